Context: an optimization exercise on an open-source flow, tuned for small area, a short achievable clock period and few clock cycles. The choices shown serve that exercise and are no tape-out recipe. The RTL was checked by simulation tests, not by an equivalence proof against the original design. Runs are listed by start time; runs that overlapped did not see each other's results, and the first one shown may already differ from the original design. Some runs may be left out. An edit can pass the tests and still lose a function that they never use. Power and IR drop assume default switching activity.

**flow/design.v**
```verilog
module rs485_frame_asm (
    input  wire         clk,
    input  wire         rst,
    input  wire [255:0] addr_map,
    input  wire         in_valid,
    input  wire [7:0]   in_data,
    output wire         in_ready,
    output wire         out_valid,
    output wire [7:0]   out_data,
    output wire         out_last,
    input  wire         out_ready,
    output wire         idle
);
    localparam [8:0] CAP = 9'd260;
    localparam [1:0] S_IDLE   = 2'd0,
                     S_SETTLE = 2'd1,
                     S_CRC    = 2'd2,
                     S_OUT    = 2'd3;
    reg [1:0]   state;
    reg [255:0] addr_mask;    
    reg [7:0]   mem [0:259];  
    reg [8:0]   head;         
    reg [8:0]   len;          
    reg [8:0]   flen;         
    reg [8:0]   idx;          
    reg [15:0]  crc;          
    wire [9:0] tail_sum = {1'b0, head} + {1'b0, len};
    wire [9:0] p1_sum   = {1'b0, head} + 10'd1;
    wire [9:0] p2_sum   = {1'b0, head} + 10'd2;
    wire [9:0] pi_sum   = {1'b0, head} + {1'b0, idx};
    wire [9:0] pn_sum   = {1'b0, head} + {1'b0, flen};
    wire [8:0] tail_pos = (tail_sum >= {1'b0, CAP}) ? tail_sum[8:0] - CAP : tail_sum[8:0];
    wire [8:0] p1_pos   = (p1_sum   >= {1'b0, CAP}) ? p1_sum[8:0]   - CAP : p1_sum[8:0];
    wire [8:0] p2_pos   = (p2_sum   >= {1'b0, CAP}) ? p2_sum[8:0]   - CAP : p2_sum[8:0];
    wire [8:0] pi_pos   = (pi_sum   >= {1'b0, CAP}) ? pi_sum[8:0]   - CAP : pi_sum[8:0];
    wire [8:0] pn_pos   = (pn_sum   >= {1'b0, CAP}) ? pn_sum[8:0]   - CAP : pn_sum[8:0];
    wire [7:0] b0 = mem[head];
    wire [7:0] b1 = mem[p1_pos];
    wire [7:0] b2 = mem[p2_pos];
    wire [7:0] bi = mem[pi_pos];
    wire [8:0] n_exp = {1'b0, b2} + 9'd5;
    reg [15:0] crc_next;
    integer k;
    always @(*) begin
        crc_next = crc ^ {8'h00, bi};
        for (k = 0; k < 8; k = k + 1)
            crc_next = crc_next[0] ? ((crc_next >> 1) ^ 16'hA001) : (crc_next >> 1);
    end
    assign in_ready  = (state == S_IDLE);
    assign idle      = (state == S_IDLE);
    assign out_valid = (state == S_OUT);
    assign out_data  = bi;
    assign out_last  = (idx == flen - 9'd1);
    always @(posedge clk) begin
        if (in_ready && in_valid && !rst)
            mem[tail_pos] <= in_data;
    end
    always @(posedge clk) begin
        if (rst) begin
            state     <= S_IDLE;
            addr_mask <= addr_map;
            head      <= 9'd0;
            len       <= 9'd0;
            flen      <= 9'd5;
            idx       <= 9'd0;
            crc       <= 16'hFFFF;
        end else begin
            case (state)
                S_IDLE: begin
                    if (in_valid) begin
                        len   <= len + 9'd1;
                        state <= S_SETTLE;
                    end
                end
                S_SETTLE: begin
                    if (len == 9'd0) begin
                        state <= S_IDLE;
                    end else if (!addr_mask[b0]) begin
                        head <= p1_pos;
                        len  <= len - 9'd1;
                    end else if (len <= 9'd2) begin
                        state <= S_IDLE;
                    end else if (b1 != 8'h03) begin
                        head <= p1_pos;
                        len  <= len - 9'd1;
                    end else if (len < n_exp) begin
                        state <= S_IDLE;
                    end else begin
                        flen  <= n_exp;
                        idx   <= 9'd0;
                        crc   <= 16'hFFFF;
                        state <= S_CRC;
                    end
                end
                S_CRC: begin
                    if (idx < flen - 9'd2) begin
                        crc <= crc_next;
                        idx <= idx + 9'd1;
                    end else if (idx == flen - 9'd2) begin
                        if (bi == crc[7:0]) begin
                            idx <= idx + 9'd1;
                        end else begin
                            head  <= p1_pos;
                            len   <= len - 9'd1;
                            state <= S_SETTLE;
                        end
                    end else begin
                        if (bi == crc[15:8]) begin
                            idx   <= 9'd0;
                            state <= S_OUT;
                        end else begin
                            head  <= p1_pos;
                            len   <= len - 9'd1;
                            state <= S_SETTLE;
                        end
                    end
                end
                S_OUT: begin
                    if (out_ready) begin
                        if (out_last) begin
                            head  <= pn_pos;
                            len   <= len - flen;
                            state <= S_IDLE;
                        end else begin
                            idx <= idx + 9'd1;
                        end
                    end
                end
            endcase
        end
    end
endmodule
```
**flow/run.sh**
```bash
#!/bin/bash
# synth_recipe.tcl (not shown) runs the flow's synth.tcl, then flattens the netlist and writes it again
# the make line also repeats each setting of config.mk as NAME=value (left out here)
make -C /OpenROAD-flow-scripts/flow DESIGN_CONFIG=/design/flow/config.mk WORK_HOME=/design/flow/orfs CLKGATE_MAP_FILE= SYNTH_SCRIPT=/design/flow/synth_recipe.tcl finish
```
**flow/config.mk**
```make
export PLATFORM = sky130hd
export DESIGN_NAME = rs485_frame_asm
export DESIGN_NICKNAME = rs485_frame_asm
export VERILOG_FILES = /design/flow/design.v
export SDC_FILE = /design/flow/constraint.sdc
export NUM_CORES = 8
export LEC_CHECK = 0
export CAP_MARGIN = 20
export CORE_MARGIN = 2
export CORE_UTILIZATION = 30
export PLACE_DENSITY = 0.5
export SLEW_MARGIN = 20
export SYNTH_MEMORY_MAX_BITS = 4096
```
**flow/constraint.sdc**
```tcl
create_clock -name core_clock -period 12.0 [get_ports {clk}]
set_input_delay 2.4000 -clock core_clock [delete_from_list [all_inputs] [get_ports {clk}]]
set_output_delay 2.4000 -clock core_clock [all_outputs]
set_load 0.01 [all_outputs]
```
==> impl_metrics.env, run 1 <==
export IMPL_netSwitchingFraction_pct=46.1
export IMPL_status="finished clean"
export IMPL_synth_area_leaders="edfxtp_1, mux4_2, nand2_1"
export IMPL_drv_slew=0
export IMPL_p_leak_nw=52.0
export IMPL_cts_setup_buffers=0
export IMPL_syn_area_um2=148000
export IMPL_cts_htree_levels=5
export IMPL_fin_worst_skew_ps=52.9
export IMPL_routabilityCongestion=1.11
export IMPL_root_buffer="clkbuf_16"
export IMPL_fmax_ghz=0.0870
export IMPL_via_per_inst=6.98
export IMPL_start_kind="register"
export IMPL_drive_gt1_share_pct=27.2
export IMPL_nNetsFinal=10900
export IMPL_synth_top_area_share_pct=47.5
export IMPL_path_clk_slew_ps=60
export IMPL_synth_async_reset_ratio_pct=0
export IMPL_ys_ff_latch=2399
export IMPL_cts_sinks=2399
export IMPL_die_x_um=705
export IMPL_synth_top_flop_cell="edfxtp_1"
export IMPL_routedWlPerCell_um=48.1
export IMPL_p_total_mw=40.5
export IMPL_io_pins=280
export IMPL_antenna_found_initial=140
export IMPL_combPwrFrac_pct=53.9
export IMPL_gr_total_overflow=0
export IMPL_intPower_mw=21.8
export IMPL_maxCapViolations=0
export IMPL_synth_top_area_cell="edfxtp_1"
export IMPL_core_area_um2=490000
export IMPL_hpwlAfterDp_um=606000
export IMPL_n_fill_cell=47000
export IMPL_start_util_pct=30.1
export IMPL_irDropWorstVdd_mv=0.171
export IMPL_p_seq_share_pct=23.6
export IMPL_slew_headroom_pct=3.45
export IMPL_grt_pass1_wl_um=1100000
export IMPL_syn_avg_cell_area_um2=14.1
export IMPL_path_class="register to primary output"
export IMPL_first_pass_iters=9
export IMPL_fin_ws_ps=503
export IMPL_layoutNonFillerInstCount=17400
export IMPL_period_needed_ps=11500
export IMPL_fin_util_pct=34.6
export IMPL_hold_buffers=0
export IMPL_via_count=121000
export IMPL_totalWireLength_um=839000
export IMPL_cts_buffers=295
export IMPL_p_per_area_nw_per_um2=239
export IMPL_clockBufferDepth=4
export IMPL_finalSetupTns_ps=0
export IMPL_dieArea_um2=498000
export IMPL_grt_pass1_vias=111000
export IMPL_hp_class="register to register"
export IMPL_crit_arrival_ps=9100
export IMPL_setup_viol=0
export IMPL_critPathCaptureType="primary output"
export IMPL_netlist_instances=10500
export IMPL_post_cts_resized=0
export IMPL_hold_viol_final=0
export IMPL_path_max_fanout=19
export IMPL_synth_warnings=1
export IMPL_area_growth_pct=14.7
export IMPL_grt_max_degree=129
export IMPL_critical_path_required_ps=9600
export IMPL_rsz0062_at_grt="false"
export IMPL_power_frac_clock_pct=22.5
export IMPL_antenna_left=0
export IMPL_place_ws_ps=1740
export IMPL_ys_seq_area_share_pct=48.4
export IMPL_grt_total_usage_pct=32.6
export IMPL_p_switching_mw=18.7
export IMPL_chipHeight_um=705
export IMPL_synth_cell_types=107
export IMPL_port_buffers=279
export IMPL_synth_edf_count=2336
export IMPL_min_period_over_period_pct=95.8
export IMPL_clkLatencyLatePin_ps=1040
export IMPL_drc=0
export IMPL_fp_row_count=257
export IMPL_dp_cells=16800
export IMPL_drtIter0Drc=23200
export IMPL_tritoncts="done"
export IMPL_syn_nets=10800
export IMPL_worst_slew_pin_slew_ps=1440
-- worst max-delay path, cell delays in order (launching register included) --
cell and delay, ps:
dfxtp_1 850, ha_1 330, nand2_1 120, o31ai_2 580
a2bb2oi_1 840, nand3_1 530, nor3_4 950, nor2_4 340
buf_4 320, mux2i_1 650, o21ai_0 210, a211oi_1 320
buf_4 170, nor4_1 100, buf_4 230, nand2b_1 190
o21ai_0 670, clkdlybuf4s50_1 680
-- layout make-up --
class	count	area (um^2)	share of cell area, %
multi-input cells	7098	72800	43.0
flip-flops and latches	2399	71400	42.2
well taps	6475	8100	4.78
clock buffers	354	7690	4.54
repair buffers	714	6770	4.00
clock inverters	178	1950	1.15
diodes	126	315	0.186
inverters	74	298	0.176
-- placed cells by master, fill, tap and decap left out, types with 270 or more instances in the layout --
cell type,netlist,routed
o21ai_0,306,299
nand3_1,389,386
clkdlybuf4s50_1,0,270
mux2i_1,379,374
nand2_1,1063,1041
clkbuf_16,0,298
edfxtp_1,2336,2336
mux4_2,1763,1763
nor2_1,703,631
a21oi_1,393,390
buf_4,57,379
-- cell usage after synthesis (17+ instances only) --
cell       number
or4_1          38
edfxtp_1     2336
a221oi_1       28
mux4_2       1763
buf_2         220
o41ai_1        39
nand3_1       389
nand2b_1       31
nor4_1        200
o311ai_0       65
a32o_1         17
xnor2_1        79
o21ai_0       306
ha_1           80
o221ai_1       32
nand2_1      1063
nor3_1        197
inv_1          69
nor2b_1        37
buf_1         119
mux2i_1       379
and3_1         62
xor2_1         37
a211oi_1      128
clkbuf_1      479
buf_4          57
o211ai_1      104
a21oi_1       393
buf_6          26
dfxtp_1        63
nor2_1        703
a22oi_1       125
mux2_2         64
a2111oi_0      39
a311oi_1       53
o22ai_1        30
a32oi_1        25
a31oi_1       103
a21o_1         24
nand4_1        93
and2_1         20
o31ai_1        31
o2111ai_1      32
-- stage by stage --
stage,hold WS [ps],cell area [um^2]
2_1_floorplan,461,148000
3_3_place_gp,526,159000
3_5_place_dp,520,159000
4_1_cts,536,169000
5_1_grt,559,169000
6_report,522,169000
-- cells by family after synthesis --
logic type	Yosys count	synth area share (%)
and+or+nand+nor	2918	9.01
DFF	2399	48.4
xor gates and xnor gates	119	0.730
muxes	2207	30.0
adders and majority gates	84	0.732
buffers and inverters	979	2.98
AOI/OAI and AO/OA	1770	8.20
-- registers in the layout (all words and copies together), names as in the netlist, named ones only --
name / count
state: 2
addr_mask: 256
idx: 9
len: 9
crc: 16
mem: 2080
flen: 9
head: 9
-- worst paths after layout --
kind / endpoint / startpoint / depth (start not counted) / slack (ps)
worst max-delay path: out_data[1] / head[4]$_SDFFE_PP0P_ / 17 / 500
worst min-delay path: crc[0]$_SDFFE_PP1P_ / crc[0]$_SDFFE_PP1P_ / 2 / 520
worst max register to register: crc[10]$_SDFFE_PP1P_ / head[2]$_SDFFE_PP0P_ / 31 / 1070
worst min register to register: crc[0]$_SDFFE_PP1P_ / crc[0]$_SDFFE_PP1P_ / 2 / 520
-- power by group through the flow --
stage / combinational, mW / clock (mW) / sequential [mW]
3_5_place_dp: 20.7 / 0 / 9.75
3_3_place_gp: 20.8 / 0 / 9.74
6_report: 21.8 / 9.11 / 9.57
2_1_floorplan: 11.8 / 0 / 9.56
5_1_grt: 21.8 / 9.46 / 9.58
4_1_cts: 20.8 / 9.17 / 9.57
-- routing by layer --
metal  vias to the layer above  GRT usage, %  share of wire [%]
met2                     11700          45.9                 41
met1                     63100          40.6                 36
met5                         -         0.250              0.074
met4                        62          22.8                8.5
met3                      2497          13.2                 14
li1                      44100             -                  -
Testbench counts, summed over its fixed seeds: cycles 65,040.
==> inputs of run 2 (changes only) <==
==> flow/design.v (replaced) <==
module rs485_frame_asm (
    input  wire         clk,
    input  wire         rst,
    input  wire [255:0] addr_map,
    input  wire         in_valid,
    input  wire [7:0]   in_data,
    output wire         in_ready,
    output wire         out_valid,
    output wire [7:0]   out_data,
    output wire         out_last,
    input  wire         out_ready,
    output wire         idle
);
    localparam integer R  = 288;    
    localparam integer TD = 3;      
    localparam integer NT = R >> TD;  
    localparam integer K  = 3;      
    localparam [8:0]   RM = 9'd287;
    function [15:0] crcstep;
        input [15:0] c;
        input [7:0]  b;
        integer i;
        reg [15:0] r;
        begin
            r = c ^ {8'h00, b};
            for (i = 0; i < 8; i = i + 1)
                r = r[0] ? ((r >> 1) ^ 16'hA001) : (r >> 1);
            crcstep = r;
        end
    endfunction
    function [8:0] inc9;
        input [8:0] x;
        inc9 = (x == RM) ? 9'd0 : x + 9'd1;
    endfunction
    function [8:0] dec9;
        input [8:0] x;
        dec9 = (x == 9'd0) ? RM : x - 9'd1;
    endfunction
    function [8:0] subm;
        input [8:0] a;
        input [8:0] b;
        reg [9:0] d;
        begin
            d = {1'b0, a} - {1'b0, b};
            subm = d[9] ? (d[8:0] + 9'd288) : d[8:0];
        end
    endfunction
    reg [8*R-1:0] ring;
    reg [8:0]     T;              
    reg [255:0]   addr_mask;
    reg [7:0]     ib0, ib1;       
    reg [1:0]     icnt;
    reg           in_ready_r;
    reg [8:0]     wp;             
    reg           prev_isaddr;    
    reg [15:0]    pcrc;           
    reg [8:0]     prev_slot;
    reg [K-1:0]   ev;             
    reg [K-1:0]   enk;            
    reg [8:0]     est  [0:K-1];   
    reg [15:0]    ecrc [0:K-1];
    reg [8:0]     erem [0:K-1];   
    reg [8:0]     qs [0:7];       
    reg [8:0]     qe [0:7];       
    reg [7:0]     qd;             
    reg [3:0]     qh, qm, qt;     
    reg           ef;             
    reg [8:0]     last_end;
    reg           le_v, le_p;
    reg           ov_v;           
    reg [8:0]     ov;
    reg           ins_v;          
    reg [8:0]     ins_s, ins_e;
    reg           resc;           
    reg [8:0]     rs;
    reg           rb_v;
    reg [7:0]     rb_byte;
    reg [8:0]     rb_slot;
    reg           ord_v;          
    reg [8:0]     rd_s, rd_e;
    reg           out_valid_r, out_last_r;
    reg [7:0]     out_data_r;
    reg           idle_r;
    assign in_ready  = in_ready_r;
    assign out_valid = out_valid_r;
    assign out_data  = out_data_r;
    assign out_last  = out_last_r;
    assign idle      = idle_r;
    wire [8:0] Tn = inc9(T);      
    wire [7:0] tapv [0:NT-1];
    genvar gt;
    generate
        for (gt = 0; gt < NT; gt = gt + 1) begin : g_tap
            assign tapv[gt] = ring[8*(((gt+1)<<TD)-1) +: 8];
        end
    endgenerate
    wire [8:0] ostage = subm(T, rd_s);
    wire       oal    = (ostage[TD-1:0] == {TD{1'b1}});
    wire [7:0] obyte  = tapv[ostage[8:TD]];
    wire [8:0] rstage = subm(T, rs);
    wire       ral    = (rstage[TD-1:0] == {TD{1'b1}});
    wire [7:0] rbyte  = tapv[rstage[8:TD]];
    wire [2:0] qm_i = qm[2:0];
    wire [3:0] qt_m1 = qt - 4'd1;
    wire       pend  = (qm != qt);
    wire [8:0] P0s = qs[qm_i];
    wire [8:0] P0e = qe[qm_i];
    wire [8:0] tls = qs[qt_m1[2:0]];
    wire [8:0] relP0s = subm(P0s, wp);
    wire [8:0] relLE  = subm(last_end, wp);
    wire [8:0] relTL  = subm(tls, wp);
    wire [8:0] relOV  = subm(ov, wp);
    wire [8:0] relIS  = subm(ins_s, wp);
    wire [8:0] relE [0:K-1];
    genvar ge;
    generate
        for (ge = 0; ge < K; ge = ge + 1) begin : g_rel
            assign relE[ge] = subm(est[ge], wp);
        end
    endgenerate
    wire nestedP0 = pend & le_v & (relP0s <= relLE);
    reg [K-1:0] e_dead_le;    
    reg [K-1:0] e_block;
    integer k;
    always @(*) begin
        for (k = 0; k < K; k = k + 1) begin
            e_dead_le[k] = le_p & (relE[k] <= relLE);
            e_block[k]   = ev[k] & ~e_dead_le[k] & (relE[k] < relP0s);
        end
    end
    wire can_emit = pend & ~nestedP0 & ~ef & ~(|e_block) & ~ins_v;
    wire emit     = can_emit;
    wire [8:0] relP0e = subm(P0e, wp);
    wire trigger = ov_v & ~(|ev) & ~pend & ~ins_v & ~le_p & ~resc;
    wire ring_empty = ~ord_v & (qh == qt) & ~(|ev) & ~ov_v & ~ins_v &
                      ~prev_isaddr & ~resc;
    reg  wp_live;
    always @(*) begin
        wp_live = (ord_v & (rd_s == wp)) | (~ord_v & (qh != qt) & (qs[qh[2:0]] == wp)) |
                  (ov_v & (ov == wp)) | (ins_v & (ins_s == wp));
        for (k = 0; k < K; k = k + 1)
            wp_live = wp_live | (ev[k] & (est[k] == wp));
    end
    wire can_write = ring_empty | ((wp == Tn) & ~wp_live);
    wire res_ok = ~ins_v & ~nestedP0 & ~trigger;
    wire live_consume = ~resc & (icnt != 2'd0) & res_ok & can_write;
    wire resc_consume = resc & rb_v & ~ins_v & ~nestedP0;
    wire consume = live_consume | resc_consume;
    wire [7:0] cbyte = resc ? rb_byte : ib0;
    wire [8:0] cslot = resc ? rb_slot : Tn;
    wire       c_isaddr = addr_mask[cbyte];
    reg [15:0] ecrc_n [0:K-1];
    reg [K-1:0] e_done, e_pass;
    always @(*) begin
        for (k = 0; k < K; k = k + 1) begin
            ecrc_n[k] = crcstep(ecrc[k], cbyte);
            e_done[k] = consume & ev[k] & enk[k] & (erem[k] == 9'd1) & ~e_dead_le[k];
            e_pass[k] = e_done[k] & (ecrc_n[k] == 16'h0000) &
                        ~(emit & (relE[k] <= relP0e));
        end
    end
    reg [1:0]  p1_i;
    reg        p2_v;
    reg [8:0]  p2_s, p2_rel;
    reg        p1_v;
    always @(*) begin
        p1_v = 1'b0; p1_i = 2'd0;
        for (k = 0; k < K; k = k + 1)
            if (e_pass[k] && (!p1_v || relE[k] < relE[p1_i])) begin
                p1_v = 1'b1; p1_i = k[1:0];
            end
        p2_v = 1'b0; p2_s = 9'd0; p2_rel = 9'd0;
        for (k = 0; k < K; k = k + 1)
            if (e_pass[k] && (k[1:0] != p1_i) && (!p2_v || relE[k] < p2_rel)) begin
                p2_v = 1'b1; p2_s = est[k]; p2_rel = relE[k];
            end
    end
    wire [8:0] E1s   = est[p1_i];
    wire [8:0] E1rel = relE[p1_i];
    wire [3:0] qcount = qt - qh;
    wire q_full   = (qcount == 4'd8);
    wire conflict = pend & (relTL > E1rel);
    wire ins_fast = p1_v & ~p2_v & ~conflict & ~q_full;
    wire ins_slow = p1_v & ~ins_fast;
    wire sp_pop   = ins_v & pend & (relTL > relIS);
    wire sp_trunc = ins_v & ~sp_pop & q_full;
    wire sp_ins   = ins_v & ~sp_pop & ~q_full;
    reg        tr_v;
    reg [8:0]  tr_s, tr_rel;
    always @(*) begin
        tr_v = 1'b0; tr_s = 9'd0; tr_rel = 9'd0;
        if (consume && ins_slow && p2_v) begin
            tr_v = 1'b1; tr_s = p2_s; tr_rel = p2_rel;
        end else if (sp_pop) begin
            tr_v = 1'b1; tr_s = tls; tr_rel = relTL;
        end else if (sp_trunc) begin
            tr_v = 1'b1; tr_s = ins_s; tr_rel = relIS;
        end
    end
    reg [K-1:0] e_kill;
    always @(*) begin
        for (k = 0; k < K; k = k + 1)
            e_kill[k] = e_dead_le[k] | (tr_v & (relE[k] >= tr_rel));
    end
    wire cr_want = consume & prev_isaddr & (cbyte == 8'h03);
    reg [1:0] free_i;
    reg       free_v;
    always @(*) begin
        free_v = 1'b0; free_i = 2'd0;
        for (k = K - 1; k >= 0; k = k - 1)
            if (!ev[k]) begin free_v = 1'b1; free_i = k[1:0]; end
    end
    wire cr_block = ov_v | tr_v;
    wire cr_do    = cr_want & ~cr_block & free_v;
    wire cr_ovf   = cr_want & ~cr_block & ~free_v;
    wire out_free = ~out_valid_r | out_ready;
    wire rd_take  = ord_v & oal & out_free;
    wire rd_lastb = (rd_s == rd_e);
    wire q_emitted = (qh != qm);
    wire [3:0] qh1 = qh + 4'd1;
    wire rd_next = ((qh1 != qm) | emit) & ~qd[qh1[2:0]];
    wire quiet = (icnt == 2'd0) & ~resc & ~ins_v & ~nestedP0 & ~can_emit & ~le_p &
                 ~trigger & ~q_emitted & ~ord_v & ~out_valid_r;
    always @(posedge clk) begin
        ring <= {ring[8*(R-1)-1:0], live_consume ? ib0 : ring[8*R-1 -: 8]};
    end
    wire push = in_valid & in_ready_r;
    reg [1:0] icnt_n;
    always @(*) begin
        icnt_n = icnt + {1'b0, push} - {1'b0, live_consume};
    end
    always @(posedge clk) begin
        if (rst) begin
            addr_mask <= addr_map;
            T <= 9'd0;
            icnt <= 2'd0;
            in_ready_r <= 1'b0;
            wp <= 9'd0;
            prev_isaddr <= 1'b0;
            ev <= {K{1'b0}};
            qh <= 4'd0; qm <= 4'd0; qt <= 4'd0;
            ef <= 1'b0;
            le_v <= 1'b0; le_p <= 1'b0;
            ov_v <= 1'b0;
            ins_v <= 1'b0;
            resc <= 1'b0;
            rb_v <= 1'b0;
            ord_v <= 1'b0;
            out_valid_r <= 1'b0;
            idle_r <= 1'b1;
        end else begin
            T <= Tn;
            icnt <= icnt_n;
            in_ready_r <= (icnt_n != 2'd2);
            case (icnt)
                2'd0: if (push) ib0 <= in_data;
                2'd1: begin
                    if (push && live_consume) ib0 <= in_data;
                    else if (push) ib1 <= in_data;
                end
                default: if (live_consume) ib0 <= ib1;
            endcase
            if (live_consume) wp <= inc9(Tn);
            if (consume) begin
                prev_isaddr <= c_isaddr;
                pcrc        <= crcstep(16'hFFFF, cbyte);
                prev_slot   <= cslot;
            end
            for (k = 0; k < K; k = k + 1) begin
                if (e_kill[k]) begin
                    ev[k] <= 1'b0;
                end else if (consume && ev[k]) begin
                    ecrc[k] <= ecrc_n[k];
                    if (!enk[k]) begin
                        enk[k]  <= 1'b1;
                        erem[k] <= {1'b0, cbyte} + 9'd2;
                    end else if (erem[k] == 9'd1) begin
                        ev[k] <= 1'b0;
                    end else begin
                        erem[k] <= erem[k] - 9'd1;
                    end
                end
                if (cr_do && free_i == k[1:0]) begin
                    ev[k]   <= 1'b1;
                    enk[k]  <= 1'b0;
                    est[k]  <= prev_slot;
                    ecrc[k] <= crcstep(pcrc, cbyte);
                end
            end
            if (cr_ovf) begin
                ov_v <= 1'b1;
                ov   <= prev_slot;
            end else if (tr_v) begin
                if (!ov_v || tr_rel < relOV) begin
                    ov_v <= 1'b1;
                    ov   <= tr_s;
                end
            end else if (le_p && ov_v && relOV <= relLE) begin
                if (inc9(last_end) == wp) ov_v <= 1'b0;
                else ov <= inc9(last_end);
            end else if (trigger) begin
                ov_v <= 1'b0;
            end
            ef <= live_consume ? 1'b0 : (ef | emit);
            le_p <= emit;
            if (emit) begin
                last_end <= P0e;
                le_v <= 1'b1;
            end else if (!nestedP0) begin
                le_v <= 1'b0;
            end
            if (consume && ins_fast) begin
                qs[qt[2:0]] <= E1s;
                qe[qt[2:0]] <= cslot;
                qd[qt[2:0]] <= 1'b0;
            end else if (sp_ins) begin
                qs[qt[2:0]] <= ins_s;
                qe[qt[2:0]] <= ins_e;
                qd[qt[2:0]] <= 1'b0;
            end
            if (nestedP0) qd[qm_i] <= 1'b1;
            if ((consume && ins_fast) || sp_ins) qt <= qt + 4'd1;
            else if (sp_pop) qt <= qt - 4'd1;
            if (emit || nestedP0) qm <= qm + 4'd1;
            if (consume && ins_slow) begin
                ins_v <= 1'b1;
                ins_s <= E1s;
                ins_e <= cslot;
            end else if (sp_trunc || sp_ins) begin
                ins_v <= 1'b0;
            end
            if (trigger) begin
                resc <= 1'b1;
                rs   <= ov;
                rb_v <= 1'b0;
                prev_isaddr <= 1'b0;
            end else if (resc) begin
                if (ral && (!rb_v || resc_consume) && rs != wp) begin
                    rb_v    <= 1'b1;
                    rb_byte <= rbyte;
                    rb_slot <= rs;
                    rs      <= inc9(rs);
                end else if (resc_consume || !rb_v) begin
                    rb_v <= 1'b0;
                    if (rs == wp) resc <= 1'b0;
                end
            end
            if (!ord_v) begin
                if (q_emitted) begin
                    if (qd[qh[2:0]]) begin
                        qh <= qh + 4'd1;
                    end else begin
                        ord_v <= 1'b1;
                        rd_s  <= qs[qh[2:0]];
                        rd_e  <= qe[qh[2:0]];
                    end
                end
            end else if (rd_take) begin
                rd_s <= inc9(rd_s);
                if (rd_lastb) begin
                    qh <= qh + 4'd1;
                    if (rd_next) begin
                        rd_s <= qs[qh1[2:0]];
                        rd_e <= qe[qh1[2:0]];
                    end else begin
                        ord_v <= 1'b0;
                    end
                end
            end
            if (rd_take) begin
                out_valid_r <= 1'b1;
                out_data_r  <= obyte;
                out_last_r  <= rd_lastb;
            end else if (out_ready) begin
                out_valid_r <= 1'b0;
            end
            idle_r <= quiet & ~push;
        end
    end
endmodule
==> run 2 against run 1 <==
The layout now fails its checks (negative setup slack). Critical path depth rose by 53. Cell count fell by 27%. Clock power rose by 3.5%. Total power fell by 39%. Synthesized cell count fell by 32%. Fmax fell by 14%. Critical path type is now register to register. Highest routed layer unchanged.
==> impl_metrics.env, run 2 <==
export IMPL_status="failed layout checks"
export IMPL_violatedChecks="negative setup slack"
export IMPL_critical_path_max_stage_delay_ps=500
export IMPL_period_needed_ps=13290
export IMPL_grt_total_usage_pct=18.0
export IMPL_synth_cell_types=113
export IMPL_grt_pass1_wl_um=426000
export IMPL_r2r_cells=70
export IMPL_p_switching_mw=6.70
export IMPL_root_buffer="clkbuf_16"
export IMPL_core_area_um2=318000
export IMPL_top_register="ring"
export IMPL_path_max_fanout=8
export IMPL_p_total_mw=24.7
export IMPL_via_per_inst=4.78
export IMPL_path_clk_slew_ps=60
export IMPL_maxCapViolations=0
export IMPL_power_frac_clock_pct=38.2
export IMPL_io_pins=280
export IMPL_intPower_mw=18.0
export IMPL_path_common_cell="a21o_1"
export IMPL_rsz0062_at_grt="true"
export IMPL_critical_path_required_ps=12580
export IMPL_syn_area_um2=95700
export IMPL_combPwrFrac_pct=16.1
export IMPL_hpwlAfterDp_um=215000
export IMPL_synth_area_leaders="dfxtp_1, edfxtp_1, ha_1"
export IMPL_totalWireLength_um=299000
export IMPL_slew_headroom_pct=11.3
export IMPL_chipHeight_um=569
export IMPL_synth_warnings=5
export IMPL_clkLatencyLatePin_ps=930
export IMPL_synth_most_common_cell="dfxtp_1"
export IMPL_dieArea_um2=323000
export IMPL_fin_worst_skew_ps=85.7
export IMPL_syn_nets=7703
export IMPL_tritoncts="done"
export IMPL_dp_cells=12100
export IMPL_synthSimpleGateAreaFrac_pct=7.66
export IMPL_worst_slew_pin_slew_ps=1330
export IMPL_synth_comb_area_leader="compound AO/OA/AOI/OAI gates"
export IMPL_first_pass_iters=6
export IMPL_gr_total_overflow=0
export IMPL_drive_gt1_share_pct=20.8
export IMPL_synth_top_flop_cell="dfxtp_1"
export IMPL_hold_viol_final=0
export IMPL_min_period_over_period_pct=111
export IMPL_hold_buffers=0
export IMPL_layoutNonFillerInstCount=12700
export IMPL_final_area_um2=120000
export IMPL_fp_row_count=207
export IMPL_r2r_slack_ps=-1290
export IMPL_place_ws_ps=-1810
export IMPL_grt_max_degree=129
export IMPL_p_seq_share_pct=45.7
export IMPL_clockBufferDepth=4
export IMPL_cts_sinks=2995
export IMPL_irDropWorstVdd_mv=0.124
export IMPL_synth_async_reset_ratio_pct=0
export IMPL_cts_htree_levels=5
export IMPL_final_common_cell="dfxtp_1"
export IMPL_n_fill_cell=30000
export IMPL_synth_adder_area_share_pct=4.53
export IMPL_antenna_left=0
export IMPL_area_growth_pct=25.9
export IMPL_hp_class="register to register"
export IMPL_syn_avg_cell_area_um2=13.5
export IMPL_synth_xor_area_share_pct=3.19
export IMPL_synth_top_area_cell="dfxtp_1"
export IMPL_drtIter0Drc=5232
export IMPL_critPathSlowestCell="mux4_2"
export IMPL_ys_seq_area_share_pct=69.3
export IMPL_port_buffers=279
export IMPL_via_count=60500
export IMPL_routabilityCongestion=0.931
export IMPL_drv_slew=0
export IMPL_path_class="register to register"
export IMPL_synth_edf_count=638
export IMPL_r2r_end="ecrc[1][11]$_DFFE_PP_"
export IMPL_synth_top_cells_by_count="dfxtp_1, edfxtp_1, nand2_1, ha_1, nor2_1"
export IMPL_synth_compound_area_share_pct=7.89
export IMPL_drc=0
export IMPL_setup_viol=90
export IMPL_fmax_ghz=0.0752
export IMPL_min_from="ring[221]$_DFF_P_"
export IMPL_p_per_area_nw_per_um2=205
export IMPL_place_area_um2=109000
export IMPL_fin_ws_ps=-1290
export IMPL_start_kind="register"
export IMPL_most_common_layout_cells="dfxtp_1, buf_4, edfxtp_1, nand2_1, clkbuf_16"
export IMPL_start_util_pct=30.1
export IMPL_die_x_um=569
export IMPL_p_leak_nw=46.3
export IMPL_critPathCaptureType="register"
export IMPL_netSwitchingFraction_pct=27.2
export IMPL_ys_ff_latch=2995
export IMPL_routedWlPerCell_um=23.6
export IMPL_nNetsFinal=8837
export IMPL_cts_buffers=301
export IMPL_largest_reg_flops=2304
export IMPL_netlist_instances=7096
export IMPL_synth_top_area_share_pct=49.3
export IMPL_hold_depth=0
export IMPL_crit_end="ecrc[1][11]$_DFFE_PP_"
export IMPL_antenna_found_initial=21
export IMPL_crit_arrival_ps=13870
export IMPL_synth_mux_area_share_pct=5.61
export IMPL_grt_pass1_vias=59800
run 2: changes by cell type in the layout (fill, tap and decap cells not counted), sizes merged, moves of 150 or more:
cell / delta
xnor2: +150
nand2: -450
ha: +248
mux2i: -257
nor4: -169
dfxtp: +2294
nor2: -399
a21oi: -169
mux4: -1631
edfxtp: -1698
buf: +332
nand3: -157
run 2: layout make-up:
class | count | area, um^2 | share of cell area, %
Antenna cell | 16 | 40.0 | 0.0332
Clock buffer | 387 | 8470 | 7.03
Clock inverter | 152 | 1640 | 1.36
Inverter | 198 | 754 | 0.626
Multi-Input combinational cell | 3679 | 28900 | 24.0
Sequential cell | 2995 | 66400 | 55.1
Tap cell | 4180 | 5230 | 4.34
Timing Repair Buffer | 1055 | 9060 | 7.52
run 2: worst min-delay path by stage:
stage	end	slack, ps
floorplan	ring[1000]$_DFF_P_	310
global placement	ring[383]$_DFF_P_	310
detailed placement	ring[1161]$_DFF_P_	310
CTS	ring[229]$_DFF_P_	260
global route	ring[2294]$_DFF_P_	280
finish	ring[229]$_DFF_P_	250
run 2: cell families (layout without fill, tap and decap cells):
logic type               Yosys count  after routing
AO/OA/AOI/OAI                   1072           1074
XOR/XNOR                         345            345
adder cells (fa/ha/maj)          340            340
buffers and inverters            425           1792
flip-flops                      2995           2995
multiplexers                     351            351
other                              0             16
AND/OR/NAND/NOR                 1568           1569
run 2: critical path, delay by kind of cell, from the launching register on:
family	cells	cell delay, ps
fa+ha+maj	6	1550
buf+inv	11	1620
xor+xnor	1	180
flops	1	420
simple gates	11	1520
compound gates	37	6290
mux	4	1370
run 2: power groups by stage:
| stage | clock (mW) | combinational (mW) | sequential (mW) |
|---|---|---|---|
| 6_report | 9.43 | 3.97 | 11.3 |
| 4_1_cts | 9.67 | 3.90 | 11.3 |
| 5_1_grt | 10.1 | 4.26 | 11.3 |
| 2_1_floorplan | 0 | 2.03 | 11.3 |
| 3_5_place_dp | 0 | 3.77 | 11.5 |
| 3_3_place_gp | 0 | 3.75 | 11.5 |
run 2: per-stage QoR:
step           hold WS [ps]  utilization (%)  setup TNS (ps)
2_1_floorplan           310                -          -67880
3_3_place_gp            310             34.4         -154780
3_5_place_dp            312             34.4         -156690
4_1_cts                 259             37.7         -101160
5_1_grt                 280             37.9         -159680
6_report                251             37.9         -106030
run 2: repair_timing:
item                       CTS  global route
setup endpoints to repair   91            91
pin swaps                   40            39
setup buffers               24            15
gates cloned                 4             3
gates resized for setup     79            61
run 2: layer usage:
metal,part of all wire (%),routed length (um),GRT usage (%)
met1,45,134000,24.5
met2,45,134000,28.5
met3,6.8,20300,3.69
met4,3.6,10800,6.05
met5,0.013,40,0
Testbench counts for the RTL of run 2, summed over its fixed seeds: cycles 17,021.
==> inputs of run 3 (changes only) <==
==> flow/design.v (replaced) <==
module rs485_frame_asm (
    input  wire         clk,
    input  wire         rst,
    input  wire [255:0] addr_map,
    input  wire         in_valid,
    input  wire [7:0]   in_data,
    output wire         in_ready,
    output wire         out_valid,
    output wire [7:0]   out_data,
    output wire         out_last,
    input  wire         out_ready,
    output wire         idle
);
    localparam integer R  = 288;         
    localparam integer TD = 3;           
    localparam integer NT = R >> TD;
    localparam integer K  = 3;           
    localparam [8:0]   RM = 9'd287;
    function [15:0] crcstep;
        input [15:0] c;
        input [7:0]  b;
        integer i;
        reg [15:0] r;
        begin
            r = c ^ {8'h00, b};
            for (i = 0; i < 8; i = i + 1)
                r = r[0] ? ((r >> 1) ^ 16'hA001) : (r >> 1);
            crcstep = r;
        end
    endfunction
    function [8:0] inc9;
        input [8:0] x;
        inc9 = (x == RM) ? 9'd0 : x + 9'd1;
    endfunction
    function [8:0] subm;
        input [8:0] a;
        input [8:0] b;
        reg [9:0] d;
        begin
            d = {1'b0, a} - {1'b0, b};
            subm = d[9] ? (d[8:0] + 9'd288) : d[8:0];
        end
    endfunction
    reg [8*R-1:0] ring;
    reg [8:0]     T;              
    reg [255:0]   addr_mask;
    reg [7:0]     ib0, ib1;       
    reg [1:0]     icnt;
    reg           in_ready_r;
    reg [8:0]     wp;             
    reg           prev_isaddr;    
    reg [15:0]    pcrc;           
    reg [8:0]     prev_slot;
    reg           pins_v;         
    reg [2:0]     pins_q;         
    reg           pdead;          
    reg [K-1:0]   ev;             
    reg [K-1:0]   enk;            
    reg [8:0]     est  [0:K-1];   
    reg [15:0]    ecrc [0:K-1];
    reg [8:0]     erem [0:K-1];   
    reg [3:0]     ecnt [0:K-1];   
    reg [K-1:0]   ehv;            
    reg [2:0]     ehq  [0:K-1];   
    reg [K*K-1:0] older;          
    reg [8:0]     qs [0:7];       
    reg [8:0]     qe [0:7];       
    reg [3:0]     qh, qm, qt;     
    reg           ef;             
    reg           ov_v;           
    reg [8:0]     ov;
    reg           ovh_v;          
    reg [2:0]     ovh_q;
    reg           ins_v;          
    reg [8:0]     ins_s, ins_e;
    reg [3:0]     ins_c;          
    reg [K-1:0]   ins_nw;         
    reg           resc;           
    reg [8:0]     rs;
    reg           ord_v;          
    reg [8:0]     rd_s, rd_e;
    reg [8:0]     rd_st;          
    reg           out_valid_r, out_last_r;
    reg [7:0]     out_data_r;
    reg           idle_r;
    assign in_ready  = in_ready_r;
    assign out_valid = out_valid_r;
    assign out_data  = out_data_r;
    assign out_last  = out_last_r;
    assign idle      = idle_r;
    integer k, j;
    wire [8:0] Tn = inc9(T);      
    wire       pend   = (qm != qt);
    wire [3:0] npend  = qt - qm;
    wire [3:0] qcount = qt - qh;
    wire       q_full = (qcount == 4'd8);
    wire [3:0] qt_m1  = qt - 4'd1;
    wire [8:0] P0e    = qe[qm[2:0]];
    wire [8:0] tls    = qs[qt_m1[2:0]];
    reg blocked;
    always @(*) begin
        blocked = 1'b0;
        for (k = 0; k < K; k = k + 1)
            if (ev[k] && ecnt[k] == 4'd0) blocked = 1'b1;
    end
    wire emit = pend & ~ef & ~blocked & ~ins_v;
    reg [K-1:0] e_host_em;
    always @(*) begin
        for (k = 0; k < K; k = k + 1)
            e_host_em[k] = emit & ehv[k] & (ehq[k] == qm[2:0]);
    end
    wire trig_cond = ov_v & ~(|ev) & ~pend & ~ins_v & ~resc;
    wire ring_empty = ~ord_v & (qh == qt) & ~(|ev) & ~ov_v & ~ins_v &
                      ~prev_isaddr & ~resc;
    reg  wp_live;
    always @(*) begin
        wp_live = (ord_v & (rd_s == wp)) | (~ord_v & (qh != qt) & (qs[qh[2:0]] == wp)) |
                  (ov_v & (ov == wp)) | (ins_v & (ins_s == wp));
        for (k = 0; k < K; k = k + 1)
            wp_live = wp_live | (ev[k] & (est[k] == wp));
    end
    wire can_write = ring_empty | ((wp == Tn) & ~wp_live);
    wire [7:0] rtap = ring[8*R-1 -: 8];    
    wire live_consume = ~resc & (icnt != 2'd0) & ~ins_v & ~trig_cond & can_write;
    wire resc_consume = resc & (rs == Tn) & (rs != wp) & ~ins_v;
    wire consume = live_consume | resc_consume;
    wire [7:0] cbyte = resc ? rtap : ib0;
    wire [8:0] cslot = resc ? rs : Tn;
    wire       c_isaddr = addr_mask[cbyte];
    reg [K-1:0] e_done, e_pass;
    always @(*) begin
        for (k = 0; k < K; k = k + 1) begin
            e_done[k] = consume & ev[k] & enk[k] & (erem[k] == 9'd1) & ~e_host_em[k];
            e_pass[k] = e_done[k] & (ecrc[k][15:8] == 8'h00) & (ecrc[k][7:0] == cbyte);
        end
    end
    reg [1:0] p1_i, p2_i;
    reg       p1_v, p2_v;
    always @(*) begin
        p1_v = 1'b0; p1_i = 2'd0;
        for (k = 0; k < K; k = k + 1)
            if (e_pass[k] && (!p1_v || older[k*K+p1_i])) begin
                p1_v = 1'b1; p1_i = k[1:0];
            end
        p2_v = 1'b0; p2_i = 2'd0;
        for (k = 0; k < K; k = k + 1)
            if (e_pass[k] && (k[1:0] != p1_i) && (!p2_v || older[k*K+p2_i])) begin
                p2_v = 1'b1; p2_i = k[1:0];
            end
    end
    reg [K-1:0] nw_p1, nw_p2;     
    always @(*) begin
        for (k = 0; k < K; k = k + 1) begin
            nw_p1[k] = older[p1_i*K+k];
            nw_p2[k] = older[p2_i*K+k];
        end
    end
    wire p1_host  = ehv[p1_i];
    wire conflict = (ecnt[p1_i] != npend);         
    wire tr_ovl   = p1_v & p1_host;
    wire tr_two   = p1_v & ~p1_host & p2_v;
    wire ins_fast = p1_v & ~p1_host & ~p2_v & ~conflict & ~q_full;
    wire ins_slow = p1_v & ~p1_host & ~ins_fast;
    wire sp_pop   = ins_v & (npend != ins_c);
    wire sp_trunc = ins_v & ~sp_pop & q_full;
    wire sp_ins   = ins_v & ~sp_pop & ~q_full;
    reg        tr_v;
    reg [8:0]  tr_s;
    reg        tr_hv;
    reg [2:0]  tr_hq;
    reg [K-1:0] tr_kill;
    always @(*) begin
        tr_v = 1'b0; tr_s = 9'd0; tr_hv = 1'b0; tr_hq = 3'd0; tr_kill = {K{1'b0}};
        if (tr_ovl) begin
            tr_v = 1'b1; tr_s = est[p1_i]; tr_hv = 1'b1; tr_hq = ehq[p1_i];
            tr_kill = nw_p1;
        end else if (tr_two) begin
            tr_v = 1'b1; tr_s = est[p2_i]; tr_hv = ehv[p2_i]; tr_hq = ehq[p2_i];
            tr_kill = nw_p2;
        end else if (sp_pop) begin
            tr_v = 1'b1; tr_s = tls;
            for (k = 0; k < K; k = k + 1)
                tr_kill[k] = (ecnt[k] == npend);
        end else if (sp_trunc) begin
            tr_v = 1'b1; tr_s = ins_s;
            tr_kill = ins_nw;
        end
    end
    wire cr_want = consume & prev_isaddr & (cbyte == 8'h03);
    wire       nh_v = ins_fast | pins_v;
    wire [2:0] nh_q = ins_fast ? qt[2:0] : pins_q;
    wire       pins_em = pins_v & emit & (pins_q == qm[2:0]);
    wire       nh_dead = ~ins_fast & (pdead | pins_em);
    reg [1:0] free_i;
    reg       free_v;
    always @(*) begin
        free_v = 1'b0; free_i = 2'd0;
        for (k = K - 1; k >= 0; k = k - 1)
            if (!ev[k]) begin free_v = 1'b1; free_i = k[1:0]; end
    end
    wire cr_ok  = cr_want & ~ov_v & ~tr_v & ~nh_dead;
    wire cr_do  = cr_ok & free_v;
    wire cr_ovf = cr_ok & ~free_v;
    wire [3:0] npend_n = npend + {3'd0, ins_fast | sp_ins} - {3'd0, emit} - {3'd0, sp_pop};
    wire [7:0] tapv [0:NT-1];
    genvar gt;
    generate
        for (gt = 0; gt < NT; gt = gt + 1) begin : g_tap
            assign tapv[gt] = ring[8*(((gt+1)<<TD)-1) +: 8];
        end
    endgenerate
    wire       oal      = (rd_st[TD-1:0] == {TD{1'b1}});
    wire [7:0] obyte    = tapv[rd_st[8:TD]];
    wire       out_free = ~out_valid_r | out_ready;
    wire       rd_take  = ord_v & oal & out_free;
    wire       rd_lastb = (rd_s == rd_e);
    wire       q_emitted = (qh != qm);
    wire [3:0] qh1 = qh + 4'd1;
    wire       rd_next = (qh1 != qm) | emit;
    wire [8:0] rd_st_inc = (rd_st == RM) ? 9'd0 : rd_st + 9'd1;
    wire quiet = (icnt == 2'd0) & ~resc & ~ins_v & ~emit & ~trig_cond &
                 ~q_emitted & ~ord_v & ~out_valid_r;
    always @(posedge clk) begin
        ring <= {ring[8*(R-1)-1:0], live_consume ? ib0 : rtap};
    end
    wire push = in_valid & in_ready_r;
    wire [1:0] icnt_n = icnt + {1'b0, push} - {1'b0, live_consume};
    always @(posedge clk) begin
        if (rst) begin
            addr_mask <= addr_map;
            T <= 9'd0;
            icnt <= 2'd0;
            in_ready_r <= 1'b0;
            wp <= 9'd0;
            prev_isaddr <= 1'b0;
            pins_v <= 1'b0;
            pdead <= 1'b0;
            ev <= {K{1'b0}};
            ehv <= {K{1'b0}};
            qh <= 4'd0; qm <= 4'd0; qt <= 4'd0;
            ef <= 1'b0;
            ov_v <= 1'b0;
            ovh_v <= 1'b0;
            ins_v <= 1'b0;
            resc <= 1'b0;
            ord_v <= 1'b0;
            out_valid_r <= 1'b0;
            idle_r <= 1'b1;
        end else begin
            T <= Tn;
            icnt <= icnt_n;
            in_ready_r <= (icnt_n != 2'd2);
            case (icnt)
                2'd0: if (push) ib0 <= in_data;
                2'd1: begin
                    if (push && live_consume) ib0 <= in_data;
                    else if (push) ib1 <= in_data;
                end
                default: if (live_consume) ib0 <= ib1;
            endcase
            if (live_consume) wp <= inc9(Tn);
            if (consume) begin
                prev_isaddr <= c_isaddr;
                pcrc        <= crcstep(16'hFFFF, cbyte);
                prev_slot   <= cslot;
                pins_v      <= ins_fast;
                pins_q      <= qt[2:0];
                pdead       <= 1'b0;
            end else if (sp_ins) begin
                pins_v      <= 1'b1;
                pins_q      <= qt[2:0];
            end else if (ins_v) begin
                pins_v      <= 1'b0;
            end else if (pins_em) begin
                pins_v      <= 1'b0;
                pdead       <= 1'b1;
            end
            for (k = 0; k < K; k = k + 1) begin
                if (emit) ecnt[k] <= ecnt[k] - 4'd1 + {3'd0, (ins_fast && older[p1_i*K+k])};
                else if (ins_fast) ecnt[k] <= ecnt[k] + {3'd0, older[p1_i*K+k]};
                else if (sp_ins) ecnt[k] <= ecnt[k] + {3'd0, ins_nw[k]};
                if (ins_fast && older[p1_i*K+k]) begin
                    ehv[k] <= 1'b1; ehq[k] <= qt[2:0];
                end else if (sp_ins && ins_nw[k]) begin
                    ehv[k] <= 1'b1; ehq[k] <= qt[2:0];
                end
                if (e_host_em[k] || tr_kill[k]) begin
                    ev[k] <= 1'b0;
                end else if (consume && ev[k]) begin
                    ecrc[k] <= crcstep(ecrc[k], cbyte);
                    if (!enk[k]) begin
                        enk[k]  <= 1'b1;
                        erem[k] <= {1'b0, cbyte} + 9'd2;
                    end else if (erem[k] == 9'd1) begin
                        ev[k] <= 1'b0;
                    end else begin
                        erem[k] <= erem[k] - 9'd1;
                    end
                end
                if (cr_do && free_i == k[1:0]) begin
                    ev[k]   <= 1'b1;
                    enk[k]  <= 1'b0;
                    est[k]  <= prev_slot;
                    ecrc[k] <= crcstep(pcrc, cbyte);
                    ecnt[k] <= npend_n;
                    ehv[k]  <= nh_v;
                    ehq[k]  <= nh_q;
                    for (j = 0; j < K; j = j + 1) begin
                        older[j*K+k] <= (j != k);
                        older[k*K+j] <= 1'b0;
                    end
                end
            end
            if (cr_ovf) begin
                ov_v  <= 1'b1;
                ov    <= prev_slot;
                ovh_v <= nh_v;
                ovh_q <= nh_q;
            end else if (tr_v) begin
                ov_v  <= 1'b1;
                ov    <= tr_s;
                ovh_v <= tr_hv;
                ovh_q <= tr_hq;
            end else if (emit && ov_v && ovh_v && ovh_q == qm[2:0]) begin
                ovh_v <= 1'b0;
                if (inc9(P0e) == wp) ov_v <= 1'b0;
                else ov <= inc9(P0e);
            end else if (trig_cond) begin
                ov_v <= 1'b0;
            end else if ((ins_fast || sp_ins) && ov_v && !ovh_v) begin
                ovh_v <= 1'b1;
                ovh_q <= qt[2:0];
            end
            ef <= live_consume ? 1'b0 : (ef | emit);
            if (consume && ins_fast) begin
                qs[qt[2:0]] <= est[p1_i];
                qe[qt[2:0]] <= cslot;
            end else if (sp_ins) begin
                qs[qt[2:0]] <= ins_s;
                qe[qt[2:0]] <= ins_e;
            end
            if (ins_fast || sp_ins) qt <= qt + 4'd1;
            else if (sp_pop) qt <= qt - 4'd1;
            if (emit) qm <= qm + 4'd1;
            if (ins_slow) begin
                ins_v  <= 1'b1;
                ins_s  <= est[p1_i];
                ins_e  <= cslot;
                ins_c  <= ecnt[p1_i] - {3'd0, emit};
                ins_nw <= nw_p1 & ~(tr_two ? nw_p2 | (1 << p2_i) : {K{1'b0}});
            end else if (sp_trunc || sp_ins) begin
                ins_v <= 1'b0;
            end else if (ins_v) begin
                ins_nw <= ins_nw & ~tr_kill;
            end
            if (trig_cond) begin
                resc <= 1'b1;
                rs   <= ov;
                prev_isaddr <= 1'b0;
                pins_v <= 1'b0;
            end else if (resc) begin
                if (resc_consume) rs <= inc9(rs);
                if (rs == wp) resc <= 1'b0;
            end
            if (!ord_v) begin
                if (q_emitted) begin
                    ord_v <= 1'b1;
                    rd_s  <= qs[qh[2:0]];
                    rd_e  <= qe[qh[2:0]];
                    rd_st <= subm(Tn, qs[qh[2:0]]);
                end
            end else if (rd_take) begin
                rd_s <= inc9(rd_s);
                if (rd_lastb) begin
                    qh <= qh1;
                    if (rd_next) begin
                        rd_s  <= qs[qh1[2:0]];
                        rd_e  <= qe[qh1[2:0]];
                        rd_st <= subm(Tn, qs[qh1[2:0]]);
                    end else begin
                        ord_v <= 1'b0;
                    end
                end
            end else begin
                rd_st <= rd_st_inc;
            end
            if (rd_take) begin
                out_valid_r <= 1'b1;
                out_data_r  <= obyte;
                out_last_r  <= rd_lastb;
            end else if (out_ready) begin
                out_valid_r <= 1'b0;
            end
            idle_r <= quiet & ~push;
        end
    end
endmodule
==> run 3 against run 2 <==
The run now finishes clean. Setup slack gained 4400 ps. Die area down 9.5%. Sequential power is essentially flat. Cell count fell by 18%. Critical path type unchanged.
==> impl_metrics.env, run 3 <==
export IMPL_status="finished clean"
export IMPL_fmax_ghz=0.112
export IMPL_syn_avg_cell_area_um2=14.6
export IMPL_multi_input_area_um2=18600
export IMPL_start_kind="register"
export IMPL_synth_top_flop_cell="dfxtp_1"
export IMPL_antenna_found_initial=11
export IMPL_synth_top_cells_by_count="dfxtp_1, edfxtp_1, nand2_1, nor2_1, nand3_1"
export IMPL_grt_total_usage_pct=14.3
export IMPL_final_common_cell="dfxtp_1"
export IMPL_synth_top_area_cell="dfxtp_1"
export IMPL_ys_ff_latch=3013
export IMPL_port_buffers=279
export IMPL_hold_viol_final=0
export IMPL_routabilityCongestion=0.870
export IMPL_syn_area_um2=86500
export IMPL_path_max_fanout=58
export IMPL_hold_buffers=0
export IMPL_synth_warnings=6
export IMPL_critPathCaptureType="register"
export IMPL_totalWireLength_um=213000
export IMPL_path_class="register to register"
export IMPL_critical_path_required_ps=12550
export IMPL_clkLatencyLatePin_ps=860
export IMPL_ys_seq_area_share_pct=77.3
export IMPL_p_leak_nw=38.6
export IMPL_cts_htree_levels=5
export IMPL_gr_total_overflow=0
export IMPL_syn_nets=6284
export IMPL_slew_headroom_pct=26.4
export IMPL_seqCellArea_um2=66900
export IMPL_irDropWorstVdd_mv=0.129
export IMPL_io_pins=280
export IMPL_hpwlAfterDp_um=142000
export IMPL_fin_util_pct=36.2
export IMPL_nNetsFinal=6749
export IMPL_synth_top_area_share_pct=54.6
export IMPL_via_per_inst=4.45
export IMPL_crit_arrival_ps=9470
export IMPL_place_area_um2=94100
export IMPL_synth_async_reset_ratio_pct=0
export IMPL_final_area_um2=104000
export IMPL_hp_class="register to register"
export IMPL_drtIter0Drc=3272
export IMPL_clockBufferDepth=4
export IMPL_p_total_mw=22.2
export IMPL_min_period_over_period_pct=74.4
export IMPL_drv_slew=0
export IMPL_routedWlPerCell_um=20.5
export IMPL_grt_pass1_wl_um=313000
export IMPL_rsz0062_at_grt="false"
export IMPL_fp_row_count=197
export IMPL_most_common_layout_cells="dfxtp_1, edfxtp_1, nand2_1, clkbuf_16, clkdlybuf4s50_1"
export IMPL_period_needed_ps=8920
export IMPL_antenna_left=0
export IMPL_dieArea_um2=293000
export IMPL_synth_area_leaders="dfxtp_1, edfxtp_1, mux4_2"
export IMPL_synth_cell_types=101
export IMPL_drive_gt1_share_pct=12.2
export IMPL_via_count=46300
export IMPL_setup_viol=0
export IMPL_largest_reg_flops=2304
export IMPL_cts_sinks=3013
export IMPL_worst_slew_pin_slew_ps=1100
export IMPL_n_fill_cell=27300
export IMPL_cts_buffers=300
export IMPL_area_growth_pct=20.2
export IMPL_die_x_um=541
export IMPL_drc=0
export IMPL_maxCapViolations=0
export IMPL_core_area_um2=287000
export IMPL_synth_edf_count=653
export IMPL_path_clk_slew_ps=60
export IMPL_root_buffer="clkbuf_16"
export IMPL_fin_worst_skew_ps=64.3
export IMPL_p_per_area_nw_per_um2=214
export IMPL_finalSetupTns_ps=0
export IMPL_first_pass_iters=6
export IMPL_cts_setup_buffers=0
export IMPL_netlist_instances=5926
export IMPL_tritoncts="done"
export IMPL_hold_slack_ps=270
export IMPL_grt_max_degree=83
export IMPL_post_cts_resized=0
export IMPL_grt_pass1_vias=46700
export IMPL_synth_most_common_cell="dfxtp_1"
export IMPL_top_register="ring"
export IMPL_chipHeight_um=541
export IMPL_start_util_pct=30.1
run 3: cell types whose count changed after synthesis, moves of 25 or more:
cell / previous run / this run
mux2_2: 94 / 49
a31oi_1: 50 / 20
mux4_2: 132 / 102
a21oi_1: 214 / 129
ha_1: 328 / 86
o21ai_0: 176 / 127
a22o_1: 46 / 14
nor2_1: 304 / 236
and2_1: 32 / 7
xnor2_1: 229 / 190
nand2_1: 612 / 523
inv_1: 192 / 83
a21o_1: 62 / 15
run 3: power by group:
| part | switching (mW) | total [mW] | internal (mW) |
|---|---|---|---|
| registers | 0.276 | 11.3 | 11.0 |
| clock network | 3.79 | 9.24 | 5.44 |
| logic | 1.13 | 1.73 | 0.599 |
| total | 5.20 | 22.2 | 17.1 |
run 3: worst paths after layout:
path                      start              endpoint  slack, ps  cells after the start
min reg2reg  ring[1875]$_DFF_P_    ring[1883]$_DFF_P_        270                      0
min          ring[1875]$_DFF_P_    ring[1883]$_DFF_P_        270                      0
max             resc$_SDFF_PP0_  ecnt[1][3]$_DFFE_PP_       3080                     23
max reg2reg     resc$_SDFF_PP0_  ecnt[1][3]$_DFFE_PP_       3080                     23
run 3: kinds of logic (layout without fill, tap and decap cells):
kind of cell	Yosys count	count (layout)	share of synthesized area, %
and+or+nand+nor	1284	1284	6.86
buffers and inverters	311	1007	1.48
xor gates and xnor gates	318	318	3.24
DFF	3013	3013	77.3
adders and majority gates	91	91	1.35
other	0	7	0
AOI/OAI and AO/OA	660	660	5.35
muxes	249	249	4.43
run 3: worst max-delay path: stages (launching register included):
cell and delay (ps):
dfxtp_1 800, buf_4 390, mux2i_4 270, buf_4 550
inv_4 430, xnor2_1 280, ha_1 170, nor4b_1 290
nand3_1 330, or2_1 370, a2111oi_4 550, o221ai_2 430
a41oi_1 460, nor3_1 80, a221oi_1 390, or4b_1 900
nand2_1 460, ha_1 230, ha_1 140, inv_1 50
fa_1 390, xnor2_1 150, xnor2_1 260, o21ai_0 120
run 3: cell type report:
type | instances | area share, %
clock buffers | 424 | 8.33
repair buffers | 386 | 3.47
inverters | 88 | 0.320
well taps | 3781 | 4.55
diodes | 7 | 0.0168
flip-flops and latches | 3013 | 64.3
multi-input cells | 2602 | 17.9
clock inverters | 109 | 1.12
run 3: stage by stage:
| stage | setup WS (ps) | cells |
|---|---|---|
| after floorplan | 5060 | 5926 |
| after global placement | 2950 | 9868 |
| after detailed placement | 2810 | 9868 |
| after CTS | 2790 | 10400 |
| after global routing | 2410 | 10400 |
| final | 3080 | 10400 |
run 3: metal layers:
layer  track usage (%)  part of all wire [%]  vias up
met5                 0                 0.021        -
met4              4.47                   3.0        6
met3              2.65                   5.3      393
met2              22.9                    46     1342
met1              19.6                    46    22800
li1                  -                     -    21800
Testbench counts for the RTL of run 3, summed over its fixed seeds: cycles 17,085.
==> inputs of run 4 (changes only) <==
--- a/flow/config.mk
+++ b/flow/config.mk
@@ -6,4 +6,5 @@
 export NUM_CORES = 8
 export LEC_CHECK = 0
+export ABC_CLOCK_PERIOD_IN_PS = 4000
 export CAP_MARGIN = 20
 export CORE_MARGIN = 2
==> run 4 against run 3 <==
Combinational power barely moved. Non-clock buffer count stayed put. Clock-buffer cell count is the same. Cell count did not move. Routed wire length did not move. Die area unchanged. Largest cell class unchanged. Highest routed layer unchanged.
==> impl_metrics.env, run 4 <==
export IMPL_rr_startpoint="resc$_SDFF_PP0_"
export IMPL_syn_nets=6284
export IMPL_routedWlPerCell_um=20.5
export IMPL_final_common_cell="dfxtp_1"
export IMPL_grt_pass1_vias=46700
export IMPL_ys_ff_latch=3013
export IMPL_grt_pass1_wl_um=313000
export IMPL_synth_mux_area_share_pct=4.43
export IMPL_core_area_um2=287000
export IMPL_dieArea_um2=293000
export IMPL_worstSetupStartpoint="resc$_SDFF_PP0_"
export IMPL_post_cts_resized=0
export IMPL_synth_cell_types=101
export IMPL_synth_warnings=6
export IMPL_path_clk_slew_ps=60
export IMPL_fp_row_count=197
export IMPL_cts_htree_levels=5
export IMPL_synth_async_reset_ratio_pct=0
export IMPL_via_count=46300
export IMPL_critPathCaptureType="register"
export IMPL_clockBufferDepth=4
export IMPL_drive_gt1_share_pct=12.2
export IMPL_port_buffers=279
export IMPL_routabilityCongestion=0.870
export IMPL_setup_viol=0
export IMPL_syn_avg_cell_area_um2=14.6
export IMPL_synth_top_area_share_pct=54.6
export IMPL_p_leak_nw=38.6
export IMPL_largest_reg_flops=2304
export IMPL_antenna_left=0
export IMPL_via_per_inst=4.45
export IMPL_synth_top_flop_cell="dfxtp_1"
export IMPL_irDropWorstVdd_mv=0.129
export IMPL_nNetsFinal=6749
export IMPL_synth_compound_area_share_pct=5.35
export IMPL_synth_comb_area_leader="simple AND/OR/NAND/NOR gates"
export IMPL_path_max_fanout=58
export IMPL_tritoncts="done"
export IMPL_chipHeight_um=541
export IMPL_root_buffer="clkbuf_16"
export IMPL_most_common_layout_cells="dfxtp_1, edfxtp_1, nand2_1, clkbuf_16, clkdlybuf4s50_1"
export IMPL_path_class="register to register"
export IMPL_die_x_um=541
export IMPL_start_util_pct=30.1
export IMPL_final_area_um2=104000
export IMPL_synthSimpleGateAreaFrac_pct=6.86
export IMPL_place_area_um2=94100
export IMPL_grt_max_degree=83
export IMPL_synth_most_common_cell="dfxtp_1"
export IMPL_slew_headroom_pct=26.4
export IMPL_crit_arrival_ps=9470
export IMPL_hold_viol_final=0
export IMPL_synth_area_leaders="dfxtp_1, edfxtp_1, mux4_2"
export IMPL_antenna_found_initial=11
export IMPL_p_per_area_nw_per_um2=214
export IMPL_netlist_instances=5926
export IMPL_cts_sinks=3013
export IMPL_grt_total_usage_pct=14.3
export IMPL_synth_top_cells_by_count="dfxtp_1, edfxtp_1, nand2_1, nor2_1, nand3_1"
export IMPL_synth_edf_count=653
export IMPL_drtIter0Drc=3272
export IMPL_area_growth_pct=20.2
export IMPL_min_period_over_period_pct=74.4
export IMPL_finalSetupTns_ps=0
export IMPL_p_total_mw=22.2
export IMPL_synth_top_area_cell="dfxtp_1"
export IMPL_drv_slew=0
export IMPL_ys_seq_area_share_pct=77.3
export IMPL_hold_buffers=0
export IMPL_fin_ws_ps=3080
export IMPL_cts_setup_buffers=0
export IMPL_status="finished clean"
export IMPL_syn_area_um2=86500
export IMPL_start_kind="register"
export IMPL_fin_worst_skew_ps=64.3
export IMPL_first_pass_iters=6
export IMPL_worst_slew_pin_slew_ps=1100
export IMPL_synth_adder_area_share_pct=1.35
export IMPL_drc=0
export IMPL_hpwlAfterDp_um=142000
export IMPL_cts_buffers=300
export IMPL_rsz0062_at_grt="false"
export IMPL_fmax_ghz=0.112
export IMPL_io_pins=280
export IMPL_top_register="ring"
export IMPL_maxCapViolations=0
export IMPL_totalWireLength_um=213000
export IMPL_period_needed_ps=8920
export IMPL_synth_xor_area_share_pct=3.24
export IMPL_gr_total_overflow=0
export IMPL_critical_path_required_ps=12550
export IMPL_min_from="ring[1875]$_DFF_P_"
export IMPL_clkLatencyLatePin_ps=860
export IMPL_hp_class="register to register"
export IMPL_place_ws_ps=2810
==> run 4: cell type report <==
cell class              count  area [um^2]
multi-input cells        2602        18600
inverters                  88          333
fillers                 27300       183000
diodes                      7         17.5
clock inverters           109         1160
clock buffers             424         8660
well taps                3781         4730
flip-flops and latches   3013        66900
repair buffers            386         3610
==> run 4: routing by layer <==
metal | up-vias | GRT usage [%] | part of all wire [%]
met1 | 22800 | 19.6 | 46
met5 | - | 0 | 0.021
met2 | 1342 | 22.9 | 46
met3 | 393 | 2.65 | 5.3
met4 | 6 | 4.47 | 3.0
li1 | 21800 | - | -
==> run 4: path summary, 6_finish.rpt <==
check / end / slack, ps / cells after the start
max: ecnt[1][3]$_DFFE_PP_ / 3080 / 23
min: ring[1883]$_DFF_P_ / 270 / 0
max reg2reg: ecnt[1][3]$_DFFE_PP_ / 3080 / 23
min reg2reg: ring[1883]$_DFF_P_ / 270 / 0
==> run 4: power by group <==
group	switching (mW)	internal, mW
logic	1.13	0.599
clock network	3.79	5.44
registers	0.276	11.0
==> run 4: cell families after synthesis <==
group,after synthesis
buffers and inverters,311
and+or+nand+nor,1284
DFF,3013
xor gates and xnor gates,318
AOI/OAI and AO/OA,660
adders and majority gates,91
muxes,249
==> run 4: worst max-delay path, stage by stage (launching register included) <==
cell       delay, ps
dfxtp_1          800
buf_4            390
mux2i_4          270
buf_4            550
inv_4            430
xnor2_1          280
ha_1             170
nor4b_1          290
nand3_1          330
or2_1            370
a2111oi_4        550
o221ai_2         430
a41oi_1          460
nor3_1            80
a221oi_1         390
or4b_1           900
nand2_1          460
ha_1             230
ha_1             140
inv_1             50
fa_1             390
xnor2_1          150
xnor2_1          260
o21ai_0          120
==> run 4: metrics by stage <==
step           hold WS [ps]  std cells  utilization, %
2_1_floorplan           310       5926               -
3_3_place_gp            309       9868            32.7
3_5_place_dp            312       9868            32.7
4_1_cts                 272      10400            36.2
5_1_grt                 276      10400            36.2
6_report                270      10400            36.2
==> inputs of run 5 (changes only) <==
--- a/flow/design.v
+++ b/flow/design.v
@@ -12,9 +12,9 @@
     output wire         idle
 );
-    localparam integer R  = 288;         
+    localparam integer R  = 264;         
     localparam integer TD = 3;           
     localparam integer NT = R >> TD;
     localparam integer K  = 3;           
-    localparam [8:0]   RM = 9'd287;
+    localparam [8:0]   RM = 9'd263;
     function [15:0] crcstep;
         input [15:0] c;
@@ -39,5 +39,5 @@
         begin
             d = {1'b0, a} - {1'b0, b};
-            subm = d[9] ? (d[8:0] + 9'd288) : d[8:0];
+            subm = d[9] ? (d[8:0] + 9'd264) : d[8:0];
         end
     endfunction
@@ -64,4 +64,5 @@
     reg [2:0]     ehq  [0:K-1];   
     reg [K*K-1:0] older;          
+    reg [K-1:0]   enn;            
     reg [8:0]     qs [0:7];       
     reg [8:0]     qe [0:7];       
@@ -131,21 +132,25 @@
     always @(*) begin
         for (k = 0; k < K; k = k + 1) begin
-            e_done[k] = consume & ev[k] & enk[k] & (erem[k] == 9'd1) & ~e_host_em[k];
+            e_done[k] = consume & ev[k] & enk[k] & (erem[k] == 9'd1);
             e_pass[k] = e_done[k] & (ecrc[k][15:8] == 8'h00) & (ecrc[k][7:0] == cbyte);
         end
     end
-    reg [1:0] p1_i, p2_i;
-    reg       p1_v, p2_v;
+    reg [K-1:0] p1_oh, p2_oh;
+    reg [1:0]   p1_i, p2_i;
+    reg         p1_v, p2_v;
     always @(*) begin
-        p1_v = 1'b0; p1_i = 2'd0;
-        for (k = 0; k < K; k = k + 1)
-            if (e_pass[k] && (!p1_v || older[k*K+p1_i])) begin
-                p1_v = 1'b1; p1_i = k[1:0];
-            end
-        p2_v = 1'b0; p2_i = 2'd0;
-        for (k = 0; k < K; k = k + 1)
-            if (e_pass[k] && (k[1:0] != p1_i) && (!p2_v || older[k*K+p2_i])) begin
-                p2_v = 1'b1; p2_i = k[1:0];
-            end
+        for (k = 0; k < K; k = k + 1) begin
+            p1_oh[k] = e_pass[k];
+            for (j = 0; j < K; j = j + 1)
+                if (j != k && e_pass[j] && older[j*K+k]) p1_oh[k] = 1'b0;
+        end
+        for (k = 0; k < K; k = k + 1) begin
+            p2_oh[k] = e_pass[k] & ~p1_oh[k];
+            for (j = 0; j < K; j = j + 1)
+                if (j != k && e_pass[j] && !p1_oh[j] && older[j*K+k]) p2_oh[k] = 1'b0;
+        end
+        p1_v = |p1_oh; p2_v = |p2_oh;
+        p1_i = p1_oh[1] ? 2'd1 : p1_oh[2] ? 2'd2 : 2'd0;
+        p2_i = p2_oh[1] ? 2'd1 : p2_oh[2] ? 2'd2 : 2'd0;
     end
     reg [K-1:0] nw_p1, nw_p2;     
@@ -157,5 +162,5 @@
     end
     wire p1_host  = ehv[p1_i];
-    wire conflict = (ecnt[p1_i] != npend);         
+    wire conflict = enn[p1_i];                     
     wire tr_ovl   = p1_v & p1_host;
     wire tr_two   = p1_v & ~p1_host & p2_v;
@@ -280,4 +285,7 @@
                 else if (ins_fast) ecnt[k] <= ecnt[k] + {3'd0, older[p1_i*K+k]};
                 else if (sp_ins) ecnt[k] <= ecnt[k] + {3'd0, ins_nw[k]};
+                if (ins_fast && older[k*K+p1_i]) enn[k] <= 1'b1;
+                else if (sp_ins && !ins_nw[k]) enn[k] <= 1'b1;
+                else if (sp_pop) enn[k] <= (ecnt[k] != npend - 4'd1);
                 if (ins_fast && older[p1_i*K+k]) begin
                     ehv[k] <= 1'b1; ehq[k] <= qt[2:0];
@@ -304,4 +312,5 @@
                     ecrc[k] <= crcstep(pcrc, cbyte);
                     ecnt[k] <= npend_n;
+                    enn[k]  <= 1'b0;
                     ehv[k]  <= nh_v;
                     ehq[k]  <= nh_q;
@@ -318,8 +327,13 @@
                 ovh_q <= nh_q;
             end else if (tr_v) begin
-                ov_v  <= 1'b1;
-                ov    <= tr_s;
                 ovh_v <= tr_hv;
                 ovh_q <= tr_hq;
+                ov_v  <= 1'b1;
+                ov    <= tr_s;
+                if (emit && tr_hv && tr_hq == qm[2:0]) begin
+                    ovh_v <= 1'b0;
+                    if (inc9(P0e) == wp) ov_v <= 1'b0;
+                    else ov <= inc9(P0e);
+                end
             end else if (emit && ov_v && ovh_v && ovh_q == qm[2:0]) begin
                 ovh_v <= 1'b0;
--- a/flow/config.mk
+++ b/flow/config.mk
@@ -6,5 +6,4 @@
 export NUM_CORES = 8
 export LEC_CHECK = 0
-export ABC_CLOCK_PERIOD_IN_PS = 4000
 export CAP_MARGIN = 20
 export CORE_MARGIN = 2
==> run 5 against run 4 <==
Still clean. Utilization is 0.083 points higher. Critical path depth is 8 lower. Setup slack better by 1000 ps. Clock skew is 24 ps higher. Critical path type unchanged. Critical endpoint is now est[2][0]$_DFFE_PP_. Largest cell class unchanged.
==> impl_metrics.env, run 5 <==
export IMPL_syn_area_um2=83900
export IMPL_min_period_over_period_pct=65.9
export IMPL_status="finished clean"
export IMPL_critical_path_required_ps=12440
export IMPL_path_cells="mux2i_4 -> buf_4 -> inv_2 -> xnor2_1 -> ha_1 -> and4b_1 -> nand3_1 -> o2bb2ai_1 -> or2_4 -> a31oi_2 -> o21ai_1 -> nand3_1 -> nand3b_1 -> or4_1 -> nor2_1"
export IMPL_p_per_area_nw_per_um2=211
export IMPL_worst_slew_pin_slew_ps=1130
export IMPL_cts_setup_buffers=0
export IMPL_crit_arrival_ps=8350
export IMPL_drc=0
export IMPL_largest_reg_flops=2112
export IMPL_fmax_ghz=0.126
export IMPL_synth_comb_area_leader="simple AND/OR/NAND/NOR gates"
export IMPL_clockBufferDepth=4
export IMPL_tritoncts="done"
export IMPL_p_total_mw=21.4
export IMPL_drtIter0Drc=3439
export IMPL_via_per_inst=4.50
export IMPL_synth_most_common_cell="dfxtp_1"
export IMPL_start_util_pct=30.1
export IMPL_synth_adder_area_share_pct=1.39
export IMPL_dieArea_um2=284000
export IMPL_path_max_fanout=31
export IMPL_critical_path_max_stage_delay_ps=920
export IMPL_via_count=46500
export IMPL_gr_total_overflow=0
export IMPL_maxCapViolations=0
export IMPL_fin_worst_skew_ps=88.5
export IMPL_hpwlAfterDp_um=147000
export IMPL_antenna_found_initial=17
export IMPL_setup_viol=0
export IMPL_synth_warnings=6
export IMPL_synth_compound_area_share_pct=5.79
export IMPL_drive_gt1_share_pct=12.1
export IMPL_grt_pass1_vias=46400
export IMPL_synth_cell_types=108
export IMPL_die_x_um=533
export IMPL_root_buffer="clkbuf_16"
export IMPL_nNetsFinal=6743
export IMPL_start_kind="register"
export IMPL_grt_total_usage_pct=14.9
export IMPL_hold_viol_final=0
export IMPL_critPathSlowestCell="or4_1"
export IMPL_rsz0062_at_grt="false"
export IMPL_period_needed_ps=7910
export IMPL_cts_sinks=2824
export IMPL_top_register="ring"
export IMPL_cts_htree_levels=5
export IMPL_synth_top_flop_cell="dfxtp_1"
export IMPL_grt_max_degree=97
export IMPL_critPathCaptureType="register"
export IMPL_area_growth_pct=20.5
export IMPL_cts_buffers=288
export IMPL_fp_row_count=194
export IMPL_synth_area_leaders="dfxtp_1, edfxtp_1, mux4_2"
export IMPL_drv_slew=0
export IMPL_synth_async_reset_ratio_pct=0
export IMPL_path_common_cell="nand3_1"
export IMPL_ys_seq_area_share_pct=75.2
export IMPL_synth_xor_area_share_pct=3.61
export IMPL_synthSimpleGateAreaFrac_pct=7.93
export IMPL_chipHeight_um=533
export IMPL_first_pass_iters=5
export IMPL_syn_nets=6287
export IMPL_hold_buffers=0
export IMPL_synth_top_cells_by_count="dfxtp_1, edfxtp_1, nand2_1, nor2_1, xnor2_1"
export IMPL_totalWireLength_um=217000
export IMPL_syn_avg_cell_area_um2=14.2
export IMPL_synth_top_area_cell="dfxtp_1"
export IMPL_slew_headroom_pct=24.5
export IMPL_p_leak_nw=37.3
export IMPL_grt_pass1_wl_um=315000
export IMPL_core_area_um2=279000
export IMPL_antenna_left=0
export IMPL_path_class="register to register"
export IMPL_netlist_instances=5928
export IMPL_clkLatencyLatePin_ps=870
export IMPL_post_cts_resized=0
export IMPL_path_clk_slew_ps=60
export IMPL_final_common_cell="dfxtp_1"
export IMPL_routabilityCongestion=0.870
export IMPL_io_pins=280
export IMPL_most_common_layout_cells="dfxtp_1, edfxtp_1, nand2_1, clkbuf_16, clkdlybuf4s50_1"
export IMPL_routedWlPerCell_um=21.0
export IMPL_synth_top_area_share_pct=51.7
export IMPL_ys_ff_latch=2824
export IMPL_synth_mux_area_share_pct=4.53
export IMPL_finalSetupTns_ps=0
export IMPL_hp_class="register to register"
export IMPL_irDropWorstVdd_mv=0.107
export IMPL_port_buffers=279
export IMPL_synth_edf_count=656
## run 5: through the flow
| stage | instances | setup WS (ps) | area, um^2 | util, % | hold slack, ps |
|---|---|---|---|---|---|
| 5_1_grt | 10300 | 3700 | 101000 | 36.3 | 285 |
| 6_report | 10300 | 4090 | 101000 | 36.3 | 286 |
| 4_1_cts | 10300 | 4120 | 101000 | 36.3 | 283 |
| 3_3_place_gp | 9816 | 4430 | 91600 | 32.8 | 310 |
| 2_1_floorplan | 5928 | 4940 | 83900 | - | 310 |
| 3_5_place_dp | 9818 | 4100 | 91600 | 32.8 | 312 |
## run 5: worst paths after layout
| check | start | to | slack [ps] | cells past startpoint |
|---|---|---|---|---|
| hold / removal | ring[1268]$_DFF_P_ | ring[1276]$_DFF_P_ | 290 | 0 |
| hold reg to reg | ring[1268]$_DFF_P_ | ring[1276]$_DFF_P_ | 290 | 0 |
| setup reg to reg | resc$_SDFF_PP0_ | est[2][0]$_DFFE_PP_ | 4090 | 15 |
| setup / recovery | resc$_SDFF_PP0_ | est[2][0]$_DFFE_PP_ | 4090 | 15 |
## run 5: layer usage
metal	part of all wire [%]	routed length [um]	global-route usage [%]	up-vias
li1	-	-	-	21800
met1	45	98800	20.0	23000
met2	47	102000	24.3	1224
met3	5.0	10900	2.70	379
met4	2.8	6140	4.55	4
met5	0.012	26	0	-
## run 5: cell type report
type / instances / area, um^2
Fill cell: 26500 / 178000
Sequential cell: 2824 / 63100
Multi-Input combinational cell: 2765 / 19700
Clock buffer: 391 / 8130
Tap cell: 3724 / 4660
Timing Repair Buffer: 396 / 3690
Clock inverter: 114 / 1370
Inverter: 109 / 412
Antenna cell: 12 / 30.0
## run 5: worst max-delay path, delay by kind of cell (launching register included)
family	cells	cell delay (ps)
AOI/OAI and AO/OA	3	1260
xor gates and xnor gates	1	360
adders and majority gates	1	210
buffers and inverters	2	800
DFF	1	860
muxes	1	330
and+or+nand+nor	7	3670
## run 5: report_power, final
| group | switching [mW] | internal [mW] |
|---|---|---|
| clock network | 3.63 | 5.26 |
| logic | 1.19 | 0.657 |
| registers | 0.252 | 10.4 |
## run 5: kinds of logic (layout without fill, tap and decap cells)
| group | Yosys count | in the layout |
|---|---|---|
| other | 0 | 12 |
| muxes | 250 | 250 |
| xor gates and xnor gates | 340 | 340 |
| buffers and inverters | 339 | 1010 |
| DFF | 2824 | 2824 |
| adders and majority gates | 91 | 91 |
| AOI/OAI and AO/OA | 696 | 696 |
| and+or+nand+nor | 1388 | 1388 |
Testbench counts for the RTL of run 5, summed over its fixed seeds: cycles 17,061.
==> inputs of run 6 (changes only) <==
--- a/flow/config.mk
+++ b/flow/config.mk
@@ -8,6 +8,6 @@
 export CAP_MARGIN = 20
 export CORE_MARGIN = 2
-export CORE_UTILIZATION = 30
-export PLACE_DENSITY = 0.5
+export CORE_UTILIZATION = 60
+export PLACE_DENSITY = 0.7
 export SLEW_MARGIN = 20
 export SYNTH_MEMORY_MAX_BITS = 4096
==> run 6 against run 5 <==
Setup slack worse by 29 ps. Total power is 2.7% lower. Fmax down 0.37%. Via count rose by 3.0%. Clock-buffer cell count fell by 1. Clock skew fell by 0.80 ps. Die area is 50% lower. Largest cell class unchanged.
==> impl_metrics.env, run 6 <==
export IMPL_fmax_ghz=0.126
export IMPL_synth_async_reset_ratio_pct=0
export IMPL_grt_max_degree=85
export IMPL_drv_slew=0
export IMPL_start_util_pct=60.3
export IMPL_grt_total_usage_pct=29.7
export IMPL_cts_setup_buffers=0
export IMPL_synth_most_common_cell="dfxtp_1"
export IMPL_slew_headroom_pct=14.8
export IMPL_path_cells="buf_4 -> mux2i_4 -> buf_4 -> inv_2 -> xnor2_1 -> ha_1 -> nand3b_1 -> nor4_1 -> o2bb2ai_1 -> or2_4 -> a31oi_2 -> o21ai_1 -> nand3_1 -> nand3b_1 -> or4_1 -> nor2_1"
export IMPL_most_common_layout_cells="dfxtp_1, edfxtp_1, nand2_1, clkbuf_16, clkdlybuf4s50_1"
export IMPL_top_register="ring"
export IMPL_fin_worst_skew_ps=87.7
export IMPL_synth_cell_types=108
export IMPL_syn_avg_cell_area_um2=14.2
export IMPL_critPathCaptureType="register"
export IMPL_place_area_um2=89200
export IMPL_area_growth_pct=16.7
export IMPL_post_cts_resized=0
export IMPL_ys_ff_latch=2824
export IMPL_finalSetupTns_ps=0
export IMPL_antenna_found_initial=21
export IMPL_critPathSlowestCell="or4_1"
export IMPL_synth_top_area_share_pct=51.7
export IMPL_totalWireLength_um=213000
export IMPL_cts_htree_levels=5
export IMPL_tritoncts="done"
export IMPL_hpwlAfterDp_um=138000
export IMPL_via_per_inst=5.67
export IMPL_fin_util_pct=70.3
export IMPL_min_period_over_period_pct=66.1
export IMPL_critical_path_max_stage_delay_ps=930
export IMPL_final_area_um2=97900
export IMPL_clkLatencyLatePin_ps=890
export IMPL_final_common_cell="dfxtp_1"
export IMPL_io_pins=280
export IMPL_gr_total_overflow=0
export IMPL_nNetsFinal=6718
export IMPL_irDropWorstVdd_mv=0.163
export IMPL_start_kind="register"
export IMPL_hold_buffers=0
export IMPL_p_leak_nw=36.8
export IMPL_path_max_fanout=54
export IMPL_layoutNonFillerInstCount=8432
export IMPL_synth_edf_count=656
export IMPL_worst_slew_pin_slew_ps=1280
export IMPL_grt_pass1_vias=48000
export IMPL_rsz0062_at_grt="false"
export IMPL_port_buffers=279
export IMPL_syn_area_um2=83900
export IMPL_drtIter0Drc=4516
export IMPL_drc=0
export IMPL_syn_nets=6287
export IMPL_path_clk_slew_ps=60
export IMPL_path_class="register to register"
export IMPL_first_pass_iters=6
export IMPL_maxCapViolations=0
export IMPL_cts_buffers=276
export IMPL_fp_row_count=137
export IMPL_crit_arrival_ps=8410
export IMPL_synth_top_cells_by_count="dfxtp_1, edfxtp_1, nand2_1, nor2_1, xnor2_1"
export IMPL_p_per_area_nw_per_um2=212
export IMPL_hold_slack_ps=265
export IMPL_period_needed_ps=7930
export IMPL_die_x_um=378
export IMPL_setup_viol=0
export IMPL_largest_reg_flops=2112
export IMPL_critical_path_required_ps=12480
export IMPL_status="finished clean"
export IMPL_hp_class="register to register"
export IMPL_cpLargestDelayFamily="simple AND/OR/NAND/NOR gates"
export IMPL_routedWlPerCell_um=25.2
export IMPL_routabilityCongestion=0.945
export IMPL_ys_seq_area_share_pct=75.2
export IMPL_drive_gt1_share_pct=11.5
export IMPL_synth_top_flop_cell="dfxtp_1"
export IMPL_seqCellArea_um2=63100
export IMPL_r2r_slack_ps=4070
export IMPL_multi_input_area_um2=19700
export IMPL_hold_viol_final=0
export IMPL_chipHeight_um=378
export IMPL_dieArea_um2=143000
export IMPL_clockBufferDepth=4
export IMPL_core_area_um2=139000
export IMPL_dp_cells=7955
export IMPL_root_buffer="clkbuf_16"
export IMPL_synth_area_leaders="dfxtp_1, edfxtp_1, mux4_2"
export IMPL_via_count=47800
export IMPL_antenna_left=0
export IMPL_synth_top_area_cell="dfxtp_1"
export IMPL_netlist_instances=5928
export IMPL_path_buf_inv=3
export IMPL_synth_warnings=6
export IMPL_cts_sinks=2824
export IMPL_grt_pass1_wl_um=311000
export IMPL_n_fill_cell=9143
## run 6: worst paths after layout
check | to | startpoint | cells after the start
setup / recovery | est[1][5]$_DFFE_PP_ | resc$_SDFF_PP0_ | 16
hold reg to reg | ring[1514]$_DFF_P_ | ring[1506]$_DFF_P_ | 0
setup reg to reg | est[1][5]$_DFFE_PP_ | resc$_SDFF_PP0_ | 16
hold / removal | ring[1514]$_DFF_P_ | ring[1506]$_DFF_P_ | 0
## run 6: power breakdown
part | switching [mW] | internal, mW | total [mW] | leakage, nW
combinational | 1.12 | 0.654 | 1.78 | 8.88
sequential | 0.309 | 10.4 | 10.7 | 23.7
clock | 3.46 | 4.86 | 8.32 | 4.28
## run 6: metrics by stage
| step | power (mW) | worst slack (ps) |
|---|---|---|
| CTS | 20.9 | 4200 |
| global placement | 12.6 | 4390 |
| finish | 20.8 | 4070 |
| detailed placement | 12.6 | 4200 |
| global route | 21.4 | 3620 |
| floorplan | 11.8 | 4940 |
## run 6: per-layer routing
metal / global-route usage (%) / share of wire (%) / up-vias
li1: - / - / 21700
met1: 40.3 / 42 / 23700
met2: 47.9 / 47 / 1972
met3: 4.91 / 7.0 / 473
met4: 11.7 / 3.8 / 0
met5: 0 / 0 / -
## run 6: logic make-up (layout without fill, tap and decap cells)
group | Yosys count | count (layout) | synth area share [%]
fa+ha+maj | 91 | 91 | 1.39
flops | 2824 | 2824 | 75.2
compound gates | 696 | 696 | 5.79
mux | 250 | 250 | 4.53
other cells | 0 | 20 | 0
simple gates | 1388 | 1388 | 7.93
buf+inv | 339 | 947 | 1.57
xor+xnor | 340 | 340 | 3.61
## run 6: cell type report
cell class	count	share of cell area [%]
diodes	20	0.0511
clock buffers	390	8.24
clock inverters	65	0.612
inverters	109	0.420
multi-input cells	2765	20.2
flip-flops and latches	2824	64.5
well taps	1876	2.40
repair buffers	383	3.66
## run 6: worst reg2reg max path, stage by stage (launching register included)
cell and delay (ps):
dfxtp_1 310, buf_4 380, mux2i_4 310, buf_4 590, inv_2 520, xnor2_1 380
ha_1 250, nand3b_1 90, nor4_1 580, o2bb2ai_1 320, or2_4 400, a31oi_2 270
o21ai_1 450, nand3_1 600, nand3b_1 420, or4_1 930, nor2_1 780
==> inputs of run 7 (changes only) <==
--- a/flow/design.v
+++ b/flow/design.v
@@ -132,5 +132,5 @@
     always @(*) begin
         for (k = 0; k < K; k = k + 1) begin
-            e_done[k] = consume & ev[k] & enk[k] & (erem[k] == 9'd1);
+            e_done[k] = ev[k] & enk[k] & (erem[k] == 9'd1);
             e_pass[k] = e_done[k] & (ecrc[k][15:8] == 8'h00) & (ecrc[k][7:0] == cbyte);
         end
@@ -163,8 +163,9 @@
     wire p1_host  = ehv[p1_i];
     wire conflict = enn[p1_i];                     
-    wire tr_ovl   = p1_v & p1_host;
-    wire tr_two   = p1_v & ~p1_host & p2_v;
-    wire ins_fast = p1_v & ~p1_host & ~p2_v & ~conflict & ~q_full;
-    wire ins_slow = p1_v & ~p1_host & ~ins_fast;
+    wire tr_ovl   = consume & p1_v & p1_host;
+    wire tr_two   = consume & p1_v & ~p1_host & p2_v;
+    wire ins_fr   = p1_v & ~p1_host & ~p2_v & ~conflict & ~q_full;
+    wire ins_fast = consume & ins_fr;
+    wire ins_slow = consume & p1_v & ~p1_host & ~ins_fr;
     wire sp_pop   = ins_v & (npend != ins_c);
     wire sp_trunc = ins_v & ~sp_pop & q_full;
@@ -293,17 +294,15 @@
                     ehv[k] <= 1'b1; ehq[k] <= qt[2:0];
                 end
-                if (e_host_em[k] || tr_kill[k]) begin
-                    ev[k] <= 1'b0;
-                end else if (consume && ev[k]) begin
+                if (consume && ev[k]) begin
                     ecrc[k] <= crcstep(ecrc[k], cbyte);
                     if (!enk[k]) begin
                         enk[k]  <= 1'b1;
                         erem[k] <= {1'b0, cbyte} + 9'd2;
-                    end else if (erem[k] == 9'd1) begin
-                        ev[k] <= 1'b0;
                     end else begin
                         erem[k] <= erem[k] - 9'd1;
                     end
                 end
+                if (e_host_em[k] || tr_kill[k] || (consume && e_done[k]))
+                    ev[k] <= 1'b0;
                 if (cr_do && free_i == k[1:0]) begin
                     ev[k]   <= 1'b1;
@@ -347,5 +346,5 @@
             end
             ef <= live_consume ? 1'b0 : (ef | emit);
-            if (consume && ins_fast) begin
+            if (consume && p1_v && !q_full) begin
                 qs[qt[2:0]] <= est[p1_i];
                 qe[qt[2:0]] <= cslot;
@@ -357,15 +356,17 @@
             else if (sp_pop) qt <= qt - 4'd1;
             if (emit) qm <= qm + 4'd1;
-            if (ins_slow) begin
-                ins_v  <= 1'b1;
+            if (consume && p1_v) begin
                 ins_s  <= est[p1_i];
                 ins_e  <= cslot;
                 ins_c  <= ecnt[p1_i] - {3'd0, emit};
-                ins_nw <= nw_p1 & ~(tr_two ? nw_p2 | (1 << p2_i) : {K{1'b0}});
-            end else if (sp_trunc || sp_ins) begin
-                ins_v <= 1'b0;
+                ins_nw <= nw_p1 & ~(p2_v ? nw_p2 | (1 << p2_i) : {K{1'b0}});
             end else if (ins_v) begin
                 ins_nw <= ins_nw & ~tr_kill;
             end
+            if (ins_slow) begin
+                ins_v  <= 1'b1;
+            end else if (sp_trunc || sp_ins) begin
+                ins_v <= 1'b0;
+            end
             if (trig_cond) begin
                 resc <= 1'b1;
--- a/flow/config.mk
+++ b/flow/config.mk
@@ -10,4 +10,5 @@
 export CORE_UTILIZATION = 60
 export PLACE_DENSITY = 0.7
+export SETUP_SLACK_MARGIN = 5
 export SLEW_MARGIN = 20
 export SYNTH_MEMORY_MAX_BITS = 4096
==> run 7 against run 6 <==
Utilization grew 0.20 points. Area after synthesis decreased by 0.84%. Fmax is 21% higher. Combinational power is 17% lower.
==> impl_metrics.env, run 7 <==
export IMPL_irDropWorstVdd_mv=0.158
export IMPL_path_class="register to register"
export IMPL_tritoncts="done"
export IMPL_core_area_um2=138000
export IMPL_rsz0062_at_grt="false"
export IMPL_synth_most_common_cell="dfxtp_1"
export IMPL_hold_viol_final=0
export IMPL_syn_area_um2=83200
export IMPL_io_pins=280
export IMPL_path_max_fanout=70
export IMPL_final_area_um2=97100
export IMPL_dieArea_um2=142000
export IMPL_grt_pass1_vias=47300
export IMPL_fmax_ghz=0.152
export IMPL_totalWireLength_um=205000
export IMPL_crit_end="ecnt[1][3]$_DFFE_PP_"
export IMPL_p_leak_nw=36.5
export IMPL_synth_top_cells_by_count="dfxtp_1, edfxtp_1, nand2_1, nor2_1, xnor2_1"
export IMPL_synth_top_area_share_pct=52.1
export IMPL_top_register="ring"
export IMPL_critPathCaptureType="register"
export IMPL_most_common_layout_cells="dfxtp_1, edfxtp_1, nand2_1, clkbuf_16, clkdlybuf4s50_1"
export IMPL_cts_htree_levels=5
export IMPL_nNetsFinal=6566
export IMPL_min_period_over_period_pct=54.8
export IMPL_clkLatencyLatePin_ps=890
export IMPL_cts_buffers=275
export IMPL_synth_edf_count=656
export IMPL_synth_warnings=6
export IMPL_p_total_mw=20.7
export IMPL_r2r_slack_ps=5420
export IMPL_r2r_cells=21
export IMPL_start_kind="register"
export IMPL_syn_avg_cell_area_um2=14.4
export IMPL_rr_startpoint="resc$_SDFF_PP0_"
export IMPL_period_needed_ps=6580
export IMPL_finalSetupTns_ps=0
export IMPL_path_cells="mux2i_4 -> buf_8 -> inv_2 -> xnor2_1 -> ha_1 -> and4_1 -> and4_1 -> a2111oi_0 -> o221ai_2 -> nand2_1 -> a21oi_2 -> nand2_1 -> a2111oi_4 -> nand2b_1 -> ha_1 -> ha_1 -> inv_1 -> fa_1 -> xor2_1 -> xnor2_1 -> o21ai_0"
export IMPL_drtIter0Drc=4652
export IMPL_port_buffers=279
export IMPL_area_growth_pct=16.7
export IMPL_drc=0
export IMPL_synth_area_leaders="dfxtp_1, edfxtp_1, mux4_2"
export IMPL_synth_cell_types=102
export IMPL_first_pass_iters=5
export IMPL_r2r_end="ecnt[1][3]$_DFFE_PP_"
export IMPL_path_buf_inv=3
export IMPL_fin_ws_ps=5420
export IMPL_hpwlAfterDp_um=130000
export IMPL_critical_path_max_stage_delay_ps=600
export IMPL_dp_cells=7721
export IMPL_antenna_left=0
export IMPL_cp_depth=21
export IMPL_setup_viol=0
export IMPL_gr_total_overflow=0
export IMPL_hp_class="register to register"
export IMPL_ys_seq_area_share_pct=75.8
export IMPL_root_buffer="clkbuf_16"
export IMPL_drive_gt1_share_pct=11.9
export IMPL_grt_pass1_wl_um=302000
export IMPL_fin_worst_skew_ps=102
export IMPL_cts_sinks=2824
export IMPL_via_count=46600
export IMPL_start_util_pct=60.5
export IMPL_synth_top_flop_cell="dfxtp_1"
export IMPL_worstSetupStartpoint="resc$_SDFF_PP0_"
export IMPL_synth_top_area_cell="dfxtp_1"
export IMPL_critPathSlowestCell="dfxtp_4"
export IMPL_largest_reg_flops=2112
export IMPL_cpLargestDelayFamily="compound AO/OA/AOI/OAI gates"
export IMPL_final_common_cell="dfxtp_1"
export IMPL_via_per_inst=5.68
export IMPL_grt_total_usage_pct=28.8
export IMPL_path_common_cell="ha_1"
export IMPL_slew_headroom_pct=20.6
export IMPL_fp_row_count=136
export IMPL_routabilityCongestion=0.987
export IMPL_chipHeight_um=376
export IMPL_path_clk_slew_ps=60
export IMPL_place_area_um2=88200
export IMPL_worst_slew_pin_slew_ps=1190
export IMPL_n_fill_cell=8839
export IMPL_grt_max_degree=85
export IMPL_critical_path_required_ps=12550
export IMPL_antenna_found_initial=20
export IMPL_drv_slew=0
export IMPL_status="finished clean"
export IMPL_p_per_area_nw_per_um2=213
export IMPL_min_from="ring[494]$_DFF_P_"
export IMPL_layoutNonFillerInstCount=8202
export IMPL_synth_async_reset_ratio_pct=0
export IMPL_netlist_instances=5788
export IMPL_die_x_um=376
export IMPL_routedWlPerCell_um=25.0
export IMPL_place_ws_ps=4270
export IMPL_maxCapViolations=0
export IMPL_syn_nets=6147
export IMPL_ys_ff_latch=2824
export IMPL_clockBufferDepth=4
export IMPL_crit_arrival_ps=7130
## run 7: cell types whose count changed after synthesis, moves of 15 or more
cell	before	now
a22o_1	30	58
nand2_1	539	498
a22oi_1	86	41
a221oi_1	29	55
buf_1	50	35
o21ai_0	123	102
mux2i_1	103	76
or4_1	19	4
mux2_2	44	59
## run 7: cell families after synthesis
logic type | Yosys count | share of synthesized area, %
and+or+nand+nor | 1297 | 7.48
muxes | 238 | 4.46
buffers and inverters | 324 | 1.52
adders and majority gates | 91 | 1.40
DFF | 2824 | 75.8
AOI/OAI and AO/OA | 679 | 5.78
xor gates and xnor gates | 335 | 3.54
## run 7: cell type report
type	instances	area, um^2	share of cell area [%]
Sequential cell	2824	63100	65.0
Multi-Input combinational cell	2641	19100	19.7
Clock buffer	369	7810	8.04
Timing Repair Buffer	364	3470	3.57
Tap cell	1794	2240	2.31
Clock inverter	96	968	0.997
Inverter	101	382	0.393
Antenna cell	13	32.5	0.0335
## run 7: how the worst min path moves through the flow
stage | endpoint | slack [ps] | cells past startpoint
2_1_floorplan | ring[1000]$_DFF_P_ | 310 | 0
3_3_place_gp | ring[1260]$_DFF_P_ | 310 | 0
3_5_place_dp | ring[1574]$_DFF_P_ | 310 | 0
4_1_cts | ring[502]$_DFF_P_ | 270 | 0
5_1_grt | ring[486]$_DFF_P_ | 280 | 0
6_report | ring[502]$_DFF_P_ | 270 | 0
## run 7: routing by layer
layer / routed length [um] / track usage [%]
met5: 27 / 0
met4: 7160 / 10.8
met3: 14200 / 5.44
met2: 97700 / 46.7
met1: 86000 / 38.7
## run 7: power breakdown
| group | internal (mW) | switching, mW | leakage (nW) |
|---|---|---|---|
| combinational | 0.549 | 0.921 | 8.54 |
| clock | 4.93 | 3.48 | 4.34 |
| sequential | 10.4 | 0.345 | 23.7 |
| total | 15.9 | 4.75 | 36.5 |
## run 7: through the flow
step | hold WS (ps) | utilization (%)
2_1_floorplan | 310 | -
3_3_place_gp | 310 | 64.1
3_5_place_dp | 312 | 64.1
4_1_cts | 266 | 70.5
5_1_grt | 276 | 70.5
6_report | 274 | 70.5
## run 7: repair_timing
action                                  CTS  global route
gates resized for setup                   8             6
pin swaps                                 0             1
endpoints found under the setup margin   66            39
gates cloned                              0             1
setup buffers                             0             2
hold buffers                              0             0
Testbench counts for the RTL of run 7, summed over its fixed seeds: cycles 17,061.
==> inputs of run 8 (changes only) <==
--- a/flow/design.v
+++ b/flow/design.v
@@ -114,12 +114,19 @@
     wire ring_empty = ~ord_v & (qh == qt) & ~(|ev) & ~ov_v & ~ins_v &
                       ~prev_isaddr & ~resc;
-    reg  wp_live;
+    wire [8:0] wp1 = inc9(wp);
+    reg  m_wp0, m_wp1;
     always @(*) begin
-        wp_live = (ord_v & (rd_s == wp)) | (~ord_v & (qh != qt) & (qs[qh[2:0]] == wp)) |
-                  (ov_v & (ov == wp)) | (ins_v & (ins_s == wp));
-        for (k = 0; k < K; k = k + 1)
-            wp_live = wp_live | (ev[k] & (est[k] == wp));
+        m_wp0 = (ord_v & (rd_s == wp)) | (~ord_v & (qh != qt) & (qs[qh[2:0]] == wp)) |
+                (ov_v & (ov == wp)) | (ins_v & (ins_s == wp));
+        m_wp1 = (ord_v & (rd_s == wp1)) | (~ord_v & (qh != qt) & (qs[qh[2:0]] == wp1)) |
+                (ov_v & (ov == wp1)) | (ins_v & (ins_s == wp1));
+        for (k = 0; k < K; k = k + 1) begin
+            m_wp0 = m_wp0 | (ev[k] & (est[k] == wp));
+            m_wp1 = m_wp1 | (ev[k] & (est[k] == wp1));
+        end
     end
-    wire can_write = ring_empty | ((wp == Tn) & ~wp_live);
+    reg  wl0, wl1, cons_last, sync_r;
+    wire wp_live   = cons_last ? wl1 : wl0;
+    wire can_write = ring_empty | (sync_r & ~wp_live);
     wire [7:0] rtap = ring[8*R-1 -: 8];    
     wire live_consume = ~resc & (icnt != 2'd0) & ~ins_v & ~trig_cond & can_write;
@@ -197,5 +204,5 @@
     wire [2:0] nh_q = ins_fast ? qt[2:0] : pins_q;
     wire       pins_em = pins_v & emit & (pins_q == qm[2:0]);
-    wire       nh_dead = ~ins_fast & (pdead | pins_em);
+    wire       nh_dead = pdead | pins_em;
     reg [1:0] free_i;
     reg       free_v;
@@ -205,7 +212,15 @@
             if (!ev[k]) begin free_v = 1'b1; free_i = k[1:0]; end
     end
-    wire cr_ok  = cr_want & ~ov_v & ~tr_v & ~nh_dead;
+    wire cr_ok  = cr_want & ~ov_v & ~nh_dead;
     wire cr_do  = cr_ok & free_v;
-    wire cr_ovf = cr_ok & ~free_v;
+    wire cr_ovf = cr_ok & ~free_v & ~tr_v;
+    reg [3:0] ecnt_p1 [0:K-1];
+    reg [3:0] ecnt_m1 [0:K-1];
+    always @(*) begin
+        for (k = 0; k < K; k = k + 1) begin
+            ecnt_p1[k] = ecnt[k] + 4'd1;
+            ecnt_m1[k] = ecnt[k] - 4'd1;
+        end
+    end
     wire [3:0] npend_n = npend + {3'd0, ins_fast | sp_ins} - {3'd0, emit} - {3'd0, sp_pop};
     wire [7:0] tapv [0:NT-1];
@@ -223,5 +238,6 @@
     wire       q_emitted = (qh != qm);
     wire [3:0] qh1 = qh + 4'd1;
-    wire       rd_next = (qh1 != qm) | emit;
+    wire       rd_next = (qh1 != qm);    
+    reg  [8:0] pf_st;                    
     wire [8:0] rd_st_inc = (rd_st == RM) ? 9'd0 : rd_st + 9'd1;
     wire quiet = (icnt == 2'd0) & ~resc & ~ins_v & ~emit & ~trig_cond &
@@ -236,4 +252,8 @@
             addr_mask <= addr_map;
             T <= 9'd0;
+            sync_r <= 1'b0;
+            cons_last <= 1'b0;
+            wl0 <= 1'b0;
+            wl1 <= 1'b0;
             icnt <= 2'd0;
             in_ready_r <= 1'b0;
@@ -255,4 +275,9 @@
         end else begin
             T <= Tn;
+            wl0 <= m_wp0;
+            wl1 <= m_wp1;
+            cons_last <= live_consume;
+            sync_r <= live_consume | (wp == inc9(Tn));
+            pf_st <= subm(inc9(Tn), qs[qh1[2:0]]);
             icnt <= icnt_n;
             in_ready_r <= (icnt_n != 2'd2);
@@ -283,7 +308,8 @@
             end
             for (k = 0; k < K; k = k + 1) begin
-                if (emit) ecnt[k] <= ecnt[k] - 4'd1 + {3'd0, (ins_fast && older[p1_i*K+k])};
-                else if (ins_fast) ecnt[k] <= ecnt[k] + {3'd0, older[p1_i*K+k]};
-                else if (sp_ins) ecnt[k] <= ecnt[k] + {3'd0, ins_nw[k]};
+                if ((ins_fast && older[p1_i*K+k] && !emit) || (sp_ins && ins_nw[k]))
+                    ecnt[k] <= ecnt_p1[k];
+                else if (emit && !(ins_fast && older[p1_i*K+k]))
+                    ecnt[k] <= ecnt_m1[k];
                 if (ins_fast && older[k*K+p1_i]) enn[k] <= 1'b1;
                 else if (sp_ins && !ins_nw[k]) enn[k] <= 1'b1;
@@ -306,5 +332,5 @@
                     ev[k] <= 1'b0;
                 if (cr_do && free_i == k[1:0]) begin
-                    ev[k]   <= 1'b1;
+                    ev[k]   <= ~tr_v;
                     enk[k]  <= 1'b0;
                     est[k]  <= prev_slot;
@@ -360,5 +386,6 @@
                 ins_e  <= cslot;
                 ins_c  <= ecnt[p1_i] - {3'd0, emit};
-                ins_nw <= nw_p1 & ~(p2_v ? nw_p2 | (1 << p2_i) : {K{1'b0}});
+                ins_nw <= (nw_p1 | (cr_do ? (1 << free_i) : {K{1'b0}})) &
+                          ~(p2_v ? nw_p2 | (1 << p2_i) : {K{1'b0}});
             end else if (ins_v) begin
                 ins_nw <= ins_nw & ~tr_kill;
@@ -392,5 +419,5 @@
                         rd_s  <= qs[qh1[2:0]];
                         rd_e  <= qe[qh1[2:0]];
-                        rd_st <= subm(Tn, qs[qh1[2:0]]);
+                        rd_st <= pf_st;
                     end else begin
                         ord_v <= 1'b0;
==> run 8 against run 7 <==
Total power is essentially flat. Utilization is 0.077 points lower. Fmax fell by 0.30%. Hold slack lost 20 ps. Die area rose by 0.67%. Setup slack got worse by 19 ps. Sequential power hardly changed. Design area grew 0.87%. Register-to-register slack worse by 20 ps. Non-clock buffer count grew 7. Routed wire length increased by 0.73%. First-iteration DRC count is 8.0% lower. Highest routed layer unchanged.
==> impl_metrics.env, run 8 <==
export IMPL_synth_area_leaders="dfxtp_1, edfxtp_1, mux4_2"
export IMPL_period_needed_ps=6590
export IMPL_top_register="ring"
export IMPL_syn_area_um2=83800
export IMPL_grt_max_degree=195
export IMPL_ys_ff_latch=2837
export IMPL_r2r_slack_ps=5410
export IMPL_path_max_fanout=65
export IMPL_grt_pass1_vias=47200
export IMPL_cts_htree_levels=5
export IMPL_drc=0
export IMPL_syn_nets=6204
export IMPL_status="finished clean"
export IMPL_r2r_end="ecnt[0][3]$_DFFE_PP_"
export IMPL_nNetsFinal=6636
export IMPL_io_pins=280
export IMPL_hpwlAfterDp_um=131000
export IMPL_maxCapViolations=0
export IMPL_core_area_um2=139000
export IMPL_drv_slew=0
export IMPL_fin_worst_skew_ps=74.9
export IMPL_critical_path_required_ps=12580
export IMPL_slew_headroom_pct=19.2
export IMPL_synth_top_area_share_pct=51.9
export IMPL_tritoncts="done"
export IMPL_fmax_ghz=0.152
export IMPL_critPathCaptureType="register"
export IMPL_synth_top_flop_cell="dfxtp_1"
export IMPL_path_class="register to register"
export IMPL_first_pass_iters=6
export IMPL_synth_async_reset_ratio_pct=0
export IMPL_fp_row_count=137
export IMPL_min_from="ring[774]$_DFF_P_"
export IMPL_hp_class="register to register"
export IMPL_die_x_um=378
export IMPL_path_clk_slew_ps=60
export IMPL_r2r_cells=24
export IMPL_crit_arrival_ps=7180
export IMPL_rr_startpoint="resc$_SDFF_PP0_"
export IMPL_irDropWorstVdd_mv=0.143
export IMPL_worst_slew_pin_slew_ps=1210
export IMPL_layoutNonFillerInstCount=8374
export IMPL_antenna_found_initial=26
export IMPL_root_buffer="clkbuf_16"
export IMPL_ys_seq_area_share_pct=75.7
export IMPL_hold_path_end="ring[782]$_DFF_P_"
export IMPL_hold_viol_final=0
export IMPL_area_growth_pct=16.9
export IMPL_rsz0062_at_grt="false"
export IMPL_port_buffers=279
export IMPL_largest_reg_flops=2112
export IMPL_min_period_over_period_pct=55.0
export IMPL_netlist_instances=5851
export IMPL_finalSetupTns_ps=0
export IMPL_via_per_inst=5.60
export IMPL_clockBufferDepth=4
export IMPL_via_count=46900
export IMPL_dp_cells=7869
export IMPL_grt_pass1_wl_um=304000
export IMPL_synth_cell_types=94
export IMPL_grt_total_usage_pct=29.0
export IMPL_cts_buffers=280
export IMPL_drtIter0Drc=4280
export IMPL_antenna_left=0
export IMPL_cts_sinks=2837
export IMPL_hold_depth=0
export IMPL_p_per_area_nw_per_um2=211
export IMPL_syn_avg_cell_area_um2=14.3
export IMPL_dieArea_um2=143000
export IMPL_start_util_pct=60.3
export IMPL_p_leak_nw=37.0
export IMPL_synth_top_area_cell="dfxtp_1"
export IMPL_final_common_cell="dfxtp_1"
export IMPL_drive_gt1_share_pct=11.5
export IMPL_routabilityCongestion=0.922
export IMPL_synth_top_cells_by_count="dfxtp_1, edfxtp_1, nand2_1, nor2_1, xnor2_1"
export IMPL_totalWireLength_um=207000
export IMPL_setup_viol=0
export IMPL_synth_warnings=8
export IMPL_clkLatencyLatePin_ps=890
export IMPL_routedWlPerCell_um=24.7
export IMPL_synth_most_common_cell="dfxtp_1"
export IMPL_chipHeight_um=378
export IMPL_synth_edf_count=665
export IMPL_start_kind="register"
export IMPL_gr_total_overflow=0
export IMPL_most_common_layout_cells="dfxtp_1, edfxtp_1, nand2_1, clkbuf_16, clkdlybuf4s50_1"
## run 8: cell count changes after synthesis, sizes merged, moves of 10 or more
cell    change
a22oi      +32
mux2i      +14
nand2      +31
xnor2      +15
mux2       -17
a22o       -21
a221oi     -19
a31oi      -10
xor2       +56
clkbuf     +16
o22ai      -11
buf        -17
a211oi     -11
## run 8: cells by family (layout without fill, tap and decap cells)
| logic type | count (synthesis) | after routing | synth area share [%] |
|---|---|---|---|
| AOI/OAI and AO/OA | 609 | 609 | 4.97 |
| xor gates and xnor gates | 410 | 410 | 4.38 |
| adders and majority gates | 85 | 85 | 1.31 |
| buffers and inverters | 324 | 948 | 1.49 |
| DFF | 2837 | 2837 | 75.7 |
| muxes | 243 | 243 | 4.59 |
| other | 0 | 23 | 0 |
| and+or+nand+nor | 1343 | 1343 | 7.54 |
## run 8: area by class of cell
class	count	area [um^2]
Fill cell	8947	41100
Clock inverter	83	758
Timing Repair Buffer	371	3580
Tap cell	1876	2350
Sequential cell	2837	63500
Timing Repair inverter	1	5.00
Multi-Input combinational cell	2690	19400
Clock buffer	391	8010
Antenna cell	23	57.6
Inverter	102	389
## run 8: what timing repair did
action                                  4_1_cts  5_1_grt
setup buffers                                 3        2
gates cloned                                  2        0
endpoints found under the setup margin       39        4
hold endpoints to repair                      0        0
gates resized for setup                       9       14
hold buffers                                  0        0
pin swaps                                     0        1
## run 8: worst max-delay path, stage by stage (launching register included)
cell	delay, ps
dfxtp_2	420
buf_8	240
mux2i_4	320
buf_16	290
inv_4	110
buf_6	260
xnor2_1	260
ha_1	170
and4_2	350
nand4_1	270
nor2_4	250
or2_1	150
buf_6	250
o21ai_0	190
nor4b_2	360
and3_4	360
or2_4	250
ha_1	180
ha_1	140
inv_1	60
fa_1	400
xnor2_1	150
xnor2_1	200
nor2b_1	180
or3_1	390
## run 8: worst max path at each step
stage	startpoint	endpoint	slack [ps]
2_1_floorplan	qt[0]$_SDFFE_PP0P_	qe[0][0]$_DFFE_PP_	5090
3_5_place_dp	resc$_SDFF_PP0_	ecnt[0][3]$_DFFE_PP_	3690
4_1_cts	resc$_SDFF_PP0_	ecnt[0][3]$_DFFE_PP_	5000
6_report	resc$_SDFF_PP0_	ecnt[0][3]$_DFFE_PP_	5410
3_3_place_gp	resc$_SDFF_PP0_	ecnt[0][3]$_DFFE_PP_	3880
5_1_grt	resc$_SDFF_PP0_	ecnt[0][3]$_DFFE_PP_	5030
## run 8: through the flow
stage / setup WS [ps] / area, um^2 / utilization, % / power, mW / hold slack, ps
6_report: 5410 / 98000 / 70.5 / 20.7 / 254
3_5_place_dp: 3690 / 88900 / 64.0 / 12.4 / 312
2_1_floorplan: 5090 / 83800 / - / 11.7 / 310
4_1_cts: 5000 / 97800 / 70.4 / 20.8 / 250
3_3_place_gp: 3880 / 88900 / 64.0 / 12.4 / 310
5_1_grt: 5030 / 98000 / 70.5 / 21.3 / 257
## run 8: power by group
group	total [mW]	switching, mW	internal [mW]	leakage [nW]
clock network	8.41	3.52	4.89	4.32
logic	1.57	0.987	0.579	8.92
registers	10.7	0.281	10.4	23.8
total	20.7	4.78	15.9	37.0
## run 8: per-layer routing
metal | GRT usage [%] | vias to the layer above | share of wire, %
met2 | 47.6 | 1913 | 48
met1 | 38.1 | 23100 | 41
met5 | 0 | - | 0.0068
li1 | - | 21400 | -
met4 | 11.9 | 2 | 3.9
met3 | 5.34 | 462 | 7.2
Testbench counts for the RTL of run 8, summed over its fixed seeds: cycles 17,061.
==> inputs of run 9 (changes only) <==
--- a/flow/config.mk
+++ b/flow/config.mk
@@ -9,4 +9,6 @@
 export CORE_MARGIN = 2
 export CORE_UTILIZATION = 60
+export CTS_CLUSTER_DIAMETER = 80
+export CTS_CLUSTER_SIZE = 24
 export PLACE_DENSITY = 0.7
 export SETUP_SLACK_MARGIN = 5
==> run 9 against run 8 <==
Still clean on timing, DRC and antenna. Flip-flop and latch count is the same. First-iteration DRC count grew 0.35%. Via count shrank 3.2%. Design area shrank 4.5%. Clock power shrank 37%. Sequential power is essentially flat. Area after synthesis is the same. Combinational power is essentially flat. Clock skew shrank 4.0 ps. Hold slack gained 9.6 ps. Critical path depth is the same. Critical endpoint unchanged. Largest power group unchanged. Highest routed layer unchanged.
==> impl_metrics.env, run 9 <==
export IMPL_p_seq_share_pct=60.8
export IMPL_fmax_ghz=0.152
export IMPL_synth_most_common_cell="dfxtp_1"
export IMPL_routedWlPerCell_um=24.1
export IMPL_path_clk_slew_ps=100
export IMPL_core_area_um2=139000
export IMPL_routabilityCongestion=0.922
export IMPL_drv_slew=0
export IMPL_drtIter0Drc=4295
export IMPL_synth_top_area_share_pct=51.9
export IMPL_path_class="register to register"
export IMPL_path_max_fanout=65
export IMPL_cts_htree_levels=4
export IMPL_p_leak_nw=34.8
export IMPL_grt_pass1_vias=44600
export IMPL_period_needed_ps=6590
export IMPL_p_switching_mw=4.25
export IMPL_drive_gt1_share_pct=8.51
export IMPL_via_per_inst=5.60
export IMPL_syn_nets=6204
export IMPL_critPathCaptureType="register"
export IMPL_grt_pass1_wl_um=286000
export IMPL_clkLatencyLatePin_ps=810
export IMPL_p_total_mw=17.6
export IMPL_nNetsFinal=6502
export IMPL_synth_warnings=8
export IMPL_status="finished clean"
export IMPL_tritoncts="done"
export IMPL_worst_slew_pin_slew_ps=1240
export IMPL_ys_seq_area_share_pct=75.7
export IMPL_synth_edf_count=665
export IMPL_grt_max_degree=195
export IMPL_totalWireLength_um=195000
export IMPL_r2r_cells=24
export IMPL_n_fill_cell=9638
export IMPL_top_register="ring"
export IMPL_fin_worst_skew_ps=70.9
export IMPL_chipHeight_um=378
export IMPL_power_frac_clock_pct=30.4
export IMPL_ys_ff_latch=2837
export IMPL_syn_area_um2=83800
export IMPL_hold_depth=0
export IMPL_final_common_cell="dfxtp_1"
export IMPL_hold_buffers=0
export IMPL_setup_viol=0
export IMPL_hp_class="register to register"
export IMPL_drc=0
export IMPL_finalSetupTns_ps=0
export IMPL_synth_top_flop_cell="dfxtp_1"
export IMPL_via_count=45300
export IMPL_hold_path_end="ring[718]$_DFF_P_"
export IMPL_root_buffer="clkbuf_16"
export IMPL_critical_path_required_ps=12520
export IMPL_netlist_instances=5851
export IMPL_min_period_over_period_pct=54.9
export IMPL_netSwitchingFraction_pct=24.2
export IMPL_irDropWorstVdd_mv=0.140
export IMPL_first_pass_iters=5
export IMPL_maxCapViolations=0
export IMPL_fin_util_pct=67.3
export IMPL_largest_reg_flops=2112
export IMPL_clockBufferDepth=3
export IMPL_area_growth_pct=11.6
export IMPL_die_x_um=378
export IMPL_start_util_pct=60.3
export IMPL_synth_top_area_cell="dfxtp_1"
export IMPL_start_kind="register"
export IMPL_gr_total_overflow=0
export IMPL_combPwrFrac_pct=8.9
export IMPL_antenna_left=0
export IMPL_io_pins=280
export IMPL_fp_row_count=137
export IMPL_slew_headroom_pct=17.0
export IMPL_crit_arrival_ps=7110
export IMPL_synth_cell_types=94
export IMPL_intPower_mw=13.3
export IMPL_syn_avg_cell_area_um2=14.3
export IMPL_dieArea_um2=143000
export IMPL_synth_top_cells_by_count="dfxtp_1, edfxtp_1, nand2_1, nor2_1, xnor2_1"
export IMPL_antenna_found_initial=25
export IMPL_min_from="ring[710]$_DFF_P_"
export IMPL_rsz0062_at_grt="false"
export IMPL_p_per_area_nw_per_um2=188
export IMPL_r2r_slack_ps=5410
export IMPL_r2r_end="ecnt[0][3]$_DFFE_PP_"
export IMPL_synth_async_reset_ratio_pct=0
export IMPL_hpwlAfterDp_um=131000
export IMPL_hold_viol_final=0
export IMPL_rr_startpoint="resc$_SDFF_PP0_"
export IMPL_grt_total_usage_pct=27.3
export IMPL_cts_buffers=145
export IMPL_synth_area_leaders="dfxtp_1, edfxtp_1, mux4_2"
export IMPL_final_area_um2=93500
export IMPL_place_area_um2=88900
export IMPL_port_buffers=279
export IMPL_cts_sinks=2837
export IMPL_most_common_layout_cells="dfxtp_1, edfxtp_1, nand2_1, clkdlybuf4s50_1, xnor2_1"
run 9: changes by cell type in the layout (fill, tap and decap cells not counted), sizes merged:
cell      before  now
clkinv        59   17
buf           91   92
clkinvlp       8    3
diode         23   22
bufinv        11    1
clkbuf       392  169
inv          108  117
run 9: what timing repair did:
action / CTS / global route
pin swaps: 0 / 1
setup endpoints to repair: 39 / 4
setup buffers: 3 / 2
gates resized for setup: 10 / 12
cloned: 2 / 0
run 9: how the worst max path moves through the flow:
stage / from / endpoint / slack, ps / cells after the start
finish: resc$_SDFF_PP0_ / ecnt[0][3]$_DFFE_PP_ / 5410 / 24
global route: resc$_SDFF_PP0_ / ecnt[0][3]$_DFFE_PP_ / 5030 / 24
global placement: resc$_SDFF_PP0_ / ecnt[0][3]$_DFFE_PP_ / 3880 / 22
CTS: resc$_SDFF_PP0_ / ecnt[0][3]$_DFFE_PP_ / 5030 / 24
detailed placement: resc$_SDFF_PP0_ / ecnt[0][3]$_DFFE_PP_ / 3690 / 22
floorplan: qt[0]$_SDFFE_PP0P_ / qe[0][0]$_DFFE_PP_ / 5090 / 15
run 9: power by group through the flow:
stage | combinational [mW] | sequential, mW | clock [mW]
4_1_cts | 1.54 | 10.7 | 5.41
6_report | 1.56 | 10.7 | 5.33
5_1_grt | 1.69 | 10.7 | 5.75
3_3_place_gp | 1.50 | 10.9 | 0
2_1_floorplan | 0.992 | 10.7 | 0
3_5_place_dp | 1.52 | 10.9 | 0
run 9: per-layer routing:
metal / part of all wire (%) / wire [um] / GRT usage, % / up-vias
li1: - / - / - / 21000
met1: 42 / 82600 / 37.3 / 22300
met2: 48 / 92900 / 44.3 / 1700
met3: 7.1 / 13900 / 4.84 / 326
met4: 2.9 / 5630 / 9.12 / 2
met5: 0.0067 / 13 / 0 / -
run 9: kinds of logic after synthesis:
| group | share of synthesized area [%] |
|---|---|
| buffers and inverters | 1.49 |
| AND/OR/NAND/NOR | 7.54 |
| XOR/XNOR | 4.38 |
| flip-flops | 75.7 |
| AO/OA/AOI/OAI | 4.97 |
| multiplexers | 4.59 |
| adder cells (fa/ha/maj) | 1.31 |
run 9: area by class of cell:
| cell class | instances | area [um^2] | share of cell area, % |
|---|---|---|---|
| Timing Repair inverter | 1 | 5.00 | 0.00535 |
| Clock inverter | 35 | 571 | 0.610 |
| Clock buffer | 168 | 3760 | 4.02 |
| Tap cell | 1876 | 2350 | 2.51 |
| Multi-Input combinational cell | 2690 | 19300 | 20.7 |
| Inverter | 102 | 389 | 0.416 |
| Timing Repair Buffer | 372 | 3590 | 3.83 |
| Sequential cell | 2837 | 63500 | 67.9 |
| Antenna cell | 22 | 55.1 | 0.0589 |
run 9: critical path, stage by stage (launching register included):
cell	delay, ps
dfxtp_2	430
buf_8	250
mux2i_4	330
buf_16	280
inv_4	120
buf_6	260
xnor2_1	250
ha_1	170
and4_2	340
nand4_1	270
nor2_4	240
or2_1	150
buf_6	250
o21ai_0	180
nor4b_2	370
and3_4	360
or2_4	260
ha_1	180
ha_1	140
inv_1	60
fa_1	400
xnor2_1	150
xnor2_1	200
nor2b_1	180
or3_1	390
run 9: stage by stage:
stage | worst slack (ps) | cells | hold WS (ps)
floorplan | 5090 | 5851 | 310
global placement | 3880 | 7868 | 310
detailed placement | 3690 | 7869 | 312
CTS | 5030 | 8077 | 258
global route | 5030 | 8102 | 261
finish | 5410 | 8103 | 264
==> inputs of run 10 (changes only) <==
--- a/flow/design.v
+++ b/flow/design.v
@@ -49,5 +49,7 @@
     reg           in_ready_r;
     reg [8:0]     wp;             
-    reg           prev_isaddr;    
+    reg           pbv;            
+    reg [7:0]     pb;
+    reg           pia_r;          
     reg [15:0]    pcrc;           
     reg [8:0]     prev_slot;
@@ -60,9 +62,8 @@
     reg [15:0]    ecrc [0:K-1];
     reg [8:0]     erem [0:K-1];   
-    reg [3:0]     ecnt [0:K-1];   
+    reg [3:0]     eb   [0:K-1];   
     reg [K-1:0]   ehv;            
     reg [2:0]     ehq  [0:K-1];   
     reg [K*K-1:0] older;          
-    reg [K-1:0]   enn;            
     reg [8:0]     qs [0:7];       
     reg [8:0]     qe [0:7];       
@@ -75,5 +76,5 @@
     reg           ins_v;          
     reg [8:0]     ins_s, ins_e;
-    reg [3:0]     ins_c;          
+    reg [3:0]     ins_b;          
     reg [K-1:0]   ins_nw;         
     reg           resc;           
@@ -93,5 +94,4 @@
     wire [8:0] Tn = inc9(T);      
     wire       pend   = (qm != qt);
-    wire [3:0] npend  = qt - qm;
     wire [3:0] qcount = qt - qh;
     wire       q_full = (qcount == 4'd8);
@@ -103,5 +103,5 @@
         blocked = 1'b0;
         for (k = 0; k < K; k = k + 1)
-            if (ev[k] && ecnt[k] == 4'd0) blocked = 1'b1;
+            if (ev[k] && eb[k] == qm) blocked = 1'b1;
     end
     wire emit = pend & ~ef & ~blocked & ~ins_v;
@@ -113,5 +113,5 @@
     wire trig_cond = ov_v & ~(|ev) & ~pend & ~ins_v & ~resc;
     wire ring_empty = ~ord_v & (qh == qt) & ~(|ev) & ~ov_v & ~ins_v &
-                      ~prev_isaddr & ~resc;
+                      ~pia_r & ~cons_last & ~resc;
     wire [8:0] wp1 = inc9(wp);
     reg  m_wp0, m_wp1;
@@ -135,5 +135,5 @@
     wire [7:0] cbyte = resc ? rtap : ib0;
     wire [8:0] cslot = resc ? rs : Tn;
-    wire       c_isaddr = addr_mask[cbyte];
+    wire       prev_isaddr = pbv & addr_mask[pb];
     reg [K-1:0] e_done, e_pass;
     always @(*) begin
@@ -169,5 +169,5 @@
     end
     wire p1_host  = ehv[p1_i];
-    wire conflict = enn[p1_i];                     
+    wire conflict = (eb[p1_i] != qt);              
     wire tr_ovl   = consume & p1_v & p1_host;
     wire tr_two   = consume & p1_v & ~p1_host & p2_v;
@@ -175,5 +175,5 @@
     wire ins_fast = consume & ins_fr;
     wire ins_slow = consume & p1_v & ~p1_host & ~ins_fr;
-    wire sp_pop   = ins_v & (npend != ins_c);
+    wire sp_pop   = ins_v & (qt != ins_b);
     wire sp_trunc = ins_v & ~sp_pop & q_full;
     wire sp_ins   = ins_v & ~sp_pop & ~q_full;
@@ -194,5 +194,5 @@
             tr_v = 1'b1; tr_s = tls;
             for (k = 0; k < K; k = k + 1)
-                tr_kill[k] = (ecnt[k] == npend);
+                tr_kill[k] = (eb[k] == qt);
         end else if (sp_trunc) begin
             tr_v = 1'b1; tr_s = ins_s;
@@ -215,13 +215,5 @@
     wire cr_do  = cr_ok & free_v;
     wire cr_ovf = cr_ok & ~free_v & ~tr_v;
-    reg [3:0] ecnt_p1 [0:K-1];
-    reg [3:0] ecnt_m1 [0:K-1];
-    always @(*) begin
-        for (k = 0; k < K; k = k + 1) begin
-            ecnt_p1[k] = ecnt[k] + 4'd1;
-            ecnt_m1[k] = ecnt[k] - 4'd1;
-        end
-    end
-    wire [3:0] npend_n = npend + {3'd0, ins_fast | sp_ins} - {3'd0, emit} - {3'd0, sp_pop};
+    wire [3:0] qt1 = qt + 4'd1;
     wire [7:0] tapv [0:NT-1];
     genvar gt;
@@ -259,5 +251,6 @@
             in_ready_r <= 1'b0;
             wp <= 9'd0;
-            prev_isaddr <= 1'b0;
+            pbv <= 1'b0;
+            pia_r <= 1'b0;
             pins_v <= 1'b0;
             pdead <= 1'b0;
@@ -275,4 +268,5 @@
         end else begin
             T <= Tn;
+            pia_r <= prev_isaddr;
             wl0 <= m_wp0;
             wl1 <= m_wp1;
@@ -292,5 +286,6 @@
             if (live_consume) wp <= inc9(Tn);
             if (consume) begin
-                prev_isaddr <= c_isaddr;
+                pbv         <= 1'b1;
+                pb          <= cbyte;
                 pcrc        <= crcstep(16'hFFFF, cbyte);
                 prev_slot   <= cslot;
@@ -308,11 +303,6 @@
             end
             for (k = 0; k < K; k = k + 1) begin
-                if ((ins_fast && older[p1_i*K+k] && !emit) || (sp_ins && ins_nw[k]))
-                    ecnt[k] <= ecnt_p1[k];
-                else if (emit && !(ins_fast && older[p1_i*K+k]))
-                    ecnt[k] <= ecnt_m1[k];
-                if (ins_fast && older[k*K+p1_i]) enn[k] <= 1'b1;
-                else if (sp_ins && !ins_nw[k]) enn[k] <= 1'b1;
-                else if (sp_pop) enn[k] <= (ecnt[k] != npend - 4'd1);
+                if ((ins_fast && older[p1_i*K+k]) || (sp_ins && ins_nw[k]))
+                    eb[k] <= qt1;
                 if (ins_fast && older[p1_i*K+k]) begin
                     ehv[k] <= 1'b1; ehq[k] <= qt[2:0];
@@ -336,6 +326,5 @@
                     est[k]  <= prev_slot;
                     ecrc[k] <= crcstep(pcrc, cbyte);
-                    ecnt[k] <= npend_n;
-                    enn[k]  <= 1'b0;
+                    eb[k]   <= ins_fast ? qt1 : qt;
                     ehv[k]  <= nh_v;
                     ehq[k]  <= nh_q;
@@ -385,5 +374,5 @@
                 ins_s  <= est[p1_i];
                 ins_e  <= cslot;
-                ins_c  <= ecnt[p1_i] - {3'd0, emit};
+                ins_b  <= eb[p1_i];
                 ins_nw <= (nw_p1 | (cr_do ? (1 << free_i) : {K{1'b0}})) &
                           ~(p2_v ? nw_p2 | (1 << p2_i) : {K{1'b0}});
@@ -399,5 +388,5 @@
                 resc <= 1'b1;
                 rs   <= ov;
-                prev_isaddr <= 1'b0;
+                pbv  <= 1'b0;
                 pins_v <= 1'b0;
             end else if (resc) begin
==> run 10 against run 9 <==
Cell count decreased by 6.5%. Critical path type unchanged. First-iteration DRC count decreased by 8.1%. Register-to-register slack improved by 70 ps.
==> impl_metrics.env, run 10 <==
export IMPL_finalSetupTns_ps=0
export IMPL_grt_total_usage_pct=26.7
export IMPL_critPathCaptureType="register"
export IMPL_rr_startpoint="resc$_SDFF_PP0_"
export IMPL_synth_warnings=6
export IMPL_min_period_over_period_pct=54.3
export IMPL_gr_total_overflow=0
export IMPL_synth_top_cells_by_count="dfxtp_1, edfxtp_1, nor2_1, xnor2_1, xor2_1"
export IMPL_io_pins=280
export IMPL_p_leak_nw=34.4
export IMPL_core_area_um2=138000
export IMPL_drv_slew=0
export IMPL_min_from="ring[488]$_DFF_P_"
export IMPL_synth_async_reset_ratio_pct=0
export IMPL_synth_top_area_share_pct=52.1
export IMPL_chipHeight_um=377
export IMPL_most_common_layout_cells="dfxtp_1, edfxtp_1, clkdlybuf4s50_1, xnor2_1, xor2_1"
export IMPL_maxCapViolations=0
export IMPL_critPathSlowestCell="nand3_1"
export IMPL_synth_top_flop_cell="dfxtp_1"
export IMPL_slew_headroom_pct=23.6
export IMPL_top_register="ring"
export IMPL_start_kind="register"
export IMPL_final_common_cell="dfxtp_1"
export IMPL_setup_viol=0
export IMPL_synth_most_common_cell="dfxtp_1"
export IMPL_routabilityCongestion=0.916
export IMPL_hold_viol_final=0
export IMPL_via_count=42700
export IMPL_worstSetupStartpoint="resc$_SDFF_PP0_"
export IMPL_area_growth_pct=11.3
export IMPL_synth_edf_count=669
export IMPL_syn_area_um2=83500
export IMPL_ys_seq_area_share_pct=76.2
export IMPL_use_met1_pct=37.7
export IMPL_critical_path_max_stage_delay_ps=680
export IMPL_routedWlPerCell_um=25.0
export IMPL_cts_htree_levels=4
export IMPL_dieArea_um2=142000
export IMPL_fp_row_count=136
export IMPL_drive_gt1_share_pct=11.0
export IMPL_via_per_inst=5.64
export IMPL_first_pass_iters=5
export IMPL_fin_util_pct=67.4
export IMPL_cpLargestDelayFamily="simple AND/OR/NAND/NOR gates"
export IMPL_cts_buffers=144
export IMPL_ys_ff_latch=2842
export IMPL_totalWireLength_um=190000
export IMPL_largest_reg_flops=2112
export IMPL_clockBufferDepth=3
export IMPL_port_buffers=279
export IMPL_path_clk_slew_ps=100
export IMPL_drc=0
export IMPL_path_buf_inv=2
export IMPL_path_class="register to register"
export IMPL_grt_util_met2_pct=43.4
export IMPL_synth_cell_types=104
export IMPL_synth_top_area_cell="dfxtp_1"
export IMPL_status="finished clean"
export IMPL_crit_arrival_ps=6940
export IMPL_tritoncts="done"
export IMPL_start_util_pct=60.6
export IMPL_antenna_left=0
export IMPL_syn_avg_cell_area_um2=15.5
export IMPL_rsz0062_at_grt="false"
export IMPL_drtIter0Drc=3948
export IMPL_irDropWorstVdd_mv=0.145
export IMPL_antenna_found_initial=9
export IMPL_worst_slew_pin_slew_ps=1140
export IMPL_die_x_um=377
export IMPL_grt_pass1_vias=42300
export IMPL_period_needed_ps=6520
export IMPL_critical_path_required_ps=12420
export IMPL_hp_class="register to register"
export IMPL_p_per_area_nw_per_um2=186
export IMPL_busiest_layer="met2"
export IMPL_cts_setup_buffers=0
export IMPL_path_cells="buf_4 -> mux2i_1 -> buf_4 -> xor2_1 -> ha_1 -> and4_1 -> nand3_1 -> a311oi_1 -> nand2_1 -> a31o_2 -> or3_1 -> nand3_1 -> nor2_1 -> a21oi_2"
export IMPL_grtUsageMet3_pct=4.24
export IMPL_synth_area_leaders="dfxtp_1, edfxtp_1, mux4_2"
export IMPL_fin_worst_skew_ps=50.4
export IMPL_cts_sinks=2842
export IMPL_path_max_fanout=20
export IMPL_hpwlAfterDp_um=131000
export IMPL_clkLatencyLatePin_ps=820
export IMPL_nNetsFinal=6048
export IMPL_root_buffer="clkbuf_16"
export IMPL_syn_nets=5710
export IMPL_fmax_ghz=0.153
export IMPL_netlist_instances=5374
export IMPL_grt_max_degree=200
export IMPL_grt_pass1_wl_um=277000
## run 10: changes by cell type after synthesis, moves of 37 or more
cell      change
nand3_1     -121
clkbuf_1     -69
nand2_1     -333
xnor2_1      -37
mux4_2       +70
a311oi_1     -43
## run 10: repair_timing
action	in CTS	in global routing
gates resized for setup	0	2
endpoints found under the setup margin	0	10
hold buffers	0	0
## run 10: where the power goes
| part | internal [mW] | switching [mW] | leakage, nW |
|---|---|---|---|
| Combinational | 0.561 | 0.772 | 8.48 |
| Clock | 2.31 | 3.00 | 2.08 |
| Sequential | 10.4 | 0.231 | 23.8 |
| Total | 13.3 | 4.00 | 34.4 |
## run 10: final timing paths
path | slack [ps] | endpoint | cells after the start
worst max-delay path | 5480 | ov[2]$_DFFE_PP_ | 14
worst max register to register | 5480 | ov[2]$_DFFE_PP_ | 14
worst min register to register | 310 | ring[496]$_DFF_P_ | 0
worst min-delay path | 310 | ring[496]$_DFF_P_ | 0
## run 10: layout make-up
cell class,instances,area (um^2)
tap,1794,2240
multi-input combinational,2248,18900
fill,9439,44900
sequential,2842,63600
inverter,98,368
timing repair buffer,378,3550
antenna,8,20.0
clock inverter,39,607
clock buffer,167,3690
## run 10: kinds of logic after synthesis
group                    synth area share, %
AO/OA/AOI/OAI                           4.54
XOR/XNOR                                4.26
adder cells (fa/ha/maj)                 1.04
buffers and inverters                   1.41
flip-flops                              76.2
multiplexers                            7.13
AND/OR/NAND/NOR                         5.45
## run 10: stage by stage
stage	instance area, um^2	worst slack (ps)	instances	power [mW]	hold slack [ps]
6_report	93000	5480	7574	17.3	312
3_5_place_dp	88600	5320	7360	12.2	312
5_1_grt	93000	5110	7571	17.9	301
2_1_floorplan	83500	5690	5374	11.6	310
3_3_place_gp	88600	5300	7359	12.1	310
4_1_cts	92900	5230	7566	17.4	302
## run 10: routing by layer
| metal | wire length (um) | vias to the layer above |
|---|---|---|
| met4 | 4550 | 2 |
| li1 | - | 19700 |
| met5 | 11 | - |
| met1 | 82700 | 21300 |
| met3 | 11900 | 274 |
| met2 | 90500 | 1435 |
Testbench counts for the RTL of run 10, summed over its fixed seeds: cycles 17,061.
==> inputs of run 11 (changes only) <==
--- a/flow/design.v
+++ b/flow/design.v
@@ -66,4 +66,7 @@
     reg [2:0]     ehq  [0:K-1];   
     reg [K*K-1:0] older;          
+    reg [K-1:0]   lp_done;        
+    reg [K-1:0]   lp_pass;        
+    reg           lp_03;
     reg [8:0]     qs [0:7];       
     reg [8:0]     qe [0:7];       
@@ -139,6 +142,6 @@
     always @(*) begin
         for (k = 0; k < K; k = k + 1) begin
-            e_done[k] = ev[k] & enk[k] & (erem[k] == 9'd1);
-            e_pass[k] = e_done[k] & (ecrc[k][15:8] == 8'h00) & (ecrc[k][7:0] == cbyte);
+            e_done[k] = ev[k] & lp_done[k];
+            e_pass[k] = e_done[k] & lp_pass[k];
         end
     end
@@ -200,5 +203,5 @@
         end
     end
-    wire cr_want = consume & prev_isaddr & (cbyte == 8'h03);
+    wire cr_want = consume & prev_isaddr & lp_03;
     wire       nh_v = ins_fast | pins_v;
     wire [2:0] nh_q = ins_fast ? qt[2:0] : pins_q;
@@ -235,4 +238,28 @@
     wire quiet = (icnt == 2'd0) & ~resc & ~ins_v & ~emit & ~trig_cond &
                  ~q_emitted & ~ord_v & ~out_valid_r;
+    wire [7:0] rtap2 = ring[8*(R-1)-1 -: 8];    
+    wire       la_resc = (resc & (rs != wp)) | trig_cond;
+    reg  [7:0] nb;
+    always @(*) begin
+        if (la_resc)                         nb = rtap2;
+        else if (live_consume)               nb = (icnt == 2'd2) ? ib1 : in_data;
+        else                                 nb = (icnt != 2'd0) ? ib0 : in_data;
+    end
+    reg [15:0] crc_nx [0:K-1];
+    reg [K-1:0] done_nx;
+    always @(*) begin
+        for (k = 0; k < K; k = k + 1) begin
+            if (cr_do && free_i == k[1:0]) begin
+                crc_nx[k]  = crcstep(pcrc, cbyte);
+                done_nx[k] = 1'b0;
+            end else if (consume && ev[k]) begin
+                crc_nx[k]  = crcstep(ecrc[k], cbyte);
+                done_nx[k] = enk[k] & (erem[k] == 9'd2);
+            end else begin
+                crc_nx[k]  = ecrc[k];
+                done_nx[k] = enk[k] & (erem[k] == 9'd1);
+            end
+        end
+    end
     always @(posedge clk) begin
         ring <= {ring[8*(R-1)-1:0], live_consume ? ib0 : rtap};
@@ -269,4 +296,9 @@
             T <= Tn;
             pia_r <= prev_isaddr;
+            lp_03 <= (nb == 8'h03);
+            for (k = 0; k < K; k = k + 1) begin
+                lp_done[k] <= done_nx[k];
+                lp_pass[k] <= (crc_nx[k] == {8'h00, nb});
+            end
             wl0 <= m_wp0;
             wl1 <= m_wp1;
==> run 11 against run 10 <==
Clock-buffer cell count up 3. Global-route usage down 0.30 points. Critical path depth down 2. Area after synthesis up 1.4%. Sequential power about the same. Clock skew up 16 ps. Synthesized cell count up 4.3%. First-iteration DRC count up 9.4%. Flip-flop and latch count up 7. Highest routed layer unchanged.
==> impl_metrics.env, run 11 <==
export IMPL_status="finished clean"
export IMPL_layoutNonFillerInstCount=7877
export IMPL_synth_area_leaders="dfxtp_1, edfxtp_1, mux4_2"
export IMPL_fp_row_count=137
export IMPL_synth_top_flop_cell="dfxtp_1"
export IMPL_cts_setup_buffers=0
export IMPL_synth_top_cells_by_count="dfxtp_1, edfxtp_1, nand2_1, xnor2_1, nor2_1"
export IMPL_most_common_layout_cells="dfxtp_1, edfxtp_1, nand2_1, clkdlybuf4s50_1, xnor2_1"
export IMPL_dieArea_um2=144000
export IMPL_syn_nets=5930
export IMPL_setup_viol=0
export IMPL_synth_async_reset_ratio_pct=0
export IMPL_start_kind="register"
export IMPL_synth_cell_types=94
export IMPL_drive_gt1_share_pct=9.41
export IMPL_antenna_left=0
export IMPL_grt_pass1_wl_um=284000
export IMPL_drtIter0Drc=4320
export IMPL_syn_area_um2=84700
export IMPL_path_class="register to register"
export IMPL_fin_worst_skew_ps=66.3
export IMPL_post_cts_resized=0
export IMPL_port_buffers=279
export IMPL_routedWlPerCell_um=24.4
export IMPL_critical_path_required_ps=12570
export IMPL_finalSetupTns_ps=0
export IMPL_gr_total_overflow=0
export IMPL_clkLatencyLatePin_ps=810
export IMPL_period_needed_ps=5590
export IMPL_p_per_area_nw_per_um2=189
export IMPL_slew_headroom_pct=20.1
export IMPL_netlist_instances=5607
export IMPL_synth_top_area_share_pct=51.4
export IMPL_maxCapViolations=0
export IMPL_hp_class="register to register"
export IMPL_synth_most_common_cell="dfxtp_1"
export IMPL_synth_top_area_cell="dfxtp_1"
export IMPL_fmax_ghz=0.179
export IMPL_area_growth_pct=11.2
export IMPL_cts_htree_levels=4
export IMPL_clockBufferDepth=3
export IMPL_largest_reg_flops=2112
export IMPL_ys_ff_latch=2849
export IMPL_grt_max_degree=174
export IMPL_via_count=44400
export IMPL_hpwlAfterDp_um=131000
export IMPL_root_buffer="clkbuf_16"
export IMPL_ys_seq_area_share_pct=75.4
export IMPL_syn_avg_cell_area_um2=15.1
export IMPL_top_register="ring"
export IMPL_synth_warnings=7
export IMPL_via_per_inst=5.64
export IMPL_rsz0062_at_grt="false"
export IMPL_min_period_over_period_pct=46.6
export IMPL_worst_slew_pin_slew_ps=1200
export IMPL_path_max_fanout=35
export IMPL_hold_viol_final=0
export IMPL_critPathCaptureType="register"
export IMPL_start_util_pct=60.6
export IMPL_core_area_um2=140000
export IMPL_cts_buffers=143
export IMPL_io_pins=280
export IMPL_grt_pass1_vias=43900
export IMPL_synth_edf_count=676
export IMPL_first_pass_iters=6
export IMPL_antenna_found_initial=21
export IMPL_totalWireLength_um=193000
export IMPL_hold_buffers=0
export IMPL_p_leak_nw=34.9
export IMPL_die_x_um=380
export IMPL_routabilityCongestion=0.922
export IMPL_drc=0
export IMPL_dp_cells=7663
export IMPL_irDropWorstVdd_mv=0.162
export IMPL_chipHeight_um=380
export IMPL_nNetsFinal=6256
export IMPL_final_common_cell="dfxtp_1"
export IMPL_grt_total_usage_pct=26.4
export IMPL_path_clk_slew_ps=100
export IMPL_drv_slew=0
export IMPL_crit_arrival_ps=6160
export IMPL_tritoncts="done"
export IMPL_cts_sinks=2849
-- run 11: cell types whose count changed after synthesis, moves of 15 or more --
| cell | before | now |
|---|---|---|
| mux4_1 | 0 | 16 |
| mux2_2 | 76 | 61 |
| a22o_1 | 35 | 51 |
| xnor2_1 | 201 | 242 |
| a221oi_1 | 30 | 57 |
| mux2i_1 | 107 | 178 |
| o21ai_0 | 96 | 130 |
| a22oi_1 | 72 | 47 |
| nand2_1 | 195 | 301 |
| nor2_1 | 210 | 233 |
| mux4_2 | 178 | 141 |
-- run 11: final cells by class --
class                   instances  area, um^2
fillers                      9589       45600
diodes                         10        25.0
clock inverters                33         542
inverters                      87         327
well taps                    1876        2350
flip-flops and latches       2849       63800
repair buffers                381        3580
multi-input cells            2471       19800
clock buffers                 170        3740
-- run 11: per-stage QoR --
stage	power (mW)	hold WS (ps)	setup slack (ps)	utilization, %	cell area [um^2]
2_1_floorplan	11.9	310	6630	-	84700
3_3_place_gp	12.7	310	6630	64.3	89800
3_5_place_dp	12.7	312	6570	64.3	89800
4_1_cts	17.9	272	6550	67.3	94100
5_1_grt	18.4	274	5770	67.4	94100
6_report	17.8	274	6410	67.4	94100
-- run 11: worst paths after layout --
| kind | from | end | slack (ps) | cells past startpoint |
|---|---|---|---|---|
| max | qt[3]$_SDFFE_PP0P_ | lp_pass[0]$_DFFE_PN_ | 6410 | 12 |
| min | ring[1627]$_DFF_P_ | ring[1635]$_DFF_P_ | 270 | 0 |
| max reg2reg | qt[3]$_SDFFE_PP0P_ | lp_pass[0]$_DFFE_PN_ | 6410 | 12 |
| min reg2reg | ring[1627]$_DFF_P_ | ring[1635]$_DFF_P_ | 270 | 0 |
-- run 11: critical path: stages, from the launching register on --
cell      delay, ps
dfxtp_1         770
xor2_1          160
nor4_2          880
a21oi_1         450
nand2_1         750
inv_1           230
nor2_1          570
buf_4           300
or4_4           460
mux2_2          410
xor2_1          170
nand4_1         160
a211oi_2         40
-- run 11: layer usage --
metal	routed length (um)	global-route usage (%)	vias to the layer above	part of all wire, %
li1	-	-	20400	-
met1	83400	37.2	22000	43
met5	68	0	-	0.035
met3	12900	4.25	320	6.7
met4	5150	7.58	10	2.7
met2	91000	42.7	1668	47
-- run 11: kinds of logic after synthesis --
logic type / Yosys count / share of synthesized area (%)
AO/OA/AOI/OAI: 594 / 4.85
XOR/XNOR: 454 / 4.74
adder cells (fa/ha/maj): 55 / 0.831
buffers and inverters: 287 / 1.47
flip-flops: 2849 / 75.4
multiplexers: 398 / 7.20
AND/OR/NAND/NOR: 970 / 5.54
-- run 11: power breakdown --
part           switching [mW]  total, mW  leakage [nW]  internal (mW)
Sequential              0.279       10.7          23.9           10.4
Clock                    2.98       5.31          2.07           2.33
Combinational            1.12       1.79          8.95          0.669
Testbench counts for the RTL of run 11, summed over its fixed seeds: cycles 17,061.
==> inputs of run 12 (changes only) <==
--- a/flow/config.mk
+++ b/flow/config.mk
@@ -8,8 +8,8 @@
 export CAP_MARGIN = 20
 export CORE_MARGIN = 2
-export CORE_UTILIZATION = 60
+export CORE_UTILIZATION = 70
 export CTS_CLUSTER_DIAMETER = 80
 export CTS_CLUSTER_SIZE = 24
-export PLACE_DENSITY = 0.7
+export PLACE_DENSITY = 0.8
 export SETUP_SLACK_MARGIN = 5
 export SLEW_MARGIN = 20
==> run 12 against run 11 <==
Still clean on timing, DRC and antenna. Clock skew grew 2.5 ps. Clock-buffer cell count is the same. Hold slack gained 13 ps. Setup slack gained 20 ps. Sequential share of layout area grew 0.56 points. Routed wire length grew 11%. Non-clock buffer count shrank 26. Combinational power is essentially flat. Register-to-register slack gained 20 ps. Fmax grew 0.35%. Cell count shrank 3.6%. Area after synthesis is the same.
==> impl_metrics.env, run 12 <==
export IMPL_chipHeight_um=352
export IMPL_syn_avg_cell_area_um2=15.1
export IMPL_grt_pass1_wl_um=310000
export IMPL_via_per_inst=6.09
export IMPL_nNetsFinal=6226
export IMPL_status="finished clean"
export IMPL_start_kind="register"
export IMPL_largest_reg_flops=2112
export IMPL_cts_setup_buffers=0
export IMPL_syn_area_um2=84700
export IMPL_path_class="register to register"
export IMPL_cts_htree_levels=4
export IMPL_synth_top_area_cell="dfxtp_1"
export IMPL_path_max_fanout=65
export IMPL_maxCapViolations=0
export IMPL_fin_worst_skew_ps=68.8
export IMPL_first_pass_iters=6
export IMPL_die_x_um=352
export IMPL_gr_total_overflow=0
export IMPL_drtIter0Drc=5538
export IMPL_fin_ws_ps=6430
export IMPL_cts_buffers=139
export IMPL_synth_warnings=7
export IMPL_p_leak_nw=34.6
export IMPL_hold_buffers=0
export IMPL_clkLatencyLatePin_ps=830
export IMPL_fp_row_count=127
export IMPL_min_from="ring[203]$_DFF_P_"
export IMPL_slew_headroom_pct=17.3
export IMPL_port_buffers=279
export IMPL_synth_area_leaders="dfxtp_1, edfxtp_1, mux4_2"
export IMPL_grt_pass1_vias=47100
export IMPL_clockBufferDepth=3
export IMPL_r2r_cells=10
export IMPL_p_per_area_nw_per_um2=191
export IMPL_antenna_left=0
export IMPL_period_needed_ps=5570
export IMPL_rr_startpoint="pb[2]$_DFFE_PP_"
export IMPL_root_buffer="clkbuf_16"
export IMPL_core_area_um2=120000
export IMPL_synth_top_flop_cell="dfxtp_1"
export IMPL_antenna_found_initial=30
export IMPL_post_cts_resized=0
export IMPL_min_period_over_period_pct=46.4
export IMPL_synth_top_area_share_pct=51.4
export IMPL_place_ws_ps=6520
export IMPL_synth_async_reset_ratio_pct=0
export IMPL_top_register="ring"
export IMPL_setup_viol=0
export IMPL_tritoncts="done"
export IMPL_start_util_pct=70.6
export IMPL_drive_gt1_share_pct=8.85
export IMPL_drv_slew=0
export IMPL_synth_most_common_cell="dfxtp_1"
export IMPL_totalWireLength_um=213000
export IMPL_synth_top_cells_by_count="dfxtp_1, edfxtp_1, nand2_1, xnor2_1, nor2_1"
export IMPL_hp_class="register to register"
export IMPL_synth_edf_count=676
export IMPL_synth_cell_types=94
export IMPL_worst_slew_pin_slew_ps=1240
export IMPL_r2r_slack_ps=6430
export IMPL_irDropWorstVdd_mv=0.171
export IMPL_layoutNonFillerInstCount=7594
export IMPL_area_growth_pct=10.3
export IMPL_fin_util_pct=77.8
export IMPL_drc=0
export IMPL_ys_seq_area_share_pct=75.4
export IMPL_grt_max_degree=185
export IMPL_fmax_ghz=0.180
export IMPL_r2r_end="ov[5]$_DFFE_PP_"
export IMPL_hold_depth=0
export IMPL_hold_viol_final=0
export IMPL_critPathCaptureType="register"
export IMPL_via_count=46200
export IMPL_hold_path_end="ring[211]$_DFF_P_"
export IMPL_most_common_layout_cells="dfxtp_1, edfxtp_1, nand2_1, clkdlybuf4s50_1, xnor2_1"
export IMPL_cts_sinks=2849
export IMPL_dieArea_um2=124000
export IMPL_final_common_cell="dfxtp_1"
export IMPL_p_total_mw=17.8
export IMPL_finalSetupTns_ps=0
export IMPL_grt_total_usage_pct=34.5
export IMPL_crit_arrival_ps=6020
export IMPL_routabilityCongestion=0.949
export IMPL_rsz0062_at_grt="false"
export IMPL_path_clk_slew_ps=100
export IMPL_ys_ff_latch=2849
export IMPL_dp_cells=7371
export IMPL_routedWlPerCell_um=28.0
export IMPL_hpwlAfterDp_um=135000
export IMPL_io_pins=280
export IMPL_critical_path_required_ps=12460
export IMPL_netlist_instances=5607
export IMPL_syn_nets=5930
-- run 12: how the worst max path moves through the flow --
stage / end / start / slack [ps]
6_report: ov[5]$_DFFE_PP_ / pb[2]$_DFFE_PP_ / 6430
5_1_grt: pf_st[7]$_DFFE_PN_ / T[0]$_SDFF_PP0_ / 5980
4_1_cts: ov[7]$_DFFE_PP_ / pb[2]$_DFFE_PP_ / 6580
3_5_place_dp: rd_e[5]$_DFFE_PP_ / out_ready / 6520
3_3_place_gp: rd_e[2]$_DFFE_PP_ / out_ready / 6660
2_1_floorplan: qe[1][0]$_DFFE_PP_ / rst / 6630
-- run 12: layout make-up --
| type | instances | area (um^2) |
|---|---|---|
| multi-input combinational | 2471 | 19800 |
| fill | 6355 | 26600 |
| clock buffer | 170 | 3620 |
| antenna | 27 | 67.6 |
| timing repair buffer | 355 | 3380 |
| clock inverter | 23 | 378 |
| inverter | 87 | 327 |
| tap | 1612 | 2020 |
| sequential | 2849 | 63800 |
-- run 12: power breakdown --
| part | internal, mW | switching (mW) |
|---|---|---|
| logic | 0.664 | 1.15 |
| registers | 10.4 | 0.338 |
| clock network | 2.20 | 3.04 |
-- run 12: through the flow --
stage                     instance area (um^2)  hold slack (ps)
after CTS                                93300              286
after global routing                     93300              295
final                                    93400              288
after detailed placement                 89300              312
after floorplan                          84700              310
after global placement                   89300              309
-- run 12: cells by family after synthesis --
family,count (synthesis),share of synthesized area [%]
AO/OA/AOI/OAI,594,4.85
XOR/XNOR,454,4.74
adder cells (fa/ha/maj),55,0.831
buffers and inverters,287,1.47
flip-flops,2849,75.4
multiplexers,398,7.20
AND/OR/NAND/NOR,970,5.54
-- run 12: worst max-delay path: stages (launching register included) --
cell and delay [ps]:
edfxtp_1 640, buf_4 840, mux4_2 370, nand2_1 70, a311oi_1 520, o21ai_1 170, and3_1 240, or4b_4 590
or3_1 640, and2_1 320, a21oi_1 730
-- run 12: layer usage --
layer | share of wire [%] | track usage [%] | vias to the layer above | routed length, um
met5 | 0.023 | 0 | - | 48
met4 | 4.2 | 14.0 | 6 | 8870
met3 | 7.9 | 6.00 | 524 | 16800
met2 | 49 | 57.7 | 2394 | 104000
met1 | 39 | 45.2 | 23000 | 82900
li1 | - | - | 20300 | -
==> inputs of run 13 (changes only) <==
==> flow/flow/run.sh (new file) <==
#!/bin/bash
set -euo pipefail
bash standard.sh SETUP_SLACK_MARGIN=8 finish > standard_flow.log 2>&1
==> flow/standard.sh (new file) <==
#!/bin/bash
# synth_recipe.tcl (not shown) runs the flow's synth.tcl, then flattens the netlist and writes it again
# the make line also repeats each setting of config.mk as NAME=value (left out here)
make -C /OpenROAD-flow-scripts/flow DESIGN_CONFIG=/design/flow/config.mk WORK_HOME=/design/flow/orfs CLKGATE_MAP_FILE= SYNTH_SCRIPT=/design/flow/synth_recipe.tcl "${@:-finish}"
--- a/flow/config.mk
+++ b/flow/config.mk
@@ -8,9 +8,8 @@
 export CAP_MARGIN = 20
 export CORE_MARGIN = 2
-export CORE_UTILIZATION = 70
+export CORE_UTILIZATION = 60
 export CTS_CLUSTER_DIAMETER = 80
 export CTS_CLUSTER_SIZE = 24
-export PLACE_DENSITY = 0.8
-export SETUP_SLACK_MARGIN = 5
+export PLACE_DENSITY = 0.7
 export SLEW_MARGIN = 20
 export SYNTH_MEMORY_MAX_BITS = 4096
removed: flow/run.sh
==> run 13 against run 12 <==
Flip-flop and latch count unchanged. Register-to-register slack gained 1400 ps. Cell count up 5.3%. Total power grew 0.85%. Hold slack lost 23 ps. Largest cell class unchanged. Largest power group unchanged. Highest routed layer unchanged.
==> impl_metrics.env, run 13 <==
export IMPL_status="finished clean"
export IMPL_top_register="ring"
export IMPL_synth_area_leaders="dfxtp_1, edfxtp_1, mux4_2"
export IMPL_drive_gt1_share_pct=13.6
export IMPL_synth_async_reset_ratio_pct=0
export IMPL_cts_buffers=144
export IMPL_routedWlPerCell_um=24.7
export IMPL_area_growth_pct=13.9
export IMPL_drc=0
export IMPL_use_met1_pct=38.2
export IMPL_cts_sinks=2849
export IMPL_start_util_pct=60.6
export IMPL_most_common_layout_cells="dfxtp_1, edfxtp_1, nand2_1, clkdlybuf4s50_1, xnor2_1"
export IMPL_maxCapViolations=0
export IMPL_grt_util_met2_pct=42.7
export IMPL_synth_cell_types=94
export IMPL_ys_ff_latch=2849
export IMPL_grt_total_usage_pct=27.0
export IMPL_synth_top_area_share_pct=51.4
export IMPL_die_x_um=380
export IMPL_clockBufferDepth=3
export IMPL_finalSetupTns_ps=0
export IMPL_cts_htree_levels=4
export IMPL_gr_total_overflow=0
export IMPL_path_class="input port to register"
export IMPL_hpwlAfterDp_um=132000
export IMPL_final_common_cell="dfxtp_1"
export IMPL_first_pass_iters=7
export IMPL_fp_row_count=137
export IMPL_drv_slew=0
export IMPL_core_area_um2=140000
export IMPL_antenna_found_initial=31
export IMPL_crit_arrival_ps=4840
export IMPL_min_period_over_period_pct=35.0
export IMPL_crit_end="lp_pass[2]$_DFFE_PN_"
export IMPL_synth_top_cells_by_count="dfxtp_1, edfxtp_1, nand2_1, xnor2_1, nor2_1"
export IMPL_rr_startpoint="pb[2]$_DFFE_PP_"
export IMPL_worstSetupStartpoint="in_data[3]"
export IMPL_path_clk_slew_ps=100
export IMPL_largest_reg_flops=2112
export IMPL_r2r_end="lp_pass[2]$_DFFE_PN_"
export IMPL_irDropWorstVdd_mv=0.151
export IMPL_grtUsageMet3_pct=4.92
export IMPL_fmax_ghz=0.238
export IMPL_grt_pass1_vias=44300
export IMPL_nNetsFinal=6370
export IMPL_syn_area_um2=84700
export IMPL_routabilityCongestion=0.908
export IMPL_grt_pass1_wl_um=288000
export IMPL_n_fill_cell=9392
export IMPL_io_pins=280
export IMPL_critPathCaptureType="register"
export IMPL_syn_avg_cell_area_um2=15.1
export IMPL_critical_path_required_ps=12640
export IMPL_hp_class="register to register"
export IMPL_period_needed_ps=4200
export IMPL_ys_seq_area_share_pct=75.4
export IMPL_tritoncts="done"
export IMPL_start_kind="input port"
export IMPL_synth_edf_count=676
export IMPL_totalWireLength_um=197000
export IMPL_antenna_left=0
export IMPL_p_leak_nw=35.8
export IMPL_rsz0062_at_grt="true"
export IMPL_root_buffer="clkbuf_16"
export IMPL_slew_headroom_pct=20.0
export IMPL_netlist_instances=5607
export IMPL_drtIter0Drc=4399
export IMPL_worst_slew_pin_slew_ps=1200
export IMPL_clkLatencyLatePin_ps=840
export IMPL_grt_max_degree=76
export IMPL_synth_top_flop_cell="dfxtp_1"
export IMPL_via_count=45000
export IMPL_path_max_fanout=7
export IMPL_p_per_area_nw_per_um2=186
export IMPL_busiest_layer="met2"
export IMPL_r2r_slack_ps=7880
export IMPL_fin_worst_skew_ps=108
export IMPL_setup_viol=0
export IMPL_synth_top_area_cell="dfxtp_1"
export IMPL_via_per_inst=5.63
export IMPL_chipHeight_um=380
export IMPL_r2r_cells=13
export IMPL_syn_nets=5930
export IMPL_synth_most_common_cell="dfxtp_1"
export IMPL_port_buffers=279
export IMPL_synth_warnings=7
export IMPL_hold_viol_final=0
export IMPL_dieArea_um2=144000
export IMPL_p_total_mw=18.0
[run 13: cell types whose count changed in the layout (fill, tap and decap cells not counted), sizes merged, moves of 4 or more]
cell | previous run | this run
buf | 74 | 211
clkdlybuf4s50 | 278 | 266
clkbuf | 173 | 163
diode | 27 | 19
dlygate4sd2 | 0 | 8
inv | 95 | 100
clkdlybuf4s15 | 0 | 4
clkinv | 14 | 18
[run 13: how the worst min path moves through the flow]
| stage | startpoint | end | slack, ps | depth (start not counted) |
|---|---|---|---|---|
| after CTS | ring[1995]$_DFF_P_ | ring[2003]$_DFF_P_ | 270 | 0 |
| final | ring[1995]$_DFF_P_ | ring[2003]$_DFF_P_ | 260 | 0 |
| after global placement | ring[806]$_DFF_P_ | ring[814]$_DFF_P_ | 310 | 0 |
| after detailed placement | ring[1433]$_DFF_P_ | ring[1441]$_DFF_P_ | 310 | 0 |
| after global routing | ring[1995]$_DFF_P_ | ring[2003]$_DFF_P_ | 260 | 0 |
| after floorplan | ring[992]$_DFF_P_ | ring[1000]$_DFF_P_ | 310 | 0 |
[run 13: per-layer routing]
metal	wire (um)	share of wire, %
met5	64	0.032
met4	5180	2.6
met3	14600	7.4
met2	92400	47
met1	84900	43
[run 13: cell families after synthesis]
group / count (synthesis) / share of synthesized area, %
DFF: 2849 / 75.4
buffers and inverters: 287 / 1.47
and+or+nand+nor: 970 / 5.54
muxes: 398 / 7.20
xor gates and xnor gates: 454 / 4.74
AOI/OAI and AO/OA: 594 / 4.85
adders and majority gates: 55 / 0.831
[run 13: report_power, final]
part	total (mW)	leakage, nW	internal [mW]	switching (mW)
clock	5.32	2.08	2.34	2.98
sequential	10.7	23.9	10.4	0.275
combinational	1.95	9.83	0.765	1.19
total	18.0	35.8	13.5	4.44
[run 13: cell type report]
class	instances	area (um^2)	share of cell area, %
Antenna cell	19	47.5	0.0493
Clock buffer	162	3690	3.83
Clock inverter	37	604	0.627
Inverter	87	347	0.359
Multi-Input combinational cell	2473	20600	21.4
Sequential cell	2849	63800	66.2
Tap cell	1876	2350	2.43
Timing Repair Buffer	492	4920	5.10
[run 13: stage by stage]
stage / hold WS [ps] / setup WS, ps / cells / utilization, % / cell area [um^2]
floorplan: 310 / 7820 / 5607 / - / 84900
global placement: 310 / 6930 / 7651 / 64.3 / 89800
detailed placement: 312 / 6790 / 7652 / 64.3 / 89900
CTS: 269 / 7800 / 7936 / 68.5 / 95800
global route: 264 / 7680 / 7993 / 69.0 / 96500
finish: 264 / 7800 / 7995 / 69.0 / 96500
[run 13: repair_timing]
action                     in CTS  in global routing
hold buffers                    0                  0
pin swaps                      56                 35
setup buffers                  77                 39
setup endpoints to repair     386                206
gates cloned                    8                  1
resized for setup             177                 83
[run 13: worst max-delay path, stage by stage]
cell             delay, ps
clkdlybuf4s50_1        700
nor2_1                 100
a211oi_1               290
a32oi_2                300
a21oi_1                220
a311oi_1               110
or4_1                  530
nor4_1                 190
==> inputs of run 14 (changes only) <==
--- a/flow/design.v
+++ b/flow/design.v
@@ -66,7 +66,7 @@
     reg [2:0]     ehq  [0:K-1];   
     reg [K*K-1:0] older;          
-    reg [K-1:0]   lp_done;        
-    reg [K-1:0]   lp_pass;        
-    reg           lp_03;
+    reg [K-1:0]   la_done, lb_done, lc_done;   
+    reg [K-1:0]   la_pass, lb_pass, lc_pass;   
+    reg           la_03, lb_03, lc_03;
     reg [8:0]     qs [0:7];       
     reg [8:0]     qe [0:7];       
@@ -140,4 +140,8 @@
     wire       prev_isaddr = pbv & addr_mask[pb];
     reg [K-1:0] e_done, e_pass;
+    reg         use_c_r;
+    wire [K-1:0] lp_done = use_c_r ? lc_done : cons_last ? la_done : lb_done;
+    wire [K-1:0] lp_pass = use_c_r ? lc_pass : cons_last ? la_pass : lb_pass;
+    wire         lp_03   = use_c_r ? lc_03   : cons_last ? la_03   : lb_03;
     always @(*) begin
         for (k = 0; k < K; k = k + 1) begin
@@ -239,27 +243,18 @@
                  ~q_emitted & ~ord_v & ~out_valid_r;
     wire [7:0] rtap2 = ring[8*(R-1)-1 -: 8];    
-    wire       la_resc = (resc & (rs != wp)) | trig_cond;
-    reg  [7:0] nb;
+    wire [7:0] nb_a  = (icnt == 2'd2) ? ib1 : in_data;
+    wire [7:0] nb_b  = (icnt != 2'd0) ? ib0 : in_data;
+    reg [15:0] crc_up [0:K-1];                  
+    reg [K-1:0] done_up, done_st;
+    reg [K-1:0] cr_here;
     always @(*) begin
-        if (la_resc)                         nb = rtap2;
-        else if (live_consume)               nb = (icnt == 2'd2) ? ib1 : in_data;
-        else                                 nb = (icnt != 2'd0) ? ib0 : in_data;
-    end
-    reg [15:0] crc_nx [0:K-1];
-    reg [K-1:0] done_nx;
-    always @(*) begin
-        for (k = 0; k < K; k = k + 1) begin
-            if (cr_do && free_i == k[1:0]) begin
-                crc_nx[k]  = crcstep(pcrc, cbyte);
-                done_nx[k] = 1'b0;
-            end else if (consume && ev[k]) begin
-                crc_nx[k]  = crcstep(ecrc[k], cbyte);
-                done_nx[k] = enk[k] & (erem[k] == 9'd2);
-            end else begin
-                crc_nx[k]  = ecrc[k];
-                done_nx[k] = enk[k] & (erem[k] == 9'd1);
-            end
+        for (k = 0; k < K; k = k + 1) begin
+            crc_up[k]  = crcstep(ecrc[k], cbyte);
+            done_up[k] = enk[k] & (erem[k] == 9'd2);
+            done_st[k] = enk[k] & (erem[k] == 9'd1);
+            cr_here[k] = cr_do & (free_i == k[1:0]);
         end
     end
+    wire       use_c = (resc & (rs != wp)) | trig_cond;    
     always @(posedge clk) begin
         ring <= {ring[8*(R-1)-1:0], live_consume ? ib0 : rtap};
@@ -296,9 +291,16 @@
             T <= Tn;
             pia_r <= prev_isaddr;
-            lp_03 <= (nb == 8'h03);
+            la_03 <= (nb_a == 8'h03);
+            lb_03 <= (nb_b == 8'h03);
+            lc_03 <= (rtap2 == 8'h03);
             for (k = 0; k < K; k = k + 1) begin
-                lp_done[k] <= done_nx[k];
-                lp_pass[k] <= (crc_nx[k] == {8'h00, nb});
+                la_done[k] <= ~cr_here[k] & done_up[k];
+                la_pass[k] <= (crc_up[k] == {8'h00, nb_a});
+                lb_done[k] <= ~cr_here[k] & done_st[k];
+                lb_pass[k] <= (ecrc[k] == {8'h00, nb_b});
+                lc_done[k] <= ~cr_here[k] & (resc_consume ? done_up[k] : done_st[k]);
+                lc_pass[k] <= (resc_consume ? crc_up[k] : ecrc[k]) == {8'h00, rtap2};
             end
+            use_c_r <= use_c;
             wl0 <= m_wp0;
             wl1 <= m_wp1;
==> flow/run.sh (new file) <==
#!/bin/bash
# synth_recipe.tcl (not shown) runs the flow's synth.tcl, then flattens the netlist and writes it again
# the make line also repeats each setting of config.mk as NAME=value (left out here)
make -C /OpenROAD-flow-scripts/flow DESIGN_CONFIG=/design/flow/config.mk WORK_HOME=/design/flow/orfs CLKGATE_MAP_FILE= SYNTH_SCRIPT=/design/flow/synth_recipe.tcl finish
--- a/flow/config.mk
+++ b/flow/config.mk
@@ -12,4 +12,5 @@
 export CTS_CLUSTER_SIZE = 24
 export PLACE_DENSITY = 0.7
+export SETUP_SLACK_MARGIN = 5
 export SLEW_MARGIN = 20
 export SYNTH_MEMORY_MAX_BITS = 4096
removed: flow/flow/run.sh
removed: flow/standard.sh
==> run 14 against run 13 <==
First-iteration DRC count down 11%. Fmax down 31%. Setup slack worse by 1900 ps. Combinational power down 19%. Still clean. Clock power up 3%. Die area up 0.93%. Utilization down 1.7 points.
==> impl_metrics.env, run 14 <==
export IMPL_port_buffers=279
export IMPL_ys_ff_latch=2864
export IMPL_cts_buffers=147
export IMPL_hold_depth=0
export IMPL_drv_slew=0
export IMPL_path_class="register to register"
export IMPL_grt_max_degree=184
export IMPL_path_max_fanout=19
export IMPL_path_cells="ha_1 -> xor2_1 -> xor2_1 -> a311o_1 -> a2111oi_2 -> and3_1 -> nand3_1 -> nand2_1 -> nand2_1 -> inv_1 -> buf_4 -> and2_1 -> nand2b_1"
export IMPL_core_area_um2=141000
export IMPL_gr_total_overflow=0
export IMPL_totalWireLength_um=196000
export IMPL_io_pins=280
export IMPL_tritoncts="done"
export IMPL_drtIter0Drc=3928
export IMPL_ys_seq_area_share_pct=75.2
export IMPL_start_util_pct=60.4
export IMPL_p_leak_nw=35.1
export IMPL_drc=0
export IMPL_nNetsFinal=6250
export IMPL_critical_path_required_ps=12430
export IMPL_die_x_um=381
export IMPL_synth_cell_types=94
export IMPL_routabilityCongestion=0.949
export IMPL_fin_worst_skew_ps=63.4
export IMPL_syn_area_um2=85400
export IMPL_setup_viol=0
export IMPL_top_register="ring"
export IMPL_slew_headroom_pct=21.6
export IMPL_hpwlAfterDp_um=134000
export IMPL_irDropWorstVdd_mv=0.184
export IMPL_synth_warnings=7
export IMPL_status="finished clean"
export IMPL_clkLatencyLatePin_ps=820
export IMPL_synth_top_flop_cell="dfxtp_1"
export IMPL_cp_depth=13
export IMPL_critPathCaptureType="register"
export IMPL_synth_edf_count=691
export IMPL_worst_slew_pin_slew_ps=1170
export IMPL_synth_async_reset_ratio_pct=0
export IMPL_crit_arrival_ps=6540
export IMPL_rsz0062_at_grt="false"
export IMPL_start_kind="register"
export IMPL_syn_nets=5913
export IMPL_p_per_area_nw_per_um2=187
export IMPL_most_common_layout_cells="dfxtp_1, edfxtp_1, clkdlybuf4s50_1, xnor2_1, xor2_1"
export IMPL_maxCapViolations=0
export IMPL_hold_path_end="ring[1365]$_DFF_P_"
export IMPL_clockBufferDepth=3
export IMPL_grt_pass1_wl_um=288000
export IMPL_hold_viol_final=0
export IMPL_worstSetupStartpoint="T[0]$_SDFF_PP0_"
export IMPL_finalSetupTns_ps=0
export IMPL_routedWlPerCell_um=24.8
export IMPL_antenna_found_initial=10
export IMPL_critical_path_max_stage_delay_ps=710
export IMPL_cts_htree_levels=4
export IMPL_synth_area_leaders="dfxtp_1, edfxtp_1, mux4_2"
export IMPL_path_buf_inv=2
export IMPL_post_cts_resized=0
export IMPL_root_buffer="clkbuf_16"
export IMPL_grt_total_usage_pct=26.7
export IMPL_hold_buffers=0
export IMPL_drive_gt1_share_pct=10.6
export IMPL_antenna_left=0
export IMPL_min_period_over_period_pct=50.9
export IMPL_period_needed_ps=6110
export IMPL_cts_sinks=2864
export IMPL_cpLargestDelayFamily="simple AND/OR/NAND/NOR gates"
export IMPL_first_pass_iters=8
export IMPL_synth_top_cells_by_count="dfxtp_1, edfxtp_1, xnor2_1, xor2_1, nor2_1"
export IMPL_syn_avg_cell_area_um2=15.3
export IMPL_fin_util_pct=67.3
export IMPL_min_from="ring[1357]$_DFF_P_"
export IMPL_synth_most_common_cell="dfxtp_1"
export IMPL_dieArea_um2=145000
export IMPL_netlist_instances=5587
export IMPL_fmax_ghz=0.164
export IMPL_synth_top_area_share_pct=50.9
export IMPL_hp_class="register to register"
export IMPL_r2r_cells=13
export IMPL_r2r_end="ecrc[2][2]$_DFFE_PP_"
export IMPL_critPathSlowestCell="nand2b_1"
export IMPL_final_common_cell="dfxtp_1"
export IMPL_rr_startpoint="T[0]$_SDFF_PP0_"
export IMPL_largest_reg_flops=2112
export IMPL_grt_pass1_vias=44300
export IMPL_via_count=44700
export IMPL_synth_top_area_cell="dfxtp_1"
export IMPL_r2r_slack_ps=5890
export IMPL_area_growth_pct=11.5
export IMPL_fp_row_count=138
export IMPL_path_clk_slew_ps=90
export IMPL_via_per_inst=5.67
export IMPL_cts_setup_buffers=0
export IMPL_chipHeight_um=381
-- run 14: changes by cell type after synthesis, sizes merged, moves of 22 or more --
| cell | previous run | this run |
|---|---|---|
| nand2 | 301 | 192 |
| mux2 | 61 | 95 |
| a22oi | 47 | 93 |
| a21oi | 121 | 99 |
| mux2i | 180 | 144 |
| o21ai | 133 | 101 |
| a22o | 51 | 23 |
| a221oi | 57 | 33 |
-- run 14: layout make-up --
| class | count | area, um^2 |
|---|---|---|
| sequential | 2864 | 64300 |
| antenna | 6 | 15.0 |
| tap | 1890 | 2360 |
| timing repair buffer | 388 | 3630 |
| inverter | 94 | 353 |
| clock buffer | 167 | 3810 |
| clock inverter | 42 | 682 |
| multi-input combinational | 2429 | 20100 |
| fill | 9635 | 46200 |
-- run 14: kinds of logic (layout without fill, tap and decap cells) --
group / after synthesis / in the layout / share of synthesized area (%)
flops: 2864 / 2864 / 75.2
compound gates: 561 / 561 / 4.61
fa+ha+maj: 58 / 58 / 0.867
mux: 410 / 410 / 7.45
xor+xnor: 487 / 487 / 5.02
other cells: 0 / 6 / 0
simple gates: 913 / 913 / 5.42
buf+inv: 294 / 691 / 1.44
-- run 14: worst max path at each step --
stage	endpoint
after floorplan	qe[1][0]$_DFFE_PP_
after global placement	ecrc[2][9]$_DFFE_PP_
after detailed placement	ecrc[2][1]$_DFFE_PP_
after CTS	ecrc[2][14]$_DFFE_PP_
after global routing	ecrc[2][14]$_DFFE_PP_
final	ecrc[2][2]$_DFFE_PP_
-- run 14: worst reg2reg max path: stages, from the launching register on --
cell,delay [ps]
dfxtp_1,490
ha_1,360
xor2_1,590
xor2_1,130
a311o_1,360
a2111oi_2,400
and3_1,250
nand3_1,440
nand2_1,460
nand2_1,240
inv_1,470
buf_4,380
and2_1,480
nand2b_1,710
-- run 14: metrics by stage --
stage | area (um^2) | power (mW) | setup slack (ps) | hold slack (ps) | cells
3_3_place_gp | 90700 | 12.5 | 6100 | 309 | 7662
3_5_place_dp | 90700 | 12.5 | 5870 | 312 | 7664
2_1_floorplan | 85400 | 11.9 | 6590 | 310 | 5587
4_1_cts | 95200 | 17.9 | 5890 | 287 | 7873
5_1_grt | 95200 | 18.4 | 5540 | 295 | 7877
6_report | 95200 | 17.8 | 5890 | 287 | 7880
-- run 14: power by group --
part           switching [mW]  internal, mW  total (mW)
Combinational           0.924         0.658        1.58
Sequential              0.253          10.5        10.8
Clock                    3.04          2.42        5.46
Total                    4.22          13.6        17.8
-- run 14: routing by layer --
metal	global-route usage, %	share of wire [%]
met2	42.7	47
met5	0	0.017
met3	4.89	7.1
met1	37.9	44
met4	7.05	2.5
Testbench counts for the RTL of run 14, summed over its fixed seeds: cycles 17,061.
==> inputs of run 15 (changes only) <==
==> flow/design.v: back to that of run 11 <==
==> flow/flow/run.sh (new file) <==
#!/bin/bash
set -euo pipefail
bash standard.sh SETUP_SLACK_MARGIN=9 \
  "BUFFER_PORTS_ARGS=-buffer_cell sky130_fd_sc_hd__buf_1" \
  "CTS_ARGS=-sink_clustering_enable -repair_clock_nets -sink_clustering_size 24 -sink_clustering_max_diameter 80 -dont_use_dummy_load" \
  finish > standard_flow.log 2>&1
==> flow/standard.sh (new file) <==
#!/bin/bash
# synth_recipe.tcl (not shown) runs the flow's synth.tcl, then flattens the netlist and writes it again
# the make line also repeats each setting of config.mk as NAME=value (left out here)
make -C /OpenROAD-flow-scripts/flow DESIGN_CONFIG=/design/flow/config.mk WORK_HOME=/design/flow/orfs CLKGATE_MAP_FILE= SYNTH_SCRIPT=/design/flow/synth_recipe.tcl "${@:-finish}"
--- a/flow/config.mk
+++ b/flow/config.mk
@@ -12,5 +12,4 @@
 export CTS_CLUSTER_SIZE = 24
 export PLACE_DENSITY = 0.7
-export SETUP_SLACK_MARGIN = 5
 export SLEW_MARGIN = 20
 export SYNTH_MEMORY_MAX_BITS = 4096
removed: flow/run.sh
==> run 15 against run 14 <==
Die area decreased by 0.92%. Non-clock buffer count increased by 361. Clock skew increased by 50 ps. Utilization increased by 3.9 points. Routed wire length increased by 5.9%. Setup slack improved by 2000 ps. Register-to-register slack improved by 2000 ps. Synthesized cell count increased by 0.36%. Still clean.
==> impl_metrics.env, run 15 <==
export IMPL_synth_top_area_cell="dfxtp_1"
export IMPL_path_max_fanout=9
export IMPL_grt_total_usage_pct=27.7
export IMPL_area_growth_pct=17.6
export IMPL_core_area_um2=140000
export IMPL_routedWlPerCell_um=25.2
export IMPL_status="finished clean"
export IMPL_via_count=47100
export IMPL_antenna_found_initial=26
export IMPL_nNetsFinal=6634
export IMPL_via_per_inst=5.73
export IMPL_syn_area_um2=84700
export IMPL_p_total_mw=18.1
export IMPL_grtUsageMet3_pct=5.43
export IMPL_final_common_cell="dfxtp_1"
export IMPL_synth_top_cells_by_count="dfxtp_1, edfxtp_1, nand2_1, xnor2_1, nor2_1"
export IMPL_setup_viol=0
export IMPL_synth_async_reset_ratio_pct=0
export IMPL_n_fill_cell=8945
export IMPL_tritoncts="done"
export IMPL_syn_avg_cell_area_um2=15.1
export IMPL_period_needed_ps=4140
export IMPL_cts_sinks=2849
export IMPL_grt_pass1_wl_um=296000
export IMPL_p_per_area_nw_per_um2=182
export IMPL_synthSimpleGateAreaFrac_pct=5.54
export IMPL_grt_util_met2_pct=43.2
export IMPL_clkLatencyLatePin_ps=800
export IMPL_synth_compound_area_share_pct=4.85
export IMPL_first_pass_iters=7
export IMPL_maxCapViolations=0
export IMPL_synth_comb_area_leader="multiplexers"
export IMPL_synth_top_area_share_pct=51.4
export IMPL_use_met1_pct=38.8
export IMPL_drive_gt1_share_pct=20.5
export IMPL_hold_viol_final=0
export IMPL_min_period_over_period_pct=34.5
export IMPL_crit_arrival_ps=4600
export IMPL_routabilityCongestion=0.951
export IMPL_path_class="register to register"
export IMPL_synth_mux_area_share_pct=7.20
export IMPL_synth_adder_area_share_pct=0.831
export IMPL_grt_max_degree=60
export IMPL_fin_worst_skew_ps=113
export IMPL_worst_slew_pin_slew_ps=1180
export IMPL_start_util_pct=60.6
export IMPL_multi_input_area_um2=22400
export IMPL_synth_edf_count=676
export IMPL_dp_cells=7653
export IMPL_synth_area_leaders="dfxtp_1, edfxtp_1, mux4_2"
export IMPL_critPathCaptureType="register"
export IMPL_seqCellArea_um2=63900
export IMPL_hpwlAfterDp_um=130000
export IMPL_slew_headroom_pct=21.3
export IMPL_most_common_layout_cells="dfxtp_1, edfxtp_1, nand2_1, buf_1, buf_4"
export IMPL_layoutNonFillerInstCount=8208
export IMPL_irDropWorstVdd_mv=0.164
export IMPL_path_clk_slew_ps=90
export IMPL_synth_top_flop_cell="dfxtp_1"
export IMPL_io_pins=280
export IMPL_grt_pass1_vias=45600
export IMPL_drc=0
export IMPL_antenna_left=0
export IMPL_drtIter0Drc=4906
export IMPL_cts_htree_levels=4
export IMPL_synth_most_common_cell="dfxtp_1"
export IMPL_largest_reg_flops=2112
export IMPL_busiest_layer="met2"
export IMPL_netlist_instances=5607
export IMPL_critical_path_required_ps=12460
export IMPL_root_buffer="clkbuf_16"
export IMPL_finalSetupTns_ps=0
export IMPL_fp_row_count=137
export IMPL_synth_warnings=7
export IMPL_drv_slew=0
export IMPL_die_x_um=380
export IMPL_syn_nets=5930
export IMPL_totalWireLength_um=207000
export IMPL_port_buffers=279
export IMPL_gr_total_overflow=0
export IMPL_start_kind="register"
export IMPL_ys_seq_area_share_pct=75.4
export IMPL_hp_class="register to register"
export IMPL_clockBufferDepth=3
export IMPL_dieArea_um2=144000
export IMPL_rsz0062_at_grt="true"
export IMPL_fmax_ghz=0.242
export IMPL_hold_buffers=0
export IMPL_synth_xor_area_share_pct=4.74
export IMPL_top_register="ring"
export IMPL_chipHeight_um=380
export IMPL_synth_cell_types=94
export IMPL_p_leak_nw=36.9
export IMPL_ys_ff_latch=2849
export IMPL_cts_buffers=146
## run 15: changes by cell type in the layout (fill, tap and decap cells not counted), sizes merged, moves of 24 or more
cell	delta
a221oi	+24
clkdlybuf4s50	-278
mux2	-34
o21ai	+32
a22oi	-46
nand2	+109
buf	+608
a22o	+28
inv	-30
mux2i	+36
## run 15: final timing paths
path / slack (ps) / from / endpoint / cells past startpoint
max reg2reg: 7860 / T[0]$_SDFF_PP0_ / qs[3][1]$_DFFE_PP_ / 20
min reg2reg: 250 / ring[515]$_DFF_P_ / ring[523]$_DFF_P_ / 0
max: 7860 / T[0]$_SDFF_PP0_ / qs[3][1]$_DFFE_PP_ / 20
min: 250 / ring[515]$_DFF_P_ / ring[523]$_DFF_P_ / 0
## run 15: cells by family after synthesis
kind of cell,after synthesis
AOI/OAI and AO/OA,594
xor gates and xnor gates,454
adders and majority gates,55
buffers and inverters,287
DFF,2849
muxes,398
and+or+nand+nor,970
## run 15: per-layer routing
| metal | share of wire, % | vias up | wire length [um] |
|---|---|---|---|
| li1 | - | 21100 | - |
| met1 | 41 | 23100 | 85400 |
| met2 | 46 | 2262 | 95600 |
| met3 | 8.5 | 540 | 17600 |
| met4 | 4.1 | 6 | 8420 |
| met5 | 0.078 | - | 161 |
## run 15: layout make-up
| class | count | share of cell area [%] |
|---|---|---|
| sequential | 2849 | 64.2 |
| multi-input combinational | 2476 | 22.5 |
| timing repair buffer | 749 | 6.84 |
| clock buffer | 146 | 3.67 |
| tap | 1876 | 2.36 |
| inverter | 87 | 0.373 |
| antenna | 23 | 0.0578 |
| timing repair inverter | 2 | 0.0126 |
## run 15: report_power, final
group / internal, mW / switching, mW
registers: 10.4 / 0.271
clock network: 2.17 / 2.77
logic: 1.05 / 1.42
## run 15: critical path: stages, from the launching register on
cell       delay (ps)
dfxtp_4           380
buf_4             150
nand3_1           220
o21ai_2           160
o2111ai_2         170
a2111oi_4         520
buf_4             200
and3_4            220
buf_6             120
nor2_4             30
buf_6             120
buf_6             110
or2_4             260
o31ai_4           300
buf_6             170
nand2_8            50
buf_6             130
buf_6             110
nor2_4            140
buf_6             130
buf_12            130
## run 15: stage by stage
stage / hold slack, ps / setup slack, ps / util (%) / instance area (um^2)
3_3_place_gp: 310 / 6680 / 63.4 / 88600
2_1_floorplan: 310 / 7830 / - / 85500
4_1_cts: 253 / 7940 / 69.5 / 97100
6_report: 253 / 7860 / 71.2 / 99500
3_5_place_dp: 312 / 6660 / 63.4 / 88600
5_1_grt: 263 / 7740 / 71.2 / 99500
## run 15: repair_timing
| item | 4_1_cts | 5_1_grt |
|---|---|---|
| pin swaps | 117 | 123 |
| setup buffers | 228 | 109 |
| gates resized for setup | 434 | 277 |
| setup endpoints to repair | 959 | 629 |
| cloned | 35 | 14 |
Testbench counts for the RTL of run 15, summed over its fixed seeds: cycles 17,061.
==> inputs of run 16 (changes only) <==
--- a/flow/design.v
+++ b/flow/design.v
@@ -33,4 +33,8 @@
         inc9 = (x == RM) ? 9'd0 : x + 9'd1;
     endfunction
+    function [8:0] dec9;
+        input [8:0] x;
+        dec9 = (x == 9'd0) ? RM : x - 9'd1;
+    endfunction
     function [8:0] subm;
         input [8:0] a;
@@ -52,6 +56,4 @@
     reg [7:0]     pb;
     reg           pia_r;          
-    reg [15:0]    pcrc;           
-    reg [8:0]     prev_slot;
     reg           pins_v;         
     reg [2:0]     pins_q;         
@@ -66,7 +68,7 @@
     reg [2:0]     ehq  [0:K-1];   
     reg [K*K-1:0] older;          
-    reg [K-1:0]   lp_done;        
-    reg [K-1:0]   lp_pass;        
-    reg           lp_03;
+    reg [K-1:0]   la_done, lb_done, lc_done;   
+    reg [K-1:0]   la_pass, lb_pass, lc_pass;   
+    reg           la_03, lb_03, lc_03;
     reg [8:0]     qs [0:7];       
     reg [8:0]     qe [0:7];       
@@ -78,5 +80,5 @@
     reg [2:0]     ovh_q;
     reg           ins_v;          
-    reg [8:0]     ins_s, ins_e;
+    reg [8:0]     ins_s;          
     reg [3:0]     ins_b;          
     reg [K-1:0]   ins_nw;         
@@ -138,6 +140,11 @@
     wire [7:0] cbyte = resc ? rtap : ib0;
     wire [8:0] cslot = resc ? rs : Tn;
+    wire [8:0] prev_slot = dec9(resc ? rs : wp);
     wire       prev_isaddr = pbv & addr_mask[pb];
     reg [K-1:0] e_done, e_pass;
+    reg         use_c_r;
+    wire [K-1:0] lp_done = use_c_r ? lc_done : cons_last ? la_done : lb_done;
+    wire [K-1:0] lp_pass = use_c_r ? lc_pass : cons_last ? la_pass : lb_pass;
+    wire         lp_03   = use_c_r ? lc_03   : cons_last ? la_03   : lb_03;
     always @(*) begin
         for (k = 0; k < K; k = k + 1) begin
@@ -239,27 +246,18 @@
                  ~q_emitted & ~ord_v & ~out_valid_r;
     wire [7:0] rtap2 = ring[8*(R-1)-1 -: 8];    
-    wire       la_resc = (resc & (rs != wp)) | trig_cond;
-    reg  [7:0] nb;
-    always @(*) begin
-        if (la_resc)                         nb = rtap2;
-        else if (live_consume)               nb = (icnt == 2'd2) ? ib1 : in_data;
-        else                                 nb = (icnt != 2'd0) ? ib0 : in_data;
-    end
-    reg [15:0] crc_nx [0:K-1];
-    reg [K-1:0] done_nx;
+    wire [7:0] nb_a  = (icnt == 2'd2) ? ib1 : in_data;
+    wire [7:0] nb_b  = (icnt != 2'd0) ? ib0 : in_data;
+    reg [15:0] crc_up [0:K-1];                  
+    reg [K-1:0] done_up, done_st;
+    reg [K-1:0] cr_here;
     always @(*) begin
         for (k = 0; k < K; k = k + 1) begin
-            if (cr_do && free_i == k[1:0]) begin
-                crc_nx[k]  = crcstep(pcrc, cbyte);
-                done_nx[k] = 1'b0;
-            end else if (consume && ev[k]) begin
-                crc_nx[k]  = crcstep(ecrc[k], cbyte);
-                done_nx[k] = enk[k] & (erem[k] == 9'd2);
-            end else begin
-                crc_nx[k]  = ecrc[k];
-                done_nx[k] = enk[k] & (erem[k] == 9'd1);
-            end
+            crc_up[k]  = crcstep(ecrc[k], cbyte);
+            done_up[k] = enk[k] & (erem[k] == 9'd2);
+            done_st[k] = enk[k] & (erem[k] == 9'd1);
+            cr_here[k] = cr_do & (free_i == k[1:0]);
         end
     end
+    wire       use_c = (resc & (rs != wp)) | trig_cond;    
     always @(posedge clk) begin
         ring <= {ring[8*(R-1)-1:0], live_consume ? ib0 : rtap};
@@ -296,9 +294,16 @@
             T <= Tn;
             pia_r <= prev_isaddr;
-            lp_03 <= (nb == 8'h03);
+            la_03 <= (nb_a == 8'h03);
+            lb_03 <= (nb_b == 8'h03);
+            lc_03 <= (rtap2 == 8'h03);
             for (k = 0; k < K; k = k + 1) begin
-                lp_done[k] <= done_nx[k];
-                lp_pass[k] <= (crc_nx[k] == {8'h00, nb});
+                la_done[k] <= ~cr_here[k] & done_up[k];
+                la_pass[k] <= (crc_up[k] == {8'h00, nb_a});
+                lb_done[k] <= ~cr_here[k] & done_st[k];
+                lb_pass[k] <= (ecrc[k] == {8'h00, nb_b});
+                lc_done[k] <= ~cr_here[k] & (resc_consume ? done_up[k] : done_st[k]);
+                lc_pass[k] <= (resc_consume ? crc_up[k] : ecrc[k]) == {8'h00, rtap2};
             end
+            use_c_r <= use_c;
             wl0 <= m_wp0;
             wl1 <= m_wp1;
@@ -320,6 +325,4 @@
                 pbv         <= 1'b1;
                 pb          <= cbyte;
-                pcrc        <= crcstep(16'hFFFF, cbyte);
-                prev_slot   <= cslot;
                 pins_v      <= ins_fast;
                 pins_q      <= qt[2:0];
@@ -357,5 +360,5 @@
                     enk[k]  <= 1'b0;
                     est[k]  <= prev_slot;
-                    ecrc[k] <= crcstep(pcrc, cbyte);
+                    ecrc[k] <= crcstep(crcstep(16'hFFFF, pb), 8'h03);
                     eb[k]   <= ins_fast ? qt1 : qt;
                     ehv[k]  <= nh_v;
@@ -398,5 +401,5 @@
             end else if (sp_ins) begin
                 qs[qt[2:0]] <= ins_s;
-                qe[qt[2:0]] <= ins_e;
+                qe[qt[2:0]] <= prev_slot;
             end
             if (ins_fast || sp_ins) qt <= qt + 4'd1;
@@ -405,5 +408,4 @@
             if (consume && p1_v) begin
                 ins_s  <= est[p1_i];
-                ins_e  <= cslot;
                 ins_b  <= eb[p1_i];
                 ins_nw <= (nw_p1 | (cr_do ? (1 << free_i) : {K{1'b0}})) &
==> run 16 against run 15 <==
Total power down 1.2%. Register-to-register slack worse by 160 ps. Clock skew down 54 ps. Largest power group unchanged. Cell count down 0.93%. Global-route usage up 0.79 points. Via count down 0.76%. Clock-buffer cell count down 5. Design area down 0.35%. Die area down 0.96%. Combinational power down 2%. Flip-flop and latch count down 13.
==> impl_metrics.env, run 16 <==
export IMPL_status="finished clean"
export IMPL_critical_path_max_stage_delay_ps=510
export IMPL_cts_buffers=141
export IMPL_synth_top_area_share_pct=51.9
export IMPL_seqCellArea_um2=63500
export IMPL_fin_worst_skew_ps=59.4
export IMPL_netlist_instances=5514
export IMPL_min_period_over_period_pct=35.8
export IMPL_synth_edf_count=663
export IMPL_via_per_inst=5.74
export IMPL_fin_ws_ps=7710
export IMPL_p_leak_nw=36.6
export IMPL_rsz0062_at_grt="true"
export IMPL_totalWireLength_um=208000
export IMPL_antenna_found_initial=25
export IMPL_drtIter0Drc=4905
export IMPL_synth_top_area_cell="dfxtp_1"
export IMPL_dieArea_um2=143000
export IMPL_nNetsFinal=6565
export IMPL_synth_area_leaders="dfxtp_1, edfxtp_1, mux4_2"
export IMPL_multi_input_area_um2=22700
export IMPL_synth_cell_types=89
export IMPL_io_pins=280
export IMPL_cts_sinks=2836
export IMPL_synth_most_common_cell="dfxtp_1"
export IMPL_drv_slew=0
export IMPL_maxCapViolations=0
export IMPL_grt_util_met2_pct=45.3
export IMPL_worst_slew_pin_slew_ps=1160
export IMPL_synth_top_flop_cell="dfxtp_1"
export IMPL_path_max_fanout=15
export IMPL_grt_max_degree=86
export IMPL_die_x_um=378
export IMPL_busiest_layer="met2"
export IMPL_gr_total_overflow=0
export IMPL_grt_total_usage_pct=28.5
export IMPL_synth_top_cells_by_count="dfxtp_1, edfxtp_1, xnor2_1, nand2_1, nor2_1"
export IMPL_drive_gt1_share_pct=22.3
export IMPL_grtUsageMet3_pct=5.22
export IMPL_most_common_layout_cells="dfxtp_1, edfxtp_1, buf_4, buf_1, xnor2_1"
export IMPL_path_clk_slew_ps=100
export IMPL_grt_pass1_wl_um=296000
export IMPL_largest_reg_flops=2112
export IMPL_critical_path_required_ps=12480
export IMPL_cpLargestDelayFamily="compound AO/OA/AOI/OAI gates"
export IMPL_clkLatencyLatePin_ps=790
export IMPL_finalSetupTns_ps=0
export IMPL_path_cells="buf_4 -> nor2b_1 -> a211oi_1 -> nand2_1 -> a2111oi_4 -> o21a_4 -> o31a_1 -> o2111ai_2 -> and3_1 -> nor4b_2 -> and4bb_4 -> a21oi_1 -> a221o_1"
export IMPL_grt_pass1_vias=45400
export IMPL_root_buffer="clkbuf_16"
export IMPL_setup_viol=0
export IMPL_crit_arrival_ps=4770
export IMPL_final_common_cell="dfxtp_1"
export IMPL_p_per_area_nw_per_um2=181
export IMPL_start_util_pct=60.3
export IMPL_hp_class="register to register"
export IMPL_syn_avg_cell_area_um2=15.2
export IMPL_ys_ff_latch=2836
export IMPL_critPathCaptureType="register"
export IMPL_path_buf_inv=1
export IMPL_path_class="register to register"
export IMPL_slew_headroom_pct=22.4
export IMPL_critPathSlowestCell="a2111oi_4"
export IMPL_drc=0
export IMPL_use_met1_pct=38.9
export IMPL_via_count=46700
export IMPL_synth_warnings=7
export IMPL_fp_row_count=137
export IMPL_chipHeight_um=378
export IMPL_first_pass_iters=7
export IMPL_irDropWorstVdd_mv=0.148
export IMPL_top_register="ring"
export IMPL_routedWlPerCell_um=25.5
export IMPL_place_ws_ps=6350
export IMPL_cts_htree_levels=4
export IMPL_core_area_um2=139000
export IMPL_port_buffers=279
export IMPL_clockBufferDepth=3
export IMPL_tritoncts="done"
export IMPL_syn_nets=5836
export IMPL_syn_area_um2=83800
export IMPL_area_growth_pct=18.3
export IMPL_hpwlAfterDp_um=128000
export IMPL_fmax_ghz=0.233
export IMPL_start_kind="register"
export IMPL_n_fill_cell=8913
export IMPL_routabilityCongestion=0.939
export IMPL_hold_viol_final=0
export IMPL_synth_async_reset_ratio_pct=0
export IMPL_antenna_left=0
export IMPL_final_area_um2=99200
export IMPL_period_needed_ps=4290
export IMPL_ys_seq_area_share_pct=75.6
export IMPL_place_area_um2=88300
run 16: cell type report:
class / instances / area share, %
diodes: 15 / 0.0378
well taps: 1876 / 2.37
flip-flops and latches: 2836 / 64.0
inverters: 93 / 0.402
repair inverters: 2 / 0.0164
multi-input cells: 2391 / 22.8
clock buffers: 141 / 3.56
repair buffers: 778 / 6.78
run 16: path summary, 6_finish.rpt:
path | start | end | slack [ps] | cells after the start
max reg2reg | use_c_r$_DFFE_PN_ | ov[2]$_DFFE_PP_ | 7710 | 13
min reg2reg | ring[1435]$_DFF_P_ | ring[1443]$_DFF_P_ | 270 | 0
max | use_c_r$_DFFE_PN_ | ov[2]$_DFFE_PP_ | 7710 | 13
min | ring[1435]$_DFF_P_ | ring[1443]$_DFF_P_ | 270 | 0
run 16: repair_timing:
item / 4_1_cts / 5_1_grt
setup buffers: 235 / 134
hold buffers: 0 / 0
pin swaps: 141 / 163
resized for setup: 434 / 330
setup endpoints to repair: 1038 / 778
gates cloned: 36 / 11
run 16: per-stage QoR:
step	utilization [%]	cells	power (mW)	hold slack [ps]
finish	71.3	8132	17.9	271
detailed placement	63.5	7559	12.4	312
global placement	63.5	7558	12.4	310
CTS	69.4	7971	17.6	275
floorplan	-	5514	11.9	310
global route	71.3	8129	18.5	275
run 16: report_power, final:
part / internal, mW / switching, mW
clock network: 2.10 / 2.73
logic: 1.12 / 1.31
registers: 10.4 / 0.258
total: 13.6 / 4.30
run 16: kinds of logic (layout without fill, tap and decap cells):
| family | count (synthesis) | count (layout) | synth area share, % |
|---|---|---|---|
| mux | 361 | 361 | 7.12 |
| fa+ha+maj | 54 | 54 | 0.824 |
| other cells | 0 | 15 | 0 |
| flops | 2836 | 2836 | 75.6 |
| simple gates | 941 | 952 | 5.46 |
| xor+xnor | 487 | 487 | 5.14 |
| compound gates | 536 | 537 | 4.42 |
| buf+inv | 299 | 1014 | 1.39 |
run 16: per-layer routing:
metal	up-vias	part of all wire, %
li1	20800	-
met1	23200	41
met2	2115	47
met3	594	7.9
met4	8	4.6
met5	-	0.025
Testbench counts for the RTL of run 16, summed over its fixed seeds: cycles 17,061.
==> inputs of run 17 (changes only) <==
==> flow/design.v: back to that of run 11 <==
==> flow/flow/run.sh (replaced) <==
#!/bin/bash
set -euo pipefail
bash standard.sh SETUP_SLACK_MARGIN=8 \
  "BUFFER_PORTS_ARGS=-buffer_cell sky130_fd_sc_hd__buf_1" \
  "CTS_ARGS=-sink_clustering_enable -repair_clock_nets -sink_clustering_size 24 -sink_clustering_max_diameter 80 -dont_use_dummy_load" \
  finish > standard_flow.log 2>&1
==> run 17 against run 16 <==
Setup slack better by 270 ps. Non-clock buffer count down 286. First-iteration DRC count down 1.7%. Critical path depth unchanged. Hold slack better by 4.2 ps. Largest cell class unchanged. Largest power group unchanged.
==> impl_metrics.env, run 17 <==
export IMPL_io_pins=280
export IMPL_die_x_um=380
export IMPL_port_buffers=279
export IMPL_hold_path_end="ring[290]$_DFF_P_"
export IMPL_p_leak_nw=34.8
export IMPL_routedWlPerCell_um=24.4
export IMPL_hold_viol_final=0
export IMPL_setup_viol=0
export IMPL_nNetsFinal=6374
export IMPL_start_kind="register"
export IMPL_grt_pass1_wl_um=283000
export IMPL_via_count=45400
export IMPL_p_per_area_nw_per_um2=187
export IMPL_cts_buffers=147
export IMPL_synth_edf_count=676
export IMPL_final_common_cell="dfxtp_1"
export IMPL_synth_top_area_cell="dfxtp_1"
export IMPL_netlist_instances=5607
export IMPL_synth_warnings=7
export IMPL_r2r_end="lp_pass[0]$_DFFE_PN_"
export IMPL_r2r_slack_ps=7970
export IMPL_drtIter0Drc=4820
export IMPL_dieArea_um2=144000
export IMPL_min_from="ring[282]$_DFF_P_"
export IMPL_routabilityCongestion=0.950
export IMPL_synth_top_area_share_pct=51.4
export IMPL_n_fill_cell=9592
export IMPL_path_class="register to register"
export IMPL_hold_depth=0
export IMPL_worst_slew_pin_slew_ps=1200
export IMPL_syn_area_um2=84700
export IMPL_gr_total_overflow=0
export IMPL_synth_top_cells_by_count="dfxtp_1, edfxtp_1, nand2_1, xnor2_1, nor2_1"
export IMPL_synth_top_flop_cell="dfxtp_1"
export IMPL_path_max_fanout=7
export IMPL_first_pass_iters=6
export IMPL_chipHeight_um=380
export IMPL_crit_arrival_ps=4610
export IMPL_clkLatencyLatePin_ps=780
export IMPL_top_register="ring"
export IMPL_grt_max_degree=70
export IMPL_critical_path_required_ps=12580
export IMPL_synth_most_common_cell="dfxtp_1"
export IMPL_status="finished clean"
export IMPL_grtUsageMet3_pct=4.65
export IMPL_busiest_layer="met2"
export IMPL_syn_avg_cell_area_um2=15.1
export IMPL_critPathCaptureType="register"
export IMPL_start_util_pct=60.6
export IMPL_antenna_found_initial=27
export IMPL_fmax_ghz=0.248
export IMPL_fin_worst_skew_ps=93.8
export IMPL_via_per_inst=5.72
export IMPL_hold_buffers=0
export IMPL_root_buffer="clkbuf_16"
export IMPL_synth_async_reset_ratio_pct=0
export IMPL_fp_row_count=137
export IMPL_grt_util_met2_pct=41.3
export IMPL_critical_path_max_stage_delay_ps=630
export IMPL_hpwlAfterDp_um=128000
export IMPL_hp_class="register to register"
export IMPL_path_cells="buf_12 -> buf_16 -> mux4_2 -> o22ai_1 -> a211oi_1 -> o21a_1 -> o31ai_4 -> or4b_4 -> or4_4 -> mux2_4 -> xor2_1 -> nand4_1 -> a211oi_2"
export IMPL_path_clk_slew_ps=90
export IMPL_area_growth_pct=11.2
export IMPL_ys_ff_latch=2849
export IMPL_place_ws_ps=6810
export IMPL_grt_total_usage_pct=26.4
export IMPL_maxCapViolations=0
export IMPL_drive_gt1_share_pct=13.2
export IMPL_r2r_cells=13
export IMPL_totalWireLength_um=194000
export IMPL_period_needed_ps=4030
export IMPL_cts_sinks=2849
export IMPL_use_met1_pct=37.6
export IMPL_slew_headroom_pct=20.2
export IMPL_synth_cell_types=94
export IMPL_synth_area_leaders="dfxtp_1, edfxtp_1, mux4_2"
export IMPL_antenna_left=0
export IMPL_drc=0
export IMPL_min_period_over_period_pct=33.5
export IMPL_clockBufferDepth=3
export IMPL_cts_htree_levels=4
export IMPL_rsz0062_at_grt="true"
export IMPL_finalSetupTns_ps=0
export IMPL_irDropWorstVdd_mv=0.152
export IMPL_tritoncts="done"
export IMPL_rr_startpoint="pb[2]$_DFFE_PP_"
export IMPL_syn_nets=5930
export IMPL_fin_ws_ps=7970
export IMPL_critPathSlowestCell="or4_4"
export IMPL_ys_seq_area_share_pct=75.4
export IMPL_most_common_layout_cells="dfxtp_1, edfxtp_1, nand2_1, buf_1, xnor2_1"
export IMPL_core_area_um2=140000
export IMPL_drv_slew=0
export IMPL_grt_pass1_vias=44100
export IMPL_fin_util_pct=67.4
export IMPL_largest_reg_flops=2112
-- run 17: kinds of logic (layout without fill, tap and decap cells) --
logic type                 after synthesis  in the layout  synth area share (%)
DFF                                   2849           2849                  75.4
adders and majority gates               55             55                 0.831
other                                    0             17                     0
AOI/OAI and AO/OA                      594            594                  4.85
muxes                                  398            398                  7.20
xor gates and xnor gates               454            454                  4.74
and+or+nand+nor                        970            973                  5.54
buffers and inverters                  287            726                  1.47
-- run 17: per-layer routing --
metal	vias up	part of all wire, %
met1	22500	43
li1	20600	-
met4	4	3.3
met5	-	0.014
met3	397	7.3
met2	1864	46
-- run 17: stage by stage --
stage               instances  hold slack, ps  area (um^2)  power (mW)
global placement         7649             310        88100        12.6
detailed placement       7650             312        88100        12.6
global route             7940             285        94100        18.1
CTS                      7877             277        93100        17.5
finish                   7942             275        94100        17.6
floorplan                5607             310        84900        11.9
-- run 17: cell type report --
type,instances,area [um^2],share of cell area [%]
inverter,87,350,0.372
timing repair buffer,492,3160,3.35
antenna,17,42.5,0.0452
sequential,2849,63900,67.8
tap,1876,2350,2.49
multi-input combinational,2474,20700,22.0
clock buffer,147,3680,3.91
-- run 17: worst max path at each step --
stage          cells after the start             from                   end  slack [ps]
6_report                          13  pb[2]$_DFFE_PP_  lp_pass[0]$_DFFE_PN_        7970
3_5_place_dp                       6              rst    qe[1][4]$_DFFE_PP_        6810
3_3_place_gp                       6              rst    qe[1][6]$_DFFE_PP_        6840
4_1_cts                           14         register       ov[1]$_DFFE_PP_        8000
5_1_grt                           12  pb[1]$_DFFE_PP_  lp_pass[0]$_DFFE_PN_        7840
2_1_floorplan                      3              rst      ib1[0]$_DFFE_PP_        7820
-- run 17: where the power goes --
| part | switching [mW] | internal (mW) |
|---|---|---|
| Combinational | 1.18 | 0.715 |
| Clock | 2.76 | 2.18 |
| Sequential | 0.275 | 10.4 |
| Total | 4.21 | 13.3 |
-- run 17: repair_timing --
action                                  in CTS  in global routing
gates resized for setup                    136                116
pin swaps                                   48                 38
endpoints found under the setup margin     356                229
setup buffers                               72                 44
cloned                                       8                  4
-- run 17: critical path: cells and delay by family, from the launching register on --
family,cells,cell delay [ps]
flip-flops,1,440
multiplexers,2,680
AO/OA/AOI/OAI,5,900
buffers and inverters,2,330
AND/OR/NAND/NOR,3,1350
XOR/XNOR,1,150
Testbench counts for the RTL of run 17, summed over its fixed seeds: cycles 17,061.
==> inputs of run 18 (changes only) <==
==> flow/flow/run.sh (replaced) <==
#!/bin/bash
set -euo pipefail
bash standard.sh SETUP_SLACK_MARGIN=7 \
  "BUFFER_PORTS_ARGS=-buffer_cell sky130_fd_sc_hd__buf_1" \
  "CTS_ARGS=-sink_clustering_enable -repair_clock_nets -sink_clustering_size 24 -sink_clustering_max_diameter 80 -dont_use_dummy_load" \
  finish > standard_flow.log 2>&1
==> run 18 against run 17 <==
Still clean. Clock power about the same. Clock-buffer cell count fell by 2. Hold slack got worse by 37 ps. Routed wire length down 2.7%. Total power shrank 0.81%. Die area stayed put. Utilization fell by 1.5 points. First-iteration DRC count fell by 16%.
==> impl_metrics.env, run 18 <==
export IMPL_synth_cell_types=94
export IMPL_start_kind="register"
export IMPL_irDropWorstVdd_mv=0.180
export IMPL_synth_top_area_cell="dfxtp_1"
export IMPL_die_x_um=380
export IMPL_fin_worst_skew_ps=111
export IMPL_synth_top_area_share_pct=51.4
export IMPL_setup_viol=0
export IMPL_crit_arrival_ps=5370
export IMPL_synth_edf_count=676
export IMPL_antenna_left=0
export IMPL_grt_pass1_wl_um=277000
export IMPL_drtIter0Drc=4049
export IMPL_hpwlAfterDp_um=129000
export IMPL_intPower_mw=13.2
export IMPL_grt_max_degree=104
export IMPL_n_fill_cell=9765
export IMPL_gr_total_overflow=0
export IMPL_clkLatencyLatePin_ps=800
export IMPL_combPwrFrac_pct=10.2
export IMPL_ys_seq_area_share_pct=75.4
export IMPL_routabilityCongestion=0.927
export IMPL_routedWlPerCell_um=24.0
export IMPL_finalSetupTns_ps=0
export IMPL_antenna_found_initial=21
export IMPL_power_frac_clock_pct=28.2
export IMPL_synth_most_common_cell="dfxtp_1"
export IMPL_rsz0062_at_grt="true"
export IMPL_cts_sinks=2849
export IMPL_area_growth_pct=8.69
export IMPL_maxCapViolations=0
export IMPL_synth_top_flop_cell="dfxtp_1"
export IMPL_cts_buffers=145
export IMPL_drive_gt1_share_pct=9.56
export IMPL_cts_htree_levels=4
export IMPL_core_area_um2=140000
export IMPL_hold_viol_final=0
export IMPL_period_needed_ps=4840
export IMPL_fmax_ghz=0.206
export IMPL_slew_headroom_pct=21.5
export IMPL_netlist_instances=5607
export IMPL_ys_ff_latch=2849
export IMPL_io_pins=280
export IMPL_start_util_pct=60.6
export IMPL_syn_nets=5930
export IMPL_status="finished clean"
export IMPL_syn_area_um2=84700
export IMPL_dieArea_um2=144000
export IMPL_largest_reg_flops=2112
export IMPL_synth_async_reset_ratio_pct=0
export IMPL_min_period_over_period_pct=40.4
export IMPL_via_per_inst=5.63
export IMPL_fp_row_count=137
export IMPL_p_switching_mw=4.19
export IMPL_critPathCaptureType="register"
export IMPL_netSwitchingFraction_pct=24.0
export IMPL_port_buffers=279
export IMPL_syn_avg_cell_area_um2=15.1
export IMPL_drv_slew=0
export IMPL_p_seq_share_pct=61.6
export IMPL_drc=0
export IMPL_path_clk_slew_ps=90
export IMPL_via_count=44100
export IMPL_synth_top_cells_by_count="dfxtp_1, edfxtp_1, nand2_1, xnor2_1, nor2_1"
export IMPL_p_leak_nw=34.0
export IMPL_root_buffer="clkbuf_16"
export IMPL_critical_path_required_ps=12520
export IMPL_worst_slew_pin_slew_ps=1180
export IMPL_nNetsFinal=6269
export IMPL_path_max_fanout=35
export IMPL_hold_buffers=0
export IMPL_path_class="register to register"
export IMPL_hp_class="register to register"
export IMPL_final_common_cell="dfxtp_1"
export IMPL_most_common_layout_cells="dfxtp_1, edfxtp_1, nand2_1, buf_1, xnor2_1"
export IMPL_grt_pass1_vias=43000
export IMPL_fin_util_pct=65.9
export IMPL_top_register="ring"
export IMPL_p_per_area_nw_per_um2=189
export IMPL_chipHeight_um=380
export IMPL_tritoncts="done"
export IMPL_synth_warnings=7
export IMPL_totalWireLength_um=188000
export IMPL_grt_total_usage_pct=25.8
export IMPL_clockBufferDepth=3
export IMPL_synth_area_leaders="dfxtp_1, edfxtp_1, mux4_2"
export IMPL_first_pass_iters=6
run 18: changes by cell type in the layout (fill, tap and decap cells not counted), moves of 7 or more:
cell	delta
buf_4	-65
buf_12	-21
nor2_1	+16
dfxtp_1	+15
nor2_4	-13
dfxtp_4	-10
inv_1	+9
mux2i_1	+9
diode_2	+8
nand2_1	+8
xnor2_1	+7
run 18: layer usage:
layer | vias to the layer above | share of wire, % | GRT usage [%]
li1 | 20400 | - | -
met1 | 21800 | 44 | 36.6
met2 | 1624 | 46 | 40.1
met3 | 335 | 7.0 | 4.97
met4 | 4 | 3.1 | 9.21
met5 | - | 0.015 | 0
run 18: stage by stage:
stage	area [um^2]	std cells	hold WS (ps)	setup slack [ps]	total power, mW
after global routing	92000	7836	240	6960	18.0
after detailed placement	88100	7663	312	5940	12.6
after floorplan	84700	5607	310	7110	11.9
final	92000	7845	238	7160	17.4
after global placement	88000	7662	310	6060	12.6
after CTS	91800	7811	228	6900	17.5
run 18: final cells by class:
type	instances	area [um^2]	share of cell area (%)
diodes	25	62.6	0.0680
clock buffers	145	3630	3.94
inverters	87	327	0.355
multi-input cells	2471	19900	21.6
flip-flops and latches	2849	63800	69.4
well taps	1876	2350	2.55
repair buffers	392	1950	2.11
run 18: worst paths after layout:
check,start,cells after the start,slack [ps],endpoint
max,qt[0]$_SDFFE_PP0P_,12,7160,ehq[0][2]$_DFFE_PP_
min,ring[1731]$_DFF_P_,0,240,ring[1739]$_DFF_P_
max reg2reg,qt[0]$_SDFFE_PP0P_,12,7160,ehq[0][2]$_DFFE_PP_
min reg2reg,ring[1731]$_DFF_P_,0,240,ring[1739]$_DFF_P_
run 18: logic make-up (layout without fill, tap and decap cells):
| group | count (synthesis) | count (layout) | share of synthesized area, % |
|---|---|---|---|
| buffers and inverters | 287 | 624 | 1.47 |
| XOR/XNOR | 454 | 454 | 4.74 |
| AND/OR/NAND/NOR | 970 | 970 | 5.54 |
| other | 0 | 25 | 0 |
| AO/OA/AOI/OAI | 594 | 594 | 4.85 |
| adder cells (fa/ha/maj) | 55 | 55 | 0.831 |
| multiplexers | 398 | 398 | 7.20 |
| flip-flops | 2849 | 2849 | 75.4 |
run 18: power groups by stage:
stage / clock network (mW) / logic [mW] / registers, mW
4_1_cts: 5.00 / 1.73 / 10.7
3_5_place_dp: 0 / 1.71 / 10.9
5_1_grt: 5.32 / 1.89 / 10.8
6_report: 4.92 / 1.78 / 10.7
2_1_floorplan: 0 / 1.14 / 10.8
3_3_place_gp: 0 / 1.69 / 10.9
run 18: repair_timing:
action	CTS	global route
gates resized for setup	16	28
setup endpoints to repair	243	221
setup buffers	3	8
pin swaps	1	4
run 18: worst max-delay path, stage by stage, from the launching register on:
cell     delay [ps]
dfxtp_2         580
inv_2           220
ha_1            350
nand3_1         280
nor2_1          340
a22o_1          370
nand2_1         150
inv_1           200
nor2_1          210
buf_4           240
or4_4           740
nor2_1          470
mux2_2          390
==> inputs of run 19 (changes only) <==
--- a/flow/design.v
+++ b/flow/design.v
@@ -33,4 +33,8 @@
         inc9 = (x == RM) ? 9'd0 : x + 9'd1;
     endfunction
+    function [8:0] dec9;
+        input [8:0] x;
+        dec9 = (x == 9'd0) ? RM : x - 9'd1;
+    endfunction
     function [8:0] subm;
         input [8:0] a;
@@ -52,6 +56,4 @@
     reg [7:0]     pb;
     reg           pia_r;          
-    reg [15:0]    pcrc;           
-    reg [8:0]     prev_slot;
     reg           pins_v;         
     reg [2:0]     pins_q;         
@@ -78,5 +80,5 @@
     reg [2:0]     ovh_q;
     reg           ins_v;          
-    reg [8:0]     ins_s, ins_e;
+    reg [8:0]     ins_s;          
     reg [3:0]     ins_b;          
     reg [K-1:0]   ins_nw;         
@@ -138,4 +140,5 @@
     wire [7:0] cbyte = resc ? rtap : ib0;
     wire [8:0] cslot = resc ? rs : Tn;
+    wire [8:0] prev_slot = dec9(resc ? rs : wp);
     wire       prev_isaddr = pbv & addr_mask[pb];
     reg [K-1:0] e_done, e_pass;
@@ -251,5 +254,5 @@
         for (k = 0; k < K; k = k + 1) begin
             if (cr_do && free_i == k[1:0]) begin
-                crc_nx[k]  = crcstep(pcrc, cbyte);
+                crc_nx[k]  = ecrc[k];
                 done_nx[k] = 1'b0;
             end else if (consume && ev[k]) begin
@@ -320,6 +323,4 @@
                 pbv         <= 1'b1;
                 pb          <= cbyte;
-                pcrc        <= crcstep(16'hFFFF, cbyte);
-                prev_slot   <= cslot;
                 pins_v      <= ins_fast;
                 pins_q      <= qt[2:0];
@@ -357,5 +358,5 @@
                     enk[k]  <= 1'b0;
                     est[k]  <= prev_slot;
-                    ecrc[k] <= crcstep(pcrc, cbyte);
+                    ecrc[k] <= crcstep(crcstep(16'hFFFF, pb), 8'h03);
                     eb[k]   <= ins_fast ? qt1 : qt;
                     ehv[k]  <= nh_v;
@@ -398,5 +399,5 @@
             end else if (sp_ins) begin
                 qs[qt[2:0]] <= ins_s;
-                qe[qt[2:0]] <= ins_e;
+                qe[qt[2:0]] <= prev_slot;
             end
             if (ins_fast || sp_ins) qt <= qt + 4'd1;
@@ -405,5 +406,4 @@
             if (consume && p1_v) begin
                 ins_s  <= est[p1_i];
-                ins_e  <= cslot;
                 ins_b  <= eb[p1_i];
                 ins_nw <= (nw_p1 | (cr_do ? (1 << free_i) : {K{1'b0}})) &
==> flow/flow/run.sh (replaced) <==
#!/bin/bash
set -euo pipefail
bash standard.sh SETUP_SLACK_MARGIN=8 \
  "BUFFER_PORTS_ARGS=-buffer_cell sky130_fd_sc_hd__buf_1" \
  "CTS_ARGS=-sink_clustering_enable -repair_clock_nets -sink_clustering_size 24 -sink_clustering_max_diameter 80 -dont_use_dummy_load" \
  finish > standard_flow.log 2>&1
==> run 19 against run 18 <==
Total power up 1.0%. Critical path type unchanged. Sequential power about the same. Routed wire length up 4.0%. Setup slack better by 920 ps. Non-clock buffer count up 104. First-iteration DRC count up 14%. Clock power down 0.8%. Die area down 0.49%. Critical path depth down 1.
==> impl_metrics.env, run 19 <==
export IMPL_worst_slew_pin_slew_ps=1160
export IMPL_maxCapViolations=0
export IMPL_hold_depth=0
export IMPL_antenna_left=0
export IMPL_via_per_inst=5.69
export IMPL_final_area_um2=93700
export IMPL_status="finished clean"
export IMPL_hold_buffers=0
export IMPL_crit_arrival_ps=4430
export IMPL_critPathCaptureType="register"
export IMPL_finalSetupTns_ps=0
export IMPL_area_growth_pct=11.2
export IMPL_grt_total_usage_pct=26.9
export IMPL_via_count=45600
export IMPL_port_buffers=279
export IMPL_cts_sinks=2821
export IMPL_start_util_pct=60.4
export IMPL_p_total_mw=17.6
export IMPL_path_class="register to register"
export IMPL_most_common_layout_cells="dfxtp_1, edfxtp_1, buf_1, nand2_1, xnor2_1"
export IMPL_grt_max_degree=87
export IMPL_synth_edf_count=648
export IMPL_place_area_um2=87700
export IMPL_core_area_um2=139000
export IMPL_hp_class="register to register"
export IMPL_place_ws_ps=5700
export IMPL_irDropWorstVdd_mv=0.151
export IMPL_dieArea_um2=143000
export IMPL_drtIter0Drc=4602
export IMPL_largest_reg_flops=2112
export IMPL_fin_util_pct=67.2
export IMPL_syn_area_um2=84200
export IMPL_drv_slew=0
export IMPL_cts_htree_levels=4
export IMPL_io_pins=280
export IMPL_path_clk_slew_ps=90
export IMPL_fmax_ghz=0.255
export IMPL_drive_gt1_share_pct=12.3
export IMPL_synth_top_cells_by_count="dfxtp_1, edfxtp_1, nand2_1, xnor2_1, nor2_1"
export IMPL_synth_top_area_share_pct=51.6
export IMPL_critical_path_required_ps=12500
export IMPL_nNetsFinal=6447
export IMPL_busiest_layer="met2"
export IMPL_n_fill_cell=9644
export IMPL_synth_warnings=7
export IMPL_p_per_area_nw_per_um2=188
export IMPL_fin_worst_skew_ps=97.8
export IMPL_die_x_um=379
export IMPL_ys_seq_area_share_pct=74.7
export IMPL_synth_area_leaders="dfxtp_1, edfxtp_1, mux4_2"
export IMPL_syn_avg_cell_area_um2=14.8
export IMPL_synth_cell_types=101
export IMPL_rsz0062_at_grt="true"
export IMPL_grt_pass1_wl_um=284000
export IMPL_setup_viol=0
export IMPL_fp_row_count=137
export IMPL_r2r_cells=11
export IMPL_use_met1_pct=38.7
export IMPL_period_needed_ps=3920
export IMPL_top_register="ring"
export IMPL_min_period_over_period_pct=32.7
export IMPL_drc=0
export IMPL_tritoncts="done"
export IMPL_grt_pass1_vias=44100
export IMPL_routedWlPerCell_um=24.4
export IMPL_ys_ff_latch=2821
export IMPL_start_kind="register"
export IMPL_synth_top_area_cell="dfxtp_1"
export IMPL_hpwlAfterDp_um=131000
export IMPL_clockBufferDepth=3
export IMPL_first_pass_iters=8
export IMPL_synth_most_common_cell="dfxtp_1"
export IMPL_p_leak_nw=34.3
export IMPL_totalWireLength_um=196000
export IMPL_clkLatencyLatePin_ps=790
export IMPL_fin_ws_ps=8080
export IMPL_cts_buffers=144
export IMPL_synth_top_flop_cell="dfxtp_1"
export IMPL_netlist_instances=5709
export IMPL_path_max_fanout=7
export IMPL_grt_util_met2_pct=42.3
export IMPL_routabilityCongestion=0.935
export IMPL_chipHeight_um=379
export IMPL_syn_nets=6028
export IMPL_final_common_cell="dfxtp_1"
export IMPL_root_buffer="clkbuf_16"
export IMPL_grtUsageMet3_pct=4.23
export IMPL_antenna_found_initial=21
export IMPL_synth_async_reset_ratio_pct=0
export IMPL_slew_headroom_pct=22.9
export IMPL_gr_total_overflow=0
export IMPL_hold_viol_final=0
run 19: changes by cell type after synthesis, moves of 19 or more:
cell,before,now
xor2_1,209,178
clkbuf_1,121,149
a22oi_1,47,107
edfxtp_1,676,648
nand2_1,301,282
mux2i_1,178,203
nand3_1,75,100
a221oi_1,57,35
xnor2_1,242,276
mux2_2,61,20
run 19: critical path: stages (launching register included):
cell	delay, ps
edfxtp_1	530
and4_1	380
o31ai_1	310
a31o_2	320
o31ai_2	150
o22a_1	280
or4_4	530
a2111oi_4	350
buf_4	200
o41ai_4	120
a21boi_2	200
a221o_1	270
run 19: per-layer routing:
metal / share of wire, % / vias to the layer above / wire length, um
li1: - / 20900 / -
met3: 7.2 / 366 / 14000
met2: 46 / 1844 / 90200
met4: 3.1 / 2 / 6030
met1: 44 / 22500 / 85600
met5: 0.0036 / - / 7
run 19: repair_timing:
action | in CTS | in global routing
endpoints found under the setup margin | 527 | 201
endpoints found under the hold margin | 0 | 0
setup buffers | 40 | 53
pin swaps | 21 | 29
gates resized for setup | 146 | 119
cloned | 4 | 9
run 19: power by group:
group          switching (mW)  total (mW)  internal (mW)
combinational            1.31        2.07          0.761
sequential              0.280        10.6           10.4
clock                    2.74        4.88           2.14
total                    4.33        17.6           13.3
run 19: cell type report:
cell class	instances	area, um^2	area share (%)
Antenna cell	13	32.5	0.0347
Clock buffer	144	3600	3.85
Inverter	94	383	0.409
Multi-Input combinational cell	2571	21100	22.5
Sequential cell	2821	63000	67.3
Tap cell	1876	2350	2.51
Timing Repair Buffer	496	3210	3.43
run 19: path summary, 6_finish.rpt:
| path | start | end | slack, ps |
|---|---|---|---|
| hold / removal | ring[814]$_DFF_P_ | ring[822]$_DFF_P_ | 250 |
| hold reg to reg | ring[814]$_DFF_P_ | ring[822]$_DFF_P_ | 250 |
| setup / recovery | older[2]$_SDFFCE_PP1P_ | ov[6]$_DFFE_PP_ | 8080 |
| setup reg to reg | older[2]$_SDFFCE_PP1P_ | ov[6]$_DFFE_PP_ | 8080 |
run 19: cell families after synthesis:
logic type,count (synthesis),share of synthesized area (%)
and+or+nand+nor,1004,5.86
muxes,374,6.62
adders and majority gates,51,0.775
buffers and inverters,319,1.52
xor gates and xnor gates,461,4.91
DFF,2821,74.7
AOI/OAI and AO/OA,679,5.56
run 19: metrics by stage:
step / hold slack (ps) / cells
CTS: 263 / 7940
floorplan: 310 / 5709
detailed placement: 312 / 7752
global route: 250 / 8013
global placement: 310 / 7752
finish: 246 / 8015
Testbench counts for the RTL of run 19, summed over its fixed seeds: cycles 17,061.
==> inputs of run 20 (changes only) <==
==> flow/flow/run.sh (replaced) <==
#!/bin/bash
set -euo pipefail
bash standard.sh SETUP_SLACK_MARGIN=8.5 \
  "BUFFER_PORTS_ARGS=-buffer_cell sky130_fd_sc_hd__buf_1" \
  "CTS_ARGS=-sink_clustering_enable -repair_clock_nets -sink_clustering_size 24 -sink_clustering_max_diameter 80 -dont_use_dummy_load" \
  finish > standard_flow.log 2>&1
==> run 20 against run 19 <==
Still clean. First-iteration DRC count up 8.6%. Routed wire length up 4.9%. Area after synthesis unchanged. Utilization up 2.7 points. Synthesized cell count unchanged. Clock-buffer cell count up 1. Design area up 4.1%.
==> impl_metrics.env, run 20 <==
export IMPL_path_class="register to register"
export IMPL_dieArea_um2=143000
export IMPL_top_register="ring"
export IMPL_drv_slew=0
export IMPL_via_count=47600
export IMPL_grt_pass1_wl_um=298000
export IMPL_fp_row_count=137
export IMPL_min_period_over_period_pct=32.3
export IMPL_worstSetupStartpoint="T[1]$_SDFF_PP0_"
export IMPL_p_seq_share_pct=59.3
export IMPL_hold_buffers=0
export IMPL_syn_avg_cell_area_um2=14.8
export IMPL_netSwitchingFraction_pct=25.0
export IMPL_drtIter0Drc=5000
export IMPL_fmax_ghz=0.258
export IMPL_synth_edf_count=648
export IMPL_port_buffers=279
export IMPL_synth_xor_area_share_pct=4.91
export IMPL_finalSetupTns_ps=0
export IMPL_grt_total_usage_pct=28.4
export IMPL_syn_area_um2=84200
export IMPL_antenna_left=0
export IMPL_min_from="ring[1099]$_DFF_P_"
export IMPL_crit_arrival_ps=4350
export IMPL_routedWlPerCell_um=25.0
export IMPL_synth_most_common_cell="dfxtp_1"
export IMPL_clockBufferDepth=3
export IMPL_r2r_cells=13
export IMPL_antenna_found_initial=15
export IMPL_synth_top_area_share_pct=51.6
export IMPL_path_common_cell="buf_4"
export IMPL_most_common_layout_cells="dfxtp_1, edfxtp_1, buf_4, xnor2_1, buf_1"
export IMPL_synthSimpleGateAreaFrac_pct=5.86
export IMPL_critical_path_required_ps=12480
export IMPL_ys_seq_area_share_pct=74.7
export IMPL_worst_slew_pin_slew_ps=1130
export IMPL_combPwrFrac_pct=13.4
export IMPL_netlist_instances=5709
export IMPL_io_pins=280
export IMPL_slew_headroom_pct=24.7
export IMPL_rsz0062_at_grt="true"
export IMPL_p_total_mw=18.0
export IMPL_grt_max_degree=87
export IMPL_maxCapViolations=0
export IMPL_period_needed_ps=3880
export IMPL_p_switching_mw=4.49
export IMPL_cts_htree_levels=4
export IMPL_place_area_um2=88100
export IMPL_first_pass_iters=6
export IMPL_synth_comb_area_leader="multiplexers"
export IMPL_via_per_inst=5.79
export IMPL_synth_async_reset_ratio_pct=0
export IMPL_fin_util_pct=69.9
export IMPL_p_per_area_nw_per_um2=184
export IMPL_nNetsFinal=6655
export IMPL_ys_ff_latch=2821
export IMPL_die_x_um=379
export IMPL_fin_worst_skew_ps=87.4
export IMPL_critPathSlowestCell="or4_4"
export IMPL_status="finished clean"
export IMPL_crit_end="ov[5]$_DFFE_PP_"
export IMPL_path_max_fanout=7
export IMPL_synth_top_cells_by_count="dfxtp_1, edfxtp_1, nand2_1, xnor2_1, nor2_1"
export IMPL_core_area_um2=139000
export IMPL_area_growth_pct=15.7
export IMPL_path_clk_slew_ps=90
export IMPL_synth_warnings=7
export IMPL_irDropWorstVdd_mv=0.164
export IMPL_root_buffer="clkbuf_16"
export IMPL_power_frac_clock_pct=27.2
export IMPL_hold_viol_final=0
export IMPL_routabilityCongestion=0.933
export IMPL_start_kind="register"
export IMPL_synth_mux_area_share_pct=6.62
export IMPL_r2r_end="ov[5]$_DFFE_PP_"
export IMPL_cpLargestDelayFamily="compound AO/OA/AOI/OAI gates"
export IMPL_path_cells="ha_4 -> or4b_4 -> o21ai_4 -> mux2i_4 -> xnor2_4 -> a41oi_4 -> or4_4 -> a2111oi_4 -> buf_4 -> o41ai_4 -> buf_4 -> a22o_1 -> a21o_1"
export IMPL_p_leak_nw=35.9
export IMPL_synth_top_area_cell="dfxtp_1"
export IMPL_final_common_cell="dfxtp_1"
export IMPL_final_area_um2=97500
export IMPL_tritoncts="done"
export IMPL_totalWireLength_um=205000
export IMPL_drc=0
export IMPL_hold_slack_ps=279
export IMPL_drive_gt1_share_pct=18.2
export IMPL_gr_total_overflow=0
export IMPL_chipHeight_um=379
export IMPL_syn_nets=6028
export IMPL_grt_pass1_vias=45500
export IMPL_cp_depth=13
export IMPL_critical_path_max_stage_delay_ps=580
export IMPL_synth_area_leaders="dfxtp_1, edfxtp_1, mux4_2"
export IMPL_start_util_pct=60.4
export IMPL_r2r_slack_ps=8120
export IMPL_hpwlAfterDp_um=135000
export IMPL_synth_adder_area_share_pct=0.775
export IMPL_cts_sinks=2821
export IMPL_synth_cell_types=101
export IMPL_synth_compound_area_share_pct=5.56
export IMPL_setup_viol=0
export IMPL_intPower_mw=13.5
export IMPL_critPathCaptureType="register"
export IMPL_clkLatencyLatePin_ps=800
export IMPL_rr_startpoint="T[1]$_SDFF_PP0_"
export IMPL_largest_reg_flops=2112
export IMPL_synth_top_flop_cell="dfxtp_1"
export IMPL_n_fill_cell=9312
export IMPL_path_buf_inv=2
export IMPL_cts_buffers=145
export IMPL_hp_class="register to register"
-- run 20: cell counts after synthesis --
Identical to the previous run, type by type.
-- run 20: area by class of cell --
| class | instances | area, um^2 | share of cell area [%] |
|---|---|---|---|
| sequential | 2821 | 63000 | 64.7 |
| multi-input combinational | 2573 | 22400 | 23.0 |
| timing repair buffer | 699 | 5620 | 5.76 |
| clock buffer | 145 | 3630 | 3.72 |
| tap | 1876 | 2350 | 2.41 |
| inverter | 94 | 385 | 0.395 |
| antenna | 11 | 27.5 | 0.0282 |
| timing repair inverter | 2 | 15.0 | 0.0154 |
-- run 20: how the worst min path moves through the flow --
stage / to / cells past startpoint
CTS: ring[1107]$_DFF_P_ / 0
global placement: ring[1164]$_DFF_P_ / 0
finish: ring[1107]$_DFF_P_ / 0
floorplan: ring[1000]$_DFF_P_ / 0
detailed placement: ring[1468]$_DFF_P_ / 0
global route: ring[1467]$_DFF_P_ / 0
-- run 20: repair_timing --
action	in CTS	in global routing
pin swaps	130	105
gates resized for setup	387	202
setup buffers	206	87
cloned	22	7
endpoints found under the setup margin	744	364
-- run 20: logic make-up after synthesis --
| family | count (synthesis) |
|---|---|
| adder cells (fa/ha/maj) | 51 |
| AO/OA/AOI/OAI | 679 |
| flip-flops | 2821 |
| buffers and inverters | 319 |
| multiplexers | 374 |
| AND/OR/NAND/NOR | 1004 |
| XOR/XNOR | 461 |
-- run 20: layer usage --
layer | vias to the layer above | GRT usage (%) | routed length (um)
li1 | 21400 | - | -
met1 | 23700 | 41.0 | 88800
met2 | 2068 | 43.6 | 92900
met3 | 452 | 5.20 | 16600
met4 | 10 | 9.32 | 6920
met5 | - | 0 | 56
-- run 20: metrics by stage --
stage               setup WS [ps]  std cells
floorplan                    7930       5709
detailed placement           5630       7742
global route                 7980       8220
global placement             5900       7742
CTS                          8090       8115
finish                       8120       8221
-- run 20: power by group through the flow --
stage	Clock (mW)	Sequential, mW	Combinational (mW)
after floorplan	0	10.7	1.32
after global placement	0	10.8	1.88
after detailed placement	0	10.9	1.90
after CTS	4.98	10.7	2.25
after global routing	5.30	10.7	2.54
final	4.89	10.7	2.42
==> inputs of run 21 (changes only) <==
--- a/flow/design.v
+++ b/flow/design.v
@@ -72,5 +72,4 @@
     reg           lp_03;
     reg [8:0]     qs [0:7];       
-    reg [8:0]     qe [0:7];       
     reg [3:0]     qh, qm, qt;     
     reg           ef;             
@@ -85,6 +84,12 @@
     reg           resc;           
     reg [8:0]     rs;
+    reg           ov_skip;        
+    reg           rsk;            
+    reg [1:0]     rsk_i;
+    reg [8:0]     rsk_rem;
     reg           ord_v;          
-    reg [8:0]     rd_s, rd_e;
+    reg [8:0]     rd_s;
+    reg [1:0]     rd_i;           
+    reg [8:0]     rd_rem;         
     reg [8:0]     rd_st;          
     reg           out_valid_r, out_last_r;
@@ -99,8 +104,9 @@
     wire [8:0] Tn = inc9(T);      
     wire       pend   = (qm != qt);
+    wire       q_emitted = (qh != qm);
     wire [3:0] qcount = qt - qh;
     wire       q_full = (qcount == 4'd8);
     wire [3:0] qt_m1  = qt - 4'd1;
-    wire [8:0] P0e    = qe[qm[2:0]];
+    wire [8:0] P0s    = qs[qm[2:0]];
     wire [8:0] tls    = qs[qt_m1[2:0]];
     reg blocked;
@@ -120,15 +126,30 @@
                       ~pia_r & ~cons_last & ~resc;
     wire [8:0] wp1 = inc9(wp);
-    reg  m_wp0, m_wp1;
+    reg  [K-1:0] e_oldest;
     always @(*) begin
-        m_wp0 = (ord_v & (rd_s == wp)) | (~ord_v & (qh != qt) & (qs[qh[2:0]] == wp)) |
-                (ov_v & (ov == wp)) | (ins_v & (ins_s == wp));
-        m_wp1 = (ord_v & (rd_s == wp1)) | (~ord_v & (qh != qt) & (qs[qh[2:0]] == wp1)) |
-                (ov_v & (ov == wp1)) | (ins_v & (ins_s == wp1));
         for (k = 0; k < K; k = k + 1) begin
-            m_wp0 = m_wp0 | (ev[k] & (est[k] == wp));
-            m_wp1 = m_wp1 | (ev[k] & (est[k] == wp1));
+            e_oldest[k] = ev[k];
+            for (j = 0; j < K; j = j + 1)
+                if (j != k && ev[j] && older[j*K+k]) e_oldest[k] = 1'b0;
         end
     end
+    reg  [8:0] oldest;
+    reg        oldest_v;
+    wire       ins_oldest = ins_v & (qh == qm) & ~(|(ev & ~ins_nw));
+    always @(*) begin
+        oldest_v = 1'b1;
+        oldest   = ov;
+        if (ord_v)                                    oldest = rd_s;
+        else if (q_emitted)                           oldest = qs[qh[2:0]];
+        else if (ins_oldest)                          oldest = ins_s;
+        else if (pend && !blocked)                    oldest = qs[qh[2:0]];
+        else if (|ev) begin
+            for (k = 0; k < K; k = k + 1)
+                if (e_oldest[k]) oldest = est[k];
+        end else if (ins_v)                           oldest = ins_s;
+        else                                          oldest_v = ov_v;
+    end
+    wire m_wp0 = (oldest_v & (oldest == wp))  | (ov_v & (ov == wp));
+    wire m_wp1 = (oldest_v & (oldest == wp1)) | (ov_v & (ov == wp1));
     reg  wl0, wl1, cons_last, sync_r;
     wire wp_live   = cons_last ? wl1 : wl0;
@@ -136,5 +157,6 @@
     wire [7:0] rtap = ring[8*R-1 -: 8];    
     wire live_consume = ~resc & (icnt != 2'd0) & ~ins_v & ~trig_cond & can_write;
-    wire resc_consume = resc & (rs == Tn) & (rs != wp) & ~ins_v;
+    wire resc_consume = resc & ~rsk & (rs == Tn) & (rs != wp) & ~ins_v;
+    wire resc_skip    = resc & rsk & (rs == Tn) & (rs != wp);
     wire consume = live_consume | resc_consume;
     wire [7:0] cbyte = resc ? rtap : ib0;
@@ -170,6 +192,6 @@
     always @(*) begin
         for (k = 0; k < K; k = k + 1) begin
-            nw_p1[k] = older[p1_i*K+k];
-            nw_p2[k] = older[p2_i*K+k];
+            nw_p1[k] = (k[1:0] != p1_i) & older[p1_i*K+k];
+            nw_p2[k] = (k[1:0] != p2_i) & older[p2_i*K+k];
         end
     end
@@ -233,8 +255,6 @@
     wire       out_free = ~out_valid_r | out_ready;
     wire       rd_take  = ord_v & oal & out_free;
-    wire       rd_lastb = (rd_s == rd_e);
-    wire       q_emitted = (qh != qm);
+    wire       rd_lastb = (rd_i == 2'd3) & (rd_rem == 9'd1);
     wire [3:0] qh1 = qh + 4'd1;
-    wire       rd_next = (qh1 != qm);    
     reg  [8:0] pf_st;                    
     wire [8:0] rd_st_inc = (rd_st == RM) ? 9'd0 : rd_st + 9'd1;
@@ -291,4 +311,6 @@
             ov_v <= 1'b0;
             ovh_v <= 1'b0;
+            ov_skip <= 1'b0;
+            rsk <= 1'b0;
             ins_v <= 1'b0;
             resc <= 1'b0;
@@ -308,5 +330,5 @@
             cons_last <= live_consume;
             sync_r <= live_consume | (wp == inc9(Tn));
-            pf_st <= subm(inc9(Tn), qs[qh1[2:0]]);
+            pf_st <= subm(inc9(Tn), qs[qh[2:0]]);
             icnt <= icnt_n;
             in_ready_r <= (icnt_n != 2'd2);
@@ -336,7 +358,7 @@
             end
             for (k = 0; k < K; k = k + 1) begin
-                if ((ins_fast && older[p1_i*K+k]) || (sp_ins && ins_nw[k]))
+                if ((ins_fast && nw_p1[k]) || (sp_ins && ins_nw[k]))
                     eb[k] <= qt1;
-                if (ins_fast && older[p1_i*K+k]) begin
+                if (ins_fast && nw_p1[k]) begin
                     ehv[k] <= 1'b1; ehq[k] <= qt[2:0];
                 end else if (sp_ins && ins_nw[k]) begin
@@ -362,8 +384,9 @@
                     ehv[k]  <= nh_v;
                     ehq[k]  <= nh_q;
-                    for (j = 0; j < K; j = j + 1) begin
-                        older[j*K+k] <= (j != k);
-                        older[k*K+j] <= 1'b0;
-                    end
+                    for (j = 0; j < K; j = j + 1)
+                        if (j != k) begin
+                            older[j*K+k] <= 1'b1;
+                            older[k*K+j] <= 1'b0;
+                        end
                 end
             end
@@ -371,4 +394,5 @@
                 ov_v  <= 1'b1;
                 ov    <= prev_slot;
+                ov_skip <= 1'b0;
                 ovh_v <= nh_v;
                 ovh_q <= nh_q;
@@ -378,13 +402,14 @@
                 ov_v  <= 1'b1;
                 ov    <= tr_s;
+                ov_skip <= 1'b0;
                 if (emit && tr_hv && tr_hq == qm[2:0]) begin
                     ovh_v <= 1'b0;
-                    if (inc9(P0e) == wp) ov_v <= 1'b0;
-                    else ov <= inc9(P0e);
+                    ov    <= P0s;
+                    ov_skip <= 1'b1;
                 end
             end else if (emit && ov_v && ovh_v && ovh_q == qm[2:0]) begin
                 ovh_v <= 1'b0;
-                if (inc9(P0e) == wp) ov_v <= 1'b0;
-                else ov <= inc9(P0e);
+                ov    <= P0s;
+                ov_skip <= 1'b1;
             end else if (trig_cond) begin
                 ov_v <= 1'b0;
@@ -396,8 +421,6 @@
             if (consume && p1_v && !q_full) begin
                 qs[qt[2:0]] <= est[p1_i];
-                qe[qt[2:0]] <= cslot;
             end else if (sp_ins) begin
                 qs[qt[2:0]] <= ins_s;
-                qe[qt[2:0]] <= prev_slot;
             end
             if (ins_fast || sp_ins) qt <= qt + 4'd1;
@@ -420,9 +443,19 @@
                 resc <= 1'b1;
                 rs   <= ov;
+                rsk  <= ov_skip;
+                rsk_i <= 2'd0;
                 pbv  <= 1'b0;
                 pins_v <= 1'b0;
             end else if (resc) begin
-                if (resc_consume) rs <= inc9(rs);
+                if (resc_consume || resc_skip) rs <= inc9(rs);
                 if (rs == wp) resc <= 1'b0;
+                if (resc_skip) begin
+                    if (rsk_i != 2'd3) rsk_i <= rsk_i + 2'd1;
+                    if (rsk_i == 2'd2) rsk_rem <= {1'b0, rtap} + 9'd2;
+                    else if (rsk_i == 2'd3) begin
+                        rsk_rem <= rsk_rem - 9'd1;
+                        if (rsk_rem == 9'd1) rsk <= 1'b0;
+                    end
+                end
             end
             if (!ord_v) begin
@@ -430,15 +463,19 @@
                     ord_v <= 1'b1;
                     rd_s  <= qs[qh[2:0]];
-                    rd_e  <= qe[qh[2:0]];
-                    rd_st <= subm(Tn, qs[qh[2:0]]);
+                    rd_i  <= 2'd0;
+                    rd_st <= pf_st;
+                    qh    <= qh1;
                 end
             end else if (rd_take) begin
                 rd_s <= inc9(rd_s);
+                if (rd_i != 2'd3) rd_i <= rd_i + 2'd1;
+                if (rd_i == 2'd2) rd_rem <= {1'b0, obyte} + 9'd2;
+                else rd_rem <= rd_rem - 9'd1;
                 if (rd_lastb) begin
-                    qh <= qh1;
-                    if (rd_next) begin
-                        rd_s  <= qs[qh1[2:0]];
-                        rd_e  <= qe[qh1[2:0]];
+                    if (q_emitted) begin
+                        rd_s  <= qs[qh[2:0]];
+                        rd_i  <= 2'd0;
                         rd_st <= pf_st;
+                        qh    <= qh1;
                     end else begin
                         ord_v <= 1'b0;
==> flow/flow/run.sh (replaced) <==
#!/bin/bash
set -euo pipefail
bash standard.sh SETUP_SLACK_MARGIN=8 \
  "BUFFER_PORTS_ARGS=-buffer_cell sky130_fd_sc_hd__buf_1" \
  "CTS_ARGS=-sink_clustering_enable -repair_clock_nets -sink_clustering_size 24 -sink_clustering_max_diameter 80 -dont_use_dummy_load" \
  finish > standard_flow.log 2>&1
==> run 21 against run 20 <==
Sequential power is essentially flat. Largest cell class unchanged. Register-to-register slack lost 97 ps. Global-route usage shrank 2.8 points. Clock power shrank 3%. Flip-flop and latch count shrank 57. Die area shrank 4.9%. Combinational power shrank 5%. Highest routed layer unchanged. Utilization shrank 3.8 points. Still clean. Synthesized cell count shrank 5.3%. Via count shrank 12%.
==> impl_metrics.env, run 21 <==
export IMPL_tritoncts="done"
export IMPL_slew_headroom_pct=26.2
export IMPL_chipHeight_um=369
export IMPL_p_switching_mw=4.34
export IMPL_drtIter0Drc=4286
export IMPL_grt_max_degree=94
export IMPL_netSwitchingFraction_pct=24.9
export IMPL_r2r_slack_ps=8030
export IMPL_top_register="ring"
export IMPL_start_util_pct=60.2
export IMPL_grt_pass1_vias=40900
export IMPL_rr_startpoint="T[1]$_SDFF_PP0_"
export IMPL_min_from="ring[1411]$_DFF_P_"
export IMPL_n_fill_cell=9276
export IMPL_path_clk_slew_ps=90
export IMPL_min_period_over_period_pct=33.1
export IMPL_dp_cells=7328
export IMPL_rsz0062_at_grt="true"
export IMPL_maxCapViolations=0
export IMPL_io_pins=280
export IMPL_syn_area_um2=80000
export IMPL_drc=0
export IMPL_p_leak_nw=32.7
export IMPL_totalWireLength_um=176000
export IMPL_setup_viol=0
export IMPL_synth_top_flop_cell="dfxtp_1"
export IMPL_via_per_inst=5.57
export IMPL_syn_avg_cell_area_um2=14.8
export IMPL_irDropWorstVdd_mv=0.127
export IMPL_hpwlAfterDp_um=119000
export IMPL_crit_arrival_ps=4500
export IMPL_intPower_mw=13.1
export IMPL_busiest_layer="met2"
export IMPL_grt_pass1_wl_um=260000
export IMPL_worst_slew_pin_slew_ps=1110
export IMPL_synth_top_cells_by_count="dfxtp_1, edfxtp_1, nand2_1, nor2_1, xnor2_1"
export IMPL_ys_seq_area_share_pct=76.5
export IMPL_fp_row_count=134
export IMPL_synth_async_reset_ratio_pct=0
export IMPL_combPwrFrac_pct=13.1
export IMPL_cts_buffers=139
export IMPL_p_total_mw=17.4
export IMPL_p_seq_share_pct=59.8
export IMPL_area_growth_pct=9.81
export IMPL_hold_viol_final=0
export IMPL_largest_reg_flops=2112
export IMPL_hold_path_end="ring[1419]$_DFF_P_"
export IMPL_drv_slew=0
export IMPL_root_buffer="clkbuf_16"
export IMPL_clockBufferDepth=3
export IMPL_power_frac_clock_pct=27.1
export IMPL_critPathCaptureType="register"
export IMPL_cts_sinks=2764
export IMPL_grt_util_met2_pct=41.1
export IMPL_fin_worst_skew_ps=111
export IMPL_r2r_cells=22
export IMPL_p_per_area_nw_per_um2=198
export IMPL_antenna_found_initial=20
export IMPL_fmax_ghz=0.252
export IMPL_port_buffers=279
export IMPL_hold_depth=0
export IMPL_synth_area_leaders="dfxtp_1, edfxtp_1, mux2i_1"
export IMPL_status="finished clean"
export IMPL_netlist_instances=5409
export IMPL_hold_buffers=0
export IMPL_path_max_fanout=6
export IMPL_ys_ff_latch=2764
export IMPL_synth_top_area_cell="dfxtp_1"
export IMPL_start_kind="register"
export IMPL_critical_path_required_ps=12530
export IMPL_clkLatencyLatePin_ps=770
export IMPL_cts_htree_levels=4
export IMPL_r2r_end="pf_st[8]$_DFFE_PN_"
export IMPL_synth_top_area_share_pct=54.4
export IMPL_core_area_um2=133000
export IMPL_die_x_um=369
export IMPL_drive_gt1_share_pct=10.5
export IMPL_grt_total_usage_pct=25.6
export IMPL_antenna_left=0
export IMPL_synth_edf_count=589
export IMPL_routedWlPerCell_um=23.3
export IMPL_layoutNonFillerInstCount=7553
export IMPL_use_met1_pct=35.8
export IMPL_first_pass_iters=6
export IMPL_synth_most_common_cell="dfxtp_1"
export IMPL_grtUsageMet3_pct=4.15
export IMPL_nNetsFinal=6090
export IMPL_dieArea_um2=136000
export IMPL_hp_class="register to register"
export IMPL_path_class="register to register"
export IMPL_via_count=42100
export IMPL_period_needed_ps=3970
export IMPL_fin_ws_ps=8030
export IMPL_finalSetupTns_ps=0
export IMPL_synth_cell_types=112
export IMPL_routabilityCongestion=0.910
export IMPL_syn_nets=5724
export IMPL_final_common_cell="dfxtp_1"
export IMPL_most_common_layout_cells="dfxtp_1, edfxtp_1, nand2_1, buf_1, nor2_1"
export IMPL_place_ws_ps=5760
export IMPL_gr_total_overflow=0
export IMPL_synth_warnings=10
run 21: cell count changes after synthesis, moves of 34 or more:
cell	delta
mux4_2	-61
edfxtp_1	-59
xnor2_1	-58
a22oi_1	+44
xor2_1	-42
clkbuf_1	-37
nand4_1	-37
a21oi_1	-34
run 21: power by group through the flow:
stage               Clock (mW)  Combinational (mW)  Sequential, mW
floorplan                    0                1.49            10.5
global placement             0                2.07            10.6
detailed placement           0                2.09            10.6
CTS                       4.81                2.17            10.4
global route              5.14                2.44            10.5
finish                    4.72                2.29            10.4
run 21: worst max-delay path, stage by stage (launching register included):
cell	delay, ps
dfxtp_4	370
ha_4	180
and4b_2	260
nand2_2	90
and2_4	150
ha_4	140
nand2b_4	60
nor3b_2	180
nand4_1	150
or2_4	300
nand2_4	90
inv_2	50
ha_4	200
nor2b_4	110
o21ai_1	130
nand2b_1	90
a21o_1	150
a21o_1	170
buf_4	130
xor2_1	240
and3_1	230
a31oi_1	110
xnor2_1	140
run 21: layer usage:
| layer | part of all wire [%] | wire length, um | vias to the layer above |
|---|---|---|---|
| met4 | 3.1 | 5380 | 14 |
| met1 | 44 | 77300 | 20700 |
| met5 | 0.044 | 77 | - |
| li1 | - | - | 19600 |
| met3 | 6.0 | 10500 | 337 |
| met2 | 47 | 82600 | 1417 |
run 21: kinds of logic after synthesis:
group           after synthesis  share of synthesized area, %
flops                      2764                          76.5
fa+ha+maj                    47                         0.744
xor+xnor                    358                          3.99
buf+inv                     275                          1.51
mux                         331                          5.53
compound gates              633                          5.58
simple gates               1001                          6.14
run 21: how the worst max path moves through the flow:
stage | startpoint | to | slack, ps | cells after the start
after global placement | rst | addr_mask[228]$_DFFE_PP_ | 5850 | 4
after CTS | T[1]$_SDFF_PP0_ | pf_st[7]$_DFFE_PN_ | 7970 | 22
after global routing | T[1]$_SDFF_PP0_ | pf_st[7]$_DFFE_PN_ | 7840 | 22
after floorplan | qt[0]$_SDFFE_PP0P_ | ib0[0]$_DFFE_PP_ | 8010 | 16
after detailed placement | rst | addr_mask[228]$_DFFE_PP_ | 5760 | 4
final | T[1]$_SDFF_PP0_ | pf_st[8]$_DFFE_PN_ | 8030 | 22
run 21: stage by stage:
stage / area [um^2] / hold slack [ps] / utilization (%)
final: 87900 / 281 / 66.1
after global routing: 87900 / 286 / 66.1
after CTS: 87200 / 277 / 65.6
after detailed placement: 83100 / 312 / 62.5
after global placement: 83100 / 310 / 62.5
after floorplan: 80100 / 310 / -
run 21: area by class of cell:
type	count	area (um^2)	share of cell area, %
Antenna cell	12	30.0	0.0342
Sequential cell	2764	61300	69.7
Inverter	71	279	0.317
Timing Repair inverter	1	5.00	0.00569
Multi-Input combinational cell	2370	18200	20.7
Clock buffer	139	3480	3.96
Tap cell	1768	2210	2.52
Timing Repair Buffer	428	2400	2.73
run 21: what timing repair did:
item	CTS	global route
resized for setup	110	63
endpoints found under the setup margin	542	197
setup buffers	34	38
pin swaps	20	30
gates cloned	0	2
Testbench counts for the RTL of run 21, summed over its fixed seeds: cycles 17,077.
==> inputs of run 22 (changes only) <==
--- a/flow/design.v
+++ b/flow/design.v
@@ -108,6 +108,8 @@
     wire       q_full = (qcount == 4'd8);
     wire [3:0] qt_m1  = qt - 4'd1;
-    wire [8:0] P0s    = qs[qm[2:0]];
-    wire [8:0] tls    = qs[qt_m1[2:0]];
+    wire [2:0] qx_i   = ins_v ? qt_m1[2:0] : qm[2:0];
+    wire [8:0] qx     = qs[qx_i];
+    wire [8:0] P0s    = qx;
+    wire [8:0] tls    = qx;
     reg blocked;
     always @(*) begin
==> run 22 against run 21 <==
Die area shrank 1.0%. Setup slack lost 100 ps. Design area shrank 0.98%. Via count shrank 1.1%. Total power shrank 1.5%. Area after synthesis shrank 1.0%. Sequential share of layout area grew 0.63 points. Synthesized cell count shrank 0.76%. Sequential power is essentially flat. Clock skew shrank 5.0 ps. First-iteration DRC count shrank 7.8%. Largest cell class unchanged.
==> impl_metrics.env, run 22 <==
export IMPL_synth_mux_area_share_pct=5.19
export IMPL_hold_viol_final=0
export IMPL_ys_seq_area_share_pct=77.2
export IMPL_start_util_pct=60.3
export IMPL_most_common_layout_cells="dfxtp_1, edfxtp_1, nand2_1, buf_1, nor2_1"
export IMPL_grt_total_usage_pct=25.6
export IMPL_top_register="ring"
export IMPL_largest_reg_flops=2112
export IMPL_synth_compound_area_share_pct=5.57
export IMPL_synth_top_area_cell="dfxtp_1"
export IMPL_core_area_um2=131000
export IMPL_cts_sinks=2761
export IMPL_syn_nets=5683
export IMPL_port_buffers=279
export IMPL_synth_edf_count=589
export IMPL_drtIter0Drc=3950
export IMPL_hp_class="register to register"
export IMPL_worst_slew_pin_slew_ps=1230
export IMPL_totalWireLength_um=175000
export IMPL_cts_htree_levels=4
export IMPL_via_per_inst=5.55
export IMPL_synth_comb_area_leader="simple AND/OR/NAND/NOR gates"
export IMPL_path_max_fanout=38
export IMPL_maxCapViolations=0
export IMPL_path_cells="clkbuf_4 -> buf_4 -> inv_4 -> nand2_2 -> or3_1 -> nor2_4"
export IMPL_highest_layer="met5"
export IMPL_dieArea_um2=135000
export IMPL_slew_headroom_pct=17.1
export IMPL_nNetsFinal=6053
export IMPL_die_x_um=367
export IMPL_first_pass_iters=6
export IMPL_critical_path_required_ps=12370
export IMPL_hpwlAfterDp_um=116000
export IMPL_critPathCaptureType="register"
export IMPL_synth_async_reset_ratio_pct=0
export IMPL_fp_row_count=133
export IMPL_period_needed_ps=4080
export IMPL_drv_slew=0
export IMPL_gr_total_overflow=0
export IMPL_synthSimpleGateAreaFrac_pct=5.85
export IMPL_synth_most_common_cell="dfxtp_1"
export IMPL_setup_viol=0
export IMPL_area_growth_pct=9.86
export IMPL_min_period_over_period_pct=34.0
export IMPL_syn_area_um2=79200
export IMPL_irDropWorstVdd_mv=0.161
export IMPL_status="finished clean"
export IMPL_drive_gt1_share_pct=9.69
export IMPL_cpLargestDelayFamily="simple AND/OR/NAND/NOR gates"
export IMPL_rsz0062_at_grt="true"
export IMPL_via_count=41600
export IMPL_critPathSlowestCell="or3_1"
export IMPL_synth_top_cells_by_count="dfxtp_1, edfxtp_1, nor2_1, nand2_1, mux2i_1"
export IMPL_clkLatencyLatePin_ps=780
export IMPL_synth_cell_types=103
export IMPL_path_buf_inv=3
export IMPL_met1_length_um=75400
export IMPL_grt_pass1_vias=40500
export IMPL_p_per_area_nw_per_um2=197
export IMPL_synth_area_leaders="dfxtp_1, edfxtp_1, mux2i_1"
export IMPL_path_class="input port to register"
export IMPL_n_fill_cell=9119
export IMPL_fmax_ghz=0.245
export IMPL_tritoncts="done"
export IMPL_clockBufferDepth=3
export IMPL_critical_path_max_stage_delay_ps=510
export IMPL_antenna_found_initial=22
export IMPL_path_clk_slew_ps=90
export IMPL_hold_buffers=0
export IMPL_synth_top_flop_cell="dfxtp_1"
export IMPL_synth_warnings=10
export IMPL_drc=0
export IMPL_syn_avg_cell_area_um2=14.8
export IMPL_synth_top_area_share_pct=54.9
export IMPL_r2r_slack_ps=8080
export IMPL_synth_adder_area_share_pct=0.752
export IMPL_wl_met2_um=82900
export IMPL_start_kind="input port"
export IMPL_crit_arrival_ps=4450
export IMPL_root_buffer="clkbuf_16"
export IMPL_dr_wl_met3_um=11300
export IMPL_cts_buffers=139
export IMPL_io_pins=280
export IMPL_routedWlPerCell_um=23.4
export IMPL_fin_worst_skew_ps=106
export IMPL_p_leak_nw=32.8
export IMPL_grt_max_degree=186
export IMPL_synth_xor_area_share_pct=3.86
export IMPL_finalSetupTns_ps=0
export IMPL_netlist_instances=5368
export IMPL_chipHeight_um=367
export IMPL_final_area_um2=87000
export IMPL_antenna_left=0
export IMPL_routabilityCongestion=0.928
export IMPL_place_area_um2=82200
export IMPL_final_common_cell="dfxtp_1"
export IMPL_grt_pass1_wl_um=257000
export IMPL_ys_ff_latch=2761
## run 22: through the flow
| stage | std cells | setup WS [ps] | utilization, % | hold slack [ps] | total power, mW |
|---|---|---|---|---|---|
| final | 7505 | 7920 | 66.3 | 219 | 17.2 |
| after global routing | 7503 | 7970 | 66.3 | 218 | 17.7 |
| after CTS | 7455 | 8000 | 65.8 | 215 | 17.1 |
| after detailed placement | 7284 | 5830 | 62.6 | 312 | 12.4 |
| after global placement | 7284 | 5880 | 62.6 | 310 | 12.4 |
| after floorplan | 5368 | 8040 | - | 310 | 11.7 |
## run 22: report_power, final
part	switching [mW]	internal [mW]	leakage, nW	total (mW)
Clock	2.69	2.07	1.71	4.76
Sequential	0.291	10.1	23.1	10.4
Combinational	1.27	0.752	8.00	2.03
## run 22: path summary, 6_finish.rpt
path,from,to,cells past startpoint
setup / recovery,rst,est[0][0]$_DFFE_PP_,6
hold / removal,ring[728]$_DFF_P_,ring[736]$_DFF_P_,0
setup reg to reg,rd_st[3]$_DFFE_PP_,rd_rem[7]$_DFFE_PP_,13
hold reg to reg,ring[728]$_DFF_P_,ring[736]$_DFF_P_,0
## run 22: cell families (layout without fill, tap and decap cells)
logic type                 Yosys count  after routing
buffers and inverters              270            633
muxes                              343            343
and+or+nand+nor                    960            964
adders and majority gates           47             47
AOI/OAI and AO/OA                  644            645
xor gates and xnor gates           343            343
other                                0             14
DFF                               2761           2761
## run 22: cell type report
class | count | area [um^2] | share of cell area (%)
flip-flops and latches | 2761 | 61200 | 70.3
multi-input cells | 2342 | 17400 | 20.0
clock buffers | 139 | 3480 | 4.00
repair buffers | 419 | 2360 | 2.71
well taps | 1755 | 2200 | 2.52
inverters | 75 | 308 | 0.354
diodes | 14 | 35.0 | 0.0403
## run 22: what timing repair did
item	in CTS	in global routing
setup buffers	29	30
gates cloned	3	6
gates resized for setup	97	82
setup endpoints to repair	537	331
pin swaps	12	16
## run 22: layer usage
layer  GRT usage (%)  vias up
met1            35.3    20400
met3            4.18      357
met2            41.3     1502
met4            8.71        8
li1                -    19400
met5               0        -
Testbench counts for the RTL of run 22, summed over its fixed seeds: cycles 17,077.
==> inputs of run 23 (changes only) <==
==> flow/flow/run.sh (replaced) <==
#!/bin/bash
set -euo pipefail
bash standard.sh SETUP_SLACK_MARGIN=8 \
  "BUFFER_PORTS_ARGS=-buffer_cell sky130_fd_sc_hd__buf_1" \
  "CTS_ARGS=-sink_clustering_enable -repair_clock_nets -sink_clustering_size 16 -sink_clustering_max_diameter 60 -dont_use_dummy_load -buf_list sky130_fd_sc_hd__clkbuf_8" \
  finish > standard_flow.log 2>&1
==> run 23 against run 22 <==
First-iteration DRC count shrank 7.4%. Die area is the same. Still clean on timing, DRC and antenna. Register-to-register slack gained 40 ps. Cell count grew 0.96%. Flip-flop and latch count is the same. Combinational power is essentially flat. Synthesized cell count is the same. Critical path type unchanged.
==> impl_metrics.env, run 23 <==
export IMPL_drv_slew=0
export IMPL_critical_path_max_stage_delay_ps=370
export IMPL_start_kind="input port"
export IMPL_critPathCaptureType="register"
export IMPL_critical_path_required_ps=12630
export IMPL_nNetsFinal=6125
export IMPL_drc=0
export IMPL_path_common_cell="nand2_2"
export IMPL_io_pins=280
export IMPL_tritoncts="done"
export IMPL_syn_nets=5683
export IMPL_antenna_left=0
export IMPL_synth_top_flop_cell="dfxtp_1"
export IMPL_hold_viol_final=0
export IMPL_place_ws_ps=5830
export IMPL_n_fill_cell=9254
export IMPL_chipHeight_um=367
export IMPL_irDropWorstVdd_mv=0.113
export IMPL_fin_worst_skew_ps=97.9
export IMPL_hp_class="register to register"
export IMPL_hpwlAfterDp_um=116000
export IMPL_rsz0062_at_grt="false"
export IMPL_crit_arrival_ps=4590
export IMPL_start_util_pct=60.3
export IMPL_largest_reg_flops=2112
export IMPL_synth_warnings=10
export IMPL_hold_slack_ps=245
export IMPL_hold_buffers=0
export IMPL_synth_async_reset_ratio_pct=0
export IMPL_most_common_layout_cells="dfxtp_1, edfxtp_1, nand2_1, buf_1, nor2_1"
export IMPL_fp_row_count=133
export IMPL_ys_seq_area_share_pct=77.2
export IMPL_syn_area_um2=79200
export IMPL_fin_ws_ps=8040
export IMPL_grt_pass1_vias=40700
export IMPL_routabilityCongestion=0.928
export IMPL_fmax_ghz=0.253
export IMPL_synth_top_area_cell="dfxtp_1"
export IMPL_maxCapViolations=0
export IMPL_grt_max_degree=186
export IMPL_p_total_mw=16.6
export IMPL_root_buffer="clkbuf_8"
export IMPL_antenna_found_initial=24
export IMPL_dieArea_um2=135000
export IMPL_cts_htree_levels=4
export IMPL_path_cells="clkbuf_4 -> buf_4 -> inv_4 -> nand2_2 -> o21bai_1 -> nand2_2 -> nor3_4 -> buf_12"
export IMPL_synth_most_common_cell="dfxtp_1"
export IMPL_via_per_inst=5.50
export IMPL_status="finished clean"
export IMPL_die_x_um=367
export IMPL_totalWireLength_um=173000
export IMPL_port_buffers=279
export IMPL_cts_buffers=206
export IMPL_grt_total_usage_pct=25.4
export IMPL_synth_cell_types=103
export IMPL_final_common_cell="dfxtp_1"
export IMPL_area_growth_pct=9.21
export IMPL_top_register="ring"
export IMPL_path_clk_slew_ps=100
export IMPL_ys_ff_latch=2761
export IMPL_worst_slew_pin_slew_ps=1120
export IMPL_min_period_over_period_pct=33.0
export IMPL_p_per_area_nw_per_um2=192
export IMPL_gr_total_overflow=0
export IMPL_synth_top_cells_by_count="dfxtp_1, edfxtp_1, nor2_1, nand2_1, mux2i_1"
export IMPL_first_pass_iters=6
export IMPL_critPathSlowestCell="inv_4"
export IMPL_path_max_fanout=38
export IMPL_synth_area_leaders="dfxtp_1, edfxtp_1, mux2i_1"
export IMPL_slew_headroom_pct=24.3
export IMPL_netlist_instances=5368
export IMPL_grt_pass1_wl_um=255000
export IMPL_place_area_um2=82200
export IMPL_core_area_um2=131000
export IMPL_setup_viol=0
export IMPL_final_area_um2=86500
export IMPL_p_leak_nw=32.6
export IMPL_synth_edf_count=589
export IMPL_drive_gt1_share_pct=10.9
export IMPL_finalSetupTns_ps=0
export IMPL_path_class="input port to register"
export IMPL_via_count=41700
export IMPL_clockBufferDepth=3
export IMPL_routedWlPerCell_um=22.9
export IMPL_period_needed_ps=3960
export IMPL_syn_avg_cell_area_um2=14.8
export IMPL_clkLatencyLatePin_ps=920
export IMPL_synth_top_area_share_pct=54.9
export IMPL_cts_sinks=2761
export IMPL_drtIter0Drc=3657
-- run 23: stage by stage --
step	utilization, %	instances
4_1_cts	65.4	7527
5_1_grt	65.9	7577
3_5_place_dp	62.6	7284
3_3_place_gp	62.6	7284
2_1_floorplan	-	5368
6_report	65.9	7577
-- run 23: cell type report --
| type | instances | area (um^2) | share of cell area, % |
|---|---|---|---|
| Inverter | 75 | 315 | 0.364 |
| Timing Repair Buffer | 424 | 2420 | 2.80 |
| Clock buffer | 206 | 2840 | 3.28 |
| Sequential cell | 2761 | 61200 | 70.8 |
| Antenna cell | 14 | 35.0 | 0.0405 |
| Multi-Input combinational cell | 2342 | 17500 | 20.2 |
| Tap cell | 1755 | 2200 | 2.54 |
-- run 23: critical path, delay by kind of cell --
kind                   cells  cell delay (ps)
buffers and inverters      4              910
and+or+nand+nor            3              850
AOI/OAI and AO/OA          1              340
-- run 23: cells by family (layout without fill, tap and decap cells) --
family	after synthesis	after routing	share of synthesized area [%]
flops	2761	2761	77.2
simple gates	960	964	5.85
compound gates	644	645	5.57
xor+xnor	343	343	3.86
mux	343	343	5.19
buf+inv	270	705	1.56
fa+ha+maj	47	47	0.752
other cells	0	14	0
-- run 23: power by group --
| group | internal (mW) | switching, mW | total, mW |
|---|---|---|---|
| Clock | 1.53 | 2.63 | 4.16 |
| Sequential | 10.1 | 0.287 | 10.4 |
| Combinational | 0.759 | 1.27 | 2.03 |
-- run 23: final timing paths --
kind              depth (start not counted)  slack, ps          startpoint            endpoint
setup / recovery                          8       8040                 rst  qs[0][1]$_DFFE_PP_
hold / removal                            0        240   ring[728]$_DFF_P_   ring[736]$_DFF_P_
setup reg to reg                         14       8120  ev[1]$_SDFFE_PP0P_     ov[0]$_DFFE_PP_
hold reg to reg                           0        240   ring[728]$_DFF_P_   ring[736]$_DFF_P_
-- run 23: layer usage --
| metal | vias to the layer above | global-route usage [%] | part of all wire [%] |
|---|---|---|---|
| li1 | 19500 | - | - |
| met1 | 20300 | 35.0 | 43 |
| met2 | 1502 | 40.4 | 47 |
| met3 | 369 | 4.52 | 6.5 |
| met4 | 6 | 9.27 | 3.4 |
| met5 | - | 0 | 0.022 |
-- run 23: timing repair --
item	in CTS	in global routing
setup endpoints to repair	347	398
pin swaps	16	19
setup buffers	33	32
gates resized for setup	106	80
gates cloned	4	4
==> inputs of run 24 (changes only) <==
--- a/flow/design.v
+++ b/flow/design.v
@@ -12,9 +12,9 @@
     output wire         idle
 );
-    localparam integer R  = 264;         
+    localparam integer R  = 261;         
     localparam integer TD = 3;           
     localparam integer NT = R >> TD;
     localparam integer K  = 3;           
-    localparam [8:0]   RM = 9'd263;
+    localparam [8:0]   RM = 9'd260;
     function [15:0] crcstep;
         input [15:0] c;
@@ -43,5 +43,5 @@
         begin
             d = {1'b0, a} - {1'b0, b};
-            subm = d[9] ? (d[8:0] + 9'd264) : d[8:0];
+            subm = d[9] ? (d[8:0] + 9'd261) : d[8:0];
         end
     endfunction
==> run 24 against run 23 <==
Die area down 0.14%. Clock power down 1%. First-iteration DRC count down 3.1%. Non-clock buffer count up 27. Cell count up 2.0%. Synthesized cell count up 2.5%. Global-route usage up 0.47 points. Largest cell class unchanged. Fmax down 4.9%. Combinational power up 26%. Utilization up 0.44 points. Still clean on timing, DRC and antenna. Register-to-register slack worse by 280 ps. Area after synthesis down 0.14%.
==> impl_metrics.env, run 24 <==
export IMPL_status="finished clean"
export IMPL_min_period_over_period_pct=34.7
export IMPL_critical_path_required_ps=12580
export IMPL_clockBufferDepth=3
export IMPL_finalSetupTns_ps=0
export IMPL_fmax_ghz=0.240
export IMPL_rr_startpoint="T[4]$_SDFF_PP0_"
export IMPL_final_common_cell="dfxtp_1"
export IMPL_critical_path_max_stage_delay_ps=620
export IMPL_path_clk_slew_ps=90
export IMPL_gr_total_overflow=0
export IMPL_io_pins=280
export IMPL_ys_seq_area_share_pct=76.7
export IMPL_synth_top_area_share_pct=54.4
export IMPL_hold_depth=0
export IMPL_path_class="register to register"
export IMPL_syn_area_um2=79100
export IMPL_totalWireLength_um=176000
export IMPL_fin_worst_skew_ps=162
export IMPL_synth_top_cells_by_count="dfxtp_1, edfxtp_1, nand2_1, nor2_1, xnor2_1"
export IMPL_chipHeight_um=367
export IMPL_clkLatencyLatePin_ps=980
export IMPL_synth_top_flop_cell="dfxtp_1"
export IMPL_synth_top_area_cell="dfxtp_1"
export IMPL_start_util_pct=60.3
export IMPL_grt_total_usage_pct=25.8
export IMPL_synth_edf_count=589
export IMPL_place_ws_ps=6420
export IMPL_die_x_um=367
export IMPL_min_from="ring[23]$_DFF_P_"
export IMPL_start_kind="register"
export IMPL_largest_reg_flops=2088
export IMPL_synth_cell_types=103
export IMPL_routedWlPerCell_um=22.8
export IMPL_routabilityCongestion=0.908
export IMPL_dieArea_um2=135000
export IMPL_hold_buffers=0
export IMPL_hold_viol_final=0
export IMPL_path_cells="or4b_4 -> o21ai_4 -> ha_2 -> nand3_2 -> nor3_4 -> nand2_2 -> nand2_2 -> ha_4 -> inv_2 -> fa_2 -> a21oi_2 -> nor2_1 -> nor2_1 -> o21ai_1 -> a21oi_2 -> xnor2_2 -> nand3_2 -> nor3b_2 -> nand3_2 -> xor2_2"
export IMPL_n_fill_cell=9443
export IMPL_p_leak_nw=32.7
export IMPL_nNetsFinal=6276
export IMPL_core_area_um2=131000
export IMPL_worst_slew_pin_slew_ps=1160
export IMPL_first_pass_iters=8
export IMPL_hold_path_end="ring[31]$_DFF_P_"
export IMPL_ys_ff_latch=2737
export IMPL_fin_ws_ps=7840
export IMPL_port_buffers=279
export IMPL_top_register="ring"
export IMPL_setup_viol=0
export IMPL_r2r_slack_ps=7840
export IMPL_syn_avg_cell_area_um2=14.4
export IMPL_period_needed_ps=4160
export IMPL_path_common_cell="nand3_2"
export IMPL_cts_buffers=203
export IMPL_irDropWorstVdd_mv=0.133
export IMPL_most_common_layout_cells="dfxtp_1, edfxtp_1, nand2_1, buf_1, nor2_1"
export IMPL_cts_htree_levels=4
export IMPL_syn_nets=5825
export IMPL_antenna_left=0
export IMPL_dp_cells=7410
export IMPL_synth_async_reset_ratio_pct=0
export IMPL_hp_class="register to register"
export IMPL_synth_area_leaders="dfxtp_1, edfxtp_1, xnor2_1"
export IMPL_slew_headroom_pct=22.5
export IMPL_critPathSlowestCell="or4b_4"
export IMPL_path_max_fanout=5
export IMPL_drc=0
export IMPL_area_growth_pct=9.95
export IMPL_synth_warnings=10
export IMPL_synth_most_common_cell="dfxtp_1"
export IMPL_r2r_cells=20
export IMPL_tritoncts="done"
export IMPL_drtIter0Drc=3545
export IMPL_hpwlAfterDp_um=120000
export IMPL_netlist_instances=5504
export IMPL_fp_row_count=133
export IMPL_cts_sinks=2737
export IMPL_grt_pass1_wl_um=260000
export IMPL_p_per_area_nw_per_um2=196
export IMPL_crit_arrival_ps=4740
export IMPL_grt_pass1_vias=41600
export IMPL_drive_gt1_share_pct=11.7
export IMPL_rsz0062_at_grt="true"
export IMPL_critPathCaptureType="register"
export IMPL_layoutNonFillerInstCount=7728
export IMPL_r2r_end="pf_st[7]$_DFFE_PN_"
export IMPL_grt_max_degree=93
export IMPL_fin_util_pct=66.3
export IMPL_root_buffer="clkbuf_8"
export IMPL_drv_slew=0
export IMPL_antenna_found_initial=25
export IMPL_via_per_inst=5.52
export IMPL_maxCapViolations=0
export IMPL_via_count=42700
-- run 24: changes by cell type after synthesis, moves of 18 or more --
| cell | change |
|---|---|
| mux2i_1 | -61 |
| nand3_1 | +62 |
| clkbuf_1 | +25 |
| a21oi_1 | +24 |
| dfxtp_1 | -24 |
| nand2_1 | +74 |
| inv_1 | +18 |
| xnor2_1 | +25 |
-- run 24: per-layer routing --
metal | wire (um) | up-vias | GRT usage (%)
met4 | 6680 | 6 | 9.70
li1 | - | 20000 | -
met1 | 76700 | 20900 | 35.6
met5 | 42 | - | 0
met3 | 10900 | 387 | 4.33
met2 | 82000 | 1454 | 41.4
-- run 24: metrics by stage --
step	cell area (um^2)	power (mW)	hold WS, ps
final	87000	17.0	263
after CTS	86200	17.0	263
after global placement	82200	12.8	309
after detailed placement	82200	12.9	312
after floorplan	79200	12.0	310
after global routing	87000	17.7	271
-- run 24: worst max-delay path: cells and delay by family, from the launching register on --
kind / cells / cell delay, ps
simple gates: 10 / 1800
xor+xnor: 2 / 340
buf+inv: 1 / 40
compound gates: 4 / 610
fa+ha+maj: 3 / 740
flops: 1 / 350
-- run 24: power breakdown --
group | switching (mW) | internal [mW]
logic | 1.58 | 0.979
registers | 0.312 | 10.1
clock network | 2.60 | 1.51
-- run 24: cell families (layout without fill, tap and decap cells) --
| logic type | Yosys count | count (layout) | synth area share (%) |
|---|---|---|---|
| xor gates and xnor gates | 351 | 351 | 3.96 |
| adders and majority gates | 53 | 53 | 0.848 |
| other | 0 | 20 | 0 |
| muxes | 286 | 286 | 4.43 |
| DFF | 2737 | 2737 | 76.7 |
| buffers and inverters | 297 | 745 | 1.56 |
| AOI/OAI and AO/OA | 676 | 676 | 5.80 |
| and+or+nand+nor | 1104 | 1105 | 6.68 |
-- run 24: area by class of cell --
type | instances | area [um^2] | area share, %
antenna | 20 | 50.0 | 0.0575
clock buffer | 203 | 2790 | 3.21
inverter | 91 | 377 | 0.433
multi-input combinational | 2471 | 18200 | 20.9
sequential | 2737 | 60700 | 69.8
tap | 1755 | 2200 | 2.52
timing repair buffer | 451 | 2640 | 3.04
-- run 24: how the worst max path moves through the flow --
stage               depth (start not counted)       startpoint                  endpoint  slack [ps]
finish                                     20  T[4]$_SDFF_PP0_        pf_st[7]$_DFFE_PN_        7840
global route                               21  T[2]$_SDFF_PP0_        pf_st[7]$_DFFE_PN_        7660
floorplan                                   7       in_data[3]      lp_pass[1]$_DFFE_PN_        7950
detailed placement                          4              rst  addr_mask[135]$_DFFE_PP_        6420
global placement                            4              rst  addr_mask[197]$_DFFE_PP_        6490
CTS                                        20  T[4]$_SDFF_PP0_        pf_st[7]$_DFFE_PN_        7890
-- run 24: timing repair --
action	CTS	global route
hold endpoints to repair	0	0
endpoints found under the setup margin	429	288
gates cloned	3	3
gates resized for setup	144	101
pin swaps	35	36
setup buffers	47	42
Testbench counts for the RTL of run 24, summed over its fixed seeds: cycles 17,074.
==> inputs of run 25 (changes only) <==
==> flow/flow/run.sh (replaced) <==
#!/bin/bash
set -euo pipefail
bash standard.sh SETUP_SLACK_MARGIN=8 \
  "BUFFER_PORTS_ARGS=-buffer_cell sky130_fd_sc_hd__buf_1" \
  "CTS_ARGS=-sink_clustering_enable -repair_clock_nets -sink_clustering_size 20 -sink_clustering_max_diameter 70 -dont_use_dummy_load -buf_list sky130_fd_sc_hd__clkbuf_8" \
  finish > standard_flow.log 2>&1
==> run 25 against run 24 <==
Global-route usage shrank 0.062 points. Clock power shrank 7.8%. Register-to-register slack lost 50 ps. Largest cell class unchanged.
==> impl_metrics.env, run 25 <==
export IMPL_top_register="ring"
export IMPL_place_area_um2=82200
export IMPL_critPathSlowestCell="or4b_4"
export IMPL_final_common_cell="dfxtp_1"
export IMPL_min_period_over_period_pct=35.1
export IMPL_start_util_pct=60.3
export IMPL_path_max_fanout=5
export IMPL_netlist_instances=5504
export IMPL_fin_worst_skew_ps=134
export IMPL_ys_ff_latch=2737
export IMPL_drc=0
export IMPL_gr_total_overflow=0
export IMPL_totalWireLength_um=175000
export IMPL_syn_area_um2=79100
export IMPL_via_count=42500
export IMPL_fmax_ghz=0.238
export IMPL_p_seq_share_pct=62.2
export IMPL_via_per_inst=5.54
export IMPL_largest_reg_flops=2088
export IMPL_path_cells="or4b_4 -> o21ai_4 -> ha_2 -> nand3_2 -> nor3_4 -> nand2_2 -> and2_4 -> buf_12 -> fa_2 -> a21oi_2 -> nor2_1 -> nor2_1 -> o21ai_1 -> a21oi_2 -> xnor2_2 -> nand3_2 -> nor3b_2 -> nand3_1 -> xor2_2"
export IMPL_routabilityCongestion=0.908
export IMPL_rsz0062_at_grt="true"
export IMPL_start_kind="register"
export IMPL_synth_most_common_cell="dfxtp_1"
export IMPL_cts_sinks=2737
export IMPL_synth_area_leaders="dfxtp_1, edfxtp_1, xnor2_1"
export IMPL_intPower_mw=12.3
export IMPL_dieArea_um2=135000
export IMPL_clockBufferDepth=3
export IMPL_p_leak_nw=32.3
export IMPL_routedWlPerCell_um=22.9
export IMPL_core_area_um2=131000
export IMPL_final_area_um2=86300
export IMPL_status="finished clean"
export IMPL_hpwlAfterDp_um=120000
export IMPL_most_common_layout_cells="dfxtp_1, edfxtp_1, nand2_1, buf_1, nor2_1"
export IMPL_syn_avg_cell_area_um2=14.4
export IMPL_path_clk_slew_ps=120
export IMPL_crit_arrival_ps=4780
export IMPL_r2r_slack_ps=7790
export IMPL_syn_nets=5825
export IMPL_synth_cell_types=103
export IMPL_setup_viol=0
export IMPL_synth_top_flop_cell="dfxtp_1"
export IMPL_fp_row_count=133
export IMPL_dp_cells=7410
export IMPL_synth_warnings=10
export IMPL_critPathCaptureType="register"
export IMPL_worst_slew_pin_slew_ps=1190
export IMPL_r2r_end="pf_st[7]$_DFFE_PN_"
export IMPL_clkLatencyLatePin_ps=940
export IMPL_synth_top_area_share_pct=54.4
export IMPL_tritoncts="done"
export IMPL_synth_top_area_cell="dfxtp_1"
export IMPL_grt_max_degree=93
export IMPL_chipHeight_um=367
export IMPL_antenna_found_initial=30
export IMPL_slew_headroom_pct=20.6
export IMPL_grt_pass1_wl_um=259000
export IMPL_grt_total_usage_pct=25.8
export IMPL_period_needed_ps=4210
export IMPL_first_pass_iters=9
export IMPL_grt_pass1_vias=41500
export IMPL_port_buffers=279
export IMPL_area_growth_pct=9.05
export IMPL_hold_viol_final=0
export IMPL_drtIter0Drc=3514
export IMPL_synth_edf_count=589
export IMPL_critical_path_max_stage_delay_ps=610
export IMPL_fin_util_pct=65.8
export IMPL_path_class="register to register"
export IMPL_hp_class="register to register"
export IMPL_p_per_area_nw_per_um2=194
export IMPL_root_buffer="clkbuf_8"
export IMPL_antenna_left=0
export IMPL_layoutNonFillerInstCount=7670
export IMPL_synth_top_cells_by_count="dfxtp_1, edfxtp_1, nand2_1, nor2_1, xnor2_1"
export IMPL_netSwitchingFraction_pct=26.5
export IMPL_die_x_um=367
export IMPL_hold_buffers=0
export IMPL_min_from="ring[1925]$_DFF_P_"
export IMPL_synth_async_reset_ratio_pct=0
export IMPL_r2r_cells=19
export IMPL_finalSetupTns_ps=0
export IMPL_nNetsFinal=6219
export IMPL_hold_path_end="ring[1933]$_DFF_P_"
export IMPL_power_frac_clock_pct=22.7
export IMPL_maxCapViolations=0
export IMPL_io_pins=280
export IMPL_hold_depth=0
export IMPL_combPwrFrac_pct=15.2
export IMPL_cts_htree_levels=4
export IMPL_p_switching_mw=4.42
export IMPL_irDropWorstVdd_mv=0.118
export IMPL_drive_gt1_share_pct=10.8
export IMPL_rr_startpoint="T[5]$_SDFF_PP0_"
export IMPL_critical_path_required_ps=12580
export IMPL_drv_slew=0
export IMPL_ys_seq_area_share_pct=76.7
export IMPL_cts_buffers=166
run 25: cell counts after synthesis:
Identical to the previous run, type by type.
run 25: worst max-delay path by stage:
stage,start,to,cells after the start
2_1_floorplan,in_data[3],lp_pass[1]$_DFFE_PN_,7
3_3_place_gp,rst,addr_mask[197]$_DFFE_PP_,4
3_5_place_dp,rst,addr_mask[135]$_DFFE_PP_,4
4_1_cts,T[3]$_SDFF_PP0_,pf_st[8]$_DFFE_PN_,19
5_1_grt,T[0]$_SDFF_PP0_,pf_st[7]$_DFFE_PN_,22
6_report,T[5]$_SDFF_PP0_,pf_st[7]$_DFFE_PN_,19
run 25: repair_timing:
item                                    in CTS  in global routing
setup buffers                               40                 30
pin swaps                                   41                 29
resized for setup                          141                 94
endpoints found under the setup margin     433                231
cloned                                       4                  1
run 25: kinds of logic after synthesis:
kind of cell,share of synthesized area [%]
AO/OA/AOI/OAI,5.80
XOR/XNOR,3.96
adder cells (fa/ha/maj),0.848
buffers and inverters,1.56
flip-flops,76.7
multiplexers,4.43
AND/OR/NAND/NOR,6.68
run 25: worst max-delay path, delay by kind of cell, from the launching register on:
kind / cells / cell delay (ps)
AO/OA/AOI/OAI: 4 / 640
XOR/XNOR: 2 / 390
adder cells (fa/ha/maj): 2 / 560
buffers and inverters: 1 / 120
flip-flops: 1 / 370
AND/OR/NAND/NOR: 10 / 1870
run 25: metrics by stage:
step	power (mW)	hold slack, ps	setup slack, ps
2_1_floorplan	12.0	310	7950
3_3_place_gp	12.8	309	6490
3_5_place_dp	12.9	312	6420
4_1_cts	16.7	212	7920
5_1_grt	17.3	225	7620
6_report	16.7	237	7790
run 25: final cells by class:
type	count	area [um^2]
tap	1755	2200
clock buffer	166	2280
timing repair buffer	430	2440
inverter	91	374
multi-input combinational	2472	18200
fill	9534	44900
sequential	2737	60700
antenna	19	47.5
run 25: metal layers:
metal  global-route usage, %  routed length [um]
met5                       0                  53
met4                    9.41                6270
met3                    3.72                9960
met2                    41.5               82300
met1                    35.8               76900
run 25: power by group through the flow:
stage	registers, mW	clock network [mW]	logic [mW]
floorplan	10.4	0	1.58
global placement	10.6	0	2.25
detailed placement	10.6	0	2.27
CTS	10.4	3.88	2.41
global route	10.4	4.19	2.70
finish	10.4	3.78	2.53
==> inputs of run 26 (changes only) <==
--- a/flow/design.v
+++ b/flow/design.v
@@ -323,34 +323,17 @@
             T <= Tn;
             pia_r <= prev_isaddr;
-            lp_03 <= (nb == 8'h03);
-            for (k = 0; k < K; k = k + 1) begin
-                lp_done[k] <= done_nx[k];
-                lp_pass[k] <= (crc_nx[k] == {8'h00, nb});
-            end
             wl0 <= m_wp0;
             wl1 <= m_wp1;
             cons_last <= live_consume;
             sync_r <= live_consume | (wp == inc9(Tn));
-            pf_st <= subm(inc9(Tn), qs[qh[2:0]]);
             icnt <= icnt_n;
             in_ready_r <= (icnt_n != 2'd2);
-            case (icnt)
-                2'd0: if (push) ib0 <= in_data;
-                2'd1: begin
-                    if (push && live_consume) ib0 <= in_data;
-                    else if (push) ib1 <= in_data;
-                end
-                default: if (live_consume) ib0 <= ib1;
-            endcase
             if (live_consume) wp <= inc9(Tn);
             if (consume) begin
                 pbv         <= 1'b1;
-                pb          <= cbyte;
                 pins_v      <= ins_fast;
-                pins_q      <= qt[2:0];
                 pdead       <= 1'b0;
             end else if (sp_ins) begin
                 pins_v      <= 1'b1;
-                pins_q      <= qt[2:0];
             end else if (ins_v) begin
                 pins_v      <= 1'b0;
@@ -361,56 +344,26 @@
             for (k = 0; k < K; k = k + 1) begin
                 if ((ins_fast && nw_p1[k]) || (sp_ins && ins_nw[k]))
-                    eb[k] <= qt1;
-                if (ins_fast && nw_p1[k]) begin
-                    ehv[k] <= 1'b1; ehq[k] <= qt[2:0];
-                end else if (sp_ins && ins_nw[k]) begin
-                    ehv[k] <= 1'b1; ehq[k] <= qt[2:0];
-                end
-                if (consume && ev[k]) begin
-                    ecrc[k] <= crcstep(ecrc[k], cbyte);
-                    if (!enk[k]) begin
-                        enk[k]  <= 1'b1;
-                        erem[k] <= {1'b0, cbyte} + 9'd2;
-                    end else begin
-                        erem[k] <= erem[k] - 9'd1;
-                    end
-                end
+                    ehv[k] <= 1'b1;
                 if (e_host_em[k] || tr_kill[k] || (consume && e_done[k]))
                     ev[k] <= 1'b0;
                 if (cr_do && free_i == k[1:0]) begin
                     ev[k]   <= ~tr_v;
-                    enk[k]  <= 1'b0;
-                    est[k]  <= prev_slot;
-                    ecrc[k] <= crcstep(crcstep(16'hFFFF, pb), 8'h03);
-                    eb[k]   <= ins_fast ? qt1 : qt;
                     ehv[k]  <= nh_v;
-                    ehq[k]  <= nh_q;
-                    for (j = 0; j < K; j = j + 1)
-                        if (j != k) begin
-                            older[j*K+k] <= 1'b1;
-                            older[k*K+j] <= 1'b0;
-                        end
                 end
             end
             if (cr_ovf) begin
                 ov_v  <= 1'b1;
-                ov    <= prev_slot;
                 ov_skip <= 1'b0;
                 ovh_v <= nh_v;
-                ovh_q <= nh_q;
             end else if (tr_v) begin
                 ovh_v <= tr_hv;
-                ovh_q <= tr_hq;
                 ov_v  <= 1'b1;
-                ov    <= tr_s;
                 ov_skip <= 1'b0;
                 if (emit && tr_hv && tr_hq == qm[2:0]) begin
                     ovh_v <= 1'b0;
-                    ov    <= P0s;
                     ov_skip <= 1'b1;
                 end
             end else if (emit && ov_v && ovh_v && ovh_q == qm[2:0]) begin
                 ovh_v <= 1'b0;
-                ov    <= P0s;
                 ov_skip <= 1'b1;
             end else if (trig_cond) begin
@@ -418,23 +371,9 @@
             end else if ((ins_fast || sp_ins) && ov_v && !ovh_v) begin
                 ovh_v <= 1'b1;
-                ovh_q <= qt[2:0];
             end
             ef <= live_consume ? 1'b0 : (ef | emit);
-            if (consume && p1_v && !q_full) begin
-                qs[qt[2:0]] <= est[p1_i];
-            end else if (sp_ins) begin
-                qs[qt[2:0]] <= ins_s;
-            end
             if (ins_fast || sp_ins) qt <= qt + 4'd1;
             else if (sp_pop) qt <= qt - 4'd1;
             if (emit) qm <= qm + 4'd1;
-            if (consume && p1_v) begin
-                ins_s  <= est[p1_i];
-                ins_b  <= eb[p1_i];
-                ins_nw <= (nw_p1 | (cr_do ? (1 << free_i) : {K{1'b0}})) &
-                          ~(p2_v ? nw_p2 | (1 << p2_i) : {K{1'b0}});
-            end else if (ins_v) begin
-                ins_nw <= ins_nw & ~tr_kill;
-            end
             if (ins_slow) begin
                 ins_v  <= 1'b1;
@@ -444,55 +383,121 @@
             if (trig_cond) begin
                 resc <= 1'b1;
-                rs   <= ov;
                 rsk  <= ov_skip;
-                rsk_i <= 2'd0;
                 pbv  <= 1'b0;
                 pins_v <= 1'b0;
             end else if (resc) begin
-                if (resc_consume || resc_skip) rs <= inc9(rs);
                 if (rs == wp) resc <= 1'b0;
-                if (resc_skip) begin
-                    if (rsk_i != 2'd3) rsk_i <= rsk_i + 2'd1;
-                    if (rsk_i == 2'd2) rsk_rem <= {1'b0, rtap} + 9'd2;
-                    else if (rsk_i == 2'd3) begin
-                        rsk_rem <= rsk_rem - 9'd1;
-                        if (rsk_rem == 9'd1) rsk <= 1'b0;
-                    end
-                end
+                if (resc_skip && rsk_i == 2'd3 && rsk_rem == 9'd1) rsk <= 1'b0;
             end
             if (!ord_v) begin
                 if (q_emitted) begin
                     ord_v <= 1'b1;
-                    rd_s  <= qs[qh[2:0]];
-                    rd_i  <= 2'd0;
-                    rd_st <= pf_st;
                     qh    <= qh1;
                 end
-            end else if (rd_take) begin
-                rd_s <= inc9(rd_s);
-                if (rd_i != 2'd3) rd_i <= rd_i + 2'd1;
-                if (rd_i == 2'd2) rd_rem <= {1'b0, obyte} + 9'd2;
-                else rd_rem <= rd_rem - 9'd1;
-                if (rd_lastb) begin
-                    if (q_emitted) begin
-                        rd_s  <= qs[qh[2:0]];
-                        rd_i  <= 2'd0;
-                        rd_st <= pf_st;
-                        qh    <= qh1;
-                    end else begin
-                        ord_v <= 1'b0;
+            end else if (rd_take && rd_lastb) begin
+                if (q_emitted) qh <= qh1;
+                else ord_v <= 1'b0;
+            end
+            if (rd_take) out_valid_r <= 1'b1;
+            else if (out_ready) out_valid_r <= 1'b0;
+            idle_r <= quiet & ~push;
+        end
+    end
+    always @(posedge clk) begin
+        lp_03 <= (nb == 8'h03);
+        for (k = 0; k < K; k = k + 1) begin
+            lp_done[k] <= done_nx[k];
+            lp_pass[k] <= (crc_nx[k] == {8'h00, nb});
+        end
+        pf_st <= subm(inc9(Tn), qs[qh[2:0]]);
+        case (icnt)
+            2'd0: if (push) ib0 <= in_data;
+            2'd1: begin
+                if (push && live_consume) ib0 <= in_data;
+                else if (push) ib1 <= in_data;
+            end
+            default: if (live_consume) ib0 <= ib1;
+        endcase
+        if (consume) pb <= cbyte;
+        if (consume || sp_ins) pins_q <= qt[2:0];
+        for (k = 0; k < K; k = k + 1) begin
+            if ((ins_fast && nw_p1[k]) || (sp_ins && ins_nw[k])) begin
+                eb[k]  <= qt1;
+                ehq[k] <= qt[2:0];
+            end
+            if (consume && ev[k]) begin
+                ecrc[k] <= crcstep(ecrc[k], cbyte);
+                if (!enk[k]) begin
+                    enk[k]  <= 1'b1;
+                    erem[k] <= {1'b0, cbyte} + 9'd2;
+                end else begin
+                    erem[k] <= erem[k] - 9'd1;
+                end
+            end
+            if (cr_do && free_i == k[1:0]) begin
+                enk[k]  <= 1'b0;
+                est[k]  <= prev_slot;
+                ecrc[k] <= crcstep(crcstep(16'hFFFF, pb), 8'h03);
+                eb[k]   <= ins_fast ? qt1 : qt;
+                ehq[k]  <= nh_q;
+                for (j = 0; j < K; j = j + 1)
+                    if (j != k) begin
+                        older[j*K+k] <= 1'b1;
+                        older[k*K+j] <= 1'b0;
                     end
-                end
-            end else begin
-                rd_st <= rd_st_inc;
             end
-            if (rd_take) begin
-                out_valid_r <= 1'b1;
-                out_data_r  <= obyte;
-                out_last_r  <= rd_lastb;
-            end else if (out_ready) begin
-                out_valid_r <= 1'b0;
+        end
+        if (cr_ovf) begin
+            ov    <= prev_slot;
+            ovh_q <= nh_q;
+        end else if (tr_v) begin
+            ovh_q <= tr_hq;
+            ov    <= (emit && tr_hv && tr_hq == qm[2:0]) ? P0s : tr_s;
+        end else if (emit && ov_v && ovh_v && ovh_q == qm[2:0]) begin
+            ov    <= P0s;
+        end else if ((ins_fast || sp_ins) && ov_v && !ovh_v) begin
+            ovh_q <= qt[2:0];
+        end
+        if (consume && p1_v && !q_full) qs[qt[2:0]] <= est[p1_i];
+        else if (sp_ins) qs[qt[2:0]] <= ins_s;
+        if (consume && p1_v) begin
+            ins_s  <= est[p1_i];
+            ins_b  <= eb[p1_i];
+            ins_nw <= (nw_p1 | (cr_do ? (1 << free_i) : {K{1'b0}})) &
+                      ~(p2_v ? nw_p2 | (1 << p2_i) : {K{1'b0}});
+        end else if (ins_v) begin
+            ins_nw <= ins_nw & ~tr_kill;
+        end
+        if (trig_cond) begin
+            rs    <= ov;
+            rsk_i <= 2'd0;
+        end else if (resc) begin
+            if (resc_consume || resc_skip) rs <= inc9(rs);
+            if (resc_skip) begin
+                if (rsk_i != 2'd3) rsk_i <= rsk_i + 2'd1;
+                if (rsk_i == 2'd2) rsk_rem <= {1'b0, rtap} + 9'd2;
+                else if (rsk_i == 2'd3) rsk_rem <= rsk_rem - 9'd1;
+            end
+        end
+        if (!ord_v) begin
+            rd_s  <= qs[qh[2:0]];
+            rd_i  <= 2'd0;
+            rd_st <= pf_st;
+        end else if (rd_take) begin
+            rd_s <= inc9(rd_s);
+            if (rd_i != 2'd3) rd_i <= rd_i + 2'd1;
+            if (rd_i == 2'd2) rd_rem <= {1'b0, obyte} + 9'd2;
+            else rd_rem <= rd_rem - 9'd1;
+            if (rd_lastb) begin
+                rd_s  <= qs[qh[2:0]];
+                rd_i  <= 2'd0;
+                rd_st <= pf_st;
             end
-            idle_r <= quiet & ~push;
+        end else begin
+            rd_st <= rd_st_inc;
+        end
+        if (rd_take) begin
+            out_data_r  <= obyte;
+            out_last_r  <= rd_lastb;
         end
     end
==> flow/flow/run.sh (replaced) <==
#!/bin/bash
set -euo pipefail
bash standard.sh SETUP_SLACK_MARGIN=8 \
  "BUFFER_PORTS_ARGS=-buffer_cell sky130_fd_sc_hd__buf_1" \
  "CTS_ARGS=-sink_clustering_enable -repair_clock_nets -sink_clustering_size 16 -sink_clustering_max_diameter 60 -dont_use_dummy_load -buf_list sky130_fd_sc_hd__clkbuf_8" \
  finish > standard_flow.log 2>&1
==> run 26 against run 25 <==
First-iteration DRC count increased by 7.4%. Global-route usage decreased by 0.56 points. Largest power group unchanged. Total power is 1.7% higher. Sequential power is essentially flat.
==> impl_metrics.env, run 26 <==
export IMPL_grt_pass1_wl_um=254000
export IMPL_crit_arrival_ps=1610
export IMPL_synth_xor_area_share_pct=4.24
export IMPL_syn_area_um2=78500
export IMPL_first_pass_iters=6
export IMPL_largest_reg_flops=2088
export IMPL_combPwrFrac_pct=15.0
export IMPL_cp_depth=1
export IMPL_fmax_ghz=0.249
export IMPL_ys_ff_latch=2737
export IMPL_most_common_layout_cells="dfxtp_1, edfxtp_1, nand2_1, buf_1, xnor2_1"
export IMPL_p_per_area_nw_per_um2=198
export IMPL_hpwlAfterDp_um=116000
export IMPL_drc=0
export IMPL_netlist_instances=5463
export IMPL_clockBufferDepth=3
export IMPL_rr_startpoint="older[3]$_SDFFE_PP0P_"
export IMPL_dieArea_um2=134000
export IMPL_r2r_slack_ps=8030
export IMPL_path_cells="clkbuf_2"
export IMPL_synth_edf_count=512
export IMPL_finalSetupTns_ps=0
export IMPL_hold_buffers=0
export IMPL_area_growth_pct=9.37
export IMPL_synth_cell_types=104
export IMPL_synth_async_reset_ratio_pct=0
export IMPL_totalWireLength_um=172000
export IMPL_routedWlPerCell_um=22.4
export IMPL_final_common_cell="dfxtp_1"
export IMPL_worst_slew_pin_slew_ps=1080
export IMPL_io_pins=280
export IMPL_final_area_um2=85900
export IMPL_grt_util_met2_pct=39.5
export IMPL_path_buf_inv=1
export IMPL_top_register="ring"
export IMPL_hold_viol_final=0
export IMPL_drv_slew=0
export IMPL_nNetsFinal=6235
export IMPL_routabilityCongestion=0.934
export IMPL_tritoncts="done"
export IMPL_synth_top_area_share_pct=56.7
export IMPL_start_kind="register"
export IMPL_critPathCaptureType="primary output"
export IMPL_fin_worst_skew_ps=126
export IMPL_grt_pass1_vias=41100
export IMPL_r2r_cells=9
export IMPL_synth_comb_area_leader="simple AND/OR/NAND/NOR gates"
export IMPL_via_count=42200
export IMPL_min_from="ring[1293]$_DFF_P_"
export IMPL_maxCapViolations=0
export IMPL_multi_input_area_um2=17900
export IMPL_p_leak_nw=32.5
export IMPL_synth_most_common_cell="dfxtp_1"
export IMPL_critical_path_required_ps=9600
export IMPL_irDropWorstVdd_mv=0.117
export IMPL_cts_htree_levels=4
export IMPL_netSwitchingFraction_pct=26.4
export IMPL_synthSimpleGateAreaFrac_pct=6.39
export IMPL_synth_top_cells_by_count="dfxtp_1, edfxtp_1, nand2_1, nor2_1, xnor2_1"
export IMPL_via_per_inst=5.49
export IMPL_setup_viol=0
export IMPL_intPower_mw=12.5
export IMPL_hold_path_end="ring[1301]$_DFF_P_"
export IMPL_min_period_over_period_pct=33.5
export IMPL_synth_warnings=10
export IMPL_drtIter0Drc=3773
export IMPL_synth_top_area_cell="dfxtp_1"
export IMPL_chipHeight_um=366
export IMPL_n_fill_cell=9352
export IMPL_cpLargestDelayFamily="flip-flops"
export IMPL_grt_total_usage_pct=25.2
export IMPL_ys_seq_area_share_pct=76.3
export IMPL_gr_total_overflow=0
export IMPL_p_total_mw=17.0
export IMPL_cts_buffers=201
export IMPL_critPathSlowestCell="edfxtp_1"
export IMPL_path_clk_slew_ps=90
export IMPL_synth_mux_area_share_pct=4.68
export IMPL_path_max_fanout=1
export IMPL_grt_max_degree=71
export IMPL_path_class="register to primary output"
export IMPL_syn_nets=5787
export IMPL_core_area_um2=130000
export IMPL_root_buffer="clkbuf_8"
export IMPL_synth_adder_area_share_pct=0.902
export IMPL_slew_headroom_pct=27.9
export IMPL_fp_row_count=132
export IMPL_p_seq_share_pct=60.9
export IMPL_grtUsageMet3_pct=4.41
export IMPL_period_needed_ps=4010
export IMPL_hp_class="register to register"
export IMPL_syn_avg_cell_area_um2=14.4
export IMPL_use_met1_pct=34.9
export IMPL_power_frac_clock_pct=24.1
export IMPL_critical_path_max_stage_delay_ps=510
export IMPL_p_switching_mw=4.48
export IMPL_drive_gt1_share_pct=10.8
export IMPL_synth_compound_area_share_pct=5.76
export IMPL_start_util_pct=60.6
export IMPL_antenna_left=0
export IMPL_busiest_layer="met2"
export IMPL_synth_area_leaders="dfxtp_1, edfxtp_1, xnor2_1"
export IMPL_synth_top_flop_cell="dfxtp_1"
export IMPL_seqCellArea_um2=60000
export IMPL_r2r_end="wl0$_SDFF_PP0_"
export IMPL_clkLatencyLatePin_ps=940
export IMPL_place_area_um2=81500
export IMPL_die_x_um=366
export IMPL_rsz0062_at_grt="true"
export IMPL_antenna_found_initial=32
export IMPL_status="finished clean"
export IMPL_port_buffers=279
export IMPL_hold_depth=0
export IMPL_cts_sinks=2737
run 26: cell types whose count changed in the layout (fill, tap and decap cells not counted), sizes merged, moves of 15 or more:
cell    change
clkbuf     +38
edfxtp     -77
nor2       -23
a21oi      -15
dfxtp      +77
mux2i      +19
run 26: timing repair:
action	in CTS	in global routing
gates resized for setup	118	85
pin swaps	14	29
setup endpoints to repair	373	214
gates cloned	6	4
setup buffers	43	31
run 26: per-stage QoR:
step,std cells,utilization [%],hold WS [ps],setup WS [ps]
final,7676,66.2,242,7990
after detailed placement,7366,62.8,312,6380
after floorplan,5463,-,310,8020
after global routing,7672,66.2,252,7870
after CTS,7616,65.7,246,7900
after global placement,7366,62.8,310,6530
run 26: final cells by class:
class,count,area share (%)
clock buffer,201,3.22
inverter,94,0.478
timing repair inverter,2,0.0175
sequential,2737,69.8
multi-input combinational,2435,20.9
timing repair buffer,440,2.99
tap,1742,2.54
antenna,25,0.0728
run 26: cells by family (layout without fill, tap and decap cells):
kind of cell	count (synthesis)	in the layout
and+or+nand+nor	1048	1048
DFF	2737	2737
xor gates and xnor gates	374	374
muxes	303	303
other	0	25
buffers and inverters	291	737
adders and majority gates	56	56
AOI/OAI and AO/OA	654	654
run 26: power by group through the flow:
stage          clock network, mW  registers, mW  logic (mW)
2_1_floorplan                  0           10.4        1.58
3_3_place_gp                   0           10.5        2.21
3_5_place_dp                   0           10.6        2.23
4_1_cts                     4.19           10.3        2.42
5_1_grt                     4.51           10.4        2.71
6_report                    4.09           10.3        2.56
run 26: worst max-delay path by stage:
stage	start	to	slack, ps
finish	out_data_r[1]$_DFFE_PP_	out_data[1]	7990
global route	T[7]$_SDFF_PP0_	pf_st[7]$_DFF_P_	7870
CTS	out_data_r[3]$_DFFE_PP_	out_data[3]	7900
detailed placement	pb[1]$_DFFE_PN_	ehq[0][2]$_DFFE_PP_	6380
global placement	qm[2]$_SDFFE_PP0P_	ov[4]$_DFFE_PP_	6530
floorplan	T[0]$_SDFF_PP0_	pf_st[8]$_DFF_P_	8020
run 26: metal layers:
metal,routed length (um),vias up
met2,79100,1424
met1,76200,20600
met3,9980,364
met5,34,-
li1,-,19700
met4,6490,6
Testbench counts for the RTL of run 26, summed over its fixed seeds: cycles 17,074.
==> inputs of run 27 (changes only) <==
--- a/flow/design.v
+++ b/flow/design.v
@@ -47,5 +47,6 @@
     endfunction
     reg [8*R-1:0] ring;
-    reg [8:0]     T;              
+    reg [8:0]     Tn;             
+    reg [8:0]     Tnn;            
     reg [255:0]   addr_mask;
     reg [7:0]     ib0, ib1;       
@@ -102,5 +103,4 @@
     assign idle      = idle_r;
     integer k, j;
-    wire [8:0] Tn = inc9(T);      
     wire       pend   = (qm != qt);
     wire       q_emitted = (qh != qm);
@@ -295,5 +295,6 @@
         if (rst) begin
             addr_mask <= addr_map;
-            T <= 9'd0;
+            Tn  <= 9'd1;
+            Tnn <= 9'd2;
             sync_r <= 1'b0;
             cons_last <= 1'b0;
@@ -321,13 +322,14 @@
             idle_r <= 1'b1;
         end else begin
-            T <= Tn;
+            Tn  <= Tnn;
+            Tnn <= inc9(Tnn);
             pia_r <= prev_isaddr;
             wl0 <= m_wp0;
             wl1 <= m_wp1;
             cons_last <= live_consume;
-            sync_r <= live_consume | (wp == inc9(Tn));
+            sync_r <= live_consume | (wp == Tnn);
             icnt <= icnt_n;
             in_ready_r <= (icnt_n != 2'd2);
-            if (live_consume) wp <= inc9(Tn);
+            if (live_consume) wp <= Tnn;
             if (consume) begin
                 pbv         <= 1'b1;
@@ -410,5 +412,5 @@
             lp_pass[k] <= (crc_nx[k] == {8'h00, nb});
         end
-        pf_st <= subm(inc9(Tn), qs[qh[2:0]]);
+        pf_st <= subm(Tnn, qs[qh[2:0]]);
         case (icnt)
             2'd0: if (push) ib0 <= in_data;
==> run 27 against run 26 <==
Clock power about the same. Clock-buffer cell count unchanged. Non-clock buffer count is 29 lower. Combinational power shrank 4%. Clock skew increased by 30 ps. Register-to-register slack is essentially flat. Utilization decreased by 0.53 points. Total power down 0.50%.
==> impl_metrics.env, run 27 <==
export IMPL_synth_top_area_share_pct=57.4
export IMPL_place_area_um2=80900
export IMPL_critPathSlowestCell="edfxtp_1"
export IMPL_top_register="ring"
export IMPL_synthSimpleGateAreaFrac_pct=6.06
export IMPL_area_growth_pct=8.88
export IMPL_path_class="register to primary output"
export IMPL_grt_max_degree=145
export IMPL_slew_headroom_pct=27.2
export IMPL_drive_gt1_share_pct=9.53
export IMPL_cts_htree_levels=4
export IMPL_hp_class="register to register"
export IMPL_synth_edf_count=512
export IMPL_tritoncts="done"
export IMPL_status="finished clean"
export IMPL_first_pass_iters=6
export IMPL_netSwitchingFraction_pct=26.3
export IMPL_nNetsFinal=6167
export IMPL_maxCapViolations=0
export IMPL_synth_top_cells_by_count="dfxtp_1, edfxtp_1, nand2_1, nor2_1, mux2i_1"
export IMPL_start_kind="register"
export IMPL_antenna_left=0
export IMPL_grtUsageMet3_pct=4.48
export IMPL_grt_pass1_wl_um=251000
export IMPL_synth_xor_area_share_pct=4.06
export IMPL_most_common_layout_cells="dfxtp_1, edfxtp_1, nand2_1, buf_1, mux2i_1"
export IMPL_drc=0
export IMPL_fin_worst_skew_ps=156
export IMPL_period_needed_ps=4040
export IMPL_synth_cell_types=99
export IMPL_p_switching_mw=4.44
export IMPL_synth_warnings=10
export IMPL_worst_slew_pin_slew_ps=1080
export IMPL_cpLargestDelayFamily="flip-flops"
export IMPL_irDropWorstVdd_mv=0.129
export IMPL_antenna_found_initial=13
export IMPL_port_buffers=279
export IMPL_synth_most_common_cell="dfxtp_1"
export IMPL_grt_total_usage_pct=25.5
export IMPL_synth_async_reset_ratio_pct=0
export IMPL_use_met1_pct=35.4
export IMPL_start_util_pct=60.4
export IMPL_synth_top_flop_cell="dfxtp_1"
export IMPL_hold_viol_final=0
export IMPL_synth_top_area_cell="dfxtp_1"
export IMPL_grt_pass1_vias=40700
export IMPL_cts_buffers=201
export IMPL_busiest_layer="met2"
export IMPL_syn_nets=5737
export IMPL_critical_path_max_stage_delay_ps=530
export IMPL_totalWireLength_um=170000
export IMPL_finalSetupTns_ps=0
export IMPL_rr_startpoint="qt[1]$_SDFFE_PP0P_"
export IMPL_fp_row_count=132
export IMPL_intPower_mw=12.5
export IMPL_rsz0062_at_grt="true"
export IMPL_final_area_um2=84900
export IMPL_min_from="ring[86]$_DFF_P_"
export IMPL_syn_avg_cell_area_um2=14.4
export IMPL_via_count=41500
export IMPL_hold_slack_ps=223
export IMPL_critPathCaptureType="primary output"
export IMPL_synth_adder_area_share_pct=0.876
export IMPL_routabilityCongestion=0.940
export IMPL_via_per_inst=5.47
export IMPL_final_common_cell="dfxtp_1"
export IMPL_hpwlAfterDp_um=116000
export IMPL_path_cells="buf_1"
export IMPL_ys_seq_area_share_pct=77.1
export IMPL_crit_arrival_ps=1640
export IMPL_routedWlPerCell_um=22.4
export IMPL_p_seq_share_pct=61.3
export IMPL_root_buffer="clkbuf_8"
export IMPL_clockBufferDepth=3
export IMPL_chipHeight_um=364
export IMPL_die_x_um=364
export IMPL_core_area_um2=129000
export IMPL_p_leak_nw=32.4
export IMPL_drtIter0Drc=3906
export IMPL_synth_comb_area_leader="simple AND/OR/NAND/NOR gates"
export IMPL_r2r_cells=14
export IMPL_syn_area_um2=77900
export IMPL_hold_buffers=0
export IMPL_grt_util_met2_pct=40.6
export IMPL_ys_ff_latch=2746
export IMPL_critical_path_required_ps=9600
export IMPL_io_pins=280
export IMPL_clkLatencyLatePin_ps=940
export IMPL_drv_slew=0
export IMPL_fmax_ghz=0.247
export IMPL_path_buf_inv=1
export IMPL_worstSetupStartpoint="out_data_r[0]$_DFFE_PP_"
export IMPL_synth_mux_area_share_pct=4.59
export IMPL_path_max_fanout=1
export IMPL_synth_area_leaders="dfxtp_1, edfxtp_1, mux2i_1"
export IMPL_combPwrFrac_pct=14.5
export IMPL_cts_sinks=2746
export IMPL_dieArea_um2=133000
export IMPL_min_period_over_period_pct=33.7
export IMPL_gr_total_overflow=0
export IMPL_path_clk_slew_ps=100
export IMPL_largest_reg_flops=2088
export IMPL_p_total_mw=16.9
export IMPL_synth_compound_area_share_pct=5.68
export IMPL_p_per_area_nw_per_um2=199
export IMPL_setup_viol=0
export IMPL_power_frac_clock_pct=24.1
export IMPL_cp_depth=1
export IMPL_netlist_instances=5415
export IMPL_hold_depth=0
run 27: cell type report:
cell class,count,area (um^2)
Sequential cell,2746,60100
Fill cell,9411,44300
Antenna cell,15,37.5
Timing Repair inverter,2,10.0
Inverter,91,370
Multi-Input combinational cell,2392,17100
Timing Repair Buffer,411,2290
Clock buffer,201,2770
Tap cell,1742,2180
run 27: per-stage QoR:
stage | setup WS (ps) | util (%) | instances
detailed placement | 6370 | 62.7 | 7324
floorplan | 8010 | - | 5415
global placement | 6390 | 62.7 | 7324
finish | 7960 | 65.7 | 7600
global route | 7890 | 65.7 | 7593
CTS | 7840 | 65.4 | 7557
run 27: repair_timing:
item / in CTS / in global routing
endpoints found under the setup margin: 426 / 162
setup buffers: 24 / 25
hold endpoints to repair: 0 / 0
gates cloned: 8 / 3
pin swaps: 15 / 12
resized for setup: 108 / 45
run 27: layer usage:
layer | vias up | part of all wire [%]
li1 | 19500 | -
met1 | 20300 | 44
met2 | 1446 | 46
met3 | 324 | 6.3
met4 | 0 | 3.2
met5 | - | 0
run 27: logic make-up (layout without fill, tap and decap cells):
kind of cell / count (synthesis) / count (layout)
buffers and inverters: 279 / 705
other: 0 / 15
XOR/XNOR: 356 / 356
adder cells (fa/ha/maj): 54 / 54
flip-flops: 2746 / 2746
AND/OR/NAND/NOR: 1010 / 1011
multiplexers: 304 / 304
AO/OA/AOI/OAI: 666 / 667
run 27: power by group through the flow:
stage	Sequential, mW	Combinational [mW]	Clock, mW
5_1_grt	10.4	2.61	4.52
2_1_floorplan	10.4	1.55	0
6_report	10.4	2.46	4.08
3_3_place_gp	10.5	2.22	0
4_1_cts	10.4	2.39	4.19
3_5_place_dp	10.6	2.24	0
run 27: path summary, 6_finish.rpt:
| kind | end | slack [ps] |
|---|---|---|
| worst max-delay path | out_data[0] | 7960 |
| worst min-delay path | ring[94]$_DFF_P_ | 220 |
| worst max register to register | ov[2]$_DFFE_PP_ | 8020 |
| worst min register to register | ring[94]$_DFF_P_ | 220 |
Testbench counts for the RTL of run 27, summed over its fixed seeds: cycles 17,074.
==> inputs of run 28 (changes only) <==
==> flow/flow/run.sh (replaced) <==
#!/bin/bash
set -euo pipefail
bash standard.sh SETUP_SLACK_MARGIN=8.25 \
  "BUFFER_PORTS_ARGS=-buffer_cell sky130_fd_sc_hd__buf_1" \
  "CTS_ARGS=-sink_clustering_enable -repair_clock_nets -sink_clustering_size 16 -sink_clustering_max_diameter 60 -dont_use_dummy_load -buf_list sky130_fd_sc_hd__clkbuf_8" \
  finish > standard_flow.log 2>&1
==> run 28 against run 27 <==
Combinational power grew 6%. Critical endpoint unchanged. Largest cell class unchanged. Still clean. Sequential power about the same. Critical path type unchanged. Clock power barely moved.
==> impl_metrics.env, run 28 <==
export IMPL_chipHeight_um=364
export IMPL_worst_slew_pin_slew_ps=1130
export IMPL_p_leak_nw=32.9
export IMPL_path_max_fanout=1
export IMPL_p_per_area_nw_per_um2=198
export IMPL_core_area_um2=129000
export IMPL_place_ws_ps=6520
export IMPL_grt_pass1_wl_um=251000
export IMPL_synth_async_reset_ratio_pct=0
export IMPL_cpLargestDelayFamily="flip-flops"
export IMPL_cts_sinks=2746
export IMPL_cts_htree_levels=4
export IMPL_start_util_pct=60.4
export IMPL_synth_area_leaders="dfxtp_1, edfxtp_1, mux2i_1"
export IMPL_p_seq_share_pct=60.7
export IMPL_drc=0
export IMPL_top_register="ring"
export IMPL_grt_total_usage_pct=25.4
export IMPL_period_needed_ps=4030
export IMPL_hpwlAfterDp_um=115000
export IMPL_synth_most_common_cell="dfxtp_1"
export IMPL_hold_path_end="ring[37]$_DFF_P_"
export IMPL_start_kind="register"
export IMPL_synth_warnings=10
export IMPL_synth_edf_count=512
export IMPL_routabilityCongestion=0.940
export IMPL_via_per_inst=5.46
export IMPL_path_clk_slew_ps=100
export IMPL_netlist_instances=5415
export IMPL_hold_buffers=0
export IMPL_drive_gt1_share_pct=11.7
export IMPL_routedWlPerCell_um=22.2
export IMPL_p_switching_mw=4.50
export IMPL_critical_path_required_ps=9600
export IMPL_fmax_ghz=0.248
export IMPL_power_frac_clock_pct=24.0
export IMPL_path_cells="buf_1"
export IMPL_r2r_end="ehq[0][0]$_DFFE_PP_"
export IMPL_setup_viol=0
export IMPL_antenna_left=0
export IMPL_synth_cell_types=99
export IMPL_rr_startpoint="pb[3]$_DFFE_PN_"
export IMPL_syn_avg_cell_area_um2=14.4
export IMPL_cts_buffers=201
export IMPL_critPathCaptureType="primary output"
export IMPL_intPower_mw=12.5
export IMPL_gr_total_overflow=0
export IMPL_drv_slew=0
export IMPL_fp_row_count=132
export IMPL_grt_max_degree=111
export IMPL_area_growth_pct=10.4
export IMPL_synth_top_cells_by_count="dfxtp_1, edfxtp_1, nand2_1, nor2_1, mux2i_1"
export IMPL_synth_top_area_share_pct=57.4
export IMPL_critPathSlowestCell="edfxtp_1"
export IMPL_die_x_um=364
export IMPL_clkLatencyLatePin_ps=920
export IMPL_rsz0062_at_grt="true"
export IMPL_fin_worst_skew_ps=152
export IMPL_largest_reg_flops=2088
export IMPL_most_common_layout_cells="dfxtp_1, edfxtp_1, nand2_1, buf_1, mux2i_1"
export IMPL_maxCapViolations=0
export IMPL_clockBufferDepth=3
export IMPL_totalWireLength_um=171000
export IMPL_cp_depth=1
export IMPL_min_from="ring[29]$_DFF_P_"
export IMPL_r2r_cells=10
export IMPL_fin_ws_ps=7970
export IMPL_drtIter0Drc=3771
export IMPL_tritoncts="done"
export IMPL_nNetsFinal=6232
export IMPL_hold_depth=0
export IMPL_ys_seq_area_share_pct=77.1
export IMPL_hold_viol_final=0
export IMPL_n_fill_cell=9211
export IMPL_grt_pass1_vias=41100
export IMPL_via_count=42000
export IMPL_port_buffers=279
export IMPL_path_class="register to primary output"
export IMPL_final_common_cell="dfxtp_1"
export IMPL_path_buf_inv=1
export IMPL_combPwrFrac_pct=15.3
export IMPL_syn_nets=5737
export IMPL_finalSetupTns_ps=0
export IMPL_dieArea_um2=133000
export IMPL_min_period_over_period_pct=33.6
export IMPL_slew_headroom_pct=24.4
export IMPL_hp_class="register to register"
export IMPL_synth_top_area_cell="dfxtp_1"
export IMPL_synth_top_flop_cell="dfxtp_1"
export IMPL_irDropWorstVdd_mv=0.132
export IMPL_io_pins=280
export IMPL_ys_ff_latch=2746
export IMPL_netSwitchingFraction_pct=26.4
export IMPL_first_pass_iters=9
export IMPL_r2r_slack_ps=8190
export IMPL_status="finished clean"
export IMPL_root_buffer="clkbuf_8"
export IMPL_antenna_found_initial=29
export IMPL_crit_arrival_ps=1630
export IMPL_critical_path_max_stage_delay_ps=530
export IMPL_syn_area_um2=77900
==> run 28: cell counts after synthesis <==
Identical to the previous run, type by type.
==> run 28: how the worst max path moves through the flow <==
stage	startpoint	endpoint	slack [ps]
2_1_floorplan	in_data[6]	lp_pass[2]$_DFF_P_	8160
5_1_grt	out_data_r[0]$_DFFE_PP_	out_data[0]	7900
4_1_cts	out_data_r[0]$_DFFE_PP_	out_data[0]	7880
6_report	out_data_r[0]$_DFFE_PP_	out_data[0]	7970
3_5_place_dp	qt[0]$_SDFFE_PP0P_	ehq[2][2]$_DFFE_PP_	6520
3_3_place_gp	qt[0]$_SDFFE_PP0P_	ehq[2][0]$_DFFE_PP_	6620
==> run 28: kinds of logic after synthesis <==
logic type / share of synthesized area (%)
flip-flops: 77.1
adder cells (fa/ha/maj): 0.876
multiplexers: 4.59
AO/OA/AOI/OAI: 5.68
AND/OR/NAND/NOR: 6.06
XOR/XNOR: 4.06
buffers and inverters: 1.62
==> run 28: power by group through the flow <==
| stage | registers, mW | logic (mW) | clock network [mW] |
|---|---|---|---|
| final | 10.4 | 2.61 | 4.09 |
| after global routing | 10.4 | 2.75 | 4.52 |
| after CTS | 10.4 | 2.38 | 4.19 |
| after detailed placement | 10.6 | 2.24 | 0 |
| after global placement | 10.6 | 2.22 | 0 |
| after floorplan | 10.4 | 1.55 | 0 |
==> run 28: cell type report <==
type | count | area, um^2 | area share, %
repair buffers | 477 | 3080 | 3.58
repair inverters | 1 | 5.00 | 0.00581
multi-input cells | 2392 | 17400 | 20.3
clock buffers | 201 | 2770 | 3.21
inverters | 91 | 384 | 0.446
diodes | 33 | 82.6 | 0.0959
well taps | 1742 | 2180 | 2.53
flip-flops and latches | 2746 | 60100 | 69.9
==> run 28: layer usage <==
metal | global-route usage [%] | wire [um] | vias to the layer above
met5 | 0 | 24 | -
met4 | 12.1 | 7130 | 4
met3 | 4.43 | 10900 | 414
met2 | 39.1 | 77500 | 1554
met1 | 35.1 | 75300 | 20400
li1 | - | - | 19600
==> run 28: stage by stage <==
stage | instance area [um^2] | total power, mW | hold WS (ps) | utilization (%) | std cells
2_1_floorplan | 78000 | 11.9 | 310 | - | 5415
3_3_place_gp | 81000 | 12.8 | 310 | 62.7 | 7328
3_5_place_dp | 81000 | 12.8 | 312 | 62.7 | 7328
4_1_cts | 84700 | 16.9 | 253 | 65.6 | 7572
5_1_grt | 86100 | 17.7 | 247 | 66.6 | 7678
6_report | 86100 | 17.0 | 256 | 66.6 | 7683
==> run 28: repair_timing <==
item / 4_1_cts / 5_1_grt
resized for setup: 135 / 150
endpoints found under the setup margin: 436 / 286
gates cloned: 8 / 7
pin swaps: 20 / 42
setup buffers: 35 / 70
==> run 28: worst register-to-register path, delay by kind of cell, from the launching register on <==
family          cells  cell delay, ps
compound gates      1             340
buf+inv             1             160
flops               1             550
mux                 2             430
simple gates        6            2080
==> inputs of run 29 (changes only) <==
==> flow/flow/run.sh (replaced) <==
#!/bin/bash
set -euo pipefail
bash standard.sh SETUP_SLACK_MARGIN=8 \
  "BUFFER_PORTS_ARGS=-buffer_cell sky130_fd_sc_hd__buf_1" \
  "CTS_ARGS=-sink_clustering_enable -repair_clock_nets -sink_clustering_size 16 -sink_clustering_max_diameter 60 -dont_use_dummy_load -buf_list sky130_fd_sc_hd__clkbuf_8" \
  finish > standard_flow.log 2>&1
--- a/flow/config.mk
+++ b/flow/config.mk
@@ -8,8 +8,8 @@
 export CAP_MARGIN = 20
 export CORE_MARGIN = 2
-export CORE_UTILIZATION = 60
+export CORE_UTILIZATION = 50
 export CTS_CLUSTER_DIAMETER = 80
 export CTS_CLUSTER_SIZE = 24
-export PLACE_DENSITY = 0.7
+export PLACE_DENSITY = 0.6
 export SLEW_MARGIN = 20
 export SYNTH_MEMORY_MAX_BITS = 4096
==> run 29 against run 28 <==
Hold slack worse by 48 ps. Highest routed layer unchanged. Routed wire length up 4.4%. Die area is 20% higher. Design area fell by 0.56%.
==> impl_metrics.env, run 29 <==
export IMPL_status="finished clean"
export IMPL_fmax_ghz=0.238
export IMPL_top_register="ring"
export IMPL_path_class="register to primary output"
export IMPL_fin_util_pct=55.4
export IMPL_synth_top_flop_cell="dfxtp_1"
export IMPL_antenna_found_initial=20
export IMPL_maxCapViolations=0
export IMPL_synth_top_cells_by_count="dfxtp_1, edfxtp_1, nand2_1, nor2_1, mux2i_1"
export IMPL_clockBufferDepth=3
export IMPL_syn_area_um2=77900
export IMPL_drive_gt1_share_pct=9.85
export IMPL_synth_most_common_cell="dfxtp_1"
export IMPL_r2r_slack_ps=8000
export IMPL_syn_nets=5737
export IMPL_hold_depth=0
export IMPL_nNetsFinal=6173
export IMPL_path_cells="buf_6"
export IMPL_netlist_instances=5415
export IMPL_start_kind="register"
export IMPL_layoutNonFillerInstCount=7902
export IMPL_hold_buffers=0
export IMPL_syn_avg_cell_area_um2=14.4
export IMPL_grt_total_usage_pct=22.1
export IMPL_most_common_layout_cells="dfxtp_1, edfxtp_1, nand2_1, buf_1, mux2i_1"
export IMPL_synth_top_area_cell="dfxtp_1"
export IMPL_cts_htree_levels=4
export IMPL_via_count=41200
export IMPL_hold_viol_final=0
export IMPL_io_pins=280
export IMPL_synth_edf_count=512
export IMPL_first_pass_iters=7
export IMPL_dp_cells=7632
export IMPL_cts_sinks=2746
export IMPL_largest_reg_flops=2088
export IMPL_irDropWorstVdd_mv=0.101
export IMPL_core_area_um2=154000
export IMPL_tritoncts="done"
export IMPL_dieArea_um2=159000
export IMPL_synth_top_area_share_pct=57.4
export IMPL_finalSetupTns_ps=0
export IMPL_min_from="ring[1761]$_DFF_P_"
export IMPL_grt_max_degree=170
export IMPL_final_common_cell="dfxtp_1"
export IMPL_routedWlPerCell_um=22.6
export IMPL_worst_slew_pin_slew_ps=1140
export IMPL_path_max_fanout=1
export IMPL_synth_warnings=10
export IMPL_p_leak_nw=32.5
export IMPL_critPathCaptureType="primary output"
export IMPL_setup_viol=0
export IMPL_die_x_um=399
export IMPL_critical_path_required_ps=9600
export IMPL_critical_path_max_stage_delay_ps=610
export IMPL_drc=0
export IMPL_port_buffers=279
export IMPL_totalWireLength_um=178000
export IMPL_fin_worst_skew_ps=124
export IMPL_ys_ff_latch=2746
export IMPL_hold_path_end="ring[1769]$_DFF_P_"
export IMPL_critPathSlowestCell="edfxtp_1"
export IMPL_ys_seq_area_share_pct=77.1
export IMPL_hp_class="register to register"
export IMPL_drv_slew=0
export IMPL_gr_total_overflow=0
export IMPL_root_buffer="clkbuf_8"
export IMPL_path_clk_slew_ps=90
export IMPL_routabilityCongestion=0.883
export IMPL_antenna_left=0
export IMPL_grt_pass1_wl_um=259000
export IMPL_p_per_area_nw_per_um2=199
export IMPL_area_growth_pct=9.80
export IMPL_grt_pass1_vias=40100
export IMPL_r2r_end="est[0][1]$_DFFE_PP_"
export IMPL_start_util_pct=50.5
export IMPL_drtIter0Drc=3433
export IMPL_rsz0062_at_grt="true"
export IMPL_crit_arrival_ps=1790
export IMPL_min_period_over_period_pct=34.9
export IMPL_cpLargestDelayFamily="flip-flops"
export IMPL_synth_area_leaders="dfxtp_1, edfxtp_1, mux2i_1"
export IMPL_r2r_cells=16
export IMPL_synth_async_reset_ratio_pct=0
export IMPL_via_per_inst=5.21
export IMPL_synth_cell_types=99
export IMPL_clkLatencyLatePin_ps=940
export IMPL_fp_row_count=144
export IMPL_period_needed_ps=4190
export IMPL_hpwlAfterDp_um=121000
export IMPL_slew_headroom_pct=23.5
export IMPL_chipHeight_um=399
export IMPL_cts_buffers=207
export IMPL_path_buf_inv=1
export IMPL_rr_startpoint="pb[0]$_DFFE_PN_"
## run 29: per-stage QoR
stage | instance area, um^2 | setup WS (ps) | hold slack [ps] | power, mW
after detailed placement | 81300 | 6530 | 312 | 12.8
final | 85600 | 7810 | 209 | 17.0
after floorplan | 78000 | 8010 | 310 | 11.9
after CTS | 85000 | 7750 | 198 | 17.1
after global placement | 81300 | 6550 | 310 | 12.8
after global routing | 85600 | 7750 | 199 | 17.7
## run 29: layout make-up
| cell class | count | area (um^2) |
|---|---|---|
| inverters | 91 | 360 |
| fillers | 12400 | 68800 |
| well taps | 2044 | 2560 |
| flip-flops and latches | 2746 | 60100 |
| clock buffers | 207 | 2850 |
| multi-input cells | 2391 | 17100 |
| repair buffers | 414 | 2520 |
| diodes | 9 | 22.5 |
## run 29: timing repair
item	4_1_cts	5_1_grt
pin swaps	15	23
gates cloned	8	4
endpoints found under the hold margin	0	0
endpoints found under the setup margin	275	184
setup buffers	20	22
resized for setup	126	74
## run 29: how the worst max path moves through the flow
stage,from,to,slack (ps),cells past startpoint
finish,out_data_r[1]$_DFFE_PP_,out_data[1],7810,1
global route,out_data_r[1]$_DFFE_PP_,out_data[1],7750,1
CTS,out_data_r[1]$_DFFE_PP_,out_data[1],7750,1
detailed placement,out_ready,qh[3]$_SDFFE_PP0P_,6530,9
global placement,out_ready,register,6550,9
floorplan,register,pf_st[1]$_DFF_P_,8010,15
## run 29: cell families after synthesis
logic type      count (synthesis)  share of synthesized area (%)
compound gates                666                           5.68
xor+xnor                      356                           4.06
fa+ha+maj                      54                          0.876
buf+inv                       279                           1.62
flops                        2746                           77.1
mux                           304                           4.59
simple gates                 1010                           6.06
## run 29: worst reg2reg max path: stages, from the launching register on
cell	delay, ps
edfxtp_1	480
buf_6	170
buf_12	140
and2_4	200
buf_12	160
a22oi_2	190
a31oi_4	140
nand4_1	230
o21ai_1	130
o2111a_2	360
or4_4	510
or3_4	370
buf_6	140
inv_8	50
buf_12	110
buf_8	120
clkbuf_16	140
## run 29: routing by layer
layer	global-route usage, %	up-vias	share of wire [%]
li1	-	19400	-
met4	8.19	2	3.5
met3	3.95	342	6.1
met2	35.2	1299	46
met5	0	-	0.0039
met1	30.5	20100	44
## run 29: report_power, final
group / leakage [nW] / switching (mW) / total, mW / internal (mW)
logic: 8.10 / 1.58 / 2.52 / 0.943
registers: 22.9 / 0.310 / 10.4 / 10.0
clock network: 1.49 / 2.64 / 4.17 / 1.53
==> inputs of run 30 (changes only) <==
==> flow/run.sh (new file) <==
#!/bin/bash
# synth_recipe.tcl (not shown) runs the flow's synth.tcl, then flattens the netlist and writes it again
# the make line also repeats each setting of config.mk as NAME=value (left out here)
make -C /OpenROAD-flow-scripts/flow DESIGN_CONFIG=/design/flow/config.mk WORK_HOME=/design/flow/orfs CLKGATE_MAP_FILE= SYNTH_SCRIPT=/design/flow/synth_recipe.tcl finish
--- a/flow/config.mk
+++ b/flow/config.mk
@@ -8,8 +8,9 @@
 export CAP_MARGIN = 20
 export CORE_MARGIN = 2
-export CORE_UTILIZATION = 50
+export CORE_UTILIZATION = 60
 export CTS_CLUSTER_DIAMETER = 80
 export CTS_CLUSTER_SIZE = 24
-export PLACE_DENSITY = 0.6
+export PLACE_DENSITY = 0.7
+export SETUP_SLACK_MARGIN = 5
 export SLEW_MARGIN = 20
 export SYNTH_MEMORY_MAX_BITS = 4096
removed: flow/flow/run.sh
removed: flow/standard.sh
==> run 30 against run 29 <==
Flip-flop and latch count stayed put. Via count is 0.58% lower. Critical path depth is 12 higher. Sequential power hardly changed.
==> impl_metrics.env, run 30 <==
export IMPL_p_switching_mw=4.65
export IMPL_grt_pass1_wl_um=256000
export IMPL_drv_slew=0
export IMPL_grt_max_degree=112
export IMPL_most_common_layout_cells="dfxtp_1, edfxtp_1, nand2_1, clkdlybuf4s50_1, mux2i_1"
export IMPL_worst_slew_pin_slew_ps=1180
export IMPL_fin_util_pct=67.3
export IMPL_start_util_pct=60.4
export IMPL_setup_viol=0
export IMPL_final_common_cell="dfxtp_1"
export IMPL_drtIter0Drc=3948
export IMPL_ys_seq_area_share_pct=77.1
export IMPL_rsz0062_at_grt="false"
export IMPL_finalSetupTns_ps=0
export IMPL_synth_top_flop_cell="dfxtp_1"
export IMPL_path_class="register to register"
export IMPL_cts_setup_buffers=0
export IMPL_hold_viol_final=0
export IMPL_clkLatencyLatePin_ps=800
export IMPL_largest_reg_flops=2088
export IMPL_hold_path_end="ring[1136]$_DFF_P_"
export IMPL_routedWlPerCell_um=22.9
export IMPL_syn_avg_cell_area_um2=14.4
export IMPL_cts_buffers=139
export IMPL_fp_row_count=132
export IMPL_synth_top_area_cell="dfxtp_1"
export IMPL_top_register="ring"
export IMPL_routabilityCongestion=0.923
export IMPL_synth_top_area_share_pct=57.4
export IMPL_area_growth_pct=11.5
export IMPL_maxCapViolations=0
export IMPL_synth_xor_area_share_pct=4.06
export IMPL_n_fill_cell=9014
export IMPL_clockBufferDepth=3
export IMPL_core_area_um2=129000
export IMPL_drive_gt1_share_pct=6.92
export IMPL_critPathSlowestCell="edfxtp_1"
export IMPL_via_per_inst=5.42
export IMPL_gr_total_overflow=0
export IMPL_netlist_instances=5415
export IMPL_p_seq_share_pct=58.2
export IMPL_min_from="ring[1128]$_DFF_P_"
export IMPL_synth_top_cells_by_count="dfxtp_1, edfxtp_1, nand2_1, nor2_1, mux2i_1"
export IMPL_slew_headroom_pct=21.2
export IMPL_netSwitchingFraction_pct=26.0
export IMPL_synth_mux_area_share_pct=4.59
export IMPL_synth_warnings=10
export IMPL_first_pass_iters=9
export IMPL_tritoncts="done"
export IMPL_ys_ff_latch=2746
export IMPL_antenna_left=0
export IMPL_syn_area_um2=77900
export IMPL_synth_async_reset_ratio_pct=0
export IMPL_path_common_cell="buf_4"
export IMPL_min_period_over_period_pct=50.5
export IMPL_dieArea_um2=133000
export IMPL_rr_startpoint="pb[1]$_DFFE_PN_"
export IMPL_path_clk_slew_ps=100
export IMPL_root_buffer="clkbuf_16"
export IMPL_synth_edf_count=512
export IMPL_intPower_mw=13.2
export IMPL_synth_area_leaders="dfxtp_1, edfxtp_1, mux2i_1"
export IMPL_nNetsFinal=6052
export IMPL_crit_arrival_ps=6700
export IMPL_r2r_slack_ps=5940
export IMPL_p_leak_nw=33.3
export IMPL_power_frac_clock_pct=28.9
export IMPL_fin_worst_skew_ps=39.6
export IMPL_start_kind="register"
export IMPL_antenna_found_initial=19
export IMPL_hold_buffers=0
export IMPL_grt_pass1_vias=40400
export IMPL_grt_total_usage_pct=26.0
export IMPL_cts_sinks=2746
export IMPL_combPwrFrac_pct=12.9
export IMPL_synthSimpleGateAreaFrac_pct=6.06
export IMPL_irDropWorstVdd_mv=0.160
export IMPL_fmax_ghz=0.165
export IMPL_synth_comb_area_leader="simple AND/OR/NAND/NOR gates"
export IMPL_synth_compound_area_share_pct=5.68
export IMPL_cts_htree_levels=4
export IMPL_chipHeight_um=364
export IMPL_synth_adder_area_share_pct=0.876
export IMPL_via_count=40900
export IMPL_synth_most_common_cell="dfxtp_1"
export IMPL_status="finished clean"
export IMPL_path_cells="buf_4 -> buf_4 -> mux2i_1 -> a22oi_1 -> a21oi_1 -> or4_1 -> o2111a_2 -> or4_4 -> or3_4 -> clkinv_1 -> buf_4 -> o221ai_1 -> o21ai_0"
export IMPL_hpwlAfterDp_um=117000
export IMPL_hp_class="register to register"
export IMPL_die_x_um=364
export IMPL_critical_path_required_ps=12640
export IMPL_r2r_end="ins_nw[0]$_DFFE_PP_"
export IMPL_critical_path_max_stage_delay_ps=990
export IMPL_period_needed_ps=6060
export IMPL_totalWireLength_um=173000
export IMPL_hold_depth=0
export IMPL_drc=0
export IMPL_synth_cell_types=99
export IMPL_r2r_cells=13
export IMPL_critPathCaptureType="register"
export IMPL_path_max_fanout=59
export IMPL_p_per_area_nw_per_um2=205
export IMPL_port_buffers=279
export IMPL_syn_nets=5737
export IMPL_post_cts_resized=0
export IMPL_io_pins=280
run 30: power groups by stage:
| stage | sequential [mW] | combinational [mW] | clock, mW |
|---|---|---|---|
| floorplan | 10.4 | 1.55 | 0 |
| global placement | 10.6 | 2.26 | 0 |
| detailed placement | 10.6 | 2.28 | 0 |
| CTS | 10.4 | 2.29 | 5.24 |
| global route | 10.4 | 2.47 | 5.57 |
| finish | 10.4 | 2.31 | 5.15 |
run 30: how the worst max path moves through the flow:
stage,from,to,slack (ps),cells after the start
floorplan,out_ready,qh[3]$_SDFFE_PP0P_,7750,8
global placement,out_ready,qh[3]$_SDFFE_PP0P_,5870,9
detailed placement,out_ready,qh[3]$_SDFFE_PP0P_,5800,9
CTS,pb[1]$_DFFE_PN_,ins_nw[0]$_DFFE_PP_,5970,13
global route,pb[1]$_DFFE_PN_,ins_nw[0]$_DFFE_PP_,5710,13
finish,pb[1]$_DFFE_PN_,ins_nw[0]$_DFFE_PP_,5940,13
run 30: cell families (layout without fill, tap and decap cells):
| logic type | count (synthesis) | in the layout |
|---|---|---|
| flops | 2746 | 2746 |
| simple gates | 1010 | 1010 |
| compound gates | 666 | 666 |
| xor+xnor | 356 | 356 |
| mux | 304 | 304 |
| buf+inv | 279 | 647 |
| fa+ha+maj | 54 | 54 |
| other cells | 0 | 17 |
run 30: per-layer routing:
layer	share of wire, %	GRT usage [%]	vias to the layer above
li1	-	-	19300
met4	3.0	8.66	0
met5	0	0	-
met3	5.7	3.97	334
met2	48	42.3	1332
met1	44	35.9	20000
run 30: layout make-up:
cell class	instances	area [um^2]	area share, %
antenna	17	42.5	0.0489
clock buffer	162	3640	4.18
clock inverter	32	532	0.612
inverter	91	342	0.393
multi-input combinational	2390	16700	19.2
sequential	2746	60100	69.1
tap	1742	2180	2.51
timing repair buffer	362	3420	3.94
run 30: through the flow:
stage	power [mW]	instances	area [um^2]	hold slack, ps	setup WS, ps
finish	17.8	7542	86900	309	5940
detailed placement	12.9	7331	82700	312	5800
CTS	17.9	7525	86900	302	5970
global route	18.5	7540	86900	318	5710
global placement	12.8	7330	82700	310	5870
floorplan	11.9	5415	77900	310	7750
run 30: worst max-delay path, delay by kind of cell (launching register included):
| kind | cells | cell delay [ps] |
|---|---|---|
| muxes | 1 | 210 |
| DFF | 1 | 990 |
| and+or+nand+nor | 3 | 1590 |
| AOI/OAI and AO/OA | 5 | 1000 |
| buffers and inverters | 4 | 2030 |
==> inputs of run 31 (changes only) <==
==> flow/flow/run.sh (new file) <==
#!/bin/bash
set -euo pipefail
bash standard.sh SETUP_SLACK_MARGIN=8 \
  "BUFFER_PORTS_ARGS=-buffer_cell sky130_fd_sc_hd__buf_1" \
  "CTS_ARGS=-sink_clustering_enable -repair_clock_nets -sink_clustering_size 16 -sink_clustering_max_diameter 60 -dont_use_dummy_load -buf_list sky130_fd_sc_hd__clkbuf_8" \
  finish > standard_flow.log 2>&1
==> flow/standard.sh (new file) <==
#!/bin/bash
# synth_recipe.tcl (not shown) runs the flow's synth.tcl, then flattens the netlist and writes it again
# the make line also repeats each setting of config.mk as NAME=value (left out here)
make -C /OpenROAD-flow-scripts/flow DESIGN_CONFIG=/design/flow/config.mk WORK_HOME=/design/flow/orfs CLKGATE_MAP_FILE= SYNTH_SCRIPT=/design/flow/synth_recipe.tcl "${@:-finish}"
--- a/flow/config.mk
+++ b/flow/config.mk
@@ -6,4 +6,5 @@
 export NUM_CORES = 8
 export LEC_CHECK = 0
+export ABC_AREA = 1
 export CAP_MARGIN = 20
 export CORE_MARGIN = 2
@@ -12,5 +13,4 @@
 export CTS_CLUSTER_SIZE = 24
 export PLACE_DENSITY = 0.7
-export SETUP_SLACK_MARGIN = 5
 export SLEW_MARGIN = 20
 export SYNTH_MEMORY_MAX_BITS = 4096
removed: flow/run.sh
==> run 31 against run 30 <==
Critical path depth fell by 12. Total power shrank 1.4%. First-iteration DRC count grew 15%. Critical endpoint is now out_data[6].
==> impl_metrics.env, run 31 <==
export IMPL_status="finished clean"
export IMPL_netSwitchingFraction_pct=29.0
export IMPL_fmax_ghz=0.254
export IMPL_path_buf_inv=1
export IMPL_path_cells="buf_1"
export IMPL_final_common_cell="dfxtp_1"
export IMPL_die_x_um=367
export IMPL_top_register="ring"
export IMPL_routedWlPerCell_um=20.6
export IMPL_fin_ws_ps=8070
export IMPL_synth_cell_types=76
export IMPL_setup_viol=0
export IMPL_slew_headroom_pct=32.7
export IMPL_r2r_slack_ps=8070
export IMPL_cpLargestDelayFamily="flip-flops"
export IMPL_period_needed_ps=3930
export IMPL_critical_path_max_stage_delay_ps=440
export IMPL_p_total_mw=17.6
export IMPL_drtIter0Drc=4523
export IMPL_path_class="register to primary output"
export IMPL_synth_most_common_cell="dfxtp_1"
export IMPL_hpwlAfterDp_um=127000
export IMPL_first_pass_iters=6
export IMPL_drc=0
export IMPL_hold_viol_final=0
export IMPL_largest_reg_flops=2088
export IMPL_clockBufferDepth=3
export IMPL_chipHeight_um=367
export IMPL_critical_path_required_ps=9600
export IMPL_r2r_cells=14
export IMPL_hold_slack_ps=247
export IMPL_syn_nets=6911
export IMPL_synth_top_cells_by_count="dfxtp_1, nand2_1, nor2_1, edfxtp_1, inv_1"
export IMPL_critPathSlowestCell="edfxtp_1"
export IMPL_path_max_fanout=1
export IMPL_p_seq_share_pct=58.5
export IMPL_syn_avg_cell_area_um2=12.0
export IMPL_root_buffer="clkbuf_8"
export IMPL_p_switching_mw=5.11
export IMPL_area_growth_pct=7.87
export IMPL_clkLatencyLatePin_ps=950
export IMPL_synth_top_area_share_pct=56.5
export IMPL_crit_end="out_data[6]"
export IMPL_synth_top_flop_cell="dfxtp_1"
export IMPL_via_count=46700
export IMPL_drv_slew=0
export IMPL_fin_util_pct=65.1
export IMPL_syn_area_um2=79100
export IMPL_power_frac_clock_pct=23.4
export IMPL_tritoncts="done"
export IMPL_cp_depth=1
export IMPL_min_from="ring[1826]$_DFF_P_"
export IMPL_seqCellArea_um2=60100
export IMPL_grt_total_usage_pct=26.4
export IMPL_fin_worst_skew_ps=109
export IMPL_finalSetupTns_ps=0
export IMPL_rsz0062_at_grt="false"
export IMPL_synth_edf_count=512
export IMPL_ys_ff_latch=2746
export IMPL_cts_buffers=203
export IMPL_ys_seq_area_share_pct=76.0
export IMPL_intPower_mw=12.5
export IMPL_via_per_inst=5.33
export IMPL_port_buffers=279
export IMPL_p_leak_nw=34.3
export IMPL_maxCapViolations=0
export IMPL_netlist_instances=6589
export IMPL_synth_async_reset_ratio_pct=0
export IMPL_worst_slew_pin_slew_ps=1010
export IMPL_grt_pass1_wl_um=267000
export IMPL_fp_row_count=133
export IMPL_multi_input_area_um2=16400
export IMPL_antenna_found_initial=38
export IMPL_min_period_over_period_pct=32.8
export IMPL_place_ws_ps=6470
export IMPL_totalWireLength_um=181000
export IMPL_nNetsFinal=7309
export IMPL_cts_sinks=2746
export IMPL_io_pins=280
export IMPL_combPwrFrac_pct=18.2
export IMPL_synth_warnings=10
export IMPL_gr_total_overflow=0
export IMPL_grt_max_degree=92
export IMPL_start_kind="register"
export IMPL_antenna_left=0
export IMPL_synth_area_leaders="dfxtp_1, edfxtp_1, nand2_1"
export IMPL_n_fill_cell=9994
export IMPL_grt_pass1_vias=44100
export IMPL_crit_arrival_ps=1530
export IMPL_path_clk_slew_ps=100
export IMPL_irDropWorstVdd_mv=0.120
export IMPL_r2r_end="rd_rem[7]$_DFFE_PP_"
export IMPL_critPathCaptureType="primary output"
export IMPL_p_per_area_nw_per_um2=206
export IMPL_synth_top_area_cell="dfxtp_1"
export IMPL_start_util_pct=60.3
export IMPL_rr_startpoint="rd_st[7]$_DFFE_PP_"
export IMPL_hp_class="register to register"
export IMPL_drive_gt1_share_pct=6.56
export IMPL_most_common_layout_cells="dfxtp_1, nand2_1, nor2_1, edfxtp_1, o21ai_0"
export IMPL_routabilityCongestion=0.956
export IMPL_cts_htree_levels=4
export IMPL_core_area_um2=131000
export IMPL_worstSetupStartpoint="out_data_r[6]$_DFFE_PP_"
export IMPL_dieArea_um2=135000
==> run 31: cell types whose count changed after synthesis, sizes merged, moves of 36 or more <==
cell	before	now
mux2	42	0
o21ai	163	521
inv	88	502
a22oi	184	12
xor2	146	102
xnor2	207	83
nand2	374	1100
nor2	242	565
mux2i	227	6
o22ai	19	55
clkbuf	115	71
nand3	95	167
==> run 31: cell families (layout without fill, tap and decap cells) <==
group	Yosys count	in the layout	synth area share, %
adders and majority gates	54	54	0.863
AOI/OAI and AO/OA	914	914	6.77
and+or+nand+nor	2008	2010	10.7
muxes	6	6	0.0759
DFF	2746	2746	76.0
buffers and inverters	676	1070	3.54
other	0	30	0
xor gates and xnor gates	185	185	2.06
==> run 31: per-stage QoR <==
stage                     instance area (um^2)  std cells
after floorplan                          79100       6589
after global placement                   81900       8512
after detailed placement                 81900       8513
after CTS                                84900       8722
after global routing                     85300       8766
final                                    85300       8770
==> run 31: layout make-up <==
class	count	share of cell area, %
flip-flops and latches	2746	70.4
diodes	30	0.0880
inverters	514	2.37
well taps	1755	2.57
repair buffers	353	2.03
clock buffers	203	3.27
multi-input cells	3169	19.2
==> run 31: worst reg2reg max path, delay by kind of cell, from the launching register on <==
family	cells	cell delay, ps
AO/OA/AOI/OAI	3	550
buffers and inverters	4	740
flip-flops	1	440
AND/OR/NAND/NOR	7	1990
==> run 31: timing repair <==
action	4_1_cts	5_1_grt
cloned	2	2
setup buffers	4	16
hold buffers	0	0
resized for setup	36	58
pin swaps	1	5
hold endpoints to repair	0	0
setup endpoints to repair	365	181
==> run 31: how the worst min path moves through the flow <==
stage / endpoint / cells after the start
floorplan: ring[1000]$_DFF_P_ / 0
global placement: ring[735]$_DFF_P_ / 0
detailed placement: ring[1309]$_DFF_P_ / 0
CTS: ring[1834]$_DFF_P_ / 0
global route: ring[2069]$_DFF_P_ / 0
finish: ring[1834]$_DFF_P_ / 0
==> run 31: layer usage <==
metal | up-vias | part of all wire [%] | global-route usage (%)
met5 | - | 0.0072 | 0
met4 | 2 | 3.5 | 9.89
met3 | 388 | 7.9 | 4.87
met2 | 1907 | 43 | 39.1
met1 | 22200 | 45 | 38.8
li1 | 22300 | - | -
==> run 31: power by group through the flow <==
stage / logic (mW) / registers [mW] / clock network [mW]
after global placement: 2.96 / 10.5 / 0
after global routing: 3.50 / 10.3 / 4.53
after floorplan: 2.06 / 10.4 / 0
after CTS: 3.07 / 10.3 / 4.21
final: 3.20 / 10.3 / 4.11
after detailed placement: 3.02 / 10.5 / 0
==> inputs of run 32 (changes only) <==
==> flow/flow/run.sh (replaced) <==
#!/bin/bash
set -euo pipefail
bash standard.sh SETUP_SLACK_MARGIN=8.25 \
  "BUFFER_PORTS_ARGS=-buffer_cell sky130_fd_sc_hd__buf_1" \
  "CTS_ARGS=-sink_clustering_enable -repair_clock_nets -sink_clustering_size 16 -sink_clustering_max_diameter 60 -dont_use_dummy_load -buf_list sky130_fd_sc_hd__clkbuf_8" \
  finish > standard_flow.log 2>&1
==> run 32 against run 31 <==
Sequential power barely moved. Total power rose by 0.58%. Flip-flop and latch count did not move. Critical path depth did not move. Largest cell class unchanged. Register-to-register slack improved by 230 ps.
==> impl_metrics.env, run 32 <==
export IMPL_cts_buffers=200
export IMPL_synth_top_cells_by_count="dfxtp_1, nand2_1, nor2_1, edfxtp_1, inv_1"
export IMPL_final_common_cell="dfxtp_1"
export IMPL_ys_seq_area_share_pct=76.0
export IMPL_totalWireLength_um=181000
export IMPL_grt_util_met2_pct=39.7
export IMPL_clkLatencyLatePin_ps=920
export IMPL_synth_area_leaders="dfxtp_1, edfxtp_1, nand2_1"
export IMPL_drv_slew=0
export IMPL_setup_viol=0
export IMPL_drtIter0Drc=4814
export IMPL_r2r_slack_ps=8300
export IMPL_clockBufferDepth=3
export IMPL_grt_pass1_vias=44900
export IMPL_power_frac_clock_pct=23.1
export IMPL_top_register="ring"
export IMPL_grt_total_usage_pct=26.3
export IMPL_cp_depth=1
export IMPL_min_from="ring[784]$_DFF_P_"
export IMPL_antenna_left=0
export IMPL_hold_buffers=0
export IMPL_crit_arrival_ps=1490
export IMPL_critPathSlowestCell="edfxtp_1"
export IMPL_fin_util_pct=65.4
export IMPL_fmax_ghz=0.257
export IMPL_path_clk_slew_ps=90
export IMPL_io_pins=280
export IMPL_via_per_inst=5.30
export IMPL_r2r_cells=18
export IMPL_antenna_found_initial=31
export IMPL_start_util_pct=60.3
export IMPL_dieArea_um2=135000
export IMPL_synth_top_area_cell="dfxtp_1"
export IMPL_synth_warnings=10
export IMPL_syn_area_um2=79100
export IMPL_busiest_layer="met2"
export IMPL_path_buf_inv=1
export IMPL_irDropWorstVdd_mv=0.154
export IMPL_netSwitchingFraction_pct=29.2
export IMPL_cts_sinks=2746
export IMPL_hold_viol_final=0
export IMPL_area_growth_pct=8.39
export IMPL_hpwlAfterDp_um=125000
export IMPL_drc=0
export IMPL_cts_htree_levels=4
export IMPL_chipHeight_um=367
export IMPL_path_max_fanout=1
export IMPL_hold_depth=0
export IMPL_rr_startpoint="rd_st[7]$_DFFE_PP_"
export IMPL_ys_ff_latch=2746
export IMPL_drive_gt1_share_pct=7.41
export IMPL_port_buffers=279
export IMPL_multi_input_area_um2=16500
export IMPL_largest_reg_flops=2088
export IMPL_critical_path_required_ps=9600
export IMPL_gr_total_overflow=0
export IMPL_critical_path_max_stage_delay_ps=420
export IMPL_critPathCaptureType="primary output"
export IMPL_grt_pass1_wl_um=268000
export IMPL_synth_async_reset_ratio_pct=0
export IMPL_seqCellArea_um2=60100
export IMPL_synth_top_flop_cell="dfxtp_1"
export IMPL_routedWlPerCell_um=20.5
export IMPL_fp_row_count=133
export IMPL_cpLargestDelayFamily="flip-flops"
export IMPL_syn_avg_cell_area_um2=12.0
export IMPL_nNetsFinal=7330
export IMPL_via_count=46600
export IMPL_n_fill_cell=10000
export IMPL_rsz0062_at_grt="true"
export IMPL_p_switching_mw=5.16
export IMPL_grt_max_degree=90
export IMPL_synth_most_common_cell="dfxtp_1"
export IMPL_synth_top_area_share_pct=56.5
export IMPL_intPower_mw=12.5
export IMPL_start_kind="register"
export IMPL_die_x_um=367
export IMPL_synth_cell_types=76
export IMPL_min_period_over_period_pct=32.4
export IMPL_netlist_instances=6589
export IMPL_grtUsageMet3_pct=4.54
export IMPL_status="finished clean"
export IMPL_path_class="register to primary output"
export IMPL_routabilityCongestion=0.978
export IMPL_tritoncts="done"
export IMPL_root_buffer="clkbuf_8"
export IMPL_synth_edf_count=512
export IMPL_finalSetupTns_ps=0
export IMPL_most_common_layout_cells="dfxtp_1, nand2_1, nor2_1, edfxtp_1, inv_1"
export IMPL_fin_worst_skew_ps=73.0
export IMPL_p_seq_share_pct=58.1
export IMPL_hold_path_end="ring[792]$_DFF_P_"
export IMPL_maxCapViolations=0
export IMPL_core_area_um2=131000
export IMPL_combPwrFrac_pct=18.8
export IMPL_first_pass_iters=6
export IMPL_path_cells="clkbuf_2"
export IMPL_period_needed_ps=3890
export IMPL_r2r_end="rd_rem[5]$_DFFE_PP_"
export IMPL_p_leak_nw=34.5
export IMPL_slew_headroom_pct=17.4
export IMPL_p_per_area_nw_per_um2=206
export IMPL_worst_slew_pin_slew_ps=1230
export IMPL_hp_class="register to register"
export IMPL_syn_nets=6911
export IMPL_use_met1_pct=38.2
-- run 32: cell families (layout without fill, tap and decap cells) --
kind of cell | Yosys count | after routing | synth area share (%)
AO/OA/AOI/OAI | 914 | 914 | 6.77
XOR/XNOR | 185 | 185 | 2.06
adder cells (fa/ha/maj) | 54 | 54 | 0.863
buffers and inverters | 676 | 1090 | 3.54
flip-flops | 2746 | 2746 | 76.0
multiplexers | 6 | 6 | 0.0759
other | 0 | 33 | 0
AND/OR/NAND/NOR | 2008 | 2011 | 10.7
-- run 32: cell type report --
| type | count | share of cell area [%] |
|---|---|---|
| timing repair inverter | 2 | 0.0146 |
| clock buffer | 200 | 3.21 |
| antenna | 33 | 0.0963 |
| tap | 1755 | 2.56 |
| inverter | 514 | 2.36 |
| timing repair buffer | 374 | 2.35 |
| multi-input combinational | 3170 | 19.3 |
| sequential | 2746 | 70.1 |
-- run 32: how the worst max path moves through the flow --
stage | end | from
finish | out_data[0] | out_data_r[0]$_DFFE_PP_
global route | out_data[0] | out_data_r[0]$_DFFE_PP_
CTS | out_data[0] | out_data_r[0]$_DFFE_PP_
detailed placement | qs[7][2]$_DFFE_PP_ | qt[0]$_SDFFE_PP0P_
global placement | qs[2][2]$_DFFE_PP_ | qt[0]$_SDFFE_PP0P_
floorplan | rd_st[8]$_DFFE_PP_ | out_ready
-- run 32: stage by stage --
step / power (mW) / setup WS, ps / hold WS (ps) / cell area [um^2] / std cells
final: 17.7 / 8110 / 287 / 85800 / 8794
after global routing: 18.5 / 8010 / 282 / 85700 / 8790
after CTS: 17.6 / 8010 / 279 / 85100 / 8729
after detailed placement: 13.5 / 6520 / 312 / 81900 / 8506
after global placement: 13.4 / 6350 / 309 / 81800 / 8506
after floorplan: 12.4 / 8280 / 310 / 79100 / 6589
-- run 32: what timing repair did --
| item | CTS | global route |
|---|---|---|
| setup endpoints to repair | 491 | 217 |
| pin swaps | 3 | 9 |
| gates cloned | 4 | 6 |
| resized for setup | 80 | 84 |
| setup buffers | 19 | 25 |
-- run 32: layer usage --
layer  share of wire, %  up-vias
li1                   -    22300
met3                7.3      338
met2                 44     1815
met1                 45    22100
met5              0.023        -
met4                3.5        6
-- run 32: power groups by stage --
stage / sequential [mW] / clock, mW / combinational (mW)
after detailed placement: 10.5 / 0 / 3.04
final: 10.3 / 4.09 / 3.33
after floorplan: 10.4 / 0 / 2.06
after global routing: 10.3 / 4.51 / 3.63
after CTS: 10.3 / 4.18 / 3.15
after global placement: 10.5 / 0 / 2.98
==> inputs of run 33 (changes only) <==
==> flow/flow/run.sh (replaced) <==
#!/bin/bash
set -euo pipefail
bash standard.sh SETUP_SLACK_MARGIN=8 \
  "BUFFER_PORTS_ARGS=-buffer_cell sky130_fd_sc_hd__buf_1" \
  "CTS_ARGS=-sink_clustering_enable -repair_clock_nets -sink_clustering_size 16 -sink_clustering_max_diameter 60 -dont_use_dummy_load -buf_list sky130_fd_sc_hd__clkbuf_8" \
  finish > standard_flow.log 2>&1
--- a/flow/config.mk
+++ b/flow/config.mk
@@ -12,4 +12,5 @@
 export CTS_CLUSTER_DIAMETER = 80
 export CTS_CLUSTER_SIZE = 24
+export GPL_ROUTABILITY_DRIVEN = 0
 export PLACE_DENSITY = 0.7
 export SLEW_MARGIN = 20
==> run 33 against run 32 <==
Fmax decreased by 3.2%. Flip-flop and latch count unchanged. Total power decreased by 0.63%. Via count increased by 0.56%. Clock skew increased by 55 ps. Largest cell class unchanged. Global-route usage decreased by 0.55 points.
==> impl_metrics.env, run 33 <==
export IMPL_grt_pass1_wl_um=263000
export IMPL_nNetsFinal=7309
export IMPL_grt_max_degree=120
export IMPL_worst_slew_pin_slew_ps=1290
export IMPL_drive_gt1_share_pct=6.64
export IMPL_min_from="ring[1837]$_DFF_P_"
export IMPL_top_register="ring"
export IMPL_synth_async_reset_ratio_pct=0
export IMPL_setup_viol=0
export IMPL_chipHeight_um=367
export IMPL_slew_headroom_pct=13.4
export IMPL_dp_cells=8504
export IMPL_path_buf_inv=3
export IMPL_root_buffer="clkbuf_8"
export IMPL_most_common_layout_cells="dfxtp_1, nand2_1, nor2_1, edfxtp_1, inv_1"
export IMPL_totalWireLength_um=177000
export IMPL_final_common_cell="dfxtp_1"
export IMPL_p_total_mw=17.6
export IMPL_critical_path_required_ps=12590
export IMPL_path_cells="inv_2 -> ha_1 -> nand2_1 -> o21ai_1 -> buf_4 -> clkinv_2 -> o21ai_0 -> o21ai_0 -> o21ai_0 -> o22ai_1 -> nor3_1 -> nand3_1 -> nand3_1 -> o21ai_1"
export IMPL_r2r_cells=14
export IMPL_ys_ff_latch=2746
export IMPL_netlist_instances=6589
export IMPL_fmax_ghz=0.249
export IMPL_status="finished clean"
export IMPL_synth_area_leaders="dfxtp_1, edfxtp_1, nand2_1"
export IMPL_cp_depth=14
export IMPL_start_kind="register"
export IMPL_maxCapViolations=0
export IMPL_drv_slew=0
export IMPL_n_fill_cell=9954
export IMPL_tritoncts="done"
export IMPL_clkLatencyLatePin_ps=930
export IMPL_min_period_over_period_pct=33.5
export IMPL_via_per_inst=5.34
export IMPL_drtIter0Drc=4811
export IMPL_port_buffers=279
export IMPL_irDropWorstVdd_mv=0.174
export IMPL_path_clk_slew_ps=90
export IMPL_synth_warnings=10
export IMPL_io_pins=280
export IMPL_start_util_pct=60.3
export IMPL_cts_sinks=2746
export IMPL_critical_path_max_stage_delay_ps=660
export IMPL_hpwlAfterDp_um=122000
export IMPL_syn_area_um2=79100
export IMPL_synth_cell_types=76
export IMPL_layoutNonFillerInstCount=8770
export IMPL_crit_arrival_ps=4610
export IMPL_p_leak_nw=34.3
export IMPL_hold_viol_final=0
export IMPL_hold_depth=0
export IMPL_critPathSlowestCell="dfxtp_2"
export IMPL_antenna_left=0
export IMPL_routedWlPerCell_um=20.2
export IMPL_synth_top_area_share_pct=56.5
export IMPL_drc=0
export IMPL_area_growth_pct=7.87
export IMPL_core_area_um2=131000
export IMPL_hold_buffers=0
export IMPL_via_count=46800
export IMPL_synth_edf_count=512
export IMPL_final_area_um2=85300
export IMPL_grt_pass1_vias=44000
export IMPL_fin_worst_skew_ps=128
export IMPL_first_pass_iters=9
export IMPL_critPathCaptureType="register"
export IMPL_place_area_um2=81800
export IMPL_path_max_fanout=28
export IMPL_r2r_slack_ps=7980
export IMPL_path_class="register to register"
export IMPL_rsz0062_at_grt="true"
export IMPL_synth_top_cells_by_count="dfxtp_1, nand2_1, nor2_1, edfxtp_1, inv_1"
export IMPL_hold_path_end="ring[1845]$_DFF_P_"
export IMPL_clockBufferDepth=3
export IMPL_p_per_area_nw_per_um2=206
export IMPL_syn_nets=6911
export IMPL_synth_top_area_cell="dfxtp_1"
export IMPL_largest_reg_flops=2088
export IMPL_period_needed_ps=4020
export IMPL_finalSetupTns_ps=0
export IMPL_ys_seq_area_share_pct=76.0
export IMPL_grt_total_usage_pct=25.8
export IMPL_cpLargestDelayFamily="compound AO/OA/AOI/OAI gates"
export IMPL_cts_htree_levels=4
export IMPL_worstSetupStartpoint="qt[1]$_SDFFE_PP0P_"
export IMPL_die_x_um=367
export IMPL_rr_startpoint="qt[1]$_SDFFE_PP0P_"
export IMPL_hp_class="register to register"
export IMPL_hold_slack_ps=262
export IMPL_synth_most_common_cell="dfxtp_1"
export IMPL_synth_top_flop_cell="dfxtp_1"
export IMPL_cts_buffers=204
export IMPL_gr_total_overflow=0
export IMPL_r2r_end="ov[0]$_DFFE_PP_"
export IMPL_fp_row_count=133
export IMPL_dieArea_um2=135000
export IMPL_antenna_found_initial=34
export IMPL_syn_avg_cell_area_um2=12.0
export IMPL_path_common_cell="o21ai_0"
-- run 33: cells by family after synthesis --
| logic type | Yosys count | share of synthesized area (%) |
|---|---|---|
| buf+inv | 676 | 3.54 |
| flops | 2746 | 76.0 |
| compound gates | 914 | 6.77 |
| simple gates | 2008 | 10.7 |
| fa+ha+maj | 54 | 0.863 |
| xor+xnor | 185 | 2.06 |
| mux | 6 | 0.0759 |
-- run 33: power by group --
group | switching (mW) | total, mW | internal [mW]
clock network | 2.60 | 4.12 | 1.52
logic | 2.24 | 3.19 | 0.949
registers | 0.244 | 10.3 | 10.0
-- run 33: per-stage QoR --
step                      setup WS [ps]  util [%]
after floorplan                    8190         -
after global placement             6390      62.4
after detailed placement           6320      62.4
after CTS                          7990      64.8
after global routing               7890      65.1
final                              7980      65.1
-- run 33: how the worst max path moves through the flow --
stage	to	slack [ps]
after floorplan	qh[3]$_SDFFE_PP0P_	8190
after global placement	qs[2][1]$_DFFE_PP_	6390
after detailed placement	ehq[1][0]$_DFFE_PP_	6320
after CTS	rd_st[6]$_DFFE_PP_	7990
after global routing	ov[0]$_DFFE_PP_	7890
final	ov[0]$_DFFE_PP_	7980
-- run 33: metal layers --
metal | wire length, um | track usage [%] | up-vias
met5 | 13 | 0 | -
met4 | 7270 | 10.6 | 2
met3 | 14200 | 4.70 | 432
met2 | 77400 | 39.0 | 2127
met1 | 78100 | 36.9 | 22100
li1 | - | - | 22200
-- run 33: area by class of cell --
type                    instances  area, um^2  share of cell area (%)
diodes                         30        75.1                  0.0880
clock buffers                 204        2810                    3.29
inverters                     514        1990                    2.33
multi-input cells            3171       16400                    19.2
flip-flops and latches       2746       60100                    70.4
well taps                    1755        2200                    2.57
repair buffers                350        1760                    2.06
-- run 33: what timing repair did --
| action | in CTS | in global routing |
|---|---|---|
| gates cloned | 3 | 3 |
| pin swaps | 2 | 4 |
| setup endpoints to repair | 440 | 165 |
| resized for setup | 39 | 57 |
| setup buffers | 13 | 13 |
==> inputs of run 34 (changes only) <==
==> flow/flow/run.sh (replaced) <==
#!/bin/bash
set -euo pipefail
bash standard.sh SETUP_SLACK_MARGIN=8.5 \
  "BUFFER_PORTS_ARGS=-buffer_cell sky130_fd_sc_hd__buf_1" \
  "CTS_ARGS=-sink_clustering_enable -repair_clock_nets -sink_clustering_size 16 -sink_clustering_max_diameter 60 -dont_use_dummy_load -buf_list sky130_fd_sc_hd__clkbuf_8" \
  finish > standard_flow.log 2>&1
--- a/flow/config.mk
+++ b/flow/config.mk
@@ -12,5 +12,4 @@
 export CTS_CLUSTER_DIAMETER = 80
 export CTS_CLUSTER_SIZE = 24
-export GPL_ROUTABILITY_DRIVEN = 0
 export PLACE_DENSITY = 0.7
 export SLEW_MARGIN = 20
==> run 34 against run 33 <==
Clock power about the same. Non-clock buffer count is 99 higher. Critical path type is now register to primary output. Area after synthesis stayed put. Synthesized cell count unchanged.
==> impl_metrics.env, run 34 <==
export IMPL_status="finished clean"
export IMPL_root_buffer="clkbuf_8"
export IMPL_drtIter0Drc=4939
export IMPL_n_fill_cell=9811
export IMPL_netlist_instances=6589
export IMPL_io_pins=280
export IMPL_p_leak_nw=35.0
export IMPL_clockBufferDepth=3
export IMPL_final_area_um2=87300
export IMPL_hp_class="register to register"
export IMPL_slew_headroom_pct=33.9
export IMPL_synth_top_cells_by_count="dfxtp_1, nand2_1, nor2_1, edfxtp_1, inv_1"
export IMPL_cpLargestDelayFamily="flip-flops"
export IMPL_ys_seq_area_share_pct=76.0
export IMPL_fin_worst_skew_ps=115
export IMPL_synth_top_flop_cell="dfxtp_1"
export IMPL_multi_input_area_um2=17000
export IMPL_first_pass_iters=6
export IMPL_grt_max_degree=79
export IMPL_largest_reg_flops=2088
export IMPL_drv_slew=0
export IMPL_top_register="ring"
export IMPL_path_clk_slew_ps=90
export IMPL_critical_path_max_stage_delay_ps=390
export IMPL_cts_buffers=205
export IMPL_start_util_pct=60.3
export IMPL_synth_warnings=10
export IMPL_tritoncts="done"
export IMPL_routedWlPerCell_um=21.1
export IMPL_syn_nets=6911
export IMPL_gr_total_overflow=0
export IMPL_worstSetupStartpoint="out_valid_r$_SDFFE_PP0P_"
export IMPL_crit_arrival_ps=1440
export IMPL_p_per_area_nw_per_um2=207
export IMPL_grt_pass1_wl_um=273000
export IMPL_start_kind="register"
export IMPL_grt_total_usage_pct=27.0
export IMPL_core_area_um2=131000
export IMPL_final_common_cell="dfxtp_1"
export IMPL_dieArea_um2=135000
export IMPL_port_buffers=279
export IMPL_fmax_ghz=0.260
export IMPL_synth_top_area_share_pct=56.5
export IMPL_cts_htree_levels=4
export IMPL_worst_slew_pin_slew_ps=987
export IMPL_critPathCaptureType="primary output"
export IMPL_min_period_over_period_pct=32.0
export IMPL_path_max_fanout=2
export IMPL_setup_viol=0
export IMPL_synth_async_reset_ratio_pct=0
export IMPL_via_count=47400
export IMPL_drc=0
export IMPL_critical_path_required_ps=9600
export IMPL_grt_pass1_vias=44700
export IMPL_path_class="register to primary output"
export IMPL_critPathSlowestCell="dfxtp_4"
export IMPL_drive_gt1_share_pct=9.80
export IMPL_p_total_mw=18.1
export IMPL_syn_area_um2=79100
export IMPL_totalWireLength_um=188000
export IMPL_rsz0062_at_grt="true"
export IMPL_synth_area_leaders="dfxtp_1, edfxtp_1, nand2_1"
export IMPL_maxCapViolations=0
export IMPL_via_per_inst=5.33
export IMPL_nNetsFinal=7414
export IMPL_antenna_found_initial=40
export IMPL_antenna_left=0
export IMPL_path_buf_inv=1
export IMPL_hpwlAfterDp_um=127000
export IMPL_seqCellArea_um2=60100
export IMPL_rr_startpoint="rd_st[4]$_DFFE_PP_"
export IMPL_synth_cell_types=76
export IMPL_synth_top_area_cell="dfxtp_1"
export IMPL_die_x_um=367
export IMPL_hold_buffers=0
export IMPL_place_area_um2=81900
export IMPL_clkLatencyLatePin_ps=960
export IMPL_synth_most_common_cell="dfxtp_1"
export IMPL_min_from="ring[914]$_DFF_P_"
export IMPL_area_growth_pct=10.3
export IMPL_irDropWorstVdd_mv=0.132
export IMPL_syn_avg_cell_area_um2=12.0
export IMPL_finalSetupTns_ps=0
export IMPL_synth_edf_count=512
export IMPL_fp_row_count=133
export IMPL_most_common_layout_cells="dfxtp_1, nand2_1, nor2_1, edfxtp_1, inv_1"
export IMPL_hold_viol_final=0
export IMPL_cts_sinks=2746
export IMPL_routabilityCongestion=0.987
export IMPL_path_cells="buf_6"
export IMPL_period_needed_ps=3840
export IMPL_ys_ff_latch=2746
export IMPL_chipHeight_um=367
-- run 34: changes by cell type in the layout (fill, tap and decap cells not counted), sizes merged, moves of 2 or more --
| cell | change |
|---|---|
| clkinv | +2 |
| bufbuf | +3 |
| bufinv | +2 |
| inv | -19 |
| buf | +83 |
| clkbuf | +14 |
| diode | +8 |
| clkinvlp | +19 |
-- run 34: worst paths after layout --
path | end | slack [ps] | cells after the start
worst max-delay path | out_valid | 8160 | 1
worst min-delay path | ring[922]$_DFF_P_ | 260 | 0
worst max register to register | rd_rem[7]$_DFFE_PP_ | 8480 | 15
worst min register to register | ring[922]$_DFF_P_ | 260 | 0
-- run 34: stage by stage --
step / worst slack, ps / cells / hold WS [ps] / util (%)
after floorplan: 8460 / 6589 / 310 / -
after global placement: 6780 / 8503 / 310 / 62.4
after detailed placement: 6920 / 8503 / 312 / 62.4
after CTS: 8080 / 8766 / 269 / 65.5
after global routing: 8070 / 8879 / 263 / 66.6
final: 8160 / 8883 / 261 / 66.6
-- run 34: cells by family (layout without fill, tap and decap cells) --
logic type	count (synthesis)	after routing	synth area share, %
DFF	2746	2746	76.0
AOI/OAI and AO/OA	914	914	6.77
and+or+nand+nor	2008	2013	10.7
buffers and inverters	676	1172	3.54
muxes	6	6	0.0759
other	0	38	0
xor gates and xnor gates	185	185	2.06
adders and majority gates	54	54	0.863
-- run 34: final cells by class --
cell class	count	area share [%]
flip-flops and latches	2746	68.9
diodes	38	0.109
repair inverters	4	0.0301
inverters	514	2.47
well taps	1755	2.52
multi-input cells	3172	19.4
repair buffers	449	3.31
clock buffers	205	3.23
-- run 34: layer usage --
metal	part of all wire [%]	routed length (um)	up-vias	global-route usage, %
met3	8.0	15100	406	4.89
met4	3.7	6870	2	10.7
li1	-	-	22500	-
met1	44	82800	22400	39.0
met5	0.0053	10	-	0
met2	44	82800	2078	40.8
-- run 34: worst reg2reg max path, cell delays in order (launching register included) --
cell	delay (ps)
edfxtp_1	540
buf_6	170
nor2_4	40
inv_2	80
nor2_4	60
nand2_2	90
clkinvlp_4	190
buf_12	200
a221oi_4	280
nand4_1	540
nor3_4	400
nand4_1	280
nand3_1	190
a21oi_1	80
o21ai_1	90
nand2_1	80
-- run 34: repair_timing --
item / 4_1_cts / 5_1_grt
pin swaps: 20 / 41
cloned: 13 / 9
endpoints found under the setup margin: 570 / 216
setup buffers: 45 / 70
resized for setup: 174 / 151
-- run 34: power by group --
part / total [mW] / switching [mW] / internal, mW
sequential: 10.3 / 0.262 / 10.0
clock: 4.13 / 2.61 / 1.52
combinational: 3.63 / 2.41 / 1.22
total: 18.1 / 5.28 / 12.8
==> inputs of run 35 (changes only) <==
==> flow/flow/run.sh (replaced) <==
#!/bin/bash
set -euo pipefail
bash standard.sh SETUP_SLACK_MARGIN=8.75 \
  "BUFFER_PORTS_ARGS=-buffer_cell sky130_fd_sc_hd__buf_1" \
  "CTS_ARGS=-sink_clustering_enable -repair_clock_nets -sink_clustering_size 16 -sink_clustering_max_diameter 60 -dont_use_dummy_load -buf_list sky130_fd_sc_hd__clkbuf_8" \
  finish > standard_flow.log 2>&1
==> run 35 against run 34 <==
Via count is 1.4% higher. Area after synthesis did not move. Global-route usage about the same. Die area did not move. Routed wire length rose by 1.6%. Largest cell class unchanged. Largest power group unchanged. Still clean on timing, DRC and antenna. Cell count rose by 1.4%. Fmax decreased by 1.1%. Non-clock buffer count up 129. Clock skew increased by 38 ps. Total power grew 2.5%.
==> impl_metrics.env, run 35 <==
export IMPL_fin_worst_skew_ps=153
export IMPL_hp_class="register to register"
export IMPL_chipHeight_um=367
export IMPL_path_max_fanout=1
export IMPL_final_common_cell="dfxtp_1"
export IMPL_syn_area_um2=79100
export IMPL_status="finished clean"
export IMPL_die_x_um=367
export IMPL_grt_max_degree=181
export IMPL_ys_ff_latch=2746
export IMPL_gr_total_overflow=0
export IMPL_cts_buffers=204
export IMPL_ys_seq_area_share_pct=76.0
export IMPL_grt_pass1_wl_um=275000
export IMPL_syn_nets=6911
export IMPL_path_class="register to primary output"
export IMPL_drc=0
export IMPL_path_cells="clkbuf_2"
export IMPL_p_total_mw=18.5
export IMPL_antenna_left=0
export IMPL_start_util_pct=60.3
export IMPL_slew_headroom_pct=27.0
export IMPL_port_buffers=279
export IMPL_nNetsFinal=7550
export IMPL_fmax_ghz=0.257
export IMPL_largest_reg_flops=2088
export IMPL_area_growth_pct=13.4
export IMPL_crit_arrival_ps=1480
export IMPL_cts_htree_levels=4
export IMPL_synth_async_reset_ratio_pct=0
export IMPL_critical_path_max_stage_delay_ps=390
export IMPL_most_common_layout_cells="dfxtp_1, nand2_1, edfxtp_1, nor2_1, inv_1"
export IMPL_setup_viol=0
export IMPL_cts_sinks=2746
export IMPL_synth_edf_count=512
export IMPL_synth_warnings=10
export IMPL_drtIter0Drc=4647
export IMPL_maxCapViolations=0
export IMPL_p_per_area_nw_per_um2=206
export IMPL_critPathCaptureType="primary output"
export IMPL_period_needed_ps=3880
export IMPL_hold_buffers=0
export IMPL_cpLargestDelayFamily="flip-flops"
export IMPL_via_count=48000
export IMPL_clockBufferDepth=3
export IMPL_synth_most_common_cell="dfxtp_1"
export IMPL_synth_area_leaders="dfxtp_1, edfxtp_1, nand2_1"
export IMPL_rsz0062_at_grt="true"
export IMPL_netlist_instances=6589
export IMPL_synth_top_cells_by_count="dfxtp_1, nand2_1, nor2_1, edfxtp_1, inv_1"
export IMPL_seqCellArea_um2=60200
export IMPL_tritoncts="done"
export IMPL_clkLatencyLatePin_ps=950
export IMPL_synth_cell_types=76
export IMPL_multi_input_area_um2=17700
export IMPL_critPathSlowestCell="edfxtp_1"
export IMPL_irDropWorstVdd_mv=0.139
export IMPL_hpwlAfterDp_um=122000
export IMPL_dieArea_um2=135000
export IMPL_p_leak_nw=35.9
export IMPL_worst_slew_pin_slew_ps=1100
export IMPL_critical_path_required_ps=9600
export IMPL_routedWlPerCell_um=21.2
export IMPL_grt_pass1_vias=45800
export IMPL_syn_avg_cell_area_um2=12.0
export IMPL_via_per_inst=5.33
export IMPL_hold_viol_final=0
export IMPL_start_kind="register"
export IMPL_core_area_um2=131000
export IMPL_totalWireLength_um=191000
export IMPL_first_pass_iters=6
export IMPL_synth_top_area_cell="dfxtp_1"
export IMPL_io_pins=280
export IMPL_root_buffer="clkbuf_8"
export IMPL_min_period_over_period_pct=32.4
export IMPL_antenna_found_initial=35
export IMPL_grt_total_usage_pct=27.0
export IMPL_routabilityCongestion=0.992
export IMPL_drv_slew=0
export IMPL_n_fill_cell=9415
export IMPL_synth_top_area_share_pct=56.5
export IMPL_top_register="ring"
export IMPL_path_buf_inv=1
export IMPL_drive_gt1_share_pct=13.5
export IMPL_finalSetupTns_ps=0
export IMPL_fp_row_count=133
export IMPL_synth_top_flop_cell="dfxtp_1"
export IMPL_path_clk_slew_ps=100
-- run 35: layout make-up --
cell class	instances	share of cell area, %
diodes	30	0.0837
clock buffers	204	3.13
inverters	514	2.53
multi-input cells	3174	19.7
flip-flops and latches	2746	67.1
well taps	1755	2.45
repair buffers	578	4.89
repair inverters	10	0.0963
-- run 35: worst register-to-register path: cells and delay by family (launching register included) --
| kind | cells | cell delay [ps] |
|---|---|---|
| flip-flops | 1 | 360 |
| AO/OA/AOI/OAI | 8 | 970 |
| adder cells (fa/ha/maj) | 1 | 300 |
| buffers and inverters | 5 | 770 |
| AND/OR/NAND/NOR | 8 | 880 |
| XOR/XNOR | 1 | 130 |
-- run 35: worst paths after layout --
| check | start | cells past startpoint | slack (ps) | end |
|---|---|---|---|---|
| worst min register to register | ring[2069]$_DFF_P_ | 0 | 200 | ring[2077]$_DFF_P_ |
| worst min-delay path | ring[2069]$_DFF_P_ | 0 | 200 | ring[2077]$_DFF_P_ |
| worst max register to register | register | 23 | 8390 | pf_st[7]$_DFF_P_ |
| worst max-delay path | out_data_r[2]$_DFFE_PP_ | 1 | 8120 | out_data[2] |
-- run 35: kinds of logic (layout without fill, tap and decap cells) --
family	after synthesis	after routing	synth area share, %
flops	2746	2746	76.0
fa+ha+maj	54	54	0.863
simple gates	2008	2015	10.7
mux	6	6	0.0759
other cells	0	30	0
buf+inv	676	1306	3.54
compound gates	914	914	6.77
xor+xnor	185	185	2.06
-- run 35: per-stage QoR --
| step | hold slack, ps | area [um^2] | setup WS (ps) | utilization [%] | std cells |
|---|---|---|---|---|---|
| global route | 190 | 89700 | 8020 | 68.4 | 9007 |
| finish | 199 | 89700 | 8120 | 68.4 | 9011 |
| detailed placement | 312 | 82000 | 6230 | 62.5 | 8494 |
| CTS | 190 | 87000 | 8010 | 66.3 | 8825 |
| floorplan | 310 | 79300 | 8480 | - | 6589 |
| global placement | 310 | 82000 | 6350 | 62.5 | 8494 |
-- run 35: per-layer routing --
| layer | global-route usage (%) | vias to the layer above | part of all wire [%] |
|---|---|---|---|
| li1 | - | 22800 | - |
| met1 | 35.8 | 22700 | 41 |
| met2 | 43.1 | 2039 | 46 |
| met3 | 4.64 | 529 | 7.1 |
| met4 | 13.4 | 10 | 5.6 |
| met5 | 0 | - | 0.035 |
-- run 35: timing repair --
action	in CTS	in global routing
endpoints found under the setup margin	481	351
gates resized for setup	250	312
cloned	20	29
setup buffers	107	127
pin swaps	41	74
-- run 35: where the power goes --
group	switching, mW	internal (mW)	total (mW)
Sequential	0.255	10.0	10.3
Clock	2.62	1.51	4.13
Combinational	2.67	1.42	4.08
Total	5.54	13.0	18.5
==> inputs of run 36 (changes only) <==
--- a/flow/design.v
+++ b/flow/design.v
@@ -12,9 +12,9 @@
     output wire         idle
 );
-    localparam integer R  = 261;         
+    localparam integer R  = 264;         
     localparam integer TD = 3;           
     localparam integer NT = R >> TD;
     localparam integer K  = 3;           
-    localparam [8:0]   RM = 9'd260;
+    localparam [8:0]   RM = 9'd263;
     function [15:0] crcstep;
         input [15:0] c;
@@ -43,5 +43,5 @@
         begin
             d = {1'b0, a} - {1'b0, b};
-            subm = d[9] ? (d[8:0] + 9'd261) : d[8:0];
+            subm = d[9] ? (d[8:0] + 9'd264) : d[8:0];
         end
     endfunction
@@ -96,4 +96,6 @@
     reg           out_valid_r, out_last_r;
     reg [7:0]     out_data_r;
+    reg           out_last_h;
+    reg [7:0]     out_data_h;
     reg           idle_r;
     assign in_ready  = in_ready_r;
@@ -499,7 +501,9 @@
             rd_st <= rd_st_inc;
         end
-        if (rd_take) begin
-            out_data_r  <= obyte;
-            out_last_r  <= rd_lastb;
+        out_data_r <= rd_take ? obyte : out_data_h;
+        out_last_r <= rd_take ? rd_lastb : out_last_h;
+        if (rd_take || !out_valid_r) begin
+            out_data_h <= obyte;
+            out_last_h <= rd_lastb;
         end
     end
==> flow/flow/run.sh (replaced) <==
#!/bin/bash
set -euo pipefail
bash standard.sh SETUP_SLACK_MARGIN=8.25 \
  "BUFFER_PORTS_ARGS=-buffer_cell sky130_fd_sc_hd__buf_1" \
  "CTS_ARGS=-sink_clustering_enable -repair_clock_nets -sink_clustering_size 16 -sink_clustering_max_diameter 60 -dont_use_dummy_load -buf_list sky130_fd_sc_hd__clkbuf_8" \
  finish > standard_flow.log 2>&1
==> run 36 against run 35 <==
Clock power about the same. Hold slack improved by 31 ps. Largest cell class unchanged. Clock-buffer cell count shrank 1. Critical path type unchanged. Global-route usage down 0.35 points. Routed wire length shrank 3.4%. Via count decreased by 1.8%. First-iteration DRC count shrank 2.0%. Non-clock buffer count decreased by 192.
==> impl_metrics.env, run 36 <==
export IMPL_synth_top_area_share_pct=57.0
export IMPL_start_kind="register"
export IMPL_critical_path_max_stage_delay_ps=340
export IMPL_core_area_um2=132000
export IMPL_synth_warnings=10
export IMPL_critical_path_required_ps=9600
export IMPL_grt_max_degree=128
export IMPL_hold_slack_ps=229
export IMPL_p_leak_nw=34.9
export IMPL_synth_area_leaders="dfxtp_1, edfxtp_1, nand2_1"
export IMPL_worst_slew_pin_slew_ps=1140
export IMPL_crit_arrival_ps=1400
export IMPL_synth_mux_area_share_pct=0.214
export IMPL_netlist_instances=6611
export IMPL_path_clk_slew_ps=90
export IMPL_synth_top_flop_cell="dfxtp_1"
export IMPL_synth_async_reset_ratio_pct=0
export IMPL_irDropWorstVdd_mv=0.136
export IMPL_synth_cell_types=71
export IMPL_final_common_cell="dfxtp_1"
export IMPL_largest_reg_flops=2112
export IMPL_syn_avg_cell_area_um2=12.0
export IMPL_synth_most_common_cell="dfxtp_1"
export IMPL_setup_viol=0
export IMPL_ys_seq_area_share_pct=76.3
export IMPL_chipHeight_um=368
export IMPL_fmax_ghz=0.263
export IMPL_drive_gt1_share_pct=7.51
export IMPL_critPathSlowestCell="dfxtp_2"
export IMPL_p_total_mw=18.2
export IMPL_totalWireLength_um=184000
export IMPL_root_buffer="clkbuf_8"
export IMPL_grt_pass1_wl_um=272000
export IMPL_synth_top_cells_by_count="dfxtp_1, nand2_1, nor2_1, edfxtp_1, o21ai_0"
export IMPL_maxCapViolations=0
export IMPL_top_register="ring"
export IMPL_critPathCaptureType="primary output"
export IMPL_area_growth_pct=8.72
export IMPL_drv_slew=0
export IMPL_grt_pass1_vias=45100
export IMPL_fp_row_count=133
export IMPL_via_count=47200
export IMPL_finalSetupTns_ps=0
export IMPL_synth_top_area_cell="dfxtp_1"
export IMPL_synth_comb_area_leader="simple AND/OR/NAND/NOR gates"
export IMPL_start_util_pct=60.5
export IMPL_drc=0
export IMPL_hold_viol_final=0
export IMPL_path_cells="buf_6"
export IMPL_synthSimpleGateAreaFrac_pct=10.7
export IMPL_most_common_layout_cells="dfxtp_1, nand2_1, nor2_1, edfxtp_1, o21ai_0"
export IMPL_routabilityCongestion=0.983
export IMPL_nNetsFinal=7350
export IMPL_rsz0062_at_grt="true"
export IMPL_die_x_um=368
export IMPL_synth_adder_area_share_pct=0.779
export IMPL_hpwlAfterDp_um=125000
export IMPL_cts_sinks=2779
export IMPL_syn_area_um2=79600
export IMPL_via_per_inst=5.35
export IMPL_path_class="register to primary output"
export IMPL_dieArea_um2=136000
export IMPL_hp_class="register to register"
export IMPL_cpLargestDelayFamily="flip-flops"
export IMPL_clockBufferDepth=3
export IMPL_fin_worst_skew_ps=141
export IMPL_tritoncts="done"
export IMPL_synth_compound_area_share_pct=6.64
export IMPL_period_needed_ps=3800
export IMPL_p_per_area_nw_per_um2=210
export IMPL_min_period_over_period_pct=31.6
export IMPL_cts_buffers=203
export IMPL_drtIter0Drc=4554
export IMPL_path_max_fanout=1
export IMPL_syn_nets=6928
export IMPL_slew_headroom_pct=24.0
export IMPL_routedWlPerCell_um=20.9
export IMPL_antenna_left=0
export IMPL_gr_total_overflow=0
export IMPL_cts_htree_levels=4
export IMPL_antenna_found_initial=36
export IMPL_io_pins=280
export IMPL_first_pass_iters=10
export IMPL_synth_edf_count=512
export IMPL_hold_buffers=0
export IMPL_grt_total_usage_pct=26.6
export IMPL_clkLatencyLatePin_ps=960
export IMPL_port_buffers=279
export IMPL_path_buf_inv=1
export IMPL_ys_ff_latch=2779
export IMPL_status="finished clean"
export IMPL_synth_xor_area_share_pct=1.99
run 36: cell count changes in the layout (fill, tap and decap cells not counted), sizes merged, moves of 15 or more:
cell,before,now
buf,548,382
dfxtp,2234,2267
inv,462,445
nand2,1104,1048
a22o,34,17
nand3,169,221
clkbuf,233,207
a221oi,16,31
clkinvlp,45,17
run 36: cell families (layout without fill, tap and decap cells):
kind of cell / count (synthesis) / in the layout
AOI/OAI and AO/OA: 927 / 927
muxes: 17 / 17
xor gates and xnor gates: 180 / 180
adders and majority gates: 49 / 49
and+or+nand+nor: 2010 / 2014
DFF: 2779 / 2779
other: 0 / 28
buffers and inverters: 649 / 1065
run 36: path summary, 6_finish.rpt:
path	from	end	slack, ps	cells past startpoint
worst max register to register	qt[0]$_SDFFE_PP0P_	qs[5][8]$_DFFE_PP_	8340	14
worst min register to register	ring[53]$_DFF_P_	ring[61]$_DFF_P_	230	0
worst min-delay path	ring[53]$_DFF_P_	ring[61]$_DFF_P_	230	0
worst max-delay path	out_last_r$_DFF_P_	out_last	8200	1
run 36: cell type report:
class	count	area [um^2]
Multi-Input combinational cell	3187	16700
Tap cell	1755	2200
Antenna cell	28	70.1
Timing Repair inverter	5	36.3
Clock buffer	203	2790
Sequential cell	2779	60800
Timing Repair Buffer	386	2130
Inverter	471	1910
Fill cell	9886	45000
run 36: timing repair:
| action | in CTS | in global routing |
|---|---|---|
| gates resized for setup | 95 | 87 |
| gates cloned | 4 | 7 |
| setup buffers | 19 | 27 |
| pin swaps | 6 | 5 |
| setup endpoints to repair | 447 | 313 |
run 36: report_power, final:
part / internal [mW] / leakage [nW] / switching (mW) / total [mW]
registers: 10.2 / 23.2 / 0.283 / 10.5
clock network: 1.51 / 1.46 / 2.66 / 4.16
logic: 1.07 / 10.2 / 2.50 / 3.57
run 36: worst register-to-register path, cell delays in order (launching register included):
cell	delay [ps]
dfxtp_1	330
buf_12	170
inv_1	90
buf_4	280
ha_1	210
o21bai_1	90
nand2_1	90
nand2_1	70
or2_2	280
nand3_1	160
nand2_2	280
inv_1	350
a21oi_4	130
buf_4	170
nor3_4	560
run 36: through the flow:
step / util, % / cell area [um^2] / instances / setup slack [ps]
after global routing: 65.8 / 86600 / 8813 / 8080
final: 65.8 / 86600 / 8814 / 8200
after floorplan: - / 79700 / 6611 / 8340
after global placement: 62.7 / 82500 / 8524 / 7040
after CTS: 65.2 / 85800 / 8750 / 8070
after detailed placement: 62.7 / 82500 / 8524 / 6850
run 36: layer usage:
layer / GRT usage (%) / share of wire [%] / up-vias
li1: - / - / 22500
met1: 36.5 / 43 / 22400
met2: 41.0 / 45 / 1862
met3: 5.09 / 7.2 / 459
met4: 13.0 / 4.7 / 12
met5: 0 / 0.044 / -
Testbench counts for the RTL of run 36, summed over its fixed seeds: cycles 17,077.
==> inputs of run 37 (changes only) <==
==> flow/flow/run.sh (replaced) <==
#!/bin/bash
set -euo pipefail
bash standard.sh SETUP_SLACK_MARGIN=8.5 \
  "BUFFER_PORTS_ARGS=-buffer_cell sky130_fd_sc_hd__buf_1" \
  "CTS_ARGS=-sink_clustering_enable -repair_clock_nets -sink_clustering_size 16 -sink_clustering_max_diameter 60 -dont_use_dummy_load -buf_list sky130_fd_sc_hd__clkbuf_8" \
  finish > standard_flow.log 2>&1
==> run 37 against run 36 <==
Still clean on timing, DRC and antenna. Flip-flop and latch count did not move. Register-to-register slack better by 220 ps. Synthesized cell count unchanged. Sequential share of layout area decreased by 0.96 points. Hold slack better by 38 ps. Global-route usage is essentially flat. Design area is 1.4% higher. Via count up 1.1%. Area after synthesis unchanged. Clock-buffer cell count grew 4. Cell count rose by 0.76%. Critical path depth did not move. Critical endpoint is now out_valid. Largest cell class unchanged. Highest routed layer unchanged.
==> impl_metrics.env, run 37 <==
export IMPL_hold_buffers=0
export IMPL_root_buffer="clkbuf_8"
export IMPL_antenna_found_initial=17
export IMPL_synth_edf_count=512
export IMPL_synth_warnings=10
export IMPL_worst_slew_pin_slew_ps=1170
export IMPL_fin_util_pct=66.7
export IMPL_cts_buffers=207
export IMPL_fin_worst_skew_ps=126
export IMPL_ys_seq_area_share_pct=76.3
export IMPL_largest_reg_flops=2112
export IMPL_hold_viol_final=0
export IMPL_r2r_slack_ps=8560
export IMPL_core_area_um2=132000
export IMPL_multi_input_area_um2=17000
export IMPL_path_clk_slew_ps=90
export IMPL_most_common_layout_cells="dfxtp_1, nand2_1, nor2_1, edfxtp_1, o21ai_0"
export IMPL_syn_area_um2=79600
export IMPL_cp_depth=1
export IMPL_drv_slew=0
export IMPL_status="finished clean"
export IMPL_path_cells="buf_6"
export IMPL_drc=0
export IMPL_ys_ff_latch=2779
export IMPL_r2r_cells=11
export IMPL_synth_top_area_cell="dfxtp_1"
export IMPL_synth_most_common_cell="dfxtp_1"
export IMPL_n_fill_cell=9737
export IMPL_grt_pass1_wl_um=272000
export IMPL_start_util_pct=60.5
export IMPL_hpwlAfterDp_um=123000
export IMPL_path_buf_inv=1
export IMPL_via_count=47700
export IMPL_syn_avg_cell_area_um2=12.0
export IMPL_tritoncts="done"
export IMPL_finalSetupTns_ps=0
export IMPL_top_register="ring"
export IMPL_rsz0062_at_grt="true"
export IMPL_synth_area_leaders="dfxtp_1, edfxtp_1, nand2_1"
export IMPL_routedWlPerCell_um=20.8
export IMPL_synth_top_flop_cell="dfxtp_1"
export IMPL_gr_total_overflow=0
export IMPL_critical_path_required_ps=9600
export IMPL_final_common_cell="dfxtp_1"
export IMPL_cts_htree_levels=4
export IMPL_fp_row_count=133
export IMPL_period_needed_ps=3850
export IMPL_critical_path_max_stage_delay_ps=400
export IMPL_cts_sinks=2779
export IMPL_via_per_inst=5.37
export IMPL_final_area_um2=87800
export IMPL_synth_async_reset_ratio_pct=0
export IMPL_grt_max_degree=100
export IMPL_min_period_over_period_pct=32.1
export IMPL_grt_total_usage_pct=26.6
export IMPL_clkLatencyLatePin_ps=960
export IMPL_cpLargestDelayFamily="flip-flops"
export IMPL_synth_cell_types=71
export IMPL_nNetsFinal=7432
export IMPL_hold_depth=0
export IMPL_grt_pass1_vias=45200
export IMPL_io_pins=280
export IMPL_syn_nets=6928
export IMPL_p_per_area_nw_per_um2=211
export IMPL_antenna_left=0
export IMPL_first_pass_iters=9
export IMPL_seqCellArea_um2=60800
export IMPL_setup_viol=0
export IMPL_port_buffers=279
export IMPL_p_total_mw=18.5
export IMPL_routabilityCongestion=0.937
export IMPL_clockBufferDepth=3
export IMPL_drtIter0Drc=5099
export IMPL_netlist_instances=6611
export IMPL_start_kind="register"
export IMPL_crit_arrival_ps=1450
export IMPL_synth_top_area_share_pct=57.0
export IMPL_totalWireLength_um=185000
export IMPL_hold_path_end="ring[2024]$_DFF_P_"
export IMPL_fmax_ghz=0.260
export IMPL_rr_startpoint="rd_st[3]$_DFFE_PP_"
export IMPL_min_from="ring[2016]$_DFF_P_"
export IMPL_place_area_um2=82500
export IMPL_synth_top_cells_by_count="dfxtp_1, nand2_1, nor2_1, edfxtp_1, o21ai_0"
export IMPL_die_x_um=368
export IMPL_r2r_end="out_data_r[4]$_DFF_P_"
export IMPL_drive_gt1_share_pct=9.55
export IMPL_slew_headroom_pct=21.2
export IMPL_hp_class="register to register"
export IMPL_path_class="register to primary output"
export IMPL_critPathSlowestCell="dfxtp_4"
export IMPL_critPathCaptureType="primary output"
export IMPL_maxCapViolations=0
export IMPL_area_growth_pct=10.3
export IMPL_dieArea_um2=136000
export IMPL_path_max_fanout=2
export IMPL_chipHeight_um=368
export IMPL_irDropWorstVdd_mv=0.152
export IMPL_p_leak_nw=35.5
-- run 37: changes by cell type in the layout (fill, tap and decap cells not counted), sizes merged, moves of 2 or more --
cell      previous run  this run
buf                382       453
diode               28        13
clkinv              13        21
inv                445       437
clkbuf             207       213
bufbuf               0         2
clkinvlp            17        19
nor2               566       568
-- run 37: stage by stage --
| step | worst slack (ps) | std cells | hold WS [ps] |
|---|---|---|---|
| after floorplan | 8500 | 6611 | 310 |
| after global placement | 6620 | 8522 | 310 |
| after detailed placement | 6460 | 8523 | 312 |
| after CTS | 8050 | 8786 | 261 |
| after global routing | 8070 | 8879 | 263 |
| final | 8150 | 8881 | 268 |
-- run 37: cell families (layout without fill, tap and decap cells) --
kind of cell	count (synthesis)	in the layout	share of synthesized area (%)
muxes	17	17	0.214
adders and majority gates	49	49	0.779
other	0	13	0
and+or+nand+nor	2010	2016	10.7
AOI/OAI and AO/OA	927	927	6.64
buffers and inverters	649	1145	3.36
DFF	2779	2779	76.3
xor gates and xnor gates	180	180	1.99
-- run 37: area by class of cell --
class	instances	share of cell area, %
diodes	13	0.0370
clock buffers	207	3.24
inverters	471	2.23
multi-input cells	3189	19.3
flip-flops and latches	2779	69.2
well taps	1755	2.50
repair buffers	461	3.38
repair inverters	6	0.0499
-- run 37: power by group --
group / switching [mW] / internal [mW]
Clock: 2.64 / 1.54
Sequential: 0.261 / 10.2
Combinational: 2.63 / 1.31
Total: 5.53 / 13.0
-- run 37: repair_timing --
action                                  4_1_cts  5_1_grt
resized for setup                           171      149
endpoints found under the setup margin      630      373
pin swaps                                    15       29
gates cloned                                 14       10
setup buffers                                42       72
-- run 37: how the worst max path moves through the flow --
| stage | slack (ps) | start | to |
|---|---|---|---|
| floorplan | 8500 | out_ready | qh[3]$_SDFFE_PP0P_ |
| CTS | 8050 | out_valid_r$_SDFFE_PP0P_ | out_valid |
| global placement | 6620 | qt[0]$_SDFFE_PP0P_ | eb[2][1]$_DFFE_PP_ |
| detailed placement | 6460 | qt[0]$_SDFFE_PP0P_ | eb[2][1]$_DFFE_PP_ |
| finish | 8150 | out_valid_r$_SDFFE_PP0P_ | out_valid |
| global route | 8070 | out_valid_r$_SDFFE_PP0P_ | out_valid |
-- run 37: metal layers --
layer / wire length, um / global-route usage [%] / vias up
met5: 10 / 0 / -
met4: 6540 / 9.76 / 2
met3: 13400 / 4.46 / 395
met2: 81800 / 40.4 / 1902
met1: 82900 / 38.8 / 22700
li1: - / - / 22600
==> inputs of run 38 (changes only) <==
==> flow/flow/run.sh (replaced) <==
#!/bin/bash
set -euo pipefail
bash standard.sh SETUP_SLACK_MARGIN=8.25 \
  "BUFFER_PORTS_ARGS=-buffer_cell sky130_fd_sc_hd__buf_1" \
  "CTS_ARGS=-sink_clustering_enable -repair_clock_nets -sink_clustering_size 16 -sink_clustering_max_diameter 60 -dont_use_dummy_load -buf_list sky130_fd_sc_hd__clkbuf_8 -root_buf sky130_fd_sc_hd__clkbuf_16" \
  finish > standard_flow.log 2>&1
==> run 38 against run 37 <==
Non-clock buffer count down 73. Fmax up 2.4%. Area after synthesis did not move. Largest power group unchanged.
==> impl_metrics.env, run 38 <==
export IMPL_period_needed_ps=3760
export IMPL_place_area_um2=82500
export IMPL_start_kind="input port"
export IMPL_top_register="ring"
export IMPL_gr_total_overflow=0
export IMPL_place_ws_ps=6850
export IMPL_cts_htree_levels=4
export IMPL_drive_gt1_share_pct=7.46
export IMPL_syn_nets=6928
export IMPL_critical_path_max_stage_delay_ps=740
export IMPL_synth_top_area_cell="dfxtp_1"
export IMPL_status="finished clean"
export IMPL_r2r_end="qs[5][8]$_DFFE_PP_"
export IMPL_routedWlPerCell_um=20.9
export IMPL_r2r_cells=14
export IMPL_root_buffer="clkbuf_16"
export IMPL_drc=0
export IMPL_min_from="ring[53]$_DFF_P_"
export IMPL_cts_sinks=2779
export IMPL_clkLatencyLatePin_ps=830
export IMPL_hpwlAfterDp_um=125000
export IMPL_start_util_pct=60.5
export IMPL_ys_ff_latch=2779
export IMPL_path_clk_slew_ps=90
export IMPL_path_class="input port to register"
export IMPL_grt_max_degree=128
export IMPL_grt_util_met2_pct=41.0
export IMPL_fin_util_pct=65.8
export IMPL_largest_reg_flops=2112
export IMPL_syn_area_um2=79600
export IMPL_grt_pass1_vias=45200
export IMPL_synth_top_flop_cell="dfxtp_1"
export IMPL_ys_seq_area_share_pct=76.3
export IMPL_critical_path_required_ps=12630
export IMPL_synth_warnings=10
export IMPL_final_common_cell="dfxtp_1"
export IMPL_area_growth_pct=8.71
export IMPL_p_per_area_nw_per_um2=210
export IMPL_crit_arrival_ps=4380
export IMPL_rsz0062_at_grt="true"
export IMPL_via_per_inst=5.37
export IMPL_drv_slew=0
export IMPL_r2r_slack_ps=8320
export IMPL_most_common_layout_cells="dfxtp_1, nand2_1, nor2_1, edfxtp_1, o21ai_0"
export IMPL_fp_row_count=133
export IMPL_min_period_over_period_pct=31.3
export IMPL_final_area_um2=86600
export IMPL_synth_area_leaders="dfxtp_1, edfxtp_1, nand2_1"
export IMPL_path_cells="clkbuf_4 -> clkinv_1 -> nand2_1 -> o22ai_1"
export IMPL_first_pass_iters=9
export IMPL_clockBufferDepth=3
export IMPL_rr_startpoint="qt[0]$_SDFFE_PP0P_"
export IMPL_maxCapViolations=0
export IMPL_p_leak_nw=34.9
export IMPL_setup_viol=0
export IMPL_hold_depth=0
export IMPL_busiest_layer="met2"
export IMPL_netlist_instances=6611
export IMPL_use_met1_pct=36.3
export IMPL_hp_class="register to register"
export IMPL_critPathCaptureType="register"
export IMPL_grt_pass1_wl_um=272000
export IMPL_p_total_mw=18.2
export IMPL_synth_cell_types=71
export IMPL_path_buf_inv=2
export IMPL_cpLargestDelayFamily="buffers and inverters"
export IMPL_antenna_left=0
export IMPL_worst_slew_pin_slew_ps=1190
export IMPL_drtIter0Drc=4630
export IMPL_synth_edf_count=512
export IMPL_path_max_fanout=23
export IMPL_port_buffers=279
export IMPL_cts_buffers=203
export IMPL_synth_most_common_cell="dfxtp_1"
export IMPL_synth_top_cells_by_count="dfxtp_1, nand2_1, nor2_1, edfxtp_1, o21ai_0"
export IMPL_fin_ws_ps=8240
export IMPL_die_x_um=368
export IMPL_fmax_ghz=0.266
export IMPL_synth_top_area_share_pct=57.0
export IMPL_core_area_um2=132000
export IMPL_grt_total_usage_pct=26.6
export IMPL_chipHeight_um=368
export IMPL_io_pins=280
export IMPL_slew_headroom_pct=20.9
export IMPL_nNetsFinal=7353
export IMPL_fin_worst_skew_ps=144
export IMPL_grtUsageMet3_pct=5.23
export IMPL_antenna_found_initial=37
export IMPL_via_count=47400
export IMPL_tritoncts="done"
export IMPL_routabilityCongestion=0.983
export IMPL_totalWireLength_um=184000
export IMPL_critPathSlowestCell="clkinv_1"
export IMPL_hold_path_end="ring[61]$_DFF_P_"
export IMPL_finalSetupTns_ps=0
export IMPL_irDropWorstVdd_mv=0.135
export IMPL_hold_viol_final=0
export IMPL_syn_avg_cell_area_um2=12.0
export IMPL_synth_async_reset_ratio_pct=0
export IMPL_dieArea_um2=136000
## run 38: cells by family after synthesis
logic type      Yosys count  share of synthesized area [%]
mux                      17                          0.214
buf+inv                 649                           3.36
fa+ha+maj                49                          0.779
simple gates           2010                           10.7
flops                  2779                           76.3
compound gates          927                           6.64
xor+xnor                180                           1.99
## run 38: report_power, final
| group | total (mW) | switching, mW | leakage, nW | internal [mW] |
|---|---|---|---|---|
| logic | 3.58 | 2.51 | 10.2 | 1.06 |
| registers | 10.5 | 0.282 | 23.2 | 10.2 |
| clock network | 4.17 | 2.65 | 1.46 | 1.52 |
## run 38: how the worst max path moves through the flow
stage                                  start                 end  slack [ps]  depth (start not counted)
after floorplan                    out_ready  qh[3]$_SDFFE_PP0P_        8340                         13
after global placement       pb[0]$_DFFE_PN_  eb[2][1]$_DFFE_PP_        7040                         22
after detailed placement     pb[0]$_DFFE_PN_  eb[2][2]$_DFFE_PP_        6850                         22
after CTS                 out_last_r$_DFF_P_            out_last        8230                          1
after global routing      qt[0]$_SDFFE_PP0P_  qs[2][5]$_DFFE_PP_        8190                         14
final                                    rst  wp[1]$_SDFFE_PP0N_        8240                          4
## run 38: metrics by stage
| stage | hold WS, ps | cells |
|---|---|---|
| 2_1_floorplan | 310 | 6611 |
| 3_3_place_gp | 310 | 8524 |
| 3_5_place_dp | 312 | 8524 |
| 4_1_cts | 177 | 8750 |
| 5_1_grt | 193 | 8818 |
| 6_report | 220 | 8821 |
## run 38: worst reg2reg max path: stages, from the launching register on
cell and delay [ps]:
dfxtp_1 330, buf_12 170, inv_1 80, buf_4 280, ha_1 220, o21bai_1 90, nand2_1 90, nand2_1 70
or2_2 290, nand3_1 160, nand2_2 280, inv_1 340, a21oi_4 130, buf_4 170, nor3_4 570
## run 38: cell type report
cell class	count	area (um^2)
tap	1755	2200
inverter	471	1910
fill	9889	45000
timing repair buffer	388	2110
antenna	32	80.1
sequential	2779	60800
clock buffer	203	2810
timing repair inverter	6	41.3
multi-input combinational	3187	16700
## run 38: what timing repair did
| action | CTS | global route |
|---|---|---|
| gates resized for setup | 89 | 82 |
| setup endpoints to repair | 506 | 257 |
| setup buffers | 19 | 29 |
| pin swaps | 6 | 7 |
| hold buffers | 0 | 0 |
| gates cloned | 4 | 8 |
| endpoints found under the hold margin | 0 | 0 |
## run 38: routing by layer
layer,part of all wire [%],routed length [um]
met3,7.4,13600
met4,4.9,9050
met1,43,79400
met2,45,82200
met5,0.030,56
==> inputs of run 39 (changes only) <==
==> flow/flow/run.sh (replaced) <==
#!/bin/bash
set -euo pipefail
bash standard.sh SETUP_SLACK_MARGIN=8.25 \
  "BUFFER_PORTS_ARGS=-buffer_cell sky130_fd_sc_hd__buf_1" \
  "CTS_ARGS=-sink_clustering_enable -repair_clock_nets -sink_clustering_size 20 -sink_clustering_max_diameter 60 -dont_use_dummy_load -buf_list sky130_fd_sc_hd__clkbuf_8" \
  finish > standard_flow.log 2>&1
==> run 39 against run 38 <==
Largest power group unchanged. Still clean. Clock-buffer cell count decreased by 25. First-iteration DRC count decreased by 6.4%. Clock skew decreased by 28 ps. Synthesized cell count unchanged. Largest cell class unchanged.
==> impl_metrics.env, run 39 <==
export IMPL_synth_xor_area_share_pct=1.99
export IMPL_irDropWorstVdd_mv=0.126
export IMPL_dieArea_um2=136000
export IMPL_p_switching_mw=5.35
export IMPL_critPathSlowestCell="dfxtp_4"
export IMPL_multi_input_area_um2=16700
export IMPL_cpLargestDelayFamily="flip-flops"
export IMPL_gr_total_overflow=0
export IMPL_netlist_instances=6611
export IMPL_grt_max_degree=128
export IMPL_netSwitchingFraction_pct=29.9
export IMPL_path_class="register to primary output"
export IMPL_p_seq_share_pct=58.4
export IMPL_combPwrFrac_pct=19.7
export IMPL_most_common_layout_cells="dfxtp_1, nand2_1, nor2_1, edfxtp_1, o21ai_0"
export IMPL_period_needed_ps=3810
export IMPL_crit_arrival_ps=1410
export IMPL_synth_most_common_cell="dfxtp_1"
export IMPL_synth_comb_area_leader="simple AND/OR/NAND/NOR gates"
export IMPL_power_frac_clock_pct=21.9
export IMPL_n_fill_cell=9929
export IMPL_cts_htree_levels=4
export IMPL_min_period_over_period_pct=31.8
export IMPL_area_growth_pct=8.17
export IMPL_critical_path_required_ps=9600
export IMPL_critical_path_max_stage_delay_ps=420
export IMPL_syn_avg_cell_area_um2=12.0
export IMPL_path_cells="buf_6"
export IMPL_first_pass_iters=6
export IMPL_fp_row_count=133
export IMPL_largest_reg_flops=2112
export IMPL_critPathCaptureType="primary output"
export IMPL_rsz0062_at_grt="true"
export IMPL_final_area_um2=86200
export IMPL_via_count=46800
export IMPL_drc=0
export IMPL_maxCapViolations=0
export IMPL_cts_sinks=2779
export IMPL_tritoncts="done"
export IMPL_intPower_mw=12.6
export IMPL_chipHeight_um=368
export IMPL_totalWireLength_um=183000
export IMPL_synth_area_leaders="dfxtp_1, edfxtp_1, nand2_1"
export IMPL_ys_ff_latch=2779
export IMPL_grt_pass1_wl_um=271000
export IMPL_synth_mux_area_share_pct=0.214
export IMPL_p_leak_nw=34.6
export IMPL_path_clk_slew_ps=120
export IMPL_antenna_left=0
export IMPL_worst_slew_pin_slew_ps=1170
export IMPL_hold_buffers=0
export IMPL_cts_buffers=178
export IMPL_synth_top_area_share_pct=57.0
export IMPL_antenna_found_initial=36
export IMPL_clkLatencyLatePin_ps=960
export IMPL_syn_nets=6928
export IMPL_top_register="ring"
export IMPL_die_x_um=368
export IMPL_p_per_area_nw_per_um2=208
export IMPL_hpwlAfterDp_um=125000
export IMPL_synth_top_flop_cell="dfxtp_1"
export IMPL_synth_compound_area_share_pct=6.64
export IMPL_routabilityCongestion=0.983
export IMPL_clockBufferDepth=3
export IMPL_routedWlPerCell_um=20.8
export IMPL_finalSetupTns_ps=0
export IMPL_ys_seq_area_share_pct=76.3
export IMPL_fmax_ghz=0.262
export IMPL_grt_total_usage_pct=26.6
export IMPL_path_buf_inv=1
export IMPL_synth_async_reset_ratio_pct=0
export IMPL_start_kind="register"
export IMPL_synth_edf_count=512
export IMPL_synth_adder_area_share_pct=0.779
export IMPL_place_area_um2=82500
export IMPL_core_area_um2=132000
export IMPL_status="finished clean"
export IMPL_grt_pass1_vias=44900
export IMPL_slew_headroom_pct=21.9
export IMPL_drtIter0Drc=4334
export IMPL_root_buffer="clkbuf_8"
export IMPL_port_buffers=279
export IMPL_via_per_inst=5.32
export IMPL_syn_area_um2=79600
export IMPL_use_met1_pct=36.3
export IMPL_synth_top_area_cell="dfxtp_1"
export IMPL_seqCellArea_um2=60800
export IMPL_busiest_layer="met2"
export IMPL_synth_warnings=10
export IMPL_final_common_cell="dfxtp_1"
export IMPL_synth_top_cells_by_count="dfxtp_1, nand2_1, nor2_1, edfxtp_1, o21ai_0"
export IMPL_nNetsFinal=7321
export IMPL_fin_worst_skew_ps=116
export IMPL_grt_util_met2_pct=41.3
export IMPL_synth_cell_types=71
export IMPL_start_util_pct=60.5
export IMPL_drive_gt1_share_pct=7.17
export IMPL_io_pins=280
export IMPL_setup_viol=0
export IMPL_hold_viol_final=0
export IMPL_synthSimpleGateAreaFrac_pct=10.7
export IMPL_grtUsageMet3_pct=4.99
export IMPL_drv_slew=0
export IMPL_hp_class="register to register"
export IMPL_path_max_fanout=2
## run 39: cell counts after synthesis
Identical to the previous run, type by type.
## run 39: kinds of logic after synthesis
logic type,Yosys count
multiplexers,17
AO/OA/AOI/OAI,927
AND/OR/NAND/NOR,2010
adder cells (fa/ha/maj),49
flip-flops,2779
XOR/XNOR,180
buffers and inverters,649
## run 39: area by class of cell
class / instances / share of cell area [%]
Sequential cell: 2779 / 70.6
Multi-Input combinational cell: 3186 / 19.3
Clock buffer: 178 / 2.84
Tap cell: 1755 / 2.55
Timing Repair Buffer: 385 / 2.39
Inverter: 471 / 2.21
Antenna cell: 30 / 0.0871
Timing Repair inverter: 3 / 0.0203
## run 39: power groups by stage
stage                     logic, mW  clock network (mW)  registers [mW]
final                          3.53                3.93            10.5
after floorplan                2.22                   0            10.5
after global placement         3.24                   0            10.6
after CTS                      3.43                4.02            10.4
after detailed placement       3.30                   0            10.7
after global routing           3.85                4.33            10.5
## run 39: worst paths after layout
| kind | start | endpoint | slack, ps | depth (start not counted) |
|---|---|---|---|---|
| worst min register to register | ring[1060]$_DFF_P_ | ring[1068]$_DFF_P_ | 260 | 0 |
| worst max register to register | qm[2]$_SDFFE_PP0P_ | ov[7]$_DFFE_PP_ | 8350 | 9 |
| worst max-delay path | out_valid_r$_SDFFE_PP0P_ | out_valid | 8190 | 1 |
| worst min-delay path | ring[1060]$_DFF_P_ | ring[1068]$_DFF_P_ | 260 | 0 |
## run 39: metal layers
| metal | vias to the layer above | routed length (um) |
|---|---|---|
| met1 | 22200 | 78800 |
| met2 | 1756 | 82000 |
| li1 | 22400 | - |
| met5 | - | 55 |
| met4 | 8 | 8760 |
| met3 | 434 | 13100 |
## run 39: timing repair
action / 4_1_cts / 5_1_grt
pin swaps: 6 / 6
resized for setup: 97 / 90
cloned: 4 / 3
setup buffers: 25 / 22
endpoints found under the setup margin: 419 / 292
## run 39: per-stage QoR
| stage | util (%) | instances | total power, mW | hold slack, ps | setup slack [ps] |
|---|---|---|---|---|---|
| 2_1_floorplan | - | 6611 | 12.7 | 310 | 8340 |
| 3_3_place_gp | 62.7 | 8524 | 13.9 | 310 | 7040 |
| 3_5_place_dp | 62.7 | 8524 | 14.0 | 312 | 6850 |
| 4_1_cts | 65.0 | 8731 | 17.9 | 250 | 8090 |
| 5_1_grt | 65.4 | 8785 | 18.7 | 265 | 8100 |
| 6_report | 65.4 | 8787 | 17.9 | 261 | 8190 |
==> inputs of run 40 (changes only) <==
==> flow/flow/run.sh (replaced) <==
#!/bin/bash
set -euo pipefail
bash standard.sh SETUP_SLACK_MARGIN=8.25 \
  "BUFFER_PORTS_ARGS=-buffer_cell sky130_fd_sc_hd__buf_1" \
  "CTS_ARGS=-sink_clustering_enable -repair_clock_nets -sink_clustering_size 16 -sink_clustering_max_diameter 60 -dont_use_dummy_load -buf_list sky130_fd_sc_hd__clkbuf_8" \
  finish > standard_flow.log 2>&1
--- a/flow/config.mk
+++ b/flow/config.mk
@@ -6,5 +6,4 @@
 export NUM_CORES = 8
 export LEC_CHECK = 0
-export ABC_AREA = 1
 export CAP_MARGIN = 20
 export CORE_MARGIN = 2
==> run 40 against run 39 <==
Non-clock buffer count is 98 higher. Combinational power is 12% lower. Register-to-register slack worse by 70 ps. Clock-buffer cell count is 26 higher. Clock power is 5.6% higher. Synthesized cell count is 17% lower. Area after synthesis is 0.59% lower. Flip-flop and latch count stayed put. Utilization is 1.3 points higher. Fmax is 1.1% lower. Sequential power hardly changed. Cell count is 12% lower. Highest routed layer unchanged.
==> impl_metrics.env, run 40 <==
export IMPL_status="finished clean"
export IMPL_synth_top_area_cell="dfxtp_1"
export IMPL_ys_ff_latch=2779
export IMPL_clockBufferDepth=3
export IMPL_worst_slew_pin_slew_ps=1010
export IMPL_r2r_slack_ps=8280
export IMPL_port_buffers=279
export IMPL_use_met1_pct=38.7
export IMPL_grt_pass1_vias=41500
export IMPL_syn_area_um2=79200
export IMPL_hp_class="register to register"
export IMPL_setup_viol=0
export IMPL_final_common_cell="dfxtp_1"
export IMPL_chipHeight_um=367
export IMPL_grt_total_usage_pct=25.6
export IMPL_synth_top_area_share_pct=57.3
export IMPL_rsz0062_at_grt="true"
export IMPL_syn_avg_cell_area_um2=14.4
export IMPL_dieArea_um2=135000
export IMPL_first_pass_iters=6
export IMPL_synth_cell_types=99
export IMPL_io_pins=280
export IMPL_crit_arrival_ps=1460
export IMPL_path_buf_inv=1
export IMPL_drv_slew=0
export IMPL_path_cells="buf_6"
export IMPL_critical_path_max_stage_delay_ps=410
export IMPL_top_register="ring"
export IMPL_clkLatencyLatePin_ps=950
export IMPL_root_buffer="clkbuf_8"
export IMPL_synth_edf_count=512
export IMPL_seqCellArea_um2=60800
export IMPL_start_kind="register"
export IMPL_multi_input_area_um2=18300
export IMPL_via_count=43300
export IMPL_path_class="register to primary output"
export IMPL_cpLargestDelayFamily="flip-flops"
export IMPL_synth_area_leaders="dfxtp_1, edfxtp_1, mux4_2"
export IMPL_crit_end="out_valid"
export IMPL_routedWlPerCell_um=22.7
export IMPL_place_area_um2=82400
export IMPL_grt_util_met2_pct=37.8
export IMPL_min_period_over_period_pct=32.1
export IMPL_antenna_found_initial=16
export IMPL_largest_reg_flops=2112
export IMPL_netlist_instances=5506
export IMPL_drc=0
export IMPL_start_util_pct=60.3
export IMPL_grtUsageMet3_pct=4.59
export IMPL_synth_most_common_cell="dfxtp_1"
export IMPL_finalSetupTns_ps=0
export IMPL_drive_gt1_share_pct=12.6
export IMPL_rr_startpoint="pb[0]$_DFFE_PN_"
export IMPL_synth_top_cells_by_count="dfxtp_1, edfxtp_1, nand2_1, nor2_1, xnor2_1"
export IMPL_n_fill_cell=9264
export IMPL_synth_top_flop_cell="dfxtp_1"
export IMPL_core_area_um2=131000
export IMPL_period_needed_ps=3860
export IMPL_p_leak_nw=32.8
export IMPL_grt_pass1_wl_um=259000
export IMPL_worstSetupStartpoint="out_valid_r$_SDFFE_PP0P_"
export IMPL_most_common_layout_cells="dfxtp_1, edfxtp_1, nand2_1, buf_1, nor2_1"
export IMPL_gr_total_overflow=0
export IMPL_cp_depth=1
export IMPL_cts_htree_levels=4
export IMPL_irDropWorstVdd_mv=0.130
export IMPL_ys_seq_area_share_pct=76.7
export IMPL_slew_headroom_pct=32.0
export IMPL_r2r_cells=12
export IMPL_totalWireLength_um=176000
export IMPL_hold_slack_ps=263
export IMPL_fmax_ghz=0.259
export IMPL_p_per_area_nw_per_um2=203
export IMPL_cts_buffers=204
export IMPL_cts_sinks=2779
export IMPL_syn_nets=5823
export IMPL_routabilityCongestion=0.897
export IMPL_synth_async_reset_ratio_pct=0
export IMPL_grt_max_degree=163
export IMPL_fp_row_count=133
export IMPL_area_growth_pct=10.7
export IMPL_hold_viol_final=0
export IMPL_critPathCaptureType="primary output"
export IMPL_fin_worst_skew_ps=109
export IMPL_hpwlAfterDp_um=117000
export IMPL_drtIter0Drc=4540
export IMPL_critPathSlowestCell="dfxtp_4"
export IMPL_die_x_um=367
export IMPL_antenna_left=0
export IMPL_busiest_layer="met1"
export IMPL_tritoncts="done"
export IMPL_critical_path_required_ps=9600
export IMPL_final_area_um2=87600
export IMPL_via_per_inst=5.58
export IMPL_r2r_end="ehq[1][1]$_DFFE_PP_"
export IMPL_path_clk_slew_ps=100
export IMPL_maxCapViolations=0
export IMPL_path_max_fanout=2
export IMPL_synth_warnings=10
export IMPL_nNetsFinal=6305
run 40: logic make-up (layout without fill, tap and decap cells):
family | after synthesis | count (layout) | synth area share, %
AO/OA/AOI/OAI | 686 | 686 | 5.94
XOR/XNOR | 352 | 352 | 3.95
adder cells (fa/ha/maj) | 49 | 49 | 0.784
buffers and inverters | 268 | 748 | 1.35
flip-flops | 2779 | 2779 | 76.7
multiplexers | 244 | 244 | 4.49
other | 0 | 9 | 0
AND/OR/NAND/NOR | 1128 | 1128 | 6.75
run 40: per-layer routing:
layer  vias to the layer above  routed length, um  part of all wire [%]
li1                      20000                  -                     -
met5                         -                 92                 0.052
met2                      1651              76700                    44
met1                     21200              81200                    46
met3                       348              12900                   7.3
met4                        14               4860                   2.8
run 40: worst min-delay path by stage:
stage	start	endpoint	slack, ps	cells after the start
floorplan	ring[992]$_DFF_P_	ring[1000]$_DFF_P_	310	0
global placement	ring[1631]$_DFF_P_	ring[1639]$_DFF_P_	310	0
detailed placement	ring[1010]$_DFF_P_	ring[1018]$_DFF_P_	310	0
CTS	ring[1283]$_DFF_P_	ring[1291]$_DFF_P_	260	0
global route	ring[1356]$_DFF_P_	ring[1364]$_DFF_P_	270	0
finish	ring[1283]$_DFF_P_	ring[1291]$_DFF_P_	260	0
run 40: power by group:
part | switching, mW | total [mW] | internal [mW] | leakage, nW
Combinational | 1.81 | 3.09 | 1.28 | 8.12
Sequential | 0.357 | 10.6 | 10.2 | 23.2
Clock | 2.64 | 4.15 | 1.51 | 1.47
run 40: what timing repair did:
| item | CTS | global route |
|---|---|---|
| hold buffers | 0 | 0 |
| resized for setup | 153 | 107 |
| endpoints found under the setup margin | 511 | 377 |
| setup buffers | 58 | 53 |
| gates cloned | 4 | 9 |
| pin swaps | 23 | 29 |
run 40: cell type report:
class | count | area share, %
Inverter | 61 | 0.294
Timing Repair Buffer | 483 | 3.73
Tap cell | 1755 | 2.51
Clock buffer | 204 | 3.20
Sequential cell | 2779 | 69.4
Antenna cell | 9 | 0.0257
Multi-Input combinational cell | 2459 | 20.9
run 40: worst reg2reg max path: stages (launching register included):
cell and delay (ps):
edfxtp_1 480, buf_12 180, buf_12 130, mux4_2 510, mux4_2 540, a22oi_2 180
o211ai_1 120, a211oi_1 280, nand3b_1 180, buf_12 160, or2_4 170, or3_4 170
mux2_4 300
run 40: stage by stage:
stage / setup WS [ps] / std cells / util, % / total power, mW
6_report: 8140 / 7750 / 66.7 / 17.8
5_1_grt: 8070 / 7746 / 66.7 / 18.5
4_1_cts: 8050 / 7679 / 65.9 / 17.7
3_5_place_dp: 6460 / 7413 / 62.8 / 13.4
3_3_place_gp: 6520 / 7413 / 62.8 / 13.4
2_1_floorplan: 8080 / 5506 / - / 12.4
==> inputs of run 41 (changes only) <==
==> flow/flow/run.sh (replaced) <==
#!/bin/bash
set -euo pipefail
bash standard.sh SETUP_SLACK_MARGIN=8 \
  "BUFFER_PORTS_ARGS=-buffer_cell sky130_fd_sc_hd__buf_1" \
  "CTS_ARGS=-sink_clustering_enable -repair_clock_nets -sink_clustering_size 16 -sink_clustering_max_diameter 60 -dont_use_dummy_load -buf_list sky130_fd_sc_hd__clkbuf_8" \
  finish > standard_flow.log 2>&1
--- a/flow/config.mk
+++ b/flow/config.mk
@@ -6,4 +6,5 @@
 export NUM_CORES = 8
 export LEC_CHECK = 0
+export ABC_AREA = 1
 export CAP_MARGIN = 20
 export CORE_MARGIN = 2
==> run 41 against run 40 <==
Non-clock buffer count down 112. Clock-buffer cell count up 1. Synthesized cell count up 20%. Utilization down 1.4 points. Clock power about the same.
==> impl_metrics.env, run 41 <==
export IMPL_path_max_fanout=38
export IMPL_multi_input_area_um2=16500
export IMPL_cts_sinks=2779
export IMPL_critical_path_max_stage_delay_ps=770
export IMPL_die_x_um=368
export IMPL_drc=0
export IMPL_dieArea_um2=136000
export IMPL_grt_max_degree=128
export IMPL_hpwlAfterDp_um=124000
export IMPL_antenna_found_initial=14
export IMPL_via_per_inst=5.35
export IMPL_path_class="register to register"
export IMPL_core_area_um2=132000
export IMPL_critical_path_required_ps=12640
export IMPL_seqCellArea_um2=60800
export IMPL_rsz0062_at_grt="false"
export IMPL_path_buf_inv=5
export IMPL_finalSetupTns_ps=0
export IMPL_drv_slew=0
export IMPL_synth_edf_count=512
export IMPL_n_fill_cell=9845
export IMPL_hold_depth=0
export IMPL_hold_viol_final=0
export IMPL_maxCapViolations=0
export IMPL_netlist_instances=6611
export IMPL_drtIter0Drc=4539
export IMPL_synth_warnings=10
export IMPL_path_common_cell="nand2_1"
export IMPL_cpLargestDelayFamily="simple AND/OR/NAND/NOR gates"
export IMPL_r2r_cells=14
export IMPL_clockBufferDepth=3
export IMPL_synth_area_leaders="dfxtp_1, edfxtp_1, nand2_1"
export IMPL_via_count=47000
export IMPL_status="finished clean"
export IMPL_grt_total_usage_pct=26.1
export IMPL_ys_seq_area_share_pct=76.3
export IMPL_rr_startpoint="rd_st[8]$_DFFE_PP_"
export IMPL_p_per_area_nw_per_um2=210
export IMPL_ys_ff_latch=2779
export IMPL_totalWireLength_um=180000
export IMPL_irDropWorstVdd_mv=0.140
export IMPL_routabilityCongestion=0.954
export IMPL_p_leak_nw=34.6
export IMPL_syn_area_um2=79600
export IMPL_fin_worst_skew_ps=110
export IMPL_cts_htree_levels=4
export IMPL_syn_nets=6928
export IMPL_drive_gt1_share_pct=6.73
export IMPL_start_util_pct=60.5
export IMPL_routedWlPerCell_um=20.5
export IMPL_area_growth_pct=7.94
export IMPL_clkLatencyLatePin_ps=950
export IMPL_largest_reg_flops=2112
export IMPL_synth_top_cells_by_count="dfxtp_1, nand2_1, nor2_1, edfxtp_1, o21ai_0"
export IMPL_place_ws_ps=6470
export IMPL_worst_slew_pin_slew_ps=1110
export IMPL_fmax_ghz=0.251
export IMPL_start_kind="register"
export IMPL_port_buffers=279
export IMPL_critPathCaptureType="register"
export IMPL_p_total_mw=18.0
export IMPL_antenna_left=0
export IMPL_critPathSlowestCell="nor4_1"
export IMPL_cts_buffers=205
export IMPL_setup_viol=0
export IMPL_synth_most_common_cell="dfxtp_1"
export IMPL_path_clk_slew_ps=90
export IMPL_hold_path_end="ring[1953]$_DFF_P_"
export IMPL_min_period_over_period_pct=33.3
export IMPL_synth_cell_types=71
export IMPL_synth_async_reset_ratio_pct=0
export IMPL_r2r_end="rd_rem[0]$_DFFE_PP_"
export IMPL_path_cells="inv_2 -> nand2_2 -> inv_2 -> buf_4 -> nand2_1 -> clkinv_1 -> buf_4 -> a22o_1 -> a221oi_1 -> nand2_1 -> nor4_1 -> nand2_1 -> nand2_1 -> o21ai_0"
export IMPL_most_common_layout_cells="dfxtp_1, nand2_1, nor2_1, edfxtp_1, o21ai_0"
export IMPL_crit_arrival_ps=4630
export IMPL_layoutNonFillerInstCount=8780
export IMPL_top_register="ring"
export IMPL_synth_top_area_share_pct=57.0
export IMPL_slew_headroom_pct=25.1
export IMPL_root_buffer="clkbuf_8"
export IMPL_fin_ws_ps=8010
export IMPL_min_from="ring[1945]$_DFF_P_"
export IMPL_nNetsFinal=7333
export IMPL_dp_cells=8525
export IMPL_fp_row_count=133
export IMPL_synth_top_flop_cell="dfxtp_1"
export IMPL_r2r_slack_ps=8010
export IMPL_final_common_cell="dfxtp_1"
export IMPL_tritoncts="done"
export IMPL_grt_pass1_wl_um=267000
export IMPL_hp_class="register to register"
export IMPL_first_pass_iters=8
export IMPL_period_needed_ps=3990
export IMPL_syn_avg_cell_area_um2=12.0
export IMPL_chipHeight_um=368
export IMPL_synth_top_area_cell="dfxtp_1"
export IMPL_io_pins=280
export IMPL_gr_total_overflow=0
export IMPL_grt_pass1_vias=44400
[run 41: cell types whose count changed in the layout (fill, tap and decap cells not counted), sizes merged, moves of 124 or more]
cell | before | now
inv | 57 | 444
xnor2 | 213 | 73
nand2 | 389 | 1047
o21ai | 118 | 523
nor2 | 288 | 567
a22oi | 139 | 15
nand3 | 90 | 220
[run 41: per-stage QoR]
stage | instance area [um^2] | hold WS [ps] | util (%)
final | 86000 | 259 | 65.3
after global routing | 86000 | 264 | 65.3
after CTS | 85600 | 250 | 65.0
after detailed placement | 82500 | 312 | 62.7
after global placement | 82500 | 309 | 62.7
after floorplan | 79600 | 310 | -
[run 41: cell families (layout without fill, tap and decap cells)]
family	count (synthesis)	in the layout	synth area share, %
buf+inv	649	1049	3.36
fa+ha+maj	49	49	0.779
xor+xnor	180	180	1.99
other cells	0	11	0
mux	17	17	0.214
simple gates	2010	2013	10.7
flops	2779	2779	76.3
compound gates	927	927	6.64
[run 41: worst max path at each step]
stage / cells past startpoint / slack [ps] / from / endpoint
2_1_floorplan: 8 / 8040 / out_ready / rd_st[6]$_DFFE_PP_
3_3_place_gp: 4 / 6560 / rst / addr_mask[224]$_DFFE_PP_
3_5_place_dp: 4 / 6470 / rst / addr_mask[224]$_DFFE_PP_
4_1_cts: 19 / 7990 / pb[1]$_DFFE_PN_ / ehq[2][2]$_DFFE_PP_
5_1_grt: 19 / 7980 / qt[0]$_SDFFE_PP0P_ / ov[7]$_DFFE_PP_
6_report: 14 / 8010 / rd_st[8]$_DFFE_PP_ / rd_rem[0]$_DFFE_PP_
[run 41: repair_timing]
action,in CTS,in global routing
hold buffers,0,0
cloned,3,2
pin swaps,4,4
gates resized for setup,49,46
setup endpoints to repair,306,174
setup buffers,13,21
[run 41: area by class of cell]
type	count	area share [%]
Inverter	471	2.15
Multi-Input combinational cell	3186	19.2
Clock buffer	205	3.28
Sequential cell	2779	70.7
Tap cell	1755	2.55
Antenna cell	11	0.0320
Timing Repair Buffer	371	2.11
Timing Repair inverter	2	0.0116
[run 41: routing by layer]
layer  global-route usage (%)  share of wire [%]  vias up
li1                         -                  -    22400
met1                     37.9                 45    22400
met2                     40.1                 44     1857
met3                     4.20                7.5      363
met4                     9.06                3.3        6
met5                        0              0.022        -
[run 41: report_power, final]
part	switching [mW]	total (mW)	internal [mW]
clock network	2.63	4.15	1.52
registers	0.267	10.4	10.2
logic	2.45	3.44	0.993
total	5.34	18.0	12.7
==> inputs of run 42 (changes only) <==
==> flow/run.sh (new file) <==
#!/bin/bash
# synth_recipe.tcl (not shown) runs the flow's synth.tcl, then flattens the netlist and writes it again
# the make line also repeats each setting of config.mk as NAME=value (left out here)
make -C /OpenROAD-flow-scripts/flow DESIGN_CONFIG=/design/flow/config.mk WORK_HOME=/design/flow/orfs CLKGATE_MAP_FILE= SYNTH_SCRIPT=/design/flow/synth_recipe.tcl finish
--- a/flow/config.mk
+++ b/flow/config.mk
@@ -13,4 +13,5 @@
 export CTS_CLUSTER_SIZE = 24
 export PLACE_DENSITY = 0.7
+export SETUP_SLACK_MARGIN = 5
 export SLEW_MARGIN = 20
 export SYNTH_MEMORY_MAX_BITS = 4096
removed: flow/flow/run.sh
removed: flow/standard.sh
==> run 42 against run 41 <==
Routed wire length grew 0.93%. Flip-flop and latch count is the same. Sequential share of layout area shrank 1.9 points. Design area grew 2.8%. Register-to-register slack lost 1300 ps. Via count shrank 1.7%. Global-route usage grew 0.43 points. Hold slack gained 57 ps. Clock power grew 23%. Combinational power is essentially flat. Fmax shrank 24%. Critical path type unchanged. Largest power group unchanged. Highest routed layer unchanged.
==> impl_metrics.env, run 42 <==
export IMPL_hold_buffers=0
export IMPL_hold_viol_final=0
export IMPL_drive_gt1_share_pct=4.97
export IMPL_syn_area_um2=79600
export IMPL_via_per_inst=5.29
export IMPL_dp_cells=8527
export IMPL_hold_slack_ps=316
export IMPL_largest_reg_flops=2112
export IMPL_highest_layer="met5"
export IMPL_status="finished clean"
export IMPL_path_max_fanout=26
export IMPL_critical_path_required_ps=12520
export IMPL_final_area_um2=88400
export IMPL_hpwlAfterDp_um=127000
export IMPL_routabilityCongestion=0.949
export IMPL_gr_total_overflow=0
export IMPL_synth_most_common_cell="dfxtp_1"
export IMPL_post_cts_resized=0
export IMPL_drc=0
export IMPL_io_pins=280
export IMPL_clockBufferDepth=3
export IMPL_synth_warnings=10
export IMPL_core_area_um2=132000
export IMPL_grt_pass1_vias=44400
export IMPL_cts_sinks=2779
export IMPL_start_kind="register"
export IMPL_netlist_instances=6611
export IMPL_place_area_um2=84200
export IMPL_first_pass_iters=6
export IMPL_routedWlPerCell_um=20.8
export IMPL_path_clk_slew_ps=100
export IMPL_hp_class="register to register"
export IMPL_tritoncts="done"
export IMPL_synth_edf_count=512
export IMPL_path_class="register to register"
export IMPL_crit_arrival_ps=5770
export IMPL_cts_htree_levels=4
export IMPL_dr_wl_met3_um=11500
export IMPL_finalSetupTns_ps=0
export IMPL_most_common_layout_cells="dfxtp_1, nand2_1, nor2_1, edfxtp_1, o21ai_0"
export IMPL_synth_area_leaders="dfxtp_1, edfxtp_1, nand2_1"
export IMPL_grt_max_degree=128
export IMPL_clkLatencyLatePin_ps=810
export IMPL_fp_row_count=133
export IMPL_cts_buffers=138
export IMPL_period_needed_ps=5250
export IMPL_nNetsFinal=7230
export IMPL_min_period_over_period_pct=43.7
export IMPL_syn_avg_cell_area_um2=12.0
export IMPL_synth_top_flop_cell="dfxtp_1"
export IMPL_critPathCaptureType="register"
export IMPL_layoutNonFillerInstCount=8726
export IMPL_antenna_left=0
export IMPL_antenna_found_initial=7
export IMPL_chipHeight_um=368
export IMPL_synth_cell_types=71
export IMPL_fmax_ghz=0.191
export IMPL_syn_nets=6928
export IMPL_synth_top_cells_by_count="dfxtp_1, nand2_1, nor2_1, edfxtp_1, o21ai_0"
export IMPL_drv_slew=0
export IMPL_rsz0062_at_grt="false"
export IMPL_fin_worst_skew_ps=50.3
export IMPL_final_common_cell="dfxtp_1"
export IMPL_irDropWorstVdd_mv=0.175
export IMPL_via_count=46200
export IMPL_p_per_area_nw_per_um2=215
export IMPL_slew_headroom_pct=23.8
export IMPL_totalWireLength_um=181000
export IMPL_ys_seq_area_share_pct=76.3
export IMPL_root_buffer="clkbuf_16"
export IMPL_area_growth_pct=10.9
export IMPL_maxCapViolations=0
export IMPL_port_buffers=279
export IMPL_worst_slew_pin_slew_ps=1140
export IMPL_wl_met2_um=83300
export IMPL_top_register="ring"
export IMPL_synth_async_reset_ratio_pct=0
export IMPL_cts_setup_buffers=0
export IMPL_met1_length_um=81100
export IMPL_die_x_um=368
export IMPL_grt_pass1_wl_um=271000
export IMPL_setup_viol=0
export IMPL_synth_top_area_share_pct=57.0
export IMPL_dieArea_um2=136000
export IMPL_start_util_pct=60.5
export IMPL_p_leak_nw=35.7
export IMPL_grt_total_usage_pct=26.6
export IMPL_drtIter0Drc=4691
export IMPL_synth_top_area_cell="dfxtp_1"
export IMPL_ys_ff_latch=2779
## run 42: cell count changes in the layout (fill, tap and decap cells not counted), sizes merged, moves of 5 or more
cell | before | now
buf | 368 | 62
clkbuf | 208 | 167
clkdlybuf4s50 | 0 | 278
clkinv | 15 | 35
clkinvlp | 14 | 0
diode | 11 | 6
inv | 444 | 460
## run 42: routing by layer
metal	vias to the layer above	GRT usage [%]
li1	22300	-
met1	22000	37.8
met2	1585	42.4
met3	290	3.84
met4	4	8.23
met5	-	0
## run 42: cell type report
type / instances / area [um^2]
Timing Repair Buffer: 340 / 3260
Fill cell: 9596 / 43300
Inverter: 471 / 1790
Sequential cell: 2779 / 60800
Clock inverter: 25 / 429
Clock buffer: 167 / 3660
Multi-Input combinational cell: 3183 / 16300
Tap cell: 1755 / 2200
Antenna cell: 6 / 15.0
## run 42: path summary, 6_finish.rpt
check	startpoint	to	slack (ps)	cells past startpoint
min	ring[580]$_DFF_P_	ring[588]$_DFF_P_	320	0
max	qt[0]$_SDFFE_PP0P_	ov[7]$_DFFE_PP_	6750	19
min reg2reg	ring[580]$_DFF_P_	ring[588]$_DFF_P_	320	0
max reg2reg	qt[0]$_SDFFE_PP0P_	ov[7]$_DFFE_PP_	6750	19
## run 42: stage by stage
step | total power [mW] | utilization [%] | setup WS [ps]
5_1_grt | 19.8 | 67.1 | 6220
3_3_place_gp | 13.9 | 64.0 | 6530
6_report | 19.0 | 67.1 | 6750
4_1_cts | 19.0 | 67.1 | 6840
2_1_floorplan | 12.7 | - | 8040
3_5_place_dp | 14.0 | 64.0 | 6550
## run 42: cell families after synthesis
family / synth area share [%]
muxes: 0.214
and+or+nand+nor: 10.7
xor gates and xnor gates: 1.99
AOI/OAI and AO/OA: 6.64
adders and majority gates: 0.779
buffers and inverters: 3.36
DFF: 76.3
## run 42: critical path, stage by stage, from the launching register on
cell	delay [ps]
dfxtp_1	850
inv_1	560
ha_1	440
nand2_1	70
nor2_1	200
nand3_1	110
nand2_1	130
nand3_4	320
nand2_4	490
nand2_2	220
inv_2	350
nand4_1	170
nand3_1	110
nand2_1	110
nor2_4	110
nand3_4	140
nand2_2	250
nand2_1	100
nand3_1	110
nand2_1	60
## run 42: report_power, final
part / switching [mW] / total, mW / leakage [nW] / internal, mW
logic: 2.41 / 3.43 / 10.5 / 1.02
clock network: 2.85 / 5.10 / 1.98 / 2.24
registers: 0.263 / 10.4 / 23.2 / 10.2
==> inputs of run 43 (changes only) <==
--- a/flow/design.v
+++ b/flow/design.v
@@ -15,5 +15,5 @@
     localparam integer TD = 3;           
     localparam integer NT = R >> TD;
-    localparam integer K  = 3;           
+    localparam integer K  = 2;           
     localparam [8:0]   RM = 9'd263;
     function [15:0] crcstep;
@@ -190,6 +190,9 @@
         end
         p1_v = |p1_oh; p2_v = |p2_oh;
-        p1_i = p1_oh[1] ? 2'd1 : p1_oh[2] ? 2'd2 : 2'd0;
-        p2_i = p2_oh[1] ? 2'd1 : p2_oh[2] ? 2'd2 : 2'd0;
+        p1_i = 2'd0; p2_i = 2'd0;
+        for (k = 0; k < K; k = k + 1) begin
+            if (p1_oh[k]) p1_i = k[1:0];
+            if (p2_oh[k]) p2_i = k[1:0];
+        end
     end
     reg [K-1:0] nw_p1, nw_p2;     
==> flow/flow/run.sh (new file) <==
#!/bin/bash
set -euo pipefail
bash standard.sh SETUP_SLACK_MARGIN=8.25 \
  "BUFFER_PORTS_ARGS=-buffer_cell sky130_fd_sc_hd__buf_1" \
  "CTS_ARGS=-sink_clustering_enable -repair_clock_nets -sink_clustering_size 16 -sink_clustering_max_diameter 60 -dont_use_dummy_load -buf_list sky130_fd_sc_hd__clkbuf_8" \
  finish > standard_flow.log 2>&1
==> flow/standard.sh (new file) <==
#!/bin/bash
# synth_recipe.tcl (not shown) runs the flow's synth.tcl, then flattens the netlist and writes it again
# the make line also repeats each setting of config.mk as NAME=value (left out here)
make -C /OpenROAD-flow-scripts/flow DESIGN_CONFIG=/design/flow/config.mk WORK_HOME=/design/flow/orfs CLKGATE_MAP_FILE= SYNTH_SCRIPT=/design/flow/synth_recipe.tcl "${@:-finish}"
--- a/flow/config.mk
+++ b/flow/config.mk
@@ -13,5 +13,4 @@
 export CTS_CLUSTER_SIZE = 24
 export PLACE_DENSITY = 0.7
-export SETUP_SLACK_MARGIN = 5
 export SLEW_MARGIN = 20
 export SYNTH_MEMORY_MAX_BITS = 4096
removed: flow/run.sh
==> run 43 against run 42 <==
Still clean on timing, DRC and antenna. Routed wire length shrank 7.1%. Total power fell by 8.4%. First-iteration DRC count down 11%. Area after synthesis shrank 3.6%. Largest cell class unchanged. Largest power group unchanged. Highest routed layer is now met4.
==> impl_metrics.env, run 43 <==
export IMPL_grt_max_degree=150
export IMPL_wl_met2_um=75900
export IMPL_core_area_um2=127000
export IMPL_gr_total_overflow=0
export IMPL_netlist_instances=6320
export IMPL_synth_edf_count=486
export IMPL_final_area_um2=83300
export IMPL_via_per_inst=5.25
export IMPL_p_total_mw=17.4
export IMPL_finalSetupTns_ps=0
export IMPL_io_pins=280
export IMPL_highest_layer="met4"
export IMPL_totalWireLength_um=168000
export IMPL_largest_reg_flops=2112
export IMPL_place_area_um2=79600
export IMPL_drtIter0Drc=4198
export IMPL_critPathSlowestCell="dfxtp_4"
export IMPL_fin_ws_ps=8190
export IMPL_cpLargestDelayFamily="flip-flops"
export IMPL_min_period_over_period_pct=31.7
export IMPL_cts_htree_levels=4
export IMPL_hpwlAfterDp_um=118000
export IMPL_start_kind="register"
export IMPL_synth_cell_types=74
export IMPL_syn_avg_cell_area_um2=12.2
export IMPL_ys_seq_area_share_pct=77.4
export IMPL_hold_viol_final=0
export IMPL_synth_async_reset_ratio_pct=0
export IMPL_routabilityCongestion=0.929
export IMPL_area_growth_pct=8.40
export IMPL_cts_buffers=199
export IMPL_grt_pass1_wl_um=252000
export IMPL_drive_gt1_share_pct=7.41
export IMPL_via_count=44200
export IMPL_nNetsFinal=7048
export IMPL_first_pass_iters=5
export IMPL_hp_class="register to register"
export IMPL_synth_area_leaders="dfxtp_1, edfxtp_1, nand2_1"
export IMPL_synth_most_common_cell="dfxtp_1"
export IMPL_synth_top_area_share_pct=58.4
export IMPL_setup_viol=0
export IMPL_most_common_layout_cells="dfxtp_1, nand2_1, edfxtp_1, inv_1, o21ai_0"
export IMPL_path_max_fanout=2
export IMPL_root_buffer="clkbuf_8"
export IMPL_critPathCaptureType="primary output"
export IMPL_path_cells="buf_6"
export IMPL_drc=0
export IMPL_slew_headroom_pct=25.4
export IMPL_fp_row_count=131
export IMPL_worst_slew_pin_slew_ps=1110
export IMPL_clkLatencyLatePin_ps=940
export IMPL_synth_top_area_cell="dfxtp_1"
export IMPL_dieArea_um2=131000
export IMPL_antenna_found_initial=30
export IMPL_p_per_area_nw_per_um2=208
export IMPL_antenna_left=0
export IMPL_start_util_pct=60.3
export IMPL_syn_area_um2=76800
export IMPL_irDropWorstVdd_mv=0.130
export IMPL_routedWlPerCell_um=20.0
export IMPL_fmax_ghz=0.263
export IMPL_synth_top_cells_by_count="dfxtp_1, nand2_1, edfxtp_1, inv_1"
export IMPL_final_common_cell="dfxtp_1"
export IMPL_syn_nets=6634
export IMPL_maxCapViolations=0
export IMPL_met1_length_um=76800
export IMPL_critical_path_max_stage_delay_ps=410
export IMPL_clockBufferDepth=3
export IMPL_status="finished clean"
export IMPL_period_needed_ps=3810
export IMPL_ys_ff_latch=2728
export IMPL_tritoncts="done"
export IMPL_path_clk_slew_ps=100
export IMPL_grt_total_usage_pct=25.6
export IMPL_crit_arrival_ps=1410
export IMPL_port_buffers=279
export IMPL_die_x_um=362
export IMPL_synth_warnings=9
export IMPL_p_leak_nw=33.9
export IMPL_path_class="register to primary output"
export IMPL_path_buf_inv=1
export IMPL_synth_top_flop_cell="dfxtp_1"
export IMPL_rsz0062_at_grt="true"
export IMPL_critical_path_required_ps=9600
export IMPL_chipHeight_um=362
export IMPL_fin_worst_skew_ps=104
export IMPL_grt_pass1_vias=42300
export IMPL_top_register="ring"
export IMPL_dr_wl_met3_um=10500
export IMPL_drv_slew=0
export IMPL_place_ws_ps=6460
export IMPL_cts_sinks=2728
## run 43: final cells by class
class                      instances  area (um^2)
antenna                           29         72.6
clock buffer                     199         2740
fill                            9519        44100
inverter                         491         1910
multi-input combinational       2941        15000
sequential                      2728        59500
tap                             1662         2080
timing repair buffer             372         1970
timing repair inverter             1         5.00
## run 43: worst register-to-register path, cell delays in order (launching register included)
cell,delay [ps]
edfxtp_1,440
buf_4,150
nor2_4,30
buf_6,230
nand3_1,210
clkinvlp_4,400
nand2_1,180
nand4_1,170
nor3_1,330
nand4_1,150
o21ai_1,240
inv_2,130
ha_1,220
nand3_1,150
inv_1,90
o31ai_1,290
## run 43: per-stage QoR
stage	cells	util [%]	hold slack, ps
floorplan	6320	-	310
global placement	8157	62.5	310
detailed placement	8157	62.5	312
CTS	8372	65.0	257
global route	8421	65.4	249
finish	8423	65.4	273
## run 43: final timing paths
path	endpoint	cells past startpoint	start	slack, ps
max	out_valid	1	out_valid_r$_SDFFE_PP0P_	8190
min	ring[2042]$_DFF_P_	0	ring[2034]$_DFF_P_	270
max reg2reg	rd_rem[3]$_DFFE_PP_	15	rd_st[8]$_DFFE_PP_	8380
min reg2reg	ring[2042]$_DFF_P_	0	ring[2034]$_DFF_P_	270
## run 43: cell families (layout without fill, tap and decap cells)
| group | count (synthesis) | in the layout | synth area share, % |
|---|---|---|---|
| flip-flops | 2728 | 2728 | 77.4 |
| AND/OR/NAND/NOR | 1995 | 1996 | 11.0 |
| AO/OA/AOI/OAI | 756 | 756 | 5.66 |
| buffers and inverters | 652 | 1063 | 3.48 |
| XOR/XNOR | 141 | 141 | 1.67 |
| adder cells (fa/ha/maj) | 46 | 46 | 0.759 |
| multiplexers | 2 | 2 | 0.0277 |
| other | 0 | 29 | 0 |
## run 43: repair_timing
| item | CTS | global route |
|---|---|---|
| hold endpoints to repair | 0 | 0 |
| setup endpoints to repair | 348 | 103 |
| setup buffers | 14 | 21 |
| cloned | 2 | 1 |
| gates resized for setup | 97 | 67 |
| hold buffers | 0 | 0 |
| pin swaps | 8 | 7 |
## run 43: routing by layer
layer,vias up,global-route usage [%]
met5,-,0
met3,309,3.87
met1,21100,36.9
met4,0,9.18
met2,1480,39.7
li1,21300,-
## run 43: power by group
group          internal [mW]  total [mW]  switching, mW
clock                   1.48        4.05           2.57
sequential              9.96        10.2          0.253
combinational          0.934        3.10           2.16
total                   12.4        17.4           4.99
Testbench counts for the RTL of run 43, summed over its fixed seeds: cycles 17,581.
==> inputs of run 44 (changes only) <==
==> flow/flow/run.sh (replaced) <==
#!/bin/bash
set -euo pipefail
bash standard.sh SETUP_SLACK_MARGIN=8.5 \
  "BUFFER_PORTS_ARGS=-buffer_cell sky130_fd_sc_hd__buf_1" \
  "CTS_ARGS=-sink_clustering_enable -repair_clock_nets -sink_clustering_size 16 -sink_clustering_max_diameter 60 -dont_use_dummy_load -buf_list sky130_fd_sc_hd__clkbuf_8" \
  finish > standard_flow.log 2>&1
==> run 44 against run 43 <==
Still clean. Via count is 1.3% higher. Synthesized cell count stayed put. Total power is 2.0% higher. Critical path type unchanged. Critical endpoint unchanged.
==> impl_metrics.env, run 44 <==
export IMPL_min_from="ring[1740]$_DFF_P_"
export IMPL_maxCapViolations=0
export IMPL_antenna_found_initial=22
export IMPL_netlist_instances=6320
export IMPL_cts_htree_levels=4
export IMPL_tritoncts="done"
export IMPL_first_pass_iters=6
export IMPL_p_leak_nw=34.3
export IMPL_area_growth_pct=9.86
export IMPL_syn_avg_cell_area_um2=12.2
export IMPL_r2r_cells=19
export IMPL_port_buffers=279
export IMPL_hpwlAfterDp_um=119000
export IMPL_io_pins=280
export IMPL_cpLargestDelayFamily="flip-flops"
export IMPL_synth_top_area_share_pct=58.4
export IMPL_place_area_um2=79600
export IMPL_status="finished clean"
export IMPL_path_clk_slew_ps=90
export IMPL_fin_worst_skew_ps=106
export IMPL_critPathCaptureType="primary output"
export IMPL_cts_buffers=201
export IMPL_cts_sinks=2728
export IMPL_ys_seq_area_share_pct=77.4
export IMPL_fin_util_pct=66.3
export IMPL_chipHeight_um=362
export IMPL_antenna_left=0
export IMPL_core_area_um2=127000
export IMPL_synth_top_flop_cell="dfxtp_1"
export IMPL_final_area_um2=84400
export IMPL_syn_area_um2=76800
export IMPL_via_count=44800
export IMPL_hold_depth=0
export IMPL_irDropWorstVdd_mv=0.123
export IMPL_drtIter0Drc=4391
export IMPL_drive_gt1_share_pct=9.05
export IMPL_p_total_mw=17.7
export IMPL_critPathSlowestCell="dfxtp_4"
export IMPL_fmax_ghz=0.261
export IMPL_layoutNonFillerInstCount=8460
export IMPL_setup_viol=0
export IMPL_grt_pass1_vias=42800
export IMPL_rsz0062_at_grt="true"
export IMPL_routedWlPerCell_um=20.4
export IMPL_hold_path_end="ring[1748]$_DFF_P_"
export IMPL_hold_buffers=0
export IMPL_worst_slew_pin_slew_ps=1070
export IMPL_p_per_area_nw_per_um2=210
export IMPL_top_register="ring"
export IMPL_path_class="register to primary output"
export IMPL_path_buf_inv=1
export IMPL_drv_slew=0
export IMPL_grt_pass1_wl_um=254000
export IMPL_drc=0
export IMPL_syn_nets=6634
export IMPL_min_period_over_period_pct=31.9
export IMPL_r2r_end="pf_st[8]$_DFF_P_"
export IMPL_slew_headroom_pct=27.8
export IMPL_largest_reg_flops=2112
export IMPL_clockBufferDepth=3
export IMPL_period_needed_ps=3830
export IMPL_ys_ff_latch=2728
export IMPL_synth_top_cells_by_count="dfxtp_1, nand2_1, edfxtp_1, inv_1"
export IMPL_root_buffer="clkbuf_8"
export IMPL_start_kind="register"
export IMPL_final_common_cell="dfxtp_1"
export IMPL_critical_path_max_stage_delay_ps=420
export IMPL_hold_viol_final=0
export IMPL_synth_most_common_cell="dfxtp_1"
export IMPL_grt_total_usage_pct=25.8
export IMPL_dp_cells=8152
export IMPL_critical_path_required_ps=9600
export IMPL_dieArea_um2=131000
export IMPL_grt_max_degree=88
export IMPL_r2r_slack_ps=8530
export IMPL_synth_cell_types=74
export IMPL_routabilityCongestion=0.949
export IMPL_path_cells="buf_6"
export IMPL_synth_top_area_cell="dfxtp_1"
export IMPL_synth_area_leaders="dfxtp_1, edfxtp_1, nand2_1"
export IMPL_synth_async_reset_ratio_pct=0
export IMPL_via_per_inst=5.30
export IMPL_nNetsFinal=7098
export IMPL_clkLatencyLatePin_ps=940
export IMPL_finalSetupTns_ps=0
export IMPL_hp_class="register to register"
export IMPL_die_x_um=362
export IMPL_most_common_layout_cells="dfxtp_1, nand2_1, edfxtp_1, inv_1, nor2_1"
export IMPL_fp_row_count=131
export IMPL_path_max_fanout=2
export IMPL_gr_total_overflow=0
export IMPL_synth_warnings=9
export IMPL_totalWireLength_um=172000
export IMPL_synth_edf_count=486
export IMPL_start_util_pct=60.3
export IMPL_crit_arrival_ps=1430
run 44: power by group:
part / switching [mW] / internal [mW] / total (mW)
combinational: 2.27 / 1.12 / 3.39
sequential: 0.275 / 9.96 / 10.2
clock: 2.59 / 1.49 / 4.08
run 44: per-stage QoR:
stage	hold slack, ps	worst slack [ps]
2_1_floorplan	310	8460
3_3_place_gp	310	6850
3_5_place_dp	312	6650
4_1_cts	268	8090
5_1_grt	270	8110
6_report	275	8170
run 44: cells by family after synthesis:
group,count (synthesis),synth area share (%)
AO/OA/AOI/OAI,756,5.66
XOR/XNOR,141,1.67
adder cells (fa/ha/maj),46,0.759
buffers and inverters,652,3.48
flip-flops,2728,77.4
multiplexers,2,0.0277
AND/OR/NAND/NOR,1995,11.0
run 44: how the worst max path moves through the flow:
stage / startpoint / to / slack [ps] / cells past startpoint
3_3_place_gp: pb[0]$_DFFE_PN_ / ins_nw[1]$_DFFE_PP_ / 6850 / 20
3_5_place_dp: pb[0]$_DFFE_PN_ / ins_nw[1]$_DFFE_PP_ / 6650 / 20
4_1_cts: out_valid_r$_SDFFE_PP0P_ / out_valid / 8090 / 1
5_1_grt: out_valid_r$_SDFFE_PP0P_ / out_valid / 8110 / 1
2_1_floorplan: qt[0]$_SDFFE_PP0P_ / qs[2][0]$_DFFE_PP_ / 8460 / 14
6_report: out_valid_r$_SDFFE_PP0P_ / out_valid / 8170 / 1
run 44: timing repair:
| action | 4_1_cts | 5_1_grt |
|---|---|---|
| setup buffers | 30 | 47 |
| cloned | 5 | 8 |
| pin swaps | 15 | 41 |
| hold endpoints to repair | 0 | 0 |
| gates resized for setup | 149 | 144 |
| setup endpoints to repair | 277 | 172 |
run 44: layout make-up:
class / instances / area [um^2]
diodes: 16 / 40.0
clock buffers: 201 / 2770
fillers: 9405 / 43000
inverters: 491 / 1960
multi-input cells: 2941 / 15400
flip-flops and latches: 2728 / 59500
well taps: 1662 / 2080
repair buffers: 419 / 2620
repair inverters: 2 / 12.5
run 44: per-layer routing:
metal | vias up | share of wire (%) | track usage (%)
met4 | 0 | 4.1 | 10.6
met3 | 408 | 7.0 | 4.75
met5 | - | 0 | 0
met2 | 1677 | 43 | 38.5
li1 | 21400 | - | -
met1 | 21300 | 46 | 37.4
==> inputs of run 45 (changes only) <==
--- a/flow/design.v
+++ b/flow/design.v
@@ -164,4 +164,5 @@
     wire resc_skip    = resc & rsk & (rs == Tn) & (rs != wp);
     wire consume = live_consume | resc_consume;
+    wire resc_last = (resc_consume | resc_skip) & (inc9(rs) == wp);
     wire [7:0] cbyte = resc ? rtap : ib0;
     wire [8:0] cslot = resc ? rs : Tn;
@@ -269,5 +270,5 @@
                  ~q_emitted & ~ord_v & ~out_valid_r;
     wire [7:0] rtap2 = ring[8*(R-1)-1 -: 8];    
-    wire       la_resc = (resc & (rs != wp)) | trig_cond;
+    wire       la_resc = (resc & (rs != wp) & ~resc_last) | trig_cond;
     reg  [7:0] nb;
     always @(*) begin
@@ -394,5 +395,5 @@
                 pins_v <= 1'b0;
             end else if (resc) begin
-                if (rs == wp) resc <= 1'b0;
+                if (rs == wp || resc_last) resc <= 1'b0;
                 if (resc_skip && rsk_i == 2'd3 && rsk_rem == 9'd1) rsk <= 1'b0;
             end
==> flow/flow/run.sh (replaced) <==
#!/bin/bash
set -euo pipefail
bash standard.sh SETUP_SLACK_MARGIN=8.25 \
  "BUFFER_PORTS_ARGS=-buffer_cell sky130_fd_sc_hd__buf_1" \
  "CTS_ARGS=-sink_clustering_enable -repair_clock_nets -sink_clustering_size 16 -sink_clustering_max_diameter 60 -dont_use_dummy_load -buf_list sky130_fd_sc_hd__clkbuf_8" \
  finish > standard_flow.log 2>&1
==> run 45 against run 44 <==
Sequential share of layout area up 0.71 points. Flip-flop and latch count is the same. Cell count grew 0.84%. Largest power group unchanged. Design area fell by 1.0%. Combinational power down 8.3%. Setup slack worse by 13 ps. Still clean on timing, DRC and antenna. Utilization fell by 0.75 points. Clock power fell by 1%. Highest routed layer is now met5.
==> impl_metrics.env, run 45 <==
export IMPL_via_count=44600
export IMPL_hp_class="register to register"
export IMPL_multi_input_area_um2=15300
export IMPL_hold_slack_ps=230
export IMPL_fin_util_pct=65.5
export IMPL_synth_async_reset_ratio_pct=0
export IMPL_grt_total_usage_pct=24.5
export IMPL_cp_depth=1
export IMPL_syn_nets=6774
export IMPL_r2r_slack_ps=8330
export IMPL_synth_warnings=9
export IMPL_fin_worst_skew_ps=133
export IMPL_synth_most_common_cell="dfxtp_1"
export IMPL_core_area_um2=128000
export IMPL_synth_edf_count=486
export IMPL_io_pins=280
export IMPL_fmax_ghz=0.260
export IMPL_path_class="register to primary output"
export IMPL_path_clk_slew_ps=90
export IMPL_worst_slew_pin_slew_ps=1070
export IMPL_grt_pass1_vias=42400
export IMPL_drtIter0Drc=4063
export IMPL_drive_gt1_share_pct=6.57
export IMPL_synth_xor_area_share_pct=1.49
export IMPL_nNetsFinal=7163
export IMPL_critPathSlowestCell="dfxtp_4"
export IMPL_dp_cells=8275
export IMPL_synth_comb_area_leader="simple AND/OR/NAND/NOR gates"
export IMPL_most_common_layout_cells="dfxtp_1, nand2_1, inv_1, edfxtp_1, o21ai_0"
export IMPL_r2r_cells=12
export IMPL_via_per_inst=5.23
export IMPL_seqCellArea_um2=59500
export IMPL_grt_max_degree=100
export IMPL_critical_path_max_stage_delay_ps=420
export IMPL_syn_area_um2=77200
export IMPL_die_x_um=363
export IMPL_n_fill_cell=9648
export IMPL_worstSetupStartpoint="out_data_r[1]$_DFF_P_"
export IMPL_layoutNonFillerInstCount=8531
export IMPL_cts_sinks=2728
export IMPL_p_per_area_nw_per_um2=208
export IMPL_rr_startpoint="rd_st[8]$_DFFE_PP_"
export IMPL_area_growth_pct=8.27
export IMPL_netlist_instances=6460
export IMPL_rsz0062_at_grt="true"
export IMPL_cts_buffers=198
export IMPL_maxCapViolations=0
export IMPL_synth_adder_area_share_pct=0.756
export IMPL_syn_avg_cell_area_um2=11.9
export IMPL_min_period_over_period_pct=32.0
export IMPL_min_from="ring[969]$_DFF_P_"
export IMPL_cts_htree_levels=4
export IMPL_chipHeight_um=363
export IMPL_path_cells="buf_6"
export IMPL_finalSetupTns_ps=0
export IMPL_synth_mux_area_share_pct=0.0259
export IMPL_final_common_cell="dfxtp_1"
export IMPL_tritoncts="done"
export IMPL_irDropWorstVdd_mv=0.129
export IMPL_synth_cell_types=65
export IMPL_status="finished clean"
export IMPL_ys_seq_area_share_pct=77.1
export IMPL_synth_compound_area_share_pct=5.85
export IMPL_synthSimpleGateAreaFrac_pct=11.1
export IMPL_ys_ff_latch=2728
export IMPL_synth_top_area_cell="dfxtp_1"
export IMPL_busiest_layer="met2"
export IMPL_start_util_pct=60.5
export IMPL_antenna_left=0
export IMPL_period_needed_ps=3840
export IMPL_drc=0
export IMPL_grt_pass1_wl_um=246000
export IMPL_path_buf_inv=1
export IMPL_p_leak_nw=34.2
export IMPL_critPathCaptureType="primary output"
export IMPL_antenna_found_initial=23
export IMPL_hold_viol_final=0
export IMPL_cpLargestDelayFamily="flip-flops"
export IMPL_path_max_fanout=1
export IMPL_grtUsageMet3_pct=4.29
export IMPL_hold_depth=0
export IMPL_critical_path_required_ps=9600
export IMPL_top_register="ring"
export IMPL_synth_top_cells_by_count="dfxtp_1, nand2_1, inv_1, edfxtp_1, o21ai_0"
export IMPL_routedWlPerCell_um=19.1
export IMPL_totalWireLength_um=163000
export IMPL_port_buffers=279
export IMPL_drv_slew=0
export IMPL_synth_area_leaders="dfxtp_1, edfxtp_1, nand2_1"
export IMPL_clockBufferDepth=3
export IMPL_largest_reg_flops=2112
export IMPL_p_total_mw=17.4
export IMPL_gr_total_overflow=0
export IMPL_fp_row_count=131
export IMPL_setup_viol=0
export IMPL_synth_top_flop_cell="dfxtp_1"
export IMPL_routabilityCongestion=0.935
export IMPL_synth_top_area_share_pct=58.2
export IMPL_start_kind="register"
export IMPL_dieArea_um2=131000
export IMPL_first_pass_iters=6
export IMPL_hold_buffers=0
export IMPL_root_buffer="clkbuf_8"
export IMPL_slew_headroom_pct=28.2
export IMPL_grt_util_met2_pct=37.9
export IMPL_crit_arrival_ps=1440
export IMPL_hpwlAfterDp_um=113000
export IMPL_use_met1_pct=34.5
export IMPL_clkLatencyLatePin_ps=920
-- run 45: cell types whose count changed after synthesis, sizes merged, moves of 10 or more --
cell    delta
o211ai    +10
nand3b    +14
nand4     -17
inv       +41
clkbuf    +11
nand2     +85
a221oi    +10
a21oi     +12
xnor2     -12
-- run 45: cells by family after synthesis --
family / Yosys count
DFF: 2728
AOI/OAI and AO/OA: 788
muxes: 2
adders and majority gates: 46
buffers and inverters: 701
and+or+nand+nor: 2064
xor gates and xnor gates: 131
-- run 45: metal layers --
layer / part of all wire [%] / vias up / wire [um]
li1: - / 21700 / -
met1: 45 / 21000 / 73300
met2: 45 / 1608 / 72600
met3: 6.5 / 378 / 10600
met4: 3.8 / 2 / 6260
met5: 0.0080 / - / 13
-- run 45: final timing paths --
check	end
worst max-delay path	out_data[1]
worst min-delay path	ring[977]$_DFF_P_
worst max register to register	out_data_r[0]$_DFF_P_
worst min register to register	ring[977]$_DFF_P_
-- run 45: cell type report --
cell class	count	area share, %
multi-input cells	3034	18.3
repair inverters	1	0.00599
repair buffers	352	2.15
inverters	534	2.49
flip-flops and latches	2728	71.2
clock buffers	198	3.26
well taps	1662	2.49
diodes	22	0.0659
-- run 45: metrics by stage --
stage                     area (um^2)  setup slack [ps]
after floorplan                 77200              8320
after detailed placement        79800              6380
after CTS                       83000              8080
after global routing            83500              8090
after global placement          79800              6650
final                           83500              8160
-- run 45: where the power goes --
part           leakage (nW)  switching, mW  internal, mW  total (mW)
sequential             22.7          0.254          9.98        10.2
clock                  1.42           2.56          1.47        4.03
combinational          10.0           2.16         0.953        3.11
total                  34.2           4.98          12.4        17.4
-- run 45: timing repair --
action | 4_1_cts | 5_1_grt
endpoints found under the setup margin | 360 | 254
pin swaps | 5 | 4
hold endpoints to repair | 0 | 0
gates resized for setup | 108 | 61
gates cloned | 4 | 3
setup buffers | 12 | 17
Testbench counts for the RTL of run 45, summed over its fixed seeds: cycles 17,285.
==> inputs of run 46 (changes only) <==
--- a/flow/design.v
+++ b/flow/design.v
@@ -15,5 +15,5 @@
     localparam integer TD = 3;           
     localparam integer NT = R >> TD;
-    localparam integer K  = 2;           
+    localparam integer K  = 3;           
     localparam [8:0]   RM = 9'd263;
     function [15:0] crcstep;
==> run 46 against run 45 <==
Still clean. Clock-buffer cell count is 5 higher. Utilization is 0.14 points lower. Die area is 4.0% higher. Combinational power is 11% higher. Design area is 4.2% higher. Non-clock buffer count is 20 higher. Fmax is 1.2% higher. Total power is 3.9% higher. Sequential share of layout area is 1.4 points lower. Critical path depth is 1 higher. Critical path type unchanged. Largest cell class unchanged. Largest power group unchanged. Highest routed layer unchanged.
==> impl_metrics.env, run 46 <==
export IMPL_irDropWorstVdd_mv=0.123
export IMPL_routabilityCongestion=0.979
export IMPL_chipHeight_um=370
export IMPL_p_leak_nw=35.0
export IMPL_path_class="register to primary output"
export IMPL_power_frac_clock_pct=22.9
export IMPL_synth_cell_types=70
export IMPL_worstSetupStartpoint="out_valid_r$_SDFFE_PP0P_"
export IMPL_fp_row_count=134
export IMPL_clkLatencyLatePin_ps=910
export IMPL_dieArea_um2=137000
export IMPL_p_per_area_nw_per_um2=207
export IMPL_largest_reg_flops=2112
export IMPL_slew_headroom_pct=26.2
export IMPL_syn_area_um2=80300
export IMPL_hold_path_end="ring[830]$_DFF_P_"
export IMPL_start_util_pct=60.3
export IMPL_hold_buffers=0
export IMPL_hpwlAfterDp_um=124000
export IMPL_synth_top_cells_by_count="dfxtp_1, nand2_1, nor2_1, edfxtp_1, o21ai_0"
export IMPL_synth_warnings=10
export IMPL_grt_total_usage_pct=26.1
export IMPL_r2r_end="qs[3][8]$_DFFE_PP_"
export IMPL_gr_total_overflow=0
export IMPL_cts_sinks=2779
export IMPL_synth_edf_count=512
export IMPL_cpLargestDelayFamily="flip-flops"
export IMPL_ys_seq_area_share_pct=75.7
export IMPL_place_area_um2=83100
export IMPL_fin_worst_skew_ps=133
export IMPL_via_per_inst=5.31
export IMPL_first_pass_iters=6
export IMPL_path_clk_slew_ps=90
export IMPL_dp_cells=8701
export IMPL_start_kind="register"
export IMPL_die_x_um=370
export IMPL_hp_class="register to register"
export IMPL_root_buffer="clkbuf_8"
export IMPL_drtIter0Drc=4227
export IMPL_netSwitchingFraction_pct=29.5
export IMPL_io_pins=280
export IMPL_drv_slew=0
export IMPL_p_total_mw=18.0
export IMPL_rsz0062_at_grt="true"
export IMPL_setup_viol=0
export IMPL_final_area_um2=87000
export IMPL_intPower_mw=12.7
export IMPL_area_growth_pct=8.40
export IMPL_ys_ff_latch=2779
export IMPL_path_max_fanout=4
export IMPL_p_switching_mw=5.32
export IMPL_met1_length_um=81000
export IMPL_core_area_um2=133000
export IMPL_path_cells="buf_8 -> buf_6"
export IMPL_p_seq_share_pct=58.0
export IMPL_cts_htree_levels=4
export IMPL_crit_arrival_ps=1400
export IMPL_min_period_over_period_pct=31.7
export IMPL_r2r_slack_ps=8390
export IMPL_maxCapViolations=0
export IMPL_antenna_left=0
export IMPL_critPathSlowestCell="dfxtp_2"
export IMPL_antenna_found_initial=22
export IMPL_final_common_cell="dfxtp_1"
export IMPL_finalSetupTns_ps=0
export IMPL_nNetsFinal=7492
export IMPL_dr_wl_met3_um=11600
export IMPL_place_ws_ps=6810
export IMPL_wl_met2_um=82900
export IMPL_period_needed_ps=3800
export IMPL_syn_nets=7096
export IMPL_worst_slew_pin_slew_ps=1100
export IMPL_tritoncts="done"
export IMPL_netlist_instances=6779
export IMPL_routedWlPerCell_um=20.2
export IMPL_critPathCaptureType="primary output"
export IMPL_port_buffers=279
export IMPL_layoutNonFillerInstCount=8965
export IMPL_via_count=47600
export IMPL_synth_area_leaders="dfxtp_1, edfxtp_1, nand2_1"
export IMPL_fmax_ghz=0.263
export IMPL_drive_gt1_share_pct=7.29
export IMPL_grt_pass1_wl_um=272000
export IMPL_fin_ws_ps=8200
export IMPL_combPwrFrac_pct=19.1
export IMPL_highest_layer="met5"
export IMPL_synth_top_area_cell="dfxtp_1"
export IMPL_hold_depth=0
export IMPL_cp_depth=2
export IMPL_top_register="ring"
export IMPL_synth_top_area_share_pct=56.5
export IMPL_rr_startpoint="qh[1]$_SDFFE_PP0N_"
export IMPL_synth_async_reset_ratio_pct=0
export IMPL_drc=0
export IMPL_critical_path_required_ps=9600
export IMPL_totalWireLength_um=181000
export IMPL_min_from="ring[822]$_DFF_P_"
export IMPL_critical_path_max_stage_delay_ps=330
export IMPL_synth_top_flop_cell="dfxtp_1"
export IMPL_cts_buffers=203
export IMPL_hold_viol_final=0
export IMPL_grt_pass1_vias=46000
export IMPL_syn_avg_cell_area_um2=11.8
export IMPL_grt_max_degree=136
export IMPL_most_common_layout_cells="dfxtp_1, nand2_1, nor2_1, edfxtp_1, o21ai_0"
export IMPL_synth_most_common_cell="dfxtp_1"
export IMPL_clockBufferDepth=3
export IMPL_status="finished clean"
export IMPL_path_buf_inv=2
export IMPL_r2r_cells=13
==> run 46: cell count changes after synthesis, sizes merged, moves of 8 or more <==
cell    before   now
inv        522   530
dfxtp     2242  2267
o22ai       35    58
nor2       404   579
edfxtp     486   512
xor2        94    86
o221ai       6    18
a21oi      149   182
o21ai      446   563
xnor2       37    67
nand4       64    73
buf         89    99
nand2     1242  1085
==> run 46: per-layer routing <==
metal / global-route usage, % / vias to the layer above
li1: - / 22900
met4: 8.40 / 2
met2: 41.4 / 1755
met3: 4.41 / 358
met1: 36.9 / 22600
met5: 0 / -
==> run 46: per-stage QoR <==
step	hold slack (ps)	util, %
6_report	263	65.4
5_1_grt	255	65.4
4_1_cts	243	64.8
3_5_place_dp	312	62.5
3_3_place_gp	310	62.4
2_1_floorplan	310	-
==> run 46: logic make-up (layout without fill, tap and decap cells) <==
logic type               count (synthesis)  in the layout  synth area share, %
XOR/XNOR                               153            153                 1.84
AND/OR/NAND/NOR                       2090           2093                 11.0
buffers and inverters                  721           1112                 3.66
multiplexers                             5              5               0.0623
other                                    0             24                    0
flip-flops                            2779           2779                 75.7
AO/OA/AOI/OAI                          982            982                 7.00
adder cells (fa/ha/maj)                 49             49                0.773
==> run 46: worst register-to-register path: stages (launching register included) <==
cell      delay, ps
dfxtp_1         380
inv_1           110
ha_1            320
inv_1            60
o21bai_1         70
nand2_1          80
nand2_1          60
or2_2           280
nand3_1         200
nand2_2         370
inv_1           230
a21oi_2         130
or2_2           390
nor2_2          590
==> run 46: worst max-delay path by stage <==
stage	slack [ps]	endpoint
2_1_floorplan	8330	qh[3]$_SDFFE_PP0P_
3_3_place_gp	6980	ehq[0][0]$_DFFE_PP_
3_5_place_dp	6810	eb[0][1]$_DFFE_PP_
4_1_cts	8110	out_valid
5_1_grt	8100	out_valid
6_report	8200	out_valid
==> run 46: cell type report <==
type | instances | area [um^2]
clock buffers | 203 | 2790
fillers | 10100 | 46100
inverters | 537 | 2100
well taps | 1768 | 2210
multi-input cells | 3282 | 17000
flip-flops and latches | 2779 | 60800
repair buffers | 372 | 2040
diodes | 24 | 60.1
==> run 46: timing repair <==
action,in CTS,in global routing
cloned,1,6
pin swaps,4,8
setup buffers,7,22
endpoints found under the setup margin,439,193
gates resized for setup,96,92
==> run 46: power by group through the flow <==
stage               sequential, mW  combinational (mW)  clock (mW)
floorplan                     10.5                2.22           0
global placement              10.6                3.15           0
detailed placement            10.7                3.19           0
CTS                           10.5                3.26        4.24
global route                  10.5                3.81        4.59
finish                        10.5                3.45        4.14
Testbench counts for the RTL of run 46, summed over its fixed seeds: cycles 17,045.

-- afterwards: timing with drivers on the ports --
In the flow no input, the clock included, has a driving cell. The finished layouts below were timed again as built, in two steps.
Step 1 assumes that a clkbuf_16 drives the clock port and a buf_2 every other input.
Step 2 moves the port delays by t, midway between the first and last clock arrival at a register: inputs arrive t later, outputs are due t later. That takes back most of the time a late clock gives input paths.
Slacks: ideal / step 1 / step 2; pairs: ideal / step 1.
run | shift t [ns] | setup slack, ns | slew at the worst register clock pin (ns) | cell pins on the clock port's net
run 1 | 1.119 | 0.503 / 0.381 / 1.067 | 0.08 / 0.08 | 1
run 2 | 0.972 | -1.291 / -1.291 / -1.291 | 0.07 / 0.07 | 1
run 3 | 0.921 | 3.076 / 3.076 / 3.076 | 0.07 / 0.07 | 1
run 4 | 0.921 | 3.076 / 3.076 / 3.076 | 0.07 / 0.07 | 1
run 5 | 0.912 | 4.095 / 4.095 / 4.095 | 0.07 / 0.07 | 1
run 6 | 0.932 | 4.065 / 4.065 / 4.065 | 0.07 / 0.07 | 1
run 7 | 0.917 | 5.425 / 5.425 / 5.425 | 0.07 / 0.07 | 1
run 8 | 0.928 | 5.405 / 5.405 / 5.405 | 0.08 / 0.08 | 1
run 9 | 0.856 | 5.410 / 5.410 / 5.410 | 0.10 / 0.10 | 1
run 10 | 0.873 | 5.482 / 5.482 / 5.482 | 0.10 / 0.10 | 1
run 11 | 0.855 | 6.412 / 6.412 / 6.412 | 0.11 / 0.11 | 1
run 12 | 0.873 | 6.431 / 6.431 / 6.423 | 0.10 / 0.10 | 1
run 13 | 0.863 | 7.796 / 7.829 / 6.966 | 0.10 / 0.10 | 1
run 14 | 0.875 | 5.888 / 5.888 / 5.888 | 0.10 / 0.10 | 1
run 15 | 0.826 | 7.865 / 7.865 / 7.208 | 0.10 / 0.10 | 1
run 16 | 0.845 | 7.706 / 7.706 / 7.706 | 0.10 / 0.10 | 1
run 17 | 0.817 | 7.975 / 7.975 / 7.311 | 0.09 / 0.09 | 1
run 18 | 0.821 | 7.156 / 7.156 / 6.485 | 0.10 / 0.10 | 1
run 19 | 0.820 | 8.077 / 8.045 / 7.377 | 0.09 / 0.09 | 1
run 20 | 0.841 | 8.123 / 8.048 / 7.479 | 0.10 / 0.10 | 1
run 21 | 0.800 | 8.026 / 8.026 / 7.320 | 0.10 / 0.10 | 1
run 22 | 0.818 | 7.923 / 7.984 / 7.166 | 0.10 / 0.10 | 1
run 23 | 0.954 | 8.043 / 8.024 / 7.146 | 0.10 / 0.10 | 1
run 24 | 0.973 | 7.837 / 7.837 / 7.207 | 0.10 / 0.10 | 1
run 25 | 0.941 | 7.790 / 7.790 / 7.163 | 0.12 / 0.12 | 1
run 26 | 0.954 | 7.985 / 7.904 / 7.134 | 0.11 / 0.11 | 1
run 27 | 0.932 | 7.959 / 7.890 / 7.132 | 0.10 / 0.10 | 1
run 28 | 0.935 | 7.965 / 7.888 / 7.443 | 0.11 / 0.11 | 1
run 29 | 0.961 | 7.807 / 7.730 / 7.330 | 0.10 / 0.10 | 1
run 30 | 0.856 | 5.940 / 5.940 / 5.718 | 0.10 / 0.10 | 1
run 31 | 0.960 | 8.069 / 8.001 / 7.210 | 0.10 / 0.10 | 1
run 32 | 0.967 | 8.112 / 8.040 / 7.448 | 0.11 / 0.11 | 1
run 33 | 0.946 | 7.982 / 7.982 / 7.090 | 0.11 / 0.11 | 1
run 34 | 0.976 | 8.157 / 8.083 / 7.593 | 0.10 / 0.10 | 1
run 35 | 0.952 | 8.115 / 8.043 / 7.736 | 0.10 / 0.10 | 1
run 36 | 0.969 | 8.203 / 8.124 / 7.412 | 0.11 / 0.11 | 1
run 37 | 0.966 | 8.153 / 8.082 / 7.568 | 0.10 / 0.10 | 1
run 38 | 0.837 | 8.244 / 8.231 / 7.465 | 0.11 / 0.11 | 1
run 39 | 0.984 | 8.188 / 8.107 / 7.415 | 0.12 / 0.12 | 1
run 40 | 0.976 | 8.143 / 8.062 / 7.405 | 0.10 / 0.10 | 1
run 41 | 0.977 | 8.010 / 8.010 / 7.153 | 0.11 / 0.11 | 1
run 42 | 0.863 | 6.754 / 6.754 / 6.589 | 0.10 / 0.10 | 1
run 43 | 0.957 | 8.191 / 8.118 / 7.381 | 0.11 / 0.11 | 1
run 44 | 0.956 | 8.168 / 8.098 / 7.646 | 0.10 / 0.10 | 1
run 45 | 0.935 | 8.155 / 8.085 / 7.437 | 0.11 / 0.11 | 1
run 46 | 0.917 | 8.199 / 8.128 / 7.420 | 0.11 / 0.11 | 1
The setup slack of run 23, which loses most, moves by -0.019 ns with the drivers and by -0.897 ns with both steps.
